What follows belongs to an exercise in optimizing a design on an open flow for small area, a short achievable clock period and few clock cycles per item; a production flow would make more cautious choices. Where RTL was checked, it was by simulation tests only, not by an equivalence proof against the original. The runs stand in the order in which they began. Some may have run side by side, so a run need not build on the results above it, and the first need not be the original design. Not every run is shown, and edits may drop behaviour that the tests do not exercise. No functional check of the RTL was part of runs 6 to 9, 12, 13 and 20 to 22. Power figures rest on the tool's default switching activity, not on a simulated workload.

<file path="flow/run.sh">
#!/bin/bash
# synth_recipe.tcl (not shown) runs the flow's synth.tcl, then flattens the netlist and writes it again
# the make line also repeats each setting of config.mk as NAME=value (left out here)
make -C /OpenROAD-flow-scripts/flow DESIGN_CONFIG=/design/flow/config.mk WORK_HOME=/design/flow/orfs CLKGATE_MAP_FILE= SYNTH_SCRIPT=/design/flow/synth_recipe.tcl finish
</file>
<file path="flow/design.v">
module emu_cpu (
    input  wire        clk,
    input  wire        rst,
    input  wire        tick,
    input  wire        warm,
    output wire        busy,
    output reg         done,
    output reg         mem_re,
    output reg         mem_we,
    output reg  [15:0] mem_addr,
    output reg  [7:0]  mem_wdata,
    input  wire [7:0]  mem_rdata,
    output reg  [15:0] pc,
    output reg  [7:0]  a,
    output reg  [7:0]  p,
    output reg         halted,
    output reg  [31:0] total_cycles
);
    localparam [15:0] BOOT_PC      = 16'h8000;
    localparam [15:0] RESET_VECTOR = 16'hFFFC;
    localparam [10:0] CYCLE_BUDGET = 11'd1364;
    localparam [7:0] OP_LDA_IMM = 8'hA9,
                     OP_LDA_ABS = 8'hAD,
                     OP_STA_ABS = 8'h8D,
                     OP_JMP_ABS = 8'h4C,
                     OP_NOP     = 8'hEA,
                     OP_BRK     = 8'h00;
    localparam [4:0] S_IDLE  = 5'd0,
                     S_CHECK = 5'd1,    
                     S_F_OP  = 5'd2,    
                     S_D_OP  = 5'd3,    
                     S_F_IMM = 5'd4,
                     S_D_IMM = 5'd5,
                     S_F_LO  = 5'd6,
                     S_D_LO  = 5'd7,
                     S_F_HI  = 5'd8,
                     S_D_HI  = 5'd9,
                     S_F_DAT = 5'd10,
                     S_D_DAT = 5'd11,
                     S_STORE = 5'd12,
                     S_ACC   = 5'd13,   
                     S_FIN   = 5'd14,
                     S_W_LO  = 5'd15,   
                     S_W_HI  = 5'd16,   
                     S_W_PC  = 5'd17;   
    reg [4:0]  state;
    reg [7:0]  op;
    reg [7:0]  lo;
    reg [7:0]  hi;
    reg [2:0]  cost;
    reg [10:0] frame_cycles;
    assign busy = (state != S_IDLE);
    function [7:0] flags_for;
        input [7:0] pv;
        input [7:0] v;
        flags_for = (pv & 8'h7D) | ((v == 8'h00) ? 8'h02 : 8'h00) | (v & 8'h80);
    endfunction
    always @(*) begin
        mem_re    = 1'b0;
        mem_we    = 1'b0;
        mem_addr  = pc;
        mem_wdata = a;
        case (state)
            S_F_OP, S_F_IMM, S_F_LO, S_F_HI: mem_re = 1'b1;
            S_F_DAT: begin
                mem_re   = 1'b1;
                mem_addr = {hi, lo};
            end
            S_STORE: begin
                mem_we   = 1'b1;
                mem_addr = {hi, lo};
            end
            S_W_LO: begin
                mem_re   = 1'b1;
                mem_addr = RESET_VECTOR;
            end
            S_W_HI: begin
                mem_re   = 1'b1;
                mem_addr = RESET_VECTOR + 16'd1;
            end
            default: ;
        endcase
    end
    always @(posedge clk) begin
        if (rst) begin
            state        <= S_IDLE;
            done         <= 1'b0;
            pc           <= BOOT_PC;
            a            <= 8'h00;
            p            <= 8'h00;
            halted       <= 1'b0;
            total_cycles <= 32'd0;
        end else begin
            done <= 1'b0;
            case (state)
                S_IDLE: begin
                    if (tick) begin
                        frame_cycles <= 11'd0;
                        state        <= halted ? S_FIN : S_CHECK;
                    end else if (warm) begin
                        state <= S_W_LO;
                    end
                end
                S_CHECK: begin
                    if (frame_cycles < CYCLE_BUDGET && !halted)
                        state <= S_F_OP;
                    else
                        state <= S_FIN;
                end
                S_F_OP: state <= S_D_OP;
                S_D_OP: begin
                    op <= mem_rdata;
                    pc <= pc + 16'd1;
                    case (mem_rdata)
                        OP_LDA_IMM: state <= S_F_IMM;
                        OP_LDA_ABS,
                        OP_STA_ABS,
                        OP_JMP_ABS: state <= S_F_LO;
                        OP_NOP: begin
                            cost  <= 3'd2;
                            state <= S_ACC;
                        end
                        OP_BRK: begin
                            halted <= 1'b1;
                            cost   <= 3'd7;
                            state  <= S_ACC;
                        end
                        default: begin
                            cost  <= 3'd0;
                            state <= S_ACC;
                        end
                    endcase
                end
                S_F_IMM: state <= S_D_IMM;
                S_D_IMM: begin
                    a     <= mem_rdata;
                    p     <= flags_for(p, mem_rdata);
                    pc    <= pc + 16'd1;
                    cost  <= 3'd2;
                    state <= S_ACC;
                end
                S_F_LO: state <= S_D_LO;
                S_D_LO: begin
                    lo    <= mem_rdata;
                    pc    <= pc + 16'd1;
                    state <= S_F_HI;
                end
                S_F_HI: state <= S_D_HI;
                S_D_HI: begin
                    hi <= mem_rdata;
                    pc <= pc + 16'd1;
                    case (op)
                        OP_JMP_ABS: begin
                            pc    <= {mem_rdata, lo};
                            cost  <= 3'd3;
                            state <= S_ACC;
                        end
                        OP_LDA_ABS: state <= S_F_DAT;
                        default:    state <= S_STORE;
                    endcase
                end
                S_F_DAT: state <= S_D_DAT;
                S_D_DAT: begin
                    a     <= mem_rdata;
                    p     <= flags_for(p, mem_rdata);
                    cost  <= 3'd4;
                    state <= S_ACC;
                end
                S_STORE: begin
                    cost  <= 3'd4;
                    state <= S_ACC;
                end
                S_ACC: begin
                    frame_cycles <= frame_cycles + {8'd0, cost};
                    total_cycles <= total_cycles + {29'd0, cost};
                    state        <= S_CHECK;
                end
                S_W_LO: state <= S_W_HI;
                S_W_HI: begin
                    lo    <= mem_rdata;
                    state <= S_W_PC;
                end
                S_W_PC: begin
                    pc    <= {mem_rdata, lo};
                    state <= S_FIN;
                end
                S_FIN: begin
                    done  <= 1'b1;
                    state <= S_IDLE;
                end
                default: state <= S_IDLE;
            endcase
        end
    end
endmodule
</file>
<file path="flow/config.mk">
export PLATFORM = sky130hd
export DESIGN_NAME = emu_cpu
export DESIGN_NICKNAME = emu_cpu
export VERILOG_FILES = /design/flow/design.v
export SDC_FILE = /design/flow/constraint.sdc
export NUM_CORES = 4
export LEC_CHECK = 0
export CAP_MARGIN = 20
export CORE_MARGIN = 2
export CORE_UTILIZATION = 40
export PLACE_DENSITY = 0.6
export SLEW_MARGIN = 20
</file>
<file path="flow/constraint.sdc">
create_clock -name core_clock -period 5.0 [get_ports {clk}]
set_input_delay 1.0000 -clock core_clock [delete_from_list [all_inputs] [get_ports {clk}]]
set_output_delay 1.0000 -clock core_clock [all_outputs]
set_load 0.01 [all_outputs]
</file>
==> results of run 1 <==
## worst min-delay path by stage
stage | startpoint | end | depth (start not counted) | slack [ns]
floorplan | total_cycles[0]$_SDFFE_PP0N_ | total_cycles[0]$_SDFFE_PP0N_ | 2 | 0.50
global placement | total_cycles[31]$_SDFFE_PP0N_ | total_cycles[31]$_SDFFE_PP0N_ | 2 | 0.47
detailed placement | total_cycles[31]$_SDFFE_PP0N_ | total_cycles[31]$_SDFFE_PP0N_ | 2 | 0.48
CTS | total_cycles[31]$_SDFFE_PP0N_ | total_cycles[31]$_SDFFE_PP0N_ | 2 | 0.49
global route | total_cycles[31]$_SDFFE_PP0N_ | total_cycles[31]$_SDFFE_PP0N_ | 2 | 0.52
finish | total_cycles[31]$_SDFFE_PP0N_ | total_cycles[31]$_SDFFE_PP0N_ | 2 | 0.49
## per-layer routing
| metal | GRT usage, % | routed length (um) |
|---|---|---|
| met5 | 0 | 0 |
| met3 | 4.72 | 932 |
| met1 | 29.3 | 6930 |
| met2 | 31.3 | 6600 |
| met4 | 6.10 | 220 |
## worst max-delay path: stages, from the launching register on
cell                              delay [ns]
sky130_fd_sc_hd__dfxtp_1                0.72
sky130_fd_sc_hd__nor2b_1                0.22
sky130_fd_sc_hd__o211ai_1               0.79
sky130_fd_sc_hd__nand3_1                0.15
sky130_fd_sc_hd__nand3_1                0.11
sky130_fd_sc_hd__clkdlybuf4s50_1        0.55
## power by group
group          switching [W]  total (W)  internal (W)
logic               0.000375   0.000672      0.000297
clock network       0.000318   0.000761      0.000443
registers           0.000122    0.00105      0.000927
total               0.000816    0.00248       0.00167
## per-stage QoR
step / util (%) / cells / power, W / setup slack (ns) / hold WS (ns)
final: 51.2 / 865 / 0.00248 / 1.11 / 0.489
after global routing: 51.2 / 865 / 0.00262 / 0.867 / 0.524
after global placement: 48.7 / 849 / 0.00172 / 1.55 / 0.471
after detailed placement: 48.7 / 849 / 0.00172 / 1.47 / 0.481
after floorplan: - / 618 / 0.00147 / 2.26 / 0.496
after CTS: 51.1 / 865 / 0.00249 / 1.09 / 0.491
## logic make-up after synthesis
kind of cell,synth area share [%]
and+or+nand+nor,23.5
AOI/OAI and AO/OA,14.3
DFF,44.4
buffers and inverters,5.99
xor gates and xnor gates,5.30
muxes,4.04
adders and majority gates,2.34
other,0.0688
## layout make-up
class	instances	area [um2]	share of cell area, %
clock inverter	6	97.6	1.43
sequential	102	2420	35.6
clock buffer	10	229	3.36
timing repair buffer	103	1010	14.9
tap	176	220	3.24
multi-input combinational	445	2740	40.2
inverter	23	86.3	1.27
## sequential cells by signal, indices dropped and copies added (netlist names)
| register | cells |
|---|---|
| state | 5 |
| pc | 16 |
| p | 2 |
| hi | 8 |
| halted | 1 |
| lo | 8 |
| op | 8 |
| done | 1 |
| a | 7 |
| total_cycles | 32 |
| cost | 3 |
| frame_cycles | 11 |
## cells in the mapped netlist (all sizes together) (21+ instances only)
library cell and number:
clkbuf 25, inv 22, buf 23, o21ai 21, edfxtp 38, mux2i 22
dfxtp 64, nand3 32, a21oi 37, nor2 69, nand2 60, xnor2 27
==> flow_summary.ini, run 1 <==
[run_status]
outcome = complete, no violations

[global_routing]
grt_first_pass_wirelength_mm = 23.8
grt_antenna_before_repair = 0
grt_util_all_layers_pct = 20.6
grt_start_max_net_pins = 58
grt-ovfl-total = 0
grt_pass1_vias = 4636

[logic_synthesis]
synth.yosys.seq_area_share_pct = 44.4
synth.lib_cells_used.distinct = 59
async_reset_ff_share_pct = 0
syn-instance-count = 613
yosysWarnings = 1
yosys_most_used_dff = sky130_fd_sc_hd__dfxtp_1
post_synth_edffs = 38
post_synth.cell_area_avg_um2 = 8.90
synth.ff_latch_count = 102
yosysTopAreaCellShare_pct = 23.5
post_synth_instance_area_mm2 = 0.00545
yosys-top-cells-area = sky130_fd_sc_hd__dfxtp_1 23%, sky130_fd_sc_hd__edfxtp_1 21%, sky130_fd_sc_hd__nor2_1 4.7%
yosys.area.top_type = sky130_fd_sc_hd__dfxtp_1

[critical_path]
worstReg2RegEnd = total_cycles[30]$_SDFFE_PP0N_
timing.setup.critical_path_class = reg2out
crit_arrival_ns = 2.89
startpoint_kind_of_the_worst_setup_timing_path = flip-flop
setup.worst_path.end_class = output port
critical_path.reg2reg.startpoint = state[3]$_SDFFE_PP0P_
regToRegSetupSlack_ns = 2.04
r2r_cells = 5
worstPathMaxFanout = 19
critPathRequiredTime_ns = 4.00
critPathCapture = mem_addr[0]
crit_path_start = state[1]$_SDFFE_PP0P_

[placement]
gp_congestion = 0.872
port_buffers = 98
placedInstanceArea_mm2 = 0.00647
hpwlAfterDp_mm = 10.2

[cells_and_area]
fin_area_mm2 = 0.00681
final_layout_size_suffix_gt1_share_pct = 4.64
antenna_cells_inserted = 0
layout_common_cells = 97 x sky130_fd_sc_hd__clkdlybuf4s50_1, 69 x sky130_fd_sc_hd__nor2_1, 64 x sky130_fd_sc_hd__dfxtp_1, 60 x sky130_fd_sc_hd__nand2_1, 38 x sky130_fd_sc_hd__edfxtp_1
finalNetCount = 705
areaGrowthSynthToFinish_pct = 24.8
final_common_cell = sky130_fd_sc_hd__clkdlybuf4s50_1
fill_cell_instance_count_of_the_final_layout = 1268

[clock_network]
tritoncts = done
numCtsBuffers = 9
cts_setup_buffers = 0
root_buffer = sky130_fd_sc_hd__clkbuf_16
cts.repair.resized = 0
numClockSinks = 102
max-clock-path-buffers = 2
clkTransAtPathRegs_ns = 0.07
hold_buf_count_cts = 0
cts_max_level = 3
clkLatencyLatePin_ns = 0.35

[detailed_routing]
drt_iter0_drcs = 414
vias_per_cell = 5.62
wl_per_cell_um = 17.0
via_count = 4858
totalWireLength_mm = 14.7
detailedRoute.firstPassIterationCount = 5
ant_nets = 0
detail_route.drc_violations = 0

[timing]
worstMarginPinSlew_ns = 0.975
timing.final.hold_violations = 0
final_max_slew_viol_count = 0
setup-violations-final = 0
period_needed_ns = 3.89
fin_crit_sh_pct = 77.9
slew_headroom_pct = 34.4
fmax_ghz = 0.257
clock_skew_ns = 0.00858
unrepaired_setup_endpoints_after_global_routing = no
setup-tns-final_ns = 0

[floorplanning]
die_h_um = 121
total_die_area_mm2 = 0.0146
start_util_pct = 41.0
design.core.area_mm2 = 0.0133
rows = 42
ioPinCount = 105
floorplan.die.width_um = 121

[pwr]
max-vdd-ir-drop_mv = 0.159
p_leak_nw = 2.37
power-per-cell-area_mw_per_mm2 = 365

[run]
drv.max_cap_violation_count = 0

[min_path]
worst_hold_path_type = reg2reg
Testbench counts, summed over its fixed seeds: cycles 309,686, ticks 80.
==> inputs of run 2 (changes only) <==
==> flow/design.v (replaced) <==
module emu_cpu (
    input  wire        clk,
    input  wire        rst,
    input  wire        tick,
    input  wire        warm,
    output wire        busy,
    output reg         done,
    output wire        mem_re,
    output wire        mem_we,
    output wire [15:0] mem_addr,
    output wire [7:0]  mem_wdata,
    input  wire [7:0]  mem_rdata,
    output wire [15:0] pc,
    output reg  [7:0]  a,
    output wire [7:0]  p,
    output reg         halted,
    output reg  [31:0] total_cycles
);
    localparam [15:0] BOOT_PC      = 16'h8000;
    localparam [15:0] RESET_VECTOR = 16'hFFFC;
    localparam [1:0] S_IDLE = 2'd0,
                     S_RUN  = 2'd1,
                     S_FIN  = 2'd2;
    localparam [1:0] E_OP  = 2'd0,
                     E_IMM = 2'd1,
                     E_LO  = 2'd2,
                     E_HI  = 2'd3;
    reg [1:0]  state;
    reg [15:0] f;           
    reg [7:0]  lo;
    reg [7:0]  hi;
    reg [1:0]  e;
    reg        is_jmp;      
    reg        is_sta;      
    reg        wflag;       
    reg        arr_q;       
    reg        ea_q;        
    reg        data_q;      
    reg        match_q;     
    reg        replay_q;    
    reg [2:0]  pend;        
    reg [10:0] frame;
    reg        zf, nf;
    assign busy      = (state != S_IDLE);
    assign pc        = f;
    assign p         = {nf, 5'b00000, zf, 1'b0};
    assign mem_wdata = a;
    assign mem_addr  = (ea_q | replay_q) ? {hi, lo} : f;
    assign mem_we    = ea_q & is_sta;
    assign mem_re    = (state == S_RUN) & ~mem_we;
    wire run     = (state == S_RUN);
    wire arr     = arr_q & ~match_q;
    wire arr_op  = arr & (e == E_OP);
    wire arr_imm = arr & (e == E_IMM);
    wire arr_lo  = arr & (e == E_LO);
    wire arr_hi  = arr & (e == E_HI);
    wire ge1364  = (frame >= 11'd1364);
    wire ge1362  = (frame >= 11'd1362);
    wire exh     = halted | ge1364 | (pend[1] & ge1362);
    wire stop    = arr_op & exh;
    wire exec    = arr_op & ~exh;
    wire jmp_hi  = arr_hi & is_jmp;
    wire issue   = run & ~stop & ~ea_q & ~replay_q & ~jmp_hi;
    wire [7:0] d = mem_rdata;
    wire op_imm  = (d == 8'hA9);
    wire op_lda  = (d == 8'hAD);
    wire op_sta  = (d == 8'h8D);
    wire op_jmp  = (d == 8'h4C);
    wire op_nop  = (d == 8'hEA);
    wire op_brk  = (d == 8'h00);
    reg [2:0] cost;
    always @(*) begin
        cost = 3'd0;
        if (op_imm | op_nop) cost = 3'd2;
        if (op_lda | op_sta) cost = 3'd4;
        if (op_jmp)          cost = 3'd3;
        if (op_brk)          cost = 3'd7;
    end
    always @(posedge clk) begin
        if (rst) begin
            state        <= S_IDLE;
            done         <= 1'b0;
            f            <= BOOT_PC;
            a            <= 8'h00;
            zf           <= 1'b0;
            nf           <= 1'b0;
            halted       <= 1'b0;
            total_cycles <= 32'd0;
            arr_q        <= 1'b0;
            ea_q         <= 1'b0;
            data_q       <= 1'b0;
            replay_q     <= 1'b0;
            match_q      <= 1'b0;
            pend         <= 3'd0;
        end else begin
            done         <= 1'b0;
            frame        <= frame + {8'd0, pend};
            total_cycles <= total_cycles + {29'd0, pend};
            pend         <= exec ? cost : 3'd0;
            arr_q        <= issue | replay_q;
            ea_q         <= arr_hi & ~is_jmp;
            data_q       <= ea_q & ~is_sta;
            replay_q     <= ea_q & match_q;
            match_q      <= arr_hi & is_sta & ({d, lo} == f);
            if (issue)
                f <= f + 16'd1;
            if (stop)
                f <= f - 16'd1;
            if (jmp_hi)
                f <= {d, lo};
            if (arr_imm | data_q) begin
                a  <= d;
                zf <= (d == 8'h00);
                nf <= d[7];
            end
            if (arr_lo)
                lo <= d;
            if (arr_hi)
                hi <= d;
            if (exec) begin
                if (op_imm)
                    e <= E_IMM;
                if (op_lda | op_sta | op_jmp)
                    e <= E_LO;
                is_jmp <= op_jmp;
                is_sta <= op_sta;
                if (op_brk)
                    halted <= 1'b1;
            end
            if (arr_imm)
                e <= E_OP;
            if (arr_lo)
                e <= E_HI;
            if (arr_hi)
                e <= E_OP;
            case (state)
                S_IDLE: begin
                    if (tick) begin
                        frame <= 11'd0;
                        pend  <= 3'd0;
                        e     <= E_OP;
                        wflag <= 1'b0;
                        state <= halted ? S_FIN : S_RUN;
                    end else if (warm) begin
                        f      <= RESET_VECTOR;
                        e      <= E_LO;
                        is_jmp <= 1'b1;
                        wflag  <= 1'b1;
                        state  <= S_RUN;
                    end
                end
                S_RUN: begin
                    if (stop | (jmp_hi & wflag))
                        state <= S_FIN;
                end
                S_FIN: begin
                    done  <= 1'b1;
                    state <= S_IDLE;
                end
                default: state <= S_IDLE;
            endcase
        end
    end
endmodule
==> run 2 against run 1 <==
  * Area after synthesis up 1.5%
  * Register-to-register slack gained 0.35 ns
  * Still clean
  * Sequential cell count down 1
  * Critical path depth decreased by 1
  * Die area up 1.5%
  * Routed wire length increased by 3.1%
  * Clock power down 6.8%
  * Global-route usage grew 0.31 points
  * Critical endpoint is now mem_addr[6]
  * Design area up 0.37%
==> flow_summary.ini, run 2 <==
[logic_synthesis]
yosysWarnings = 1
syn-instance-count = 612
post_synth_edffs = 32
post_synth_instance_area_mm2 = 0.00554
synth_most_common_cell = sky130_fd_sc_hd__nor2_1
synthTopCellsByCount = 76 x sky130_fd_sc_hd__nor2_1, 69 x sky130_fd_sc_hd__dfxtp_1, 41 x sky130_fd_sc_hd__nand2_1
post_synth.cell_area_avg_um2 = 9.04
async_reset_ff_share_pct = 0
yosys-top-cells-area = sky130_fd_sc_hd__dfxtp_1 25%, sky130_fd_sc_hd__edfxtp_1 17%, sky130_fd_sc_hd__nor2_1 5.2%
yosys_most_used_dff = sky130_fd_sc_hd__dfxtp_1
synth.lib_cells_used.distinct = 58
yosys.area.top_type = sky130_fd_sc_hd__dfxtp_1
synth.ff_latch_count = 101
yosysTopAreaCellShare_pct = 25.0
synth.yosys.seq_area_share_pct = 42.3

[cells_and_area]
layout_common_cells = 97 x sky130_fd_sc_hd__clkdlybuf4s50_1, 76 x sky130_fd_sc_hd__nor2_1, 69 x sky130_fd_sc_hd__dfxtp_1, 41 x sky130_fd_sc_hd__nand2_1, 32 x sky130_fd_sc_hd__edfxtp_1
finish.cell_count_without_fillers = 860
final-seq-area_mm2 = 0.00234
final_common_cell = sky130_fd_sc_hd__clkdlybuf4s50_1
antenna_cells_inserted = 0
registers.top_by_ff_count = total_cycles
largest_registers = total_cycles: 32 flops, f: 16 flops, frame: 11 flops
fill_cell_instance_count_of_the_final_layout = 1292
fin_area_mm2 = 0.00683
areaGrowthSynthToFinish_pct = 23.4
multiInputGateArea_mm2 = 0.00288
finalNetCount = 701
final_layout_size_suffix_gt1_share_pct = 6.58
max_reg_flops = 32

[detailed_routing]
wl_per_cell_um = 17.6
detailedRoute.firstPassIterationCount = 5
ant_nets = 0
totalWireLength_mm = 15.1
detail_route.drc_violations = 0
via_count = 4745
vias_per_cell = 5.52
drt_iter0_drcs = 406

[timing]
hold_slack_ns = 0.504
slew_headroom_pct = 38.6
period_needed_ns = 2.99
final_max_slew_viol_count = 0
setup-violations-final = 0
fmax_ghz = 0.334
fin_crit_sh_pct = 59.9
unrepaired_setup_endpoints_after_global_routing = no
worstMarginPinSlew_ns = 0.917
clock_skew_ns = 0.00874
setup-tns-final_ns = 0
timing.final.hold_violations = 0

[floorplanning]
rows = 42
die_h_um = 122
design.core.area_mm2 = 0.0134
start_util_pct = 41.3
total_die_area_mm2 = 0.0148
ioPinCount = 105
floorplan.die.width_um = 122

[placement]
placedInstanceArea_mm2 = 0.00653
place_inst = 844
hpwlAfterDp_mm = 10.8
gp_congestion = 0.868
port_buffers = 98

[run]
drv.max_cap_violation_count = 0

[pwr]
p_leak_nw = 2.43
max-vdd-ir-drop_mv = 0.203
finalPower_w = 0.00210
power-per-cell-area_mw_per_mm2 = 308

[run_status]
outcome = complete, no violations

[clock_network]
clkTransAtPathRegs_ns = 0.07
cts.repair.resized = 0
root_buffer = sky130_fd_sc_hd__clkbuf_16
clkLatencyLatePin_ns = 0.35
cts_setup_buffers = 0
cts_max_level = 3
numCtsBuffers = 9
tritoncts = done
hold_buf_count_cts = 0
max-clock-path-buffers = 2
numClockSinks = 101

[global_routing]
grt_first_pass_wirelength_mm = 24.2
grt_util_all_layers_pct = 20.9
grt-ovfl-total = 0
grt_start_max_net_pins = 65
grt_pass1_vias = 4504
grt_antenna_before_repair = 0

[critical_path]
startpoint_kind_of_the_worst_setup_timing_path = flip-flop
regToRegSetupSlack_ns = 2.39
timing.setup.critical_path_class = reg2out
r2r_cells = 8
critical_path.reg2reg.startpoint = pend[1]$_SDFF_PP0_
worstPathMaxFanout = 16
crit_arrival_ns = 1.99
setup.worst_path.end_class = output port
worstReg2RegEnd = total_cycles[16]$_SDFF_PP0_
critPathRequiredTime_ns = 4.00

[min_path]
holdPathEnd = ea_q$_SDFF_PP0_
worst_hold_path_type = reg2reg
min-delay-start = is_jmp$_DFFE_PN_
worst_hold_path.num_cells = 1
## run 2: worst max path at each step
stage | from | end | slack [ns] | depth (start not counted)
final | ea_q$_SDFF_PP0_ | mem_addr[6] | 2.01 | 4
after detailed placement | mem_rdata[1] | pend[1]$_SDFF_PP0_ | 1.81 | 6
after CTS | ea_q$_SDFF_PP0_ | mem_addr[6] | 2.00 | 4
after floorplan | ea_q$_SDFF_PP0_ | mem_addr[10] | 2.54 | 3
after global placement | mem_rdata[1] | zf$_SDFFE_PP0P_ | 1.85 | 6
after global routing | ea_q$_SDFF_PP0_ | mem_addr[5] | 1.94 | 4
## run 2: cells by family after synthesis
group,count (synthesis),synth area share (%)
multiplexers,29,5.61
buffers and inverters,72,6.10
flip-flops,101,42.3
other,1,0.0677
adder cells (fa/ha/maj),10,2.53
AND/OR/NAND/NOR,250,23.7
XOR/XNOR,56,8.86
AO/OA/AOI/OAI,93,10.8
## run 2: area by class of cell
cell class	count	share of cell area, %
tap	176	3.22
inverter	19	1.04
multi-input combinational	444	42.2
timing repair buffer	104	14.9
clock buffer	9	3.30
clock inverter	7	1.01
sequential	101	34.3
## run 2: per-layer routing
metal | share of wire [%] | wire, um | vias up | GRT usage (%)
li1 | - | - | 2305 | -
met1 | 46 | 7030 | 2277 | 29.1
met4 | 1.9 | 282 | 0 | 6.68
met5 | 0 | 0 | - | 0
met2 | 46 | 7040 | 138 | 32.7
met3 | 5.2 | 792 | 25 | 4.40
## run 2: worst max-delay path, cell delays in order, from the launching register on
cell	delay, ns
sky130_fd_sc_hd__dfxtp_1	0.38
sky130_fd_sc_hd__nor2_1	0.12
sky130_fd_sc_hd__buf_4	0.26
sky130_fd_sc_hd__mux2_2	0.38
sky130_fd_sc_hd__clkdlybuf4s50_1	0.50
## run 2: where the power goes
group | internal, W | switching (W)
Sequential | 0.000890 | 0.0000821
Clock | 0.000389 | 0.000320
Combinational | 0.000196 | 0.000226
Total | 0.00147 | 0.000628
## run 2: stage by stage
step | setup slack (ns) | utilization [%]
after floorplan | 2.54 | -
after global placement | 1.85 | 48.7
after detailed placement | 1.81 | 48.7
after CTS | 2.00 | 50.9
after global routing | 1.94 | 51.0
final | 2.01 | 51.0
Testbench counts for the RTL of run 2, summed over its fixed seeds: cycles 128,529, ticks 80.
==> inputs of run 3 (changes only) <==
--- a/flow/config.mk
+++ b/flow/config.mk
@@ -11,2 +11,3 @@
 export PLACE_DENSITY = 0.6
+export SETUP_SLACK_MARGIN = 3.0
 export SLEW_MARGIN = 20
==> run 3 against run 2 <==
  * Sequential cell count is the same
  * Register-to-register slack gained 0.37 ns
  * First-iteration DRC count grew 12%
  * Still clean on timing, DRC and antenna
  * Combinational power grew 59%
  * Final cell count grew 12%
  * Clock skew shrank 0.00063 ns
  * Routed wire length grew 22%
  * Sequential share of layout area shrank 5.1 points
  * Maximum frequency grew 13%
  * Global-route usage grew 3.4 points
==> flow_summary.ini, run 3 <==
[run_status]
outcome = complete, no violations

[clock_network]
tritoncts = done
clkLatencyLatePin_ns = 0.35
clkTransAtPathRegs_ns = 0.07
numClockSinks = 101
cts_max_level = 3
hold_buf_count_cts = 0
max-clock-path-buffers = 2
root_buffer = sky130_fd_sc_hd__clkbuf_16
numCtsBuffers = 9

[timing]
setup-tns-final_ns = 0
unrepaired_setup_endpoints_after_global_routing = yes
worstMarginPinSlew_ns = 0.823
slew_headroom_pct = 44.8
timing.final.hold_violations = 0
setup-violations-final = 0
final_max_slew_viol_count = 0
fin_ws_ns = 2.35
clock_skew_ns = 0.00811
fmax_ghz = 0.377
fin_crit_sh_pct = 53.1
period_needed_ns = 2.65

[global_routing]
grt-ovfl-total = 0
grt_start_max_net_pins = 37
grt_util_all_layers_pct = 24.4
grt_antenna_before_repair = 0
grt_first_pass_wirelength_mm = 28.1
grt_pass1_vias = 5144

[cells_and_area]
registers.top_by_ff_count = total_cycles
final_layout_size_suffix_gt1_share_pct = 44.8
fin_util_pct = 63.6
final_common_cell = sky130_fd_sc_hd__buf_4
layout_common_cells = 82 x sky130_fd_sc_hd__buf_4, 62 x sky130_fd_sc_hd__nor2_1, 41 x sky130_fd_sc_hd__nand2_1, 41 x sky130_fd_sc_hd__buf_6, 32 x sky130_fd_sc_hd__edfxtp_1
fill_cell_instance_count_of_the_final_layout = 1095
finalNetCount = 801
areaGrowthSynthToFinish_pct = 53.9
final-seq-area_mm2 = 0.00248
multiInputGateArea_mm2 = 0.00365
largest_registers = total_cycles: 32 flops, f: 16 flops, frame: 11 flops
antenna_cells_inserted = 0
fin_area_mm2 = 0.00852
max_reg_flops = 32

[logic_synthesis]
synth.ff_latch_count = 101
synth.lib_cells_used.distinct = 58
yosys_most_used_dff = sky130_fd_sc_hd__dfxtp_1
yosysTopAreaCellShare_pct = 25.0
synthTopCellsByCount = 76 x sky130_fd_sc_hd__nor2_1, 69 x sky130_fd_sc_hd__dfxtp_1, 41 x sky130_fd_sc_hd__nand2_1
syn-instance-count = 612
synth.yosys.seq_area_share_pct = 42.3
async_reset_ff_share_pct = 0
yosysWarnings = 1
post_synth_instance_area_mm2 = 0.00554
post_synth.cell_area_avg_um2 = 9.04
post_synth_edffs = 32
yosys.area.top_type = sky130_fd_sc_hd__dfxtp_1
synth_most_common_cell = sky130_fd_sc_hd__nor2_1
yosys-top-cells-area = sky130_fd_sc_hd__dfxtp_1 25%, sky130_fd_sc_hd__edfxtp_1 17%, sky130_fd_sc_hd__nor2_1 5.2%

[detailed_routing]
via_count = 5454
drt_iter0_drcs = 453
detailedRoute.firstPassIterationCount = 6
wl_per_cell_um = 19.3
totalWireLength_mm = 18.5
detail_route.drc_violations = 0
vias_per_cell = 5.68
ant_nets = 0

[critical_path]
r2r_cells = 10
cp_slowest_stage_delay_ns = 0.36
worstPathCellList = nor2_4 > buf_12 > buf_16 > buf_6 > mux2_4 > buf_6
startpoint_kind_of_the_worst_setup_timing_path = flip-flop
crit_arrival_ns = 1.65
worstPathMaxFanout = 8
critPathMostFrequentCell = sky130_fd_sc_hd__buf_6
timing.setup.critical_path_class = reg2out
critPathRequiredTime_ns = 4.00
setup.worst_path.end_class = output port
crit_path_top_delay_cell = sky130_fd_sc_hd__dfxtp_4

[floorplanning]
floorplan.die.width_um = 122
ioPinCount = 105
rows = 42
design.core.area_mm2 = 0.0134
start_util_pct = 41.3
die_h_um = 122
total_die_area_mm2 = 0.0148

[pwr]
max-vdd-ir-drop_mv = 0.190
power-per-cell-area_mw_per_mm2 = 272
p_leak_nw = 3.45
finalPower_w = 0.00231

[min_path]
worst_hold_path.num_cells = 2
worst_hold_path_type = reg2reg

[placement]
port_buffers = 98
placedInstanceArea_mm2 = 0.00665
pre_cts_ws_ns = 2.00
hpwlAfterDp_mm = 10.8
gp_congestion = 0.842

[run]
drv.max_cap_violation_count = 0
-- run 3: logic make-up (layout without fill, tap and decap cells) --
family	Yosys count	after routing	synth area share, %
DFF	101	101	42.3
AOI/OAI and AO/OA	93	94	10.8
and+or+nand+nor	250	252	23.7
buffers and inverters	72	236	6.10
adders and majority gates	10	10	2.53
muxes	29	29	5.61
other	1	6	0.0677
xor gates and xnor gates	56	56	8.86
-- run 3: critical path: cells and delay by family, from the launching register on --
kind,cells,cell delay [ns]
DFF,1,0.36
and+or+nand+nor,1,0.16
muxes,1,0.30
buffers and inverters,4,0.48
-- run 3: final timing paths --
| check | start | endpoint | slack [ns] |
|---|---|---|---|
| min | total_cycles[11]$_SDFF_PP0_ | total_cycles[11]$_SDFF_PP0_ | 0.51 |
| max | replay_q$_SDFF_PP0_ | mem_addr[4] | 2.35 |
| min reg2reg | total_cycles[11]$_SDFF_PP0_ | total_cycles[11]$_SDFF_PP0_ | 0.51 |
| max reg2reg | ea_q$_SDFF_PP0_ | f[12]$_SDFF_PP0_ | 2.76 |
-- run 3: per-layer routing --
metal / wire length, um / track usage, % / up-vias / part of all wire (%)
met4: 517 / 8.76 / 0 / 2.8
met2: 9170 / 40.2 / 217 / 49
met3: 1270 / 4.92 / 45 / 6.9
li1: - / - / 2530 / -
met5: 0 / 0 / - / 0
met1: 7570 / 31.9 / 2662 / 41
-- run 3: layout make-up --
type	count	area share [%]
Clock buffer	11	2.73
Clock inverter	5	0.720
Tap cell	176	2.59
Multi-Input combinational cell	447	42.9
Sequential cell	101	29.2
Timing Repair Buffer	201	21.0
Inverter	19	0.896
-- run 3: report_power, final --
part           total (W)  switching (W)  internal, W
sequential      0.000940      0.0000507     0.000889
combinational   0.000669       0.000358     0.000311
clock           0.000706       0.000316     0.000390
total            0.00231       0.000725      0.00159
-- run 3: repair_timing --
item / 4_1_cts / 5_1_grt
cloned: 4 / 0
setup endpoints to repair: 186 / 133
setup buffers: 77 / 23
pin swaps: 31 / 48
gates resized for setup: 395 / 146
endpoints found under the hold margin: 0 / 0
-- run 3: through the flow --
stage / hold slack [ns] / std cells
floorplan: 0.433 / 617
detailed placement: 0.482 / 840
CTS: 0.495 / 937
global route: 0.534 / 960
global placement: 0.489 / 840
finish: 0.507 / 960
==> inputs of run 4 (changes only) <==
==> flow/flow/run.sh (new file) <==
#!/bin/bash
# Standard layout, with every port buffered by sky130_fd_sc_hd__buf_1.
set -euo pipefail
bash standard.sh BUFFER_PORTS_ARGS="-buffer_cell sky130_fd_sc_hd__buf_1" finish > standard.log 2>&1
==> flow/standard.sh (new file) <==
#!/bin/bash
# synth_recipe.tcl (not shown) runs the flow's synth.tcl, then flattens the netlist and writes it again
# the make line also repeats each setting of config.mk as NAME=value (left out here)
make -C /OpenROAD-flow-scripts/flow DESIGN_CONFIG=/design/flow/config.mk WORK_HOME=/design/flow/orfs CLKGATE_MAP_FILE= SYNTH_SCRIPT=/design/flow/synth_recipe.tcl "${@:-finish}"
--- a/flow/config.mk
+++ b/flow/config.mk
@@ -11,3 +11,2 @@
 export PLACE_DENSITY = 0.6
-export SETUP_SLACK_MARGIN = 3.0
 export SLEW_MARGIN = 20
removed: flow/run.sh
==> run 4 against run 3 <==
  * Via count is 11% lower
  * Sequential power up 3.4%
  * Routed wire length shrank 20%
  * Critical endpoint is now replay_q$_SDFF_PP0_
  * Largest cell class unchanged
  * Largest power group unchanged
==> flow_summary.ini, run 4 <==
[run_status]
outcome = complete, no violations

[logic_synthesis]
largest_family_of_logic_cells_by_synthesized_area = simple AND/OR/NAND/NOR gates
yosysWarnings = 1
yosys_most_used_dff = sky130_fd_sc_hd__dfxtp_1
yosysTopAreaCellShare_pct = 25.0
synth.lib_cells_used.distinct = 58
synthTopCellsByCount = 76 x sky130_fd_sc_hd__nor2_1, 69 x sky130_fd_sc_hd__dfxtp_1, 41 x sky130_fd_sc_hd__nand2_1
syn-instance-count = 612
share_of_the_synthesized_area_in_compound_gates_ao_oa_aoi_oai_pct = 10.8
synth_mux_area_share_pct = 5.61
yosys.area.top_type = sky130_fd_sc_hd__dfxtp_1
post_synth_edffs = 32
synthXorXnorAreaFrac_pct = 8.86
synth.yosys.seq_area_share_pct = 42.3
synth_most_common_cell = sky130_fd_sc_hd__nor2_1
synth_simple_gate_area_share_pct = 23.7
post_synth_instance_area_mm2 = 0.00554
yosys-top-cells-area = sky130_fd_sc_hd__dfxtp_1 25%, sky130_fd_sc_hd__edfxtp_1 17%, sky130_fd_sc_hd__nor2_1 5.2%
post_synth.cell_area_avg_um2 = 9.04
async_reset_ff_share_pct = 0
synth.ff_latch_count = 101
synth_adder_area_share_pct = 2.53

[timing]
fin_ws_ns = 2.34
fmax_ghz = 0.377
setup-violations-final = 0
timing.final.hold_violations = 0
final_max_slew_viol_count = 0
period_needed_ns = 2.66
worstMarginPinSlew_ns = 0.874
slew_headroom_pct = 41.7
setup-tns-final_ns = 0
unrepaired_setup_endpoints_after_global_routing = no
fin_crit_sh_pct = 53.1
clock_skew_ns = 0.0100

[floorplanning]
design.core.area_mm2 = 0.0134
rows = 42
total_die_area_mm2 = 0.0148
start_util_pct = 41.3
ioPinCount = 105
die_h_um = 122
floorplan.die.width_um = 122

[critical_path]
crit_path_top_delay_cell = sky130_fd_sc_hd__clkinv_1
worstPathMaxFanout = 32
crit_arrival_ns = 2.90
timing.setup.critical_path_class = in2reg
critPathRequiredTime_ns = 5.25
cp_slowest_stage_delay_ns = 0.87
crit_family = buffers and inverters
worstPathCellList = clkbuf_2 > clkinv_1 > and3_1
critPathBufInv = 2
startpoint_kind_of_the_worst_setup_timing_path = primary input
setup.worst_path.end_class = flip-flop

[pwr]
p_leak_nw = 2.19
power.switching_fraction_pct = 31.4
share_of_power_burned_in_combinational_logic_pct = 17.9
finalPower_w = 0.00201
power-per-cell-area_mw_per_mm2 = 325
p_switching_w = 0.000632
share_seq_of_total_power_pct = 48.3
p_int_w = 0.00138
power_frac_clock_pct = 33.9
max-vdd-ir-drop_mv = 0.177

[global_routing]
grt_pass1_vias = 4356
grt-ovfl-total = 0
grt_first_pass_wirelength_mm = 23.4
grt_antenna_before_repair = 0
grt_start_max_net_pins = 35
grt_util_all_layers_pct = 20.4

[cells_and_area]
finalNetCount = 699
final_layout_size_suffix_gt1_share_pct = 6.74
fill_cell_instance_count_of_the_final_layout = 1303
largest_registers = total_cycles: 32 flops, f: 16 flops, frame: 11 flops
antenna_cells_inserted = 0
layout_common_cells = 97 x sky130_fd_sc_hd__buf_1, 76 x sky130_fd_sc_hd__nor2_1, 69 x sky130_fd_sc_hd__dfxtp_1, 41 x sky130_fd_sc_hd__nand2_1, 32 x sky130_fd_sc_hd__edfxtp_1
fin_util_pct = 46.3
registers.top_by_ff_count = total_cycles
final_common_cell = sky130_fd_sc_hd__buf_1
areaGrowthSynthToFinish_pct = 12.1
max_reg_flops = 32
finish.cell_count_without_fillers = 858

[detailed_routing]
vias_per_cell = 5.63
detail_route.drc_violations = 0
via_count = 4831
totalWireLength_mm = 14.7
detailedRoute.firstPassIterationCount = 5
drt_iter0_drcs = 425
wl_per_cell_um = 17.2
ant_nets = 0

[clock_network]
clkLatencyLatePin_ns = 0.36
root_buffer = sky130_fd_sc_hd__clkbuf_16
tritoncts = done
clkTransAtPathRegs_ns = 0.07
numCtsBuffers = 9
cts_setup_buffers = 0
cts.repair.resized = 0
numClockSinks = 101
max-clock-path-buffers = 2
hold_buf_count_cts = 0
cts_max_level = 3

[placement]
pre_cts_ws_ns = 1.91
place_inst = 842
port_buffers = 98
gp_congestion = 0.904
hpwlAfterDp_mm = 10.6

[run]
drv.max_cap_violation_count = 0

[min_path]
worst_hold_path_type = reg2reg
run 4: cell counts after synthesis:
No cell type changed its count.
run 4: routing by layer:
metal  GRT usage, %  wire length, um
met3           3.42              997
met1           28.5             6610
met4           8.84              332
met2           31.1             6800
met5              0                0
run 4: final timing paths:
| kind | startpoint | to | slack (ns) | depth (start not counted) |
|---|---|---|---|---|
| hold / removal | is_jmp$_DFFE_PN_ | ea_q$_SDFF_PP0_ | 0.49 | 1 |
| setup reg to reg | pend[0]$_SDFF_PP0_ | total_cycles[16]$_SDFF_PP0_ | 2.43 | 9 |
| setup / recovery | rst | replay_q$_SDFF_PP0_ | 2.34 | 3 |
| hold reg to reg | is_jmp$_DFFE_PN_ | ea_q$_SDFF_PP0_ | 0.49 | 1 |
run 4: cells by family after synthesis:
logic type,count (synthesis)
simple gates,250
other cells,1
xor+xnor,56
flops,101
fa+ha+maj,10
compound gates,93
mux,29
buf+inv,72
run 4: power groups by stage:
stage	Combinational, W	Sequential [W]	Clock (W)
final	0.000360	0.000972	0.000682
after global routing	0.000395	0.000980	0.000729
after CTS	0.000355	0.000969	0.000697
after detailed placement	0.000353	0.000988	0
after global placement	0.000349	0.000987	0
after floorplan	0.000280	0.000949	0
run 4: through the flow:
stage               hold WS, ns  instance area [um2]
global placement          0.486                 5910
CTS                       0.493                 6190
detailed placement        0.482                 5910
finish                    0.490                 6210
floorplan                 0.433                 5550
global route              0.508                 6210
run 4: layout make-up:
cell class,count,area [um2],area share (%)
sequential,101,2340,37.7
clock inverter,6,46.3,0.746
clock buffer,10,239,3.85
timing repair buffer,102,399,6.43
inverter,19,71.3,1.15
multi-input combinational,444,2890,46.5
tap,176,220,3.55
==> inputs of run 5 (changes only) <==
==> flow/flow/run.sh (replaced) <==
#!/bin/bash
# Standard layout, with every port buffered by sky130_fd_sc_hd__buf_2.
set -euo pipefail
bash standard.sh BUFFER_PORTS_ARGS="-buffer_cell sky130_fd_sc_hd__buf_2" finish > standard.log 2>&1
==> run 5 against run 4 <==
  * Setup slack got worse by 0.053 ns
  * Largest power group unchanged
  * Sequential share of layout area decreased by 0.86 points
  * Critical path depth is 1 higher
  * Die area unchanged
  * Total power increased by 2.5%
  * Critical path type unchanged
  * Largest cell class unchanged
==> flow_summary.ini, run 5 <==
[clock_network]
cts.repair.resized = 0
tritoncts = done
cts_max_level = 3
hold_buf_count_cts = 0
clkTransAtPathRegs_ns = 0.07
numClockSinks = 101
cts_setup_buffers = 0
root_buffer = sky130_fd_sc_hd__clkbuf_16
clkLatencyLatePin_ns = 0.35
numCtsBuffers = 9
max-clock-path-buffers = 2

[critical_path]
worstPathCellList = buf_2 > buf_4 > clkinv_1 > and3_1
worstPathMaxFanout = 65
startpoint_kind_of_the_worst_setup_timing_path = primary input
setup.worst_path.end_class = flip-flop
crit_path_top_delay_cell = sky130_fd_sc_hd__clkinv_1
crit_arrival_ns = 2.96
timing.setup.critical_path_class = in2reg
critPathRequiredTime_ns = 5.25
cp_slowest_stage_delay_ns = 0.85

[cells_and_area]
largest_registers = total_cycles: 32 flops, f: 16 flops, frame: 11 flops
final_layout_size_suffix_gt1_share_pct = 20.6
fin_util_pct = 47.4
areaGrowthSynthToFinish_pct = 14.7
antenna_cells_inserted = 0
fill_cell_instance_count_of_the_final_layout = 1317
registers.top_by_ff_count = total_cycles
max_reg_flops = 32
layout_common_cells = 98 x sky130_fd_sc_hd__buf_2, 76 x sky130_fd_sc_hd__nor2_1, 69 x sky130_fd_sc_hd__dfxtp_1, 41 x sky130_fd_sc_hd__nand2_1, 32 x sky130_fd_sc_hd__edfxtp_1
final_common_cell = sky130_fd_sc_hd__buf_2
finalNetCount = 700
fin_area_mm2 = 0.00635

[logic_synthesis]
synthXorXnorAreaFrac_pct = 8.86
synth_most_common_cell = sky130_fd_sc_hd__nor2_1
syn-instance-count = 612
yosysTopAreaCellShare_pct = 25.0
largest_family_of_logic_cells_by_synthesized_area = simple AND/OR/NAND/NOR gates
synth_adder_area_share_pct = 2.53
synthTopCellsByCount = 76 x sky130_fd_sc_hd__nor2_1, 69 x sky130_fd_sc_hd__dfxtp_1, 41 x sky130_fd_sc_hd__nand2_1
yosys.area.top_type = sky130_fd_sc_hd__dfxtp_1
synth.lib_cells_used.distinct = 58
share_of_the_synthesized_area_in_compound_gates_ao_oa_aoi_oai_pct = 10.8
yosys_most_used_dff = sky130_fd_sc_hd__dfxtp_1
async_reset_ff_share_pct = 0
synth_mux_area_share_pct = 5.61
yosys-top-cells-area = sky130_fd_sc_hd__dfxtp_1 25%, sky130_fd_sc_hd__edfxtp_1 17%, sky130_fd_sc_hd__nor2_1 5.2%
post_synth.cell_area_avg_um2 = 9.04
synth.ff_latch_count = 101
synth.yosys.seq_area_share_pct = 42.3
post_synth_instance_area_mm2 = 0.00554
yosysWarnings = 1
synth_simple_gate_area_share_pct = 23.7
post_synth_edffs = 32

[floorplanning]
design.core.area_mm2 = 0.0134
die_h_um = 122
start_util_pct = 41.3
ioPinCount = 105
total_die_area_mm2 = 0.0148
floorplan.die.width_um = 122
rows = 42

[global_routing]
gr-usage-met3_pct = 3.51
grt_util_met2_pct = 30.3
grt_pass1_vias = 4268
grt-ovfl-total = 0
grt_first_pass_wirelength_mm = 23.1
grt_util_all_layers_pct = 20.1
grt_start_max_net_pins = 66
busiest_layer = met2
met1_track_demand_over_resource_in_global_routing_pct = 29.2
grt_antenna_before_repair = 0

[timing]
slew_headroom_pct = 29.6
final_max_slew_viol_count = 0
fmax_ghz = 0.369
timing.final.hold_violations = 0
setup-violations-final = 0
fin_crit_sh_pct = 54.2
worstMarginPinSlew_ns = 1.05
unrepaired_setup_endpoints_after_global_routing = no
hold_slack_ns = 0.490
clock_skew_ns = 0.00939
setup-tns-final_ns = 0
period_needed_ns = 2.71

[placement]
gp_congestion = 0.879
placedInstanceArea_mm2 = 0.00603
hpwlAfterDp_mm = 10.5
port_buffers = 98

[pwr]
max-vdd-ir-drop_mv = 0.148
p_leak_nw = 2.59
power-per-cell-area_mw_per_mm2 = 325

[detailed_routing]
via_count = 4764
totalWireLength_mm = 14.7
ant_nets = 0
vias_per_cell = 5.55
detail_route.drc_violations = 0
detailedRoute.firstPassIterationCount = 5
wl_per_cell_um = 17.1
drt_iter0_drcs = 472

[run]
drv.max_cap_violation_count = 0

[min_path]
worst_hold_path_type = reg2reg

[run_status]
outcome = complete, no violations
==> run 5: cells by family (layout without fill, tap and decap cells) <==
| kind of cell | after synthesis | count (layout) |
|---|---|---|
| buffers and inverters | 72 | 138 |
| muxes | 29 | 29 |
| xor gates and xnor gates | 56 | 56 |
| adders and majority gates | 10 | 10 |
| AOI/OAI and AO/OA | 93 | 93 |
| and+or+nand+nor | 250 | 250 |
| other | 1 | 6 |
| DFF | 101 | 101 |
==> run 5: critical path: cells and delay by family <==
kind / cells / cell delay [ns]
buffers and inverters: 3 / 1.46
AND/OR/NAND/NOR: 1 / 0.47
==> run 5: worst paths after layout <==
path | slack (ns) | startpoint | end | depth (start not counted)
setup / recovery | 2.29 | rst | replay_q$_SDFF_PP0_ | 4
hold / removal | 0.49 | is_jmp$_DFFE_PN_ | ea_q$_SDFF_PP0_ | 1
setup reg to reg | 2.43 | pend[0]$_SDFF_PP0_ | total_cycles[16]$_SDFF_PP0_ | 9
hold reg to reg | 0.49 | is_jmp$_DFFE_PN_ | ea_q$_SDFF_PP0_ | 1
==> run 5: area by class of cell <==
| class | count | area [um2] | area share (%) |
|---|---|---|---|
| Clock buffer | 11 | 275 | 4.33 |
| Timing Repair Buffer | 103 | 528 | 8.31 |
| Inverter | 19 | 71.3 | 1.12 |
| Tap cell | 176 | 220 | 3.47 |
| Multi-Input combinational cell | 444 | 2880 | 45.3 |
| Clock inverter | 5 | 35.0 | 0.552 |
| Sequential cell | 101 | 2340 | 36.9 |
==> run 5: power breakdown <==
group | internal [W] | total (W) | switching, W
Sequential | 0.000890 | 0.000971 | 0.0000813
Clock | 0.000400 | 0.000719 | 0.000319
Combinational | 0.000149 | 0.000374 | 0.000225
Total | 0.00144 | 0.00206 | 0.000625
==> run 5: routing by layer <==
metal | wire [um] | vias up
met4 | 210 | 0
met1 | 6840 | 2277
met5 | 0 | -
met3 | 860 | 14
met2 | 6810 | 162
li1 | - | 2311
==> run 5: per-stage QoR <==
step	worst slack, ns	total power [W]	std cells
3_3_place_gp	1.89	0.00135	842
4_1_cts	2.22	0.00208	858
3_5_place_dp	1.86	0.00135	842
6_report	2.29	0.00206	859
2_1_floorplan	2.54	0.00123	617
5_1_grt	2.03	0.00216	859
==> inputs of run 6 (changes only) <==
==> flow/design.v (replaced) <==
module emu_cpu (
    input  wire        clk,
    input  wire        rst,
    input  wire        tick,
    input  wire        warm,
    output reg         busy,
    output reg         done,
    output reg         mem_re,
    output reg         mem_we,
    output reg  [15:0] mem_addr,
    output wire [7:0]  mem_wdata,
    input  wire [7:0]  mem_rdata,
    output reg  [15:0] pc,
    output reg  [7:0]  a,
    output wire [7:0]  p,
    output reg         halted,
    output reg  [31:0] total_cycles
);
    localparam [15:0] BOOT_PC      = 16'h8000;
    localparam [15:0] RESET_VECTOR = 16'hFFFC;
    localparam [1:0] E_OP  = 2'd0,
                     E_IMM = 2'd1,
                     E_LO  = 2'd2,
                     E_HI  = 2'd3;
    reg        run;         
    reg        fin;         
    reg [7:0]  lo;
    reg [1:0]  e;
    reg        is_jmp;      
    reg        is_sta;      
    reg        wflag;       
    reg        arr_q;       
    reg        ea_q;        
    reg        data_q;      
    reg        match_q;     
    reg [2:0]  pend;        
    reg [10:0] frame;
    reg        ge1364;      
    reg        ge1362;      
    reg        zf, nf;
    assign p         = {nf, 5'b00000, zf, 1'b0};
    assign mem_wdata = a;
    wire arr     = arr_q & ~match_q;
    wire arr_op  = arr & (e == E_OP);
    wire arr_imm = arr & (e == E_IMM);
    wire arr_lo  = arr & (e == E_LO);
    wire arr_hi  = arr & (e == E_HI);
    wire exh     = halted | ge1364 | (pend[1] & ge1362);
    wire stop    = arr_op & exh;
    wire exec    = arr_op & ~exh;
    wire jmp_hi  = arr_hi & is_jmp;
    wire ea_hi   = arr_hi & ~is_jmp;
    wire stream  = ~ea_q & ~stop & ~jmp_hi;
    wire [7:0] d = mem_rdata;
    wire op_imm  = (d == 8'hA9);
    wire op_lda  = (d == 8'hAD);
    wire op_sta  = (d == 8'h8D);
    wire op_jmp  = (d == 8'h4C);
    wire op_nop  = (d == 8'hEA);
    wire op_brk  = (d == 8'h00);
    reg [2:0] cost;
    always @(*) begin
        cost = 3'd0;
        if (op_imm | op_nop) cost = 3'd2;
        if (op_lda | op_sta) cost = 3'd4;
        if (op_jmp)          cost = 3'd3;
        if (op_brk)          cost = 3'd7;
    end
    wire [10:0] frame_nx = frame + {8'd0, pend};
    wire [15:0] ar_inc   = mem_addr + 16'd1;
    wire [15:0] f_inc    = pc + 16'd1;
    wire end_op  = run & (stop | (jmp_hi & wflag));
    wire end_now = end_op & ~(ea_q & ~is_sta) & ~wflag;
    always @(posedge clk) begin
        if (rst) begin
            run          <= 1'b0;
            fin          <= 1'b0;
            busy         <= 1'b0;
            done         <= 1'b0;
            mem_re       <= 1'b0;
            mem_we       <= 1'b0;
            mem_addr     <= BOOT_PC;
            pc           <= BOOT_PC;
            a            <= 8'h00;
            zf           <= 1'b0;
            nf           <= 1'b0;
            halted       <= 1'b0;
            total_cycles <= 32'd0;
            arr_q        <= 1'b0;
            ea_q         <= 1'b0;
            data_q       <= 1'b0;
            match_q      <= 1'b0;
            pend         <= 3'd0;
        end else begin
            done         <= 1'b0;
            fin          <= 1'b0;
            frame        <= frame_nx;
            ge1364       <= (frame_nx >= 11'd1364);
            ge1362       <= (frame_nx >= 11'd1362);
            total_cycles <= total_cycles + {29'd0, pend};
            pend         <= exec ? cost : 3'd0;
            arr_q        <= run & stream & ~end_op;
            ea_q         <= run & ea_hi;
            mem_we       <= run & ea_hi & is_sta;
            mem_re       <= ~(run & ea_hi & is_sta);
            data_q       <= ea_q & ~is_sta;
            match_q      <= ea_hi & is_sta & ({d, lo} == mem_addr);
            if (run) begin
                if (stop | (ea_q & match_q))
                    mem_addr <= pc;
                else if (arr_hi)
                    mem_addr <= {d, lo};
                else if (ea_q)
                    mem_addr <= f_inc;
                else
                    mem_addr <= ar_inc;
                if (stream)
                    pc <= mem_addr;
            end
            if (fin & wflag)
                pc <= mem_addr;
            if (arr_imm | data_q) begin
                a  <= d;
                zf <= (d == 8'h00);
                nf <= d[7];
            end
            if (arr_lo)
                lo <= d;
            if (exec) begin
                if (op_imm)
                    e <= E_IMM;
                if (op_lda | op_sta | op_jmp)
                    e <= E_LO;
                is_jmp <= op_jmp;
                is_sta <= op_sta;
                if (op_brk)
                    halted <= 1'b1;
            end
            if (arr_imm)
                e <= E_OP;
            if (arr_lo)
                e <= E_HI;
            if (arr_hi)
                e <= E_OP;
            if (!busy) begin
                if (tick) begin
                    frame  <= 11'd0;
                    ge1364 <= 1'b0;
                    ge1362 <= 1'b0;
                    e      <= E_OP;
                    wflag  <= 1'b0;
                    busy   <= 1'b1;
                    if (halted)
                        fin <= 1'b1;
                    else
                        run <= 1'b1;
                end else if (warm) begin
                    mem_addr <= RESET_VECTOR;
                    e        <= E_LO;
                    is_jmp   <= 1'b1;
                    wflag    <= 1'b1;
                    busy     <= 1'b1;
                    run      <= 1'b1;
                end
            end
            if (end_op) begin
                run <= 1'b0;
                if (end_now) begin
                    busy <= 1'b0;
                    done <= 1'b1;
                end else begin
                    fin <= 1'b1;
                end
            end
            if (fin) begin
                busy <= 1'b0;
                done <= 1'b1;
            end
        end
    end
endmodule
==> flow/flow/run.sh (replaced) <==
#!/bin/bash
# Standard layout, with every port buffered by sky130_fd_sc_hd__buf_1.
set -euo pipefail
bash standard.sh BUFFER_PORTS_ARGS="-buffer_cell sky130_fd_sc_hd__buf_1" finish > standard.log 2>&1
==> run 6 against run 5 <==
  * Still clean
  * Clock skew fell by 0.0022 ns
  * Register-to-register slack got worse by 0.54 ns
  * Design area rose by 11%
  * Critical path depth grew 3
  * Global-route usage shrank 0.12 points
  * Die area grew 9.0%
  * Final cell count increased by 11%
  * Utilization up 0.61 points
  * Non-clock buffer count stayed put
  * Clock power rose by 74%
  * Critical path type is now reg2reg
  * Highest routed layer unchanged
==> flow_summary.ini, run 6 <==
[cells_and_area]
areaGrowthSynthToFinish_pct = 16.2
layout_common_cells = 97 x sky130_fd_sc_hd__buf_1, 87 x sky130_fd_sc_hd__dfxtp_1, 80 x sky130_fd_sc_hd__nor2_1, 65 x sky130_fd_sc_hd__nand2_1, 53 x sky130_fd_sc_hd__a21oi_1
antenna_cells_inserted = 0
registers.top_by_ff_count = total_cycles
final_common_cell = sky130_fd_sc_hd__buf_1
fin_util_pct = 48.0
fin_area_mm2 = 0.00703
final_layout_size_suffix_gt1_share_pct = 6.61
largest_registers = total_cycles: 32 flops, mem_addr: 16 flops, pc: 16 flops
max_reg_flops = 32
finalNetCount = 781

[global_routing]
grt_pass1_vias = 4940
grt_antenna_before_repair = 0
grt_start_max_net_pins = 79
grt_first_pass_wirelength_mm = 25.7
grt_util_all_layers_pct = 20.0
grt-ovfl-total = 0

[run_status]
outcome = complete, no violations

[critical_path]
crit_path_top_delay_cell = sky130_fd_sc_hd__dfxtp_1
worstPathCellList = buf_4 > nand3_1 > a2111oi_0 > nand2_1 > xnor2_1 > a311o_1 > o21ai_0
timing.setup.critical_path_class = reg2reg
setup.worst_path.end_class = flip-flop
cp_slowest_stage_delay_ns = 0.83
startpoint_kind_of_the_worst_setup_timing_path = flip-flop
worstPathMaxFanout = 20
crit_arrival_ns = 3.44
critPathRequiredTime_ns = 5.33

[placement]
placedInstanceArea_mm2 = 0.00641
gp_congestion = 0.860
port_buffers = 98
hpwlAfterDp_mm = 10.9
pre_cts_ws_ns = 1.98

[timing]
fmax_ghz = 0.322
hold_slack_ns = 0.502
final_max_slew_viol_count = 0
period_needed_ns = 3.11
clock_skew_ns = 0.00719
unrepaired_setup_endpoints_after_global_routing = no
timing.final.hold_violations = 0
setup-tns-final_ns = 0
slew_headroom_pct = 30.7
fin_crit_sh_pct = 62.1
setup-violations-final = 0
worstMarginPinSlew_ns = 1.04
fin_ws_ns = 1.89

[floorplanning]
rows = 44
floorplan.die.width_um = 127
start_util_pct = 41.3
ioPinCount = 105
die_h_um = 127
design.core.area_mm2 = 0.0146
total_die_area_mm2 = 0.0161

[clock_network]
clkTransAtPathRegs_ns = 0.06
hold_buf_count_cts = 0
root_buffer = sky130_fd_sc_hd__clkbuf_16
cts_setup_buffers = 0
numClockSinks = 113
cts.repair.resized = 0
tritoncts = done
max-clock-path-buffers = 2
cts_max_level = 4
clkLatencyLatePin_ns = 0.41
numCtsBuffers = 17

[logic_synthesis]
synth.yosys.seq_area_share_pct = 41.7
synth.ff_latch_count = 113
synthTopCellsByCount = 87 x sky130_fd_sc_hd__dfxtp_1, 80 x sky130_fd_sc_hd__nor2_1, 65 x sky130_fd_sc_hd__nand2_1
yosys.area.top_type = sky130_fd_sc_hd__dfxtp_1
syn-instance-count = 686
post_synth.cell_area_avg_um2 = 8.82
yosys-top-cells-area = sky130_fd_sc_hd__dfxtp_1 29%, sky130_fd_sc_hd__edfxtp_1 13%, sky130_fd_sc_hd__nor2_1 5.0%
post_synth_edffs = 26
yosysWarnings = 1
synth_most_common_cell = sky130_fd_sc_hd__dfxtp_1
post_synth_instance_area_mm2 = 0.00605
yosysTopAreaCellShare_pct = 28.8
async_reset_ff_share_pct = 0
yosys_most_used_dff = sky130_fd_sc_hd__dfxtp_1
synth.lib_cells_used.distinct = 72

[detailed_routing]
via_count = 5354
vias_per_cell = 5.60
drt_iter0_drcs = 324
totalWireLength_mm = 15.8
wl_per_cell_um = 16.6
detail_route.drc_violations = 0
detailedRoute.firstPassIterationCount = 5
ant_nets = 0

[pwr]
max-vdd-ir-drop_mv = 0.242
power-per-cell-area_mw_per_mm2 = 352
p_switching_w = 0.000604
share_of_power_burned_in_combinational_logic_pct = 8.3
p_int_w = 0.00187
share_seq_of_total_power_pct = 41.3
power.switching_fraction_pct = 24.4
power_frac_clock_pct = 50.4
p_leak_nw = 2.42

[run]
drv.max_cap_violation_count = 0

[min_path]
worst_hold_path_type = reg2reg
-- run 6: cell types whose count changed after synthesis, sizes merged, moves of 7 or more --
cell    delta
a21oi     +22
buf        +8
clkbuf     -8
dfxtp     +18
mux2      -12
mux2i      +9
nand2     +24
nand4     -10
nor4       -7
o21ai      +7
-- run 6: worst paths after layout --
| kind | startpoint | end | slack (ns) | depth (start not counted) |
|---|---|---|---|---|
| worst min register to register | pc[13]$_SDFFE_PP0P_ | pc[13]$_SDFFE_PP0P_ | 0.50 | 2 |
| worst max register to register | ea_q$_SDFF_PP0_ | mem_addr[10]$_SDFF_PP0_ | 1.89 | 7 |
| worst max-delay path | ea_q$_SDFF_PP0_ | mem_addr[10]$_SDFF_PP0_ | 1.89 | 7 |
| worst min-delay path | pc[13]$_SDFFE_PP0P_ | pc[13]$_SDFFE_PP0P_ | 0.50 | 2 |
-- run 6: worst max-delay path, delay by kind of cell, from the launching register on --
family / cells / cell delay [ns]
xor+xnor: 1 / 0.18
simple gates: 2 / 0.39
flops: 1 / 0.83
compound gates: 3 / 1.24
buf+inv: 1 / 0.37
-- run 6: per-stage QoR --
step | cells | total power, W
floorplan | 691 | 0.00118
global placement | 925 | 0.00124
detailed placement | 925 | 0.00124
CTS | 956 | 0.00250
global route | 956 | 0.00257
finish | 956 | 0.00247
-- run 6: per-layer routing --
metal  GRT usage, %  vias to the layer above  share of wire [%]
met4           8.47                        0                1.6
met2           30.4                      209                 45
met3           4.40                       24                6.5
met1           27.7                     2539                 47
li1               -                     2582                  -
met5              0                        -                  0
-- run 6: cell families after synthesis --
family                   after synthesis  share of synthesized area [%]
buffers and inverters                 71                           6.02
multiplexers                          26                           4.38
adder cells (fa/ha/maj)                9                           2.11
XOR/XNOR                              58                           8.40
flip-flops                           113                           41.7
AND/OR/NAND/NOR                      266                           22.1
AO/OA/AOI/OAI                        142                           15.2
other                                  1                         0.0620
-- run 6: layout make-up --
class                      count  area, um2
multi-input combinational    507       3180
clock buffer                  25        561
inverter                      18       67.6
clock inverter                 6       60.1
timing repair buffer         103        407
fill                        1407       7610
sequential                   113       2520
tap                          184        230
-- run 6: power by group through the flow --
stage                     registers [W]  logic, W  clock network [W]
after floorplan                 0.00103  0.000155                  0
after detailed placement        0.00104  0.000204                  0
after global routing            0.00103  0.000229            0.00131
after global placement          0.00104  0.000201                  0
after CTS                       0.00102  0.000205            0.00127
final                           0.00102  0.000204            0.00125
==> inputs of run 7 (changes only) <==
--- a/flow/config.mk
+++ b/flow/config.mk
@@ -11,2 +11,3 @@
 export PLACE_DENSITY = 0.6
+export SETUP_SLACK_MARGIN = 2.9
 export SLEW_MARGIN = 20
==> run 7 against run 6 <==
  * Clock power about the same
  * Routed wire length is 7.0% higher
  * Synthesized cell count is the same
  * Sequential power is essentially flat
  * Clock skew increased by 0.0046 ns
  * Sequential cell count did not move
  * Final cell count increased by 3.2%
  * Critical path type unchanged
  * Largest cell class unchanged
  * Largest power group unchanged
  * Highest routed layer unchanged
==> flow_summary.ini, run 7 <==
[pwr]
share_seq_of_total_power_pct = 40.7
p_switching_w = 0.000644
p_leak_nw = 2.67
power_frac_clock_pct = 50.1
finalPower_w = 0.00252
max-vdd-ir-drop_mv = 0.165
power-per-cell-area_mw_per_mm2 = 329
share_of_power_burned_in_combinational_logic_pct = 9.1
p_int_w = 0.00187
power.switching_fraction_pct = 25.6

[critical_path]
crit_path_top_delay_cell = sky130_fd_sc_hd__edfxtp_1
crit_family = compound AO/OA/AOI/OAI gates
setup.worst_path.end_class = flip-flop
cp_slowest_stage_delay_ns = 0.41
worstPathMaxFanout = 4
crit_arrival_ns = 2.49
worstPathCellList = ha_4 > buf_4 > a211oi_4 > nand3_1 > o32ai_1 > o31a_1 > nor4_4 > a211o_1
regToRegSetupSlack_ns = 2.67
timing.setup.critical_path_class = reg2reg
critPathBufInv = 1
startpoint_kind_of_the_worst_setup_timing_path = flip-flop
critPathRequiredTime_ns = 5.16

[run]
drv.max_cap_violation_count = 0

[clock_network]
cts_max_level = 4
hold_buf_count_cts = 0
clkTransAtPathRegs_ns = 0.06
root_buffer = sky130_fd_sc_hd__clkbuf_16
numCtsBuffers = 17
max-clock-path-buffers = 2
tritoncts = done
numClockSinks = 113
clkLatencyLatePin_ns = 0.42

[cells_and_area]
final_common_cell = sky130_fd_sc_hd__buf_1
final_layout_size_suffix_gt1_share_pct = 19.2
multiInputGateArea_mm2 = 0.00350
layout_common_cells = 92 x sky130_fd_sc_hd__buf_1, 75 x sky130_fd_sc_hd__nor2_1, 65 x sky130_fd_sc_hd__nand2_1, 65 x sky130_fd_sc_hd__dfxtp_1, 49 x sky130_fd_sc_hd__a21oi_1
max_reg_flops = 32
fin_util_pct = 52.2
antenna_cells_inserted = 0
fin_area_mm2 = 0.00765
largest_registers = total_cycles: 32 flops, mem_addr: 16 flops, pc: 16 flops
finalNetCount = 811
fill_cell_instance_count_of_the_final_layout = 1372
areaGrowthSynthToFinish_pct = 26.4
registers.top_by_ff_count = total_cycles
final-seq-area_mm2 = 0.00256

[detailed_routing]
wl_per_cell_um = 17.2
drt_iter0_drcs = 321
detailedRoute.firstPassIterationCount = 5
ant_nets = 0
via_count = 5453
vias_per_cell = 5.52
totalWireLength_mm = 17.0
detail_route.drc_violations = 0

[placement]
gp_congestion = 0.878
hpwlAfterDp_mm = 11.1
port_buffers = 98
placedInstanceArea_mm2 = 0.00649

[logic_synthesis]
synth_most_common_cell = sky130_fd_sc_hd__dfxtp_1
post_synth_edffs = 26
yosys_most_used_dff = sky130_fd_sc_hd__dfxtp_1
synth.ff_latch_count = 113
yosys-top-cells-area = sky130_fd_sc_hd__dfxtp_1 29%, sky130_fd_sc_hd__edfxtp_1 13%, sky130_fd_sc_hd__nor2_1 5.0%
async_reset_ff_share_pct = 0
yosysWarnings = 1
yosysTopAreaCellShare_pct = 28.8
synth.lib_cells_used.distinct = 72
post_synth.cell_area_avg_um2 = 8.82
post_synth_instance_area_mm2 = 0.00605
synth.yosys.seq_area_share_pct = 41.7
synthTopCellsByCount = 87 x sky130_fd_sc_hd__dfxtp_1, 80 x sky130_fd_sc_hd__nor2_1, 65 x sky130_fd_sc_hd__nand2_1
syn-instance-count = 686
yosys.area.top_type = sky130_fd_sc_hd__dfxtp_1

[floorplanning]
design.core.area_mm2 = 0.0146
total_die_area_mm2 = 0.0161
start_util_pct = 41.3
die_h_um = 127
rows = 44
floorplan.die.width_um = 127
ioPinCount = 105

[timing]
final_max_slew_viol_count = 0
worstMarginPinSlew_ns = 0.695
setup-tns-final_ns = 0
period_needed_ns = 2.33
slew_headroom_pct = 53.6
clock_skew_ns = 0.0118
timing.final.hold_violations = 0
unrepaired_setup_endpoints_after_global_routing = yes
setup-violations-final = 0
fin_crit_sh_pct = 46.6
fmax_ghz = 0.429

[run_status]
outcome = complete, no violations

[global_routing]
grt_antenna_before_repair = 0
grt_first_pass_wirelength_mm = 27.1
grt_util_all_layers_pct = 20.9
grt-ovfl-total = 0
grt_pass1_vias = 5182
grt_start_max_net_pins = 65

[min_path]
worst_hold_path_type = reg2reg
run 7: cell counts after synthesis:
No cell type changed its count.
run 7: final timing paths:
kind | from | to | depth (start not counted)
setup / recovery | frame[0]$_DFFE_PN_ | ge1362$_DFFE_PN_ | 8
hold / removal | pc[9]$_SDFFE_PP0P_ | pc[9]$_SDFFE_PP0P_ | 2
setup reg to reg | frame[0]$_DFFE_PN_ | ge1362$_DFFE_PN_ | 8
hold reg to reg | pc[9]$_SDFFE_PP0P_ | pc[9]$_SDFFE_PP0P_ | 2
run 7: final cells by class:
| type | count | share of cell area, % |
|---|---|---|
| tap | 184 | 3.01 |
| multi-input combinational | 508 | 45.7 |
| clock inverter | 12 | 2.05 |
| inverter | 18 | 1.01 |
| sequential | 113 | 33.4 |
| timing repair buffer | 132 | 8.75 |
| clock buffer | 20 | 5.99 |
run 7: metrics by stage:
stage,hold slack (ns),worst slack (ns),instances
final,0.490,2.67,987
after global routing,0.508,2.58,987
after CTS,0.493,2.71,979
after detailed placement,0.485,2.17,924
after global placement,0.481,2.28,924
after floorplan,0.457,2.84,691
run 7: tightest hold or removal path, delay by kind of cell, from the launching register on:
family / cells / cell delay, ns
compound gates: 1 / 0.05
flops: 1 / 0.33
simple gates: 1 / 0.06
run 7: cells by family after synthesis:
family | count (synthesis) | share of synthesized area, %
buffers and inverters | 71 | 6.02
AO/OA/AOI/OAI | 142 | 15.2
XOR/XNOR | 58 | 8.40
adder cells (fa/ha/maj) | 9 | 2.11
other | 1 | 0.0620
multiplexers | 26 | 4.38
AND/OR/NAND/NOR | 266 | 22.1
flip-flops | 113 | 41.7
run 7: routing by layer:
layer  wire length [um]  global-route usage (%)
met1               7750                    28.4
met2               7790                    32.6
met3               1050                    4.31
met4                383                    8.79
met5                  0                       0
run 7: what timing repair did:
action                     4_1_cts  5_1_grt
setup buffers                   23        7
cloned                           0        1
hold endpoints to repair         0        0
gates resized for setup         33       56
setup endpoints to repair       62       55
pin swaps                       17       18
run 7: power groups by stage:
| stage | combinational (W) | clock (W) | sequential (W) |
|---|---|---|---|
| floorplan | 0.000162 | 0 | 0.00103 |
| global placement | 0.000206 | 0 | 0.00104 |
| detailed placement | 0.000210 | 0 | 0.00104 |
| CTS | 0.000221 | 0.00128 | 0.00102 |
| global route | 0.000254 | 0.00132 | 0.00103 |
| finish | 0.000230 | 0.00126 | 0.00103 |
==> inputs of run 8 (changes only) <==
--- a/flow/config.mk
+++ b/flow/config.mk
@@ -11,3 +11,3 @@
 export PLACE_DENSITY = 0.6
-export SETUP_SLACK_MARGIN = 2.9
+export SETUP_SLACK_MARGIN = 2.6
 export SLEW_MARGIN = 20
==> run 8 against run 7 <==
  * Still clean on timing, DRC and antenna
  * Sequential power about the same
  * Clock power fell by 6%
  * Register-to-register slack worse by 0.03 ns
  * Synthesized cell count unchanged
  * Area after synthesis unchanged
  * Routed wire length down 5.1%
  * Sequential share of layout area grew 1.6 points
  * Count of clock-buffer cells in the layout fell by 1
  * Hold slack gained 0.0063 ns
  * Critical endpoint is now ge1364$_DFFE_PN_
  * Largest power group unchanged
  * Highest routed layer unchanged
==> flow_summary.ini, run 8 <==
[clock_network]
numCtsBuffers = 17
tritoncts = done
clkLatencyLatePin_ns = 0.42
max-clock-path-buffers = 2
clkTransAtPathRegs_ns = 0.06
numClockSinks = 113
cts_max_level = 4
root_buffer = sky130_fd_sc_hd__clkbuf_16

[pwr]
power-per-cell-area_mw_per_mm2 = 336
max-vdd-ir-drop_mv = 0.199
p_leak_nw = 2.45

[global_routing]
grt_antenna_before_repair = 0
grt_first_pass_wirelength_mm = 25.7
grt_util_all_layers_pct = 19.8
grt-ovfl-total = 0
grt_pass1_vias = 4953
grt_start_max_net_pins = 79

[logic_synthesis]
synth.lib_cells_used.distinct = 72
post_synth_instance_area_mm2 = 0.00605
syn-instance-count = 686
post_synth.cell_area_avg_um2 = 8.82
yosysWarnings = 1
synthTopCellsByCount = 87 x sky130_fd_sc_hd__dfxtp_1, 80 x sky130_fd_sc_hd__nor2_1, 65 x sky130_fd_sc_hd__nand2_1
yosys_most_used_dff = sky130_fd_sc_hd__dfxtp_1
synth_most_common_cell = sky130_fd_sc_hd__dfxtp_1
async_reset_ff_share_pct = 0
synth.yosys.seq_area_share_pct = 41.7
synth.ff_latch_count = 113
yosys.area.top_type = sky130_fd_sc_hd__dfxtp_1
post_synth_edffs = 26
yosysTopAreaCellShare_pct = 28.8
yosys-top-cells-area = sky130_fd_sc_hd__dfxtp_1 29%, sky130_fd_sc_hd__edfxtp_1 13%, sky130_fd_sc_hd__nor2_1 5.0%

[detailed_routing]
detail_route.drc_violations = 0
detailedRoute.firstPassIterationCount = 5
vias_per_cell = 5.54
ant_nets = 0
drt_iter0_drcs = 458
totalWireLength_mm = 16.1
wl_per_cell_um = 16.7
via_count = 5334

[cells_and_area]
layout_common_cells = 97 x sky130_fd_sc_hd__buf_1, 85 x sky130_fd_sc_hd__dfxtp_1, 78 x sky130_fd_sc_hd__nor2_1, 65 x sky130_fd_sc_hd__nand2_1, 51 x sky130_fd_sc_hd__a21oi_1
final_common_cell = sky130_fd_sc_hd__buf_1
fill_cell_instance_count_of_the_final_layout = 1445
largest_registers = total_cycles: 32 flops, mem_addr: 16 flops, pc: 16 flops
antenna_cells_inserted = 0
fin_area_mm2 = 0.00720
registers.top_by_ff_count = total_cycles
final_layout_size_suffix_gt1_share_pct = 10.5
areaGrowthSynthToFinish_pct = 19.0
finalNetCount = 787
max_reg_flops = 32

[floorplanning]
start_util_pct = 41.3
rows = 44
floorplan.die.width_um = 127
total_die_area_mm2 = 0.0161
ioPinCount = 105
die_h_um = 127
design.core.area_mm2 = 0.0146

[critical_path]
startpoint_kind_of_the_worst_setup_timing_path = flip-flop
crit_arrival_ns = 2.52
timing.setup.critical_path_class = reg2reg
worstPathMaxFanout = 7
critPathRequiredTime_ns = 5.17
setup.worst_path.end_class = flip-flop

[run]
drv.max_cap_violation_count = 0

[timing]
timing.final.hold_violations = 0
setup-violations-final = 0
slew_headroom_pct = 43.4
clock_skew_ns = 0.0111
worstMarginPinSlew_ns = 0.849
fmax_ghz = 0.425
unrepaired_setup_endpoints_after_global_routing = yes
setup-tns-final_ns = 0
final_max_slew_viol_count = 0
fin_crit_sh_pct = 47.1
period_needed_ns = 2.35

[run_status]
outcome = complete, no violations

[placement]
placedInstanceArea_mm2 = 0.00641
gp_congestion = 0.890
port_buffers = 98
hpwlAfterDp_mm = 10.8

[min_path]
worst_hold_path_type = reg2reg
## run 8: metal layers
layer	up-vias	global-route usage [%]	routed length (um)
met5	-	0	0
met1	2565	27.9	7770
met3	13	4.73	911
li1	2595	-	-
met2	161	29.9	7240
met4	0	6.46	183
## run 8: metrics by stage
| step | setup slack (ns) | power (W) | std cells | hold slack, ns | util [%] |
|---|---|---|---|---|---|
| 3_3_place_gp | 2.25 | 0.00124 | 924 | 0.474 | 43.8 |
| 6_report | 2.65 | 0.00242 | 963 | 0.496 | 49.2 |
| 4_1_cts | 2.59 | 0.00243 | 957 | 0.491 | 48.0 |
| 3_5_place_dp | 2.12 | 0.00124 | 924 | 0.483 | 43.8 |
| 2_1_floorplan | 2.61 | 0.00118 | 691 | 0.457 | - |
| 5_1_grt | 2.57 | 0.00251 | 963 | 0.526 | 49.2 |
## run 8: worst paths after layout
check	start	end	slack (ns)	cells past startpoint
worst max-delay path	frame[0]$_DFFE_PN_	ge1364$_DFFE_PN_	2.65	8
worst max register to register	frame[0]$_DFFE_PN_	ge1364$_DFFE_PN_	2.65	8
worst min-delay path	pc[9]$_SDFFE_PP0P_	pc[9]$_SDFFE_PP0P_	0.50	2
worst min register to register	pc[9]$_SDFFE_PP0P_	pc[9]$_SDFFE_PP0P_	0.50	2
## run 8: worst max-delay path: stages (launching register included)
cell and delay [ns]:
sky130_fd_sc_hd__edfxtp_1 0.42, sky130_fd_sc_hd__ha_4 0.20, sky130_fd_sc_hd__fa_2 0.42, sky130_fd_sc_hd__a21oi_4 0.25
sky130_fd_sc_hd__or3_4 0.17, sky130_fd_sc_hd__a21boi_2 0.05, sky130_fd_sc_hd__a31oi_2 0.21, sky130_fd_sc_hd__nor3_2 0.09
sky130_fd_sc_hd__a211o_1 0.30
## run 8: repair_timing
action,CTS,global route
endpoints found under the hold margin,0,0
resized for setup,8,26
setup buffers,1,6
hold buffers,0,0
pin swaps,1,15
endpoints found under the setup margin,26,31
## run 8: cell type report
class	instances	area, um2	share of cell area (%)
multi-input combinational	507	3320	46.1
sequential	113	2520	35.1
timing repair buffer	109	474	6.58
clock buffer	19	454	6.31
tap	184	230	3.20
clock inverter	13	124	1.72
inverter	18	71.3	0.990
## run 8: power by group
part	internal, W	switching, W
Combinational	0.0000831	0.000136
Clock	0.000720	0.000461
Sequential	0.000968	0.0000539
Total	0.00177	0.000651
## run 8: cells by family after synthesis
family | synth area share, %
AO/OA/AOI/OAI | 15.2
XOR/XNOR | 8.40
adder cells (fa/ha/maj) | 2.11
buffers and inverters | 6.02
flip-flops | 41.7
multiplexers | 4.38
other | 0.0620
AND/OR/NAND/NOR | 22.1
==> inputs of run 9 (changes only) <==
--- a/flow/config.mk
+++ b/flow/config.mk
@@ -7,2 +7,3 @@
 export LEC_CHECK = 0
+export ABC_AREA = 1
 export CAP_MARGIN = 20
@@ -11,3 +12,3 @@
 export PLACE_DENSITY = 0.6
-export SETUP_SLACK_MARGIN = 2.6
+export SETUP_SLACK_MARGIN = 2.9
 export SLEW_MARGIN = 20
==> run 9 against run 8 <==
  * Still clean on timing, DRC and antenna
  * First-iteration DRC count decreased by 6.6%
  * Utilization increased by 1.3 points
  * Total power increased by 4.2%
  * Synthesized cell count increased by 27%
  * Die area increased by 3.2%
  * Register-to-register slack improved by 0.16 ns
  * Setup slack improved by 0.16 ns
  * Count of clock-buffer cells in the layout decreased by 1
  * Critical path type unchanged
  * Critical endpoint is now total_cycles[18]$_SDFF_PP0_
==> flow_summary.ini, run 9 <==
[detailed_routing]
detailedRoute.firstPassIterationCount = 4
ant_nets = 0
drt_iter0_drcs = 428
totalWireLength_mm = 18.0
wl_per_cell_um = 15.0
vias_per_cell = 5.08
via_count = 6084
detail_route.drc_violations = 0

[global_routing]
grt-ovfl-total = 0
grt_start_max_net_pins = 58
grt_pass1_vias = 5539
grt_util_all_layers_pct = 21.5
grt_first_pass_wirelength_mm = 28.0
grt_antenna_before_repair = 0

[logic_synthesis]
yosys_most_used_dff = sky130_fd_sc_hd__dfxtp_1
synthTopCellsByCount = 180 x sky130_fd_sc_hd__nand2_1, 113 x sky130_fd_sc_hd__nor2_1, 98 x sky130_fd_sc_hd__inv_1
synth.yosys.seq_area_share_pct = 40.4
yosysTopAreaCellShare_pct = 27.9
yosysWarnings = 1
yosys-top-cells-area = sky130_fd_sc_hd__dfxtp_1 28%, sky130_fd_sc_hd__edfxtp_1 12%, sky130_fd_sc_hd__nand2_1 11%
post_synth_edffs = 26
syn-instance-count = 873
async_reset_ff_share_pct = 0
synth.ff_latch_count = 113
yosys.area.top_type = sky130_fd_sc_hd__dfxtp_1
synth_most_common_cell = sky130_fd_sc_hd__nand2_1
synth.lib_cells_used.distinct = 47
post_synth_instance_area_mm2 = 0.00625
post_synth.cell_area_avg_um2 = 7.16

[cells_and_area]
largest_registers = total_cycles: 32 flops, mem_addr: 16 flops, pc: 16 flops
max_reg_flops = 32
areaGrowthSynthToFinish_pct = 23.2
fin_area_mm2 = 0.00769
final_layout_size_suffix_gt1_share_pct = 13.2
finalNetCount = 995
registers.top_by_ff_count = total_cycles
antenna_cells_inserted = 0
layout_common_cells = 176 x sky130_fd_sc_hd__nand2_1, 104 x sky130_fd_sc_hd__nor2_1, 97 x sky130_fd_sc_hd__buf_1, 93 x sky130_fd_sc_hd__inv_1, 80 x sky130_fd_sc_hd__dfxtp_1
fin_util_pct = 50.4
final_common_cell = sky130_fd_sc_hd__nand2_1

[critical_path]
crit_family = simple AND/OR/NAND/NOR gates
worstPathMaxFanout = 3
crit_path_top_delay_cell = sky130_fd_sc_hd__dfxtp_4
critPathMostFrequentCell = sky130_fd_sc_hd__nor2_2
path_depth = 15
critPathBufInv = 3
startpoint_kind_of_the_worst_setup_timing_path = flip-flop
cp_slowest_stage_delay_ns = 0.37
critPathRequiredTime_ns = 5.31
setup.worst_path.end_class = flip-flop
timing.setup.critical_path_class = reg2reg
worstPathCellList = ha_4 > inv_2 > fa_2 > nor2_2 > nor2_1 > nor2_2 > nand2_1 > nor2_2 > nand2_2 > nor2_4 > buf_4 > buf_4 > nand3_1 > nand2_1 > nor2_1
crit_arrival_ns = 2.51
r2r_cells = 15

[pwr]
power.switching_fraction_pct = 25.5
p_switching_w = 0.000644
share_seq_of_total_power_pct = 40.5
p_leak_nw = 2.97
p_int_w = 0.00188
power-per-cell-area_mw_per_mm2 = 328
max-vdd-ir-drop_mv = 0.264
power_frac_clock_pct = 49.5
share_of_power_burned_in_combinational_logic_pct = 10.0
finalPower_w = 0.00252

[timing]
timing.final.hold_violations = 0
fin_crit_sh_pct = 43.9
worstMarginPinSlew_ns = 0.630
period_needed_ns = 2.20
hold_slack_ns = 0.478
fmax_ghz = 0.455
unrepaired_setup_endpoints_after_global_routing = yes
clock_skew_ns = 0.00683
slew_headroom_pct = 57.9
setup-violations-final = 0
final_max_slew_viol_count = 0
setup-tns-final_ns = 0

[floorplanning]
ioPinCount = 105
die_h_um = 129
floorplan.die.width_um = 129
total_die_area_mm2 = 0.0166
rows = 45
start_util_pct = 40.9
design.core.area_mm2 = 0.0153

[run]
drv.max_cap_violation_count = 0

[placement]
gp_congestion = 0.844
port_buffers = 98
hpwlAfterDp_mm = 12.2
placedInstanceArea_mm2 = 0.00667

[clock_network]
max-clock-path-buffers = 2
clkTransAtPathRegs_ns = 0.06
cts_max_level = 4
tritoncts = done
hold_buf_count_cts = 0
root_buffer = sky130_fd_sc_hd__clkbuf_16
clkLatencyLatePin_ns = 0.42
numCtsBuffers = 17
numClockSinks = 113

[min_path]
worst_hold_path.num_cells = 2
worst_hold_path_type = reg2reg

[run_status]
outcome = complete, no violations
run 9: changes by cell type after synthesis, sizes merged, moves of 11 or more:
cell,change
nand2,+123
nor2,+42
inv,+86
or3,-11
a21oi,+27
xnor2,-29
mux2i,-22
nand3,+15
xor2,-13
o21ai,+41
run 9: per-layer routing:
layer / wire (um) / part of all wire, % / track usage [%]
met2: 8520 / 47 / 35.9
met3: 817 / 4.6 / 4.03
met5: 0 / 0 / 0
met1: 8290 / 46 / 27.8
met4: 324 / 1.8 / 7.86
run 9: final timing paths:
| path | start | end | slack, ns |
|---|---|---|---|
| worst min-delay path | total_cycles[31]$_SDFF_PP0_ | total_cycles[31]$_SDFF_PP0_ | 0.48 |
| worst max register to register | pend[0]$_SDFF_PN0_ | total_cycles[18]$_SDFF_PP0_ | 2.80 |
| worst min register to register | total_cycles[31]$_SDFF_PP0_ | total_cycles[31]$_SDFF_PP0_ | 0.48 |
| worst max-delay path | pend[0]$_SDFF_PN0_ | total_cycles[18]$_SDFF_PP0_ | 2.80 |
run 9: what timing repair did:
action,4_1_cts,5_1_grt
resized for setup,14,50
cloned,0,1
pin swaps,5,19
endpoints found under the setup margin,31,31
setup buffers,6,12
run 9: tightest hold or removal path: cells and delay by family (launching register included):
family          cells  cell delay [ns]
compound gates      1             0.06
buf+inv             1             0.06
flops               1             0.31
run 9: area by class of cell:
type	instances	area [um2]
inverter	105	408
multi-input combinational	616	3280
clock inverter	14	170
timing repair buffer	121	608
tap	211	264
sequential	113	2540
fill	1536	7560
clock buffer	18	429
run 9: stage by stage:
step / setup WS [ns] / std cells
final: 2.80 / 1198
after global routing: 2.63 / 1198
after CTS: 2.87 / 1184
after detailed placement: 2.45 / 1146
after global placement: 2.50 / 1146
after floorplan: 2.91 / 878
run 9: cells by family after synthesis:
group,count (synthesis),synth area share (%)
other,1,0.0600
DFF,113,40.4
xor gates and xnor gates,16,2.24
and+or+nand+nor,410,29.1
buffers and inverters,149,10.8
AOI/OAI and AO/OA,175,15.4
adders and majority gates,9,2.04
run 9: power groups by stage:
stage | Clock [W] | Combinational, W | Sequential, W
floorplan | 0 | 0.000169 | 0.00103
global placement | 0 | 0.000237 | 0.00104
detailed placement | 0 | 0.000240 | 0.00104
CTS | 0.00127 | 0.000244 | 0.00102
global route | 0.00130 | 0.000286 | 0.00103
finish | 0.00125 | 0.000253 | 0.00102
==> inputs of run 10 (changes only) <==
==> flow/design.v: back to that of run 2 <==
--- a/flow/config.mk
+++ b/flow/config.mk
@@ -7,3 +7,2 @@
 export LEC_CHECK = 0
-export ABC_AREA = 1
 export CAP_MARGIN = 20
@@ -12,3 +11,3 @@
 export PLACE_DENSITY = 0.6
-export SETUP_SLACK_MARGIN = 2.9
+export SETUP_SLACK_MARGIN = 2.5
 export SLEW_MARGIN = 20
==> run 10 against run 9 <==
  * Still clean
  * Count of clock-buffer cells in the layout decreased by 8
  * Hold slack improved by 0.0031 ns
  * Synthesized cell count decreased by 30%
  * Largest cell class unchanged
  * Highest routed layer unchanged
==> flow_summary.ini, run 10 <==
[logic_synthesis]
post_synth.cell_area_avg_um2 = 9.04
yosys.area.top_type = sky130_fd_sc_hd__dfxtp_1
post_synth_edffs = 32
yosys_most_used_dff = sky130_fd_sc_hd__dfxtp_1
synth.lib_cells_used.distinct = 58
synth.ff_latch_count = 101
post_synth_instance_area_mm2 = 0.00554
synth.yosys.seq_area_share_pct = 42.3
async_reset_ff_share_pct = 0
yosysTopAreaCellShare_pct = 25.0
synth_most_common_cell = sky130_fd_sc_hd__nor2_1
yosysWarnings = 1
synthTopCellsByCount = 76 x sky130_fd_sc_hd__nor2_1, 69 x sky130_fd_sc_hd__dfxtp_1, 41 x sky130_fd_sc_hd__nand2_1
yosys-top-cells-area = sky130_fd_sc_hd__dfxtp_1 25%, sky130_fd_sc_hd__edfxtp_1 17%, sky130_fd_sc_hd__nor2_1 5.2%
syn-instance-count = 612

[global_routing]
grt_util_all_layers_pct = 20.6
grt_antenna_before_repair = 0
grt_first_pass_wirelength_mm = 23.7
grt_pass1_vias = 4369
grt-ovfl-total = 0
grt_start_max_net_pins = 35

[timing]
final_max_slew_viol_count = 0
setup-violations-final = 0
period_needed_ns = 2.53
fmax_ghz = 0.395
fin_ws_ns = 2.47
slew_headroom_pct = 41.7
clock_skew_ns = 0.0107
fin_crit_sh_pct = 50.7
timing.final.hold_violations = 0
setup-tns-final_ns = 0
unrepaired_setup_endpoints_after_global_routing = yes
worstMarginPinSlew_ns = 0.875

[detailed_routing]
ant_nets = 0
detailedRoute.firstPassIterationCount = 5
drt_iter0_drcs = 411
via_count = 4837
detail_route.drc_violations = 0
totalWireLength_mm = 15.0
vias_per_cell = 5.60
wl_per_cell_um = 17.4

[run_status]
outcome = complete, no violations

[cells_and_area]
max_reg_flops = 32
registers.top_by_ff_count = total_cycles
fill_cell_instance_count_of_the_final_layout = 1291
finalNetCount = 704
final_layout_size_suffix_gt1_share_pct = 10.9
layout_common_cells = 87 x sky130_fd_sc_hd__buf_1, 75 x sky130_fd_sc_hd__nor2_1, 67 x sky130_fd_sc_hd__dfxtp_1, 41 x sky130_fd_sc_hd__nand2_1, 32 x sky130_fd_sc_hd__edfxtp_1
final_common_cell = sky130_fd_sc_hd__buf_1
largest_registers = total_cycles: 32 flops, f: 16 flops, frame: 11 flops
areaGrowthSynthToFinish_pct = 15.3
antenna_cells_inserted = 0

[run]
drv.max_cap_violation_count = 0

[clock_network]
clkTransAtPathRegs_ns = 0.07
tritoncts = done
clkLatencyLatePin_ns = 0.36
numClockSinks = 101
numCtsBuffers = 9
root_buffer = sky130_fd_sc_hd__clkbuf_16
max-clock-path-buffers = 2
cts_max_level = 3

[placement]
pre_cts_ws_ns = 1.91
port_buffers = 98
hpwlAfterDp_mm = 10.6
gp_congestion = 0.904

[min_path]
worst_hold_path_type = reg2reg

[critical_path]
worstPathMaxFanout = 8
setup.worst_path.end_class = output port
startpoint_kind_of_the_worst_setup_timing_path = flip-flop
critPathRequiredTime_ns = 4.00
crit_arrival_ns = 1.53
timing.setup.critical_path_class = reg2out

[floorplanning]
start_util_pct = 41.3
die_h_um = 122
rows = 42
total_die_area_mm2 = 0.0148
design.core.area_mm2 = 0.0134
floorplan.die.width_um = 122
ioPinCount = 105

[pwr]
power-per-cell-area_mw_per_mm2 = 319
max-vdd-ir-drop_mv = 0.171
p_leak_nw = 2.31
[run 10: cell types whose count changed in the layout (fill, tap and decap cells not counted), sizes merged, moves of 13 or more]
cell / change
nand2: -147
xor2: +15
mux2: +16
o21ai: -48
xnor2: +25
mux2i: +13
inv: -83
nand3: -21
nor2: -46
a21oi: -49
dfxtp: -18
buf: -15
[run 10: layout make-up]
class | instances | area (um2) | area share (%)
flip-flops and latches | 101 | 2350 | 36.8
well taps | 176 | 220 | 3.45
repair buffers | 107 | 485 | 7.61
clock buffers | 10 | 239 | 3.74
multi-input cells | 444 | 2970 | 46.6
clock inverters | 6 | 46.3 | 0.725
inverters | 19 | 72.6 | 1.14
[run 10: through the flow]
step	power (W)	util (%)	instance area (um2)	hold WS [ns]	std cells
CTS	0.00203	47.1	6310	0.485	860
finish	0.00203	47.6	6380	0.481	863
global placement	0.00134	44.1	5910	0.486	842
floorplan	0.00123	-	5550	0.433	617
detailed placement	0.00134	44.1	5910	0.482	842
global route	0.00212	47.6	6380	0.499	863
[run 10: cell families (layout without fill, tap and decap cells)]
logic type | count (synthesis) | count (layout) | synth area share, %
simple gates | 250 | 250 | 23.7
flops | 101 | 101 | 42.3
xor+xnor | 56 | 56 | 8.86
mux | 29 | 29 | 5.61
fa+ha+maj | 10 | 10 | 2.53
compound gates | 93 | 93 | 10.8
buf+inv | 72 | 142 | 6.10
other cells | 1 | 6 | 0.0677
[run 10: metal layers]
metal  track usage, %  share of wire, %
met5                0                 0
met4             8.41               2.4
met3             3.37               6.8
met2             31.9                46
met1             28.9                45
[run 10: worst paths after layout]
kind,slack (ns),depth (start not counted),endpoint,startpoint
worst max-delay path,2.47,4,mem_addr[6],replay_q$_SDFF_PP0_
worst min-delay path,0.48,1,ea_q$_SDFF_PP0_,is_jmp$_DFFE_PN_
worst max register to register,2.60,7,f[5]$_SDFF_PP0_,e[0]$_DFFE_PN_
worst min register to register,0.48,1,ea_q$_SDFF_PP0_,is_jmp$_DFFE_PN_
[run 10: timing repair]
action,4_1_cts,5_1_grt
pin swaps,0,2
hold buffers,0,0
gates resized for setup,32,11
endpoints found under the setup margin,48,38
setup buffers,1,3
cloned,1,0
endpoints found under the hold margin,0,0
[run 10: critical path, cell delays in order, from the launching register on]
cell,delay (ns)
sky130_fd_sc_hd__dfxtp_2,0.35
sky130_fd_sc_hd__nor2_4,0.16
sky130_fd_sc_hd__buf_6,0.16
sky130_fd_sc_hd__mux2_2,0.36
sky130_fd_sc_hd__buf_1,0.14
[run 10: where the power goes]
| part | internal, W | leakage (nW) | switching [W] |
|---|---|---|---|
| clock | 0.000355 | 0.143 | 0.000329 |
| combinational | 0.000151 | 1.30 | 0.000225 |
| sequential | 0.000889 | 0.864 | 0.0000837 |
Testbench counts for the RTL of run 10, summed over its fixed seeds: cycles 128,529, ticks 80.
==> inputs of run 11 (changes only) <==
--- a/flow/config.mk
+++ b/flow/config.mk
@@ -7,2 +7,3 @@
 export LEC_CHECK = 0
+export ABC_AREA = 1
 export CAP_MARGIN = 20
==> run 11 against run 10 <==
  * Critical endpoint is now mem_addr[11]
  * Non-clock buffer count is 6 lower
  * Clock skew hardly changed
  * Utilization is 1.4 points lower
  * Critical path depth stayed put
  * Register-to-register slack better by 0.12 ns
  * Final cell count is 23% higher
  * Die area is 3.5% higher
  * Design area is 0.92% higher
==> flow_summary.ini, run 11 <==
[pwr]
max-vdd-ir-drop_mv = 0.141
power-per-cell-area_mw_per_mm2 = 286
finalPower_w = 0.00184
p_leak_nw = 2.43

[run]
drv.max_cap_violation_count = 0

[clock_network]
cts_max_level = 3
numClockSinks = 101
clkLatencyLatePin_ns = 0.35
max-clock-path-buffers = 2
clkTransAtPathRegs_ns = 0.07
numCtsBuffers = 9
tritoncts = done
root_buffer = sky130_fd_sc_hd__clkbuf_16
hold_buf_count_cts = 0

[timing]
worstMarginPinSlew_ns = 0.695
fin_ws_ns = 2.62
timing.final.hold_violations = 0
clock_skew_ns = 0.0108
setup-tns-final_ns = 0
slew_headroom_pct = 53.6
fin_crit_sh_pct = 47.5
final_max_slew_viol_count = 0
fmax_ghz = 0.421
setup-violations-final = 0
period_needed_ns = 2.38
unrepaired_setup_endpoints_after_global_routing = no

[floorplanning]
total_die_area_mm2 = 0.0153
start_util_pct = 41.2
design.core.area_mm2 = 0.0139
rows = 43
ioPinCount = 105
die_h_um = 124
floorplan.die.width_um = 124

[detailed_routing]
ant_nets = 0
detail_route.drc_violations = 0
wl_per_cell_um = 15.0
totalWireLength_mm = 16.0
detailedRoute.firstPassIterationCount = 5
via_count = 5479
vias_per_cell = 5.15
drt_iter0_drcs = 464

[logic_synthesis]
syn-instance-count = 798
yosys.area.top_type = sky130_fd_sc_hd__dfxtp_1
yosys-top-cells-area = sky130_fd_sc_hd__dfxtp_1 24%, sky130_fd_sc_hd__edfxtp_1 17%, sky130_fd_sc_hd__nand2_1 11%
yosysTopAreaCellShare_pct = 24.1
post_synth.cell_area_avg_um2 = 7.19
synth.yosys.seq_area_share_pct = 40.8
async_reset_ff_share_pct = 0
synth.ff_latch_count = 101
post_synth_edffs = 32
yosys_most_used_dff = sky130_fd_sc_hd__dfxtp_1
synth_most_common_cell = sky130_fd_sc_hd__nand2_1
yosysWarnings = 1
synth.lib_cells_used.distinct = 45
post_synth_instance_area_mm2 = 0.00573
synthTopCellsByCount = 170 x sky130_fd_sc_hd__nand2_1, 101 x sky130_fd_sc_hd__inv_1, 73 x sky130_fd_sc_hd__nor2_1

[placement]
gp_congestion = 0.894
pre_cts_ws_ns = 2.40
port_buffers = 98
hpwlAfterDp_mm = 11.9
place_inst = 1047

[critical_path]
regToRegSetupSlack_ns = 2.72
r2r_cells = 11
worstReg2RegEnd = total_cycles[18]$_SDFF_PP0_
critical_path.reg2reg.startpoint = pend[1]$_SDFF_PP0_
startpoint_kind_of_the_worst_setup_timing_path = flip-flop
setup.worst_path.end_class = output port
timing.setup.critical_path_class = reg2out
crit_arrival_ns = 1.38
critPathRequiredTime_ns = 4.00
worstPathMaxFanout = 33

[cells_and_area]
areaGrowthSynthToFinish_pct = 12.3
final_layout_size_suffix_gt1_share_pct = 6.34
registers.top_by_ff_count = total_cycles
max_reg_flops = 32
fill_cell_instance_count_of_the_final_layout = 1455
fin_util_pct = 46.2
finish.cell_count_without_fillers = 1063
final-seq-area_mm2 = 0.00234
finalNetCount = 900
multiInputGateArea_mm2 = 0.00281
final_common_cell = sky130_fd_sc_hd__nand2_1
largest_registers = total_cycles: 32 flops, f: 16 flops, frame: 11 flops
antenna_cells_inserted = 0
layout_common_cells = 169 x sky130_fd_sc_hd__nand2_1, 101 x sky130_fd_sc_hd__inv_1, 97 x sky130_fd_sc_hd__buf_1, 71 x sky130_fd_sc_hd__nor2_1, 67 x sky130_fd_sc_hd__dfxtp_1

[global_routing]
grt_antenna_before_repair = 0
grt_first_pass_wirelength_mm = 25.2
grt_util_all_layers_pct = 21.3
grt_start_max_net_pins = 46
grt_pass1_vias = 4907
grt-ovfl-total = 0

[min_path]
holdPathEnd = done$_SDFF_PP0_
worst_hold_path.num_cells = 1
min-delay-start = state[0]$_SDFFE_PP0P_
worst_hold_path_type = reg2reg

[run_status]
outcome = complete, no violations
-- run 11: cell count changes in the layout (fill, tap and decap cells not counted), moves of 12 or more --
| cell | previous run | this run |
|---|---|---|
| sky130_fd_sc_hd__nand2_1 | 41 | 169 |
| sky130_fd_sc_hd__or3_1 | 12 | 0 |
| sky130_fd_sc_hd__nor3_1 | 16 | 29 |
| sky130_fd_sc_hd__nand3_1 | 21 | 59 |
| sky130_fd_sc_hd__a21oi_1 | 29 | 61 |
| sky130_fd_sc_hd__mux2i_1 | 13 | 0 |
| sky130_fd_sc_hd__inv_1 | 18 | 101 |
| sky130_fd_sc_hd__o21ai_0 | 16 | 56 |
| sky130_fd_sc_hd__xor2_1 | 26 | 5 |
| sky130_fd_sc_hd__xnor2_1 | 30 | 2 |
-- run 11: routing by layer --
| layer | GRT usage [%] | vias up | routed length (um) |
|---|---|---|---|
| met5 | 0 | - | 0 |
| met4 | 7.53 | 0 | 357 |
| met3 | 3.80 | 26 | 1110 |
| met2 | 34.9 | 204 | 7370 |
| met1 | 28.4 | 2468 | 7150 |
| li1 | - | 2781 | - |
-- run 11: per-stage QoR --
step	instance area (um2)	hold WS (ns)
after floorplan	5750	0.436
after global placement	6140	0.459
after detailed placement	6140	0.469
after CTS	6420	0.481
after global routing	6440	0.492
final	6440	0.477
-- run 11: critical path: stages, from the launching register on --
cell and delay, ns:
sky130_fd_sc_hd__dfxtp_1 0.31, sky130_fd_sc_hd__inv_1 0.17, sky130_fd_sc_hd__nand2_8 0.16, sky130_fd_sc_hd__o21ai_0 0.21, sky130_fd_sc_hd__buf_1 0.18
-- run 11: final cells by class --
cell class                      instances  share of cell area (%)
Clock buffer                            9                    3.50
Clock inverter                          7                   0.777
Inverter                              106                    6.18
Multi-Input combinational cell        559                    43.6
Sequential cell                       101                    36.4
Tap cell                              180                    3.50
Timing Repair Buffer                  101                    6.08
-- run 11: power breakdown --
part / total, W / switching (W) / internal [W]
clock: 0.000663 / 0.000324 / 0.000339
combinational: 0.000259 / 0.000179 / 0.0000802
sequential: 0.000923 / 0.0000437 / 0.000879
-- run 11: kinds of logic after synthesis --
family	count (synthesis)	share of synthesized area, %
XOR/XNOR	7	1.07
AO/OA/AOI/OAI	143	13.4
AND/OR/NAND/NOR	393	31.2
adder cells (fa/ha/maj)	10	2.44
flip-flops	101	40.8
other	1	0.0654
buffers and inverters	143	10.9
-- run 11: worst max path at each step --
stage / from / endpoint / slack, ns / depth (start not counted)
floorplan: rst / lo[0]$_DFFE_PP_ / 2.50 / 2
global placement: rst / match_q$_SDFF_PP0_ / 2.44 / 7
detailed placement: rst / match_q$_SDFF_PP0_ / 2.40 / 7
CTS: f[3]$_SDFF_PP0_ / mem_addr[3] / 2.58 / 3
global route: ea_q$_SDFF_PP0_ / mem_addr[13] / 2.49 / 4
finish: ea_q$_SDFF_PP0_ / mem_addr[11] / 2.62 / 4
-- run 11: what timing repair did --
item                       4_1_cts  5_1_grt
setup endpoints to repair       16       17
resized for setup                2        6
pin swaps                        0        1
setup buffers                    0        0
==> inputs of run 12 (changes only) <==
==> flow/design.v (replaced) <==
module emu_cpu (
    input  wire        clk,
    input  wire        rst,
    input  wire        tick,
    input  wire        warm,
    output reg         busy,
    output reg         done,
    output reg         mem_re,
    output reg         mem_we,
    output reg  [15:0] mem_addr,
    output wire [7:0]  mem_wdata,
    input  wire [7:0]  mem_rdata,
    output reg  [15:0] pc,
    output reg  [7:0]  a,
    output wire [7:0]  p,
    output reg         halted,
    output wire [31:0] total_cycles
);
    localparam [15:0] BOOT_PC      = 16'h8000;
    localparam [15:0] RESET_VECTOR = 16'hFFFC;
    localparam [1:0] E_OP  = 2'd0,
                     E_IMM = 2'd1,
                     E_LO  = 2'd2,
                     E_HI  = 2'd3;
    reg        run;         
    reg        fin;         
    reg [7:0]  lo;
    reg [1:0]  e;
    reg        is_jmp;      
    reg        is_sta;      
    reg        wflag;       
    reg        arr_q;       
    reg        ea_q;        
    reg        data_q;      
    reg        match_q;     
    reg [2:0]  pend;        
    reg [10:0] frame;
    reg        exh;         
    reg [7:0]  tlo;         
    reg [23:0] thi;         
    reg        tc_q;        
    reg        zf, nf;
    assign p         = {nf, 5'b00000, zf, 1'b0};
    assign mem_wdata = a;
    wire arr     = arr_q & ~match_q;
    wire arr_op  = arr & (e == E_OP);
    wire arr_imm = arr & (e == E_IMM);
    wire arr_lo  = arr & (e == E_LO);
    wire arr_hi  = arr & (e == E_HI);
    assign total_cycles = {thi, tlo};
    wire stop    = arr_op & exh;
    wire exec    = arr_op & ~exh;
    wire jmp_hi  = arr_hi & is_jmp;
    wire ea_hi   = arr_hi & ~is_jmp;
    wire stream  = ~ea_q & ~stop & ~jmp_hi;
    wire [7:0] d = mem_rdata;
    wire op_imm  = (d == 8'hA9);
    wire op_lda  = (d == 8'hAD);
    wire op_sta  = (d == 8'h8D);
    wire op_jmp  = (d == 8'h4C);
    wire op_nop  = (d == 8'hEA);
    wire op_brk  = (d == 8'h00);
    reg [2:0] cost;
    always @(*) begin
        cost = 3'd0;
        if (op_imm | op_nop) cost = 3'd2;
        if (op_lda | op_sta) cost = 3'd4;
        if (op_jmp)          cost = 3'd3;
        if (op_brk)          cost = 3'd7;
    end
    reg ge_a, ge_b;
    always @(*) begin
        case (pend)
            3'd2:    begin ge_a = (frame >= 11'd1362); ge_b = (frame >= 11'd1360); end
            3'd3:    begin ge_a = (frame >= 11'd1361); ge_b = (frame >= 11'd1359); end
            3'd4:    begin ge_a = (frame >= 11'd1360); ge_b = (frame >= 11'd1358); end
            3'd7:    begin ge_a = (frame >= 11'd1357); ge_b = (frame >= 11'd1355); end
            default: begin ge_a = (frame >= 11'd1364); ge_b = (frame >= 11'd1362); end
        endcase
    end
    wire exh_nx = halted | (exec & op_brk) | ge_a | (exec & op_nop & ge_b);
    wire [8:0] tlo_nx = {1'b0, tlo} + {6'd0, pend};
    wire [15:0] ar_inc   = mem_addr + 16'd1;
    wire [15:0] f_inc    = pc + 16'd1;
    wire end_op  = run & (stop | (jmp_hi & wflag));
    always @(posedge clk) begin
        if (rst) begin
            run          <= 1'b0;
            fin          <= 1'b0;
            busy         <= 1'b0;
            done         <= 1'b0;
            mem_re       <= 1'b0;
            mem_we       <= 1'b0;
            mem_addr     <= BOOT_PC;
            pc           <= BOOT_PC;
            a            <= 8'h00;
            zf           <= 1'b0;
            nf           <= 1'b0;
            halted       <= 1'b0;
            tlo          <= 8'd0;
            thi          <= 24'd0;
            tc_q         <= 1'b0;
            arr_q        <= 1'b0;
            ea_q         <= 1'b0;
            data_q       <= 1'b0;
            match_q      <= 1'b0;
            pend         <= 3'd0;
        end else begin
            done         <= 1'b0;
            fin          <= 1'b0;
            frame        <= frame + {8'd0, pend};
            exh          <= exh_nx;
            tlo          <= tlo_nx[7:0];
            tc_q         <= tlo_nx[8];
            thi          <= thi + {23'd0, tc_q};
            lo           <= d;
            pend         <= exec ? cost : 3'd0;
            arr_q        <= run & stream & ~end_op;
            ea_q         <= run & ea_hi;
            mem_we       <= run & ea_hi & is_sta;
            mem_re       <= ~(run & ea_hi & is_sta);
            data_q       <= ea_q & ~is_sta;
            match_q      <= ea_hi & is_sta & ({d, lo} == mem_addr);
            if (run) begin
                if (stop | (ea_q & match_q))
                    mem_addr <= pc;
                else if (arr_hi)
                    mem_addr <= {d, lo};
                else if (ea_q)
                    mem_addr <= f_inc;
                else
                    mem_addr <= ar_inc;
                if (stream)
                    pc <= mem_addr;
            end
            if (fin & wflag)
                pc <= mem_addr;
            if (arr_imm | data_q) begin
                a  <= d;
                zf <= (d == 8'h00);
                nf <= d[7];
            end
            if (exec) begin
                if (op_imm)
                    e <= E_IMM;
                if (op_lda | op_sta | op_jmp)
                    e <= E_LO;
                is_jmp <= op_jmp;
                is_sta <= op_sta;
                if (op_brk)
                    halted <= 1'b1;
            end
            if (arr_imm)
                e <= E_OP;
            if (arr_lo)
                e <= E_HI;
            if (arr_hi)
                e <= E_OP;
            if (!busy) begin
                if (tick) begin
                    frame  <= 11'd0;
                    exh    <= 1'b0;
                    e      <= E_OP;
                    wflag  <= 1'b0;
                    busy   <= 1'b1;
                    if (halted)
                        fin <= 1'b1;
                    else
                        run <= 1'b1;
                end else if (warm) begin
                    mem_addr <= RESET_VECTOR;
                    e        <= E_LO;
                    is_jmp   <= 1'b1;
                    wflag    <= 1'b1;
                    busy     <= 1'b1;
                    run      <= 1'b1;
                end
            end
            if (end_op) begin
                run <= 1'b0;
                fin <= 1'b1;
            end
            if (fin) begin
                busy <= 1'b0;
                done <= 1'b1;
            end
        end
    end
endmodule
--- a/flow/config.mk
+++ b/flow/config.mk
@@ -12,3 +12,3 @@
 export PLACE_DENSITY = 0.6
-export SETUP_SLACK_MARGIN = 2.5
+export SETUP_SLACK_MARGIN = 2.9
 export SLEW_MARGIN = 20
==> run 12 against run 11 <==
  * Non-clock buffer count up 12
  * Count of clock-buffer cells in the layout rose by 11
  * Area after synthesis is 9.4% higher
  * Synthesized cell count is 12% higher
  * Sequential power grew 12%
  * Die area grew 9.1%
==> flow_summary.ini, run 12 <==
[run_status]
outcome = complete, no violations

[logic_synthesis]
synth.yosys.seq_area_share_pct = 40.0
yosys-top-cells-area = sky130_fd_sc_hd__dfxtp_1 28%, sky130_fd_sc_hd__edfxtp_1 12%, sky130_fd_sc_hd__nand2_1 11%
yosys_most_used_dff = sky130_fd_sc_hd__dfxtp_1
syn-instance-count = 895
synth_most_common_cell = sky130_fd_sc_hd__nand2_1
synth.lib_cells_used.distinct = 43
yosysTopAreaCellShare_pct = 28.1
async_reset_ff_share_pct = 0
yosys.area.top_type = sky130_fd_sc_hd__dfxtp_1
post_synth.cell_area_avg_um2 = 7.01
synth.ff_latch_count = 113
synthTopCellsByCount = 192 x sky130_fd_sc_hd__nand2_1, 111 x sky130_fd_sc_hd__inv_1, 96 x sky130_fd_sc_hd__nor2_1
post_synth_instance_area_mm2 = 0.00627
post_synth_edffs = 25
yosysWarnings = 1

[pwr]
power.switching_fraction_pct = 27.9
p_int_w = 0.00181
p_switching_w = 0.000700
share_of_power_burned_in_combinational_logic_pct = 10.4
power-per-cell-area_mw_per_mm2 = 334
max-vdd-ir-drop_mv = 0.245
share_seq_of_total_power_pct = 41.1
power_frac_clock_pct = 48.5
p_leak_nw = 2.99

[placement]
port_buffers = 98
gp_congestion = 0.932
hpwlAfterDp_mm = 12.8

[clock_network]
cts_max_level = 4
numClockSinks = 113
numCtsBuffers = 17
root_buffer = sky130_fd_sc_hd__clkbuf_16
max-clock-path-buffers = 2
tritoncts = done
clkLatencyLatePin_ns = 0.43
clkTransAtPathRegs_ns = 0.06

[global_routing]
grt_start_max_net_pins = 63
busiest_layer = met2
grt_pass1_vias = 5585
gr-usage-met3_pct = 6.32
grt_first_pass_wirelength_mm = 28.5
grt_antenna_before_repair = 0
grt_util_all_layers_pct = 22.0
grt_util_met2_pct = 33.6
met1_track_demand_over_resource_in_global_routing_pct = 29.5
grt-ovfl-total = 0

[min_path]
worst_hold_path_type = reg2reg

[cells_and_area]
antenna_cells_inserted = 0
fin_util_pct = 49.2
max_reg_flops = 24
finalNetCount = 1011
largest_registers = thi: 24 flops, mem_addr: 16 flops, pc: 16 flops
areaGrowthSynthToFinish_pct = 19.7
layout_common_cells = 191 x sky130_fd_sc_hd__nand2_1, 110 x sky130_fd_sc_hd__inv_1, 97 x sky130_fd_sc_hd__buf_1, 92 x sky130_fd_sc_hd__nor2_1, 89 x sky130_fd_sc_hd__a21oi_1
final_common_cell = sky130_fd_sc_hd__nand2_1
registers.top_by_ff_count = thi
final_layout_size_suffix_gt1_share_pct = 9.49

[timing]
clock_skew_ns = 0.0110
worstMarginPinSlew_ns = 0.617
slew_headroom_pct = 58.8
fin_crit_sh_pct = 40.9
setup-violations-final = 0
fmax_ghz = 0.489
period_needed_ns = 2.04
timing.final.hold_violations = 0
hold_slack_ns = 0.446
setup-tns-final_ns = 0
final_max_slew_viol_count = 0
unrepaired_setup_endpoints_after_global_routing = yes

[floorplanning]
design.core.area_mm2 = 0.0153
floorplan.die.width_um = 129
rows = 45
start_util_pct = 41.1
total_die_area_mm2 = 0.0167
ioPinCount = 105
die_h_um = 129

[critical_path]
worstPathMaxFanout = 4
setup.worst_path.end_class = output port
worstPathCellList = buf_1
cp_slowest_stage_delay_ns = 0.44
critPathRequiredTime_ns = 4.00
crit_arrival_ns = 1.04
crit_path_top_delay_cell = sky130_fd_sc_hd__dfxtp_1
critPathBufInv = 1
crit_family = flip-flops
timing.setup.critical_path_class = reg2out
startpoint_kind_of_the_worst_setup_timing_path = flip-flop

[detailed_routing]
wl_per_cell_um = 15.2
detail_route.drc_violations = 0
detailedRoute.firstPassIterationCount = 5
via_count = 6186
drt_iter0_drcs = 421
vias_per_cell = 5.10
ant_nets = 0
totalWireLength_mm = 18.4

[run]
drv.max_cap_violation_count = 0
[run 12: cell types whose count changed in the layout (fill, tap and decap cells not counted), sizes merged, moves of 7 or more]
cell,delta
a21oi,+27
buf,+10
clkbuf,+13
dfxtp,+19
edfxtp,-7
inv,+16
nand2,+23
nand3,-26
nor2,+30
nor3,-12
o21ai,+32
or2,-9
[run 12: logic make-up (layout without fill, tap and decap cells)]
logic type | Yosys count | count (layout) | synth area share, %
and+or+nand+nor | 392 | 392 | 27.1
adders and majority gates | 11 | 11 | 2.43
DFF | 113 | 113 | 40.0
buffers and inverters | 160 | 261 | 11.2
xor gates and xnor gates | 8 | 8 | 1.12
other | 1 | 6 | 0.0598
AOI/OAI and AO/OA | 210 | 210 | 18.0
[run 12: cell type report]
cell class                      instances  area (um2)
Inverter                              116         457
Fill cell                            1562        7740
Tap cell                              211         264
Sequential cell                       113        2520
Clock buffer                           20         479
Clock inverter                         12         116
Multi-Input combinational cell        627        3150
Timing Repair Buffer                  113         531
[run 12: power by group through the flow]
stage | Sequential, W | Combinational, W | Clock (W)
global route | 0.00104 | 0.000292 | 0.00128
finish | 0.00103 | 0.000261 | 0.00122
global placement | 0.00105 | 0.000248 | 0
CTS | 0.00103 | 0.000253 | 0.00124
detailed placement | 0.00105 | 0.000250 | 0
floorplan | 0.00104 | 0.000173 | 0
[run 12: metal layers]
metal / wire length, um / up-vias
li1: - / 3125
met3: 1420 / 31
met2: 8220 / 223
met4: 376 / 0
met5: 0 / -
met1: 8390 / 2807
[run 12: worst paths after layout]
check / from / endpoint / slack, ns / cells past startpoint
setup reg to reg: thi[0]$_SDFF_PP0_ / thi[20]$_SDFF_PP0_ / 2.97 / 12
setup / recovery: mem_addr[7]$_SDFF_PP0_ / mem_addr[7] / 2.96 / 1
hold / removal: fin$_SDFF_PP0_ / done$_SDFF_PP0_ / 0.45 / 2
hold reg to reg: fin$_SDFF_PP0_ / done$_SDFF_PP0_ / 0.45 / 2
[run 12: per-stage QoR]
stage / instances / instance area, um2 / total power, W / worst slack (ns)
finish: 1212 / 7510 / 0.00251 / 2.96
CTS: 1200 / 7320 / 0.00252 / 2.89
global placement: 1168 / 6680 / 0.00130 / 2.41
floorplan: 900 / 6290 / 0.00121 / 3.04
global route: 1212 / 7510 / 0.00261 / 2.79
detailed placement: 1168 / 6680 / 0.00130 / 2.38
[run 12: repair_timing]
| action | in CTS | in global routing |
|---|---|---|
| resized for setup | 14 | 21 |
| hold endpoints to repair | 0 | 0 |
| setup endpoints to repair | 36 | 40 |
| gates cloned | 0 | 1 |
| hold buffers | 0 | 0 |
| setup buffers | 0 | 11 |
| pin swaps | 0 | 2 |
==> inputs of run 13 (changes only) <==
--- a/flow/config.mk
+++ b/flow/config.mk
@@ -12,3 +12,3 @@
 export PLACE_DENSITY = 0.6
-export SETUP_SLACK_MARGIN = 2.9
+export SETUP_SLACK_MARGIN = 2.7
 export SLEW_MARGIN = 20
==> run 13 against run 12 <==
  * Area after synthesis unchanged
  * Highest routed layer unchanged
  * Clock power about the same
  * Combinational power down 3%
  * Utilization down 1.2 points
  * Setup slack worse by 0.13 ns
  * Via count down 1.0%
==> flow_summary.ini, run 13 <==
[logic_synthesis]
synthTopCellsByCount = 192 x sky130_fd_sc_hd__nand2_1, 111 x sky130_fd_sc_hd__inv_1, 96 x sky130_fd_sc_hd__nor2_1
async_reset_ff_share_pct = 0
yosysWarnings = 1
yosysTopAreaCellShare_pct = 28.1
post_synth.cell_area_avg_um2 = 7.01
yosys_most_used_dff = sky130_fd_sc_hd__dfxtp_1
syn-instance-count = 895
synth.lib_cells_used.distinct = 43
synth.yosys.seq_area_share_pct = 40.0
yosys.area.top_type = sky130_fd_sc_hd__dfxtp_1
yosys-top-cells-area = sky130_fd_sc_hd__dfxtp_1 28%, sky130_fd_sc_hd__edfxtp_1 12%, sky130_fd_sc_hd__nand2_1 11%
synth.ff_latch_count = 113
post_synth_edffs = 25
post_synth_instance_area_mm2 = 0.00627
synth_most_common_cell = sky130_fd_sc_hd__nand2_1

[placement]
placedInstanceArea_mm2 = 0.00668
gp_congestion = 0.932
port_buffers = 98
pre_cts_ws_ns = 2.38
hpwlAfterDp_mm = 12.8

[detailed_routing]
drt_iter0_drcs = 414
via_count = 6123
vias_per_cell = 5.09
ant_nets = 0
totalWireLength_mm = 18.1
detail_route.drc_violations = 0
wl_per_cell_um = 15.0
detailedRoute.firstPassIterationCount = 7

[run]
drv.max_cap_violation_count = 0

[timing]
setup-violations-final = 0
fmax_ghz = 0.460
timing.final.hold_violations = 0
worstMarginPinSlew_ns = 0.854
period_needed_ns = 2.18
fin_crit_sh_pct = 43.5
final_max_slew_viol_count = 0
clock_skew_ns = 0.0115
hold_slack_ns = 0.447
setup-tns-final_ns = 0
unrepaired_setup_endpoints_after_global_routing = yes
fin_ws_ns = 2.82
slew_headroom_pct = 42.9

[min_path]
worst_hold_path.num_cells = 2
min-delay-start = fin$_SDFF_PP0_
holdPathEnd = done$_SDFF_PP0_
worst_hold_path_type = reg2reg

[cells_and_area]
final_common_cell = sky130_fd_sc_hd__nand2_1
layout_common_cells = 191 x sky130_fd_sc_hd__nand2_1, 110 x sky130_fd_sc_hd__inv_1, 97 x sky130_fd_sc_hd__buf_1, 96 x sky130_fd_sc_hd__nor2_1, 89 x sky130_fd_sc_hd__a21oi_1
antenna_cells_inserted = 0
largest_registers = thi: 24 flops, mem_addr: 16 flops, pc: 16 flops
fin_area_mm2 = 0.00734
registers.top_by_ff_count = thi
areaGrowthSynthToFinish_pct = 16.9
final_layout_size_suffix_gt1_share_pct = 7.45
finalNetCount = 1003
fin_util_pct = 48.1
max_reg_flops = 24

[clock_network]
tritoncts = done
numClockSinks = 113
clkTransAtPathRegs_ns = 0.06
clkLatencyLatePin_ns = 0.43
root_buffer = sky130_fd_sc_hd__clkbuf_16
cts_max_level = 4
max-clock-path-buffers = 2
numCtsBuffers = 17
hold_buf_count_cts = 0

[critical_path]
setup.worst_path.end_class = flip-flop
critical_path.reg2reg.startpoint = ea_q$_SDFF_PP0_
worstReg2RegEnd = mem_addr[3]$_SDFF_PP0_
r2r_cells = 8
worstPathMaxFanout = 62
regToRegSetupSlack_ns = 2.85
critPathRequiredTime_ns = 5.35
timing.setup.critical_path_class = in2reg
crit_arrival_ns = 2.52
startpoint_kind_of_the_worst_setup_timing_path = primary input

[global_routing]
grt_start_max_net_pins = 63
grt_pass1_vias = 5572
grt-ovfl-total = 0
grt_antenna_before_repair = 0
grt_first_pass_wirelength_mm = 28.5
grt_util_all_layers_pct = 22.0

[floorplanning]
design.core.area_mm2 = 0.0153
die_h_um = 129
rows = 45
ioPinCount = 105
floorplan.die.width_um = 129
total_die_area_mm2 = 0.0167
start_util_pct = 41.1

[pwr]
p_leak_nw = 2.92
max-vdd-ir-drop_mv = 0.249
power-per-cell-area_mw_per_mm2 = 341

[run_status]
outcome = complete, no violations
==> run 13: cell types whose count changed in the layout (fill, tap and decap cells not counted), moves of 2 or more <==
cell	change
sky130_fd_sc_hd__dfxtp_1	+5
sky130_fd_sc_hd__nand3_2	-3
sky130_fd_sc_hd__buf_12	-2
sky130_fd_sc_hd__nand3_1	+3
sky130_fd_sc_hd__nor2_2	-3
sky130_fd_sc_hd__buf_4	-5
sky130_fd_sc_hd__dfxtp_2	-5
sky130_fd_sc_hd__nor2_1	+4
==> run 13: through the flow <==
stage	cells	power, W
global placement	1168	0.00130
CTS	1200	0.00252
finish	1204	0.00250
detailed placement	1168	0.00130
floorplan	900	0.00121
global route	1204	0.00260
==> run 13: worst max-delay path, cell delays in order <==
cell                       delay (ns)
sky130_fd_sc_hd__clkbuf_2        0.08
sky130_fd_sc_hd__buf_4           0.29
sky130_fd_sc_hd__inv_2           0.12
sky130_fd_sc_hd__buf_4           0.57
sky130_fd_sc_hd__o21ai_0         0.24
sky130_fd_sc_hd__a21oi_1         0.18
==> run 13: worst max path at each step <==
stage	slack, ns	endpoint	from
floorplan	3.04	frame[10]$_DFFE_PN_	frame[2]$_DFFE_PN_
global placement	2.41	a[0]$_SDFFE_PP0P_	rst
detailed placement	2.38	pc[4]$_SDFFE_PP0P_	match_q$_SDFF_PP0_
CTS	2.72	frame[10]$_DFFE_PN_	pend[0]$_SDFF_PN0_
global route	2.65	pc[6]$_SDFFE_PP0P_	match_q$_SDFF_PP0_
finish	2.82	thi[8]$_SDFF_PP0_	rst
==> run 13: power by group <==
group | internal [W] | total (W) | switching (W) | leakage, nW
Sequential | 0.000980 | 0.00103 | 0.0000515 | 0.965
Clock | 0.000751 | 0.00122 | 0.000469 | 0.295
Combinational | 0.0000768 | 0.000253 | 0.000176 | 1.66
Total | 0.00181 | 0.00250 | 0.000697 | 2.92
==> run 13: area by class of cell <==
class	instances	area (um2)
Sequential cell	113	2510
Tap cell	211	264
Multi-Input combinational cell	627	3090
Inverter	116	443
Clock inverter	12	116
Timing Repair Buffer	105	425
Fill cell	1579	7920
Clock buffer	20	479
==> run 13: logic make-up after synthesis <==
| group | after synthesis | synth area share [%] |
|---|---|---|
| and+or+nand+nor | 392 | 27.1 |
| other | 1 | 0.0598 |
| buffers and inverters | 160 | 11.2 |
| xor gates and xnor gates | 8 | 1.12 |
| AOI/OAI and AO/OA | 210 | 18.0 |
| DFF | 113 | 40.0 |
| adders and majority gates | 11 | 2.43 |
==> run 13: what timing repair did <==
| item | 4_1_cts | 5_1_grt |
|---|---|---|
| resized for setup | 3 | 5 |
| hold endpoints to repair | 0 | 0 |
| pin swaps | 0 | 1 |
| setup buffers | 0 | 4 |
| endpoints found under the setup margin | 22 | 22 |
==> run 13: metal layers <==
layer | track usage [%] | up-vias | wire length [um]
li1 | - | 3112 | -
met3 | 5.95 | 30 | 1420
met1 | 29.8 | 2776 | 8230
met2 | 33.6 | 205 | 8070
met5 | 0 | - | 0
met4 | 8.12 | 0 | 349
==> inputs of run 14 (changes only) <==
--- a/flow/design.v
+++ b/flow/design.v
@@ -9,6 +9,6 @@
     output reg         mem_we,
-    output reg  [15:0] mem_addr,
+    output wire [15:0] mem_addr,
     output wire [7:0]  mem_wdata,
     input  wire [7:0]  mem_rdata,
-    output reg  [15:0] pc,
+    output wire [15:0] pc,
     output reg  [7:0]  a,
@@ -24,5 +24,7 @@
                      E_HI  = 2'd3;
+    reg [15:0] f;
+    reg [7:0]  hi;
+    reg [7:0]  lo;
     reg        run;         
     reg        fin;         
-    reg [7:0]  lo;
     reg [1:0]  e;
@@ -42,4 +44,7 @@
     reg        zf, nf;
-    assign p         = {nf, 5'b00000, zf, 1'b0};
-    assign mem_wdata = a;
+    assign mem_addr     = f;
+    assign pc           = f;
+    assign p            = {nf, 5'b00000, zf, 1'b0};
+    assign mem_wdata    = a;
+    assign total_cycles = {thi, tlo};
     wire arr     = arr_q & ~match_q;
@@ -49,3 +54,2 @@
     wire arr_hi  = arr & (e == E_HI);
-    assign total_cycles = {thi, tlo};
     wire stop    = arr_op & exh;
@@ -54,3 +58,3 @@
     wire ea_hi   = arr_hi & ~is_jmp;
-    wire stream  = ~ea_q & ~stop & ~jmp_hi;
+    wire stream  = run & ~ea_q & ~stop & ~jmp_hi;
     wire [7:0] d = mem_rdata;
@@ -82,4 +86,3 @@
     wire [8:0] tlo_nx = {1'b0, tlo} + {6'd0, pend};
-    wire [15:0] ar_inc   = mem_addr + 16'd1;
-    wire [15:0] f_inc    = pc + 16'd1;
+    wire [15:0] inc = (ea_q ? {hi, lo} : f) + 16'd1;
     wire end_op  = run & (stop | (jmp_hi & wflag));
@@ -91,6 +94,4 @@
             done         <= 1'b0;
-            mem_re       <= 1'b0;
             mem_we       <= 1'b0;
-            mem_addr     <= BOOT_PC;
-            pc           <= BOOT_PC;
+            f            <= BOOT_PC;
             a            <= 8'h00;
@@ -105,3 +106,2 @@
             data_q       <= 1'b0;
-            match_q      <= 1'b0;
             pend         <= 3'd0;
@@ -115,5 +115,4 @@
             thi          <= thi + {23'd0, tc_q};
-            lo           <= d;
             pend         <= exec ? cost : 3'd0;
-            arr_q        <= run & stream & ~end_op;
+            arr_q        <= stream & ~end_op;
             ea_q         <= run & ea_hi;
@@ -122,17 +121,17 @@
             data_q       <= ea_q & ~is_sta;
-            match_q      <= ea_hi & is_sta & ({d, lo} == mem_addr);
+            match_q      <= ea_hi & is_sta & ({d, lo} == f);
+            if (stream) begin
+                hi <= f[15:8];
+                lo <= f[7:0];
+            end
+            if (arr_lo)
+                lo <= d;
             if (run) begin
                 if (stop | (ea_q & match_q))
-                    mem_addr <= pc;
+                    f <= {hi, lo};
                 else if (arr_hi)
-                    mem_addr <= {d, lo};
-                else if (ea_q)
-                    mem_addr <= f_inc;
+                    f <= {d, lo};
                 else
-                    mem_addr <= ar_inc;
-                if (stream)
-                    pc <= mem_addr;
+                    f <= inc;
             end
-            if (fin & wflag)
-                pc <= mem_addr;
             if (arr_imm | data_q) begin
@@ -170,8 +169,8 @@
                 end else if (warm) begin
-                    mem_addr <= RESET_VECTOR;
-                    e        <= E_LO;
-                    is_jmp   <= 1'b1;
-                    wflag    <= 1'b1;
-                    busy     <= 1'b1;
-                    run      <= 1'b1;
+                    f      <= RESET_VECTOR;
+                    e      <= E_LO;
+                    is_jmp <= 1'b1;
+                    wflag  <= 1'b1;
+                    busy   <= 1'b1;
+                    run    <= 1'b1;
                 end
--- a/flow/config.mk
+++ b/flow/config.mk
@@ -7,3 +7,2 @@
 export LEC_CHECK = 0
-export ABC_AREA = 1
 export CAP_MARGIN = 20
@@ -12,3 +11,3 @@
 export PLACE_DENSITY = 0.6
-export SETUP_SLACK_MARGIN = 2.7
+export SETUP_SLACK_MARGIN = 2.9
 export SLEW_MARGIN = 20
==> run 14 against run 13 <==
  * Global-route usage decreased by 2.1 points
  * Clock skew shrank 0.0029 ns
  * Setup slack better by 0.10 ns
  * Die area is 5.2% lower
  * Hold slack got worse by 0.028 ns
==> flow_summary.ini, run 14 <==
[clock_network]
max-clock-path-buffers = 2
numClockSinks = 105
numCtsBuffers = 9
clkTransAtPathRegs_ns = 0.07
cts_max_level = 3
hold_buf_count_cts = 0
clkLatencyLatePin_ns = 0.35
root_buffer = sky130_fd_sc_hd__clkbuf_16
tritoncts = done

[detailed_routing]
totalWireLength_mm = 16.4
detail_route.drc_violations = 0
drt_iter0_drcs = 436
via_count = 5316
detailedRoute.firstPassIterationCount = 16
ant_nets = 0
vias_per_cell = 5.70
wl_per_cell_um = 17.6

[logic_synthesis]
synth.yosys.seq_area_share_pct = 41.3
async_reset_ff_share_pct = 0
post_synth.cell_area_avg_um2 = 9.08
synth.lib_cells_used.distinct = 74
yosys_most_used_dff = sky130_fd_sc_hd__dfxtp_1
syn-instance-count = 654
yosys-top-cells-area = sky130_fd_sc_hd__dfxtp_1 24%, sky130_fd_sc_hd__edfxtp_1 18%, sky130_fd_sc_hd__xor2_1 6.3%
yosysTopAreaCellShare_pct = 23.6
post_synth_instance_area_mm2 = 0.00594
yosysWarnings = 1
synthTopCellsByCount = 77 x sky130_fd_sc_hd__nor2_1, 70 x sky130_fd_sc_hd__dfxtp_1, 52 x sky130_fd_sc_hd__nand2_1
post_synth_edffs = 35
synth.ff_latch_count = 105
synth_most_common_cell = sky130_fd_sc_hd__nor2_1
yosys.area.top_type = sky130_fd_sc_hd__dfxtp_1

[floorplanning]
ioPinCount = 105
design.core.area_mm2 = 0.0145
total_die_area_mm2 = 0.0158
start_util_pct = 40.8
rows = 44
die_h_um = 126
floorplan.die.width_um = 126

[cells_and_area]
final_layout_size_suffix_gt1_share_pct = 16.7
areaGrowthSynthToFinish_pct = 17.8
largest_registers = thi: 24 flops, f: 16 flops, frame: 11 flops
fill_cell_instance_count_of_the_final_layout = 1392
fin_area_mm2 = 0.00699
registers.top_by_ff_count = thi
max_reg_flops = 24
final_common_cell = sky130_fd_sc_hd__buf_1
layout_common_cells = 90 x sky130_fd_sc_hd__buf_1, 74 x sky130_fd_sc_hd__nor2_1, 57 x sky130_fd_sc_hd__dfxtp_1, 50 x sky130_fd_sc_hd__nand2_1, 43 x sky130_fd_sc_hd__xor2_1
finalNetCount = 767
antenna_cells_inserted = 0

[placement]
gp_congestion = 0.865
hpwlAfterDp_mm = 10.9
port_buffers = 98
pre_cts_ws_ns = 2.10
placedInstanceArea_mm2 = 0.00626

[min_path]
holdPathEnd = busy$_SDFF_PP0_
worst_hold_path_type = reg2reg
worst_hold_path.num_cells = 1
min-delay-start = fin$_SDFF_PP0_

[timing]
slew_headroom_pct = 58.8
setup-violations-final = 0
fin_ws_ns = 2.93
unrepaired_setup_endpoints_after_global_routing = yes
fin_crit_sh_pct = 41.5
fmax_ghz = 0.482
period_needed_ns = 2.07
final_max_slew_viol_count = 0
clock_skew_ns = 0.00860
worstMarginPinSlew_ns = 0.614
setup-tns-final_ns = 0
timing.final.hold_violations = 0

[pwr]
p_leak_nw = 2.55
p_switching_w = 0.000562
share_seq_of_total_power_pct = 51.2
share_of_power_burned_in_combinational_logic_pct = 14.1
p_int_w = 0.00138
power-per-cell-area_mw_per_mm2 = 277
max-vdd-ir-drop_mv = 0.194
power_frac_clock_pct = 34.7
power.switching_fraction_pct = 29.0

[run]
drv.max_cap_violation_count = 0

[critical_path]
startpoint_kind_of_the_worst_setup_timing_path = flip-flop
crit_arrival_ns = 2.27
worstReg2RegEnd = exh$_DFFE_PN_
regToRegSetupSlack_ns = 2.93
r2r_cells = 6
worstPathMaxFanout = 6
critPathRequiredTime_ns = 5.19
setup.worst_path.end_class = flip-flop
timing.setup.critical_path_class = reg2reg
critical_path.reg2reg.startpoint = frame[9]$_DFFE_PN_

[global_routing]
grt_start_max_net_pins = 65
grt_util_all_layers_pct = 19.9
grt_first_pass_wirelength_mm = 25.2
grt-ovfl-total = 0
grt_antenna_before_repair = 0
grt_pass1_vias = 4874

[run_status]
outcome = complete, no violations
run 14: changes by cell type in the layout (fill, tap and decap cells not counted), moves of 15 or more:
cell                      delta
sky130_fd_sc_hd__dfxtp_1    -30
sky130_fd_sc_hd__buf_4      +21
sky130_fd_sc_hd__nand2_1   -141
sky130_fd_sc_hd__o21ai_0    -45
sky130_fd_sc_hd__a21oi_1    -54
sky130_fd_sc_hd__mux2i_1    +16
sky130_fd_sc_hd__nor2_1     -22
sky130_fd_sc_hd__o21ai_1    -15
sky130_fd_sc_hd__inv_1      -95
sky130_fd_sc_hd__xor2_1     +37
run 14: worst max-delay path, stage by stage (launching register included):
cell and delay, ns:
sky130_fd_sc_hd__edfxtp_1 0.48, sky130_fd_sc_hd__nor2_1 0.16, sky130_fd_sc_hd__nand4_1 0.17, sky130_fd_sc_hd__or4b_2 0.68, sky130_fd_sc_hd__o21ai_0 0.22, sky130_fd_sc_hd__nand4b_1 0.12
sky130_fd_sc_hd__o211ai_1 0.09
run 14: through the flow:
step | total power (W) | hold WS [ns] | std cells | utilization (%)
6_report | 0.00194 | 0.419 | 933 | 48.1
5_1_grt | 0.00202 | 0.427 | 933 | 48.1
4_1_cts | 0.00193 | 0.418 | 913 | 46.0
3_5_place_dp | 0.00125 | 0.408 | 885 | 43.1
3_3_place_gp | 0.00124 | 0.407 | 885 | 43.1
2_1_floorplan | 0.00118 | 0.389 | 659 | -
run 14: worst max path at each step:
stage / from / end / slack [ns] / cells past startpoint
after floorplan: ea_q$_SDFF_PP0_ / f[10]$_SDFF_PP0_ / 2.60 / 12
after global placement: rst / lo[2]$_DFFE_PP_ / 2.13 / 5
after detailed placement: rst / lo[5]$_DFFE_PP_ / 2.10 / 5
after CTS: ea_q$_SDFF_PP0_ / f[13]$_SDFF_PP0_ / 2.86 / 8
after global routing: frame[9]$_DFFE_PN_ / exh$_DFFE_PN_ / 2.81 / 6
final: frame[9]$_DFFE_PN_ / exh$_DFFE_PN_ / 2.93 / 6
run 14: cell families (layout without fill, tap and decap cells):
group	Yosys count	count (layout)	synth area share [%]
AND/OR/NAND/NOR	249	249	20.8
AO/OA/AOI/OAI	127	127	14.5
flip-flops	105	105	41.3
buffers and inverters	77	167	7.53
XOR/XNOR	58	58	8.56
multiplexers	26	26	4.60
adder cells (fa/ha/maj)	11	11	2.57
other	1	6	0.0632
run 14: timing repair:
action                                  CTS  global route
pin swaps                                 2             9
endpoints found under the setup margin   58            56
gates cloned                              1             0
setup buffers                            11            20
resized for setup                        20            44
run 14: layout make-up:
class / count / area, um2 / share of cell area, %
Tap cell: 184 / 230 / 3.29
Sequential cell: 105 / 2480 / 35.4
Inverter: 18 / 73.8 / 1.06
Timing Repair Buffer: 132 / 676 / 9.66
Clock inverter: 6 / 42.5 / 0.608
Timing Repair inverter: 1 / 5.00 / 0.0716
Multi-Input combinational cell: 477 / 3260 / 46.6
Clock buffer: 10 / 229 / 3.27
run 14: power by group through the flow:
stage | sequential [W] | combinational, W | clock (W)
floorplan | 0.000993 | 0.000187 | 0
global route | 0.000999 | 0.000299 | 0.000725
finish | 0.000993 | 0.000273 | 0.000672
global placement | 0.00101 | 0.000229 | 0
detailed placement | 0.00102 | 0.000232 | 0
CTS | 0.000992 | 0.000248 | 0.000692
run 14: routing by layer:
metal	vias up	share of wire (%)	global-route usage (%)
met4	0	2.7	8.79
li1	2502	-	-
met1	2550	44	27.1
met3	41	6.2	2.80
met5	-	0	0
met2	223	47	31.7
Testbench counts for the RTL of run 14, summed over its fixed seeds: cycles 128,529, ticks 80.
==> inputs of run 15 (changes only) <==
--- a/flow/config.mk
+++ b/flow/config.mk
@@ -7,2 +7,3 @@
 export LEC_CHECK = 0
+export ABC_AREA = 1
 export CAP_MARGIN = 20
==> run 15 against run 14 <==
  * Total power decreased by 3.9%
  * Utilization shrank 1.0 points
  * First-iteration DRC count is 29% lower
  * Routed wire length down 3.2%
  * Non-clock buffer count fell by 16
  * Sequential cell count unchanged
  * Area after synthesis is 1.3% higher
  * Maximum frequency grew 1.2%
  * Die area rose by 1.2%
==> flow_summary.ini, run 15 <==
[run_status]
outcome = complete, no violations

[floorplanning]
design.core.area_mm2 = 0.0146
floorplan.die.width_um = 127
start_util_pct = 41.2
total_die_area_mm2 = 0.0160
die_h_um = 127
rows = 44
ioPinCount = 105

[cells_and_area]
multiInputGateArea_mm2 = 0.00298
fill_cell_instance_count_of_the_final_layout = 1492
largest_registers = thi: 24 flops, f: 16 flops, frame: 11 flops
max_reg_flops = 24
layout_common_cells = 165 x sky130_fd_sc_hd__nand2_1, 102 x sky130_fd_sc_hd__inv_1, 89 x sky130_fd_sc_hd__buf_1, 85 x sky130_fd_sc_hd__nor2_1, 63 x sky130_fd_sc_hd__dfxtp_1
final_layout_size_suffix_gt1_share_pct = 11.8
areaGrowthSynthToFinish_pct = 14.3
finish.cell_count_without_fillers = 1086
final-seq-area_mm2 = 0.00246
registers.top_by_ff_count = thi
finalNetCount = 920
final_common_cell = sky130_fd_sc_hd__nand2_1
antenna_cells_inserted = 0

[timing]
timing.final.hold_violations = 0
slew_headroom_pct = 63.8
fin_ws_ns = 2.95
setup-violations-final = 0
final_max_slew_viol_count = 0
fmax_ghz = 0.488
setup-tns-final_ns = 0
unrepaired_setup_endpoints_after_global_routing = yes
period_needed_ns = 2.05
worstMarginPinSlew_ns = 0.543
fin_crit_sh_pct = 41.0
clock_skew_ns = 0.0125

[critical_path]
crit_path_top_delay_cell = sky130_fd_sc_hd__dfxtp_1
critPathRequiredTime_ns = 4.00
worstPathMaxFanout = 6
crit_arrival_ns = 1.05
setup.worst_path.end_class = output port
worstPathCellList = buf_1
crit_family = flip-flops
critPathBufInv = 1
cp_slowest_stage_delay_ns = 0.51
startpoint_kind_of_the_worst_setup_timing_path = flip-flop
timing.setup.critical_path_class = reg2out

[placement]
pre_cts_ws_ns = 2.38
place_inst = 1056
port_buffers = 98
gp_congestion = 0.908
hpwlAfterDp_mm = 11.7

[clock_network]
clkLatencyLatePin_ns = 0.35
cts_max_level = 3
max-clock-path-buffers = 2
tritoncts = done
numClockSinks = 105
clkTransAtPathRegs_ns = 0.08
numCtsBuffers = 9
root_buffer = sky130_fd_sc_hd__clkbuf_16

[global_routing]
grt-ovfl-total = 0
grt_first_pass_wirelength_mm = 25.4
grt_pass1_vias = 4968
grt_util_all_layers_pct = 19.8
grt_antenna_before_repair = 0
grt_start_max_net_pins = 42

[logic_synthesis]
synth.ff_latch_count = 105
synth_adder_area_share_pct = 2.54
synth_simple_gate_area_share_pct = 27.3
yosysTopAreaCellShare_pct = 23.3
synth.lib_cells_used.distinct = 48
synthTopCellsByCount = 166 x sky130_fd_sc_hd__nand2_1, 104 x sky130_fd_sc_hd__inv_1, 91 x sky130_fd_sc_hd__nor2_1
synth.yosys.seq_area_share_pct = 40.8
yosys-top-cells-area = sky130_fd_sc_hd__dfxtp_1 23%, sky130_fd_sc_hd__edfxtp_1 17%, sky130_fd_sc_hd__nand2_1 10%
post_synth.cell_area_avg_um2 = 7.37
synth_mux_area_share_pct = 0
synth_most_common_cell = sky130_fd_sc_hd__nand2_1
share_of_the_synthesized_area_in_compound_gates_ao_oa_aoi_oai_pct = 15.0
yosysWarnings = 1
yosys_most_used_dff = sky130_fd_sc_hd__dfxtp_1
async_reset_ff_share_pct = 0
post_synth_edffs = 35
yosys.area.top_type = sky130_fd_sc_hd__dfxtp_1
post_synth_instance_area_mm2 = 0.00601
largest_family_of_logic_cells_by_synthesized_area = simple AND/OR/NAND/NOR gates
syn-instance-count = 816
synthXorXnorAreaFrac_pct = 1.75

[run]
drv.max_cap_violation_count = 0

[pwr]
p_leak_nw = 2.74
share_of_power_burned_in_combinational_logic_pct = 12.9
p_switching_w = 0.000524
finalPower_w = 0.00186
max-vdd-ir-drop_mv = 0.128
power-per-cell-area_mw_per_mm2 = 271
share_seq_of_total_power_pct = 52.2
power_frac_clock_pct = 34.9
power.switching_fraction_pct = 28.1
p_int_w = 0.00134

[detailed_routing]
via_count = 5541
vias_per_cell = 5.10
detail_route.drc_violations = 0
detailedRoute.firstPassIterationCount = 4
wl_per_cell_um = 14.6
drt_iter0_drcs = 311
ant_nets = 0
totalWireLength_mm = 15.9

[min_path]
worst_hold_path_type = reg2reg
## run 15: cell count changes after synthesis, moves of 14 or more
cell                      previous run  this run
sky130_fd_sc_hd__nor2_1             77        91
sky130_fd_sc_hd__inv_1              17       104
sky130_fd_sc_hd__xor2_1             43        10
sky130_fd_sc_hd__nand2_1            52       166
sky130_fd_sc_hd__mux2i_1            16         0
sky130_fd_sc_hd__a21oi_1            36        57
sky130_fd_sc_hd__o21ai_0            27        57
## run 15: power groups by stage
stage / combinational [W] / clock [W] / sequential, W
floorplan: 0.000179 / 0 / 0.000975
global placement: 0.000226 / 0 / 0.000992
detailed placement: 0.000226 / 0 / 0.000992
CTS: 0.000230 / 0.000665 / 0.000973
global route: 0.000270 / 0.000698 / 0.000978
finish: 0.000240 / 0.000649 / 0.000973
## run 15: area by class of cell
class / count / share of cell area, %
Multi-Input combinational cell: 557 / 43.3
Sequential cell: 105 / 35.9
Timing Repair Buffer: 116 / 7.67
Inverter: 108 / 6.03
Clock buffer: 13 / 3.50
Tap cell: 184 / 3.35
Clock inverter: 3 / 0.237
## run 15: per-stage QoR
stage               area [um2]  hold WS [ns]  utilization (%)
CTS                       6630         0.434             45.5
global route              6870         0.449             47.1
global placement          6320         0.404             43.3
floorplan                 6040         0.393                -
detailed placement        6320         0.412             43.3
finish                    6870         0.431             47.1
## run 15: final timing paths
check / startpoint / to / slack, ns / depth (start not counted)
worst max-delay path: f[8]$_SDFF_PP0_ / mem_addr[8] / 2.95 / 1
worst min-delay path: fin$_SDFF_PP0_ / done$_SDFF_PP0_ / 0.43 / 2
worst max register to register: frame[0]$_DFFE_PN_ / frame[10]$_DFFE_PN_ / 3.01 / 10
worst min register to register: fin$_SDFF_PP0_ / done$_SDFF_PP0_ / 0.43 / 2
## run 15: kinds of logic (layout without fill, tap and decap cells)
logic type,Yosys count,in the layout
buffers and inverters,159,240
DFF,105,105
xor gates and xnor gates,12,12
and+or+nand+nor,370,370
other,1,6
AOI/OAI and AO/OA,158,158
adders and majority gates,11,11
## run 15: what timing repair did
action                     CTS  global route
setup endpoints to repair   40            46
resized for setup           16            36
hold buffers                 0             0
pin swaps                    1            10
setup buffers                2            12
## run 15: per-layer routing
layer	share of wire (%)	track usage (%)
met5	0	0
met4	1.4	7.11
met3	6.7	3.67
met2	44	30.4
met1	48	27.8
==> inputs of run 16 (changes only) <==
--- a/flow/config.mk
+++ b/flow/config.mk
@@ -12,3 +12,3 @@
 export PLACE_DENSITY = 0.6
-export SETUP_SLACK_MARGIN = 2.9
+export SETUP_SLACK_MARGIN = 3.1
 export SLEW_MARGIN = 20
==> run 16 against run 15 <==
  * Synthesized cell count unchanged
  * Still clean on timing, DRC and antenna
  * Hold slack worse by 0.026 ns
  * Critical endpoint is now pc[10]
  * Maximum frequency up 9.0%
==> flow_summary.ini, run 16 <==
[pwr]
p_leak_nw = 3.37
finalPower_w = 0.00196
share_of_power_burned_in_combinational_logic_pct = 15.6
power_frac_clock_pct = 35.1
p_int_w = 0.00139
p_switching_w = 0.000561
share_seq_of_total_power_pct = 49.3
power-per-cell-area_mw_per_mm2 = 251
max-vdd-ir-drop_mv = 0.218
power.switching_fraction_pct = 28.7

[timing]
period_needed_ns = 1.88
setup-violations-final = 0
worstMarginPinSlew_ns = 0.556
final_max_slew_viol_count = 0
setup-tns-final_ns = 0
timing.final.hold_violations = 0
clock_skew_ns = 0.00703
unrepaired_setup_endpoints_after_global_routing = yes
slew_headroom_pct = 63.0
fin_crit_sh_pct = 37.6
fmax_ghz = 0.532

[cells_and_area]
registers.top_by_ff_count = thi
fin_util_pct = 53.5
finalNetCount = 968
final_layout_size_suffix_gt1_share_pct = 31.7
max_reg_flops = 24
antenna_cells_inserted = 0
finish.cell_count_without_fillers = 1134
final_common_cell = sky130_fd_sc_hd__nand2_1
layout_common_cells = 157 x sky130_fd_sc_hd__nand2_1, 94 x sky130_fd_sc_hd__inv_1, 81 x sky130_fd_sc_hd__nor2_1, 62 x sky130_fd_sc_hd__buf_4, 54 x sky130_fd_sc_hd__a21oi_1
largest_registers = thi: 24 flops, f: 16 flops, frame: 11 flops
areaGrowthSynthToFinish_pct = 29.8

[run]
drv.max_cap_violation_count = 0

[floorplanning]
start_util_pct = 41.2
total_die_area_mm2 = 0.0160
die_h_um = 127
ioPinCount = 105
design.core.area_mm2 = 0.0146
rows = 44
floorplan.die.width_um = 127

[global_routing]
grt_start_max_net_pins = 42
grt_util_all_layers_pct = 20.3
grt_pass1_vias = 5185
grt_antenna_before_repair = 0
grt-ovfl-total = 0
grt_first_pass_wirelength_mm = 26.2

[logic_synthesis]
synth_most_common_cell = sky130_fd_sc_hd__nand2_1
post_synth_instance_area_mm2 = 0.00601
largest_family_of_logic_cells_by_synthesized_area = simple AND/OR/NAND/NOR gates
synth.yosys.seq_area_share_pct = 40.8
post_synth.cell_area_avg_um2 = 7.37
yosys.area.top_type = sky130_fd_sc_hd__dfxtp_1
share_of_the_synthesized_area_in_compound_gates_ao_oa_aoi_oai_pct = 15.0
synthXorXnorAreaFrac_pct = 1.75
yosysTopAreaCellShare_pct = 23.3
yosys-top-cells-area = sky130_fd_sc_hd__dfxtp_1 23%, sky130_fd_sc_hd__edfxtp_1 17%, sky130_fd_sc_hd__nand2_1 10%
synthTopCellsByCount = 166 x sky130_fd_sc_hd__nand2_1, 104 x sky130_fd_sc_hd__inv_1, 91 x sky130_fd_sc_hd__nor2_1
synth_mux_area_share_pct = 0
synth.lib_cells_used.distinct = 48
yosysWarnings = 1
syn-instance-count = 816
synth_simple_gate_area_share_pct = 27.3
synth.ff_latch_count = 105
yosys_most_used_dff = sky130_fd_sc_hd__dfxtp_1
async_reset_ff_share_pct = 0
post_synth_edffs = 35
synth_adder_area_share_pct = 2.54

[placement]
gp_congestion = 0.879
hpwlAfterDp_mm = 11.5
port_buffers = 98
place_inst = 1055

[detailed_routing]
detail_route.drc_violations = 0
detailedRoute.firstPassIterationCount = 5
vias_per_cell = 5.13
via_count = 5812
totalWireLength_mm = 16.8
ant_nets = 0
wl_per_cell_um = 14.9
drt_iter0_drcs = 413

[run_status]
outcome = complete, no violations

[critical_path]
critPathBufInv = 1
crit_path_top_delay_cell = sky130_fd_sc_hd__dfxtp_2
crit_family = flip-flops
critPathRequiredTime_ns = 4.00
timing.setup.critical_path_class = reg2out
startpoint_kind_of_the_worst_setup_timing_path = flip-flop
worstPathMaxFanout = 5
cp_slowest_stage_delay_ns = 0.39
setup.worst_path.end_class = output port
path_depth = 1
r2r_cells = 10
crit_arrival_ns = 0.88
worstPathCellList = buf_2

[min_path]
worst_hold_path.num_cells = 1
worst_hold_path_type = reg2reg

[clock_network]
numClockSinks = 105
root_buffer = sky130_fd_sc_hd__clkbuf_16
max-clock-path-buffers = 2
clkLatencyLatePin_ns = 0.35
cts_max_level = 3
numCtsBuffers = 9
tritoncts = done
clkTransAtPathRegs_ns = 0.08
## run 16: final timing paths
path	slack, ns	from	to
setup reg to reg	3.15	frame[0]$_DFFE_PN_	frame[10]$_DFFE_PN_
setup / recovery	3.12	f[10]$_SDFF_PP0_	pc[10]
hold reg to reg	0.40	fin$_SDFF_PP0_	busy$_SDFF_PP0_
hold / removal	0.40	fin$_SDFF_PP0_	busy$_SDFF_PP0_
## run 16: kinds of logic (layout without fill, tap and decap cells)
| kind of cell | count (synthesis) | after routing |
|---|---|---|
| simple gates | 370 | 370 |
| buf+inv | 159 | 288 |
| compound gates | 158 | 158 |
| flops | 105 | 105 |
| xor+xnor | 12 | 12 |
| fa+ha+maj | 11 | 11 |
| other cells | 1 | 6 |
## run 16: area by class of cell
type | count | area, um2
timing repair inverter | 1 | 8.76
tap | 184 | 230
clock inverter | 6 | 48.8
clock buffer | 10 | 239
inverter | 108 | 453
multi-input combinational | 557 | 3180
sequential | 105 | 2560
timing repair buffer | 163 | 1080
fill | 1352 | 6790
## run 16: stage by stage
stage / hold WS, ns / setup slack (ns) / cell area [um2]
3_3_place_gp: 0.409 / 2.37 / 6380
2_1_floorplan: 0.393 / 3.02 / 6160
5_1_grt: 0.420 / 3.03 / 7800
6_report: 0.405 / 3.12 / 7800
4_1_cts: 0.409 / 3.05 / 7170
3_5_place_dp: 0.416 / 2.30 / 6380
## run 16: repair_timing
item / 4_1_cts / 5_1_grt
endpoints found under the setup margin: 111 / 117
hold buffers: 0 / 0
pin swaps: 16 / 40
resized for setup: 127 / 129
setup buffers: 28 / 34
gates cloned: 0 / 1
## run 16: power groups by stage
| stage | sequential (W) | clock [W] | combinational (W) |
|---|---|---|---|
| 6_report | 0.000964 | 0.000687 | 0.000304 |
| 5_1_grt | 0.000969 | 0.000737 | 0.000335 |
| 4_1_cts | 0.000966 | 0.000709 | 0.000265 |
| 3_5_place_dp | 0.000992 | 0 | 0.000231 |
| 3_3_place_gp | 0.000991 | 0 | 0.000233 |
| 2_1_floorplan | 0.000975 | 0 | 0.000187 |
## run 16: layer usage
| layer | vias up | wire length, um | global-route usage [%] |
|---|---|---|---|
| li1 | 2927 | - | - |
| met1 | 2645 | 7690 | 27.5 |
| met2 | 221 | 7600 | 32.4 |
| met3 | 19 | 1300 | 5.19 |
| met4 | 0 | 254 | 5.11 |
| met5 | - | 0 | 0 |
==> inputs of run 17 (changes only) <==
--- a/flow/config.mk
+++ b/flow/config.mk
@@ -11,4 +11,6 @@
 export CORE_UTILIZATION = 40
+export CTS_CLUSTER_DIAMETER = 100
+export CTS_CLUSTER_SIZE = 50
 export PLACE_DENSITY = 0.6
-export SETUP_SLACK_MARGIN = 3.1
+export SETUP_SLACK_MARGIN = 3.0
 export SLEW_MARGIN = 20
==> run 17 against run 16 <==
  * Hold slack better by 0.013 ns
  * Design area down 7.4%
  * Die area unchanged
  * Combinational power down 16%
  * Via count down 4.2%
  * Synthesized cell count unchanged
  * Total power about the same
  * Non-clock buffer count down 30
  * Clock power up 6.3%
  * Sequential share of layout area up 1.5 points
  * Routed wire length down 3.4%
==> flow_summary.ini, run 17 <==
[detailed_routing]
detailedRoute.firstPassIterationCount = 4
wl_per_cell_um = 14.7
totalWireLength_mm = 16.3
vias_per_cell = 5.04
detail_route.drc_violations = 0
drt_iter0_drcs = 402
via_count = 5566
ant_nets = 0

[cells_and_area]
fin_util_pct = 49.5
areaGrowthSynthToFinish_pct = 20.2
layout_common_cells = 159 x sky130_fd_sc_hd__nand2_1, 100 x sky130_fd_sc_hd__inv_1, 90 x sky130_fd_sc_hd__buf_1, 83 x sky130_fd_sc_hd__nor2_1, 56 x sky130_fd_sc_hd__o21ai_0
final_common_cell = sky130_fd_sc_hd__nand2_1
final_layout_size_suffix_gt1_share_pct = 17.0
largest_registers = thi: 24 flops, f: 16 flops, frame: 11 flops
max_reg_flops = 24
registers.top_by_ff_count = thi
finalNetCount = 938
fill_cell_instance_count_of_the_final_layout = 1468
antenna_cells_inserted = 0
final-seq-area_mm2 = 0.00248
finish.cell_count_without_fillers = 1104
multiInputGateArea_mm2 = 0.00306

[placement]
pre_cts_ws_ns = 2.35
port_buffers = 98
gp_congestion = 0.860
place_inst = 1057
hpwlAfterDp_mm = 11.6

[critical_path]
critPathMostFrequentCell = sky130_fd_sc_hd__nor2_1
startpoint_kind_of_the_worst_setup_timing_path = primary input
worstPathMaxFanout = 5
setup.worst_path.end_class = flip-flop
worstPathCellList = buf_2 > inv_6 > nand2_2 > nor3_2 > nand4_1 > nor2_1 > nor2_1 > nand2_1 > nor2_1 > nand3_1 > nand2_1 > inv_1
r2r_cells = 10
cp_slowest_stage_delay_ns = 0.19
critPathRequiredTime_ns = 5.12
timing.setup.critical_path_class = in2reg
crit_path_top_delay_cell = sky130_fd_sc_hd__buf_2
crit_arrival_ns = 2.14

[logic_synthesis]
synth.ff_latch_count = 105
yosysWarnings = 1
synth.lib_cells_used.distinct = 48
async_reset_ff_share_pct = 0
yosys-top-cells-area = sky130_fd_sc_hd__dfxtp_1 23%, sky130_fd_sc_hd__edfxtp_1 17%, sky130_fd_sc_hd__nand2_1 10%
yosys.area.top_type = sky130_fd_sc_hd__dfxtp_1
syn-instance-count = 816
yosysTopAreaCellShare_pct = 23.3
synth_most_common_cell = sky130_fd_sc_hd__nand2_1
post_synth_instance_area_mm2 = 0.00601
synthTopCellsByCount = 166 x sky130_fd_sc_hd__nand2_1, 104 x sky130_fd_sc_hd__inv_1, 91 x sky130_fd_sc_hd__nor2_1
synth.yosys.seq_area_share_pct = 40.8
yosys_most_used_dff = sky130_fd_sc_hd__dfxtp_1
post_synth_edffs = 35
post_synth.cell_area_avg_um2 = 7.37

[floorplanning]
die_h_um = 127
design.core.area_mm2 = 0.0146
rows = 44
floorplan.die.width_um = 127
start_util_pct = 41.2
total_die_area_mm2 = 0.0160
ioPinCount = 105

[global_routing]
grt_antenna_before_repair = 0
grt_first_pass_wirelength_mm = 25.4
grt_util_all_layers_pct = 19.6
grt_start_max_net_pins = 29
grt_pass1_vias = 4973
grt-ovfl-total = 0

[timing]
setup-tns-final_ns = 0
clock_skew_ns = 0.00921
unrepaired_setup_endpoints_after_global_routing = yes
final_max_slew_viol_count = 0
fin_crit_sh_pct = 40.5
timing.final.hold_violations = 0
hold_slack_ns = 0.418
period_needed_ns = 2.02
worstMarginPinSlew_ns = 0.513
fin_ws_ns = 2.98
fmax_ghz = 0.494
setup-violations-final = 0
slew_headroom_pct = 65.8

[run]
drv.max_cap_violation_count = 0

[pwr]
p_leak_nw = 2.89
p_switching_w = 0.000557
max-vdd-ir-drop_mv = 0.217
power_frac_clock_pct = 37.3
p_int_w = 0.00140
share_seq_of_total_power_pct = 49.7
power-per-cell-area_mw_per_mm2 = 271
power.switching_fraction_pct = 28.5
share_of_power_burned_in_combinational_logic_pct = 13.0

[clock_network]
numCtsBuffers = 9
clkTransAtPathRegs_ns = 0.07
max-clock-path-buffers = 2
root_buffer = sky130_fd_sc_hd__clkbuf_16
numClockSinks = 105
hold_buf_count_cts = 0
cts_max_level = 3
tritoncts = done
clkLatencyLatePin_ns = 0.36

[min_path]
worst_hold_path.num_cells = 1
worst_hold_path_type = reg2reg

[run_status]
outcome = complete, no violations
[run 17: worst paths after layout]
check | from | endpoint | slack, ns
worst min-delay path | fin$_SDFF_PP0_ | busy$_SDFF_PP0_ | 0.42
worst max-delay path | mem_rdata[4] | exh$_DFFE_PN_ | 2.98
worst max register to register | frame[0]$_DFFE_PN_ | frame[10]$_DFFE_PN_ | 3.08
worst min register to register | fin$_SDFF_PP0_ | busy$_SDFF_PP0_ | 0.42
[run 17: timing repair]
| action | 4_1_cts | 5_1_grt |
|---|---|---|
| gates cloned | 0 | 2 |
| setup buffers | 7 | 22 |
| pin swaps | 5 | 23 |
| endpoints found under the setup margin | 93 | 56 |
| gates resized for setup | 30 | 61 |
[run 17: worst max-delay path, delay by kind of cell]
family	cells	cell delay (ns)
buf+inv	3	0.29
simple gates	9	0.86
[run 17: stage by stage]
stage          area, um2  power [W]
5_1_grt             7220    0.00203
6_report            7220    0.00196
3_3_place_gp        6360    0.00122
3_5_place_dp        6360    0.00122
4_1_cts             6800    0.00195
2_1_floorplan       6090    0.00116
[run 17: cells by family (layout without fill, tap and decap cells)]
kind of cell	count (synthesis)	after routing	share of synthesized area (%)
AO/OA/AOI/OAI	158	158	15.0
XOR/XNOR	12	12	1.75
adder cells (fa/ha/maj)	11	11	2.54
buffers and inverters	159	258	12.5
flip-flops	105	105	40.8
other	1	6	0.0624
AND/OR/NAND/NOR	370	370	27.3
[run 17: power groups by stage]
stage               Combinational [W]  Sequential (W)  Clock, W
finish                       0.000254        0.000972  0.000730
global route                 0.000284        0.000978  0.000772
detailed placement           0.000228        0.000989         0
floorplan                    0.000184        0.000975         0
CTS                          0.000238        0.000970  0.000740
global placement             0.000227        0.000990         0
[run 17: layer usage]
layer / part of all wire [%] / GRT usage [%] / vias to the layer above / routed length [um]
li1: - / - / 2855 / -
met1: 48 / 27.8 / 2495 / 7790
met2: 44 / 30.4 / 187 / 7100
met3: 6.9 / 3.50 / 29 / 1120
met4: 1.7 / 6.46 / 0 / 276
met5: 0 / 0 / - / 0
[run 17: cell type report]
class	count	area share (%)
flip-flops and latches	105	34.3
multi-input cells	557	42.4
repair buffers	133	9.54
inverters	108	6.13
repair inverters	1	0.156
clock inverters	5	0.589
clock buffers	11	3.65
well taps	184	3.19
==> inputs of run 18 (changes only) <==
==> flow/flow/run.sh (replaced) <==
#!/bin/bash
# Standard layout, with every port buffered by sky130_fd_sc_hd__buf_1 and
# ABC's area script (used with ABC_AREA 1) replaced by flow/abc_area.script.
set -euo pipefail
W=$PWD
rm -rf "$W/scripts_mod"
cp -r "$FLOW_HOME/scripts" "$W/scripts_mod"
cp "$W/flow/abc_area.script" "$W/scripts_mod/abc_area.script"
bash standard.sh SCRIPTS_DIR="$W/scripts_mod" BUFFER_PORTS_ARGS="-buffer_cell sky130_fd_sc_hd__buf_1" finish > standard.log 2>&1
==> flow/flow/abc_area.script (new file) <==
strash
&get -n
&deepsyn -T 20
&put
dch -f
amap
topo
buffer -c
dnsize -c
--- a/flow/config.mk
+++ b/flow/config.mk
@@ -11,6 +11,4 @@
 export CORE_UTILIZATION = 40
-export CTS_CLUSTER_DIAMETER = 100
-export CTS_CLUSTER_SIZE = 50
 export PLACE_DENSITY = 0.6
-export SETUP_SLACK_MARGIN = 3.0
+export SETUP_SLACK_MARGIN = 2.9
 export SLEW_MARGIN = 20
==> run 18 against run 17 <==
  * Die area shrank 13%
  * Critical endpoint is now thi[23]$_SDFF_PP0_
  * Setup slack lost 0.97 ns
  * Still clean on timing, DRC and antenna
  * Critical path type is now reg2reg
  * Clock skew up 0.0019 ns
  * Highest routed layer unchanged
  * Total power rose by 4.0%
  * Register-to-register slack worse by 1.1 ns
  * Largest power group unchanged
  * Count of clock-buffer cells in the layout fell by 2
  * Clock power increased by 3.2%
==> flow_summary.ini, run 18 <==
[run_status]
outcome = complete, no violations

[timing]
fin_crit_sh_pct = 59.9
fin_ws_ns = 2.00
setup-violations-final = 0
fmax_ghz = 0.334
period_needed_ns = 3.00
timing.final.hold_violations = 0
setup-tns-final_ns = 0
final_max_slew_viol_count = 0
hold_slack_ns = 0.471
unrepaired_setup_endpoints_after_global_routing = yes
clock_skew_ns = 0.0111

[detailed_routing]
totalWireLength_mm = 17.3
ant_nets = 0
wl_per_cell_um = 17.8
detail_route.drc_violations = 0
vias_per_cell = 5.51
drt_iter0_drcs = 266
detailedRoute.firstPassIterationCount = 4
via_count = 5364

[clock_network]
numClockSinks = 105
root_buffer = sky130_fd_sc_hd__clkbuf_16
cts_max_level = 3
max-clock-path-buffers = 2
tritoncts = done
numCtsBuffers = 9
clkTransAtPathRegs_ns = 0.08
clkLatencyLatePin_ns = 0.36

[critical_path]
worstPathMaxFanout = 3
worstReg2RegEnd = thi[23]$_SDFF_PP0_
critical_path.reg2reg.startpoint = thi[0]$_SDFF_PP0_
cp_slowest_stage_delay_ns = 0.36
timing.setup.critical_path_class = reg2reg
critPathCapture = thi[23]$_SDFF_PP0_
crit_arrival_ns = 3.25
setup.worst_path.end_class = flip-flop
regToRegSetupSlack_ns = 2.00
crit_path_top_delay_cell = sky130_fd_sc_hd__dfxtp_4
worstPathCellList = ha_4 > nand3_4 > nor2_4 > nand2_2 > nor2_2 > nand2_1 > nor2_2 > nand2_2 > nor2_4 > nand2_2 > nor2_4 > nand2_2 > nor2_4 > nand2_2 > nor2_4 > nand2_2 > nor2_4 > nand2_2 > nor2_4 > and2_4 > nand3_2 > o21ai_1 > a21oi_1
critPathRequiredTime_ns = 5.26
r2r_cells = 23
crit_path_start = thi[0]$_SDFF_PP0_
startpoint_kind_of_the_worst_setup_timing_path = flip-flop

[cells_and_area]
final_common_cell = sky130_fd_sc_hd__buf_4
fin_area_mm2 = 0.00756
layout_common_cells = 97 x sky130_fd_sc_hd__buf_4, 88 x sky130_fd_sc_hd__buf_1, 69 x sky130_fd_sc_hd__inv_1, 55 x sky130_fd_sc_hd__dfxtp_1, 46 x sky130_fd_sc_hd__nor2_1
finalNetCount = 819
max_reg_flops = 24
areaGrowthSynthToFinish_pct = 44.7
registers.top_by_ff_count = thi
antenna_cells_inserted = 0
final_layout_size_suffix_gt1_share_pct = 36.2
largest_registers = thi: 24 flops, f: 16 flops, frame: 11 flops

[run]
drv.max_cap_violation_count = 0

[floorplanning]
rows = 41
ioPinCount = 105
floorplan.die.width_um = 118
start_util_pct = 41.2
design.core.area_mm2 = 0.0127
die_h_um = 118
total_die_area_mm2 = 0.0140

[pwr]
max-vdd-ir-drop_mv = 0.159
finalPower_w = 0.00203
p_leak_nw = 2.81
power-per-cell-area_mw_per_mm2 = 269

[logic_synthesis]
share_of_the_synthesized_area_in_compound_gates_ao_oa_aoi_oai_pct = 20.4
syn-instance-count = 615
synth.yosys.seq_area_share_pct = 46.9
post_synth_instance_area_mm2 = 0.00523
synth_most_common_cell = sky130_fd_sc_hd__inv_1
synth_adder_area_share_pct = 2.92
yosys-top-cells-area = sky130_fd_sc_hd__dfxtp_1 27%, sky130_fd_sc_hd__edfxtp_1 20%, sky130_fd_sc_hd__inv_1 6.1%
yosysTopAreaCellShare_pct = 26.8
yosysWarnings = 1
synth.lib_cells_used.distinct = 48
post_synth.cell_area_avg_um2 = 8.50
synthTopCellsByCount = 85 x sky130_fd_sc_hd__inv_1, 76 x sky130_fd_sc_hd__nor2_1, 70 x sky130_fd_sc_hd__dfxtp_1
synth.ff_latch_count = 105
synthXorXnorAreaFrac_pct = 0
async_reset_ff_share_pct = 0
yosys.area.top_type = sky130_fd_sc_hd__dfxtp_1
post_synth_edffs = 35
synth_mux_area_share_pct = 0
yosys_most_used_dff = sky130_fd_sc_hd__dfxtp_1
synth_simple_gate_area_share_pct = 17.3
largest_family_of_logic_cells_by_synthesized_area = compound AO/OA/AOI/OAI gates

[global_routing]
busiest_layer = met2
grt_util_all_layers_pct = 23.3
gr-usage-met3_pct = 4.63
grt_start_max_net_pins = 28
met1_track_demand_over_resource_in_global_routing_pct = 27.8
grt-ovfl-total = 0
grt_pass1_vias = 5042
grt_util_met2_pct = 39.6
grt_antenna_before_repair = 0
grt_first_pass_wirelength_mm = 25.7

[placement]
port_buffers = 98
pre_cts_ws_ns = 1.54
hpwlAfterDp_mm = 10.5
placedInstanceArea_mm2 = 0.00579
gp_congestion = 0.944

[min_path]
worst_hold_path_type = reg2reg
==> run 18: how the worst min path moves through the flow <==
stage,start,end,slack [ns],cells past startpoint
after floorplan,fin$_SDFF_PP0_,busy$_SDFF_PP0_,0.39,1
after detailed placement,fin$_SDFF_PP0_,busy$_SDFF_PP0_,0.43,1
final,fin$_SDFF_PP0_,busy$_SDFF_PP0_,0.47,1
after global placement,fin$_SDFF_PP0_,busy$_SDFF_PP0_,0.45,1
after CTS,fin$_SDFF_PP0_,busy$_SDFF_PP0_,0.47,1
after global routing,fin$_SDFF_PP0_,busy$_SDFF_PP0_,0.50,1
==> run 18: layout make-up <==
cell class / instances / area (um2)
Tap cell: 172 / 215
Inverter: 87 / 360
Clock buffer: 9 / 225
Timing Repair Buffer: 210 / 1330
Timing Repair inverter: 1 / 8.76
Clock inverter: 7 / 81.3
Sequential cell: 105 / 2480
Fill cell: 1104 / 5110
Multi-Input combinational cell: 382 / 2870
==> run 18: per-stage QoR <==
stage / util, % / std cells
2_1_floorplan: - / 620
3_3_place_gp: 45.7 / 846
3_5_place_dp: 45.7 / 846
4_1_cts: 55.5 / 937
5_1_grt: 59.7 / 973
6_report: 59.7 / 973
==> run 18: critical path, delay by kind of cell (launching register included) <==
family          cells  cell delay (ns)
compound gates      2             0.19
fa+ha+maj           1             0.14
flops               1             0.36
simple gates       20             2.19
==> run 18: timing repair <==
action,4_1_cts,5_1_grt
gates resized for setup,98,78
setup buffers,74,36
setup endpoints to repair,104,66
pin swaps,29,46
gates cloned,1,0
hold buffers,0,0
==> run 18: cells by family after synthesis <==
group | Yosys count
compound gates | 169
fa+ha+maj | 11
buf+inv | 133
flops | 105
other cells | 1
simple gates | 196
==> run 18: per-layer routing <==
metal / share of wire [%] / routed length, um / vias up
li1: - / - / 2503
met3: 5.9 / 1030 / 58
met5: 0 / 0 / -
met4: 4.3 / 747 / 0
met2: 50 / 8650 / 238
met1: 40 / 6870 / 2565
==> run 18: power breakdown <==
group / internal (W) / switching (W) / total, W
sequential: 0.000929 / 0.0000524 / 0.000981
clock: 0.000399 / 0.000354 / 0.000753
combinational: 0.000108 / 0.000192 / 0.000300
total: 0.00144 / 0.000598 / 0.00203
==> inputs of run 19 (changes only) <==
==> flow/flow/abc_area.script (replaced) <==
strash
&get -n
&fraig -x
&put
scorr
dc2
strash
&get -n
&dch -f
&nf -R 1000
&put
topo
buffer -c
dnsize -c
==> run 19 against run 18 <==
  * Hold slack lost 0.051 ns
  * Routed wire length shrank 13%
  * Critical path depth shrank 12
  * Largest power group unchanged
  * Critical endpoint is now f[15]$_SDFF_PP1_
  * Combinational power shrank 19%
  * Utilization shrank 6.5 points
  * Count of clock-buffer cells in the layout grew 3
  * Maximum frequency grew 15%
  * Area after synthesis grew 3.9%
  * Sequential share of layout area grew 2.3 points
==> flow_summary.ini, run 19 <==
[pwr]
p_leak_nw = 2.58
power-per-cell-area_mw_per_mm2 = 272
max-vdd-ir-drop_mv = 0.148

[critical_path]
worstPathCellList = buf_12 > mux2i_4 > nor4_4 > nand3_2 > or3_4 > nor4b_4 > nand2_1 > xnor2_1 > a21oi_1 > o21ai_1 > o211ai_1
r2r_cells = 11
critical_path.reg2reg.startpoint = ea_q$_SDFF_PP0_
worstPathMaxFanout = 13
cp_slowest_stage_delay_ns = 0.42
timing.setup.critical_path_class = reg2reg
crit_path_top_delay_cell = sky130_fd_sc_hd__or3_4
critPathRequiredTime_ns = 5.22
setup.worst_path.end_class = flip-flop
worstReg2RegEnd = f[15]$_SDFF_PP1_
crit_path_start = ea_q$_SDFF_PP0_
critPathBufInv = 1
crit_arrival_ns = 2.82
crit_family = simple AND/OR/NAND/NOR gates
startpoint_kind_of_the_worst_setup_timing_path = flip-flop
regToRegSetupSlack_ns = 2.40

[detailed_routing]
wl_per_cell_um = 16.4
ant_nets = 0
via_count = 5042
detail_route.drc_violations = 0
vias_per_cell = 5.49
detailedRoute.firstPassIterationCount = 4
totalWireLength_mm = 15.1
drt_iter0_drcs = 276

[min_path]
worst_hold_path_type = reg2reg
min-delay-start = fin$_SDFF_PP0_
holdPathEnd = busy$_SDFF_PP0_
worst_hold_path.num_cells = 1

[logic_synthesis]
post_synth_edffs = 35
synth_most_common_cell = sky130_fd_sc_hd__dfxtp_1
syn-instance-count = 622
post_synth_instance_area_mm2 = 0.00543
yosysWarnings = 1
synth.lib_cells_used.distinct = 52
yosys_most_used_dff = sky130_fd_sc_hd__dfxtp_1
post_synth.cell_area_avg_um2 = 8.73
synth.yosys.seq_area_share_pct = 45.2
yosys.area.top_type = sky130_fd_sc_hd__dfxtp_1
async_reset_ff_share_pct = 0
synthTopCellsByCount = 70 x sky130_fd_sc_hd__dfxtp_1, 63 x sky130_fd_sc_hd__a21oi_1, 53 x sky130_fd_sc_hd__nor2_1
synth.ff_latch_count = 105
yosys-top-cells-area = sky130_fd_sc_hd__dfxtp_1 26%, sky130_fd_sc_hd__edfxtp_1 19%, sky130_fd_sc_hd__a21oi_1 5.8%
yosysTopAreaCellShare_pct = 25.8

[global_routing]
grt_antenna_before_repair = 0
grt_start_max_net_pins = 60
grt_first_pass_wirelength_mm = 23.9
grt_pass1_vias = 4606
grt_util_all_layers_pct = 20.7
grt-ovfl-total = 0

[clock_network]
root_buffer = sky130_fd_sc_hd__clkbuf_16
tritoncts = done
numCtsBuffers = 9
hold_buf_count_cts = 0
max-clock-path-buffers = 2
clkTransAtPathRegs_ns = 0.07
clkLatencyLatePin_ns = 0.36
numClockSinks = 105
cts_max_level = 3

[floorplanning]
rows = 42
ioPinCount = 105
total_die_area_mm2 = 0.0145
floorplan.die.width_um = 121
die_h_um = 121
design.core.area_mm2 = 0.0132
start_util_pct = 41.0

[placement]
gp_congestion = 0.887
port_buffers = 98
pre_cts_ws_ns = 1.99
hpwlAfterDp_mm = 10.0

[cells_and_area]
final_common_cell = sky130_fd_sc_hd__buf_1
layout_common_cells = 89 x sky130_fd_sc_hd__buf_1, 61 x sky130_fd_sc_hd__dfxtp_1, 55 x sky130_fd_sc_hd__a21oi_1, 55 x sky130_fd_sc_hd__buf_4, 46 x sky130_fd_sc_hd__nor2_1
max_reg_flops = 24
final_layout_size_suffix_gt1_share_pct = 24.5
finalNetCount = 761
antenna_cells_inserted = 0
areaGrowthSynthToFinish_pct = 29.8
largest_registers = thi: 24 flops, f: 16 flops, frame: 11 flops
registers.top_by_ff_count = thi

[run_status]
outcome = complete, no violations

[timing]
final_max_slew_viol_count = 0
fin_ws_ns = 2.40
period_needed_ns = 2.60
timing.final.hold_violations = 0
fin_crit_sh_pct = 51.9
clock_skew_ns = 0.0102
worstMarginPinSlew_ns = 0.710
unrepaired_setup_endpoints_after_global_routing = yes
setup-violations-final = 0
setup-tns-final_ns = 0
slew_headroom_pct = 51.3
fmax_ghz = 0.385

[run]
drv.max_cap_violation_count = 0
[run 19: cell types whose count changed in the layout (fill, tap and decap cells not counted), sizes merged, moves of 12 or more]
| cell | change |
|---|---|
| nor3 | +23 |
| a211oi | -12 |
| mux2i | +12 |
| nor2 | -23 |
| a21oi | +27 |
| o22ai | -29 |
| inv | -60 |
| buf | -52 |
[run 19: worst max-delay path by stage]
stage          cells after the start  slack [ns]            endpoint
2_1_floorplan                     12        2.63  thi[22]$_SDFF_PP0_
3_3_place_gp                      10        2.08       exh$_DFFE_PN_
3_5_place_dp                      11        1.99    f[15]$_SDFF_PP1_
4_1_cts                           11        2.44    f[15]$_SDFF_PP1_
5_1_grt                           12        2.27    f[15]$_SDFF_PP1_
6_report                          11        2.40    f[15]$_SDFF_PP1_
[run 19: area by class of cell]
class | instances | area, um2
repair buffers | 156 | 872
inverters | 27 | 128
clock buffers | 12 | 268
clock inverters | 4 | 31.3
well taps | 176 | 220
fillers | 1240 | 6200
multi-input cells | 439 | 3060
flip-flops and latches | 105 | 2470
[run 19: logic make-up after synthesis]
kind of cell / count (synthesis) / synth area share (%)
XOR/XNOR: 14 / 2.26
adder cells (fa/ha/maj): 11 / 2.81
buffers and inverters: 83 / 8.09
multiplexers: 14 / 2.63
AND/OR/NAND/NOR: 229 / 21.1
AO/OA/AOI/OAI: 165 / 17.9
other: 1 / 0.0691
flip-flops: 105 / 45.2
[run 19: through the flow]
| step | cells | util (%) | instance area [um2] | power, W | hold WS, ns |
|---|---|---|---|---|---|
| 2_1_floorplan | 627 | - | 5800 | 0.00115 | 0.389 |
| 3_3_place_gp | 849 | 45.5 | 6020 | 0.00120 | 0.403 |
| 3_5_place_dp | 849 | 45.5 | 6020 | 0.00121 | 0.410 |
| 4_1_cts | 905 | 51.4 | 6810 | 0.00192 | 0.421 |
| 5_1_grt | 919 | 53.2 | 7050 | 0.00199 | 0.441 |
| 6_report | 919 | 53.2 | 7050 | 0.00192 | 0.420 |
[run 19: where the power goes]
group / switching [W] / internal (W)
Clock: 0.000321 / 0.000386
Combinational: 0.000153 / 0.0000905
Sequential: 0.0000470 / 0.000921
[run 19: timing repair]
action                                  4_1_cts  5_1_grt
gates resized for setup                      56       32
endpoints found under the setup margin       38       46
setup buffers                                40       14
pin swaps                                    20       24
[run 19: routing by layer]
layer  up-vias  GRT usage, %  part of all wire [%]
met3        18          2.64                   4.3
met2       152          32.5                    48
li1       2451             -                     -
met1      2421          29.2                    46
met5         -             0                     0
met4         0          7.63                   1.7
==> inputs of run 20 (changes only) <==
--- a/flow/design.v
+++ b/flow/design.v
@@ -38,4 +38,3 @@
     reg [2:0]  pend;        
-    reg [10:0] frame;
-    reg        exh;         
+    reg [11:0] frame;       
     reg [7:0]  tlo;         
@@ -54,2 +53,3 @@
     wire arr_hi  = arr & (e == E_HI);
+    wire exh     = halted | frame[11] | (pend[1] & (&frame[10:1]));
     wire stop    = arr_op & exh;
@@ -66,2 +66,3 @@
     wire op_brk  = (d == 8'h00);
+    integer i;
     reg [2:0] cost;
@@ -74,15 +75,48 @@
     end
-    reg ge_a, ge_b;
-    always @(*) begin
-        case (pend)
-            3'd2:    begin ge_a = (frame >= 11'd1362); ge_b = (frame >= 11'd1360); end
-            3'd3:    begin ge_a = (frame >= 11'd1361); ge_b = (frame >= 11'd1359); end
-            3'd4:    begin ge_a = (frame >= 11'd1360); ge_b = (frame >= 11'd1358); end
-            3'd7:    begin ge_a = (frame >= 11'd1357); ge_b = (frame >= 11'd1355); end
-            default: begin ge_a = (frame >= 11'd1364); ge_b = (frame >= 11'd1362); end
-        endcase
-    end
-    wire exh_nx = halted | (exec & op_brk) | ge_a | (exec & op_nop & ge_b);
-    wire [8:0] tlo_nx = {1'b0, tlo} + {6'd0, pend};
-    wire [15:0] inc = (ea_q ? {hi, lo} : f) + 16'd1;
+    reg [8:0] tlo_nx;
+    reg [12:0] fc;
+    reg [11:0] frame_nx;
+    reg [8:0] tc;
+    always @(*) begin
+        tc[0] = 1'b0;
+        fc[0] = 1'b0;
+        for (i = 0; i < 8; i = i + 1) begin
+            if (i < 3) begin
+                tlo_nx[i] = tlo[i] ^ pend[i] ^ tc[i];
+                tc[i+1]   = (tlo[i] & pend[i]) | (tc[i] & (tlo[i] ^ pend[i]));
+            end else begin
+                tlo_nx[i] = tlo[i] ^ tc[i];
+                tc[i+1]   = tlo[i] & tc[i];
+            end
+        end
+        tlo_nx[8] = tc[8];
+        for (i = 0; i < 12; i = i + 1) begin
+            if (i < 3) begin
+                frame_nx[i] = frame[i] ^ pend[i] ^ fc[i];
+                fc[i+1]     = (frame[i] & pend[i]) | (fc[i] & (frame[i] ^ pend[i]));
+            end else begin
+                frame_nx[i] = frame[i] ^ fc[i];
+                fc[i+1]     = frame[i] & fc[i];
+            end
+        end
+    end
+    reg [24:0] hc;
+    reg [23:0] thi_nx;
+    always @(*) begin
+        hc[0] = tc_q;
+        for (i = 0; i < 24; i = i + 1) begin
+            thi_nx[i] = thi[i] ^ hc[i];
+            hc[i+1]   = thi[i] & hc[i];
+        end
+    end
+    wire [15:0] inc_a = ea_q ? {hi, lo} : f;
+    reg  [16:0] ic;
+    reg  [15:0] inc;
+    always @(*) begin
+        ic[0] = ~(ea_q & match_q);
+        for (i = 0; i < 16; i = i + 1) begin
+            inc[i]  = inc_a[i] ^ ic[i];
+            ic[i+1] = inc_a[i] & ic[i];
+        end
+    end
     wire end_op  = run & (stop | (jmp_hi & wflag));
@@ -110,7 +144,6 @@
             fin          <= 1'b0;
-            frame        <= frame + {8'd0, pend};
-            exh          <= exh_nx;
+            frame        <= frame_nx;
             tlo          <= tlo_nx[7:0];
             tc_q         <= tlo_nx[8];
-            thi          <= thi + {23'd0, tc_q};
+            thi          <= thi_nx;
             pend         <= exec ? cost : 3'd0;
@@ -122,10 +155,6 @@
             match_q      <= ea_hi & is_sta & ({d, lo} == f);
-            if (stream) begin
-                hi <= f[15:8];
-                lo <= f[7:0];
-            end
-            if (arr_lo)
-                lo <= d;
+            hi           <= f[15:8];
+            lo           <= arr_lo ? d : f[7:0];
             if (run) begin
-                if (stop | (ea_q & match_q))
+                if (stop)
                     f <= {hi, lo};
@@ -159,4 +188,3 @@
                 if (tick) begin
-                    frame  <= 11'd0;
-                    exh    <= 1'b0;
+                    frame  <= 12'd684;
                     e      <= E_OP;
==> flow/flow/run.sh (replaced) <==
#!/bin/bash
# Standard layout, with every port buffered by sky130_fd_sc_hd__buf_1.
set -euo pipefail
bash standard.sh BUFFER_PORTS_ARGS="-buffer_cell sky130_fd_sc_hd__buf_1" finish > standard.log 2>&1
removed: flow/flow/abc_area.script
==> run 20 against run 19 <==
  * Combinational power down 11%
  * First-iteration DRC count rose by 50%
  * Die area is 2.3% higher
  * Via count down 9.3%
  * Area after synthesis rose by 2.4%
  * Utilization decreased by 2.3 points
  * Count of clock-buffer cells in the layout decreased by 2
  * Sequential cell count is the same
  * Global-route usage is 1.1 points lower
  * Routed wire length decreased by 8.0%
==> flow_summary.ini, run 20 <==
[critical_path]
critPathMostFrequentCell = sky130_fd_sc_hd__ha_4
crit_path_top_delay_cell = sky130_fd_sc_hd__dfxtp_2
critPathRequiredTime_ns = 5.23
setup.worst_path.end_class = flip-flop
cp_slowest_stage_delay_ns = 0.34
regToRegSetupSlack_ns = 0.85
critPathCapture = thi[23]$_SDFF_PP0_
r2r_cells = 25
crit_path_start = thi[0]$_SDFF_PP0_
worstReg2RegEnd = thi[23]$_SDFF_PP0_
startpoint_kind_of_the_worst_setup_timing_path = flip-flop
crit_arrival_ns = 4.37
worstPathMaxFanout = 2
timing.setup.critical_path_class = reg2reg
critical_path.reg2reg.startpoint = thi[0]$_SDFF_PP0_

[pwr]
p_int_w = 0.00142
p_leak_nw = 2.74
share_of_power_burned_in_combinational_logic_pct = 11.2
max-vdd-ir-drop_mv = 0.191
p_switching_w = 0.000516
finalPower_w = 0.00193
power-per-cell-area_mw_per_mm2 = 276
power_frac_clock_pct = 39.3
share_seq_of_total_power_pct = 49.5
power.switching_fraction_pct = 26.7

[detailed_routing]
detailedRoute.firstPassIterationCount = 8
ant_nets = 0
via_count = 4574
wl_per_cell_um = 15.0
vias_per_cell = 4.93
drt_iter0_drcs = 413
met3_length_um = 870
highest-signal-layer = met4
totalWireLength_mm = 13.9
met2_wirelength_mm = 6.68
metal_1_wl_mm = 6.12
detail_route.drc_violations = 0

[global_routing]
grt_first_pass_wirelength_mm = 22.6
grt_pass1_vias = 4419
grt_util_all_layers_pct = 19.6
grt_antenna_before_repair = 0
grt-ovfl-total = 0
grt_start_max_net_pins = 56

[clock_network]
clkTransAtPathRegs_ns = 0.07
numCtsBuffers = 9
numClockSinks = 105
hold_buf_count_cts = 0
clkLatencyLatePin_ns = 0.36
cts_max_level = 3
root_buffer = sky130_fd_sc_hd__clkbuf_16
max-clock-path-buffers = 2
tritoncts = done

[logic_synthesis]
yosys_most_used_dff = sky130_fd_sc_hd__dfxtp_1
post_synth.cell_area_avg_um2 = 8.24
yosys-top-cells-area = sky130_fd_sc_hd__dfxtp_1 25%, sky130_fd_sc_hd__edfxtp_1 19%, sky130_fd_sc_hd__ha_1 12%
yosys.area.top_type = sky130_fd_sc_hd__dfxtp_1
post_synth_edffs = 35
yosysTopAreaCellShare_pct = 25.2
synth.ff_latch_count = 105
yosysWarnings = 1
syn-instance-count = 675
post_synth_instance_area_mm2 = 0.00556
synth.lib_cells_used.distinct = 33
async_reset_ff_share_pct = 0
synth_most_common_cell = sky130_fd_sc_hd__nand2_1
synth.yosys.seq_area_share_pct = 44.1
synthTopCellsByCount = 112 x sky130_fd_sc_hd__nand2_1, 107 x sky130_fd_sc_hd__inv_1, 70 x sky130_fd_sc_hd__dfxtp_1

[placement]
port_buffers = 98
placedInstanceArea_mm2 = 0.00650
gp_congestion = 0.976
hpwlAfterDp_mm = 9.78

[cells_and_area]
finalNetCount = 811
layout_common_cells = 106 x sky130_fd_sc_hd__nand2_1, 97 x sky130_fd_sc_hd__buf_1, 91 x sky130_fd_sc_hd__inv_1, 66 x sky130_fd_sc_hd__nor2_1, 62 x sky130_fd_sc_hd__dfxtp_1
antenna_cells_inserted = 0
fill_cell_instance_count_of_the_final_layout = 1331
fin_util_pct = 50.9
fin_area_mm2 = 0.00699
final_common_cell = sky130_fd_sc_hd__nand2_1
largest_registers = thi: 24 flops, f: 16 flops, frame: 12 flops
registers.top_by_ff_count = thi
areaGrowthSynthToFinish_pct = 25.7
max_reg_flops = 24
final_layout_size_suffix_gt1_share_pct = 18.2

[timing]
fin_crit_sh_pct = 82.9
setup-violations-final = 0
hold_slack_ns = 0.432
fmax_ghz = 0.241
slew_headroom_pct = 62.1
clock_skew_ns = 0.0126
unrepaired_setup_endpoints_after_global_routing = yes
setup-tns-final_ns = 0
worstMarginPinSlew_ns = 0.569
timing.final.hold_violations = 0
final_max_slew_viol_count = 0
period_needed_ns = 4.15

[run]
drv.max_cap_violation_count = 0

[floorplanning]
ioPinCount = 105
die_h_um = 122
start_util_pct = 40.5
total_die_area_mm2 = 0.0149
floorplan.die.width_um = 122
design.core.area_mm2 = 0.0137
rows = 43

[min_path]
worst_hold_path_type = reg2reg

[run_status]
outcome = complete, no violations
[run 20: cell count changes in the layout (fill, tap and decap cells not counted), moves of 8 or more]
| cell | before | now |
|---|---|---|
| sky130_fd_sc_hd__nor2_1 | 46 | 66 |
| sky130_fd_sc_hd__inv_2 | 4 | 18 |
| sky130_fd_sc_hd__nand3_1 | 6 | 34 |
| sky130_fd_sc_hd__and3_4 | 15 | 0 |
| sky130_fd_sc_hd__mux2i_1 | 8 | 0 |
| sky130_fd_sc_hd__nor3_1 | 31 | 4 |
| sky130_fd_sc_hd__nor2b_1 | 14 | 0 |
| sky130_fd_sc_hd__inv_1 | 22 | 91 |
| sky130_fd_sc_hd__ha_4 | 3 | 51 |
| sky130_fd_sc_hd__nand2_1 | 43 | 106 |
| sky130_fd_sc_hd__buf_1 | 89 | 97 |
| sky130_fd_sc_hd__a21oi_1 | 55 | 24 |
| sky130_fd_sc_hd__buf_4 | 55 | 9 |
[run 20: cell families (layout without fill, tap and decap cells)]
kind of cell	after synthesis	count (layout)	synth area share, %
fa+ha+maj	57	57	13.4
xor+xnor	3	3	0.473
buf+inv	166	233	13.7
other cells	1	6	0.0674
flops	105	105	44.1
simple gates	237	237	18.0
compound gates	106	106	10.3
[run 20: power groups by stage]
stage                     clock [W]  sequential [W]  combinational [W]
after floorplan                   0        0.000968           0.000156
after global placement            0        0.000975           0.000199
after detailed placement          0        0.000976           0.000201
after CTS                  0.000781        0.000956           0.000208
after global routing       0.000814        0.000961           0.000246
final                      0.000759        0.000956           0.000216
[run 20: what timing repair did]
| item | CTS | global route |
|---|---|---|
| endpoints found under the setup margin | 89 | 55 |
| resized for setup | 24 | 20 |
| pin swaps | 9 | 12 |
| setup buffers | 7 | 1 |
[run 20: how the worst min path moves through the flow]
stage                           end      startpoint  depth (start not counted)  slack (ns)
CTS                 done$_SDFF_PP0_  fin$_SDFF_PP0_                          2        0.44
floorplan           busy$_SDFF_PP0_  fin$_SDFF_PP0_                          1        0.40
finish              done$_SDFF_PP0_  fin$_SDFF_PP0_                          2        0.43
global route        done$_SDFF_PP0_  fin$_SDFF_PP0_                          2        0.45
global placement    busy$_SDFF_PP0_  fin$_SDFF_PP0_                          1        0.42
detailed placement  done$_SDFF_PP0_  fin$_SDFF_PP0_                          2        0.43
[run 20: routing by layer]
layer  track usage, %  up-vias
li1                 -     2276
met1             24.6     2134
met2             32.8      143
met3             5.52       21
met4             6.25        0
met5                0        -
[run 20: worst max-delay path: cells and delay by family, from the launching register on]
family,cells,cell delay [ns]
adders and majority gates,23,3.46
xor gates and xnor gates,1,0.11
and+or+nand+nor,1,0.05
DFF,1,0.34
[run 20: area by class of cell]
class	instances	area [um2]	share of cell area [%]
Clock buffer	10	250	3.58
Timing Repair Buffer	108	459	6.57
Tap cell	180	225	3.22
Clock inverter	6	70.1	1.00
Multi-Input combinational cell	409	3110	44.5
Sequential cell	105	2460	35.3
Inverter	109	409	5.86
[run 20: per-stage QoR]
stage               std cells  setup slack [ns]
floorplan                 680             0.921
finish                    927             0.854
global placement          903             0.883
CTS                       926             0.826
detailed placement        903             0.807
global route              927             0.750
==> inputs of run 21 (changes only) <==
==> flow/flow/run.sh (replaced) <==
#!/bin/bash
# Standard layout, except: every port is buffered by sky130_fd_sc_hd__buf_1;
# synthesis maps adders as plain logic (no Kogge-Stone carry map, no full- or
# half-adder extraction); and ABC's area script (used with ABC_AREA 1) is
# replaced by flow/abc_area.script. Registers are mapped exactly as in the
# standard synthesis (only the combinational mapping differs).
set -euo pipefail
W=$PWD
rm -rf "$W/scripts_mod"
cp -r "$FLOW_HOME/scripts" "$W/scripts_mod"
cp "$W/flow/abc_area.script" "$W/scripts_mod/abc_area.script"
bash standard.sh SCRIPTS_DIR="$W/scripts_mod" ADDER_MAP_FILE= SYNTH_OPERATIONS_ARGS=-nordff \
    BUFFER_PORTS_ARGS="-buffer_cell sky130_fd_sc_hd__buf_1" finish > standard.log 2>&1
==> flow/flow/abc_area.script (new file) <==
strash
&get -n
&fraig -x
&put
scorr
dc2
dretime
strash
&get -n
&dch -f
&nf
&put
==> run 21 against run 20 <==
  * Setup slack improved by 1.4 ns
  * First-iteration DRC count decreased by 32%
  * Design area decreased by 7.8%
  * Utilization increased by 2.5 points
  * Highest routed layer unchanged
  * Via count decreased by 2.3%
  * Sequential cell count unchanged
  * Largest power group unchanged
  * Area after synthesis decreased by 11%
  * Non-clock buffer count increased by 41
  * Sequential power increased by 1%
==> flow_summary.ini, run 21 <==
[run_status]
outcome = complete, no violations

[cells_and_area]
finalNetCount = 689
max_reg_flops = 24
antenna_cells_inserted = 0
final_layout_size_suffix_gt1_share_pct = 21.1
final_common_cell = sky130_fd_sc_hd__buf_1
layout_common_cells = 91 x sky130_fd_sc_hd__buf_1, 68 x sky130_fd_sc_hd__a21oi_1, 60 x sky130_fd_sc_hd__dfxtp_1, 46 x sky130_fd_sc_hd__o21ai_0, 43 x sky130_fd_sc_hd__nor2_1
areaGrowthSynthToFinish_pct = 29.4
fin_area_mm2 = 0.00644
registers.top_by_ff_count = thi
fill_cell_instance_count_of_the_final_layout = 1135
largest_registers = thi: 24 flops, f: 16 flops, frame: 12 flops

[logic_synthesis]
synthTopCellsByCount = 72 x sky130_fd_sc_hd__a21oi_1, 70 x sky130_fd_sc_hd__dfxtp_1, 57 x sky130_fd_sc_hd__o21ai_0
yosys_most_used_dff = sky130_fd_sc_hd__dfxtp_1
yosys-top-cells-area = sky130_fd_sc_hd__dfxtp_1 28%, sky130_fd_sc_hd__edfxtp_1 21%, sky130_fd_sc_hd__a21oi_1 7.2%
async_reset_ff_share_pct = 0
yosysWarnings = 1
synth.ff_latch_count = 105
post_synth_instance_area_mm2 = 0.00498
synth.yosys.seq_area_share_pct = 49.3
synth_most_common_cell = sky130_fd_sc_hd__a21oi_1
post_synth_edffs = 35
syn-instance-count = 545
yosysTopAreaCellShare_pct = 28.2
synth.lib_cells_used.distinct = 42
yosys.area.top_type = sky130_fd_sc_hd__dfxtp_1
post_synth.cell_area_avg_um2 = 9.13

[placement]
placedInstanceArea_mm2 = 0.00548
port_buffers = 98
hpwlAfterDp_mm = 8.61
gp_congestion = 0.891

[critical_path]
timing.setup.critical_path_class = reg2reg
critPathMostFrequentCell = sky130_fd_sc_hd__nor4_4
critical_path.reg2reg.startpoint = ea_q$_SDFF_PP0_
worstPathMaxFanout = 7
crit_path_top_delay_cell = sky130_fd_sc_hd__or4b_4
setup.worst_path.end_class = flip-flop
crit_arrival_ns = 3.04
regToRegSetupSlack_ns = 2.23
worstPathCellList = mux2i_4 > nor4_4 > nor4bb_4 > or4b_4 > nor4_4 > buf_4 > a21o_1 > nand2_1 > a21oi_1 > o21ai_1 > a31oi_1
critPathRequiredTime_ns = 5.27
critPathBufInv = 1
cp_slowest_stage_delay_ns = 0.54
crit_family = simple AND/OR/NAND/NOR gates
crit_path_start = ea_q$_SDFF_PP0_
startpoint_kind_of_the_worst_setup_timing_path = flip-flop

[pwr]
power-per-cell-area_mw_per_mm2 = 304
max-vdd-ir-drop_mv = 0.212
finalPower_w = 0.00196
p_leak_nw = 2.36

[run]
drv.max_cap_violation_count = 0

[timing]
setup-violations-final = 0
clock_skew_ns = 0.00670
hold_slack_ns = 0.429
fin_crit_sh_pct = 55.4
setup-tns-final_ns = 0
period_needed_ns = 2.77
final_max_slew_viol_count = 0
slew_headroom_pct = 38.0
unrepaired_setup_endpoints_after_global_routing = yes
fmax_ghz = 0.361
worstMarginPinSlew_ns = 0.928
timing.final.hold_violations = 0

[global_routing]
grt-ovfl-total = 0
grt_first_pass_wirelength_mm = 21.4
grt_util_all_layers_pct = 20.4
grt_pass1_vias = 4207
grt_antenna_before_repair = 0
grt_start_max_net_pins = 58

[detailed_routing]
detailedRoute.firstPassIterationCount = 5
totalWireLength_mm = 13.5
drt_iter0_drcs = 281
detail_route.drc_violations = 0
wl_per_cell_um = 15.9
ant_nets = 0
via_count = 4469
vias_per_cell = 5.26

[clock_network]
max-clock-path-buffers = 2
tritoncts = done
cts_max_level = 3
clkTransAtPathRegs_ns = 0.07
numCtsBuffers = 9
numClockSinks = 105
clkLatencyLatePin_ns = 0.35
root_buffer = sky130_fd_sc_hd__clkbuf_16

[min_path]
min-delay-start = fin$_SDFF_PP0_
worst_hold_path_type = reg2reg

[floorplanning]
start_util_pct = 41.3
die_h_um = 116
ioPinCount = 105
rows = 40
total_die_area_mm2 = 0.0133
design.core.area_mm2 = 0.0121
floorplan.die.width_um = 116
-- run 21: cell count changes after synthesis, sizes merged, moves of 11 or more --
cell	change
mux2i	+13
xor2	+12
clkbuf	-13
inv	-109
nor3	+21
buf	-11
clkinv	+20
nor2	-22
and3	+16
a21oi	+45
ha	-53
nand3	-28
nand2	-73
-- run 21: worst reg2reg max path: stages, from the launching register on --
cell	delay [ns]
sky130_fd_sc_hd__dfxtp_4	0.40
sky130_fd_sc_hd__mux2i_4	0.21
sky130_fd_sc_hd__nor4_4	0.31
sky130_fd_sc_hd__nor4bb_4	0.26
sky130_fd_sc_hd__or4b_4	0.54
sky130_fd_sc_hd__nor4_4	0.23
sky130_fd_sc_hd__buf_4	0.18
sky130_fd_sc_hd__a21o_1	0.11
sky130_fd_sc_hd__nand2_1	0.05
sky130_fd_sc_hd__a21oi_1	0.14
sky130_fd_sc_hd__o21ai_1	0.07
sky130_fd_sc_hd__a31oi_1	0.20
-- run 21: power by group --
group	internal (W)	switching, W	leakage, nW	total, W
registers	0.000919	0.0000482	0.911	0.000967
clock network	0.000449	0.000343	0.163	0.000793
logic	0.0000747	0.000124	1.29	0.000199
-- run 21: final timing paths --
check / to / cells past startpoint
worst max-delay path: f[13]$_SDFF_PP0_ / 11
worst min-delay path: busy$_SDFF_PP0_ / 1
worst max register to register: f[13]$_SDFF_PP0_ / 11
worst min register to register: busy$_SDFF_PP0_ / 1
-- run 21: final cells by class --
| class | instances | area (um2) | area share (%) |
|---|---|---|---|
| clock buffer | 9 | 225 | 3.50 |
| clock inverter | 7 | 106 | 1.65 |
| inverter | 20 | 88.8 | 1.38 |
| multi-input combinational | 392 | 2540 | 39.5 |
| sequential | 105 | 2470 | 38.4 |
| tap | 168 | 210 | 3.26 |
| timing repair buffer | 149 | 793 | 12.3 |
-- run 21: logic make-up after synthesis --
family | count (synthesis) | synth area share, %
DFF | 105 | 49.3
adders and majority gates | 2 | 0.402
other | 1 | 0.0754
buffers and inverters | 53 | 6.49
and+or+nand+nor | 182 | 18.3
muxes | 16 | 3.29
AOI/OAI and AO/OA | 161 | 17.8
xor gates and xnor gates | 25 | 4.40
-- run 21: timing repair --
item | 4_1_cts | 5_1_grt
setup buffers | 32 | 17
gates cloned | 0 | 0
hold buffers | 0 | 0
pin swaps | 13 | 27
resized for setup | 34 | 43
endpoints found under the setup margin | 84 | 44
-- run 21: routing by layer --
metal | vias up | global-route usage, % | wire length (um)
met4 | 0 | 7.31 | 273
met2 | 128 | 34.3 | 6680
met1 | 2116 | 25.7 | 5780
li1 | 2205 | - | -
met3 | 20 | 4.60 | 794
met5 | - | 0 | 0
-- run 21: per-stage QoR --
| step | setup slack [ns] | cells | util [%] |
|---|---|---|---|
| after floorplan | 2.22 | 550 | - |
| after global placement | 1.77 | 785 | 45.5 |
| after detailed placement | 1.72 | 785 | 45.5 |
| after CTS | 2.25 | 833 | 51.1 |
| after global routing | 2.09 | 850 | 53.4 |
| final | 2.23 | 850 | 53.4 |
==> inputs of run 22 (changes only) <==
--- a/flow/design.v
+++ b/flow/design.v
@@ -75,48 +75,65 @@
     end
-    reg [8:0] tlo_nx;
-    reg [12:0] fc;
-    reg [11:0] frame_nx;
-    reg [8:0] tc;
+    reg  [3:0]  tc3, fc3;
+    reg  [2:0]  tlo_s, frame_s;
     always @(*) begin
-        tc[0] = 1'b0;
-        fc[0] = 1'b0;
-        for (i = 0; i < 8; i = i + 1) begin
-            if (i < 3) begin
-                tlo_nx[i] = tlo[i] ^ pend[i] ^ tc[i];
-                tc[i+1]   = (tlo[i] & pend[i]) | (tc[i] & (tlo[i] ^ pend[i]));
-            end else begin
-                tlo_nx[i] = tlo[i] ^ tc[i];
-                tc[i+1]   = tlo[i] & tc[i];
-            end
-        end
-        tlo_nx[8] = tc[8];
-        for (i = 0; i < 12; i = i + 1) begin
-            if (i < 3) begin
-                frame_nx[i] = frame[i] ^ pend[i] ^ fc[i];
-                fc[i+1]     = (frame[i] & pend[i]) | (fc[i] & (frame[i] ^ pend[i]));
-            end else begin
-                frame_nx[i] = frame[i] ^ fc[i];
-                fc[i+1]     = frame[i] & fc[i];
-            end
+        tc3[0] = 1'b0;
+        fc3[0] = 1'b0;
+        for (i = 0; i < 3; i = i + 1) begin
+            tlo_s[i]   = tlo[i] ^ pend[i] ^ tc3[i];
+            tc3[i+1]   = (tlo[i] & pend[i]) | (tc3[i] & (tlo[i] ^ pend[i]));
+            frame_s[i] = frame[i] ^ pend[i] ^ fc3[i];
+            fc3[i+1]   = (frame[i] & pend[i]) | (fc3[i] & (frame[i] ^ pend[i]));
         end
     end
-    reg [24:0] hc;
-    reg [23:0] thi_nx;
-    always @(*) begin
-        hc[0] = tc_q;
-        for (i = 0; i < 24; i = i + 1) begin
-            thi_nx[i] = thi[i] ^ hc[i];
-            hc[i+1]   = thi[i] & hc[i];
-        end
-    end
+    wire [8:0]  tlo_nx;
+    wire [11:0] frame_nx;
+    assign tlo_nx[2:0]   = tlo_s;
+    assign frame_nx[2:0] = frame_s;
+    wire [23:0] thi_nx;
     wire [15:0] inc_a = ea_q ? {hi, lo} : f;
-    reg  [16:0] ic;
-    reg  [15:0] inc;
-    always @(*) begin
-        ic[0] = ~(ea_q & match_q);
-        for (i = 0; i < 16; i = i + 1) begin
-            inc[i]  = inc_a[i] ^ ic[i];
-            ic[i+1] = inc_a[i] & ic[i];
-        end
-    end
+    wire        inc_c = ~(ea_q & match_q);
+    wire [15:0] inc;
+    genvar g;
+    generate
+        for (g = 3; g < 9; g = g + 1) begin : g_tlo
+            wire c;
+            if (g == 3) begin : g_c0
+                assign c = tc3[3];
+            end else begin : g_cn
+                assign c = tc3[3] & (&tlo[g-1:3]);
+            end
+            if (g < 8) begin : g_s
+                assign tlo_nx[g] = tlo[g] ^ c;
+            end else begin : g_co
+                assign tlo_nx[g] = c;
+            end
+        end
+        for (g = 3; g < 12; g = g + 1) begin : g_frame
+            wire c;
+            if (g == 3) begin : g_c0
+                assign c = fc3[3];
+            end else begin : g_cn
+                assign c = fc3[3] & (&frame[g-1:3]);
+            end
+            assign frame_nx[g] = frame[g] ^ c;
+        end
+        for (g = 0; g < 24; g = g + 1) begin : g_thi
+            wire c;
+            if (g == 0) begin : g_c0
+                assign c = tc_q;
+            end else begin : g_cn
+                assign c = tc_q & (&thi[g-1:0]);
+            end
+            assign thi_nx[g] = thi[g] ^ c;
+        end
+        for (g = 0; g < 16; g = g + 1) begin : g_inc
+            wire c;
+            if (g == 0) begin : g_c0
+                assign c = inc_c;
+            end else begin : g_cn
+                assign c = inc_c & (&inc_a[g-1:0]);
+            end
+            assign inc[g] = inc_a[g] ^ c;
+        end
+    endgenerate
     wire end_op  = run & (stop | (jmp_hi & wflag));
==> run 22 against run 21 <==
  * Sequential share of layout area is 1.1 points higher
  * Sequential power is essentially flat
  * Routed wire length is 0.69% higher
  * Non-clock buffer count down 6
  * Area after synthesis decreased by 0.10%
  * Count of clock-buffer cells in the layout is 1 higher
  * First-iteration DRC count grew 21%
  * Sequential cell count unchanged
  * Setup slack better by 0.18 ns
  * Critical path depth up 2
  * Combinational power barely moved
  * Clock skew increased by 0.0019 ns
==> flow_summary.ini, run 22 <==
[timing]
clock_skew_ns = 0.00862
setup-tns-final_ns = 0
timing.final.hold_violations = 0
worstMarginPinSlew_ns = 0.762
fmax_ghz = 0.386
final_max_slew_viol_count = 0
period_needed_ns = 2.59
unrepaired_setup_endpoints_after_global_routing = yes
setup-violations-final = 0
fin_crit_sh_pct = 51.8
slew_headroom_pct = 49.1

[global_routing]
grt_start_max_net_pins = 58
grt_antenna_before_repair = 0
grt_util_all_layers_pct = 20.6
grt_pass1_vias = 4159
grt_first_pass_wirelength_mm = 21.2
grt-ovfl-total = 0

[detailed_routing]
met2_wirelength_mm = 6.64
detailedRoute.firstPassIterationCount = 5
ant_nets = 0
drt_iter0_drcs = 341
metal_1_wl_mm = 5.80
highest-signal-layer = met4
vias_per_cell = 5.37
met3_length_mm = 1.04
via_count = 4520
totalWireLength_mm = 13.6
wl_per_cell_um = 16.2
detail_route.drc_violations = 0

[logic_synthesis]
synth_most_common_cell = sky130_fd_sc_hd__a21oi_1
post_synth_instance_area_mm2 = 0.00497
syn-instance-count = 542
yosysTopAreaCellShare_pct = 28.2
yosys_most_used_dff = sky130_fd_sc_hd__dfxtp_1
synth.lib_cells_used.distinct = 43
synth.yosys.seq_area_share_pct = 49.3
synth.ff_latch_count = 105
post_synth_edffs = 35
post_synth.cell_area_avg_um2 = 9.17
yosys-top-cells-area = sky130_fd_sc_hd__dfxtp_1 28%, sky130_fd_sc_hd__edfxtp_1 21%, sky130_fd_sc_hd__a21oi_1 7.6%
synthTopCellsByCount = 75 x sky130_fd_sc_hd__a21oi_1, 70 x sky130_fd_sc_hd__dfxtp_1, 55 x sky130_fd_sc_hd__o21ai_0
yosysWarnings = 1
async_reset_ff_share_pct = 0
yosys.area.top_type = sky130_fd_sc_hd__dfxtp_1

[cells_and_area]
finalNetCount = 680
largest_registers = thi: 24 flops, f: 16 flops, frame: 12 flops
antenna_cells_inserted = 0
areaGrowthSynthToFinish_pct = 26.0
fin_util_pct = 51.9
final_layout_size_suffix_gt1_share_pct = 18.1
final_common_cell = sky130_fd_sc_hd__buf_1
max_reg_flops = 24
registers.top_by_ff_count = thi
layout_common_cells = 96 x sky130_fd_sc_hd__buf_1, 74 x sky130_fd_sc_hd__a21oi_1, 60 x sky130_fd_sc_hd__dfxtp_1, 44 x sky130_fd_sc_hd__o21ai_0, 40 x sky130_fd_sc_hd__nor2_1

[critical_path]
critPathRequiredTime_ns = 5.28
setup.worst_path.end_class = flip-flop
regToRegSetupSlack_ns = 2.41
worstReg2RegEnd = f[14]$_SDFF_PP0_
r2r_cells = 13
worstPathMaxFanout = 3
timing.setup.critical_path_class = reg2reg
crit_arrival_ns = 2.87
critical_path.reg2reg.startpoint = match_q$_DFFE_PN_
startpoint_kind_of_the_worst_setup_timing_path = flip-flop

[min_path]
worst_hold_path.num_cells = 1
worst_hold_path_type = reg2reg
min-delay-start = fin$_SDFF_PP0_
holdPathEnd = busy$_SDFF_PP0_

[run]
drv.max_cap_violation_count = 0

[clock_network]
hold_buf_count_cts = 0
root_buffer = sky130_fd_sc_hd__clkbuf_16
max-clock-path-buffers = 2
clkTransAtPathRegs_ns = 0.07
clkLatencyLatePin_ns = 0.36
tritoncts = done
cts_max_level = 3
numClockSinks = 105
numCtsBuffers = 9

[placement]
port_buffers = 98
hpwlAfterDp_mm = 8.74
gp_congestion = 0.882

[floorplanning]
floorplan.die.width_um = 115
ioPinCount = 105
die_h_um = 115
rows = 40
design.core.area_mm2 = 0.0121
total_die_area_mm2 = 0.0133
start_util_pct = 41.2

[pwr]
max-vdd-ir-drop_mv = 0.219
p_leak_nw = 2.26
power-per-cell-area_mw_per_mm2 = 297

[run_status]
outcome = complete, no violations
[run 22: cell count changes in the layout (fill, tap and decap cells not counted), moves of 4 or more]
cell / before / now
sky130_fd_sc_hd__a21oi_1: 68 / 74
sky130_fd_sc_hd__a21boi_0: 2 / 6
sky130_fd_sc_hd__o2bb2ai_1: 4 / 0
sky130_fd_sc_hd__xor2_1: 12 / 8
sky130_fd_sc_hd__buf_4: 42 / 38
sky130_fd_sc_hd__buf_1: 91 / 96
sky130_fd_sc_hd__nor2b_1: 1 / 5
sky130_fd_sc_hd__a31oi_1: 4 / 0
[run 22: per-layer routing]
layer	GRT usage, %	up-vias
li1	-	2201
met2	34.3	164
met5	0	-
met3	6.12	14
met1	26.3	2141
met4	5.54	0
[run 22: worst max-delay path, stage by stage (launching register included)]
cell and delay [ns]:
sky130_fd_sc_hd__edfxtp_1 0.40, sky130_fd_sc_hd__and2_4 0.19, sky130_fd_sc_hd__nor4b_4 0.29, sky130_fd_sc_hd__nor4b_4 0.28, sky130_fd_sc_hd__nand4b_1 0.18, sky130_fd_sc_hd__buf_4 0.19
sky130_fd_sc_hd__nor4_4 0.22, sky130_fd_sc_hd__buf_4 0.16, sky130_fd_sc_hd__buf_4 0.09, sky130_fd_sc_hd__a31o_1 0.12, sky130_fd_sc_hd__nand2_1 0.05, sky130_fd_sc_hd__a21oi_1 0.12
sky130_fd_sc_hd__o21ai_1 0.08, sky130_fd_sc_hd__a21oi_1 0.14
[run 22: area by class of cell]
class | count | area (um2)
inverter | 22 | 92.6
timing repair buffer | 143 | 734
multi-input combinational | 387 | 2460
fill | 1154 | 5800
sequential | 105 | 2470
tap | 168 | 210
clock buffer | 10 | 229
clock inverter | 6 | 61.3
[run 22: per-stage QoR]
| step | total power (W) | setup slack [ns] | instances | hold WS (ns) | cell area (um2) |
|---|---|---|---|---|---|
| floorplan | 0.00111 | 2.54 | 547 | 0.388 | 5110 |
| global placement | 0.00116 | 2.25 | 782 | 0.415 | 5460 |
| detailed placement | 0.00117 | 2.15 | 782 | 0.420 | 5460 |
| CTS | 0.00186 | 2.51 | 825 | 0.436 | 6020 |
| global route | 0.00193 | 2.17 | 841 | 0.468 | 6260 |
| finish | 0.00186 | 2.41 | 841 | 0.430 | 6260 |
[run 22: power breakdown]
part           internal, W  total [W]  switching [W]
registers         0.000919   0.000966      0.0000475
logic            0.0000709   0.000196       0.000125
clock network     0.000350   0.000697       0.000347
total              0.00134    0.00186       0.000519
[run 22: cell families (layout without fill, tap and decap cells)]
group | after synthesis | in the layout | synth area share (%)
buffers and inverters | 55 | 181 | 6.64
other | 1 | 6 | 0.0754
adder cells (fa/ha/maj) | 2 | 2 | 0.403
AO/OA/AOI/OAI | 171 | 171 | 19.4
XOR/XNOR | 22 | 22 | 3.88
flip-flops | 105 | 105 | 49.3
multiplexers | 14 | 14 | 2.89
AND/OR/NAND/NOR | 172 | 172 | 17.3
[run 22: repair_timing]
| item | in CTS | in global routing |
|---|---|---|
| pin swaps | 20 | 16 |
| endpoints found under the hold margin | 0 | 0 |
| setup buffers | 27 | 16 |
| endpoints found under the setup margin | 30 | 43 |
| resized for setup | 22 | 36 |
[run 22: worst max-delay path by stage]
stage / cells past startpoint / startpoint / to / slack (ns)
after floorplan: 10 / ea_q$_SDFF_PP0_ / f[15]$_SDFF_PP1_ / 2.54
after global placement: 10 / ea_q$_SDFF_PP0_ / f[15]$_SDFF_PP1_ / 2.25
after detailed placement: 10 / ea_q$_SDFF_PP0_ / f[15]$_SDFF_PP1_ / 2.15
after CTS: 11 / ea_q$_SDFF_PP0_ / f[15]$_SDFF_PP1_ / 2.51
after global routing: 11 / ea_q$_SDFF_PP0_ / f[15]$_SDFF_PP1_ / 2.17
final: 13 / match_q$_DFFE_PN_ / f[14]$_SDFF_PP0_ / 2.41
==> inputs of run 23 (changes only) <==
--- a/flow/design.v
+++ b/flow/design.v
@@ -66,3 +66,2 @@
     wire op_brk  = (d == 8'h00);
-    integer i;
     reg [2:0] cost;
@@ -75,65 +74,4 @@
     end
-    reg  [3:0]  tc3, fc3;
-    reg  [2:0]  tlo_s, frame_s;
-    always @(*) begin
-        tc3[0] = 1'b0;
-        fc3[0] = 1'b0;
-        for (i = 0; i < 3; i = i + 1) begin
-            tlo_s[i]   = tlo[i] ^ pend[i] ^ tc3[i];
-            tc3[i+1]   = (tlo[i] & pend[i]) | (tc3[i] & (tlo[i] ^ pend[i]));
-            frame_s[i] = frame[i] ^ pend[i] ^ fc3[i];
-            fc3[i+1]   = (frame[i] & pend[i]) | (fc3[i] & (frame[i] ^ pend[i]));
-        end
-    end
-    wire [8:0]  tlo_nx;
-    wire [11:0] frame_nx;
-    assign tlo_nx[2:0]   = tlo_s;
-    assign frame_nx[2:0] = frame_s;
-    wire [23:0] thi_nx;
-    wire [15:0] inc_a = ea_q ? {hi, lo} : f;
-    wire        inc_c = ~(ea_q & match_q);
-    wire [15:0] inc;
-    genvar g;
-    generate
-        for (g = 3; g < 9; g = g + 1) begin : g_tlo
-            wire c;
-            if (g == 3) begin : g_c0
-                assign c = tc3[3];
-            end else begin : g_cn
-                assign c = tc3[3] & (&tlo[g-1:3]);
-            end
-            if (g < 8) begin : g_s
-                assign tlo_nx[g] = tlo[g] ^ c;
-            end else begin : g_co
-                assign tlo_nx[g] = c;
-            end
-        end
-        for (g = 3; g < 12; g = g + 1) begin : g_frame
-            wire c;
-            if (g == 3) begin : g_c0
-                assign c = fc3[3];
-            end else begin : g_cn
-                assign c = fc3[3] & (&frame[g-1:3]);
-            end
-            assign frame_nx[g] = frame[g] ^ c;
-        end
-        for (g = 0; g < 24; g = g + 1) begin : g_thi
-            wire c;
-            if (g == 0) begin : g_c0
-                assign c = tc_q;
-            end else begin : g_cn
-                assign c = tc_q & (&thi[g-1:0]);
-            end
-            assign thi_nx[g] = thi[g] ^ c;
-        end
-        for (g = 0; g < 16; g = g + 1) begin : g_inc
-            wire c;
-            if (g == 0) begin : g_c0
-                assign c = inc_c;
-            end else begin : g_cn
-                assign c = inc_c & (&inc_a[g-1:0]);
-            end
-            assign inc[g] = inc_a[g] ^ c;
-        end
-    endgenerate
+    wire [8:0] tlo_nx = {1'b0, tlo} + {6'd0, pend};
+    wire [15:0] inc = (ea_q ? {hi, lo} : f) + {15'd0, ~(ea_q & match_q)};
     wire end_op  = run & (stop | (jmp_hi & wflag));
@@ -161,6 +99,6 @@
             fin          <= 1'b0;
-            frame        <= frame_nx;
+            frame        <= frame + {9'd0, pend};
             tlo          <= tlo_nx[7:0];
             tc_q         <= tlo_nx[8];
-            thi          <= thi_nx;
+            thi          <= thi + {23'd0, tc_q};
             pend         <= exec ? cost : 3'd0;
==> flow/flow/run.sh (replaced) <==
#!/bin/bash
# Standard layout, with every port buffered by sky130_fd_sc_hd__buf_1.
set -euo pipefail
bash standard.sh BUFFER_PORTS_ARGS="-buffer_cell sky130_fd_sc_hd__buf_1" finish > standard.log 2>&1
removed: flow/flow/abc_area.script
==> run 23 against run 22 <==
  * Total power fell by 0.44%
  * Clock power about the same
  * Hold slack got worse by 0.00057 ns
  * Area after synthesis increased by 15%
  * Design area rose by 5.1%
  * Die area increased by 15%
  * Sequential share of layout area decreased by 2.0 points
  * Clock skew fell by 0.0031 ns
  * Sequential power shrank 0.9%
  * Setup slack better by 0.56 ns
  * Count of clock-buffer cells in the layout decreased by 1
  * Critical path type is now reg2out
  * Largest cell class is now multi-input gates
==> flow_summary.ini, run 23 <==
[clock_network]
root_buffer = sky130_fd_sc_hd__clkbuf_16
tritoncts = done
numCtsBuffers = 9
cts_max_level = 3
clkLatencyLatePin_ns = 0.36
hold_buf_count_cts = 0
numClockSinks = 105
clkTransAtPathRegs_ns = 0.07
max-clock-path-buffers = 2

[timing]
period_needed_ns = 2.03
setup-violations-final = 0
timing.final.hold_violations = 0
clock_skew_ns = 0.00554
setup-tns-final_ns = 0
unrepaired_setup_endpoints_after_global_routing = yes
worstMarginPinSlew_ns = 0.760
fin_crit_sh_pct = 40.7
hold_slack_ns = 0.429
fmax_ghz = 0.492
final_max_slew_viol_count = 0
slew_headroom_pct = 49.2

[global_routing]
grt_util_all_layers_pct = 20.0
grt_antenna_before_repair = 0
grt-ovfl-total = 0
grt_start_max_net_pins = 56
grt_first_pass_wirelength_mm = 23.5
grt_pass1_vias = 4653

[critical_path]
cp_slowest_stage_delay_ns = 0.49
crit_family = flip-flops
worstPathCellList = buf_1
crit_path_start = f[10]$_SDFF_PP0_
critical_path.reg2reg.startpoint = thi[0]$_SDFF_PP0_
startpoint_kind_of_the_worst_setup_timing_path = flip-flop
regToRegSetupSlack_ns = 3.02
worstReg2RegEnd = thi[20]$_SDFF_PP0_
crit_path_top_delay_cell = sky130_fd_sc_hd__dfxtp_1
critPathBufInv = 1
worstPathMaxFanout = 7
timing.setup.critical_path_class = reg2out
setup.worst_path.end_class = output port
crit_arrival_ns = 1.03
critPathRequiredTime_ns = 4.00
r2r_cells = 11

[logic_synthesis]
synth_simple_gate_area_share_pct = 24.5
synthTopCellsByCount = 147 x sky130_fd_sc_hd__nand2_1, 99 x sky130_fd_sc_hd__inv_1, 72 x sky130_fd_sc_hd__nor2_1
post_synth_edffs = 35
share_of_the_synthesized_area_in_compound_gates_ao_oa_aoi_oai_pct = 14.8
synth.lib_cells_used.distinct = 43
synth.yosys.seq_area_share_pct = 42.8
yosys-top-cells-area = sky130_fd_sc_hd__dfxtp_1 24%, sky130_fd_sc_hd__edfxtp_1 18%, sky130_fd_sc_hd__nand2_1 9.6%
synth_mux_area_share_pct = 0
syn-instance-count = 751
yosysWarnings = 1
synth_adder_area_share_pct = 2.88
yosysTopAreaCellShare_pct = 24.5
post_synth.cell_area_avg_um2 = 7.62
synthXorXnorAreaFrac_pct = 2.29
post_synth_instance_area_mm2 = 0.00573
async_reset_ff_share_pct = 0
yosys_most_used_dff = sky130_fd_sc_hd__dfxtp_1
synth_most_common_cell = sky130_fd_sc_hd__nand2_1
yosys.area.top_type = sky130_fd_sc_hd__dfxtp_1
largest_family_of_logic_cells_by_synthesized_area = simple AND/OR/NAND/NOR gates
synth.ff_latch_count = 105

[cells_and_area]
largest_registers = thi: 24 flops, f: 16 flops, frame: 12 flops
fill_cell_instance_count_of_the_final_layout = 1407
registers.top_by_ff_count = thi
final_layout_size_suffix_gt1_share_pct = 11.1
areaGrowthSynthToFinish_pct = 15.0
antenna_cells_inserted = 0
max_reg_flops = 24
layout_common_cells = 143 x sky130_fd_sc_hd__nand2_1, 95 x sky130_fd_sc_hd__inv_1, 94 x sky130_fd_sc_hd__buf_1, 70 x sky130_fd_sc_hd__nor2_1, 65 x sky130_fd_sc_hd__dfxtp_1
final_common_cell = sky130_fd_sc_hd__nand2_1
finalNetCount = 858

[pwr]
p_leak_nw = 2.62
max-vdd-ir-drop_mv = 0.134
power-per-cell-area_mw_per_mm2 = 281

[min_path]
worst_hold_path_type = reg2reg
worst_hold_path.num_cells = 1
holdPathEnd = busy$_SDFF_PP0_
min-delay-start = fin$_SDFF_PP0_

[placement]
hpwlAfterDp_mm = 10.4
port_buffers = 98
gp_congestion = 0.946

[floorplanning]
design.core.area_mm2 = 0.0139
die_h_um = 124
start_util_pct = 41.1
ioPinCount = 105
rows = 43
total_die_area_mm2 = 0.0153
floorplan.die.width_um = 124

[detailed_routing]
ant_nets = 0
detail_route.drc_violations = 0
wl_per_cell_um = 14.7
detailedRoute.firstPassIterationCount = 5
via_count = 5173
totalWireLength_mm = 15.0
vias_per_cell = 5.08
drt_iter0_drcs = 460

[run_status]
outcome = complete, no violations

[run]
drv.max_cap_violation_count = 0
==> run 23: cell count changes in the layout (fill, tap and decap cells not counted), sizes merged, moves of 11 or more <==
cell	previous run	this run
nand2	37	154
inv	3	101
nor2	42	80
buf	141	116
nand3	7	29
clkinv	23	3
a21oi	75	57
and3	16	0
mux2i	11	0
==> run 23: cell type report <==
cell class	instances	area, um2	share of cell area, %
clock inverter	7	61.3	0.931
inverter	99	382	5.80
multi-input combinational	499	2680	40.7
sequential	105	2460	37.4
timing repair buffer	120	546	8.29
tap	180	225	3.42
clock buffer	9	225	3.42
==> run 23: per-stage QoR <==
step | worst slack [ns] | util (%) | instances | power (W) | area [um2]
finish | 2.97 | 47.2 | 1019 | 0.00185 | 6580
global route | 2.87 | 47.2 | 1019 | 0.00193 | 6580
floorplan | 2.97 | - | 756 | 0.00111 | 5750
global placement | 2.45 | 43.0 | 982 | 0.00116 | 5990
CTS | 2.90 | 45.7 | 1005 | 0.00186 | 6360
detailed placement | 2.36 | 43.0 | 982 | 0.00116 | 5990
==> run 23: where the power goes <==
part / switching [W] / internal (W) / leakage, nW
combinational: 0.000132 / 0.0000634 / 1.57
sequential: 0.0000404 / 0.000917 / 0.911
clock: 0.000349 / 0.000349 / 0.144
==> run 23: cell families (layout without fill, tap and decap cells) <==
group / after synthesis / in the layout
adder cells (fa/ha/maj): 12 / 12
flip-flops: 105 / 105
other: 1 / 6
AND/OR/NAND/NOR: 312 / 312
buffers and inverters: 152 / 235
XOR/XNOR: 15 / 15
AO/OA/AOI/OAI: 154 / 154
==> run 23: routing by layer <==
metal | global-route usage (%) | vias up | wire length [um]
li1 | - | 2611 | -
met1 | 27.7 | 2353 | 6920
met2 | 30.2 | 179 | 6730
met3 | 4.21 | 30 | 911
met4 | 8.66 | 0 | 388
met5 | 0 | - | 0
==> run 23: how the worst max path moves through the flow <==
stage                              end  depth (start not counted)
CTS                             pc[15]                          1
finish                          pc[10]                          1
floorplan               e[0]$_DFFE_PN_                          2
global placement       f[7]$_SDFF_PP0_                          9
global route        thi[20]$_SDFF_PP0_                         11
detailed placement     f[7]$_SDFF_PP0_                          9
==> run 23: repair_timing <==
action | CTS | global route
resized for setup | 12 | 34
pin swaps | 1 | 10
endpoints found under the setup margin | 21 | 30
setup buffers | 7 | 14
Testbench counts for the RTL of run 23, summed over its fixed seeds: cycles 128,529, ticks 80.
==> inputs of run 24 (changes only) <==
--- a/flow/config.mk
+++ b/flow/config.mk
@@ -11,2 +11,4 @@
 export CORE_UTILIZATION = 40
+export CTS_CLUSTER_DIAMETER = 300
+export CTS_CLUSTER_SIZE = 100
 export PLACE_DENSITY = 0.6
==> run 24 against run 23 <==
  * Register-to-register slack about the same
  * Routed wire length unchanged
  * Critical path depth unchanged
  * Total power unchanged
  * Hold slack unchanged
  * Still clean on timing, DRC and antenna
  * Highest routed layer unchanged
  * Synthesized cell count unchanged
  * Critical endpoint unchanged
  * Utilization unchanged
  * Largest cell class unchanged
  * Die area unchanged
  * Global-route usage unchanged
  * Design area unchanged
  * Clock skew unchanged
==> flow_summary.ini, run 24 <==
[floorplanning]
ioPinCount = 105
rows = 43
floorplan.die.width_um = 124
total_die_area_mm2 = 0.0153
start_util_pct = 41.1
die_h_um = 124
design.core.area_mm2 = 0.0139

[detailed_routing]
detailedRoute.firstPassIterationCount = 5
drt_iter0_drcs = 460
wl_per_cell_um = 14.7
totalWireLength_mm = 15.0
detail_route.drc_violations = 0
vias_per_cell = 5.08
ant_nets = 0
via_count = 5173

[clock_network]
max-clock-path-buffers = 2
root_buffer = sky130_fd_sc_hd__clkbuf_16
numCtsBuffers = 9
clkTransAtPathRegs_ns = 0.07
tritoncts = done
numClockSinks = 105
cts_max_level = 3
clkLatencyLatePin_ns = 0.36

[critical_path]
startpoint_kind_of_the_worst_setup_timing_path = flip-flop
crit_path_top_delay_cell = sky130_fd_sc_hd__dfxtp_1
worstPathCellList = buf_1
cp_slowest_stage_delay_ns = 0.49
timing.setup.critical_path_class = reg2out
critical_path.reg2reg.startpoint = thi[0]$_SDFF_PP0_
critPathBufInv = 1
setup.worst_path.end_class = output port
worstPathMaxFanout = 7
critPathRequiredTime_ns = 4.00
crit_family = flip-flops
crit_path_start = f[10]$_SDFF_PP0_
crit_arrival_ns = 1.03
regToRegSetupSlack_ns = 3.02

[timing]
clock_skew_ns = 0.00554
setup-violations-final = 0
fmax_ghz = 0.492
slew_headroom_pct = 49.2
final_max_slew_viol_count = 0
unrepaired_setup_endpoints_after_global_routing = yes
worstMarginPinSlew_ns = 0.760
fin_crit_sh_pct = 40.7
hold_slack_ns = 0.429
timing.final.hold_violations = 0
period_needed_ns = 2.03
setup-tns-final_ns = 0

[cells_and_area]
layout_common_cells = 143 x sky130_fd_sc_hd__nand2_1, 95 x sky130_fd_sc_hd__inv_1, 94 x sky130_fd_sc_hd__buf_1, 70 x sky130_fd_sc_hd__nor2_1, 65 x sky130_fd_sc_hd__dfxtp_1
final_common_cell = sky130_fd_sc_hd__nand2_1
final_layout_size_suffix_gt1_share_pct = 11.1
largest_registers = thi: 24 flops, f: 16 flops, frame: 12 flops
registers.top_by_ff_count = thi
areaGrowthSynthToFinish_pct = 15.0
finalNetCount = 858
finish.cell_count_without_fillers = 1019
max_reg_flops = 24
antenna_cells_inserted = 0

[pwr]
p_leak_nw = 2.62
max-vdd-ir-drop_mv = 0.134
power-per-cell-area_mw_per_mm2 = 281

[logic_synthesis]
synth.ff_latch_count = 105
async_reset_ff_share_pct = 0
yosys_most_used_dff = sky130_fd_sc_hd__dfxtp_1
synthTopCellsByCount = 147 x sky130_fd_sc_hd__nand2_1, 99 x sky130_fd_sc_hd__inv_1, 72 x sky130_fd_sc_hd__nor2_1
post_synth_edffs = 35
yosysTopAreaCellShare_pct = 24.5
post_synth_instance_area_mm2 = 0.00573
yosysWarnings = 1
post_synth.cell_area_avg_um2 = 7.62
yosys.area.top_type = sky130_fd_sc_hd__dfxtp_1
synth_most_common_cell = sky130_fd_sc_hd__nand2_1
synth.lib_cells_used.distinct = 43
synth.yosys.seq_area_share_pct = 42.8
syn-instance-count = 751
yosys-top-cells-area = sky130_fd_sc_hd__dfxtp_1 24%, sky130_fd_sc_hd__edfxtp_1 18%, sky130_fd_sc_hd__nand2_1 9.6%

[global_routing]
grt_pass1_vias = 4653
grt_util_all_layers_pct = 20.0
grt_start_max_net_pins = 56
grt_antenna_before_repair = 0
grt_first_pass_wirelength_mm = 23.5
grt-ovfl-total = 0

[min_path]
worst_hold_path_type = reg2reg
min-delay-start = fin$_SDFF_PP0_

[placement]
hpwlAfterDp_mm = 10.4
place_inst = 982
gp_congestion = 0.946
port_buffers = 98

[run_status]
outcome = complete, no violations

[run]
drv.max_cap_violation_count = 0
-- run 24: layout make-up --
class	instances	area (um2)
repair buffers	120	546
well taps	180	225
clock inverters	7	61.3
fillers	1407	7350
flip-flops and latches	105	2460
multi-input cells	499	2680
inverters	99	382
clock buffers	9	225
-- run 24: kinds of logic (layout without fill, tap and decap cells) --
kind of cell	Yosys count	count (layout)	share of synthesized area (%)
AOI/OAI and AO/OA	154	154	14.8
buffers and inverters	152	235	12.7
xor gates and xnor gates	15	15	2.29
DFF	105	105	42.8
and+or+nand+nor	312	312	24.5
adders and majority gates	12	12	2.88
other	1	6	0.0655
-- run 24: worst paths after layout --
path | endpoint | cells past startpoint
worst max-delay path | pc[10] | 1
worst min register to register | busy$_SDFF_PP0_ | 1
worst min-delay path | busy$_SDFF_PP0_ | 1
worst max register to register | thi[20]$_SDFF_PP0_ | 11
-- run 24: metal layers --
metal	vias up	share of wire (%)	track usage (%)
li1	2611	-	-
met1	2353	46	27.7
met2	179	45	30.2
met3	30	6.1	4.21
met4	0	2.6	8.66
met5	-	0	0
-- run 24: through the flow --
stage | utilization, % | setup WS (ns) | power (W) | cell area [um2]
finish | 47.2 | 2.97 | 0.00185 | 6580
global route | 47.2 | 2.87 | 0.00193 | 6580
CTS | 45.7 | 2.90 | 0.00186 | 6360
detailed placement | 43.0 | 2.36 | 0.00116 | 5990
global placement | 43.0 | 2.45 | 0.00116 | 5990
floorplan | - | 2.97 | 0.00111 | 5750
-- run 24: report_power, final --
group | switching [W] | internal, W
Sequential | 0.0000404 | 0.000917
Combinational | 0.000132 | 0.0000634
Clock | 0.000349 | 0.000349
Total | 0.000522 | 0.00133
-- run 24: repair_timing --
action                     4_1_cts  5_1_grt
hold buffers                     0        0
setup endpoints to repair       21       30
setup buffers                    7       14
pin swaps                        1       10
gates resized for setup         12       34
==> inputs of run 25 (changes only) <==
--- a/flow/config.mk
+++ b/flow/config.mk
@@ -10,6 +10,4 @@
 export CORE_MARGIN = 2
-export CORE_UTILIZATION = 40
-export CTS_CLUSTER_DIAMETER = 300
-export CTS_CLUSTER_SIZE = 100
-export PLACE_DENSITY = 0.6
+export CORE_UTILIZATION = 60
+export PLACE_DENSITY = 0.75
 export SETUP_SLACK_MARGIN = 2.9
==> run 25 against run 24 <==
  * Critical path type is now in2reg
  * Non-clock buffer count rose by 3
  * Via count rose by 3.7%
  * Sequential power barely moved
  * Clock skew rose by 0.011 ns
  * Routed wire length fell by 2.9%
  * Total power fell by 9.1%
  * First-iteration DRC count rose by 13%
  * Utilization rose by 23 points
==> flow_summary.ini, run 25 <==
[global_routing]
grt_first_pass_wirelength_mm = 22.8
grt_start_max_net_pins = 56
grt_util_all_layers_pct = 27.8
grt_pass1_vias = 4725
grt-ovfl-total = 0
grt_antenna_before_repair = 0

[logic_synthesis]
post_synth.cell_area_avg_um2 = 7.62
syn-instance-count = 751
synthTopCellsByCount = 147 x sky130_fd_sc_hd__nand2_1, 99 x sky130_fd_sc_hd__inv_1, 72 x sky130_fd_sc_hd__nor2_1
yosys-top-cells-area = sky130_fd_sc_hd__dfxtp_1 24%, sky130_fd_sc_hd__edfxtp_1 18%, sky130_fd_sc_hd__nand2_1 9.6%
synth.lib_cells_used.distinct = 43
synth.yosys.seq_area_share_pct = 42.8
post_synth_edffs = 35
yosys_most_used_dff = sky130_fd_sc_hd__dfxtp_1
synth_most_common_cell = sky130_fd_sc_hd__nand2_1
yosysWarnings = 1
yosysTopAreaCellShare_pct = 24.5
post_synth_instance_area_mm2 = 0.00573
async_reset_ff_share_pct = 0
yosys.area.top_type = sky130_fd_sc_hd__dfxtp_1
synth.ff_latch_count = 105

[critical_path]
setup.worst_path.end_class = flip-flop
critPathBufInv = 2
r2r_cells = 8
crit_arrival_ns = 2.20
startpoint_kind_of_the_worst_setup_timing_path = primary input
cp_slowest_stage_delay_ns = 0.35
critPathRequiredTime_ns = 5.14
timing.setup.critical_path_class = in2reg
crit_path_top_delay_cell = sky130_fd_sc_hd__buf_1
regToRegSetupSlack_ns = 2.95
worstPathMaxFanout = 7
critical_path.reg2reg.startpoint = match_q$_DFFE_PN_
crit_family = buffers and inverters
worstReg2RegEnd = f[4]$_SDFF_PP0_
worstPathCellList = buf_1 > inv_1 > nand4_1 > nor2_1 > a31o_2 > a21oi_1 > nor3_1

[detailed_routing]
drt_iter0_drcs = 519
detail_route.drc_violations = 0
detailedRoute.firstPassIterationCount = 5
vias_per_cell = 5.52
via_count = 5364
totalWireLength_mm = 14.5
ant_nets = 0
wl_per_cell_um = 14.9

[floorplanning]
rows = 35
design.core.area_mm2 = 0.00924
ioPinCount = 105
floorplan.die.width_um = 102
start_util_pct = 62.0
die_h_um = 102
total_die_area_mm2 = 0.0103

[min_path]
worst_hold_path.num_cells = 1
holdPathEnd = busy$_SDFF_PP0_
worst_hold_path_type = reg2reg
min-delay-start = fin$_SDFF_PP0_

[pwr]
max-vdd-ir-drop_mv = 0.168
power-per-cell-area_mw_per_mm2 = 260
p_leak_nw = 2.58

[clock_network]
max-clock-path-buffers = 2
root_buffer = sky130_fd_sc_hd__clkbuf_8
numClockSinks = 105
cts_max_level = 3
clkLatencyLatePin_ns = 0.37
numCtsBuffers = 9
clkTransAtPathRegs_ns = 0.11
tritoncts = done

[timing]
fmax_ghz = 0.486
unrepaired_setup_endpoints_after_global_routing = yes
worstMarginPinSlew_ns = 0.864
clock_skew_ns = 0.0168
fin_crit_sh_pct = 41.2
final_max_slew_viol_count = 0
setup-tns-final_ns = 0
fin_ws_ns = 2.94
setup-violations-final = 0
timing.final.hold_violations = 0
slew_headroom_pct = 42.1
period_needed_ns = 2.06

[cells_and_area]
areaGrowthSynthToFinish_pct = 13.1
final_layout_size_suffix_gt1_share_pct = 11.4
registers.top_by_ff_count = thi
antenna_cells_inserted = 0
largest_registers = thi: 24 flops, f: 16 flops, frame: 12 flops
finalNetCount = 862
layout_common_cells = 139 x sky130_fd_sc_hd__nand2_1, 96 x sky130_fd_sc_hd__buf_1, 95 x sky130_fd_sc_hd__inv_1, 69 x sky130_fd_sc_hd__nor2_1, 65 x sky130_fd_sc_hd__dfxtp_1
max_reg_flops = 24
final_common_cell = sky130_fd_sc_hd__nand2_1

[placement]
port_buffers = 98
pre_cts_ws_ns = 2.23
hpwlAfterDp_mm = 9.97
gp_congestion = 0.972

[run_status]
outcome = complete, no violations

[run]
drv.max_cap_violation_count = 0
run 25: cell counts after synthesis:
No cell type changed its count.
run 25: cells by family after synthesis:
group	share of synthesized area [%]
xor gates and xnor gates	2.29
buffers and inverters	12.7
AOI/OAI and AO/OA	14.8
and+or+nand+nor	24.5
DFF	42.8
other	0.0655
adders and majority gates	2.88
run 25: through the flow:
stage | utilization (%) | hold slack [ns] | cells | cell area [um2] | total power (W)
after floorplan | - | 0.394 | 756 | 5750 | 0.00111
after global placement | 64.2 | 0.408 | 931 | 5930 | 0.00115
after detailed placement | 64.2 | 0.422 | 931 | 5930 | 0.00116
after CTS | 67.1 | 0.438 | 953 | 6200 | 0.00167
after global routing | 70.1 | 0.467 | 972 | 6470 | 0.00175
final | 70.1 | 0.432 | 972 | 6470 | 0.00168
run 25: where the power goes:
part	switching, W	total (W)	internal (W)
logic	0.000136	0.000201	0.0000652
registers	0.0000384	0.000955	0.000917
clock network	0.000296	0.000526	0.000230
run 25: repair_timing:
item                                    CTS  global route
gates cloned                              0             1
pin swaps                                 3            12
setup buffers                             6            18
hold buffers                              0             0
endpoints found under the setup margin   73            32
gates resized for setup                  14            38
run 25: cell type report:
class / count / area, um2
tap: 129 / 161
clock inverter: 6 / 60.1
inverter: 99 / 388
sequential: 105 / 2460
multi-input combinational: 499 / 2700
fill: 795 / 2770
clock buffer: 10 / 128
timing repair buffer: 123 / 574
timing repair inverter: 1 / 5.00
run 25: how the worst max path moves through the flow:
stage | startpoint | cells after the start | end | slack [ns]
3_3_place_gp | rst | 6 | f[15]$_SDFF_PP1_ | 2.26
6_report | mem_rdata[1] | 7 | e[0]$_DFFE_PN_ | 2.94
2_1_floorplan | rst | 2 | e[0]$_DFFE_PN_ | 2.97
3_5_place_dp | rst | 6 | f[15]$_SDFF_PP1_ | 2.23
5_1_grt | f[0]$_SDFF_PP0_ | 13 | f[10]$_SDFF_PP0_ | 2.82
4_1_cts | match_q$_DFFE_PN_ | 8 | f[4]$_SDFF_PP0_ | 2.89
run 25: metal layers:
| metal | vias to the layer above | global-route usage (%) | share of wire (%) |
|---|---|---|---|
| li1 | 2612 | - | - |
| met1 | 2450 | 37.4 | 41 |
| met2 | 269 | 45.7 | 49 |
| met3 | 33 | 4.28 | 8.0 |
| met4 | 0 | 9.36 | 2.6 |
| met5 | - | 0 | 0 |
==> inputs of run 26 (changes only) <==
--- a/flow/config.mk
+++ b/flow/config.mk
@@ -10,4 +10,5 @@
 export CORE_MARGIN = 2
-export CORE_UTILIZATION = 60
-export PLACE_DENSITY = 0.75
+export CORE_UTILIZATION = 40
+export CTS_BUF_LIST = sky130_fd_sc_hd__clkbuf_8
+export PLACE_DENSITY = 0.6
 export SETUP_SLACK_MARGIN = 2.9
==> run 26 against run 25 <==
  * Still clean
  * Maximum frequency up 1.2%
  * Sequential share of layout area up 0.14 points
  * Area after synthesis unchanged
  * Die area up 48%
  * Clock skew down 0.0051 ns
  * Setup slack better by 0.025 ns
  * Final cell count up 4.9%
  * Sequential power about the same
  * Utilization down 24 points
  * Register-to-register slack better by 0.03 ns
  * First-iteration DRC count down 16%
  * Synthesized cell count unchanged
  * Critical path type is now reg2out
  * Critical endpoint is now pc[15]
==> flow_summary.ini, run 26 <==
[pwr]
p_leak_nw = 2.55
power-per-cell-area_mw_per_mm2 = 259
finalPower_w = 0.00168
max-vdd-ir-drop_mv = 0.130

[timing]
slew_headroom_pct = 48.7
setup-tns-final_ns = 0
timing.final.hold_violations = 0
fin_crit_sh_pct = 40.7
fmax_ghz = 0.492
clock_skew_ns = 0.0117
setup-violations-final = 0
period_needed_ns = 2.03
final_max_slew_viol_count = 0
unrepaired_setup_endpoints_after_global_routing = yes
worstMarginPinSlew_ns = 0.768
fin_ws_ns = 2.97

[logic_synthesis]
async_reset_ff_share_pct = 0
post_synth_instance_area_mm2 = 0.00573
synth_most_common_cell = sky130_fd_sc_hd__nand2_1
synth_mux_area_share_pct = 0
synth.ff_latch_count = 105
synth.yosys.seq_area_share_pct = 42.8
synth_adder_area_share_pct = 2.88
synth_simple_gate_area_share_pct = 24.5
synth.lib_cells_used.distinct = 43
synthXorXnorAreaFrac_pct = 2.29
largest_family_of_logic_cells_by_synthesized_area = simple AND/OR/NAND/NOR gates
yosys-top-cells-area = sky130_fd_sc_hd__dfxtp_1 24%, sky130_fd_sc_hd__edfxtp_1 18%, sky130_fd_sc_hd__nand2_1 9.6%
post_synth.cell_area_avg_um2 = 7.62
syn-instance-count = 751
synthTopCellsByCount = 147 x sky130_fd_sc_hd__nand2_1, 99 x sky130_fd_sc_hd__inv_1, 72 x sky130_fd_sc_hd__nor2_1
yosys_most_used_dff = sky130_fd_sc_hd__dfxtp_1
yosysTopAreaCellShare_pct = 24.5
post_synth_edffs = 35
yosysWarnings = 1
share_of_the_synthesized_area_in_compound_gates_ao_oa_aoi_oai_pct = 14.8
yosys.area.top_type = sky130_fd_sc_hd__dfxtp_1

[cells_and_area]
antenna_cells_inserted = 0
finalNetCount = 859
largest_registers = thi: 24 flops, f: 16 flops, frame: 12 flops
final-seq-area_mm2 = 0.00247
multiInputGateArea_mm2 = 0.00266
final_common_cell = sky130_fd_sc_hd__nand2_1
layout_common_cells = 143 x sky130_fd_sc_hd__nand2_1, 95 x sky130_fd_sc_hd__inv_1, 95 x sky130_fd_sc_hd__buf_1, 68 x sky130_fd_sc_hd__nor2_1, 59 x sky130_fd_sc_hd__dfxtp_1
fin_area_mm2 = 0.00647
finish.cell_count_without_fillers = 1020
max_reg_flops = 24
final_layout_size_suffix_gt1_share_pct = 11.7
areaGrowthSynthToFinish_pct = 13.0
fill_cell_instance_count_of_the_final_layout = 1429
registers.top_by_ff_count = thi

[placement]
pre_cts_ws_ns = 2.36
hpwlAfterDp_mm = 10.4
placedInstanceArea_mm2 = 0.00599
port_buffers = 98
gp_congestion = 0.946
place_inst = 982

[floorplanning]
ioPinCount = 105
floorplan.die.width_um = 124
design.core.area_mm2 = 0.0139
die_h_um = 124
start_util_pct = 41.1
total_die_area_mm2 = 0.0153
rows = 43

[run]
drv.max_cap_violation_count = 0

[critical_path]
startpoint_kind_of_the_worst_setup_timing_path = flip-flop
crit_path_top_delay_cell = sky130_fd_sc_hd__dfxtp_2
crit_path_start = f[15]$_SDFF_PP1_
critPathRequiredTime_ns = 4.00
critical_path.reg2reg.startpoint = ea_q$_SDFF_PP0_
worstPathCellList = buf_1
crit_arrival_ns = 1.03
setup.worst_path.end_class = output port
crit_family = flip-flops
timing.setup.critical_path_class = reg2out
critPathBufInv = 1
worstPathMaxFanout = 7
cp_slowest_stage_delay_ns = 0.46

[run_status]
outcome = complete, no violations

[global_routing]
busiest_layer = met2
grt_pass1_vias = 4614
grt_first_pass_wirelength_mm = 23.3
grt-ovfl-total = 0
grt_util_all_layers_pct = 19.8
grt_antenna_before_repair = 0
grt_util_met2_pct = 30.0
grt_start_max_net_pins = 56
met1_track_demand_over_resource_in_global_routing_pct = 27.6
gr-usage-met3_pct = 4.49

[clock_network]
cts_max_level = 3
max-clock-path-buffers = 2
clkTransAtPathRegs_ns = 0.11
clkLatencyLatePin_ns = 0.40
numCtsBuffers = 9
root_buffer = sky130_fd_sc_hd__clkbuf_8
numClockSinks = 105
tritoncts = done
hold_buf_count_cts = 0

[detailed_routing]
drt_iter0_drcs = 436
totalWireLength_mm = 15.0
detailedRoute.firstPassIterationCount = 5
wl_per_cell_um = 14.7
via_count = 5212
vias_per_cell = 5.11
ant_nets = 0
detail_route.drc_violations = 0

[min_path]
min-delay-start = fin$_SDFF_PP0_
worst_hold_path_type = reg2reg
==> run 26: cell families (layout without fill, tap and decap cells) <==
| kind of cell | after synthesis | after routing |
|---|---|---|
| XOR/XNOR | 15 | 15 |
| buffers and inverters | 152 | 236 |
| AND/OR/NAND/NOR | 312 | 312 |
| flip-flops | 105 | 105 |
| AO/OA/AOI/OAI | 154 | 154 |
| other | 1 | 6 |
| adder cells (fa/ha/maj) | 12 | 12 |
==> run 26: timing repair <==
action | 4_1_cts | 5_1_grt
resized for setup | 14 | 32
gates cloned | 0 | 1
setup endpoints to repair | 27 | 33
setup buffers | 7 | 14
pin swaps | 1 | 6
==> run 26: through the flow <==
| step | hold slack (ns) | util (%) |
|---|---|---|
| global placement | 0.422 | 43.0 |
| finish | 0.433 | 46.4 |
| detailed placement | 0.414 | 43.0 |
| CTS | 0.439 | 45.0 |
| floorplan | 0.394 | - |
| global route | 0.481 | 46.4 |
==> run 26: layout make-up <==
cell class / instances / area share, %
clock buffer: 9 / 1.91
clock inverter: 7 / 0.947
inverter: 99 / 5.96
multi-input combinational: 499 / 41.1
sequential: 105 / 38.2
tap: 180 / 3.48
timing repair buffer: 120 / 8.29
timing repair inverter: 1 / 0.0773
==> run 26: worst paths after layout <==
kind | end | slack, ns | depth (start not counted)
setup / recovery | pc[15] | 2.97 | 1
hold / removal | busy$_SDFF_PP0_ | 0.43 | 1
setup reg to reg | f[13]$_SDFF_PP0_ | 2.98 | 14
hold reg to reg | busy$_SDFF_PP0_ | 0.43 | 1
==> run 26: worst reg2reg max path: cells and delay by family (launching register included) <==
family	cells	cell delay [ns]
and+or+nand+nor	10	1.03
buffers and inverters	3	0.40
AOI/OAI and AO/OA	1	0.07
DFF	1	0.38
==> run 26: metal layers <==
| metal | wire length (um) | up-vias |
|---|---|---|
| li1 | - | 2612 |
| met3 | 976 | 22 |
| met5 | 0 | - |
| met2 | 6780 | 192 |
| met4 | 340 | 0 |
| met1 | 6900 | 2386 |
==> run 26: power by group <==
part | internal, W | leakage, nW | total [W] | switching (W)
clock | 0.000192 | 0.0981 | 0.000521 | 0.000330
combinational | 0.0000644 | 1.54 | 0.000198 | 0.000133
sequential | 0.000918 | 0.914 | 0.000958 | 0.0000401
==> inputs of run 27 (changes only) <==
==> flow/flow/run.sh (replaced) <==
#!/bin/bash
# Standard layout, except: every port is buffered by sky130_fd_sc_hd__buf_1,
# and synthesis maps adders as plain logic (no Kogge-Stone carry map, no
# full- or half-adder extraction). Registers are mapped exactly as in the
# standard synthesis; only the combinational mapping differs.
set -euo pipefail
bash standard.sh ADDER_MAP_FILE= SYNTH_OPERATIONS_ARGS=-nordff \
    BUFFER_PORTS_ARGS="-buffer_cell sky130_fd_sc_hd__buf_1" finish > standard.log 2>&1
--- a/flow/config.mk
+++ b/flow/config.mk
@@ -11,3 +11,2 @@
 export CORE_UTILIZATION = 40
-export CTS_BUF_LIST = sky130_fd_sc_hd__clkbuf_8
 export PLACE_DENSITY = 0.6
==> run 27 against run 26 <==
  * Utilization up 1.5 points
  * Clock power is 36% higher
  * Design area is 1.2% lower
  * Non-clock buffer count down 5
  * Register-to-register slack better by 0.03 ns
  * Die area decreased by 3.4%
  * Combinational power grew 5%
  * Count of clock-buffer cells in the layout up 2
  * Area after synthesis shrank 3.5%
  * Critical path type unchanged
  * Critical endpoint is now mem_addr[14]
  * Largest cell class unchanged
==> flow_summary.ini, run 27 <==
[detailed_routing]
wl_per_cell_um = 15.3
detailedRoute.firstPassIterationCount = 5
totalWireLength_mm = 15.2
detail_route.drc_violations = 0
ant_nets = 0
via_count = 5196
drt_iter0_drcs = 340
vias_per_cell = 5.21

[timing]
setup-tns-final_ns = 0
hold_slack_ns = 0.428
period_needed_ns = 2.04
slew_headroom_pct = 33.9
fin_crit_sh_pct = 40.7
clock_skew_ns = 0.00740
final_max_slew_viol_count = 0
setup-violations-final = 0
fmax_ghz = 0.491
worstMarginPinSlew_ns = 0.986
timing.final.hold_violations = 0
unrepaired_setup_endpoints_after_global_routing = yes
fin_ws_ns = 2.96

[cells_and_area]
areaGrowthSynthToFinish_pct = 15.8
final_common_cell = sky130_fd_sc_hd__nand2_1
finalNetCount = 829
layout_common_cells = 166 x sky130_fd_sc_hd__nand2_1, 95 x sky130_fd_sc_hd__buf_1, 88 x sky130_fd_sc_hd__inv_1, 71 x sky130_fd_sc_hd__o21ai_0, 67 x sky130_fd_sc_hd__dfxtp_1
fin_area_mm2 = 0.00640
largest_registers = thi: 24 flops, f: 16 flops, frame: 12 flops
final_layout_size_suffix_gt1_share_pct = 9.99
antenna_cells_inserted = 0
max_reg_flops = 24
registers.top_by_ff_count = thi

[logic_synthesis]
yosys.area.top_type = sky130_fd_sc_hd__dfxtp_1
yosys-top-cells-area = sky130_fd_sc_hd__dfxtp_1 25%, sky130_fd_sc_hd__edfxtp_1 19%, sky130_fd_sc_hd__nand2_1 11%
synth.yosys.seq_area_share_pct = 44.4
synthTopCellsByCount = 168 x sky130_fd_sc_hd__nand2_1, 91 x sky130_fd_sc_hd__inv_1, 71 x sky130_fd_sc_hd__o21ai_0
synth_most_common_cell = sky130_fd_sc_hd__nand2_1
post_synth_edffs = 35
synth_simple_gate_area_share_pct = 24.5
share_of_the_synthesized_area_in_compound_gates_ao_oa_aoi_oai_pct = 16.3
synth_mux_area_share_pct = 0.181
post_synth.cell_area_avg_um2 = 7.46
async_reset_ff_share_pct = 0
post_synth_instance_area_mm2 = 0.00552
yosysWarnings = 1
synthXorXnorAreaFrac_pct = 1.74
largest_family_of_logic_cells_by_synthesized_area = simple AND/OR/NAND/NOR gates
synth_adder_area_share_pct = 0
syn-instance-count = 740
synth.ff_latch_count = 105
yosys_most_used_dff = sky130_fd_sc_hd__dfxtp_1
yosysTopAreaCellShare_pct = 25.4
synth.lib_cells_used.distinct = 44

[clock_network]
root_buffer = sky130_fd_sc_hd__clkbuf_16
tritoncts = done
numClockSinks = 105
clkLatencyLatePin_ns = 0.35
cts_max_level = 3
numCtsBuffers = 9
max-clock-path-buffers = 2
clkTransAtPathRegs_ns = 0.07

[run]
drv.max_cap_violation_count = 0

[floorplanning]
die_h_um = 122
total_die_area_mm2 = 0.0148
floorplan.die.width_um = 122
rows = 42
design.core.area_mm2 = 0.0133
start_util_pct = 41.4
ioPinCount = 105

[global_routing]
grt_pass1_vias = 4639
grt_start_max_net_pins = 46
grt_first_pass_wirelength_mm = 23.6
grt-ovfl-total = 0
grt_antenna_before_repair = 0
grt_util_all_layers_pct = 20.3

[run_status]
outcome = complete, no violations

[critical_path]
startpoint_kind_of_the_worst_setup_timing_path = flip-flop
crit_path_top_delay_cell = sky130_fd_sc_hd__dfxtp_1
worstPathMaxFanout = 6
critPathRequiredTime_ns = 4.00
worstPathCellList = buf_1
cp_slowest_stage_delay_ns = 0.50
crit_family = flip-flops
crit_arrival_ns = 1.04
timing.setup.critical_path_class = reg2out
setup.worst_path.end_class = output port
critPathBufInv = 1

[pwr]
finalPower_w = 0.00187
p_leak_nw = 2.50
max-vdd-ir-drop_mv = 0.166
power-per-cell-area_mw_per_mm2 = 292

[placement]
gp_congestion = 0.921
placedInstanceArea_mm2 = 0.00582
port_buffers = 98
hpwlAfterDp_mm = 10.6
pre_cts_ws_ns = 2.19

[min_path]
worst_hold_path_type = reg2reg
run 27: changes by cell type after synthesis, sizes merged, moves of 5 or more:
| cell | change |
|---|---|
| nand4 | -5 |
| nand2 | +18 |
| inv | -6 |
| ha | -10 |
| clkbuf | +6 |
| nand3 | +10 |
| nor2 | -28 |
| o21ai | +9 |
run 27: kinds of logic after synthesis:
logic type      after synthesis
simple gates                308
buf+inv                     151
compound gates              163
xor+xnor                     11
other cells                   1
mux                           1
flops                       105
run 27: final timing paths:
path                 endpoint  depth (start not counted)             start  slack, ns
max              mem_addr[14]                          1  f[14]$_SDFF_PP0_       2.96
min           busy$_SDFF_PP0_                          1    fin$_SDFF_PP0_       0.43
max reg2reg  f[15]$_SDFF_PP1_                         12   ea_q$_SDFF_PP0_       3.01
min reg2reg   busy$_SDFF_PP0_                          1    fin$_SDFF_PP0_       0.43
run 27: layer usage:
layer  global-route usage [%]  vias up  share of wire, %
met1                     27.5     2387                43
met5                        0        -                 0
met2                     33.2      221                48
li1                         -     2560                 -
met4                     7.18        0               2.1
met3                     2.68       28               6.8
run 27: stage by stage:
step	instances	utilization (%)
floorplan	745	-
global placement	967	43.6
detailed placement	967	43.6
CTS	982	46.1
global route	997	47.9
finish	997	47.9
run 27: timing repair:
action,CTS,global route
pin swaps,0,5
setup buffers,0,13
hold buffers,0,0
gates resized for setup,10,32
cloned,0,2
setup endpoints to repair,52,45
run 27: layout make-up:
class / count / area (um2)
Clock buffer: 11 / 264
Clock inverter: 4 / 31.3
Fill cell: 1354 / 6950
Inverter: 95 / 375
Multi-Input combinational cell: 490 / 2530
Sequential cell: 105 / 2460
Tap cell: 176 / 220
Timing Repair Buffer: 115 / 507
Timing Repair inverter: 1 / 5.00
run 27: power breakdown:
| group | switching (W) | internal (W) |
|---|---|---|
| sequential | 0.0000364 | 0.000917 |
| clock | 0.000323 | 0.000383 |
| combinational | 0.000141 | 0.0000654 |
| total | 0.000501 | 0.00137 |
==> inputs of run 28 (changes only) <==
==> flow/flow/run.sh (replaced) <==
#!/bin/bash
# Standard layout, with every port buffered by sky130_fd_sc_hd__buf_1.
set -euo pipefail
bash standard.sh BUFFER_PORTS_ARGS="-buffer_cell sky130_fd_sc_hd__buf_1" finish > standard.log 2>&1
--- a/flow/config.mk
+++ b/flow/config.mk
@@ -12,3 +12,3 @@
 export PLACE_DENSITY = 0.6
-export SETUP_SLACK_MARGIN = 2.9
+export SETUP_SLACK_MARGIN = 3.1
 export SLEW_MARGIN = 20
==> run 28 against run 27 <==
  * Still clean
  * First-iteration DRC count rose by 0.29%
  * Clock power rose by 1%
  * Register-to-register slack improved by 0.09 ns
  * Total power rose by 1.7%
  * Utilization rose by 4.7 points
==> flow_summary.ini, run 28 <==
[critical_path]
regToRegSetupSlack_ns = 3.10
startpoint_kind_of_the_worst_setup_timing_path = flip-flop
timing.setup.critical_path_class = reg2reg
r2r_cells = 13
critical_path.reg2reg.startpoint = ea_q$_SDFF_PP0_
crit_arrival_ns = 2.18
worstPathMaxFanout = 8
critPathRequiredTime_ns = 5.27
worstReg2RegEnd = f[8]$_SDFF_PP0_
setup.worst_path.end_class = flip-flop

[clock_network]
numCtsBuffers = 9
tritoncts = done
root_buffer = sky130_fd_sc_hd__clkbuf_16
cts_max_level = 3
clkLatencyLatePin_ns = 0.36
hold_buf_count_cts = 0
numClockSinks = 105
clkTransAtPathRegs_ns = 0.07
max-clock-path-buffers = 2

[cells_and_area]
finish.cell_count_without_fillers = 1052
final_common_cell = sky130_fd_sc_hd__nand2_1
final-seq-area_mm2 = 0.00257
final_layout_size_suffix_gt1_share_pct = 33.7
antenna_cells_inserted = 0
registers.top_by_ff_count = thi
areaGrowthSynthToFinish_pct = 28.0
layout_common_cells = 133 x sky130_fd_sc_hd__nand2_1, 89 x sky130_fd_sc_hd__inv_1, 64 x sky130_fd_sc_hd__nor2_1, 52 x sky130_fd_sc_hd__a21oi_1, 51 x sky130_fd_sc_hd__buf_4
largest_registers = thi: 24 flops, f: 16 flops, frame: 12 flops
finalNetCount = 891
max_reg_flops = 24
multiInputGateArea_mm2 = 0.00288
fill_cell_instance_count_of_the_final_layout = 1351

[logic_synthesis]
yosysWarnings = 1
yosys_most_used_dff = sky130_fd_sc_hd__dfxtp_1
synth_most_common_cell = sky130_fd_sc_hd__nand2_1
yosys-top-cells-area = sky130_fd_sc_hd__dfxtp_1 24%, sky130_fd_sc_hd__edfxtp_1 18%, sky130_fd_sc_hd__nand2_1 9.6%
synth.ff_latch_count = 105
yosys.area.top_type = sky130_fd_sc_hd__dfxtp_1
async_reset_ff_share_pct = 0
post_synth_edffs = 35
post_synth_instance_area_mm2 = 0.00573
synth.yosys.seq_area_share_pct = 42.8
synthTopCellsByCount = 147 x sky130_fd_sc_hd__nand2_1, 99 x sky130_fd_sc_hd__inv_1, 72 x sky130_fd_sc_hd__nor2_1
post_synth.cell_area_avg_um2 = 7.62
syn-instance-count = 751
yosysTopAreaCellShare_pct = 24.5
synth.lib_cells_used.distinct = 43

[global_routing]
grt_util_all_layers_pct = 20.2
grt_antenna_before_repair = 0
grt-ovfl-total = 0
met1_track_demand_over_resource_in_global_routing_pct = 27.8
grt_util_met2_pct = 31.5
grt_first_pass_wirelength_mm = 24.0
grt_start_max_net_pins = 48
busiest_layer = met2
gr-usage-met3_pct = 4.95
grt_pass1_vias = 4785

[min_path]
worst_hold_path_type = reg2reg
worst_hold_path.num_cells = 1
holdPathEnd = busy$_SDFF_PP0_
min-delay-start = fin$_SDFF_PP0_

[placement]
gp_congestion = 0.946
port_buffers = 98
place_inst = 983
hpwlAfterDp_mm = 10.2

[timing]
final_max_slew_viol_count = 0
fmax_ghz = 0.526
slew_headroom_pct = 58.8
setup-tns-final_ns = 0
hold_slack_ns = 0.410
fin_crit_sh_pct = 38.0
setup-violations-final = 0
timing.final.hold_violations = 0
clock_skew_ns = 0.0108
worstMarginPinSlew_ns = 0.616
unrepaired_setup_endpoints_after_global_routing = yes
period_needed_ns = 1.90

[pwr]
power-per-cell-area_mw_per_mm2 = 259
p_leak_nw = 3.16
max-vdd-ir-drop_mv = 0.206

[detailed_routing]
via_count = 5275
totalWireLength_mm = 15.3
drt_iter0_drcs = 341
detail_route.drc_violations = 0
vias_per_cell = 5.01
wl_per_cell_um = 14.5
ant_nets = 0
detailedRoute.firstPassIterationCount = 5

[floorplanning]
start_util_pct = 41.1
die_h_um = 124
floorplan.die.width_um = 124
design.core.area_mm2 = 0.0139
total_die_area_mm2 = 0.0153
ioPinCount = 105
rows = 43

[run]
drv.max_cap_violation_count = 0

[run_status]
outcome = complete, no violations
[run 28: worst max path at each step]
stage	startpoint	end	slack, ns	depth (start not counted)
finish	ea_q$_SDFF_PP0_	f[8]$_SDFF_PP0_	3.10	13
CTS	tc_q$_SDFF_PP0_	thi[20]$_SDFF_PP0_	3.08	11
floorplan	tick	e[1]$_DFFE_PN_	3.11	5
global route	ea_q$_SDFF_PP0_	f[15]$_SDFF_PP1_	3.01	14
detailed placement	rst	a[5]$_SDFFE_PP0P_	2.25	6
global placement	rst	frame[2]$_DFFE_PN_	2.28	4
[run 28: per-layer routing]
metal / wire length (um) / vias to the layer above
met3: 1020 / 18
met2: 7010 / 172
met5: 0 / -
met4: 241 / 0
met1: 7000 / 2401
li1: - / 2684
[run 28: logic make-up after synthesis]
family                   Yosys count  share of synthesized area, %
AND/OR/NAND/NOR                  312                          24.5
AO/OA/AOI/OAI                    154                          14.8
buffers and inverters            152                          12.7
flip-flops                       105                          42.8
XOR/XNOR                          15                          2.29
adder cells (fa/ha/maj)           12                          2.88
other                              1                        0.0655
[run 28: power by group]
| part | switching (W) | internal (W) |
|---|---|---|
| clock | 0.000325 | 0.000389 |
| sequential | 0.0000366 | 0.000913 |
| combinational | 0.000147 | 0.0000884 |
| total | 0.000508 | 0.00139 |
[run 28: per-stage QoR]
step | total power [W] | instance area (um2) | util, % | setup WS, ns
final | 0.00190 | 7330 | 52.6 | 3.10
after global routing | 0.00198 | 7330 | 52.6 | 3.01
after CTS | 0.00189 | 6710 | 48.2 | 3.08
after detailed placement | 0.00116 | 6010 | 43.1 | 2.25
after global placement | 0.00116 | 6010 | 43.1 | 2.28
after floorplan | 0.00111 | 5750 | - | 3.11
[run 28: critical path, cell delays in order, from the launching register on]
cell and delay, ns:
sky130_fd_sc_hd__dfxtp_4 0.43, sky130_fd_sc_hd__nand2_1 0.06, sky130_fd_sc_hd__o21ai_1 0.08, sky130_fd_sc_hd__ha_2 0.24, sky130_fd_sc_hd__ha_4 0.16, sky130_fd_sc_hd__nand2_4 0.06
sky130_fd_sc_hd__nor2_4 0.15, sky130_fd_sc_hd__nand2_4 0.09, sky130_fd_sc_hd__or2_0 0.20, sky130_fd_sc_hd__nand3_1 0.07, sky130_fd_sc_hd__nand2_1 0.06, sky130_fd_sc_hd__nand2_1 0.06
sky130_fd_sc_hd__nand2_1 0.04, sky130_fd_sc_hd__a21oi_1 0.13
[run 28: cell type report]
cell class                      count  area share, %
Multi-Input combinational cell    499           39.3
Sequential cell                   105           35.1
Timing Repair Buffer              152           12.8
Inverter                           99           5.52
Clock buffer                       13           3.71
Tap cell                          180           3.07
Clock inverter                      3          0.393
Timing Repair inverter              1          0.102
[run 28: repair_timing]
item,CTS,global route
endpoints found under the setup margin,162,135
pin swaps,9,37
setup buffers,18,34
resized for setup,133,140
cloned,0,1
==> inputs of run 29 (changes only) <==
--- a/flow/config.mk
+++ b/flow/config.mk
@@ -11,4 +11,5 @@
 export CORE_UTILIZATION = 40
+export CTS_BUF_LIST = sky130_fd_sc_hd__clkbuf_8
 export PLACE_DENSITY = 0.6
-export SETUP_SLACK_MARGIN = 3.1
+export SETUP_SLACK_MARGIN = 3.0
 export SLEW_MARGIN = 20
==> run 29 against run 28 <==
  * Total power down 12%
  * Sequential cell count unchanged
  * Register-to-register slack worse by 0.05 ns
  * First-iteration DRC count up 25%
  * Utilization down 3.9 points
  * Largest cell class unchanged
  * Clock skew up 0.0053 ns
  * Critical path depth down 12
  * Via count down 1.0%
  * Largest power group unchanged
  * Routed wire length down 1.1%
  * Clock power down 29%
  * Still clean
  * Critical path type is now reg2out
==> flow_summary.ini, run 29 <==
[run_status]
outcome = complete, no violations

[clock_network]
hold_buf_count_cts = 0
tritoncts = done
cts_max_level = 3
clkLatencyLatePin_ns = 0.39
clkTransAtPathRegs_ns = 0.11
numClockSinks = 105
root_buffer = sky130_fd_sc_hd__clkbuf_8
numCtsBuffers = 9
max-clock-path-buffers = 2

[critical_path]
crit_path_top_delay_cell = sky130_fd_sc_hd__dfxtp_4
critPathBufInv = 1
crit_arrival_ns = 0.97
critPathRequiredTime_ns = 4.00
startpoint_kind_of_the_worst_setup_timing_path = flip-flop
timing.setup.critical_path_class = reg2out
r2r_cells = 13
worstPathMaxFanout = 7
worstReg2RegEnd = f[8]$_SDFF_PP0_
cp_slowest_stage_delay_ns = 0.42
critical_path.reg2reg.startpoint = ea_q$_SDFF_PP0_
worstPathCellList = buf_1
regToRegSetupSlack_ns = 3.05
crit_family = flip-flops
setup.worst_path.end_class = output port

[placement]
place_inst = 983
pre_cts_ws_ns = 2.27
hpwlAfterDp_mm = 10.3
gp_congestion = 0.920
port_buffers = 98

[logic_synthesis]
yosysTopAreaCellShare_pct = 24.5
synth.lib_cells_used.distinct = 43
synth.yosys.seq_area_share_pct = 42.8
synthTopCellsByCount = 147 x sky130_fd_sc_hd__nand2_1, 99 x sky130_fd_sc_hd__inv_1, 72 x sky130_fd_sc_hd__nor2_1
yosys.area.top_type = sky130_fd_sc_hd__dfxtp_1
yosysWarnings = 1
synth_most_common_cell = sky130_fd_sc_hd__nand2_1
yosys-top-cells-area = sky130_fd_sc_hd__dfxtp_1 24%, sky130_fd_sc_hd__edfxtp_1 18%, sky130_fd_sc_hd__nand2_1 9.6%
post_synth.cell_area_avg_um2 = 7.62
yosys_most_used_dff = sky130_fd_sc_hd__dfxtp_1
syn-instance-count = 751
post_synth_instance_area_mm2 = 0.00573
synth.ff_latch_count = 105
post_synth_edffs = 35
async_reset_ff_share_pct = 0

[cells_and_area]
registers.top_by_ff_count = thi
multiInputGateArea_mm2 = 0.00279
antenna_cells_inserted = 0
max_reg_flops = 24
areaGrowthSynthToFinish_pct = 18.5
final-seq-area_mm2 = 0.00253
finalNetCount = 870
finish.cell_count_without_fillers = 1031
final_common_cell = sky130_fd_sc_hd__nand2_1
largest_registers = thi: 24 flops, f: 16 flops, frame: 12 flops
layout_common_cells = 136 x sky130_fd_sc_hd__nand2_1, 96 x sky130_fd_sc_hd__inv_1, 80 x sky130_fd_sc_hd__buf_1, 64 x sky130_fd_sc_hd__nor2_1, 57 x sky130_fd_sc_hd__o21ai_0
fill_cell_instance_count_of_the_final_layout = 1409
final_layout_size_suffix_gt1_share_pct = 19.9

[timing]
slew_headroom_pct = 61.2
setup-tns-final_ns = 0
fin_crit_sh_pct = 39.4
setup-violations-final = 0
period_needed_ns = 1.97
timing.final.hold_violations = 0
fmax_ghz = 0.507
unrepaired_setup_endpoints_after_global_routing = yes
clock_skew_ns = 0.0161
worstMarginPinSlew_ns = 0.580
final_max_slew_viol_count = 0
fin_ws_ns = 3.03

[global_routing]
grt_util_all_layers_pct = 19.9
grt_start_max_net_pins = 48
grt-ovfl-total = 0
grt_antenna_before_repair = 0
grt_pass1_vias = 4613
grt_first_pass_wirelength_mm = 23.5

[pwr]
max-vdd-ir-drop_mv = 0.147
share_of_power_burned_in_combinational_logic_pct = 12.5
p_switching_w = 0.000495
share_seq_of_total_power_pct = 57.3
power-per-cell-area_mw_per_mm2 = 246
power_frac_clock_pct = 30.2
finalPower_w = 0.00167
power.switching_fraction_pct = 29.7
p_int_w = 0.00117
p_leak_nw = 2.71

[min_path]
holdPathEnd = done$_SDFF_PP0_
min-delay-start = fin$_SDFF_PP0_
worst_hold_path_type = reg2reg
worst_hold_path.num_cells = 2

[detailed_routing]
wl_per_cell_um = 14.7
vias_per_cell = 5.06
drt_iter0_drcs = 427
totalWireLength_mm = 15.1
ant_nets = 0
via_count = 5221
detailedRoute.firstPassIterationCount = 7
detail_route.drc_violations = 0

[floorplanning]
total_die_area_mm2 = 0.0153
ioPinCount = 105
die_h_um = 124
rows = 43
start_util_pct = 41.1
design.core.area_mm2 = 0.0139
floorplan.die.width_um = 124

[run]
drv.max_cap_violation_count = 0
==> run 29: cell count changes in the layout (fill, tap and decap cells not counted), sizes merged <==
cell      change
buf           +1
clkbuf       -25
inv           +4
clkinv        +1
clkinvlp      -2
==> run 29: power by group through the flow <==
stage	Clock, W	Sequential (W)	Combinational (W)
6_report	0.000504	0.000956	0.000209
5_1_grt	0.000552	0.000962	0.000236
4_1_cts	0.000519	0.000956	0.000191
3_5_place_dp	0	0.000975	0.000186
3_3_place_gp	0	0.000975	0.000186
2_1_floorplan	0	0.000965	0.000146
==> run 29: per-stage QoR <==
stage / cell area [um2] / util (%) / hold WS (ns)
after global routing: 6780 / 48.7 / 0.454
after global placement: 6000 / 43.1 / 0.421
after floorplan: 5750 / - / 0.394
final: 6780 / 48.7 / 0.436
after detailed placement: 6000 / 43.1 / 0.410
after CTS: 6360 / 45.6 / 0.437
==> run 29: what timing repair did <==
action / in CTS / in global routing
setup buffers: 11 / 21
pin swaps: 3 / 20
gates resized for setup: 43 / 90
gates cloned: 0 / 0
endpoints found under the setup margin: 78 / 97
==> run 29: worst min-delay path, delay by kind of cell, from the launching register on <==
family,cells,cell delay [ns]
flip-flops,1,0.33
buffers and inverters,1,0.05
AND/OR/NAND/NOR,1,0.03
==> run 29: worst max-delay path by stage <==
stage | from | to | slack (ns) | cells past startpoint
floorplan | mem_rdata[4] | pend[1]$_SDFF_PN0_ | 3.06 | 6
global placement | rst | hi[0]$_DFFE_PN_ | 2.31 | 4
detailed placement | match_q$_DFFE_PN_ | f[1]$_SDFF_PP0_ | 2.27 | 8
CTS | match_q$_DFFE_PN_ | f[1]$_SDFF_PP0_ | 2.96 | 8
global route | thi[0]$_SDFF_PP0_ | thi[20]$_SDFF_PP0_ | 2.93 | 11
finish | f[15]$_SDFF_PP1_ | pc[15] | 3.03 | 1
==> run 29: area by class of cell <==
| cell class | count | share of cell area (%) |
|---|---|---|
| well taps | 180 | 3.32 |
| repair buffers | 132 | 10.0 |
| clock inverters | 7 | 0.756 |
| flip-flops and latches | 105 | 37.3 |
| clock buffers | 9 | 1.83 |
| inverters | 99 | 5.72 |
| multi-input cells | 499 | 41.1 |
==> run 29: cells by family (layout without fill, tap and decap cells) <==
| family | after synthesis | count (layout) | share of synthesized area (%) |
|---|---|---|---|
| xor+xnor | 15 | 15 | 2.29 |
| flops | 105 | 105 | 42.8 |
| compound gates | 154 | 154 | 14.8 |
| simple gates | 312 | 312 | 24.5 |
| other cells | 1 | 6 | 0.0655 |
| fa+ha+maj | 12 | 12 | 2.88 |
| buf+inv | 152 | 247 | 12.7 |
==> run 29: layer usage <==
layer	share of wire (%)	GRT usage, %	wire length (um)
met5	0	0	0
met4	2.2	6.25	339
met3	6.2	4.30	944
met2	45	30.9	6730
met1	47	27.8	7100
==> inputs of run 30 (changes only) <==
--- a/flow/config.mk
+++ b/flow/config.mk
@@ -11,5 +11,4 @@
 export CORE_UTILIZATION = 40
-export CTS_BUF_LIST = sky130_fd_sc_hd__clkbuf_8
 export PLACE_DENSITY = 0.6
-export SETUP_SLACK_MARGIN = 3.0
+export SETUP_SLACK_MARGIN = 3.2
 export SLEW_MARGIN = 20
==> run 30 against run 29 <==
  * Clock skew fell by 0.0055 ns
  * Utilization rose by 13 points
  * Non-clock buffer count rose by 80
  * Combinational power rose by 46%
  * Synthesized cell count did not move
  * Sequential share of layout area fell by 6.7 points
  * Design area rose by 27%
  * Total power rose by 18%
  * Setup slack improved by 0.028 ns
  * Via count rose by 9.7%
  * Hold slack got worse by 0.017 ns
  * Critical path depth rose by 12
  * Critical endpoint is now f[8]$_SDFF_PP0_
==> flow_summary.ini, run 30 <==
[run_status]
outcome = complete, no violations

[clock_network]
clkLatencyLatePin_ns = 0.36
clkTransAtPathRegs_ns = 0.07
cts_max_level = 3
numClockSinks = 105
tritoncts = done
numCtsBuffers = 9
root_buffer = sky130_fd_sc_hd__clkbuf_16
max-clock-path-buffers = 2

[timing]
fin_crit_sh_pct = 38.9
period_needed_ns = 1.94
slew_headroom_pct = 58.7
setup-violations-final = 0
worstMarginPinSlew_ns = 0.617
timing.final.hold_violations = 0
final_max_slew_viol_count = 0
fmax_ghz = 0.514
hold_slack_ns = 0.419
unrepaired_setup_endpoints_after_global_routing = yes
setup-tns-final_ns = 0
clock_skew_ns = 0.0106

[cells_and_area]
max_reg_flops = 24
largest_registers = thi: 24 flops, f: 16 flops, frame: 12 flops
areaGrowthSynthToFinish_pct = 49.9
finish.cell_count_without_fillers = 1112
fin_util_pct = 61.6
finalNetCount = 951
final_layout_size_suffix_gt1_share_pct = 43.0
layout_common_cells = 127 x sky130_fd_sc_hd__nand2_1, 103 x sky130_fd_sc_hd__buf_4, 94 x sky130_fd_sc_hd__buf_6, 82 x sky130_fd_sc_hd__inv_1, 61 x sky130_fd_sc_hd__nor2_1
final_common_cell = sky130_fd_sc_hd__nand2_1
fin_area_mm2 = 0.00858
registers.top_by_ff_count = thi
antenna_cells_inserted = 0

[detailed_routing]
detailedRoute.firstPassIterationCount = 5
ant_nets = 0
totalWireLength_mm = 17.6
via_count = 5728
vias_per_cell = 5.15
drt_iter0_drcs = 397
wl_per_cell_um = 15.9
detail_route.drc_violations = 0

[floorplanning]
die_h_um = 124
ioPinCount = 105
total_die_area_mm2 = 0.0153
design.core.area_mm2 = 0.0139
floorplan.die.width_um = 124
start_util_pct = 41.1
rows = 43

[logic_synthesis]
post_synth_edffs = 35
yosys-top-cells-area = sky130_fd_sc_hd__dfxtp_1 24%, sky130_fd_sc_hd__edfxtp_1 18%, sky130_fd_sc_hd__nand2_1 9.6%
synth.yosys.seq_area_share_pct = 42.8
synthTopCellsByCount = 147 x sky130_fd_sc_hd__nand2_1, 99 x sky130_fd_sc_hd__inv_1, 72 x sky130_fd_sc_hd__nor2_1
synth.ff_latch_count = 105
synth_most_common_cell = sky130_fd_sc_hd__nand2_1
post_synth.cell_area_avg_um2 = 7.62
async_reset_ff_share_pct = 0
yosysWarnings = 1
post_synth_instance_area_mm2 = 0.00573
syn-instance-count = 751
synth.lib_cells_used.distinct = 43
yosysTopAreaCellShare_pct = 24.5
yosys.area.top_type = sky130_fd_sc_hd__dfxtp_1
yosys_most_used_dff = sky130_fd_sc_hd__dfxtp_1

[critical_path]
r2r_cells = 13
crit_path_top_delay_cell = sky130_fd_sc_hd__dfxtp_4
critical_path.reg2reg.startpoint = ea_q$_SDFF_PP0_
regToRegSetupSlack_ns = 3.06
worstPathMaxFanout = 8
critPathRequiredTime_ns = 5.28
timing.setup.critical_path_class = reg2reg
cp_slowest_stage_delay_ns = 0.44
crit_arrival_ns = 2.23
setup.worst_path.end_class = flip-flop
worstPathCellList = nand2_2 > o21ai_2 > ha_2 > ha_4 > nand2_4 > nor2_4 > nand2_4 > or2_0 > nand3_1 > nand2_1 > nand2_1 > nand2_1 > a21oi_2
startpoint_kind_of_the_worst_setup_timing_path = flip-flop
critPathMostFrequentCell = sky130_fd_sc_hd__nand2_1
worstReg2RegEnd = f[8]$_SDFF_PP0_

[placement]
gp_congestion = 0.866
place_inst = 982
hpwlAfterDp_mm = 10.3
placedInstanceArea_mm2 = 0.00610
port_buffers = 98

[pwr]
p_leak_nw = 3.71
max-vdd-ir-drop_mv = 0.180
power-per-cell-area_mw_per_mm2 = 229

[global_routing]
grt_start_max_net_pins = 56
grt-ovfl-total = 0
grt_util_all_layers_pct = 22.0
grt_antenna_before_repair = 1
grt_first_pass_wirelength_mm = 25.9
grt_pass1_vias = 5184

[min_path]
holdPathEnd = busy$_SDFF_PP0_
min-delay-start = fin$_SDFF_PP0_
worst_hold_path.num_cells = 1
worst_hold_path_type = reg2reg

[run]
drv.max_cap_violation_count = 0
run 30: cell counts after synthesis:
Identical to the previous run, type by type.
run 30: what timing repair did:
item,CTS,global route
cloned,0,2
gates resized for setup,317,112
setup buffers,66,46
endpoints found under the hold margin,0,0
pin swaps,17,53
hold buffers,0,0
endpoints found under the setup margin,188,129
run 30: worst max-delay path: cells and delay by family (launching register included):
kind | cells | cell delay, ns
AO/OA/AOI/OAI | 2 | 0.18
adder cells (fa/ha/maj) | 2 | 0.38
flip-flops | 1 | 0.44
AND/OR/NAND/NOR | 9 | 0.87
run 30: power by group:
| part | internal, W | leakage (nW) | switching [W] |
|---|---|---|---|
| Combinational | 0.000138 | 2.61 | 0.000167 |
| Clock | 0.000379 | 0.150 | 0.000344 |
| Sequential | 0.000907 | 0.949 | 0.0000344 |
| Total | 0.00142 | 3.71 | 0.000545 |
run 30: routing by layer:
metal  wire length (um)  share of wire (%)  GRT usage [%]  vias up
met3               1140                6.5           5.31       41
met5                 16              0.091              0        -
met4                382                2.2           7.32        2
met2               8640                 49           35.9      214
met1               7440                 42           28.7     2676
li1                   -                  -              -     2795
run 30: cell type report:
cell class / count / area, um2
Tap cell: 180 / 225
Fill cell: 1151 / 5350
Sequential cell: 105 / 2620
Inverter: 99 / 435
Timing Repair Buffer: 212 / 2000
Clock inverter: 5 / 43.8
Multi-Input combinational cell: 499 / 2990
Timing Repair inverter: 1 / 7.51
Clock buffer: 11 / 254
run 30: cell families after synthesis:
kind of cell,share of synthesized area (%)
and+or+nand+nor,24.5
AOI/OAI and AO/OA,14.8
buffers and inverters,12.7
DFF,42.8
xor gates and xnor gates,2.29
adders and majority gates,2.88
other,0.0655
run 30: worst max-delay path by stage:
stage | slack, ns | to | cells past startpoint | startpoint
2_1_floorplan | 3.18 | e[0]$_DFFE_PN_ | 6 | mem_rdata[6]
3_3_place_gp | 2.14 | f[15]$_SDFF_PP1_ | 6 | rst
3_5_place_dp | 2.15 | f[15]$_SDFF_PP1_ | 6 | rst
4_1_cts | 3.06 | f[8]$_SDFF_PP0_ | 13 | ea_q$_SDFF_PP0_
5_1_grt | 2.95 | f[8]$_SDFF_PP0_ | 13 | ea_q$_SDFF_PP0_
6_report | 3.06 | f[8]$_SDFF_PP0_ | 13 | ea_q$_SDFF_PP0_
run 30: per-stage QoR:
step / power [W] / setup slack, ns
after global routing: 0.00205 / 2.95
after global placement: 0.00116 / 2.14
after CTS: 0.00195 / 3.06
final: 0.00197 / 3.06
after floorplan: 0.00111 / 3.18
after detailed placement: 0.00116 / 2.15
==> inputs of run 31 (changes only) <==
--- a/flow/config.mk
+++ b/flow/config.mk
@@ -12,3 +12,3 @@
 export PLACE_DENSITY = 0.6
-export SETUP_SLACK_MARGIN = 3.2
+export SETUP_SLACK_MARGIN = 3.0
 export SLEW_MARGIN = 20
==> run 31 against run 30 <==
  * Hold slack improved by 0.012 ns
  * Non-clock buffer count is 89 lower
  * Design area shrank 22%
  * First-iteration DRC count increased by 1.3%
  * Maximum frequency fell by 1.2%
  * Count of clock-buffer cells in the layout shrank 1
  * Synthesized cell count did not move
  * Total power shrank 6.6%
  * Sequential share of layout area is 6.5 points higher
  * Setup slack lost 0.023 ns
  * Critical endpoint is now mem_addr[0]
  * Largest cell class unchanged
  * Largest power group unchanged
==> flow_summary.ini, run 31 <==
[pwr]
max-vdd-ir-drop_mv = 0.167
power-per-cell-area_mw_per_mm2 = 275
p_leak_nw = 2.63
finalPower_w = 0.00184

[cells_and_area]
multiInputGateArea_mm2 = 0.00275
layout_common_cells = 140 x sky130_fd_sc_hd__nand2_1, 93 x sky130_fd_sc_hd__inv_1, 92 x sky130_fd_sc_hd__buf_1, 67 x sky130_fd_sc_hd__nor2_1, 56 x sky130_fd_sc_hd__o21ai_0
finalNetCount = 861
fin_util_pct = 48.0
final_layout_size_suffix_gt1_share_pct = 14.5
final_common_cell = sky130_fd_sc_hd__nand2_1
areaGrowthSynthToFinish_pct = 16.8
max_reg_flops = 24
final-seq-area_mm2 = 0.00248
largest_registers = thi: 24 flops, f: 16 flops, frame: 12 flops
registers.top_by_ff_count = thi
antenna_cells_inserted = 0
fin_area_mm2 = 0.00669
fill_cell_instance_count_of_the_final_layout = 1396

[clock_network]
tritoncts = done
numCtsBuffers = 9
clkLatencyLatePin_ns = 0.35
hold_buf_count_cts = 0
numClockSinks = 105
cts_max_level = 3
max-clock-path-buffers = 2
root_buffer = sky130_fd_sc_hd__clkbuf_16
clkTransAtPathRegs_ns = 0.07

[critical_path]
worstPathCellList = buf_4 > buf_1
worstReg2RegEnd = f[8]$_SDFF_PP0_
startpoint_kind_of_the_worst_setup_timing_path = flip-flop
critical_path.reg2reg.startpoint = ea_q$_SDFF_PP0_
crit_path_top_delay_cell = sky130_fd_sc_hd__dfxtp_4
critPathRequiredTime_ns = 4.00
r2r_cells = 13
cp_slowest_stage_delay_ns = 0.36
regToRegSetupSlack_ns = 3.10
crit_arrival_ns = 0.97
worstPathMaxFanout = 4
setup.worst_path.end_class = output port
crit_path_start = f[0]$_SDFF_PP0_
timing.setup.critical_path_class = reg2out

[timing]
slew_headroom_pct = 60.8
setup-tns-final_ns = 0
setup-violations-final = 0
timing.final.hold_violations = 0
final_max_slew_viol_count = 0
worstMarginPinSlew_ns = 0.586
period_needed_ns = 1.97
fmax_ghz = 0.508
unrepaired_setup_endpoints_after_global_routing = yes
clock_skew_ns = 0.00901
fin_crit_sh_pct = 39.4

[min_path]
min-delay-start = fin$_SDFF_PP0_
worst_hold_path_type = reg2reg
worst_hold_path.num_cells = 2
holdPathEnd = done$_SDFF_PP0_

[floorplanning]
floorplan.die.width_um = 124
rows = 43
design.core.area_mm2 = 0.0139
ioPinCount = 105
start_util_pct = 41.1
die_h_um = 124
total_die_area_mm2 = 0.0153

[global_routing]
grt_antenna_before_repair = 0
grt_pass1_vias = 4608
grt_start_max_net_pins = 48
grt-ovfl-total = 0
grt_util_all_layers_pct = 20.0
grt_first_pass_wirelength_mm = 23.5

[placement]
hpwlAfterDp_mm = 10.3
port_buffers = 98
placedInstanceArea_mm2 = 0.00600
gp_congestion = 0.920

[detailed_routing]
detail_route.drc_violations = 0
totalWireLength_mm = 14.7
drt_iter0_drcs = 402
via_count = 5164
detailedRoute.firstPassIterationCount = 5
wl_per_cell_um = 14.4
ant_nets = 0
vias_per_cell = 5.05

[logic_synthesis]
yosysWarnings = 1
post_synth.cell_area_avg_um2 = 7.62
synth.ff_latch_count = 105
yosys-top-cells-area = sky130_fd_sc_hd__dfxtp_1 24%, sky130_fd_sc_hd__edfxtp_1 18%, sky130_fd_sc_hd__nand2_1 9.6%
syn-instance-count = 751
yosys.area.top_type = sky130_fd_sc_hd__dfxtp_1
async_reset_ff_share_pct = 0
synth.yosys.seq_area_share_pct = 42.8
post_synth_edffs = 35
synth_most_common_cell = sky130_fd_sc_hd__nand2_1
yosysTopAreaCellShare_pct = 24.5
synth.lib_cells_used.distinct = 43
post_synth_instance_area_mm2 = 0.00573
synthTopCellsByCount = 147 x sky130_fd_sc_hd__nand2_1, 99 x sky130_fd_sc_hd__inv_1, 72 x sky130_fd_sc_hd__nor2_1
yosys_most_used_dff = sky130_fd_sc_hd__dfxtp_1

[run_status]
outcome = complete, no violations

[run]
drv.max_cap_violation_count = 0
-- run 31: cell counts after synthesis --
No cell type changed its count.
-- run 31: cell families (layout without fill, tap and decap cells) --
family	after synthesis	count (layout)	share of synthesized area (%)
XOR/XNOR	15	15	2.29
buffers and inverters	152	238	12.7
adder cells (fa/ha/maj)	12	12	2.88
AND/OR/NAND/NOR	312	312	24.5
other	1	6	0.0655
AO/OA/AOI/OAI	154	154	14.8
flip-flops	105	105	42.8
-- run 31: what timing repair did --
action / CTS / global route
hold endpoints to repair: 0 / 0
setup buffers: 8 / 15
endpoints found under the setup margin: 74 / 59
pin swaps: 3 / 10
gates resized for setup: 32 / 45
-- run 31: metal layers --
metal	up-vias	global-route usage [%]	wire [um]
li1	2636	-	-
met1	2354	27.5	7000
met2	157	31.2	6650
met3	17	4.30	841
met4	0	6.39	246
met5	-	0	0
-- run 31: worst max-delay path, delay by kind of cell (launching register included) --
kind                   cells  cell delay (ns)
DFF                        1             0.36
buffers and inverters      2             0.25
-- run 31: cell type report --
type / count / share of cell area [%]
multi-input combinational: 499 / 41.1
sequential: 105 / 37.1
timing repair buffer: 123 / 8.53
inverter: 99 / 5.80
clock buffer: 10 / 3.42
tap: 180 / 3.37
clock inverter: 6 / 0.711
-- run 31: worst max path at each step --
stage / to / depth (start not counted)
final: mem_addr[0] / 2
after global routing: f[8]$_SDFF_PP0_ / 13
after CTS: f[1]$_SDFF_PP0_ / 8
after detailed placement: f[1]$_SDFF_PP0_ / 8
after global placement: hi[0]$_DFFE_PN_ / 4
after floorplan: pend[1]$_SDFF_PN0_ / 6
-- run 31: power breakdown --
part	switching [W]	total (W)	internal, W
sequential	0.0000388	0.000957	0.000918
clock	0.000334	0.000679	0.000345
combinational	0.000136	0.000204	0.0000682
-- run 31: through the flow --
stage / cells / worst slack [ns] / hold WS [ns]
3_5_place_dp: 983 / 2.27 / 0.410
6_report: 1022 / 3.03 / 0.430
3_3_place_gp: 983 / 2.31 / 0.421
4_1_cts: 1007 / 2.98 / 0.432
5_1_grt: 1022 / 2.90 / 0.449
2_1_floorplan: 756 / 3.06 / 0.394
==> inputs of run 32 (changes only) <==
==> flow/flow/run.sh (replaced) <==
#!/bin/bash
# Standard layout, except: every port is buffered by sky130_fd_sc_hd__buf_1,
# and synthesis maps adders as plain logic (no Kogge-Stone carry map, no
# full- or half-adder extraction). Registers are mapped exactly as in the
# standard synthesis; only the combinational mapping differs.
set -euo pipefail
bash standard.sh ADDER_MAP_FILE= SYNTH_OPERATIONS_ARGS=-nordff \
    BUFFER_PORTS_ARGS="-buffer_cell sky130_fd_sc_hd__buf_1" finish > standard.log 2>&1
==> run 32 against run 31 <==
  * Clock power is 8.8% higher
  * Highest routed layer unchanged
  * Largest cell class unchanged
  * Total power grew 3.6%
  * Register-to-register slack lost 0.09 ns
  * Sequential power fell by 0.4%
==> flow_summary.ini, run 32 <==
[placement]
hpwlAfterDp_mm = 10.6
placedInstanceArea_mm2 = 0.00585
pre_cts_ws_ns = 2.24
port_buffers = 98
gp_congestion = 0.932

[critical_path]
worstPathCellList = buf_6 > nand2_1 > nand2_1 > nand2_2 > nor2_4 > nand4_1 > o21bai_1 > nand3_1 > nand2_1 > nand2_1 > nand2_1 > nand2_1
setup.worst_path.end_class = flip-flop
critPathRequiredTime_ns = 5.24
cp_slowest_stage_delay_ns = 0.44
crit_arrival_ns = 2.23
critPathBufInv = 1
timing.setup.critical_path_class = reg2reg
critPathMostFrequentCell = sky130_fd_sc_hd__nand2_1
startpoint_kind_of_the_worst_setup_timing_path = flip-flop
crit_family = simple AND/OR/NAND/NOR gates
crit_path_top_delay_cell = sky130_fd_sc_hd__dfxtp_4
worstPathMaxFanout = 7

[clock_network]
numClockSinks = 105
root_buffer = sky130_fd_sc_hd__clkbuf_16
numCtsBuffers = 9
clkTransAtPathRegs_ns = 0.07
cts_max_level = 3
max-clock-path-buffers = 2
clkLatencyLatePin_ns = 0.36
tritoncts = done
hold_buf_count_cts = 0

[pwr]
max-vdd-ir-drop_mv = 0.154
p_leak_nw = 2.58
share_of_power_burned_in_combinational_logic_pct = 11.3
power_frac_clock_pct = 38.8
p_int_w = 0.00139
share_seq_of_total_power_pct = 50.0
p_switching_w = 0.000516
power.switching_fraction_pct = 27.1
power-per-cell-area_mw_per_mm2 = 291

[cells_and_area]
registers.top_by_ff_count = thi
layout_common_cells = 161 x sky130_fd_sc_hd__nand2_1, 91 x sky130_fd_sc_hd__buf_1, 88 x sky130_fd_sc_hd__inv_1, 68 x sky130_fd_sc_hd__o21ai_0
antenna_cells_inserted = 0
final_common_cell = sky130_fd_sc_hd__nand2_1
finalNetCount = 835
final_layout_size_suffix_gt1_share_pct = 13.2
largest_registers = thi: 24 flops, f: 16 flops, frame: 12 flops
fill_cell_instance_count_of_the_final_layout = 1310
fin_area_mm2 = 0.00655
areaGrowthSynthToFinish_pct = 18.5
max_reg_flops = 24

[timing]
timing.final.hold_violations = 0
fmax_ghz = 0.503
clock_skew_ns = 0.0107
setup-tns-final_ns = 0
final_max_slew_viol_count = 0
fin_crit_sh_pct = 39.7
worstMarginPinSlew_ns = 0.933
slew_headroom_pct = 37.5
period_needed_ns = 1.99
unrepaired_setup_endpoints_after_global_routing = yes
setup-violations-final = 0
fin_ws_ns = 3.01

[run_status]
outcome = complete, no violations

[detailed_routing]
detailedRoute.firstPassIterationCount = 5
totalWireLength_mm = 15.5
via_count = 5199
vias_per_cell = 5.18
ant_nets = 0
detail_route.drc_violations = 0
wl_per_cell_um = 15.4
drt_iter0_drcs = 427

[logic_synthesis]
synth.ff_latch_count = 105
yosys-top-cells-area = sky130_fd_sc_hd__dfxtp_1 25%, sky130_fd_sc_hd__edfxtp_1 19%, sky130_fd_sc_hd__nand2_1 11%
synth.yosys.seq_area_share_pct = 44.4
post_synth_edffs = 35
synth.lib_cells_used.distinct = 44
yosysTopAreaCellShare_pct = 25.4
post_synth_instance_area_mm2 = 0.00552
post_synth.cell_area_avg_um2 = 7.46
syn-instance-count = 740
synth_most_common_cell = sky130_fd_sc_hd__nand2_1
yosysWarnings = 1
yosys_most_used_dff = sky130_fd_sc_hd__dfxtp_1
synthTopCellsByCount = 168 x sky130_fd_sc_hd__nand2_1, 91 x sky130_fd_sc_hd__inv_1, 71 x sky130_fd_sc_hd__o21ai_0
async_reset_ff_share_pct = 0
yosys.area.top_type = sky130_fd_sc_hd__dfxtp_1

[global_routing]
grt-ovfl-total = 0
grt_first_pass_wirelength_mm = 23.9
grt_util_all_layers_pct = 20.7
grt_start_max_net_pins = 41
grt_pass1_vias = 4736
grt_antenna_before_repair = 0

[min_path]
worst_hold_path_type = reg2reg

[floorplanning]
rows = 42
design.core.area_mm2 = 0.0133
ioPinCount = 105
start_util_pct = 41.4
total_die_area_mm2 = 0.0148
die_h_um = 122
floorplan.die.width_um = 122

[run]
drv.max_cap_violation_count = 0
## run 32: final cells by class
cell class                      instances  area, um2  area share [%]
Clock buffer                           13        282            4.30
Timing Repair Buffer                  122        592            9.04
Tap cell                              176        220            3.36
Sequential cell                       105       2470            37.8
Inverter                               95        378            5.77
Multi-Input combinational cell        490       2580            39.4
Clock inverter                          3       26.3           0.401
## run 32: timing repair
action                     in CTS  in global routing
hold endpoints to repair        0                  0
setup buffers                   4                 16
resized for setup              23                 46
setup endpoints to repair      68                 71
pin swaps                       1                 15
cloned                          1                  0
## run 32: final timing paths
check                      to  slack, ns  cells after the start       startpoint
max          f[15]$_SDFF_PP1_       3.01                     12  ea_q$_SDFF_PP0_
min           busy$_SDFF_PP0_       0.42                      1   fin$_SDFF_PP0_
max reg2reg  f[15]$_SDFF_PP1_       3.01                     12  ea_q$_SDFF_PP0_
min reg2reg   busy$_SDFF_PP0_       0.42                      1   fin$_SDFF_PP0_
## run 32: power by group through the flow
stage | Combinational, W | Clock (W) | Sequential (W)
final | 0.000215 | 0.000739 | 0.000953
after global routing | 0.000240 | 0.000785 | 0.000958
after CTS | 0.000201 | 0.000750 | 0.000951
after detailed placement | 0.000195 | 0 | 0.000971
after global placement | 0.000193 | 0 | 0.000969
after floorplan | 0.000147 | 0 | 0.000965
## run 32: cell families (layout without fill, tap and decap cells)
| kind of cell | after synthesis | in the layout | share of synthesized area (%) |
|---|---|---|---|
| buffers and inverters | 151 | 233 | 12.8 |
| muxes | 1 | 1 | 0.181 |
| AOI/OAI and AO/OA | 163 | 164 | 16.3 |
| DFF | 105 | 105 | 44.4 |
| other | 1 | 6 | 0.0679 |
| and+or+nand+nor | 308 | 308 | 24.5 |
| xor gates and xnor gates | 11 | 11 | 1.74 |
## run 32: stage by stage
step / instances / utilization (%) / total power (W) / hold WS, ns
after global placement: 967 / 43.8 / 0.00116 / 0.400
after detailed placement: 967 / 43.8 / 0.00117 / 0.409
final: 1004 / 49.0 / 0.00191 / 0.424
after floorplan: 745 / - / 0.00111 / 0.394
after CTS: 988 / 46.9 / 0.00190 / 0.423
after global routing: 1004 / 49.0 / 0.00198 / 0.435
## run 32: per-layer routing
| layer | track usage [%] | part of all wire, % |
|---|---|---|
| met1 | 27.1 | 44 |
| met3 | 3.57 | 5.7 |
| met5 | 0 | 0 |
| met4 | 6.82 | 2.2 |
| met2 | 34.9 | 48 |
==> inputs of run 33 (changes only) <==
==> flow/flow/run.sh (replaced) <==
#!/bin/bash
# Standard layout, with every port buffered by sky130_fd_sc_hd__buf_1.
set -euo pipefail
bash standard.sh BUFFER_PORTS_ARGS="-buffer_cell sky130_fd_sc_hd__buf_1" finish > standard.log 2>&1
--- a/flow/config.mk
+++ b/flow/config.mk
@@ -10,4 +10,4 @@
 export CORE_MARGIN = 2
-export CORE_UTILIZATION = 40
-export PLACE_DENSITY = 0.6
+export CORE_UTILIZATION = 50
+export PLACE_DENSITY = 0.65
 export SETUP_SLACK_MARGIN = 3.0
==> run 33 against run 32 <==
  * Sequential cell count did not move
  * Routed wire length fell by 0.41%
  * Maximum frequency fell by 2.7%
  * Design area rose by 3.8%
  * Sequential power rose by 0.5%
  * Largest power group unchanged
  * Still clean
  * Global-route usage rose by 2.7 points
==> flow_summary.ini, run 33 <==
[logic_synthesis]
synth.ff_latch_count = 105
synthTopCellsByCount = 147 x sky130_fd_sc_hd__nand2_1, 99 x sky130_fd_sc_hd__inv_1, 72 x sky130_fd_sc_hd__nor2_1
post_synth_instance_area_mm2 = 0.00573
post_synth_edffs = 35
synth.yosys.seq_area_share_pct = 42.8
synth.lib_cells_used.distinct = 43
yosysWarnings = 1
async_reset_ff_share_pct = 0
yosys.area.top_type = sky130_fd_sc_hd__dfxtp_1
synth_most_common_cell = sky130_fd_sc_hd__nand2_1
yosysTopAreaCellShare_pct = 24.5
yosys-top-cells-area = sky130_fd_sc_hd__dfxtp_1 24%, sky130_fd_sc_hd__edfxtp_1 18%, sky130_fd_sc_hd__nand2_1 9.6%
post_synth.cell_area_avg_um2 = 7.62
yosys_most_used_dff = sky130_fd_sc_hd__dfxtp_1
syn-instance-count = 751

[floorplanning]
rows = 39
start_util_pct = 50.8
ioPinCount = 105
die_h_um = 111
floorplan.die.width_um = 111
design.core.area_mm2 = 0.0113
total_die_area_mm2 = 0.0123

[global_routing]
grt_antenna_before_repair = 0
grt-ovfl-total = 0
grt_pass1_vias = 4742
grt_first_pass_wirelength_mm = 23.4
grt_util_all_layers_pct = 23.4
grt_start_max_net_pins = 48

[timing]
fin_ws_ns = 2.96
clock_skew_ns = 0.00808
timing.final.hold_violations = 0
setup-violations-final = 0
fin_crit_sh_pct = 40.8
slew_headroom_pct = 45.8
final_max_slew_viol_count = 0
setup-tns-final_ns = 0
hold_slack_ns = 0.439
fmax_ghz = 0.490
worstMarginPinSlew_ns = 0.809
unrepaired_setup_endpoints_after_global_routing = yes
period_needed_ns = 2.04

[cells_and_area]
final_layout_size_suffix_gt1_share_pct = 17.0
final_common_cell = sky130_fd_sc_hd__nand2_1
finalNetCount = 868
registers.top_by_ff_count = thi
largest_registers = thi: 24 flops, f: 16 flops, frame: 12 flops
antenna_cells_inserted = 0
layout_common_cells = 134 x sky130_fd_sc_hd__nand2_1, 92 x sky130_fd_sc_hd__inv_1, 92 x sky130_fd_sc_hd__buf_1, 64 x sky130_fd_sc_hd__nor2_1, 56 x sky130_fd_sc_hd__a21oi_1
max_reg_flops = 24
areaGrowthSynthToFinish_pct = 18.7

[clock_network]
tritoncts = done
cts_max_level = 3
numCtsBuffers = 9
root_buffer = sky130_fd_sc_hd__clkbuf_16
clkTransAtPathRegs_ns = 0.07
max-clock-path-buffers = 2
numClockSinks = 105
clkLatencyLatePin_ns = 0.36
hold_buf_count_cts = 0

[critical_path]
setup.worst_path.end_class = flip-flop
worstPathMaxFanout = 5
startpoint_kind_of_the_worst_setup_timing_path = flip-flop
crit_arrival_ns = 2.33
timing.setup.critical_path_class = reg2reg
critPathRequiredTime_ns = 5.28

[detailed_routing]
vias_per_cell = 5.40
ant_nets = 0
wl_per_cell_um = 15.6
totalWireLength_mm = 15.4
detail_route.drc_violations = 0
drt_iter0_drcs = 442
via_count = 5361
detailedRoute.firstPassIterationCount = 5

[min_path]
worst_hold_path_type = reg2reg

[placement]
port_buffers = 98
gp_congestion = 0.951
hpwlAfterDp_mm = 10.2
pre_cts_ws_ns = 2.26

[pwr]
max-vdd-ir-drop_mv = 0.240
p_leak_nw = 2.69
power-per-cell-area_mw_per_mm2 = 277

[run]
drv.max_cap_violation_count = 0

[run_status]
outcome = complete, no violations
[run 33: changes by cell type after synthesis, moves of 5 or more]
cell / previous run / this run
sky130_fd_sc_hd__nand4_1: 10 / 15
sky130_fd_sc_hd__clkbuf_1: 15 / 9
sky130_fd_sc_hd__nor2_1: 47 / 72
sky130_fd_sc_hd__o21ai_0: 71 / 59
sky130_fd_sc_hd__nand3_1: 37 / 27
sky130_fd_sc_hd__nand2_1: 168 / 147
sky130_fd_sc_hd__ha_1: 0 / 10
sky130_fd_sc_hd__inv_1: 91 / 99
[run 33: through the flow]
step                      cell area [um2]  instances  power [W]  util (%)
final                                6800        992    0.00188      60.3
after global routing                 6800        992    0.00196      60.3
after CTS                            6390        969    0.00188      56.7
after detailed placement             5950        946    0.00116      52.8
after global placement               5950        946    0.00116      52.8
after floorplan                      5750        756    0.00111         -
[run 33: metal layers]
layer / vias to the layer above / part of all wire [%] / wire (um) / GRT usage, %
li1: 2633 / - / - / -
met1: 2460 / 42 / 6510 / 30.9
met2: 223 / 48 / 7390 / 38.3
met3: 45 / 6.8 / 1040 / 4.16
met4: 0 / 3.2 / 495 / 9.63
met5: - / 0 / 0 / 0
[run 33: kinds of logic (layout without fill, tap and decap cells)]
kind of cell / after synthesis / count (layout) / share of synthesized area, %
fa+ha+maj: 12 / 12 / 2.88
compound gates: 154 / 154 / 14.8
buf+inv: 152 / 245 / 12.7
simple gates: 312 / 312 / 24.5
flops: 105 / 105 / 42.8
xor+xnor: 15 / 15 / 2.29
other cells: 1 / 6 / 0.0655
[run 33: path summary, 6_finish.rpt]
| path | from | endpoint | slack [ns] | depth (start not counted) |
|---|---|---|---|---|
| setup / recovery | ea_q$_SDFF_PP0_ | f[8]$_SDFF_PP0_ | 2.96 | 13 |
| hold / removal | fin$_SDFF_PP0_ | done$_SDFF_PP0_ | 0.44 | 2 |
| setup reg to reg | ea_q$_SDFF_PP0_ | f[8]$_SDFF_PP0_ | 2.96 | 13 |
| hold reg to reg | fin$_SDFF_PP0_ | done$_SDFF_PP0_ | 0.44 | 2 |
[run 33: report_power, final]
group	switching [W]	total (W)	internal (W)
sequential	0.0000398	0.000958	0.000918
clock	0.000342	0.000716	0.000375
combinational	0.000140	0.000208	0.0000683
total	0.000521	0.00188	0.00136
[run 33: timing repair]
action                                  in CTS  in global routing
setup buffers                                7                 22
pin swaps                                    3                 28
resized for setup                           34                 68
gates cloned                                 0                  1
endpoints found under the setup margin      93                 39
[run 33: area by class of cell]
type	count	area, um2
fill	1029	4480
multi-input combinational	499	2800
inverter	99	388
tap	143	179
timing repair buffer	129	647
timing repair inverter	1	7.51
clock inverter	6	46.3
sequential	105	2480
clock buffer	10	250
[run 33: worst max-delay path, stage by stage (launching register included)]
cell                      delay, ns
sky130_fd_sc_hd__dfxtp_4       0.37
sky130_fd_sc_hd__buf_6         0.13
sky130_fd_sc_hd__o21ai_2       0.12
sky130_fd_sc_hd__ha_2          0.24
sky130_fd_sc_hd__ha_4          0.16
sky130_fd_sc_hd__nand2_4       0.05
sky130_fd_sc_hd__nor2_4        0.17
sky130_fd_sc_hd__nand2_2       0.11
sky130_fd_sc_hd__or2_0         0.25
sky130_fd_sc_hd__nand3_1       0.07
sky130_fd_sc_hd__nand2_1       0.05
sky130_fd_sc_hd__nand2_1       0.06
sky130_fd_sc_hd__nand2_1       0.04
sky130_fd_sc_hd__a21oi_1       0.15
==> inputs of run 34 (changes only) <==
--- a/flow/config.mk
+++ b/flow/config.mk
@@ -10,5 +10,5 @@
 export CORE_MARGIN = 2
-export CORE_UTILIZATION = 50
-export PLACE_DENSITY = 0.65
-export SETUP_SLACK_MARGIN = 3.0
+export CORE_UTILIZATION = 40
+export PLACE_DENSITY = 0.6
+export SETUP_SLACK_MARGIN = 2.95
 export SLEW_MARGIN = 20
==> run 34 against run 33 <==
  * Clock skew decreased by 0.0019 ns
  * Highest routed layer unchanged
  * Setup slack improved by 0.0097 ns
  * Via count decreased by 2.8%
  * Combinational power decreased by 4%
  * Sequential cell count unchanged
  * Total power decreased by 1.4%
  * Still clean
==> flow_summary.ini, run 34 <==
[run_status]
outcome = complete, no violations

[critical_path]
crit_family = buffers and inverters
crit_arrival_ns = 2.15
critPathRequiredTime_ns = 5.11
crit_path_top_delay_cell = sky130_fd_sc_hd__buf_1
setup.worst_path.end_class = flip-flop
timing.setup.critical_path_class = in2reg
critPathBufInv = 2
cp_slowest_stage_delay_ns = 0.38
worstPathMaxFanout = 6
worstPathCellList = buf_1 > inv_1 > nand4_1 > nor2_1 > a31o_2 > a21oi_1 > nor3_1
startpoint_kind_of_the_worst_setup_timing_path = primary input

[cells_and_area]
areaGrowthSynthToFinish_pct = 15.7
antenna_cells_inserted = 0
fin_util_pct = 47.5
layout_common_cells = 142 x sky130_fd_sc_hd__nand2_1, 95 x sky130_fd_sc_hd__inv_1, 93 x sky130_fd_sc_hd__buf_1, 69 x sky130_fd_sc_hd__nor2_1, 59 x sky130_fd_sc_hd__dfxtp_1
final_layout_size_suffix_gt1_share_pct = 12.6
finish.cell_count_without_fillers = 1019
registers.top_by_ff_count = thi
fin_area_mm2 = 0.00663
max_reg_flops = 24
final_common_cell = sky130_fd_sc_hd__nand2_1
finalNetCount = 858
fill_cell_instance_count_of_the_final_layout = 1406
largest_registers = thi: 24 flops, f: 16 flops, frame: 12 flops

[placement]
place_inst = 982
gp_congestion = 0.946
placedInstanceArea_mm2 = 0.00599
port_buffers = 98
hpwlAfterDp_mm = 10.4

[floorplanning]
total_die_area_mm2 = 0.0153
rows = 43
die_h_um = 124
floorplan.die.width_um = 124
ioPinCount = 105
start_util_pct = 41.1
design.core.area_mm2 = 0.0139

[logic_synthesis]
synth_most_common_cell = sky130_fd_sc_hd__nand2_1
synthXorXnorAreaFrac_pct = 2.29
yosys_most_used_dff = sky130_fd_sc_hd__dfxtp_1
yosysTopAreaCellShare_pct = 24.5
post_synth_edffs = 35
synth_mux_area_share_pct = 0
synth_simple_gate_area_share_pct = 24.5
synth_adder_area_share_pct = 2.88
synth.yosys.seq_area_share_pct = 42.8
synthTopCellsByCount = 147 x sky130_fd_sc_hd__nand2_1, 99 x sky130_fd_sc_hd__inv_1, 72 x sky130_fd_sc_hd__nor2_1
post_synth.cell_area_avg_um2 = 7.62
synth.ff_latch_count = 105
yosys.area.top_type = sky130_fd_sc_hd__dfxtp_1
yosysWarnings = 1
yosys-top-cells-area = sky130_fd_sc_hd__dfxtp_1 24%, sky130_fd_sc_hd__edfxtp_1 18%, sky130_fd_sc_hd__nand2_1 9.6%
share_of_the_synthesized_area_in_compound_gates_ao_oa_aoi_oai_pct = 14.8
syn-instance-count = 751
largest_family_of_logic_cells_by_synthesized_area = simple AND/OR/NAND/NOR gates
post_synth_instance_area_mm2 = 0.00573
synth.lib_cells_used.distinct = 43
async_reset_ff_share_pct = 0

[timing]
setup-tns-final_ns = 0
fmax_ghz = 0.492
period_needed_ns = 2.03
clock_skew_ns = 0.00615
fin_crit_sh_pct = 40.6
setup-violations-final = 0
worstMarginPinSlew_ns = 0.769
slew_headroom_pct = 48.6
unrepaired_setup_endpoints_after_global_routing = yes
final_max_slew_viol_count = 0
timing.final.hold_violations = 0

[detailed_routing]
totalWireLength_mm = 15.1
detailedRoute.firstPassIterationCount = 5
detail_route.drc_violations = 0
wl_per_cell_um = 14.8
drt_iter0_drcs = 446
ant_nets = 0
vias_per_cell = 5.11
via_count = 5211

[global_routing]
grt_first_pass_wirelength_mm = 23.6
grt_pass1_vias = 4663
grt_util_all_layers_pct = 20.1
grt-ovfl-total = 0
grt_antenna_before_repair = 0
grt_start_max_net_pins = 56

[clock_network]
max-clock-path-buffers = 2
clkTransAtPathRegs_ns = 0.07
clkLatencyLatePin_ns = 0.35
numClockSinks = 105
cts_max_level = 3
tritoncts = done
numCtsBuffers = 9
root_buffer = sky130_fd_sc_hd__clkbuf_16

[pwr]
p_leak_nw = 2.62
max-vdd-ir-drop_mv = 0.136
power-per-cell-area_mw_per_mm2 = 280

[run]
drv.max_cap_violation_count = 0

[min_path]
worst_hold_path_type = reg2reg
[run 34: cell counts after synthesis]
Identical to the previous run, type by type.
[run 34: power by group]
part | internal (W) | total [W] | switching [W]
combinational | 0.0000653 | 0.000200 | 0.000135
clock | 0.000349 | 0.000698 | 0.000349
sequential | 0.000918 | 0.000958 | 0.0000400
[run 34: what timing repair did]
action	4_1_cts	5_1_grt
pin swaps	2	9
hold buffers	0	0
setup buffers	10	11
gates cloned	0	0
resized for setup	20	38
setup endpoints to repair	31	40
[run 34: worst paths after layout]
| path | slack [ns] | from | end | cells after the start |
|---|---|---|---|---|
| worst max register to register | 3.04 | match_q$_DFFE_PN_ | match_q$_DFFE_PN_ | 7 |
| worst min register to register | 0.43 | fin$_SDFF_PP0_ | busy$_SDFF_PP0_ | 1 |
| worst min-delay path | 0.43 | fin$_SDFF_PP0_ | busy$_SDFF_PP0_ | 1 |
| worst max-delay path | 2.97 | mem_rdata[4] | e[0]$_DFFE_PN_ | 7 |
[run 34: routing by layer]
layer  track usage (%)  wire, um
met5                 0         0
met4              8.24       349
met2              30.6      6830
met3              4.08      1060
met1              27.8      6840
[run 34: stage by stage]
| stage | setup slack (ns) | hold WS (ns) | total power, W |
|---|---|---|---|
| global route | 2.92 | 0.474 | 0.00194 |
| CTS | 2.93 | 0.434 | 0.00186 |
| floorplan | 2.97 | 0.394 | 0.00111 |
| detailed placement | 2.36 | 0.414 | 0.00116 |
| global placement | 2.45 | 0.422 | 0.00116 |
| finish | 2.97 | 0.428 | 0.00186 |
[run 34: final cells by class]
| class | instances | area [um2] | area share, % |
|---|---|---|---|
| flip-flops and latches | 105 | 2470 | 37.3 |
| clock buffers | 9 | 225 | 3.40 |
| well taps | 180 | 225 | 3.40 |
| inverters | 99 | 382 | 5.76 |
| clock inverters | 7 | 61.3 | 0.925 |
| repair buffers | 120 | 539 | 8.14 |
| multi-input cells | 499 | 2720 | 41.1 |
[run 34: logic make-up (layout without fill, tap and decap cells)]
group,Yosys count,after routing
other cells,1,6
fa+ha+maj,12,12
compound gates,154,154
xor+xnor,15,15
flops,105,105
buf+inv,152,235
simple gates,312,312
==> inputs of run 35 (changes only) <==
--- a/flow/config.mk
+++ b/flow/config.mk
@@ -12,3 +12,3 @@
 export PLACE_DENSITY = 0.6
-export SETUP_SLACK_MARGIN = 2.95
+export SETUP_SLACK_MARGIN = 3.05
 export SLEW_MARGIN = 20
==> run 35 against run 34 <==
  * Count of clock-buffer cells in the layout rose by 1
  * Sequential cell count unchanged
  * Final cell count grew 0.59%
  * Area after synthesis stayed put
  * Clock skew up 0.0020 ns
  * Synthesized cell count unchanged
  * Combinational power grew 6%
  * Utilization grew 1.7 points
  * Critical path type is now reg2out
  * Highest routed layer unchanged
==> flow_summary.ini, run 35 <==
[critical_path]
critical_path.reg2reg.startpoint = ea_q$_SDFF_PP0_
worstPathMaxFanout = 4
startpoint_kind_of_the_worst_setup_timing_path = flip-flop
critPathRequiredTime_ns = 4.00
crit_arrival_ns = 0.97
setup.worst_path.end_class = output port
regToRegSetupSlack_ns = 3.08
worstReg2RegEnd = f[8]$_SDFF_PP0_
timing.setup.critical_path_class = reg2out
r2r_cells = 13

[pwr]
max-vdd-ir-drop_mv = 0.166
finalPower_w = 0.00185
p_leak_nw = 2.74
power-per-cell-area_mw_per_mm2 = 269

[timing]
fmax_ghz = 0.507
setup-tns-final_ns = 0
slew_headroom_pct = 59.8
unrepaired_setup_endpoints_after_global_routing = yes
fin_crit_sh_pct = 39.5
worstMarginPinSlew_ns = 0.601
fin_ws_ns = 3.03
timing.final.hold_violations = 0
final_max_slew_viol_count = 0
setup-violations-final = 0
clock_skew_ns = 0.00819
period_needed_ns = 1.97

[global_routing]
grt_start_max_net_pins = 48
grt-ovfl-total = 0
grt_first_pass_wirelength_mm = 23.5
grt_antenna_before_repair = 0
grt_util_all_layers_pct = 20.0
grt_pass1_vias = 4620

[cells_and_area]
finalNetCount = 864
antenna_cells_inserted = 0
final_common_cell = sky130_fd_sc_hd__nand2_1
largest_registers = thi: 24 flops, f: 16 flops, frame: 12 flops
fin_util_pct = 49.3
registers.top_by_ff_count = thi
areaGrowthSynthToFinish_pct = 19.9
finish.cell_count_without_fillers = 1025
final_layout_size_suffix_gt1_share_pct = 20.4
layout_common_cells = 137 x sky130_fd_sc_hd__nand2_1, 93 x sky130_fd_sc_hd__inv_1, 79 x sky130_fd_sc_hd__buf_1, 65 x sky130_fd_sc_hd__nor2_1, 53 x sky130_fd_sc_hd__o21ai_0
max_reg_flops = 24

[logic_synthesis]
synth_adder_area_share_pct = 2.88
largest_family_of_logic_cells_by_synthesized_area = simple AND/OR/NAND/NOR gates
synth.ff_latch_count = 105
synthTopCellsByCount = 147 x sky130_fd_sc_hd__nand2_1, 99 x sky130_fd_sc_hd__inv_1, 72 x sky130_fd_sc_hd__nor2_1
syn-instance-count = 751
synthXorXnorAreaFrac_pct = 2.29
post_synth_instance_area_mm2 = 0.00573
async_reset_ff_share_pct = 0
synth.lib_cells_used.distinct = 43
yosys_most_used_dff = sky130_fd_sc_hd__dfxtp_1
synth.yosys.seq_area_share_pct = 42.8
synth_most_common_cell = sky130_fd_sc_hd__nand2_1
yosysWarnings = 1
yosys.area.top_type = sky130_fd_sc_hd__dfxtp_1
share_of_the_synthesized_area_in_compound_gates_ao_oa_aoi_oai_pct = 14.8
yosysTopAreaCellShare_pct = 24.5
post_synth.cell_area_avg_um2 = 7.62
yosys-top-cells-area = sky130_fd_sc_hd__dfxtp_1 24%, sky130_fd_sc_hd__edfxtp_1 18%, sky130_fd_sc_hd__nand2_1 9.6%
post_synth_edffs = 35
synth_simple_gate_area_share_pct = 24.5
synth_mux_area_share_pct = 0

[run_status]
outcome = complete, no violations

[clock_network]
numClockSinks = 105
max-clock-path-buffers = 2
numCtsBuffers = 9
root_buffer = sky130_fd_sc_hd__clkbuf_16
clkLatencyLatePin_ns = 0.35
hold_buf_count_cts = 0
tritoncts = done
cts_max_level = 3
clkTransAtPathRegs_ns = 0.07

[placement]
gp_congestion = 0.920
port_buffers = 98
hpwlAfterDp_mm = 10.3
place_inst = 983
pre_cts_ws_ns = 2.27

[floorplanning]
ioPinCount = 105
start_util_pct = 41.1
design.core.area_mm2 = 0.0139
die_h_um = 124
total_die_area_mm2 = 0.0153
floorplan.die.width_um = 124
rows = 43

[detailed_routing]
detail_route.drc_violations = 0
wl_per_cell_um = 14.7
totalWireLength_mm = 15.1
detailedRoute.firstPassIterationCount = 5
ant_nets = 0
vias_per_cell = 5.12
drt_iter0_drcs = 364
via_count = 5244

[min_path]
holdPathEnd = busy$_SDFF_PP0_
min-delay-start = fin$_SDFF_PP0_
worst_hold_path_type = reg2reg
worst_hold_path.num_cells = 1

[run]
drv.max_cap_violation_count = 0
==> run 35: cell counts after synthesis <==
Identical to the previous run, type by type.
==> run 35: cells by family after synthesis <==
family / count (synthesis)
flip-flops: 105
XOR/XNOR: 15
AO/OA/AOI/OAI: 154
other: 1
AND/OR/NAND/NOR: 312
buffers and inverters: 152
adder cells (fa/ha/maj): 12
==> run 35: worst max path at each step <==
stage	start	to	slack, ns	cells past startpoint
CTS	match_q$_DFFE_PN_	f[1]$_SDFF_PP0_	2.95	8
global route	ea_q$_SDFF_PP0_	f[8]$_SDFF_PP0_	2.95	13
global placement	rst	hi[0]$_DFFE_PN_	2.31	4
finish	f[0]$_SDFF_PP0_	mem_addr[0]	3.03	2
floorplan	mem_rdata[4]	pend[1]$_SDFF_PN0_	3.06	6
detailed placement	match_q$_DFFE_PN_	f[1]$_SDFF_PP0_	2.27	8
==> run 35: cell type report <==
class,count,area [um2]
clock buffer,10,229
clock inverter,6,47.5
fill,1379,7070
inverter,99,388
multi-input combinational,499,2850
sequential,105,2510
tap,180,225
timing repair buffer,125,609
timing repair inverter,1,5.00
==> run 35: per-stage QoR <==
step	instance area [um2]	hold WS, ns
finish	6860	0.428
floorplan	5750	0.394
CTS	6510	0.432
global placement	6000	0.421
global route	6860	0.448
detailed placement	6000	0.410
==> run 35: what timing repair did <==
action | CTS | global route
resized for setup | 57 | 84
gates cloned | 0 | 1
setup endpoints to repair | 119 | 85
setup buffers | 12 | 13
endpoints found under the hold margin | 0 | 0
pin swaps | 8 | 23
==> run 35: layer usage <==
layer,GRT usage [%],share of wire [%],up-vias
met3,4.30,7.0,17
met1,27.6,46,2408
li1,-,-,2638
met4,6.46,1.6,0
met2,31.3,46,181
met5,0,0,-
==> run 35: report_power, final <==
group / switching (W) / internal [W] / leakage (nW)
clock network: 0.000334 / 0.000345 / 0.139
logic: 0.000140 / 0.0000718 / 1.67
registers: 0.0000395 / 0.000918 / 0.927
total: 0.000514 / 0.00133 / 2.74
==> run 35: critical path: stages (launching register included) <==
cell                      delay, ns
sky130_fd_sc_hd__dfxtp_4       0.36
sky130_fd_sc_hd__buf_4         0.11
sky130_fd_sc_hd__buf_1         0.14
==> inputs of run 36 (changes only) <==
==> flow/flow/run.sh (replaced) <==
#!/bin/bash
# Standard layout, except: every port is buffered by sky130_fd_sc_hd__buf_1;
# synthesis maps adders as plain logic (no Kogge-Stone carry map, no full- or
# half-adder extraction); and ABC's area script (used with ABC_AREA 1) is
# replaced by flow/abc_area.script. Registers are mapped exactly as in the
# standard synthesis (only the combinational mapping differs).
set -euo pipefail
W=$PWD
rm -rf "$W/scripts_mod"
cp -r "$FLOW_HOME/scripts" "$W/scripts_mod"
cp "$W/flow/abc_area.script" "$W/scripts_mod/abc_area.script"
bash standard.sh SCRIPTS_DIR="$W/scripts_mod" ADDER_MAP_FILE= SYNTH_OPERATIONS_ARGS=-nordff \
    BUFFER_PORTS_ARGS="-buffer_cell sky130_fd_sc_hd__buf_1" finish > standard.log 2>&1
==> flow/flow/abc_area.script (new file) <==
strash
&get -n
&fraig -x
&put
scorr
dc2
dretime
strash
&get -n
&dch -f
&nf -D 800
&put
buffer -p
upsize -D 800
dnsize -D 800
stime -p
--- a/flow/config.mk
+++ b/flow/config.mk
@@ -12,3 +12,3 @@
 export PLACE_DENSITY = 0.6
-export SETUP_SLACK_MARGIN = 3.05
+export SETUP_SLACK_MARGIN = 3.0
 export SLEW_MARGIN = 20
==> run 36 against run 35 <==
  * Still clean on timing, DRC and antenna
  * Sequential cell count stayed put
  * Die area fell by 9.5%
  * Setup slack worse by 0.50 ns
  * Critical path depth is 8 higher
  * Final cell count down 17%
  * Utilization increased by 2.3 points
  * Sequential share of layout area rose by 1.6 points
  * Largest cell class unchanged
==> flow_summary.ini, run 36 <==
[run_status]
outcome = complete, no violations

[global_routing]
grt_util_all_layers_pct = 19.8
grt_antenna_before_repair = 0
grt_pass1_vias = 4439
grt-ovfl-total = 0
grt_first_pass_wirelength_mm = 22.3
grt_start_max_net_pins = 53

[pwr]
p_leak_nw = 2.49
power-per-cell-area_mw_per_mm2 = 288
max-vdd-ir-drop_mv = 0.178

[run]
drv.max_cap_violation_count = 0

[critical_path]
critPathBufInv = 0
startpoint_kind_of_the_worst_setup_timing_path = flip-flop
crit_family = simple AND/OR/NAND/NOR gates
setup.worst_path.end_class = flip-flop
cp_slowest_stage_delay_ns = 0.39
worstPathCellList = mux2i_4 > nor4b_4 > nand4bb_4 > nor4_4 > nand4_4 > nor4_4 > xor2_1 > a21oi_1 > a21oi_1 > o21ai_1
timing.setup.critical_path_class = reg2reg
crit_arrival_ns = 2.68
worstPathMaxFanout = 6
crit_path_top_delay_cell = sky130_fd_sc_hd__dfxtp_4
critPathRequiredTime_ns = 5.21

[floorplanning]
floorplan.die.width_um = 118
design.core.area_mm2 = 0.0126
total_die_area_mm2 = 0.0138
ioPinCount = 105
rows = 41
start_util_pct = 40.9
die_h_um = 118

[clock_network]
tritoncts = done
numClockSinks = 105
max-clock-path-buffers = 2
clkTransAtPathRegs_ns = 0.07
root_buffer = sky130_fd_sc_hd__clkbuf_16
numCtsBuffers = 9
clkLatencyLatePin_ns = 0.35
cts_max_level = 3
hold_buf_count_cts = 0

[detailed_routing]
ant_nets = 0
detailedRoute.firstPassIterationCount = 4
detail_route.drc_violations = 0
vias_per_cell = 5.37
via_count = 4573
drt_iter0_drcs = 332
wl_per_cell_um = 16.3
totalWireLength_mm = 13.9

[logic_synthesis]
yosysWarnings = 1
synth.yosys.seq_area_share_pct = 47.5
async_reset_ff_share_pct = 0
post_synth_instance_area_mm2 = 0.00516
post_synth_edffs = 35
syn-instance-count = 566
yosys-top-cells-area = sky130_fd_sc_hd__dfxtp_1 27%, sky130_fd_sc_hd__edfxtp_1 20%, sky130_fd_sc_hd__a21oi_1 7.2%
synth_most_common_cell = sky130_fd_sc_hd__a21oi_1
yosys.area.top_type = sky130_fd_sc_hd__dfxtp_1
synth.ff_latch_count = 105
yosysTopAreaCellShare_pct = 27.1
yosys_most_used_dff = sky130_fd_sc_hd__dfxtp_1
synth.lib_cells_used.distinct = 56
post_synth.cell_area_avg_um2 = 9.12
synthTopCellsByCount = 74 x sky130_fd_sc_hd__a21oi_1, 70 x sky130_fd_sc_hd__dfxtp_1, 48 x sky130_fd_sc_hd__o21ai_0

[cells_and_area]
fin_util_pct = 51.5
finalNetCount = 687
final_common_cell = sky130_fd_sc_hd__buf_1
max_reg_flops = 24
registers.top_by_ff_count = thi
fill_cell_instance_count_of_the_final_layout = 1219
largest_registers = thi: 24 flops, f: 16 flops, frame: 12 flops
final_layout_size_suffix_gt1_share_pct = 22.8
areaGrowthSynthToFinish_pct = 26.0
antenna_cells_inserted = 0
finish.cell_count_without_fillers = 852
layout_common_cells = 89 x sky130_fd_sc_hd__buf_1, 70 x sky130_fd_sc_hd__a21oi_1, 50 x sky130_fd_sc_hd__dfxtp_1, 40 x sky130_fd_sc_hd__buf_4, 38 x sky130_fd_sc_hd__o21ai_0

[timing]
worstMarginPinSlew_ns = 0.636
fmax_ghz = 0.405
period_needed_ns = 2.47
fin_crit_sh_pct = 49.4
clock_skew_ns = 0.00825
setup-violations-final = 0
final_max_slew_viol_count = 0
setup-tns-final_ns = 0
slew_headroom_pct = 57.2
unrepaired_setup_endpoints_after_global_routing = yes
timing.final.hold_violations = 0

[placement]
port_buffers = 98
gp_congestion = 0.860
place_inst = 791
hpwlAfterDp_mm = 9.12

[min_path]
worst_hold_path_type = reg2reg
run 36: final cells by class:
class | instances | area, um2 | area share (%)
multi-input cells | 390 | 2600 | 40.0
flip-flops and latches | 105 | 2490 | 38.2
repair buffers | 145 | 803 | 12.3
clock buffers | 10 | 229 | 3.52
well taps | 172 | 215 | 3.31
inverters | 24 | 109 | 1.67
clock inverters | 6 | 60.1 | 0.923
run 36: where the power goes:
group / switching (W) / internal, W
logic: 0.000135 / 0.0000821
registers: 0.0000477 / 0.000920
clock network: 0.000336 / 0.000352
run 36: path summary, 6_finish.rpt:
| check | from | endpoint | slack, ns | depth (start not counted) |
|---|---|---|---|---|
| setup / recovery | ea_q$_SDFF_PP0_ | f[15]$_SDFF_PP1_ | 2.53 | 10 |
| hold / removal | fin$_SDFF_PP0_ | busy$_SDFF_PP0_ | 0.43 | 1 |
| setup reg to reg | ea_q$_SDFF_PP0_ | f[15]$_SDFF_PP1_ | 2.53 | 10 |
| hold reg to reg | fin$_SDFF_PP0_ | busy$_SDFF_PP0_ | 0.43 | 1 |
run 36: cells by family after synthesis:
group	share of synthesized area (%)
AOI/OAI and AO/OA	18.3
xor gates and xnor gates	3.90
adders and majority gates	0.388
buffers and inverters	8.05
DFF	47.5
muxes	2.59
other	0.0726
and+or+nand+nor	19.2
run 36: worst reg2reg max path: cells and delay by family (launching register included):
kind | cells | cell delay [ns]
AND/OR/NAND/NOR | 5 | 1.22
flip-flops | 1 | 0.39
AO/OA/AOI/OAI | 3 | 0.32
multiplexers | 1 | 0.21
XOR/XNOR | 1 | 0.19
run 36: layer usage:
layer | track usage [%] | wire, um | vias up
li1 | - | - | 2228
met1 | 25.2 | 5860 | 2181
met2 | 33.2 | 6820 | 143
met3 | 4.46 | 948 | 21
met4 | 6.55 | 233 | 0
met5 | 0 | 0 | -
run 36: through the flow:
step | instance area [um2] | setup WS (ns) | hold WS (ns) | power, W
2_1_floorplan | 5280 | 2.48 | 0.389 | 0.00112
3_3_place_gp | 5530 | 2.08 | 0.402 | 0.00117
3_5_place_dp | 5530 | 2.02 | 0.415 | 0.00117
4_1_cts | 6180 | 2.44 | 0.429 | 0.00187
5_1_grt | 6500 | 2.46 | 0.442 | 0.00195
6_report | 6500 | 2.53 | 0.426 | 0.00187
run 36: timing repair:
| action | 4_1_cts | 5_1_grt |
|---|---|---|
| pin swaps | 15 | 25 |
| endpoints found under the setup margin | 101 | 51 |
| gates cloned | 0 | 0 |
| hold endpoints to repair | 0 | 0 |
| setup buffers | 27 | 18 |
| resized for setup | 60 | 54 |
==> inputs of run 37 (changes only) <==
==> flow/flow/abc_area.script (replaced) <==
strash
&get -n
&fraig -x
&put
scorr
dc2
dretime
strash
&get -n
&dch -f
&nf -D 500
&put
buffer -p
upsize -D 500
dnsize -D 500
stime -p
==> run 37 against run 36 <==
  * Die area did not move
  * Global-route usage did not move
  * Design area did not move
  * Setup slack did not move
  * Clock skew did not move
  * Combinational power barely moved
  * Critical endpoint unchanged
  * Largest power group unchanged
  * Highest routed layer unchanged
==> flow_summary.ini, run 37 <==
[cells_and_area]
areaGrowthSynthToFinish_pct = 26.0
layout_common_cells = 89 x sky130_fd_sc_hd__buf_1, 70 x sky130_fd_sc_hd__a21oi_1, 50 x sky130_fd_sc_hd__dfxtp_1, 40 x sky130_fd_sc_hd__buf_4, 38 x sky130_fd_sc_hd__o21ai_0
finish.cell_count_without_fillers = 852
antenna_cells_inserted = 0
max_reg_flops = 24
fin_area_mm2 = 0.00650
final_common_cell = sky130_fd_sc_hd__buf_1
final_layout_size_suffix_gt1_share_pct = 22.8
fill_cell_instance_count_of_the_final_layout = 1219
registers.top_by_ff_count = thi
largest_registers = thi: 24 flops, f: 16 flops, frame: 12 flops
finalNetCount = 687

[clock_network]
numClockSinks = 105
clkTransAtPathRegs_ns = 0.07
numCtsBuffers = 9
clkLatencyLatePin_ns = 0.35
tritoncts = done
max-clock-path-buffers = 2
hold_buf_count_cts = 0
cts_max_level = 3
root_buffer = sky130_fd_sc_hd__clkbuf_16

[logic_synthesis]
post_synth_edffs = 35
largest_family_of_logic_cells_by_synthesized_area = simple AND/OR/NAND/NOR gates
yosys-top-cells-area = sky130_fd_sc_hd__dfxtp_1 27%, sky130_fd_sc_hd__edfxtp_1 20%, sky130_fd_sc_hd__a21oi_1 7.2%
synth.lib_cells_used.distinct = 56
synth_most_common_cell = sky130_fd_sc_hd__a21oi_1
synthTopCellsByCount = 74 x sky130_fd_sc_hd__a21oi_1, 70 x sky130_fd_sc_hd__dfxtp_1, 48 x sky130_fd_sc_hd__o21ai_0
yosys.area.top_type = sky130_fd_sc_hd__dfxtp_1
synth.ff_latch_count = 105
async_reset_ff_share_pct = 0
yosysTopAreaCellShare_pct = 27.1
synthXorXnorAreaFrac_pct = 3.90
yosysWarnings = 1
post_synth_instance_area_mm2 = 0.00516
yosys_most_used_dff = sky130_fd_sc_hd__dfxtp_1
synth_mux_area_share_pct = 2.59
post_synth.cell_area_avg_um2 = 9.12
syn-instance-count = 566
synth.yosys.seq_area_share_pct = 47.5
synth_simple_gate_area_share_pct = 19.2
synth_adder_area_share_pct = 0.388
share_of_the_synthesized_area_in_compound_gates_ao_oa_aoi_oai_pct = 18.3

[detailed_routing]
ant_nets = 0
detailedRoute.firstPassIterationCount = 4
drt_iter0_drcs = 332
wl_per_cell_um = 16.3
vias_per_cell = 5.37
totalWireLength_mm = 13.9
detail_route.drc_violations = 0
via_count = 4573

[global_routing]
grt_antenna_before_repair = 0
grt_util_all_layers_pct = 19.8
grt_first_pass_wirelength_mm = 22.3
grt-ovfl-total = 0
grt_pass1_vias = 4439
grt_start_max_net_pins = 53

[critical_path]
crit_path_start = ea_q$_SDFF_PP0_
critPathRequiredTime_ns = 5.21
worstPathMaxFanout = 6
setup.worst_path.end_class = flip-flop
critical_path.reg2reg.startpoint = ea_q$_SDFF_PP0_
timing.setup.critical_path_class = reg2reg
crit_arrival_ns = 2.68
worstReg2RegEnd = f[15]$_SDFF_PP1_
startpoint_kind_of_the_worst_setup_timing_path = flip-flop
r2r_cells = 10
regToRegSetupSlack_ns = 2.53

[timing]
fmax_ghz = 0.405
timing.final.hold_violations = 0
clock_skew_ns = 0.00825
slew_headroom_pct = 57.2
final_max_slew_viol_count = 0
period_needed_ns = 2.47
setup-violations-final = 0
worstMarginPinSlew_ns = 0.636
fin_crit_sh_pct = 49.4
unrepaired_setup_endpoints_after_global_routing = yes
setup-tns-final_ns = 0

[min_path]
worst_hold_path_type = reg2reg
min-delay-start = fin$_SDFF_PP0_
holdPathEnd = busy$_SDFF_PP0_
worst_hold_path.num_cells = 1

[placement]
placedInstanceArea_mm2 = 0.00553
hpwlAfterDp_mm = 9.12
place_inst = 791
gp_congestion = 0.860
port_buffers = 98

[pwr]
power-per-cell-area_mw_per_mm2 = 288
max-vdd-ir-drop_mv = 0.178
p_leak_nw = 2.49
finalPower_w = 0.00187

[run]
drv.max_cap_violation_count = 0

[floorplanning]
start_util_pct = 40.9
design.core.area_mm2 = 0.0126
die_h_um = 118
floorplan.die.width_um = 118
total_die_area_mm2 = 0.0138
rows = 41
ioPinCount = 105

[run_status]
outcome = complete, no violations
run 37: critical path, stage by stage (launching register included):
cell and delay, ns:
sky130_fd_sc_hd__dfxtp_4 0.39, sky130_fd_sc_hd__mux2i_4 0.20, sky130_fd_sc_hd__nor4b_4 0.36, sky130_fd_sc_hd__nand4bb_4 0.17
sky130_fd_sc_hd__nor4_4 0.27, sky130_fd_sc_hd__nand4_4 0.19, sky130_fd_sc_hd__nor4_4 0.23, sky130_fd_sc_hd__xor2_1 0.19
sky130_fd_sc_hd__a21oi_1 0.08, sky130_fd_sc_hd__a21oi_1 0.16, sky130_fd_sc_hd__o21ai_1 0.08
run 37: area by class of cell:
type	count	area (um2)	share of cell area (%)
clock buffer	10	229	3.52
tap	172	215	3.31
multi-input combinational	390	2600	40.0
clock inverter	6	60.1	0.923
sequential	105	2490	38.2
timing repair buffer	145	803	12.3
inverter	24	109	1.67
run 37: timing repair:
action                                  4_1_cts  5_1_grt
endpoints found under the setup margin      101       51
resized for setup                            60       54
pin swaps                                    15       25
setup buffers                                27       18
run 37: routing by layer:
layer	wire length (um)	up-vias	part of all wire (%)	track usage (%)
li1	-	2228	-	-
met1	5860	2181	42	25.2
met2	6820	143	49	33.2
met3	948	21	6.8	4.46
met4	233	0	1.7	6.55
met5	0	-	0	0
run 37: worst max-delay path by stage:
stage | endpoint | slack, ns | cells past startpoint
global placement | is_sta$_DFFE_PP_ | 2.08 | 5
global route | f[15]$_SDFF_PP1_ | 2.46 | 10
finish | f[15]$_SDFF_PP1_ | 2.53 | 10
detailed placement | is_sta$_DFFE_PP_ | 2.02 | 5
floorplan | e[1]$_DFFE_PN_ | 2.48 | 6
CTS | f[15]$_SDFF_PP1_ | 2.44 | 10
run 37: report_power, final:
group          switching [W]  internal, W  total, W
registers          0.0000477     0.000920  0.000968
logic               0.000135    0.0000821  0.000217
clock network       0.000336     0.000352  0.000687
total               0.000518      0.00135   0.00187
run 37: logic make-up after synthesis:
logic type,after synthesis
AO/OA/AOI/OAI,167
multiplexers,13
adder cells (fa/ha/maj),2
flip-flops,105
XOR/XNOR,23
buffers and inverters,76
other,1
AND/OR/NAND/NOR,179
run 37: stage by stage:
step           utilization [%]  hold WS, ns  setup slack (ns)
2_1_floorplan                -        0.389              2.48
3_3_place_gp              43.8        0.402              2.08
3_5_place_dp              43.8        0.415              2.02
4_1_cts                   49.0        0.429              2.44
5_1_grt                   51.5        0.442              2.46
6_report                  51.5        0.426              2.53
==> inputs of run 38 (changes only) <==
==> flow/flow/run.sh (replaced) <==
#!/bin/bash
# Standard layout, with every port buffered by sky130_fd_sc_hd__buf_1.
set -euo pipefail
bash standard.sh BUFFER_PORTS_ARGS="-buffer_cell sky130_fd_sc_hd__buf_1" finish > standard.log 2>&1
--- a/flow/config.mk
+++ b/flow/config.mk
@@ -11,3 +11,3 @@
 export CORE_UTILIZATION = 40
-export PLACE_DENSITY = 0.6
+export PLACE_DENSITY = 0.8
 export SETUP_SLACK_MARGIN = 3.0
removed: flow/flow/abc_area.script
==> run 38 against run 37 <==
  * Highest routed layer unchanged
  * Maximum frequency rose by 24%
  * Routed wire length rose by 8.4%
  * Register-to-register slack improved by 0.53 ns
==> flow_summary.ini, run 38 <==
[run_status]
outcome = complete, no violations

[cells_and_area]
antenna_cells_inserted = 0
fin_area_mm2 = 0.00676
areaGrowthSynthToFinish_pct = 18.1
final_layout_size_suffix_gt1_share_pct = 15.8
registers.top_by_ff_count = thi
multiInputGateArea_mm2 = 0.00281
max_reg_flops = 24
largest_registers = thi: 24 flops, f: 16 flops, frame: 12 flops
final-seq-area_mm2 = 0.00248
layout_common_cells = 140 x sky130_fd_sc_hd__nand2_1, 92 x sky130_fd_sc_hd__inv_1, 89 x sky130_fd_sc_hd__buf_1, 66 x sky130_fd_sc_hd__nor2_1
final_common_cell = sky130_fd_sc_hd__nand2_1
finish.cell_count_without_fillers = 1018
finalNetCount = 857
fill_cell_instance_count_of_the_final_layout = 1329

[logic_synthesis]
syn-instance-count = 751
post_synth_instance_area_mm2 = 0.00573
post_synth.cell_area_avg_um2 = 7.62
synth.lib_cells_used.distinct = 43
synth.ff_latch_count = 105
synth.yosys.seq_area_share_pct = 42.8
yosysWarnings = 1
synth_most_common_cell = sky130_fd_sc_hd__nand2_1
synthTopCellsByCount = 147 x sky130_fd_sc_hd__nand2_1, 99 x sky130_fd_sc_hd__inv_1, 72 x sky130_fd_sc_hd__nor2_1
yosys-top-cells-area = sky130_fd_sc_hd__dfxtp_1 24%, sky130_fd_sc_hd__edfxtp_1 18%, sky130_fd_sc_hd__nand2_1 9.6%
async_reset_ff_share_pct = 0
yosys_most_used_dff = sky130_fd_sc_hd__dfxtp_1
post_synth_edffs = 35
yosys.area.top_type = sky130_fd_sc_hd__dfxtp_1
yosysTopAreaCellShare_pct = 24.5

[floorplanning]
total_die_area_mm2 = 0.0153
die_h_um = 124
rows = 43
design.core.area_mm2 = 0.0139
start_util_pct = 41.1
ioPinCount = 105
floorplan.die.width_um = 124

[placement]
hpwlAfterDp_mm = 10.1
gp_congestion = 0.971
port_buffers = 98
place_inst = 982
placedInstanceArea_mm2 = 0.00599
pre_cts_ws_ns = 2.19

[clock_network]
cts_max_level = 3
numClockSinks = 105
hold_buf_count_cts = 0
root_buffer = sky130_fd_sc_hd__clkbuf_16
numCtsBuffers = 9
tritoncts = done
clkTransAtPathRegs_ns = 0.07
clkLatencyLatePin_ns = 0.35
max-clock-path-buffers = 2

[critical_path]
critical_path.reg2reg.startpoint = ea_q$_SDFF_PP0_
worstPathMaxFanout = 5
setup.worst_path.end_class = output port
critPathBufInv = 2
crit_family = flip-flops
r2r_cells = 13
startpoint_kind_of_the_worst_setup_timing_path = flip-flop
worstReg2RegEnd = f[8]$_SDFF_PP0_
critPathRequiredTime_ns = 4.00
regToRegSetupSlack_ns = 3.06
worstPathCellList = buf_4 > buf_1
crit_arrival_ns = 0.99
cp_slowest_stage_delay_ns = 0.38
timing.setup.critical_path_class = reg2out
crit_path_top_delay_cell = sky130_fd_sc_hd__dfxtp_4

[timing]
period_needed_ns = 1.99
setup-tns-final_ns = 0
fin_ws_ns = 3.01
final_max_slew_viol_count = 0
fin_crit_sh_pct = 39.8
unrepaired_setup_endpoints_after_global_routing = yes
worstMarginPinSlew_ns = 0.589
timing.final.hold_violations = 0
fmax_ghz = 0.503
setup-violations-final = 0
slew_headroom_pct = 60.6
clock_skew_ns = 0.00784

[pwr]
share_seq_of_total_power_pct = 51.0
power-per-cell-area_mw_per_mm2 = 277
p_leak_nw = 2.66
max-vdd-ir-drop_mv = 0.177
share_of_power_burned_in_combinational_logic_pct = 11.1
power.switching_fraction_pct = 27.3
p_switching_w = 0.000513
power_frac_clock_pct = 37.9
p_int_w = 0.00136

[min_path]
worst_hold_path.num_cells = 1
worst_hold_path_type = reg2reg
min-delay-start = fin$_SDFF_PP0_
holdPathEnd = busy$_SDFF_PP0_

[global_routing]
grt_pass1_vias = 4943
grt_antenna_before_repair = 0
grt_util_all_layers_pct = 19.8
grt-ovfl-total = 0
grt_start_max_net_pins = 56
grt_first_pass_wirelength_mm = 23.7

[detailed_routing]
via_count = 5380
drt_iter0_drcs = 559
wl_per_cell_um = 14.8
ant_nets = 0
detailedRoute.firstPassIterationCount = 7
vias_per_cell = 5.28
detail_route.drc_violations = 0
totalWireLength_mm = 15.0

[run]
drv.max_cap_violation_count = 0
## run 38: through the flow
| step | utilization [%] | power, W | hold WS (ns) |
|---|---|---|---|
| after global routing | 48.5 | 0.00196 | 0.449 |
| after floorplan | - | 0.00111 | 0.394 |
| after global placement | 43.0 | 0.00115 | 0.420 |
| final | 48.5 | 0.00188 | 0.427 |
| after detailed placement | 43.0 | 0.00116 | 0.412 |
| after CTS | 46.2 | 0.00187 | 0.429 |
## run 38: how the worst max path moves through the flow
stage	from	endpoint	slack (ns)	depth (start not counted)
after floorplan	mem_rdata[4]	pend[1]$_SDFF_PN0_	3.06	6
after global placement	rst	f[15]$_SDFF_PP1_	2.19	6
after detailed placement	rst	f[15]$_SDFF_PP1_	2.19	6
after CTS	thi[0]$_SDFF_PP0_	thi[20]$_SDFF_PP0_	3.00	11
after global routing	ea_q$_SDFF_PP0_	f[15]$_SDFF_PP1_	2.92	13
final	f[0]$_SDFF_PP0_	pc[0]	3.01	2
## run 38: final cells by class
cell class,count,share of cell area [%]
repair buffers,118,8.18
inverters,99,5.77
repair inverters,1,0.0740
well taps,180,3.33
clock inverters,5,0.648
multi-input cells,499,41.5
flip-flops and latches,105,36.7
clock buffers,11,3.76
## run 38: cell families after synthesis
| group | after synthesis | synth area share (%) |
|---|---|---|
| AO/OA/AOI/OAI | 154 | 14.8 |
| XOR/XNOR | 15 | 2.29 |
| adder cells (fa/ha/maj) | 12 | 2.88 |
| buffers and inverters | 152 | 12.7 |
| flip-flops | 105 | 42.8 |
| other | 1 | 0.0655 |
| AND/OR/NAND/NOR | 312 | 24.5 |
## run 38: layer usage
metal | up-vias | routed length [um] | global-route usage, %
li1 | 2610 | - | -
met5 | - | 0 | 0
met3 | 36 | 1370 | 3.98
met4 | 0 | 348 | 7.88
met2 | 271 | 7110 | 32.1
met1 | 2463 | 6200 | 25.9
## run 38: worst reg2reg max path, delay by kind of cell, from the launching register on
family,cells,cell delay (ns)
compound gates,2,0.28
flops,1,0.38
buf+inv,1,0.14
simple gates,8,0.75
fa+ha+maj,2,0.31
## run 38: timing repair
action                                 4_1_cts  5_1_grt
pin swaps                                    3       15
gates resized for setup                     27       72
setup buffers                                8       11
endpoints found under the hold margin        0        0
gates cloned                                 0        1
setup endpoints to repair                   95       66
## run 38: power groups by stage
stage	combinational (W)	clock (W)	sequential, W
4_1_cts	0.000190	0.000730	0.000954
6_report	0.000209	0.000711	0.000957
3_3_place_gp	0.000182	0	0.000973
2_1_floorplan	0.000146	0	0.000965
5_1_grt	0.000235	0.000761	0.000961
3_5_place_dp	0.000185	0	0.000974
==> inputs of run 39 (changes only) <==
--- a/flow/config.mk
+++ b/flow/config.mk
@@ -11,3 +11,4 @@
 export CORE_UTILIZATION = 40
-export PLACE_DENSITY = 0.8
+export GPL_TIMING_DRIVEN = 1
+export PLACE_DENSITY = 0.6
 export SETUP_SLACK_MARGIN = 3.0
==> run 39 against run 38 <==
  * Clock power decreased by 4.5%
  * Maximum frequency rose by 1.1%
  * Design area is 1.1% lower
  * Via count fell by 4.0%
  * Count of clock-buffer cells in the layout shrank 1
  * Area after synthesis unchanged
  * Synthesized cell count stayed put
  * First-iteration DRC count shrank 28%
==> flow_summary.ini, run 39 <==
[run_status]
outcome = complete, no violations

[cells_and_area]
layout_common_cells = 140 x sky130_fd_sc_hd__nand2_1, 93 x sky130_fd_sc_hd__inv_1, 92 x sky130_fd_sc_hd__buf_1, 67 x sky130_fd_sc_hd__nor2_1, 56 x sky130_fd_sc_hd__o21ai_0
registers.top_by_ff_count = thi
antenna_cells_inserted = 0
areaGrowthSynthToFinish_pct = 16.8
final_common_cell = sky130_fd_sc_hd__nand2_1
finalNetCount = 861
max_reg_flops = 24
largest_registers = thi: 24 flops, f: 16 flops, frame: 12 flops
finish.cell_count_without_fillers = 1022
final_layout_size_suffix_gt1_share_pct = 14.5
fin_util_pct = 48.0
fin_area_mm2 = 0.00669

[timing]
worstMarginPinSlew_ns = 0.586
setup-tns-final_ns = 0
setup-violations-final = 0
final_max_slew_viol_count = 0
clock_skew_ns = 0.00901
timing.final.hold_violations = 0
fin_crit_sh_pct = 39.4
fmax_ghz = 0.508
slew_headroom_pct = 60.8
unrepaired_setup_endpoints_after_global_routing = yes
period_needed_ns = 1.97

[critical_path]
worstPathMaxFanout = 4
crit_path_start = f[0]$_SDFF_PP0_
crit_arrival_ns = 0.97
worstReg2RegEnd = f[8]$_SDFF_PP0_
startpoint_kind_of_the_worst_setup_timing_path = flip-flop
critPathBufInv = 2
crit_family = flip-flops
r2r_cells = 13
crit_path_top_delay_cell = sky130_fd_sc_hd__dfxtp_4
timing.setup.critical_path_class = reg2out
critPathRequiredTime_ns = 4.00
critical_path.reg2reg.startpoint = ea_q$_SDFF_PP0_
regToRegSetupSlack_ns = 3.10
setup.worst_path.end_class = output port
cp_slowest_stage_delay_ns = 0.36
worstPathCellList = buf_4 > buf_1
path_depth = 2

[floorplanning]
start_util_pct = 41.1
floorplan.die.width_um = 124
total_die_area_mm2 = 0.0153
rows = 43
die_h_um = 124
ioPinCount = 105
design.core.area_mm2 = 0.0139

[clock_network]
cts_max_level = 3
clkLatencyLatePin_ns = 0.35
numCtsBuffers = 9
max-clock-path-buffers = 2
hold_buf_count_cts = 0
numClockSinks = 105
clkTransAtPathRegs_ns = 0.07
root_buffer = sky130_fd_sc_hd__clkbuf_16
tritoncts = done

[placement]
hpwlAfterDp_mm = 10.3
gp_congestion = 0.920
place_inst = 983
port_buffers = 98
placedInstanceArea_mm2 = 0.00600

[logic_synthesis]
async_reset_ff_share_pct = 0
synth_most_common_cell = sky130_fd_sc_hd__nand2_1
yosysTopAreaCellShare_pct = 24.5
post_synth.cell_area_avg_um2 = 7.62
yosys_most_used_dff = sky130_fd_sc_hd__dfxtp_1
syn-instance-count = 751
yosys.area.top_type = sky130_fd_sc_hd__dfxtp_1
post_synth_instance_area_mm2 = 0.00573
synth.lib_cells_used.distinct = 43
synth.yosys.seq_area_share_pct = 42.8
yosysWarnings = 1
yosys-top-cells-area = sky130_fd_sc_hd__dfxtp_1 24%, sky130_fd_sc_hd__edfxtp_1 18%, sky130_fd_sc_hd__nand2_1 9.6%
synth.ff_latch_count = 105
post_synth_edffs = 35
synthTopCellsByCount = 147 x sky130_fd_sc_hd__nand2_1, 99 x sky130_fd_sc_hd__inv_1, 72 x sky130_fd_sc_hd__nor2_1

[detailed_routing]
totalWireLength_mm = 14.7
detail_route.drc_violations = 0
metal_1_wl_mm = 7.00
vias_per_cell = 5.05
detailedRoute.firstPassIterationCount = 5
via_count = 5164
highest-signal-layer = met4
met3_length_um = 841
met2_wirelength_mm = 6.65
ant_nets = 0
drt_iter0_drcs = 402
wl_per_cell_um = 14.4

[run]
drv.max_cap_violation_count = 0

[global_routing]
grt-ovfl-total = 0
grt_pass1_vias = 4608
grt_antenna_before_repair = 0
grt_util_all_layers_pct = 20.0
grt_first_pass_wirelength_mm = 23.5
grt_start_max_net_pins = 48

[min_path]
worst_hold_path_type = reg2reg
min-delay-start = fin$_SDFF_PP0_
worst_hold_path.num_cells = 2
holdPathEnd = done$_SDFF_PP0_

[pwr]
max-vdd-ir-drop_mv = 0.167
p_leak_nw = 2.63
finalPower_w = 0.00184
power-per-cell-area_mw_per_mm2 = 275
run 39: cell counts after synthesis:
Identical to the previous run, type by type.
run 39: worst max path at each step:
stage	end	slack, ns
final	mem_addr[0]	3.03
after global routing	f[8]$_SDFF_PP0_	2.90
after CTS	f[1]$_SDFF_PP0_	2.98
after detailed placement	f[1]$_SDFF_PP0_	2.27
after global placement	hi[0]$_DFFE_PN_	2.31
after floorplan	pend[1]$_SDFF_PN0_	3.06
run 39: metrics by stage:
step                      hold slack, ns  worst slack (ns)
after global placement             0.421              2.31
final                              0.430              3.03
after CTS                          0.432              2.98
after detailed placement           0.410              2.27
after floorplan                    0.394              3.06
after global routing               0.449              2.90
run 39: final cells by class:
type | instances | area (um2)
Clock buffer | 10 | 229
Clock inverter | 6 | 47.5
Fill cell | 1396 | 7250
Inverter | 99 | 388
Multi-Input combinational cell | 499 | 2750
Sequential cell | 105 | 2480
Tap cell | 180 | 225
Timing Repair Buffer | 123 | 571
run 39: worst min-delay path: cells and delay by family, from the launching register on:
kind	cells	cell delay [ns]
simple gates	1	0.03
flops	1	0.32
buf+inv	1	0.05
run 39: per-layer routing:
metal	GRT usage, %	vias to the layer above
met5	0	-
met1	27.5	2354
met2	31.2	157
met4	6.39	0
met3	4.30	17
li1	-	2636
run 39: cell families after synthesis:
logic type,synth area share (%)
AO/OA/AOI/OAI,14.8
XOR/XNOR,2.29
adder cells (fa/ha/maj),2.88
buffers and inverters,12.7
flip-flops,42.8
other,0.0655
AND/OR/NAND/NOR,24.5
run 39: power breakdown:
group / switching, W / internal (W) / leakage (nW)
logic: 0.000136 / 0.0000682 / 1.58
registers: 0.0000388 / 0.000918 / 0.916
clock network: 0.000334 / 0.000345 / 0.139
total: 0.000509 / 0.00133 / 2.63
run 39: timing repair:
action                     CTS  global route
gates cloned                 0             0
setup endpoints to repair   74            59
gates resized for setup     32            45
pin swaps                    3            10
setup buffers                8            15

==> static timing again, ports no longer ideal <==
Ports are ideal in the flow. The routed layouts listed here were re-timed in OpenROAD. Step 1 (the two cells are an assumption about what drives the block):
set clk [get_ports {clk}]
set_driving_cell -lib_cell sky130_fd_sc_hd__clkbuf_16 $clk
set_driving_cell -lib_cell sky130_fd_sc_hd__buf_2 [delete_from_list [all_inputs] $clk]
Step 2 also shifts input and output timing later by t, the mid clock arrival at the registers, as if the neighbouring blocks saw the same clock. Three values: ideal, step 1, step 2; two values: the first two.
run	t (ns)	setup WS [ns]	worst setup path after step 2	clock arrival spread, ns	pins driven straight from the clock port
run 1	0.390	1.107 / 1.065 / 1.454	register to output	0.009 / 0.009	1
run 2	0.393	2.006 / 1.964 / 1.830	input to register	0.009 / 0.009	1
run 3	0.391	2.347 / 2.305 / 2.585	input to register	0.009 / 0.008	1
run 4	0.392	2.344 / 2.319 / 1.970	input to register	0.010 / 0.011	1
run 5	0.390	2.291 / 2.312 / 1.922	input to register	0.009 / 0.009	1
run 6	0.449	1.894 / 1.894 / 1.894	register to register	0.008 / 0.008	1
run 7	0.456	2.670 / 2.670 / 2.498	input to register	0.012 / 0.012	1
run 8	0.457	2.645 / 2.645 / 2.308	input to register	0.013 / 0.013	1
run 9	0.453	2.804 / 2.804 / 2.625	input to register	0.008 / 0.008	1
run 10	0.393	2.467 / 2.427 / 2.321	input to register	0.011 / 0.011	1
run 11	0.384	2.625 / 2.585 / 2.378	input to register	0.011 / 0.011	1
run 12	0.462	2.957 / 2.915 / 2.554	input to register	0.011 / 0.011	1
run 13	0.464	2.825 / 2.846 / 2.382	input to register	0.013 / 0.012	1
run 14	0.389	2.926 / 2.893 / 2.550	input to register	0.009 / 0.009	1
run 15	0.384	2.950 / 2.915 / 2.600	input to register	0.013 / 0.013	1
run 16	0.390	3.119 / 3.076 / 2.770	input to register	0.009 / 0.008	1
run 17	0.389	2.975 / 2.991 / 2.604	input to register	0.010 / 0.010	1
run 18	0.401	2.003 / 2.003 / 1.761	input to register	0.011 / 0.011	1
run 19	0.391	2.403 / 2.403 / 2.371	input to register	0.010 / 0.010	1
run 20	0.395	0.854 / 0.854 / 0.854	register to register	0.013 / 0.013	1
run 21	0.380	2.232 / 2.232 / 2.232	register to register	0.008 / 0.008	1
run 22	0.398	2.410 / 2.410 / 2.410	register to register	0.011 / 0.011	1
run 23	0.396	2.965 / 2.922 / 2.645	input to register	0.006 / 0.006	1
run 24	0.396	2.965 / 2.922 / 2.645	input to register	0.006 / 0.006	1
run 25	0.394	2.942 / 2.915 / 2.556	input to register	0.018 / 0.018	1
run 26	0.431	2.967 / 2.929 / 2.610	input to register	0.012 / 0.012	1
run 27	0.383	2.963 / 2.925 / 2.610	input to register	0.008 / 0.008	1
run 28	0.392	3.098 / 3.078 / 2.799	input to register	0.012 / 0.012	1
run 29	0.414	3.028 / 2.994 / 2.689	input to register	0.016 / 0.016	1
run 30	0.397	3.055 / 3.019 / 2.780	input to register	0.011 / 0.011	1
run 31	0.389	3.032 / 2.993 / 2.709	input to register	0.010 / 0.010	1
run 32	0.393	3.014 / 3.014 / 2.722	input to register	0.011 / 0.011	1
run 33	0.389	2.959 / 2.959 / 2.662	input to register	0.008 / 0.008	1
run 34	0.394	2.968 / 2.940 / 2.593	input to register	0.006 / 0.006	1
run 35	0.390	3.027 / 2.988 / 2.727	input to register	0.009 / 0.009	1
run 36	0.380	2.529 / 2.529 / 2.253	input to register	0.008 / 0.008	1
run 37	0.380	2.529 / 2.529 / 2.253	input to register	0.008 / 0.008	1
run 38	0.387	3.010 / 2.968 / 2.687	input to register	0.007 / 0.008	1
run 39	0.389	3.032 / 2.993 / 2.709	input to register	0.010 / 0.010	1
After both steps every run listed still meets setup and hold. The setup slack of run 13, which loses most, moves by +0.021 ns with the drivers and by -0.443 ns with both steps.
